Source: an optimization exercise on an open RTL-to-GDS flow (aim: small area). Production flows keep margins and buffers that such runs may drop.
Function was checked by simulation only, so behaviour that the tests miss may differ from the original.
Order is by start time. A run may have started before the one above it ended, and the first run may already hold edits.
Not every run is shown, and edits may drop behaviour that the tests do not exercise.
The flow treats the clock pin as an ideal source, which a real chip does not have.
Power and IR drop assume default switching activity.

**design/flow/config.mk**
```make
export PLATFORM = sky130hd
export DESIGN_NAME = kmb
export DESIGN_NICKNAME = kmb
export VERILOG_FILES = /design/flow/design.v
export SDC_FILE = /design/flow/constraint.sdc
export NUM_CORES = 4
export LEC_CHECK = 0
export CAP_MARGIN = 20
export CORE_MARGIN = 2
export CORE_UTILIZATION = 40
export SLEW_MARGIN = 20
```
**design/flow/constraint.sdc**
```tcl
create_clock -name core_clock -period 10.0 [get_ports {clk}]
set_input_delay 2.0000 -clock core_clock [delete_from_list [all_inputs] [get_ports {clk}]]
set_output_delay 2.0000 -clock core_clock [all_outputs]
set_load 0.01 [all_outputs]
```
**design/flow/design.v**
```verilog
module kmb (
    input  wire        clk,
    input  wire        rst,         
    input  wire [12:0] key_in,
    input  wire        btn_in,
    input  wire        tick_ms,
    input  wire        tx_ready,
    output wire        tx_valid,
    output wire [7:0]  tx_data,
    output wire        tx_last,
    output wire        led,
    output wire        overlay,
    output reg         res_valid,
    output reg  [2:0]  res_kind,
    output reg  [3:0]  res_line,
    output reg  [1:0]  res_slot
);
    localparam [12:0] KEY_MASK      = 13'h1FFF;
    localparam [6:0]  VEL           = 7'd100;
    localparam [3:0]  CHSEL_LINE0   = 4'd0;
    localparam [3:0]  CHSEL_LINE1   = 4'd1;
    localparam [3:0]  CHSEL_LINE2   = 4'd2;
    localparam [3:0]  CHSEL_LINE3   = 4'd3;
    localparam [3:0]  OCT_DOWN_LINE = 4'd11;
    localparam [3:0]  OCT_UP_LINE   = 4'd12;
    localparam [3:0]  OCT_MIN       = 4'd0;
    localparam [3:0]  OCT_MAX       = 4'd9;
    localparam [3:0]  OCT_RESET     = 4'd5;
    localparam        CC_LEN        = 2;
    localparam [7:0]  CC_CTRL       = 8'h10;
    localparam [15:0] CH_REPEAT_MS  = 16'd100;
    localparam [15:0] OCT_REPEAT_MS = 16'd400;
    localparam [15:0] FLASH_ON_MS   = 16'd150;
    localparam [15:0] FLASH_OFF_MS  = 16'd150;
    localparam [15:0] SETTLE_MS     = 16'd50;
    localparam [3:0] S_IDLE      = 4'd0;
    localparam [3:0] S_SCAN      = 4'd1;
    localparam [3:0] S_TX        = 4'd2;
    localparam [3:0] S_WAIT      = 4'd3;
    localparam [3:0] S_FLASH     = 4'd4;
    localparam [3:0] S_FLASH_GAP = 4'd5;
    localparam [3:0] S_OVL_TOP   = 4'd6;
    localparam [3:0] S_OVL_CH    = 4'd7;
    localparam [3:0] S_OVL_CHW   = 4'd8;
    localparam [3:0] S_OVL_OCTDN = 4'd9;
    localparam [3:0] S_OVL_OCTUP = 4'd10;
    localparam [2:0] K_CLAIM    = 3'd0;
    localparam [2:0] K_REUSE    = 3'd1;
    localparam [2:0] K_FREE     = 3'd2;
    localparam [2:0] K_OVERFLOW = 3'd3;
    localparam [2:0] K_SPURIOUS = 3'd4;
    reg [3:0]  st;
    reg [12:0] prev, cur, pend;
    reg [3:0]  octave;
    reg [1:0]  preset;
    reg [3:0]  slot_v;
    reg [3:0]  slot_k0, slot_k1, slot_k2, slot_k3;
    reg [1:0]  msg_len;
    reg [7:0]  msg_b0, msg_b1, msg_b2;
    reg [1:0]  tx_idx;
    reg [3:0]  tx_ret;
    reg [15:0] wait_cnt;
    reg [3:0]  wait_ret;
    reg [1:0]  flash_cnt;
    reg [2:0]  ch_idx;
    reg        led_r;
    reg        ovl;
    reg [3:0] line;
    integer i;
    always @(*) begin
        line = 4'd0;
        for (i = 12; i >= 0; i = i - 1)
            if (pend[i]) line = i[3:0];
    end
    wire pressed = cur[line];
    wire [3:0] hit;
    assign hit[0] = slot_v[0] && (slot_k0 == line);
    assign hit[1] = slot_v[1] && (slot_k1 == line);
    assign hit[2] = slot_v[2] && (slot_k2 == line);
    assign hit[3] = slot_v[3] && (slot_k3 == line);
    wire [3:0] free = ~slot_v;
    wire [1:0] hit_slot  = hit[0]  ? 2'd0 : hit[1]  ? 2'd1 : hit[2]  ? 2'd2 : 2'd3;
    wire [1:0] free_slot = free[0] ? 2'd0 : free[1] ? 2'd1 : free[2] ? 2'd2 : 2'd3;
    reg        arb_ok;      
    reg [1:0]  arb_slot;
    reg [2:0]  arb_kind;
    always @(*) begin
        if (pressed) begin
            if (hit != 4'd0) begin
                arb_ok = 1'b1; arb_slot = hit_slot;  arb_kind = K_REUSE;
            end else if (free != 4'd0) begin
                arb_ok = 1'b1; arb_slot = free_slot; arb_kind = K_CLAIM;
            end else begin
                arb_ok = 1'b0; arb_slot = 2'd0;      arb_kind = K_OVERFLOW;
            end
        end else begin
            if (hit != 4'd0) begin
                arb_ok = 1'b1; arb_slot = hit_slot;  arb_kind = K_FREE;
            end else begin
                arb_ok = 1'b0; arb_slot = 2'd0;      arb_kind = K_SPURIOUS;
            end
        end
    end
    wire [7:0] note = {4'd0, line} + {4'd0, octave} * 8'd12;
    reg [3:0] chsel_line;
    always @(*) begin
        case (ch_idx[1:0])
            2'd0: chsel_line = CHSEL_LINE0;
            2'd1: chsel_line = CHSEL_LINE1;
            2'd2: chsel_line = CHSEL_LINE2;
            default: chsel_line = CHSEL_LINE3;
        endcase
    end
    reg [7:0] cur_byte;
    always @(*) begin
        case (tx_idx)
            2'd0: cur_byte = msg_b0;
            2'd1: cur_byte = msg_b1;
            default: cur_byte = msg_b2;
        endcase
    end
    assign tx_valid = (st == S_TX);
    assign tx_data  = (st == S_TX) ? cur_byte : 8'h00;
    assign tx_last  = (st == S_TX) && (tx_idx == msg_len - 2'd1);
    assign led      = led_r;
    assign overlay  = ovl;
    always @(posedge clk) begin
        if (rst) begin
            st        <= S_IDLE;
            prev      <= 13'd0;
            cur       <= 13'd0;
            pend      <= 13'd0;
            octave    <= OCT_RESET;
            preset    <= 2'd0;
            slot_v    <= 4'd0;
            slot_k0   <= 4'd0;
            slot_k1   <= 4'd0;
            slot_k2   <= 4'd0;
            slot_k3   <= 4'd0;
            msg_len   <= 2'd3;
            msg_b0    <= 8'h00;
            msg_b1    <= 8'h00;
            msg_b2    <= 8'h00;
            tx_idx    <= 2'd0;
            tx_ret    <= S_IDLE;
            wait_cnt  <= 16'd0;
            wait_ret  <= S_IDLE;
            flash_cnt <= 2'd0;
            ch_idx    <= 3'd0;
            led_r     <= 1'b0;
            ovl       <= 1'b0;
            res_valid <= 1'b0;
            res_kind  <= 3'd0;
            res_line  <= 4'd0;
            res_slot  <= 2'd0;
        end else begin
            res_valid <= 1'b0;
            case (st)
                S_IDLE: begin
                    if (btn_in) begin
                        ovl       <= 1'b1;
                        flash_cnt <= preset;
                        st        <= S_FLASH;
                    end else begin
                        cur  <= key_in;
                        pend <= KEY_MASK & (prev ^ key_in);
                        st   <= S_SCAN;
                    end
                end
                S_SCAN: begin
                    if (pend == 13'd0) begin
                        prev <= cur;
                        st   <= S_IDLE;
                    end else begin
                        pend[line] <= 1'b0;
                        res_valid  <= 1'b1;
                        res_kind   <= arb_kind;
                        res_line   <= line;
                        res_slot   <= arb_slot;
                        if (arb_kind == K_CLAIM) begin
                            slot_v[arb_slot] <= 1'b1;
                            case (arb_slot)
                                2'd0: slot_k0 <= line;
                                2'd1: slot_k1 <= line;
                                2'd2: slot_k2 <= line;
                                default: slot_k3 <= line;
                            endcase
                        end else if (arb_kind == K_FREE) begin
                            slot_v[arb_slot] <= 1'b0;
                            case (arb_slot)
                                2'd0: slot_k0 <= 4'd0;
                                2'd1: slot_k1 <= 4'd0;
                                2'd2: slot_k2 <= 4'd0;
                                default: slot_k3 <= 4'd0;
                            endcase
                        end
                        if (arb_ok) begin
                            msg_len <= 2'd3;
                            msg_b0  <= (pressed ? 8'h90 : 8'h80) | {6'd0, arb_slot};
                            msg_b1  <= note;
                            msg_b2  <= {1'b0, VEL};
                            tx_idx  <= 2'd0;
                            tx_ret  <= S_SCAN;
                            st      <= S_TX;
                        end
                    end
                end
                S_TX: begin
                    if (tx_ready) begin
                        if (tx_idx == msg_len - 2'd1) begin
                            tx_idx <= 2'd0;
                            st     <= tx_ret;
                        end else begin
                            tx_idx <= tx_idx + 2'd1;
                        end
                    end
                end
                S_WAIT: begin
                    if (wait_cnt == 16'd0)
                        st <= wait_ret;
                    else if (tick_ms)
                        wait_cnt <= wait_cnt - 16'd1;
                end
                S_FLASH: begin
                    if (flash_cnt == 2'd0) begin
                        st <= S_OVL_TOP;
                    end else begin
                        led_r    <= 1'b1;
                        wait_cnt <= FLASH_ON_MS;
                        wait_ret <= S_FLASH_GAP;
                        st       <= S_WAIT;
                    end
                end
                S_FLASH_GAP: begin
                    led_r     <= 1'b0;
                    flash_cnt <= flash_cnt - 2'd1;
                    wait_cnt  <= FLASH_OFF_MS;
                    wait_ret  <= S_FLASH;
                    st        <= S_WAIT;
                end
                S_OVL_TOP: begin
                    if (btn_in) begin
                        ch_idx <= 3'd0;
                        st     <= S_OVL_CH;
                    end else begin
                        ovl      <= 1'b0;
                        preset   <= preset + 2'd1;
                        wait_cnt <= SETTLE_MS;
                        wait_ret <= S_IDLE;
                        st       <= S_WAIT;
                    end
                end
                S_OVL_CH: begin
                    if (ch_idx == 3'd4) begin
                        st <= S_OVL_OCTDN;
                    end else if (key_in[chsel_line]) begin
                        msg_b0 <= 8'hB0 | {6'd0, ch_idx[1:0]};
                        if (CC_LEN == 2) begin
                            msg_len <= 2'd2;
                            msg_b1  <= {6'd0, preset};
                            msg_b2  <= 8'h00;
                        end else begin
                            msg_len <= 2'd3;
                            msg_b1  <= CC_CTRL;
                            msg_b2  <= {6'd0, preset};
                        end
                        tx_idx <= 2'd0;
                        tx_ret <= S_OVL_CHW;
                        st     <= S_TX;
                    end else begin
                        ch_idx <= ch_idx + 3'd1;
                    end
                end
                S_OVL_CHW: begin
                    ch_idx   <= ch_idx + 3'd1;
                    wait_cnt <= CH_REPEAT_MS;
                    wait_ret <= S_OVL_CH;
                    st       <= S_WAIT;
                end
                S_OVL_OCTDN: begin
                    if (key_in[OCT_DOWN_LINE]) begin
                        if (octave > OCT_MIN) octave <= octave - 4'd1;
                        wait_cnt <= OCT_REPEAT_MS;
                        wait_ret <= S_OVL_OCTUP;
                        st       <= S_WAIT;
                    end else begin
                        st <= S_OVL_OCTUP;
                    end
                end
                S_OVL_OCTUP: begin
                    if (key_in[OCT_UP_LINE]) begin
                        if (octave < OCT_MAX) octave <= octave + 4'd1;
                        wait_cnt <= OCT_REPEAT_MS;
                        wait_ret <= S_OVL_TOP;
                        st       <= S_WAIT;
                    end else begin
                        st <= S_OVL_TOP;
                    end
                end
                default: st <= S_IDLE;
            endcase
        end
    end
endmodule
```
**design/flow/run.sh**
```bash
#!/bin/bash
# synth_recipe.tcl (not shown) runs the flow's synth.tcl, then flattens the netlist and writes it again
# the make line also repeats each setting of config.mk as NAME=value (left out here)
make -C /OpenROAD-flow-scripts/flow DESIGN_CONFIG=/design/flow/config.mk WORK_HOME=/design/flow/orfs CLKGATE_MAP_FILE= SYNTH_SCRIPT=/design/flow/synth_recipe.tcl finish
```
==> out/results.txt, run 1 <==
status: complete, no violations
DRT antenna net count: 0
Die Span Y: 138 um
Placer Congestion: 0.867
RSZ-0062 raised after global routing: no
Fillers: 1765
hold buffer count at CTS: 0
# Post-CTS Setup Buffers: 0
first drt pass iteration count: 5
yosys warns: 1
Max clock buf depth: 2
Combinational Power Share: 0.514
die area: 0.0190 mm^2
Row Count: 49
Total GRT Usage: 0.203
Seq/Total Area, Yosys: 0.343
switch share: 0.458
worst clock skew: 0.00734 ns
Synth Flop Type: dfxtp_1
Clk pin slew, worst setup/hold paths: 0.06 ns
share of synthesized registers carrying an async set or reset: 0
root buf cell: clkbuf_16
Nets: 953
critical path class: register to output pin
CP max stage delay: 0.80 ns
Area Growth Syn to Fin: 16.8%
Cells after DPL: 1118
final worst path period need: 4.59 ns
1st-iter DRT viols: 611
Port Buf Inserts: 39
I/O pins: 40
Switch Pwr: 1.37 mW
Seq cells post-synth: 123
final max-slew violation count: 0
initial antenna violation count: 0
CP Capture Type: output pin
commonest non-fill, non-tap cell in the layout: dfxtp_1
DP HPWL: 13500 um
Inserted Clock Buffers: 17
Post-Route WL: 19100 um
P_leak: 3.24 nW
Syn Inst Count: 893
CORE AREA: 0.0178 mm^2
Die Wd: 138 um
Final setup viols: 0
DRC: 0
P per Cell Area: 356 mW/mm^2
first-pass GRT wire length: 31700 um
critical path fanouts, max: 22
mapped cell area: 0.00718 mm^2
Hold Crit Class: register to register
Final Instance Count excl. Fillers: 1150
final worst-path cycle share: 0.459
commonest cells after routing, fill and taps aside: dfxtp_1 (123), nand2_1 (118), nor2_1 (100)
Int Power: 1.62 mW
htree depth: 4
WP data required: 8.00 ns
Slew headroom: 0.289
fmax: 0.218 GHz
Final TNS setup: 0 ns
sequential power share: 0.244
syn nets: 938
CP cell instances: nor2b_1, nand2_1, inv_1, and3_1, clkdlybuf4s50_1
gr ovfl total: 0
Slew @ Worst Pin: 1.06 ns
post_cts resized: 0
Worst VDD drop: 0.000167 V
share of layout cells above drive strength 1: 0.0858
ant diodes: 0
DR vias: 6538
vias in the first global route: 6033
CTS tree: built
crit path launch type: register
largest net degree at the start of global routing: 53
Crit-path slowest cell: dfxtp_1
wire per inst: 16.6 um
vias per cell: 5.69
final hold vios: 0
Clock Sinks: 123
Initial Util: 0.404
clock share of power: 0.242
Worst-Skew Late Latency: 0.43 ns
post-synthesis cell type count: 87
# Max-Cap Violations: 0
WP data arrival: 2.59 ns
Syn Area/Cell: 8.04 um^2
EDFF count, synth: 0
-- critical path: cells and delay by family (launching register included) --
kind | cells | cell delay [ns]
and+or+nand+nor | 3 | 0.73
buffers and inverters | 2 | 0.63
DFF | 1 | 0.80
-- state kept, by name, summed over array words and instances, names as in the netlist, 2 cells and up, named ones only --
register,flops
ch_idx,3
cur,13
flash_cnt,2
msg_b0,5
msg_b1,8
octave,4
pend,13
preset,2
prev,13
res_kind,3
res_line,4
res_slot,2
slot_k0,4
slot_k1,4
slot_k2,4
slot_k3,4
st,4
tx_idx,2
wait_cnt,16
wait_ret,4
-- Yosys cell counts (18+ instances only) --
cell type | number | share of area
inv_1 | 29 | 0.015
nor3_1 | 32 | 0.022
clkbuf_1 | 40 | 0.021
nand2_1 | 118 | 0.062
a21oi_1 | 91 | 0.063
o21ai_0 | 41 | 0.029
mux2i_1 | 45 | 0.063
dfxtp_1 | 123 | 0.34
nor2_1 | 100 | 0.052
ha_1 | 24 | 0.042
xnor2_1 | 19 | 0.023
xor2_1 | 18 | 0.022
-- layout make-up --
class / count / area (um^2) / area share
Tap cell: 229 / 287 / 0.0342
Timing Repair Buffer: 46 / 438 / 0.0522
Clock buffer: 17 / 425 / 0.0507
Inverter: 32 / 123 / 0.0146
Clock inverter: 15 / 260 / 0.0310
Multi-Input combinational cell: 688 / 4390 / 0.524
Sequential cell: 123 / 2460 / 0.294
-- through the flow --
step	instance area, um^2	setup slack (ns)	power [mW]	hold slack, ns	utilization
4_1_cts	8390	5.42	2.98	0.457	0.472
3_5_place_dp	7700	5.04	2.24	0.449	0.433
3_3_place_gp	7700	5.05	2.25	0.447	0.433
6_report	8390	5.41	2.99	0.454	0.472
5_1_grt	8390	5.24	3.20	0.486	0.472
2_1_floorplan	7180	6.03	1.89	0.442	-
-- power groups by stage --
stage	Combinational (mW)	Sequential (mW)	Clock [mW]
after global placement	1.51	0.734	0
final	1.54	0.728	0.721
after floorplan	1.21	0.683	0
after detailed placement	1.51	0.736	0
after global routing	1.69	0.748	0.756
after CTS	1.52	0.725	0.730
-- worst paths after layout --
path | start | end | slack (ns) | cells after the start
hold reg to reg | res_line[1]$_SDFFE_PP0P_ | res_line[1]$_SDFFE_PP0P_ | 0.45 | 2
setup / recovery | st[2]$_SDFFE_PP0P_ | tx_data[3] | 5.41 | 5
hold / removal | res_line[1]$_SDFFE_PP0P_ | res_line[1]$_SDFFE_PP0P_ | 0.45 | 2
setup reg to reg | pend[0]$_SDFFE_PP0P_ | msg_b0[4]$_SDFFE_PP0P_ | 5.86 | 9
-- layer usage --
layer / vias up / track usage / wire length [um]
li1: 3221 / - / -
met3: 28 / 0.0405 / 763
met4: 0 / 0.0768 / 421
met5: - / 0 / 0
met2: 153 / 0.290 / 8010
met1: 3136 / 0.300 / 9950
-- cell families after synthesis --
group,count (synthesis),synth area share
buffers and inverters,82,0.0472
muxes,47,0.0658
xor gates and xnor gates,37,0.0451
DFF,123,0.343
AOI/OAI and AO/OA,236,0.218
adders and majority gates,27,0.0502
and+or+nand+nor,341,0.231
==> run 2, diff against run 1 <==
==> design/flow/design.v (replaced) <==
module kmb (
    input  wire        clk,
    input  wire        rst,         
    input  wire [12:0] key_in,
    input  wire        btn_in,
    input  wire        tick_ms,
    input  wire        tx_ready,
    output wire        tx_valid,
    output wire [7:0]  tx_data,
    output wire        tx_last,
    output wire        led,
    output wire        overlay,
    output reg         res_valid,
    output reg  [2:0]  res_kind,
    output reg  [3:0]  res_line,
    output reg  [1:0]  res_slot
);
    localparam [4:0] S_IDLE  = 5'd0;
    localparam [4:0] S_SCAN  = 5'd1;
    localparam [4:0] S_TXN0  = 5'd2;    
    localparam [4:0] S_TXN1  = 5'd3;    
    localparam [4:0] S_TXN2  = 5'd4;    
    localparam [4:0] S_WSET  = 5'd5;    
    localparam [4:0] S_FLASH = 5'd16;
    localparam [4:0] S_WON   = 5'd17;   
    localparam [4:0] S_FGAP  = 5'd18;
    localparam [4:0] S_WOFF  = 5'd19;   
    localparam [4:0] S_TOP   = 5'd20;
    localparam [4:0] S_CH    = 5'd21;
    localparam [4:0] S_TXC0  = 5'd22;   
    localparam [4:0] S_TXC1  = 5'd23;   
    localparam [4:0] S_CHW   = 5'd24;
    localparam [4:0] S_WCH   = 5'd25;   
    localparam [4:0] S_OCTDN = 5'd26;
    localparam [4:0] S_WDN   = 5'd27;   
    localparam [4:0] S_OCTUP = 5'd28;
    localparam [4:0] S_WUP   = 5'd29;   
    localparam [2:0] K_CLAIM    = 3'd0;
    localparam [2:0] K_FREE     = 3'd2;
    localparam [2:0] K_OVERFLOW = 3'd3;
    localparam [2:0] K_SPURIOUS = 3'd4;
    reg [4:0]  st;
    reg [12:0] cur;        
    reg [12:0] ack;        
    reg [3:0]  octave;
    reg [1:0]  preset;
    reg [3:0]  slot_v;
    reg [3:0]  slot_k0, slot_k1, slot_k2, slot_k3;
    reg [8:0]  cnt;        
    reg [2:0]  aux;        
    wire [12:0] pend = ack ^ cur;
    reg [3:0] line;
    integer i;
    always @(*) begin
        line = 4'd0;
        for (i = 12; i >= 0; i = i - 1)
            if (pend[i]) line = i[3:0];
    end
    wire any_pend = |pend;
    wire pressed  = cur[line];
    wire [3:0] hit;
    assign hit[0] = slot_v[0] && (slot_k0 == line);
    assign hit[1] = slot_v[1] && (slot_k1 == line);
    assign hit[2] = slot_v[2] && (slot_k2 == line);
    assign hit[3] = slot_v[3] && (slot_k3 == line);
    wire [3:0] free = ~slot_v;
    wire [1:0] hit_slot  = hit[0]  ? 2'd0 : hit[1]  ? 2'd1 : hit[2]  ? 2'd2 : 2'd3;
    wire [1:0] free_slot = free[0] ? 2'd0 : free[1] ? 2'd1 : free[2] ? 2'd2 : 2'd3;
    wire       arb_ok   = pressed ? (free != 4'd0) : (hit != 4'd0);
    wire [1:0] arb_slot = !arb_ok ? 2'd0 : pressed ? free_slot : hit_slot;
    wire [2:0] arb_kind = pressed ? (arb_ok ? K_CLAIM : K_OVERFLOW)
                                  : (arb_ok ? K_FREE  : K_SPURIOUS);
    wire in_wait = (st == S_WSET) || (st == S_WON) || (st == S_WOFF) ||
                   (st == S_WCH) || (st == S_WDN) || (st == S_WUP);
    wire done_150 = cnt[7] & cnt[4] & cnt[2] & cnt[1];
    wire done_100 = cnt[6] & cnt[5] & cnt[2];
    wire done_400 = cnt[8] & cnt[7] & cnt[4];
    wire done_50  = cnt[5] & cnt[4] & cnt[1];
    wire [7:0] note = {4'd0, res_line} + {4'd0, octave} * 8'd12;
    reg  [7:0] byte_o;
    reg        last_o;
    always @(*) begin
        byte_o = 8'h00;
        last_o = 1'b0;
        case (st)
            S_TXN0: byte_o = {3'b100, res_kind == K_CLAIM, 2'b00, res_slot};
            S_TXN1: byte_o = note;
            S_TXN2: begin byte_o = 8'h64; last_o = 1'b1; end
            S_TXC0: byte_o = {6'b101100, aux[1:0]};
            S_TXC1: begin byte_o = {6'd0, preset}; last_o = 1'b1; end
            default: ;
        endcase
    end
    assign tx_valid = (st == S_TXN0) || (st == S_TXN1) || (st == S_TXN2) ||
                      (st == S_TXC0) || (st == S_TXC1);
    assign tx_data  = byte_o;
    assign tx_last  = last_o;
    assign led      = (st == S_WON) || (st == S_FGAP);
    assign overlay  = st[4];
    always @(posedge clk) begin
        cnt <= in_wait ? cnt + {8'd0, tick_ms} : 9'd0;
        if (rst) begin
            st        <= S_IDLE;
            ack       <= 13'd0;
            octave    <= 4'd5;
            preset    <= 2'd0;
            slot_v    <= 4'd0;
            res_valid <= 1'b0;
            res_kind  <= 3'd0;
            res_line  <= 4'd0;
            res_slot  <= 2'd0;
        end else begin
            res_valid <= 1'b0;
            case (st)
                S_IDLE: begin
                    if (btn_in) begin
                        aux <= 3'd0;
                        st  <= S_FLASH;
                    end else begin
                        cur <= key_in;
                        st  <= S_SCAN;
                    end
                end
                S_SCAN: begin
                    if (!any_pend) begin
                        st <= S_IDLE;
                    end else begin
                        ack[line] <= pressed;
                        res_valid <= 1'b1;
                        res_kind  <= arb_kind;
                        res_line  <= line;
                        res_slot  <= arb_slot;
                        if (arb_ok) begin
                            slot_v[arb_slot] <= pressed;
                            if (pressed) begin
                                case (arb_slot)
                                    2'd0: slot_k0 <= line;
                                    2'd1: slot_k1 <= line;
                                    2'd2: slot_k2 <= line;
                                    default: slot_k3 <= line;
                                endcase
                            end
                            st <= S_TXN0;
                        end
                    end
                end
                S_TXN0: if (tx_ready) st <= S_TXN1;
                S_TXN1: if (tx_ready) st <= S_TXN2;
                S_TXN2: if (tx_ready) st <= S_SCAN;
                S_WSET: if (done_50) st <= S_IDLE;
                S_FLASH: begin
                    if (aux[1:0] == preset) st <= S_TOP;
                    else                    st <= S_WON;
                end
                S_WON:  if (done_150) st <= S_FGAP;
                S_FGAP: begin
                    aux <= aux + 3'd1;
                    st  <= S_WOFF;
                end
                S_WOFF: if (done_150) st <= S_FLASH;
                S_TOP: begin
                    if (btn_in) begin
                        aux <= 3'd0;
                        st  <= S_CH;
                    end else begin
                        preset <= preset + 2'd1;
                        st     <= S_WSET;
                    end
                end
                S_CH: begin
                    if (aux[2])                st  <= S_OCTDN;
                    else if (key_in[aux[1:0]]) st  <= S_TXC0;
                    else                       aux <= aux + 3'd1;
                end
                S_TXC0: if (tx_ready) st <= S_TXC1;
                S_TXC1: if (tx_ready) st <= S_CHW;
                S_CHW: begin
                    aux <= aux + 3'd1;
                    st  <= S_WCH;
                end
                S_WCH: if (done_100) st <= S_CH;
                S_OCTDN: begin
                    if (key_in[11]) begin
                        if (octave != 4'd0) octave <= octave - 4'd1;
                        st <= S_WDN;
                    end else begin
                        st <= S_OCTUP;
                    end
                end
                S_WDN: if (done_400) st <= S_OCTUP;
                S_OCTUP: begin
                    if (key_in[12]) begin
                        if (octave < 4'd9) octave <= octave + 4'd1;
                        st <= S_WUP;
                    end else begin
                        st <= S_TOP;
                    end
                end
                S_WUP: if (done_400) st <= S_TOP;
                default: st <= S_IDLE;
            endcase
        end
    end
endmodule
--- a/design/flow/config.mk
+++ b/design/flow/config.mk
@@ -6,4 +6,5 @@
 export NUM_CORES = 4
 export LEC_CHECK = 0
+export ABC_AREA = 1
 export CAP_MARGIN = 20
 export CORE_MARGIN = 2
==> out/results.txt, run 2 <==
Top delay family on crit path: adder cells
I/O pins: 40 (unchanged)
DP HPWL: 9770 um (-28%)
Area Growth Syn to Fin: 16.4%
hold buffer count at CTS: 0 (unchanged)
DRC: 0 (unchanged)
commonest non-fill, non-tap cell in the layout: nand2_1
first-pass GRT wire length: 21400 um (-32%)
syn nets: 700 (-25%)
EDFF count, synth: 32 (+32)
Final Cell Area: 0.00595 mm^2 (-29%)
root buf cell: clkbuf_16
die area: 0.0137 mm^2 (-28%)
Clock Sinks: 79 (-36%)
CP Capture Type: output pin
most common cell in the netlist: nand2_1
final hold vios: 0 (unchanged)
Buf+Inv Stages, Crit Path: 2 (unchanged)
DP Area: 0.00567 mm^2 (-26%)
Initial Util: 0.408 (+0.00403)
Port Buf Inserts: 39 (unchanged)
Placer Congestion: 0.903 (+4.2%)
Die Span Y: 117 um (-15%)
initial antenna violation count: 0 (unchanged)
Die Wd: 117 um (-15%)
hold path cells: 2 (unchanged)
final worst path period need: 4.81 ns (+0.220 ns)
Hold Crit Class: register to register
P_leak: 2.43 nW (-25%)
DRT antenna net count: 0 (unchanged)
WP data arrival: 2.81 ns (+0.22 ns)
Total GRT Usage: 0.201 (-0.00178)
vias per cell: 5.17 (-9.0%)
RSZ-0062 raised after global routing: no
Largest regs: ack: 13 flops, cur: 13 flops, cnt: 9 flops
Worst-Skew Late Latency: 0.34 ns (-0.09 ns)
synth cell count leaders: nand2_1 (133), inv_1 (70), nor2_1 (64)
commonest cells after routing, fill and taps aside: nand2_1 (133), inv_1 (70), nor2_1 (64)
fmax: 0.208 GHz (-4.6%)
Fillers: 1219 (-31%)
RR Endpoint: slot_k0[3]$_DFFE_PP_
critical path class: register to output pin
htree depth: 3 (-1)
Max clock buf depth: 2 (unchanged)
# Post-CTS Setup Buffers: 0 (unchanged)
wire per inst: 14.9 um (-11%)
vias in the first global route: 4241 (-30%)
final core utilization: 0.475 (+0.00340)
Nets: 740 (-22%)
Slew headroom: 0.435 (+0.146)
gr ovfl total: 0 (unchanged)
CORE AREA: 0.0125 mm^2 (-30%)
Syn Inst Count: 649 (-27%)
Inserted Clock Buffers: 9 (-8)
Slew @ Worst Pin: 0.826 ns (-0.231 ns)
share of layout cells above drive strength 1: 0.0893 (+0.00356)
share of synthesized registers carrying an async set or reset: 0 (unchanged)
Crit-path slowest cell: dfxtp_1
DR vias: 4481 (-31%)
crit path launch: octave[1]$_SDFFE_PP0P_
Seq/Total Area, Yosys: 0.372 (+0.0296)
1st-iter DRT viols: 313 (-49%)
R2R cell count: 20 (+11)
critical path fanouts, max: 6 (-73%)
Clk pin slew, worst setup/hold paths: 0.06 ns (about the same)
post_cts resized: 0 (unchanged)
first drt pass iteration count: 6 (+1)
largest net degree at the start of global routing: 29 (-45%)
final worst-path cycle share: 0.481 (+0.0220)
WHS Endpoint: ack[6]$_SDFFE_PP0P_
status: complete, no violations
P per Cell Area: 235 mW/mm^2 (-34%)
reg2reg setup slack: 5.96 ns (+0.10 ns)
Synth Flop Type: dfxtp_1
Final TNS setup: 0 ns (unchanged)
WP data required: 8.00 ns (about the same)
ant diodes: 0 (unchanged)
Power, Total: 1.40 mW (-53%)
post-synth top area share: 0.188 (-0.155)
Worst R2R Start: cur[8]$_DFFE_PP_
Syn Area/Cell: 7.87 um^2 (-2.2%)
Seq cells post-synth: 79 (-36%)
mapped cell area: 0.00511 mm^2 (-29%)
final max-slew violation count: 0 (unchanged)
post-synthesis cell type count: 58 (-33%)
Hold WS: 0.489 ns (+0.0347 ns)
Final setup viols: 0 (unchanged)
crit path launch type: register
Synth area leader: edfxtp_1
Post-Route WL: 12900 um (-33%)
Worst VDD drop: 0.000128 V (-24%)
Synth area leaders: edfxtp_1 (19%), dfxtp_1 (18%), nand2_1 (9.8%), ha_1 (7.3%), nand3_1 (5.5%)
# Max-Cap Violations: 0 (unchanged)
hold_sp: ack[6]$_SDFFE_PP0P_
CP cell instances: inv_1, ha_1, fa_1, or2_2, a31oi_1, o41ai_1, clkdlybuf4s50_1
Row Count: 41 (-16%)
yosys warns: 1 (unchanged)
worst clock skew: 0.00704 ns (-0.000306 ns)
CP max stage delay: 0.48 ns (-0.32 ns)
CTS tree: built
==> run 2: cell count changes in the layout (fill, tap and decap cells not counted), moves of 14 or more <==
cell / before / now
mux2i_1: 45 / 0
inv_1: 29 / 70
nand3_1: 9 / 56
nand2_1: 118 / 133
o21ai_0: 40 / 26
a211oi_1: 17 / 1
edfxtp_1: 0 / 32
nor2_1: 100 / 64
nor3_1: 32 / 10
a21oi_1: 91 / 40
dfxtp_1: 123 / 47
==> run 2: where the power goes <==
group,total (mW),switching [mW],internal (mW)
logic,0.662,0.435,0.227
registers,0.434,0.0471,0.387
clock network,0.304,0.121,0.183
==> run 2: cell type report <==
type | count | area [um^2] | share of cell area
multi-input combinational | 476 | 2840 | 0.478
timing repair buffer | 41 | 405 | 0.0682
clock buffer | 15 | 269 | 0.0452
inverter | 82 | 310 | 0.0522
tap | 172 | 215 | 0.0362
clock inverter | 1 | 3.75 | 0.000631
sequential | 79 | 1900 | 0.320
==> run 2: layer usage <==
layer	GRT usage	routed length, um	part of all wire
met4	0.0776	259	0.020
met5	0	0	0
met3	0.0345	650	0.050
met1	0.279	6120	0.48
met2	0.314	5840	0.45
==> run 2: worst max path at each step <==
stage | end | slack (ns) | cells after the start
after floorplan | tx_data[6] | 6.18 | 7
after global placement | aux[0]$_DFFE_PP_ | 5.46 | 4
after detailed placement | aux[1]$_DFFE_PP_ | 5.34 | 4
after CTS | tx_data[4] | 5.15 | 7
after global routing | tx_data[7] | 5.04 | 12
final | tx_data[4] | 5.19 | 7
==> run 2: worst register-to-register path, cell delays in order (launching register included) <==
cell	delay [ns]
edfxtp_1	0.41
xnor2_1	0.31
nand2_1	0.09
o21bai_1	0.15
nand2_1	0.07
nand2_1	0.05
nand2_1	0.37
inv_2	0.41
nand2_1	0.08
o21ai_0	0.08
nand2_1	0.07
nand3_1	0.13
nand3_2	0.21
nand2_4	0.21
nand2_4	0.09
nand2_8	0.12
inv_2	0.06
nand2_2	0.14
ha_1	0.23
nand3_1	0.10
nor2_1	0.34
==> run 2: cells by family after synthesis <==
family | synth area share
DFF | 0.372
AOI/OAI and AO/OA | 0.129
adders and majority gates | 0.0853
xor gates and xnor gates | 0.0563
and+or+nand+nor | 0.285
buffers and inverters | 0.0725
==> run 2: through the flow <==
stage / setup slack (ns) / instances
2_1_floorplan: 6.18 / 649
3_3_place_gp: 5.46 / 850
3_5_place_dp: 5.34 / 850
4_1_cts: 5.15 / 866
5_1_grt: 5.04 / 866
6_report: 5.19 / 866
==> run 3, diff against run 2 <==
--- a/design/flow/config.mk
+++ b/design/flow/config.mk
@@ -10,3 +10,4 @@
 export CORE_MARGIN = 2
 export CORE_UTILIZATION = 40
+export CTS_BUF_LIST = sky130_fd_sc_hd__clkbuf_4
 export SLEW_MARGIN = 20
==> out/results.txt, run 3 <==
status: complete, no violations
Inserted Clock Buffers: 9 (unchanged)
DR vias: 4492 (+0.25%)
Final Cell Area: 0.00581 mm^2 (-2.3%)
clock share of power: 0.153 (-0.064)
Worst-Skew Late Latency: 0.46 ns (+0.12 ns)
Seq/Total Area, Yosys: 0.372 (unchanged)
post-synthesis cell type count: 58 (unchanged)
vias in the first global route: 4235 (-0.14%)
Switch Pwr: 588 uW (-2.5%)
Combinational Power Share: 0.512 (+0.039)
CP Capture Type: output pin
syn nets: 700 (unchanged)
Syn Inst Count: 649 (unchanged)
first drt pass iteration count: 5 (-1)
initial antenna violation count: 0 (unchanged)
Seq cells post-synth: 79 (unchanged)
critical path fanouts, max: 6 (unchanged)
sequential power share: 0.335 (+0.025)
Synth area leaders: edfxtp_1 (19%), dfxtp_1 (18%), nand2_1 (9.8%), ha_1 (7.3%), nand3_1 (5.5%)
synth cell count leaders: nand2_1 (133), inv_1 (70), nor2_1 (64)
WP data arrival: 2.95 ns (+0.14 ns)
Syn Area/Cell: 7.87 um^2 (unchanged)
die area: 0.0137 mm^2 (unchanged)
Synth area leader: edfxtp_1
Largest regs: ack: 13 flops, cur: 13 flops, cnt: 9 flops
DRT antenna net count: 0 (unchanged)
Die Wd: 117 um (unchanged)
Final Instance Count excl. Fillers: 866 (unchanged)
largest net degree at the start of global routing: 29 (unchanged)
Slew @ Worst Pin: 0.813 ns (-0.0135 ns)
wire per inst: 14.8 um (-0.45%)
post-synth top area share: 0.188 (unchanged)
RSZ-0062 raised after global routing: no
Placer Congestion: 0.903 (unchanged)
final worst path period need: 4.95 ns (+0.138 ns)
Worst R2R Start: cur[8]$_DFFE_PP_
final core utilization: 0.464 (-0.0107)
worst clock skew: 0.0179 ns (+0.0109 ns)
pre-CTS WS: 5.34 ns (unchanged)
yosys warns: 1 (unchanged)
switch share: 0.456 (+0.0247)
Cells after DPL: 850 (unchanged)
share of layout cells above drive strength 1: 0.0965 (+0.00720)
final hold vios: 0 (unchanged)
most common cell in the netlist: nand2_1
Synth Flop Type: dfxtp_1
hold_sp: ack[6]$_SDFFE_PP0P_
share of synthesized registers carrying an async set or reset: 0 (unchanged)
Final TNS setup: 0 ns (unchanged)
commonest cells after routing, fill and taps aside: nand2_1 (133), inv_1 (70), nor2_1 (64)
Total GRT Usage: 0.201 (-0.000566)
CORE AREA: 0.0125 mm^2 (unchanged)
Power, Total: 1.29 mW (-7.8%)
Die Span Y: 117 um (unchanged)
DP HPWL: 9770 um (unchanged)
# Max-Cap Violations: 0 (unchanged)
Max clock buf depth: 2 (unchanged)
commonest non-fill, non-tap cell in the layout: nand2_1
Worst VDD drop: 0.000126 V (-1.8%)
Clock Sinks: 79 (unchanged)
WP data required: 8.00 ns (about the same)
crit path launch type: register
I/O pins: 40 (unchanged)
final worst-path cycle share: 0.495 (+0.0138)
hold buffer count at CTS: 0 (unchanged)
fmax: 0.202 GHz (-2.8%)
root buf cell: clkbuf_4
EDFF count, synth: 32 (unchanged)
mapped cell area: 0.00511 mm^2 (unchanged)
post_cts resized: 0 (unchanged)
final max-slew violation count: 0 (unchanged)
Port Buf Inserts: 39 (unchanged)
htree depth: 3 (unchanged)
Hold Crit Class: register to register
crit path launch: octave[1]$_SDFFE_PP0P_
Area Growth Syn to Fin: 13.8%
DP Area: 0.00567 mm^2 (unchanged)
Clk pin slew, worst setup/hold paths: 0.12 ns (+0.06 ns)
Final setup viols: 0 (unchanged)
Row Count: 41 (unchanged)
gr ovfl total: 0 (unchanged)
Int Power: 703 uW (-12%)
Initial Util: 0.408 (unchanged)
DRC: 0 (unchanged)
critical path class: register to output pin
vias per cell: 5.19 (+0.25%)
P_leak: 2.38 nW (-2.1%)
Slew headroom: 0.444 (+0.00921)
1st-iter DRT viols: 272 (-13%)
final worst slack: 5.05 ns (-0.138 ns)
CTS tree: built
Hold WS: 0.498 ns (+0.00874 ns)
ant diodes: 0 (unchanged)
first-pass GRT wire length: 21300 um (-0.45%)
Nets: 740 (unchanged)
Post-Route WL: 12800 um (-0.45%)
# Post-CTS Setup Buffers: 0 (unchanged)
P per Cell Area: 222 mW/mm^2 (-5.6%)
==> run 3: layout make-up <==
class / count / area (um^2)
Fill cell: 1226 / 6700
Timing Repair Buffer: 41 / 405
Inverter: 82 / 310
Clock inverter: 2 / 33.8
Tap cell: 172 / 215
Sequential cell: 79 / 1900
Clock buffer: 14 / 105
Multi-Input combinational cell: 476 / 2840
==> run 3: critical path: stages, from the launching register on <==
cell,delay (ns)
dfxtp_1,0.50
inv_1,0.12
ha_1,0.33
fa_1,0.41
or2_2,0.30
a31oi_1,0.24
o41ai_1,0.12
clkdlybuf4s50_1,0.48
==> run 3: power groups by stage <==
stage | Sequential [mW] | Clock (mW) | Combinational (mW)
after CTS | 0.432 | 0.203 | 0.657
after global placement | 0.440 | 0 | 0.651
after detailed placement | 0.438 | 0 | 0.654
final | 0.433 | 0.197 | 0.661
after floorplan | 0.429 | 0 | 0.473
after global routing | 0.438 | 0.216 | 0.743
==> run 3: path summary, 6_finish.rpt <==
check | end | slack (ns) | cells past startpoint
hold reg to reg | ack[6]$_SDFFE_PP0P_ | 0.50 | 2
setup reg to reg | slot_k0[3]$_DFFE_PP_ | 5.95 | 20
hold / removal | ack[6]$_SDFFE_PP0P_ | 0.50 | 2
setup / recovery | tx_data[4] | 5.05 | 7
==> run 3: cell families after synthesis <==
logic type,after synthesis,synth area share
adder cells (fa/ha/maj),33,0.0853
flip-flops,79,0.372
AND/OR/NAND/NOR,309,0.285
buffers and inverters,94,0.0725
AO/OA/AOI/OAI,105,0.129
XOR/XNOR,29,0.0563
==> run 3: per-layer routing <==
metal  GRT usage  wire length [um]  vias up
li1            -                 -     2258
met1       0.277              6150     2078
met2       0.314              5770      133
met3      0.0360               607       23
met4      0.0769               285        0
met5           0                 0        -
==> run 4, diff against run 3 <==
==> design/flow/flow/run.sh (new file) <==
#!/bin/bash
# Own layout flow: the standard ORFS flow with an area-oriented ABC
# script, no full-adder extraction, minimum-size port buffers and a clock
# tree without dummy loads. Synthesis is otherwise the standard one.
set -euo pipefail
W=$PWD
F=$W/flow
CTS_BUFS=${CTS_BUFS:-sky130_fd_sc_hd__clkbuf_8}
sed "s#^source \$::env(SCRIPTS_DIR)/synth_preamble.tcl#&\nset abc_args [list -script $F/area.abc {*}\$lib_args {*}\$lib_dont_use_args -constr \$::env(OBJECTS_DIR)/abc.constr]#" \
    "$FLOW_HOME/scripts/synth.tcl" > "$W/synth_mod.tcl"
sed "s#\$::env(SCRIPTS_DIR)/synth.tcl#$W/synth_mod.tcl#" "$W/synth_recipe.tcl" > "$W/my_synth.tcl"
bash "$W/standard.sh" \
    SYNTH_SCRIPT="$W/my_synth.tcl" \
    ADDER_MAP_FILE= \
    ABC_AREA=1 \
    BUFFER_PORTS_ARGS="-buffer_cell sky130_fd_sc_hd__buf_1" \
    CTS_ARGS="-sink_clustering_enable -repair_clock_nets -dont_use_dummy_load -buf_list {$CTS_BUFS}" \
    finish > "$W/standard_flow.log" 2>&1
==> design/flow/flow/area.abc (new file) <==
strash
&get -n
&st
&syn2
&dch -f
&nf -R 1000 -p
&put
strash
&get -n
&st
&dch -f
&nf -R 1000 -p
&put
==> design/flow/standard.sh (new file) <==
#!/bin/bash
# synth_recipe.tcl (not shown) runs the flow's synth.tcl, then flattens the netlist and writes it again
# the make line also repeats each setting of config.mk as NAME=value (left out here)
make -C /OpenROAD-flow-scripts/flow DESIGN_CONFIG=/design/flow/config.mk WORK_HOME=/design/flow/orfs CLKGATE_MAP_FILE= SYNTH_SCRIPT=/design/flow/synth_recipe.tcl "${@:-finish}"
--- a/design/flow/config.mk
+++ b/design/flow/config.mk
@@ -6,8 +6,6 @@
 export NUM_CORES = 4
 export LEC_CHECK = 0
-export ABC_AREA = 1
 export CAP_MARGIN = 20
 export CORE_MARGIN = 2
 export CORE_UTILIZATION = 40
-export CTS_BUF_LIST = sky130_fd_sc_hd__clkbuf_4
 export SLEW_MARGIN = 20
removed: design/flow/run.sh
==> out/results.txt, run 4 <==
clock share of power: 0.182 (+0.029)
Syn Inst Count: 472 (-27%)
P_leak: 1.56 nW (-34%)
status: complete, no violations
Synth area leaders: edfxtp_1 (23%), dfxtp_1 (23%), nor2_1 (6.6%), xnor2_1 (5.3%), nand2_1 (5.0%)
initial antenna violation count: 0 (unchanged)
Largest regs: ack: 13 flops, cur: 13 flops, cnt: 9 flops
syn nets: 490 (-30%)
Total GRT Usage: 0.202 (+0.00167)
Max clock buf depth: 2 (unchanged)
DP HPWL: 8100 um (-17%)
Final setup viols: 0 (unchanged)
P per Cell Area: 215 mW/mm^2 (-3.2%)
Area Growth Syn to Fin: 12.5%
CP Capture Type: output pin
# Post-CTS Setup Buffers: 0 (unchanged)
Port Buf Inserts: 39 (unchanged)
# Max-Cap Violations: 0 (unchanged)
ant diodes: 0 (unchanged)
gr ovfl total: 0 (unchanged)
sequential power share: 0.437 (+0.102)
mapped cell area: 0.00412 mm^2 (-19%)
Register Area: 0.00190 mm^2 (unchanged)
WP data arrival: 2.34 ns (-0.61 ns)
Inserted Clock Buffers: 9 (unchanged)
post_cts resized: 0 (unchanged)
Placer Congestion: 0.880 (-2.6%)
worst clock skew: 0.0207 ns (+0.00280 ns)
die area: 0.0111 mm^2 (-19%)
1st-iter DRT viols: 250 (-8.1%)
Slew headroom: 0.511 (+0.0669)
fmax: 0.231 GHz (+14%)
post-synth top area share: 0.233 (+0.0449)
final hold vios: 0 (unchanged)
share of synthesized registers carrying an async set or reset: 0 (unchanged)
final max-slew violation count: 0 (unchanged)
hold buffer count at CTS: 0 (unchanged)
Combinational Power Share: 0.381 (-0.131)
final worst path period need: 4.34 ns (-0.617 ns)
largest net degree at the start of global routing: 37 (+28%)
Die Span Y: 106 um (-9.8%)
Worst VDD drop: 0.0000907 V (-28%)
Hold Crit Class: register to register
final worst-path cycle share: 0.434 (-0.0617)
vias per cell: 5.68 (+9.6%)
critical path fanouts, max: 19 (+13)
critical path class: register to output pin
multi-input logic area: 0.00220 mm^2 (-23%)
DP Area: 0.00451 mm^2 (-20%)
Slew @ Worst Pin: 0.728 ns (-0.0850 ns)
wire per inst: 16.4 um (+11%)
share of layout cells above drive strength 1: 0.0398 (-0.0568)
Hold WS: 0.493 ns (-0.00512 ns)
Synth area leader: edfxtp_1
Row Count: 37 (-9.8%)
vias in the first global route: 3577 (-16%)
Post-Route WL: 10900 um (-15%)
Clk pin slew, worst setup/hold paths: 0.06 ns (-0.06 ns)
Worst R2R Start: cur[11]$_DFFE_PP_
Worst-Skew Late Latency: 0.35 ns (-0.11 ns)
first drt pass iteration count: 6 (+1)
first-pass GRT wire length: 17800 um (-17%)
I/O pins: 40 (unchanged)
Syn Area/Cell: 8.73 um^2 (+11%)
Fillers: 1046 (-15%)
DR vias: 3774 (-16%)
EDFF count, synth: 32 (unchanged)
root buf cell: clkbuf_8
yosys warns: 1 (unchanged)
Power, Total: 997 uW (-23%)
Clock Sinks: 79 (unchanged)
CORE AREA: 0.0102 mm^2 (-19%)
Final Cell Area: 0.00464 mm^2 (-20%)
most common cell in the netlist: nor2_1
htree depth: 3 (unchanged)
CTS tree: built
commonest non-fill, non-tap cell in the layout: nor2_1
WP data required: 8.00 ns (about the same)
Seq/Total Area, Yosys: 0.461 (+0.0889)
Int Power: 592 uW (-16%)
post-synthesis cell type count: 42 (-28%)
crit path launch: st[4]$_SDFFE_PP0P_
DRC: 0 (unchanged)
RSZ-0062 raised after global routing: no
Initial Util: 0.405 (-0.00325)
DRT antenna net count: 0 (unchanged)
Final TNS setup: 0 ns (unchanged)
final core utilization: 0.455 (-0.00901)
Switch Pwr: 405 uW (-31%)
Synth Flop Type: dfxtp_1
commonest cells after routing, fill and taps aside: nor2_1 (72), nand2_1 (55), dfxtp_1 (47)
crit path launch type: register
hold_sp: ack[9]$_SDFFE_PP0P_
Die Wd: 106 um (-9.8%)
synth cell count leaders: nor2_1 (72), nand2_1 (55), dfxtp_1 (47)
Seq cells post-synth: 79 (unchanged)
Nets: 548 (-26%)
switch share: 0.406 (-0.0497)
## run 4: changes by cell type after synthesis, sizes merged, moves of 11 or more
| cell | previous run | this run |
|---|---|---|
| nand2 | 144 | 55 |
| a22oi | 0 | 11 |
| inv | 80 | 0 |
| ha | 30 | 0 |
| nor3 | 14 | 33 |
| nand3 | 59 | 13 |
## run 4: cell families (layout without fill, tap and decap cells)
logic type | after synthesis | in the layout | share of synthesized area
and+or+nand+nor | 217 | 217 | 0.241
buffers and inverters | 9 | 65 | 0.00819
DFF | 79 | 79 | 0.461
xor gates and xnor gates | 45 | 45 | 0.0956
AOI/OAI and AO/OA | 115 | 115 | 0.171
muxes | 7 | 7 | 0.0231
## run 4: final cells by class
| cell class | instances | area share |
|---|---|---|
| multi-input combinational | 384 | 0.475 |
| sequential | 79 | 0.410 |
| timing repair buffer | 47 | 0.0445 |
| tap | 136 | 0.0367 |
| clock buffer | 9 | 0.0267 |
| inverter | 9 | 0.00728 |
## run 4: metrics by stage
stage                     cells  worst slack, ns
after floorplan             472             4.91
after global placement      655             6.10
after detailed placement    655             5.81
after CTS                   664             5.72
after global routing        664             5.39
final                       664             5.66
## run 4: worst paths after layout
kind / cells after the start / slack [ns] / end
max: 5 / 5.66 / tx_valid
min reg2reg: 2 / 0.49 / ack[9]$_SDFFE_PP0P_
min: 2 / 0.49 / ack[9]$_SDFFE_PP0P_
max reg2reg: 17 / 5.79 / slot_k0[1]$_DFFE_PP_
## run 4: critical path, stage by stage (launching register included)
cell	delay (ns)
dfxtp_1	0.70
clkinv_1	0.25
nand2_1	0.13
nor2_1	0.12
or4_1	0.63
buf_1	0.17
## run 4: power groups by stage
stage,clock network [mW],registers [mW],logic (mW)
after floorplan,0,0.429,0.257
after global placement,0,0.441,0.373
after global routing,0.202,0.442,0.420
after detailed placement,0,0.441,0.373
final,0.182,0.435,0.380
after CTS,0.188,0.434,0.375
## run 4: per-layer routing
| metal | share of wire | up-vias | GRT usage | routed length [um] |
|---|---|---|---|---|
| met5 | 0 | - | 0 | 0 |
| met4 | 0.026 | 0 | 0.0827 | 282 |
| met3 | 0.068 | 27 | 0.0371 | 740 |
| met2 | 0.48 | 153 | 0.334 | 5240 |
| met1 | 0.42 | 1755 | 0.261 | 4600 |
| li1 | - | 1839 | - | - |
==> run 5, diff against run 4 <==
--- a/design/flow/flow/run.sh
+++ b/design/flow/flow/run.sh
@@ -14,4 +14,5 @@
     ADDER_MAP_FILE= \
     ABC_AREA=1 \
+    GPL_TIMING_DRIVEN=0 \
     BUFFER_PORTS_ARGS="-buffer_cell sky130_fd_sc_hd__buf_1" \
     CTS_ARGS="-sink_clustering_enable -repair_clock_nets -dont_use_dummy_load -buf_list {$CTS_BUFS}" \
==> out/results.txt, run 5 <==
DRT antenna net count: 0 (unchanged)
Inserted Clock Buffers: 9 (unchanged)
share of layout cells above drive strength 1: 0.0382 (-0.00160)
post-synthesis cell type count: 42 (unchanged)
Nets: 544 (-0.73%)
clock share of power: 0.185 (+0.003)
wire per inst: 15.5 um (-5.0%)
# Post-CTS Setup Buffers: 0 (unchanged)
Total GRT Usage: 0.190 (-0.0121)
# Max-Cap Violations: 0 (unchanged)
first-pass GRT wire length: 16800 um (-5.4%)
fmax: 0.209 GHz (-9.6%)
final hold vios: 0 (unchanged)
Syn Area/Cell: 8.73 um^2 (unchanged)
Power, Total: 981 uW (-1.6%)
Die Span Y: 106 um (unchanged)
crit path launch type: register
most common cell in the netlist: nor2_1
Worst VDD drop: 0.000119 V (+31%)
Combinational Power Share: 0.372 (-0.009)
final worst path period need: 4.80 ns (+0.460 ns)
CTS tree: built
adder-cell share of the synthesized area: 0 (unchanged)
Final setup viols: 0 (unchanged)
syn nets: 490 (unchanged)
status: complete, no violations
XOR/XNOR share of the synthesized area: 0.0956 (unchanged)
Seq cells post-synth: 79 (unchanged)
switch share: 0.402 (-0.00371)
DR vias: 3719 (-1.5%)
Max clock buf depth: 2 (unchanged)
Final TNS setup: 0 ns (unchanged)
synth cell count leaders: nor2_1 (72), nand2_1 (55), dfxtp_1 (47)
Seq/Total Area, Yosys: 0.461 (unchanged)
Initial Util: 0.405 (unchanged)
die area: 0.0111 mm^2 (unchanged)
combinational family with the most area after synthesis: simple AND/OR/NAND/NOR gates
Placer Congestion: 0.888 (+0.90%)
simple-gate share of the synthesized area: 0.241 (unchanged)
commonest non-fill, non-tap cell in the layout: nor2_1
compound-gate portion of the synthesized area: 0.171 (unchanged)
root buf cell: clkbuf_8
WP data required: 10.02 ns (+2.02 ns)
Switch Pwr: 394 uW (-2.5%)
I/O pins: 40 (unchanged)
largest net degree at the start of global routing: 37 (unchanged)
htree depth: 3 (unchanged)
mapped cell area: 0.00412 mm^2 (unchanged)
CORE AREA: 0.0102 mm^2 (unchanged)
Synth Flop Type: dfxtp_1
initial antenna violation count: 0 (unchanged)
Die Wd: 106 um (unchanged)
post-synth top area share: 0.233 (unchanged)
Fillers: 1019 (-2.6%)
1st-iter DRT viols: 236 (-5.6%)
Clock Sinks: 79 (unchanged)
vias in the first global route: 3449 (-3.6%)
gr ovfl total: 0 (unchanged)
DRC: 0 (unchanged)
worst clock skew: 0.0176 ns (-0.00315 ns)
final max-slew violation count: 0 (unchanged)
Syn Inst Count: 472 (unchanged)
vias per cell: 5.63 (-0.86%)
critical path class: register to register
first drt pass iteration count: 4 (-2)
Clk pin slew, worst setup/hold paths: 0.08 ns (+0.02 ns)
CP Capture Type: register
critical path fanouts, max: 16 (-3)
Slew headroom: 0.295 (-0.216)
Synth area leaders: edfxtp_1 (23%), dfxtp_1 (23%), nor2_1 (6.6%), xnor2_1 (5.3%), nand2_1 (5.0%)
DP HPWL: 7570 um (-6.5%)
WP data arrival: 4.81 ns (+2.47 ns)
P_leak: 1.54 nW (-1.0%)
Port Buf Inserts: 39 (unchanged)
Synth area leader: edfxtp_1
Hold Crit Class: register to register
Int Power: 586 uW (-1.0%)
final worst-path cycle share: 0.480 (+0.0460)
Row Count: 37 (unchanged)
post_cts resized: 0 (unchanged)
Worst-Skew Late Latency: 0.36 ns (about the same)
EDFF count, synth: 32 (unchanged)
commonest cells after routing, fill and taps aside: nor2_1 (70), nand2_1 (55), dfxtp_1 (47)
P per Cell Area: 212 mW/mm^2 (-1.3%)
share of synthesized registers carrying an async set or reset: 0 (unchanged)
ant diodes: 0 (unchanged)
mux contribution to synthesized area: 0.0231 (unchanged)
Largest regs: ack: 13 flops, cur: 13 flops, cnt: 9 flops
Slew @ Worst Pin: 1.06 ns (+0.330 ns)
yosys warns: 1 (unchanged)
hold buffer count at CTS: 0 (unchanged)
Area Growth Syn to Fin: 12.1%
sequential power share: 0.443 (+0.006)
Post-Route WL: 10300 um (-5.5%)
RSZ-0062 raised after global routing: no
## run 5: cell counts after synthesis
Identical to the previous run, type by type.
## run 5: worst max-delay path, cell delays in order (launching register included)
cell and delay [ns]:
edfxtp_1 0.42, xor2_1 0.22, a21oi_1 0.09, o21ai_0 0.16, a21oi_1 0.09, o21ai_0 0.16, a21oi_1 0.13, nor2_2 0.63
nor2_1 0.14, nand2_1 0.16, clkinv_1 0.11, a21oi_1 0.16, a22oi_1 0.21, buf_2 0.26, nor4_1 0.57, nor2_1 0.18
o21ai_0 0.31, nand2_1 0.15, nor2_1 0.33
## run 5: through the flow
step | util | cells | setup WS (ns) | hold slack, ns | instance area (um^2)
after detailed placement | 0.442 | 651 | 5.26 | 0.484 | 4500
final | 0.454 | 660 | 5.20 | 0.491 | 4620
after floorplan | - | 472 | 4.91 | 0.450 | 4120
after global routing | 0.454 | 660 | 4.70 | 0.533 | 4620
after global placement | 0.436 | 647 | 3.16 | 0.482 | 4440
after CTS | 0.454 | 660 | 5.25 | 0.496 | 4620
## run 5: logic make-up (layout without fill, tap and decap cells)
kind of cell / count (synthesis) / after routing
buffers and inverters: 9 / 61
AO/OA/AOI/OAI: 115 / 115
flip-flops: 79 / 79
XOR/XNOR: 45 / 45
multiplexers: 7 / 7
AND/OR/NAND/NOR: 217 / 217
## run 5: path summary, 6_finish.rpt
path,from,end,slack (ns),depth (start not counted)
worst max register to register,cur[11]$_DFFE_PP_,slot_k0[2]$_DFFE_PP_,5.20,18
worst min register to register,res_line[1]$_SDFFE_PP0P_,res_line[1]$_SDFFE_PP0P_,0.49,2
worst min-delay path,res_line[1]$_SDFFE_PP0P_,res_line[1]$_SDFFE_PP0P_,0.49,2
worst max-delay path,cur[11]$_DFFE_PP_,slot_k0[2]$_DFFE_PP_,5.20,18
## run 5: power groups by stage
stage	combinational (mW)	clock (mW)	sequential [mW]
final	0.364	0.182	0.435
after global routing	0.407	0.200	0.441
after CTS	0.363	0.188	0.434
after detailed placement	0.361	0	0.441
after global placement	0.350	0	0.441
after floorplan	0.257	0	0.429
## run 5: area by class of cell
class | count | area [um^2] | area share
clock buffers | 9 | 124 | 0.0268
inverters | 9 | 33.8 | 0.00731
multi-input cells | 384 | 2210 | 0.478
flip-flops and latches | 79 | 1900 | 0.412
well taps | 136 | 170 | 0.0368
repair buffers | 43 | 183 | 0.0395
## run 5: routing by layer
layer  global-route usage  part of all wire
met5                    0                 0
met4               0.0808             0.023
met1                0.240              0.44
met2                0.310              0.48
met3               0.0464             0.054
==> run 6, diff against run 5 <==
--- a/design/flow/flow/run.sh
+++ b/design/flow/flow/run.sh
@@ -6,5 +6,5 @@
 W=$PWD
 F=$W/flow
-CTS_BUFS=${CTS_BUFS:-sky130_fd_sc_hd__clkbuf_8}
+CTS_BUFS=${CTS_BUFS:-sky130_fd_sc_hd__clkbuf_16}
 sed "s#^source \$::env(SCRIPTS_DIR)/synth_preamble.tcl#&\nset abc_args [list -script $F/area.abc {*}\$lib_args {*}\$lib_dont_use_args -constr \$::env(OBJECTS_DIR)/abc.constr]#" \
     "$FLOW_HOME/scripts/synth.tcl" > "$W/synth_mod.tcl"
==> out/results.txt, run 6 <==
status: complete, no violations
yosys warns: 1 (unchanged)
DP HPWL: 7570 um (unchanged)
final worst path period need: 4.80 ns (+0.00512 ns)
Clk pin slew, worst setup/hold paths: 0.06 ns (-0.02 ns)
P_leak: 1.59 nW (+3.0%)
EDFF count, synth: 32 (unchanged)
CP most frequent cell: a21oi_1
vias per cell: 5.67 (+0.67%)
Combinational Power Share: 0.341 (-0.031)
Buf+Inv Stages, Crit Path: 2 (unchanged)
wire per inst: 15.7 um (+1.1%)
Largest regs: ack: 13 flops, cur: 13 flops, cnt: 9 flops
Hold Crit Class: register to register
Syn Inst Count: 472 (unchanged)
CTS tree: built
# Post-CTS Setup Buffers: 0 (unchanged)
I/O pins: 40 (unchanged)
Crit-path slowest cell: nor2_2
Port Buf Inserts: 39 (unchanged)
Final TNS setup: 0 ns (unchanged)
Die Wd: 106 um (unchanged)
post_cts resized: 0 (unchanged)
largest net degree at the start of global routing: 37 (unchanged)
DRT antenna net count: 0 (unchanged)
multi-input logic area: 0.00221 mm^2 (unchanged)
post-synthesis cell type count: 42 (unchanged)
clock share of power: 0.251 (+0.066)
first drt pass iteration count: 5 (+1)
most common cell in the netlist: nor2_1
RSZ-0062 raised after global routing: no
Power, Total: 1.07 mW (+9.2%)
# Max-Cap Violations: 0 (unchanged)
Synth area leader: edfxtp_1
Clock Sinks: 79 (unchanged)
Inserted Clock Buffers: 9 (unchanged)
mapped cell area: 0.00412 mm^2 (unchanged)
Worst-Skew Late Latency: 0.34 ns (-0.02 ns)
Syn Area/Cell: 8.73 um^2 (unchanged)
switch share: 0.380 (-0.0224)
Die Span Y: 106 um (unchanged)
Total GRT Usage: 0.190 (unchanged)
gr ovfl total: 0 (unchanged)
first-pass GRT wire length: 16900 um (+0.12%)
vias in the first global route: 3455 (+0.17%)
post-synth top area share: 0.233 (unchanged)
Synth Flop Type: dfxtp_1
initial antenna violation count: 0 (unchanged)
Slew @ Worst Pin: 1.06 ns (+0.00447 ns)
Row Count: 37 (unchanged)
WP data arrival: 4.80 ns (about the same)
syn nets: 490 (unchanged)
worst clock skew: 0.0118 ns (-0.00578 ns)
Worst VDD drop: 0.000121 V (+1.6%)
final max-slew violation count: 0 (unchanged)
P per Cell Area: 227 mW/mm^2 (+6.9%)
final core utilization: 0.464 (+0.00995)
sequential power share: 0.407 (-0.036)
share of layout cells above drive strength 1: 0.0382 (unchanged)
Synth area leaders: edfxtp_1 (23%), dfxtp_1 (23%), nor2_1 (6.6%), xnor2_1 (5.3%), nand2_1 (5.0%)
Initial Util: 0.405 (unchanged)
commonest non-fill, non-tap cell in the layout: nor2_1
critical path class: register to register
CP max stage delay: 0.62 ns (about the same)
1st-iter DRT viols: 233 (-1.3%)
Switch Pwr: 407 uW (+3.1%)
CP cell instances: xor2_1, a21oi_1, o21ai_0, a21oi_1, o21ai_0, a21oi_1, nor2_2, nor2_1, nand2_1, clkinv_1, a21oi_1, a22oi_1, buf_2, nor4_1, nor2_1, o21ai_0, nand2_1, nor2_1
crit path launch type: register
Area Growth Syn to Fin: 14.5%
share of synthesized registers carrying an async set or reset: 0 (unchanged)
Top delay family on crit path: simple AND/OR/NAND/NOR gates
fmax: 0.208 GHz (-0.11%)
Placer Congestion: 0.888 (unchanged)
Post-Route WL: 10400 um (+1.1%)
root buf cell: clkbuf_16
Seq cells post-synth: 79 (unchanged)
final hold vios: 0 (unchanged)
Final setup viols: 0 (unchanged)
Register Area: 0.00190 mm^2 (unchanged)
htree depth: 3 (unchanged)
WP data required: 10.00 ns (-0.02 ns)
commonest cells after routing, fill and taps aside: nor2_1 (70), nand2_1 (55), dfxtp_1 (47)
synth cell count leaders: nor2_1 (72), nand2_1 (55), dfxtp_1 (47)
CP Capture Type: register
DRC: 0 (unchanged)
Int Power: 664 uW (+13%)
final worst-path cycle share: 0.480 (+0.000512)
DR vias: 3744 (+0.67%)
Fillers: 1011 (-0.79%)
Max clock buf depth: 2 (unchanged)
Seq/Total Area, Yosys: 0.461 (unchanged)
ant diodes: 0 (unchanged)
CORE AREA: 0.0102 mm^2 (unchanged)
critical path fanouts, max: 16 (unchanged)
Slew headroom: 0.292 (-0.00298)
hold buffer count at CTS: 0 (unchanged)
Nets: 544 (unchanged)
die area: 0.0111 mm^2 (unchanged)
-- run 6: area by class of cell --
cell class	instances	area share
clock buffer	9	0.0477
multi-input combinational	384	0.468
inverter	9	0.00715
sequential	79	0.403
timing repair buffer	43	0.0387
tap	136	0.0360
-- run 6: logic make-up after synthesis --
group,count (synthesis),share of synthesized area
and+or+nand+nor,217,0.241
AOI/OAI and AO/OA,115,0.171
buffers and inverters,9,0.00819
xor gates and xnor gates,45,0.0956
muxes,7,0.0231
DFF,79,0.461
-- run 6: metrics by stage --
step	std cells	cell area [um^2]	hold WS (ns)	setup WS (ns)
final	660	4720	0.491	5.20
after global routing	660	4720	0.531	4.74
after CTS	660	4720	0.492	5.25
after detailed placement	651	4500	0.484	5.26
after global placement	647	4440	0.482	3.16
after floorplan	472	4120	0.450	4.91
-- run 6: path summary, 6_finish.rpt --
check	from	end	slack, ns	depth (start not counted)
hold / removal	res_line[1]$_SDFFE_PP0P_	res_line[1]$_SDFFE_PP0P_	0.49	2
setup reg to reg	cur[9]$_DFFE_PP_	slot_k0[2]$_DFFE_PP_	5.20	18
hold reg to reg	res_line[1]$_SDFFE_PP0P_	res_line[1]$_SDFFE_PP0P_	0.49	2
setup / recovery	cur[9]$_DFFE_PP_	slot_k0[2]$_DFFE_PP_	5.20	18
-- run 6: power groups by stage --
stage | combinational [mW] | sequential (mW) | clock, mW
finish | 0.366 | 0.436 | 0.269
global route | 0.407 | 0.442 | 0.288
CTS | 0.363 | 0.435 | 0.275
detailed placement | 0.361 | 0.441 | 0
global placement | 0.350 | 0.441 | 0
floorplan | 0.257 | 0.429 | 0
-- run 6: per-layer routing --
| metal | vias to the layer above | track usage | wire length (um) |
|---|---|---|---|
| met1 | 1768 | 0.238 | 4560 |
| met2 | 124 | 0.312 | 4910 |
| met3 | 19 | 0.0501 | 626 |
| met4 | 0 | 0.0752 | 274 |
| met5 | - | 0 | 0 |
| li1 | 1833 | - | - |
-- run 6: worst register-to-register path, delay by kind of cell, from the launching register on --
kind,cells,cell delay [ns]
and+or+nand+nor,7,2.14
buffers and inverters,2,0.38
AOI/OAI and AO/OA,8,1.28
xor gates and xnor gates,1,0.25
DFF,1,0.41
==> run 7, diff against run 6 <==
--- a/design/flow/flow/run.sh
+++ b/design/flow/flow/run.sh
@@ -6,5 +6,5 @@
 W=$PWD
 F=$W/flow
-CTS_BUFS=${CTS_BUFS:-sky130_fd_sc_hd__clkbuf_16}
+CTS_BUFS=${CTS_BUFS:-sky130_fd_sc_hd__clkbuf_8}
 sed "s#^source \$::env(SCRIPTS_DIR)/synth_preamble.tcl#&\nset abc_args [list -script $F/area.abc {*}\$lib_args {*}\$lib_dont_use_args -constr \$::env(OBJECTS_DIR)/abc.constr]#" \
     "$FLOW_HOME/scripts/synth.tcl" > "$W/synth_mod.tcl"
@@ -16,4 +16,4 @@
     GPL_TIMING_DRIVEN=0 \
     BUFFER_PORTS_ARGS="-buffer_cell sky130_fd_sc_hd__buf_1" \
-    CTS_ARGS="-sink_clustering_enable -repair_clock_nets -dont_use_dummy_load -buf_list {$CTS_BUFS}" \
+    CTS_ARGS="-repair_clock_nets -dont_use_dummy_load -buf_list {$CTS_BUFS}" \
     finish > "$W/standard_flow.log" 2>&1
==> out/results.txt, run 7 <==
R2R cell count: 18 (unchanged)
Cells after DPL: 651 (unchanged)
die area: 0.0111 mm^2 (unchanged)
syn nets: 490 (unchanged)
Final Instance Count excl. Fillers: 660 (unchanged)
Clock Sinks: 79 (unchanged)
Syn Inst Count: 472 (unchanged)
final worst path period need: 4.80 ns (-0.00512 ns)
gr ovfl total: 0 (unchanged)
hold_sp: res_line[1]$_SDFFE_PP0P_
commonest cells after routing, fill and taps aside: nor2_1 (70), nand2_1 (55), dfxtp_1 (47)
CP max stage delay: 0.63 ns (about the same)
worst clock skew: 0.0176 ns (+0.00578 ns)
commonest non-fill, non-tap cell in the layout: nor2_1
reg2reg setup slack: 5.20 ns (about the same)
critical path depth in cells: 18 (unchanged)
largest net degree at the start of global routing: 37 (unchanged)
first-pass GRT wire length: 16800 um (-0.12%)
Slew @ Worst Pin: 1.06 ns (-0.00447 ns)
WP data arrival: 4.81 ns (about the same)
RR Endpoint: slot_k0[2]$_DFFE_PP_
CORE AREA: 0.0102 mm^2 (unchanged)
final worst-path cycle share: 0.480 (-0.000512)
crit path launch type: register
Area Growth Syn to Fin: 12.1%
final worst slack: 5.20 ns (+0.00512 ns)
Seq/Total Area, Yosys: 0.461 (unchanged)
Die Wd: 106 um (unchanged)
vias in the first global route: 3449 (-0.17%)
crit path launch: cur[11]$_DFFE_PP_
synth cell count leaders: nor2_1 (72), nand2_1 (55), dfxtp_1 (47)
critical path fanouts, max: 16 (unchanged)
Nets: 544 (unchanged)
RSZ-0062 raised after global routing: no
CP Capture Type: register
initial antenna violation count: 0 (unchanged)
root buf cell: clkbuf_8
WP data required: 10.02 ns (+0.02 ns)
Port Buf Inserts: 39 (unchanged)
P_leak: 1.54 nW (-2.9%)
Total GRT Usage: 0.190 (unchanged)
Worst VDD drop: 0.000119 V (-1.6%)
Die Span Y: 106 um (unchanged)
wire per inst: 15.5 um (-1.1%)
most common cell in the netlist: nor2_1
yosys warns: 1 (unchanged)
Row Count: 37 (unchanged)
Top delay family on crit path: simple AND/OR/NAND/NOR gates
Crit-path slowest cell: nor2_2
share of synthesized registers carrying an async set or reset: 0 (unchanged)
ant diodes: 0 (unchanged)
Buf+Inv Stages, Crit Path: 2 (unchanged)
Seq cells post-synth: 79 (unchanged)
1st-iter DRT viols: 236 (+1.3%)
DRT antenna net count: 0 (unchanged)
Worst-Skew Late Latency: 0.36 ns (+0.02 ns)
Post-Route WL: 10300 um (-1.1%)
share of layout cells above drive strength 1: 0.0382 (unchanged)
Synth area leaders: edfxtp_1 (23%), dfxtp_1 (23%), nor2_1 (6.6%), xnor2_1 (5.3%), nand2_1 (5.0%)
DRC: 0 (unchanged)
final max-slew violation count: 0 (unchanged)
critical path class: register to register
hold buffer count at CTS: 0 (unchanged)
P per Cell Area: 212 mW/mm^2 (-6.4%)
WHS Endpoint: res_line[1]$_SDFFE_PP0P_
htree depth: 3 (unchanged)
fmax: 0.209 GHz (+0.11%)
I/O pins: 40 (unchanged)
Inserted Clock Buffers: 9 (unchanged)
Slew headroom: 0.295 (+0.00298)
CP most frequent cell: a21oi_1
final hold vios: 0 (unchanged)
Final setup viols: 0 (unchanged)
EDFF count, synth: 32 (unchanged)
status: complete, no violations
first drt pass iteration count: 4 (-1)
# Post-CTS Setup Buffers: 0 (unchanged)
DR vias: 3719 (-0.67%)
Clk pin slew, worst setup/hold paths: 0.08 ns (+0.02 ns)
post-synthesis cell type count: 42 (unchanged)
vias per cell: 5.63 (-0.67%)
Largest regs: ack: 13 flops, cur: 13 flops, cnt: 9 flops
hold path cells: 2 (unchanged)
Hold WS: 0.491 ns (+0.0000760 ns)
Max clock buf depth: 2 (unchanged)
# Max-Cap Violations: 0 (unchanged)
Placer Congestion: 0.888 (unchanged)
DP HPWL: 7570 um (unchanged)
Final TNS setup: 0 ns (unchanged)
Syn Area/Cell: 8.73 um^2 (unchanged)
post-synth top area share: 0.233 (unchanged)
CP cell instances: xor2_1, a21oi_1, o21ai_0, a21oi_1, o21ai_0, a21oi_1, nor2_2, nor2_1, nand2_1, clkinv_1, a21oi_1, a22oi_1, buf_2, nor4_1, nor2_1, o21ai_0, nand2_1, nor2_1
Worst R2R Start: cur[11]$_DFFE_PP_
post_cts resized: 0 (unchanged)
CTS tree: built
Synth Flop Type: dfxtp_1
Initial Util: 0.405 (unchanged)
pre-CTS WS: 5.26 ns (unchanged)
mapped cell area: 0.00412 mm^2 (unchanged)
Hold Crit Class: register to register
Synth area leader: edfxtp_1
run 7: cell counts after synthesis:
No cell type changed its count.
run 7: how the worst max path moves through the flow:
| stage | slack, ns | to |
|---|---|---|
| floorplan | 4.91 | slot_k1[0]$_DFFE_PP_ |
| global placement | 3.16 | slot_k1[0]$_DFFE_PP_ |
| detailed placement | 5.26 | slot_k1[0]$_DFFE_PP_ |
| CTS | 5.25 | slot_k1[0]$_DFFE_PP_ |
| global route | 4.70 | slot_k0[2]$_DFFE_PP_ |
| finish | 5.20 | slot_k0[2]$_DFFE_PP_ |
run 7: final cells by class:
cell class	instances	area, um^2
well taps	136	170
multi-input cells	384	2210
flip-flops and latches	79	1900
repair buffers	43	183
clock buffers	9	124
fillers	1019	5560
inverters	9	33.8
run 7: cell families after synthesis:
| family | Yosys count | synth area share |
|---|---|---|
| mux | 7 | 0.0231 |
| xor+xnor | 45 | 0.0956 |
| flops | 79 | 0.461 |
| buf+inv | 9 | 0.00819 |
| compound gates | 115 | 0.171 |
| simple gates | 217 | 0.241 |
run 7: power by group:
group | switching, mW | leakage, nW | internal [mW]
registers | 0.0563 | 0.680 | 0.378
clock network | 0.101 | 0.0647 | 0.0804
logic | 0.237 | 0.800 | 0.128
total | 0.394 | 1.54 | 0.586
run 7: metal layers:
| metal | share of wire | global-route usage |
|---|---|---|
| met2 | 0.48 | 0.310 |
| met1 | 0.44 | 0.240 |
| met5 | 0 | 0 |
| met4 | 0.023 | 0.0808 |
| met3 | 0.054 | 0.0464 |
run 7: tightest hold or removal path, stage by stage (launching register included):
cell	delay (ns)
dfxtp_1	0.34
nand2_1	0.06
a21oi_1	0.05
run 7: stage by stage:
step | util | cell area (um^2) | power (mW)
2_1_floorplan | - | 4120 | 0.687
3_3_place_gp | 0.436 | 4440 | 0.791
3_5_place_dp | 0.442 | 4500 | 0.802
4_1_cts | 0.454 | 4620 | 0.985
5_1_grt | 0.454 | 4620 | 1.05
6_report | 0.454 | 4620 | 0.981
==> run 8, diff against run 7 <==
--- a/design/flow/design.v
+++ b/design/flow/design.v
@@ -45,6 +45,5 @@
     reg [3:0]  octave;
     reg [1:0]  preset;
-    reg [3:0]  slot_v;
-    reg [3:0]  slot_k0, slot_k1, slot_k2, slot_k3;
+    reg [3:0]  slot_k0, slot_k1, slot_k2, slot_k3;    
     reg [8:0]  cnt;        
     reg [2:0]  aux;        
@@ -60,9 +59,9 @@
     wire pressed  = cur[line];
     wire [3:0] hit;
-    assign hit[0] = slot_v[0] && (slot_k0 == line);
-    assign hit[1] = slot_v[1] && (slot_k1 == line);
-    assign hit[2] = slot_v[2] && (slot_k2 == line);
-    assign hit[3] = slot_v[3] && (slot_k3 == line);
-    wire [3:0] free = ~slot_v;
+    assign hit[0] = (slot_k0 == line);
+    assign hit[1] = (slot_k1 == line);
+    assign hit[2] = (slot_k2 == line);
+    assign hit[3] = (slot_k3 == line);
+    wire [3:0] free = {&slot_k3, &slot_k2, &slot_k1, &slot_k0};
     wire [1:0] hit_slot  = hit[0]  ? 2'd0 : hit[1]  ? 2'd1 : hit[2]  ? 2'd2 : 2'd3;
     wire [1:0] free_slot = free[0] ? 2'd0 : free[1] ? 2'd1 : free[2] ? 2'd2 : 2'd3;
@@ -105,5 +104,8 @@
             octave    <= 4'd5;
             preset    <= 2'd0;
-            slot_v    <= 4'd0;
+            slot_k0   <= 4'hF;
+            slot_k1   <= 4'hF;
+            slot_k2   <= 4'hF;
+            slot_k3   <= 4'hF;
             res_valid <= 1'b0;
             res_kind  <= 3'd0;
@@ -132,13 +134,10 @@
                         res_slot  <= arb_slot;
                         if (arb_ok) begin
-                            slot_v[arb_slot] <= pressed;
-                            if (pressed) begin
-                                case (arb_slot)
-                                    2'd0: slot_k0 <= line;
-                                    2'd1: slot_k1 <= line;
-                                    2'd2: slot_k2 <= line;
-                                    default: slot_k3 <= line;
-                                endcase
-                            end
+                            case (arb_slot)
+                                2'd0: slot_k0 <= pressed ? line : 4'hF;
+                                2'd1: slot_k1 <= pressed ? line : 4'hF;
+                                2'd2: slot_k2 <= pressed ? line : 4'hF;
+                                default: slot_k3 <= pressed ? line : 4'hF;
+                            endcase
                             st <= S_TXN0;
                         end
--- a/design/flow/flow/run.sh
+++ b/design/flow/flow/run.sh
@@ -6,5 +6,5 @@
 W=$PWD
 F=$W/flow
-CTS_BUFS=${CTS_BUFS:-sky130_fd_sc_hd__clkbuf_8}
+CTS_BUFS=${CTS_BUFS:-sky130_fd_sc_hd__clkbuf_16}
 sed "s#^source \$::env(SCRIPTS_DIR)/synth_preamble.tcl#&\nset abc_args [list -script $F/area.abc {*}\$lib_args {*}\$lib_dont_use_args -constr \$::env(OBJECTS_DIR)/abc.constr]#" \
     "$FLOW_HOME/scripts/synth.tcl" > "$W/synth_mod.tcl"
@@ -16,4 +16,4 @@
     GPL_TIMING_DRIVEN=0 \
     BUFFER_PORTS_ARGS="-buffer_cell sky130_fd_sc_hd__buf_1" \
-    CTS_ARGS="-repair_clock_nets -dont_use_dummy_load -buf_list {$CTS_BUFS}" \
+    CTS_ARGS="-sink_clustering_enable -sink_clustering_size 40 -sink_clustering_max_diameter 200 -repair_clock_nets -dont_use_dummy_load -buf_list {$CTS_BUFS}" \
     finish > "$W/standard_flow.log" 2>&1
==> out/results.txt, run 8 <==
synth cell count leaders: nor2_1 (71), dfxtp_1 (59), nand2_1 (59)
first-pass GRT wire length: 17600 um (+4.3%)
hold path cells: 2 (unchanged)
Slew @ Worst Pin: 1.05 ns (-0.0113 ns)
commonest non-fill, non-tap cell in the layout: nor2_1
final max-slew violation count: 0 (unchanged)
Synth area leader: dfxtp_1
htree depth: 3 (unchanged)
Syn Area/Cell: 8.07 um^2 (-7.6%)
1st-iter DRT viols: 221 (-6.4%)
final core utilization: 0.473 (+0.0189)
Largest regs: ack: 13 flops, cur: 13 flops, cnt: 9 flops
crit path launch type: register
I/O pins: 40 (unchanged)
Final setup viols: 0 (unchanged)
commonest cells after routing, fill and taps aside: nor2_1 (70), nand2_1 (59), dfxtp_1 (59)
R2R cell count: 18 (unchanged)
Syn Inst Count: 492 (+4.2%)
ant diodes: 0 (unchanged)
fmax: 0.199 GHz (-4.7%)
Seq/Total Area, Yosys: 0.418 (-0.0429)
# Post-CTS Setup Buffers: 0 (unchanged)
Max clock buf depth: 2 (unchanged)
post_cts resized: 0 (unchanged)
mapped cell area: 0.00397 mm^2 (-3.7%)
Post-Route WL: 10600 um (+3.6%)
# Max-Cap Violations: 0 (unchanged)
share of layout cells above drive strength 1: 0.0349 (-0.00324)
DRC: 0 (unchanged)
Inserted Clock Buffers: 9 (unchanged)
Worst VDD drop: 0.000116 V (-1.9%)
wire per inst: 15.7 um (+1.0%)
die area: 0.0107 mm^2 (-3.5%)
Die Wd: 104 um (-1.8%)
CORE AREA: 0.00968 mm^2 (-4.9%)
root buf cell: clkbuf_16
Placer Congestion: 1.00 (+13%)
EDFF count, synth: 16 (-50%)
initial antenna violation count: 0 (unchanged)
Synth Flop Type: dfxtp_1
Row Count: 36 (-2.7%)
Hold WS: 0.490 ns (-0.000998 ns)
Area Growth Syn to Fin: 15.2%
Power, Total: 1.07 mW (+9.2%)
Final TNS setup: 0 ns (unchanged)
Worst-Skew Late Latency: 0.33 ns (-0.03 ns)
final worst-path cycle share: 0.503 (+0.0235)
syn nets: 510 (+4.1%)
CTS tree: built
DRT antenna net count: 0 (unchanged)
Total GRT Usage: 0.201 (+0.0110)
Nets: 564 (+3.7%)
Initial Util: 0.410 (+0.00529)
P per Cell Area: 234 mW/mm^2 (+10%)
hold buffer count at CTS: 0 (unchanged)
most common cell in the netlist: nor2_1
RSZ-0062 raised after global routing: no
vias in the first global route: 3577 (+3.7%)
share of synthesized registers carrying an async set or reset: 0 (unchanged)
gr ovfl total: 0 (unchanged)
Synth area leaders: dfxtp_1 (30%), edfxtp_1 (12%), nor2_1 (6.7%), o21ai_0 (6.3%), a21oi_1 (5.9%)
Clk pin slew, worst setup/hold paths: 0.06 ns (-0.02 ns)
yosys warns: 1 (unchanged)
Die Span Y: 104 um (-1.8%)
largest net degree at the start of global routing: 38 (+2.7%)
CP Capture Type: register
Hold Crit Class: register to register
Slew headroom: 0.302 (+0.00753)
final worst path period need: 5.03 ns (+0.235 ns)
status: complete, no violations
DR vias: 3857 (+3.7%)
critical path class: register to register
WP data arrival: 5.23 ns (+0.42 ns)
worst clock skew: 0.0140 ns (-0.00360 ns)
post-synth top area share: 0.297 (+0.0643)
WP data required: 10.20 ns (+0.18 ns)
Seq cells post-synth: 75 (-5.1%)
vias per cell: 5.70 (+1.1%)
post-synthesis cell type count: 40 (-4.8%)
first drt pass iteration count: 5 (+1)
final hold vios: 0 (unchanged)
DP HPWL: 7890 um (+4.3%)
P_leak: 1.56 nW (+1.0%)
critical path fanouts, max: 16 (unchanged)
Clock Sinks: 75 (-5.1%)
Port Buf Inserts: 39 (unchanged)
==> run 8: changes by cell type in the layout (fill, tap and decap cells not counted), sizes merged, moves of 7 or more <==
| cell | change |
|---|---|
| o21ai | +22 |
| a311oi | +8 |
| edfxtp | -16 |
| nor3 | -7 |
| a21oi | +9 |
| dfxtp | +12 |
==> run 8: power breakdown <==
part | total (mW) | switching [mW] | internal (mW)
Sequential | 0.417 | 0.0612 | 0.356
Combinational | 0.391 | 0.258 | 0.132
Clock | 0.263 | 0.106 | 0.157
Total | 1.07 | 0.425 | 0.646
==> run 8: per-layer routing <==
layer	global-route usage	vias up	wire (um)	part of all wire
met5	0	-	0	0
met4	0.0444	0	127	0.012
met3	0.0541	15	643	0.060
met2	0.336	134	5080	0.48
met1	0.262	1805	4780	0.45
li1	-	1903	-	-
==> run 8: logic make-up (layout without fill, tap and decap cells) <==
family / count (synthesis) / after routing / synth area share
flops: 75 / 75 / 0.418
simple gates: 214 / 214 / 0.247
xor+xnor: 40 / 40 / 0.0882
mux: 1 / 1 / 0.00567
buf+inv: 8 / 60 / 0.00756
compound gates: 154 / 154 / 0.233
==> run 8: path summary, 6_finish.rpt <==
path / start / endpoint / slack (ns)
hold / removal: ack[9]$_SDFFE_PP0P_ / ack[9]$_SDFFE_PP0P_ / 0.49
setup / recovery: cur[10]$_DFFE_PP_ / slot_k0[3]$_SDFFE_PP1P_ / 4.97
setup reg to reg: cur[10]$_DFFE_PP_ / slot_k0[3]$_SDFFE_PP1P_ / 4.97
hold reg to reg: ack[9]$_SDFFE_PP0P_ / ack[9]$_SDFFE_PP0P_ / 0.49
==> run 8: area by class of cell <==
cell class | instances | area, um^2
clock buffers | 9 | 225
well taps | 133 | 166
flip-flops and latches | 75 | 1660
repair buffers | 43 | 198
multi-input cells | 409 | 2300
fillers | 989 | 5110
inverters | 8 | 30.0
==> run 8: through the flow <==
step	area (um^2)	worst slack, ns	instances
2_1_floorplan	3970	5.42	492
3_3_place_gp	4280	4.11	664
3_5_place_dp	4350	5.06	668
4_1_cts	4570	5.00	677
5_1_grt	4580	4.42	677
6_report	4580	4.97	677
==> run 8: worst max-delay path: stages (launching register included) <==
cell,delay (ns)
edfxtp_1,0.43
xor2_1,0.17
nand2b_1,0.18
a311o_1,0.18
nand2_1,0.07
a21oi_2,0.63
clkinv_1,0.46
nand2_1,0.31
nor2_1,0.07
nor4_1,0.23
nor2_1,0.10
nor2_1,0.40
a21o_1,0.26
nor3_1,0.09
a31oi_1,0.36
nand2_1,0.12
or3_1,0.54
a21oi_1,0.20
o21ai_0,0.10
==> run 9, diff against run 8 <==
--- a/design/flow/flow/run.sh
+++ b/design/flow/flow/run.sh
@@ -6,5 +6,5 @@
 W=$PWD
 F=$W/flow
-CTS_BUFS=${CTS_BUFS:-sky130_fd_sc_hd__clkbuf_16}
+CTS_BUFS=${CTS_BUFS:-sky130_fd_sc_hd__clkbuf_2}
 sed "s#^source \$::env(SCRIPTS_DIR)/synth_preamble.tcl#&\nset abc_args [list -script $F/area.abc {*}\$lib_args {*}\$lib_dont_use_args -constr \$::env(OBJECTS_DIR)/abc.constr]#" \
     "$FLOW_HOME/scripts/synth.tcl" > "$W/synth_mod.tcl"
@@ -16,4 +16,4 @@
     GPL_TIMING_DRIVEN=0 \
     BUFFER_PORTS_ARGS="-buffer_cell sky130_fd_sc_hd__buf_1" \
-    CTS_ARGS="-sink_clustering_enable -sink_clustering_size 40 -sink_clustering_max_diameter 200 -repair_clock_nets -dont_use_dummy_load -buf_list {$CTS_BUFS}" \
+    CTS_ARGS="-sink_clustering_enable -repair_clock_nets -root_buf sky130_fd_sc_hd__clkbuf_8 -dont_use_dummy_load -buf_list {$CTS_BUFS}" \
     finish > "$W/standard_flow.log" 2>&1
==> out/results.txt, run 9 <==
Synth Flop Type: dfxtp_1
Synth area leader: dfxtp_1
vias in the first global route: 3574 (-0.084%)
Switch Pwr: 414 uW (-2.6%)
Int Power: 568 uW (-12%)
final worst slack: 4.99 ns (+0.0192 ns)
ant diodes: 0 (unchanged)
P per Cell Area: 220 mW/mm^2 (-6.2%)
wire per inst: 15.5 um (-1.2%)
most common cell in the netlist: nor2_1
final max-slew violation count: 0 (unchanged)
mux contribution to synthesized area: 0.00567 (unchanged)
I/O pins: 40 (unchanged)
crit path launch type: register
Worst VDD drop: 0.000134 V (+15%)
commonest non-fill, non-tap cell in the layout: nor2_1
DP HPWL: 7890 um (unchanged)
adder-cell share of the synthesized area: 0 (unchanged)
share of synthesized registers carrying an async set or reset: 0 (unchanged)
reg2reg setup slack: 4.99 ns (+0.02 ns)
htree depth: 3 (unchanged)
Die Wd: 104 um (unchanged)
switch share: 0.422 (+0.0248)
Hold WS: 0.497 ns (+0.00703 ns)
final worst-path cycle share: 0.501 (-0.00192)
DRT antenna net count: 0 (unchanged)
multi-input logic area: 0.00230 mm^2 (unchanged)
Total GRT Usage: 0.200 (-0.00147)
mapped cell area: 0.00397 mm^2 (unchanged)
Cells after DPL: 668 (unchanged)
Nets: 564 (unchanged)
fmax: 0.200 GHz (+0.38%)
# Post-CTS Setup Buffers: 0 (unchanged)
WP data required: 10.22 ns (+0.02 ns)
Seq cells post-synth: 75 (unchanged)
status: complete, no violations
CTS tree: built
Fillers: 1002 (+1.3%)
Slew @ Worst Pin: 1.05 ns (+0.00692 ns)
Largest regs: ack: 13 flops, cur: 13 flops, cnt: 9 flops
Placer Congestion: 1.00 (unchanged)
final hold vios: 0 (unchanged)
P_leak: 1.51 nW (-3.0%)
combinational family with the most area after synthesis: simple AND/OR/NAND/NOR gates
# Max-Cap Violations: 0 (unchanged)
Inserted Clock Buffers: 9 (unchanged)
critical path class: register to register
Final Instance Count excl. Fillers: 677 (unchanged)
die area: 0.0107 mm^2 (unchanged)
Clock Sinks: 75 (unchanged)
synth cell count leaders: nor2_1 (71), dfxtp_1 (59), nand2_1 (59)
critical path fanouts, max: 16 (unchanged)
Combinational Power Share: 0.397 (+0.032)
1st-iter DRT viols: 239 (+8.1%)
Synth area leaders: dfxtp_1 (30%), edfxtp_1 (12%), nor2_1 (6.7%), o21ai_0 (6.3%), a21oi_1 (5.9%)
share of layout cells above drive strength 1: 0.0349 (unchanged)
Final TNS setup: 0 ns (unchanged)
Port Buf Inserts: 39 (unchanged)
Row Count: 36 (unchanged)
hold path cells: 2 (unchanged)
Area Growth Syn to Fin: 12.7%
Final Cell Area: 0.00448 mm^2 (-2.2%)
Syn Inst Count: 492 (unchanged)
DR vias: 3827 (-0.78%)
final core utilization: 0.462 (-0.0105)
Power, Total: 983 uW (-8.3%)
DRC: 0 (unchanged)
Syn Area/Cell: 8.07 um^2 (unchanged)
RSZ-0062 raised after global routing: no
hold buffer count at CTS: 0 (unchanged)
compound-gate portion of the synthesized area: 0.233 (unchanged)
Slew headroom: 0.298 (-0.00461)
WP data arrival: 5.23 ns (about the same)
Max clock buf depth: 2 (unchanged)
largest net degree at the start of global routing: 38 (unchanged)
gr ovfl total: 0 (unchanged)
CORE AREA: 0.00968 mm^2 (unchanged)
final worst path period need: 5.01 ns (-0.0192 ns)
post-synthesis cell type count: 40 (unchanged)
Die Span Y: 104 um (unchanged)
EDFF count, synth: 16 (unchanged)
XOR/XNOR share of the synthesized area: 0.0882 (unchanged)
Seq/Total Area, Yosys: 0.418 (unchanged)
post_cts resized: 0 (unchanged)
Post-Route WL: 10500 um (-1.2%)
Register Area: 0.00166 mm^2 (unchanged)
pre-CTS WS: 5.06 ns (unchanged)
Worst-Skew Late Latency: 0.34 ns (about the same)
simple-gate share of the synthesized area: 0.247 (unchanged)
Final setup viols: 0 (unchanged)
CP Capture Type: register
vias per cell: 5.65 (-0.78%)
sequential power share: 0.424 (+0.034)
syn nets: 510 (unchanged)
R2R cell count: 16 (-2)
initial antenna violation count: 0 (unchanged)
post-synth top area share: 0.297 (unchanged)
first-pass GRT wire length: 17400 um (-0.75%)
Hold Crit Class: register to register
Initial Util: 0.410 (unchanged)
yosys warns: 1 (unchanged)
worst clock skew: 0.0225 ns (+0.00857 ns)
Clk pin slew, worst setup/hold paths: 0.08 ns (+0.02 ns)
root buf cell: clkbuf_8
first drt pass iteration count: 4 (-1)
commonest cells after routing, fill and taps aside: nor2_1 (70), nand2_1 (59), dfxtp_1 (59)
DP Area: 0.00435 mm^2 (unchanged)
clock share of power: 0.180 (-0.066)
-- run 9: cell counts after synthesis --
No cell type changed its count.
-- run 9: path summary, 6_finish.rpt --
| check | end | from |
|---|---|---|
| max | slot_k1[2]$_SDFFE_PP1P_ | cur[10]$_DFFE_PP_ |
| min | ack[9]$_SDFFE_PP0P_ | ack[9]$_SDFFE_PP0P_ |
| max reg2reg | slot_k1[2]$_SDFFE_PP1P_ | cur[10]$_DFFE_PP_ |
| min reg2reg | ack[9]$_SDFFE_PP0P_ | ack[9]$_SDFFE_PP0P_ |
-- run 9: power by group through the flow --
stage                     Combinational (mW)  Clock (mW)  Sequential (mW)
after floorplan                        0.266           0            0.412
after detailed placement               0.384           0            0.422
final                                  0.390       0.176            0.417
after CTS                              0.386       0.186            0.415
after global placement                 0.372           0            0.422
after global routing                   0.441       0.196            0.423
-- run 9: logic make-up (layout without fill, tap and decap cells) --
group | after synthesis | in the layout
AOI/OAI and AO/OA | 154 | 154
DFF | 75 | 75
and+or+nand+nor | 214 | 214
xor gates and xnor gates | 40 | 40
muxes | 1 | 1
buffers and inverters | 8 | 60
-- run 9: area by class of cell --
type | instances | area share
flip-flops and latches | 75 | 0.371
inverters | 8 | 0.00671
repair buffers | 43 | 0.0442
clock buffers | 9 | 0.0277
well taps | 133 | 0.0372
multi-input cells | 409 | 0.513
-- run 9: per-layer routing --
layer | global-route usage | up-vias | wire length [um]
li1 | - | 1905 | -
met1 | 0.259 | 1782 | 4780
met2 | 0.333 | 127 | 4950
met3 | 0.0560 | 13 | 656
met4 | 0.0444 | 0 | 115
met5 | 0 | - | 0
-- run 9: worst max-delay path, stage by stage (launching register included) --
cell	delay, ns
edfxtp_1	0.43
xor2_1	0.17
nand2b_1	0.18
a311o_1	0.18
nand2_1	0.06
a21oi_2	0.63
clkinv_1	0.47
nand2_1	0.32
nor3_1	0.16
nand2_1	0.10
o21ai_0	0.13
a21oi_1	0.86
o32ai_1	0.34
nor3_1	0.58
nand2_1	0.10
o21ai_0	0.10
nand2b_1	0.08
==> run 10, diff against run 9 <==
--- a/design/flow/flow/run.sh
+++ b/design/flow/flow/run.sh
@@ -6,5 +6,5 @@
 W=$PWD
 F=$W/flow
-CTS_BUFS=${CTS_BUFS:-sky130_fd_sc_hd__clkbuf_2}
+CTS_BUFS=${CTS_BUFS:-sky130_fd_sc_hd__clkbuf_4}
 sed "s#^source \$::env(SCRIPTS_DIR)/synth_preamble.tcl#&\nset abc_args [list -script $F/area.abc {*}\$lib_args {*}\$lib_dont_use_args -constr \$::env(OBJECTS_DIR)/abc.constr]#" \
     "$FLOW_HOME/scripts/synth.tcl" > "$W/synth_mod.tcl"
==> out/results.txt, run 10 <==
# Post-CTS Setup Buffers: 0 (unchanged)
Hold WS: 0.497 ns (unchanged)
status: complete, no violations
hold_sp: ack[9]$_SDFFE_PP0P_
Max clock buf depth: 2 (unchanged)
final worst slack: 4.99 ns (unchanged)
CORE AREA: 0.00968 mm^2 (unchanged)
CTS tree: built
first drt pass iteration count: 4 (unchanged)
critical path depth in cells: 16 (unchanged)
DP Area: 0.00435 mm^2 (unchanged)
Clk pin slew, worst setup/hold paths: 0.08 ns (about the same)
gr ovfl total: 0 (unchanged)
htree depth: 3 (unchanged)
CP most frequent cell: nand2_1
DP HPWL: 7890 um (unchanged)
Seq cells post-synth: 75 (unchanged)
vias per cell: 5.65 (unchanged)
final core utilization: 0.462 (unchanged)
Slew @ Worst Pin: 1.05 ns (unchanged)
mapped cell area: 0.00397 mm^2 (unchanged)
Initial Util: 0.410 (unchanged)
vias in the first global route: 3574 (unchanged)
P_leak: 1.51 nW (unchanged)
RR Endpoint: slot_k1[2]$_SDFFE_PP1P_
Power, Total: 983 uW (unchanged)
ant diodes: 0 (unchanged)
Worst VDD drop: 0.000134 V (unchanged)
Cells after DPL: 668 (unchanged)
syn nets: 510 (unchanged)
Slew headroom: 0.298 (unchanged)
wire per inst: 15.5 um (unchanged)
worst clock skew: 0.0225 ns (unchanged)
Syn Area/Cell: 8.07 um^2 (unchanged)
crit path capture: slot_k1[2]$_SDFFE_PP1P_
initial antenna violation count: 0 (unchanged)
# Max-Cap Violations: 0 (unchanged)
1st-iter DRT viols: 239 (unchanged)
DR vias: 3827 (unchanged)
Die Span Y: 104 um (unchanged)
share of layout cells above drive strength 1: 0.0349 (unchanged)
Seq/Total Area, Yosys: 0.418 (unchanged)
Post-Route WL: 10500 um (unchanged)
CP cell instances: xor2_1, nand2b_1, a311o_1, nand2_1, a21oi_2, clkinv_1, nand2_1, nor3_1, nand2_1, o21ai_0, a21oi_1, o32ai_1, nor3_1, nand2_1, o21ai_0, nand2b_1
CP max stage delay: 0.86 ns (about the same)
Worst-Skew Late Latency: 0.34 ns (about the same)
yosys warns: 1 (unchanged)
critical path class: register to register
Register Area: 0.00166 mm^2 (unchanged)
final hold vios: 0 (unchanged)
EDFF count, synth: 16 (unchanged)
pre-CTS WS: 5.06 ns (unchanged)
WP data arrival: 5.23 ns (about the same)
post_cts resized: 0 (unchanged)
final max-slew violation count: 0 (unchanged)
first-pass GRT wire length: 17400 um (unchanged)
Fillers: 1002 (unchanged)
Synth area leaders: dfxtp_1 (30%), edfxtp_1 (12%), nor2_1 (6.7%), o21ai_0 (6.3%), a21oi_1 (5.9%)
Crit-path slowest cell: a21oi_1
DRT antenna net count: 0 (unchanged)
Final Cell Area: 0.00448 mm^2 (unchanged)
largest net degree at the start of global routing: 38 (unchanged)
critical path fanouts, max: 16 (unchanged)
final worst path period need: 5.01 ns (unchanged)
hold buffer count at CTS: 0 (unchanged)
RSZ-0062 raised after global routing: no
DRC: 0 (unchanged)
crit path launch type: register
Synth area leader: dfxtp_1
Inserted Clock Buffers: 9 (unchanged)
Row Count: 36 (unchanged)
Die Wd: 104 um (unchanged)
R2R cell count: 16 (unchanged)
crit path launch: cur[10]$_DFFE_PP_
Total GRT Usage: 0.200 (unchanged)
Area Growth Syn to Fin: 12.7% (unchanged)
synth cell count leaders: nor2_1 (71), dfxtp_1 (59), nand2_1 (59)
final worst-path cycle share: 0.501 (unchanged)
most common cell in the netlist: nor2_1
post-synthesis cell type count: 40 (unchanged)
commonest non-fill, non-tap cell in the layout: nor2_1
multi-input logic area: 0.00230 mm^2 (unchanged)
I/O pins: 40 (unchanged)
Nets: 564 (unchanged)
Final setup viols: 0 (unchanged)
Placer Congestion: 1.00 (unchanged)
Syn Inst Count: 492 (unchanged)
fmax: 0.200 GHz (unchanged)
Port Buf Inserts: 39 (unchanged)
Buf+Inv Stages, Crit Path: 1 (unchanged)
Top delay family on crit path: compound AO/OA/AOI/OAI gates
die area: 0.0107 mm^2 (unchanged)
share of synthesized registers carrying an async set or reset: 0 (unchanged)
Synth Flop Type: dfxtp_1
CP Capture Type: register
post-synth top area share: 0.297 (unchanged)
WP data required: 10.22 ns (about the same)
Clock Sinks: 75 (unchanged)
P per Cell Area: 220 mW/mm^2 (unchanged)
Final Instance Count excl. Fillers: 677 (unchanged)
reg2reg setup slack: 4.99 ns (about the same)
Worst R2R Start: cur[10]$_DFFE_PP_
Hold Crit Class: register to register
root buf cell: clkbuf_8
Largest regs: ack: 13 flops, cur: 13 flops, cnt: 9 flops
commonest cells after routing, fill and taps aside: nor2_1 (70), nand2_1 (59), dfxtp_1 (59)
Final TNS setup: 0 ns (unchanged)
## run 10: cell counts after synthesis
Identical to the previous run, type by type.
## run 10: how the worst min path moves through the flow
stage	depth (start not counted)	to	slack [ns]
after floorplan	2	ack[1]$_SDFFE_PP0P_	0.46
after global placement	2	ack[9]$_SDFFE_PP0P_	0.48
after detailed placement	2	ack[9]$_SDFFE_PP0P_	0.49
after CTS	2	ack[9]$_SDFFE_PP0P_	0.50
after global routing	2	ack[1]$_SDFFE_PP0P_	0.55
final	2	ack[9]$_SDFFE_PP0P_	0.50
## run 10: layout make-up
cell class | instances | area share
clock buffer | 9 | 0.0277
inverter | 8 | 0.00671
multi-input combinational | 409 | 0.513
sequential | 75 | 0.371
tap | 133 | 0.0372
timing repair buffer | 43 | 0.0442
## run 10: where the power goes
part | switching (mW) | internal (mW) | total, mW
clock | 0.0960 | 0.0804 | 0.176
sequential | 0.0611 | 0.355 | 0.417
combinational | 0.257 | 0.132 | 0.390
## run 10: kinds of logic after synthesis
logic type | share of synthesized area
buf+inv | 0.00756
flops | 0.418
compound gates | 0.233
simple gates | 0.247
mux | 0.00567
xor+xnor | 0.0882
## run 10: routing by layer
metal  vias up  routed length (um)  track usage
met2       127                4950        0.333
met4         0                 115       0.0444
met1      1782                4780        0.259
met5         -                   0            0
li1       1905                   -            -
met3        13                 656       0.0560
## run 10: tightest hold or removal path: stages, from the launching register on
cell and delay (ns):
dfxtp_1 0.32, o21ai_0 0.07, a21oi_1 0.06
==> run 11, diff against run 10 <==
--- a/design/flow/flow/run.sh
+++ b/design/flow/flow/run.sh
@@ -14,6 +14,7 @@
     ADDER_MAP_FILE= \
     ABC_AREA=1 \
+    CAP_MARGIN=0 SLEW_MARGIN=0 \
     GPL_TIMING_DRIVEN=0 \
     BUFFER_PORTS_ARGS="-buffer_cell sky130_fd_sc_hd__buf_1" \
-    CTS_ARGS="-sink_clustering_enable -repair_clock_nets -root_buf sky130_fd_sc_hd__clkbuf_8 -dont_use_dummy_load -buf_list {$CTS_BUFS}" \
+    CTS_ARGS="-sink_clustering_enable -repair_clock_nets -root_buf sky130_fd_sc_hd__clkbuf_8 -tree_buf sky130_fd_sc_hd__clkbuf_4 -dont_use_dummy_load -buf_list {$CTS_BUFS}" \
     finish > "$W/standard_flow.log" 2>&1
==> out/results.txt, run 11 <==
vias per cell: 5.71 (+0.96%)
Fillers: 980 (-2.2%)
first drt pass iteration count: 5 (+1)
compound-gate portion of the synthesized area: 0.233 (unchanged)
Inserted Clock Buffers: 9 (unchanged)
die area: 0.0107 mm^2 (unchanged)
final hold vios: 0 (unchanged)
synth cell count leaders: nor2_1 (71), dfxtp_1 (59), nand2_1 (59)
Slew @ Worst Pin: 1.14 ns (+0.0886 ns)
Total GRT Usage: 0.200 (+0.000241)
Final TNS setup: 0 ns (unchanged)
initial antenna violation count: 0 (unchanged)
Hold Crit Class: register to register
gr ovfl total: 0 (unchanged)
Port Buf Inserts: 39 (unchanged)
EDFF count, synth: 16 (unchanged)
WP data required: 10.22 ns (about the same)
Crit-path slowest cell: a21oi_2
Worst VDD drop: 0.000153 V (+14%)
I/O pins: 40 (unchanged)
WP data arrival: 5.23 ns (about the same)
combinational family with the most area after synthesis: simple AND/OR/NAND/NOR gates
first-pass GRT wire length: 17600 um (+1.1%)
crit path launch: cur[10]$_DFFE_PP_
Synth area leader: dfxtp_1
mux contribution to synthesized area: 0.00567 (unchanged)
critical path fanouts, max: 16 (unchanged)
WHS Endpoint: ack[9]$_SDFFE_PP0P_
Row Count: 36 (unchanged)
Synth Flop Type: dfxtp_1
DP Area: 0.00434 mm^2 (-0.26%)
reg2reg setup slack: 5.00 ns (about the same)
Largest regs: ack: 13 flops, cur: 13 flops, cnt: 9 flops
commonest cells after routing, fill and taps aside: nor2_1 (71), nand2_1 (59), dfxtp_1 (59)
final worst-path cycle share: 0.500 (-0.000841)
largest net degree at the start of global routing: 38 (unchanged)
CP Capture Type: register
worst clock skew: 0.0144 ns (-0.00814 ns)
multi-input logic area: 0.00229 mm^2 (-0.11%)
syn nets: 510 (unchanged)
Syn Area/Cell: 8.07 um^2 (unchanged)
Seq cells post-synth: 75 (unchanged)
Max clock buf depth: 2 (unchanged)
ant diodes: 0 (unchanged)
XOR/XNOR share of the synthesized area: 0.0882 (unchanged)
simple-gate share of the synthesized area: 0.247 (unchanged)
Nets: 563 (-0.18%)
hold path cells: 2 (unchanged)
htree depth: 3 (unchanged)
Clk pin slew, worst setup/hold paths: 0.08 ns (about the same)
final worst slack: 5.00 ns (+0.00841 ns)
CP cell instances: xor2_1, nand2b_1, a311o_1, nand2_1, a21oi_2, clkinv_1, nand2_1, nor2_1, nor4_1, nor2_1, nor2_1, a21o_1, nor3_1, a31oi_1, nand2_1, or3_1, a21oi_1, o21ai_0
RR Endpoint: slot_k0[2]$_SDFFE_PP1P_
final worst path period need: 5.00 ns (-0.00841 ns)
CP max stage delay: 0.64 ns (-0.22 ns)
vias in the first global route: 3655 (+2.3%)
post_cts resized: 0 (unchanged)
mapped cell area: 0.00397 mm^2 (unchanged)
CTS tree: built
final max-slew violation count: 0 (unchanged)
Seq/Total Area, Yosys: 0.418 (unchanged)
# Max-Cap Violations: 0 (unchanged)
1st-iter DRT viols: 262 (+9.6%)
most common cell in the netlist: nor2_1
critical path class: register to register
RSZ-0062 raised after global routing: no
R2R cell count: 18 (+2)
hold buffer count at CTS: 0 (unchanged)
Register Area: 0.00166 mm^2 (unchanged)
pre-CTS WS: 4.47 ns (-0.595 ns)
Final Cell Area: 0.00447 mm^2 (-0.22%)
Die Span Y: 104 um (unchanged)
post-synth top area share: 0.297 (unchanged)
P per Cell Area: 220 mW/mm^2 (+0.40%)
Die Wd: 104 um (unchanged)
Clock Sinks: 75 (unchanged)
commonest non-fill, non-tap cell in the layout: nor2_1
share of layout cells above drive strength 1: 0.0313 (-0.00362)
Slew headroom: 0.236 (-0.0619)
DRT antenna net count: 0 (unchanged)
post-synthesis cell type count: 40 (unchanged)
share of synthesized registers carrying an async set or reset: 0 (unchanged)
DP HPWL: 7850 um (-0.56%)
Post-Route WL: 10500 um (+0.15%)
P_leak: 1.51 nW (-0.33%)
hold_sp: ack[9]$_SDFFE_PP0P_
Syn Inst Count: 492 (unchanged)
Area Growth Syn to Fin: 12.4%
crit path launch type: register
fmax: 0.200 GHz (+0.17%)
root buf cell: clkbuf_8
Final setup viols: 0 (unchanged)
CORE AREA: 0.00968 mm^2 (unchanged)
DR vias: 3858 (+0.81%)
Worst-Skew Late Latency: 0.35 ns (about the same)
Top delay family on crit path: simple AND/OR/NAND/NOR gates
wire per inst: 15.6 um (+0.30%)
yosys warns: 1 (unchanged)
Hold WS: 0.498 ns (+0.000657 ns)
DRC: 0 (unchanged)
Buf+Inv Stages, Crit Path: 1 (unchanged)
Synth area leaders: dfxtp_1 (30%), edfxtp_1 (12%), nor2_1 (6.7%), o21ai_0 (6.3%), a21oi_1 (5.9%)
final core utilization: 0.461 (-0.00103)
status: complete, no violations
# Post-CTS Setup Buffers: 0 (unchanged)
Initial Util: 0.410 (unchanged)
Worst R2R Start: cur[10]$_DFFE_PP_
adder-cell share of the synthesized area: 0 (unchanged)
Placer Congestion: 1.00 (unchanged)
-- run 11: cell types whose count changed in the layout (fill, tap and decap cells not counted), sizes merged --
cell / before / now
buf: 43 / 42
-- run 11: area by class of cell --
class,count,area share
Sequential cell,75,0.372
Multi-Input combinational cell,409,0.514
Timing Repair Buffer,42,0.0426
Inverter,8,0.00672
Clock buffer,9,0.0277
Tap cell,133,0.0373
-- run 11: logic make-up (layout without fill, tap and decap cells) --
kind of cell           after synthesis  after routing
AND/OR/NAND/NOR                    214            214
flip-flops                          75             75
XOR/XNOR                            40             40
buffers and inverters                8             59
AO/OA/AOI/OAI                      154            154
multiplexers                         1              1
-- run 11: worst register-to-register path: cells and delay by family (launching register included) --
kind            cells  cell delay, ns
compound gates      6            1.73
simple gates       10            2.08
buf+inv             1            0.46
xor+xnor            1            0.18
flops               1            0.43
-- run 11: power by group --
| group | internal, mW | switching, mW | total (mW) |
|---|---|---|---|
| Clock | 0.0803 | 0.0979 | 0.178 |
| Combinational | 0.132 | 0.257 | 0.389 |
| Sequential | 0.356 | 0.0613 | 0.417 |
| Total | 0.568 | 0.416 | 0.984 |
-- run 11: worst max-delay path by stage --
stage | to | slack [ns] | cells after the start
floorplan | slot_k0[3]$_SDFFE_PP1P_ | 5.42 | 19
global placement | slot_k0[3]$_SDFFE_PP1P_ | 4.11 | 19
detailed placement | slot_k0[0]$_SDFFE_PP1P_ | 4.47 | 18
CTS | slot_k0[1]$_SDFFE_PP1P_ | 4.47 | 18
global route | slot_k0[0]$_SDFFE_PP1P_ | 4.44 | 18
finish | slot_k0[2]$_SDFFE_PP1P_ | 5.00 | 18
-- run 11: metrics by stage --
stage               cells  total power [mW]
global route          676              1.06
global placement      664             0.794
detailed placement    667             0.805
floorplan             492             0.678
finish                676             0.984
CTS                   676             0.986
-- run 11: layer usage --
layer / global-route usage / part of all wire
met5: 0 / 0
met4: 0.0473 / 0.013
met3: 0.0409 / 0.068
met2: 0.332 / 0.47
met1: 0.268 / 0.45
==> run 12, diff against run 11 <==
--- a/design/flow/flow/run.sh
+++ b/design/flow/flow/run.sh
@@ -14,5 +14,4 @@
     ADDER_MAP_FILE= \
     ABC_AREA=1 \
-    CAP_MARGIN=0 SLEW_MARGIN=0 \
     GPL_TIMING_DRIVEN=0 \
     BUFFER_PORTS_ARGS="-buffer_cell sky130_fd_sc_hd__buf_1" \
==> out/results.txt, run 12 <==
status: complete, no violations
Die Wd: 104 um (unchanged)
Crit-path slowest cell: a21oi_1
Total GRT Usage: 0.200 (-0.000241)
clock share of power: 0.180 (about the same)
commonest cells after routing, fill and taps aside: nor2_1 (70), nand2_1 (59), dfxtp_1 (59)
worst clock skew: 0.0225 ns (+0.00814 ns)
Buf+Inv Stages, Crit Path: 1 (unchanged)
crit path launch type: register
CP most frequent cell: nand2_1
DRC: 0 (unchanged)
critical path fanouts, max: 16 (unchanged)
WP data required: 10.22 ns (about the same)
share of synthesized registers carrying an async set or reset: 0 (unchanged)
Clk pin slew, worst setup/hold paths: 0.08 ns (about the same)
Syn Area/Cell: 8.07 um^2 (unchanged)
Hold Crit Class: register to register
WP data arrival: 5.23 ns (about the same)
CP Capture Type: register
final worst-path cycle share: 0.501 (+0.000841)
critical path class: register to register
post_cts resized: 0 (unchanged)
P_leak: 1.51 nW (+0.33%)
largest net degree at the start of global routing: 38 (unchanged)
Cells after DPL: 668 (+0.15%)
Synth Flop Type: dfxtp_1
Max clock buf depth: 2 (unchanged)
Syn Inst Count: 492 (unchanged)
Area Growth Syn to Fin: 12.7%
Synth area leader: dfxtp_1
Die Span Y: 104 um (unchanged)
pre-CTS WS: 5.06 ns (+0.595 ns)
synth cell count leaders: nor2_1 (71), dfxtp_1 (59), nand2_1 (59)
# Max-Cap Violations: 0 (unchanged)
CTS tree: built
DP Area: 0.00435 mm^2 (+0.26%)
root buf cell: clkbuf_8
Seq/Total Area, Yosys: 0.418 (unchanged)
vias per cell: 5.65 (-0.95%)
Slew headroom: 0.298 (+0.0619)
R2R cell count: 16 (-2)
Port Buf Inserts: 39 (unchanged)
Power, Total: 983 uW (-0.18%)
ant diodes: 0 (unchanged)
# Post-CTS Setup Buffers: 0 (unchanged)
first drt pass iteration count: 4 (-1)
Switch Pwr: 414 uW (-0.45%)
vias in the first global route: 3574 (-2.2%)
Clock Sinks: 75 (unchanged)
final max-slew violation count: 0 (unchanged)
post-synthesis cell type count: 40 (unchanged)
fmax: 0.200 GHz (-0.17%)
share of layout cells above drive strength 1: 0.0349 (+0.00362)
EDFF count, synth: 16 (unchanged)
Inserted Clock Buffers: 9 (unchanged)
DP HPWL: 7890 um (+0.56%)
Worst-Skew Late Latency: 0.34 ns (about the same)
1st-iter DRT viols: 239 (-8.8%)
RSZ-0062 raised after global routing: no
initial antenna violation count: 0 (unchanged)
DRT antenna net count: 0 (unchanged)
Placer Congestion: 1.00 (unchanged)
Final setup viols: 0 (unchanged)
critical path depth in cells: 16 (-2)
CP max stage delay: 0.86 ns (+0.22 ns)
yosys warns: 1 (unchanged)
Slew @ Worst Pin: 1.05 ns (-0.0886 ns)
Synth area leaders: dfxtp_1 (30%), edfxtp_1 (12%), nor2_1 (6.7%), o21ai_0 (6.3%), a21oi_1 (5.9%)
wire per inst: 15.5 um (-0.30%)
Final Cell Area: 0.00448 mm^2 (+0.22%)
sequential power share: 0.424 (about the same)
final worst slack: 4.99 ns (-0.00841 ns)
gr ovfl total: 0 (unchanged)
Final Instance Count excl. Fillers: 677 (+0.15%)
final worst path period need: 5.01 ns (+0.00841 ns)
hold buffer count at CTS: 0 (unchanged)
switch share: 0.422 (-0.00116)
first-pass GRT wire length: 17400 um (-1.1%)
Combinational Power Share: 0.397 (+0.002)
die area: 0.0107 mm^2 (unchanged)
I/O pins: 40 (unchanged)
most common cell in the netlist: nor2_1
final core utilization: 0.462 (+0.00103)
htree depth: 3 (unchanged)
commonest non-fill, non-tap cell in the layout: nor2_1
Nets: 564 (+0.18%)
Seq cells post-synth: 75 (unchanged)
hold path cells: 2 (unchanged)
Int Power: 568 uW (about the same)
Final TNS setup: 0 ns (unchanged)
CP cell instances: xor2_1, nand2b_1, a311o_1, nand2_1, a21oi_2, clkinv_1, nand2_1, nor3_1, nand2_1, o21ai_0, a21oi_1, o32ai_1, nor3_1, nand2_1, o21ai_0, nand2b_1
CORE AREA: 0.00968 mm^2 (unchanged)
Row Count: 36 (unchanged)
Worst VDD drop: 0.000134 V (-12%)
P per Cell Area: 220 mW/mm^2 (-0.40%)
Largest regs: ack: 13 flops, cur: 13 flops, cnt: 9 flops
Initial Util: 0.410 (unchanged)
mapped cell area: 0.00397 mm^2 (unchanged)
DR vias: 3827 (-0.80%)
Hold WS: 0.497 ns (-0.000657 ns)
post-synth top area share: 0.297 (unchanged)
syn nets: 510 (unchanged)
Top delay family on crit path: compound AO/OA/AOI/OAI gates
final hold vios: 0 (unchanged)
Post-Route WL: 10500 um (-0.15%)
[run 12: cell families after synthesis]
kind of cell	count (synthesis)	synth area share
buffers and inverters	8	0.00756
XOR/XNOR	40	0.0882
flip-flops	75	0.418
multiplexers	1	0.00567
AO/OA/AOI/OAI	154	0.233
AND/OR/NAND/NOR	214	0.247
[run 12: worst paths after layout]
path                             from                       to  slack [ns]
hold / removal    ack[9]$_SDFFE_PP0P_      ack[9]$_SDFFE_PP0P_        0.50
hold reg to reg   ack[9]$_SDFFE_PP0P_      ack[9]$_SDFFE_PP0P_        0.50
setup reg to reg    cur[10]$_DFFE_PP_  slot_k1[2]$_SDFFE_PP1P_        4.99
setup / recovery    cur[10]$_DFFE_PP_  slot_k1[2]$_SDFFE_PP1P_        4.99
[run 12: routing by layer]
layer | routed length (um) | vias up | part of all wire | global-route usage
li1 | - | 1905 | - | -
met1 | 4780 | 1782 | 0.45 | 0.259
met2 | 4950 | 127 | 0.47 | 0.333
met3 | 656 | 13 | 0.062 | 0.0560
met4 | 115 | 0 | 0.011 | 0.0444
met5 | 0 | - | 0 | 0
[run 12: worst min-delay path: cells and delay by family, from the launching register on]
kind / cells / cell delay, ns
AO/OA/AOI/OAI: 2 / 0.13
flip-flops: 1 / 0.32
[run 12: power by group through the flow]
stage / Sequential (mW) / Clock [mW] / Combinational, mW
3_3_place_gp: 0.422 / 0 / 0.372
5_1_grt: 0.423 / 0.196 / 0.441
6_report: 0.417 / 0.176 / 0.390
3_5_place_dp: 0.422 / 0 / 0.384
2_1_floorplan: 0.412 / 0 / 0.266
4_1_cts: 0.415 / 0.186 / 0.386
[run 12: final cells by class]
class / count / area [um^2]
well taps: 133 / 166
inverters: 8 / 30.0
fillers: 1002 / 5210
clock buffers: 9 / 124
flip-flops and latches: 75 / 1660
multi-input cells: 409 / 2300
repair buffers: 43 / 198
==> run 13, diff against run 12 <==
--- a/design/flow/flow/run.sh
+++ b/design/flow/flow/run.sh
@@ -17,3 +17,4 @@
     BUFFER_PORTS_ARGS="-buffer_cell sky130_fd_sc_hd__buf_1" \
     CTS_ARGS="-sink_clustering_enable -repair_clock_nets -root_buf sky130_fd_sc_hd__clkbuf_8 -tree_buf sky130_fd_sc_hd__clkbuf_4 -dont_use_dummy_load -buf_list {$CTS_BUFS}" \
+    PRE_CTS_TCL="$F/cts_pre.tcl" \
     finish > "$W/standard_flow.log" 2>&1
==> design/flow/flow/cts_pre.tcl (new file) <==
# Drive every register clock pin from one clkbuf_16 placed at the centre
# of the registers, in place of a multi-level clock tree.
set block [ord::get_db_block]
set clknet [$block findNet clk]
set master [[ord::get_db] findMaster sky130_fd_sc_hd__clkbuf_16]
set sinks {}
set sx 0
set sy 0
foreach it [$clknet getITerms] {
  lappend sinks $it
  set bb [[$it getInst] getBBox]
  set sx [expr {$sx + [$bb xMin]}]
  set sy [expr {$sy + [$bb yMin]}]
}
set n [llength $sinks]
set buf [odb::dbInst_create $block $master clkbuf_root]
set net [odb::dbNet_create $block clknet_root]
$net setSigType CLOCK
foreach it $sinks {
  $it disconnect
  $it connect $net
}
[$buf findITerm A] connect $clknet
[$buf findITerm X] connect $net
$buf setLocation [expr {$sx / $n}] [expr {$sy / $n}]
$buf setPlacementStatus PLACED
puts "cts_pre: clkbuf_root drives $n clock sinks"
==> out/results.txt, run 13 <==
1st-iter DRT viols: 214 (-10%)
vias in the first global route: 3570 (-0.11%)
Initial Util: 0.410 (unchanged)
Hold WS: 0.494 ns (-0.00353 ns)
Seq cells post-synth: 75 (unchanged)
WP data required: 10.34 ns (+0.12 ns)
Hold Crit Class: register to register
Clock Sinks: 75 (unchanged)
syn nets: 510 (unchanged)
crit path launch type: register
Inserted Clock Buffers: 9 (unchanged)
Seq/Total Area, Yosys: 0.418 (unchanged)
post_cts resized: 0 (unchanged)
first-pass GRT wire length: 17500 um (+0.16%)
Slew headroom: 0.312 (+0.0141)
Worst VDD drop: 0.000135 V (+0.64%)
RSZ-0062 raised after global routing: no
commonest non-fill, non-tap cell in the layout: nor2_1
Die Span Y: 104 um (unchanged)
wire per inst: 15.5 um (+0.15%)
mapped cell area: 0.00397 mm^2 (unchanged)
share of layout cells above drive strength 1: 0.0367 (+0.00177)
hold_sp: ack[9]$_SDFFE_PP0P_
final max-slew violation count: 0 (unchanged)
I/O pins: 40 (unchanged)
Port Buf Inserts: 39 (unchanged)
Placer Congestion: 1.00 (unchanged)
post-synthesis cell type count: 40 (unchanged)
EDFF count, synth: 16 (unchanged)
die area: 0.0107 mm^2 (unchanged)
Synth Flop Type: dfxtp_1
P per Cell Area: 223 mW/mm^2 (+1.4%)
Final TNS setup: 0 ns (unchanged)
Row Count: 36 (unchanged)
hold buffer count at CTS: 0 (unchanged)
Die Wd: 104 um (unchanged)
hold path cells: 2 (unchanged)
initial antenna violation count: 0 (unchanged)
Final Cell Area: 0.00450 mm^2 (+0.56%)
ant diodes: 0 (unchanged)
Nets: 565 (+0.18%)
DR vias: 3817 (-0.26%)
Syn Area/Cell: 8.07 um^2 (unchanged)
final worst-path cycle share: 0.502 (+0.000866)
P_leak: 1.53 nW (+0.81%)
post-synth top area share: 0.297 (unchanged)
most common cell in the netlist: nor2_1
Slew @ Worst Pin: 1.03 ns (-0.0212 ns)
yosys warns: 1 (unchanged)
DRC: 0 (unchanged)
# Post-CTS Setup Buffers: 0 (unchanged)
gr ovfl total: 0 (unchanged)
R2R cell count: 18 (+2)
Synth area leader: dfxtp_1
Largest regs: ack: 13 flops, cur: 13 flops, cnt: 9 flops
final core utilization: 0.465 (+0.00258)
vias per cell: 5.63 (-0.41%)
Worst-Skew Late Latency: 0.46 ns (+0.12 ns)
Worst R2R Start: cur[10]$_DFFE_PP_
worst clock skew: 0.0214 ns (-0.00117 ns)
final hold vios: 0 (unchanged)
Post-Route WL: 10500 um (+0.30%)
critical path fanouts, max: 16 (unchanged)
synth cell count leaders: nor2_1 (71), dfxtp_1 (59), nand2_1 (59)
Clk pin slew, worst setup/hold paths: 0.08 ns (about the same)
Synth area leaders: dfxtp_1 (30%), edfxtp_1 (12%), nor2_1 (6.7%), o21ai_0 (6.3%), a21oi_1 (5.9%)
final worst path period need: 5.02 ns (+0.00866 ns)
critical path class: register to register
Syn Inst Count: 492 (unchanged)
DP Area: 0.00435 mm^2 (unchanged)
largest net degree at the start of global routing: 38 (unchanged)
Fillers: 999 (-0.30%)
status: complete, no violations
Final setup viols: 0 (unchanged)
Total GRT Usage: 0.198 (-0.00147)
CTS tree: built
DRT antenna net count: 0 (unchanged)
WP data arrival: 5.36 ns (+0.13 ns)
CORE AREA: 0.00968 mm^2 (unchanged)
DP HPWL: 7890 um (unchanged)
commonest cells after routing, fill and taps aside: nor2_1 (70), nand2_1 (59), dfxtp_1 (59)
fmax: 0.199 GHz (-0.17%)
Area Growth Syn to Fin: 13.3%
# Max-Cap Violations: 0 (unchanged)
first drt pass iteration count: 5 (+1)
share of synthesized registers carrying an async set or reset: 0 (unchanged)
crit path launch: cur[10]$_DFFE_PP_
CP Capture Type: register
-- run 13: power breakdown --
group | internal [mW] | leakage (nW) | switching, mW
Combinational | 0.132 | 0.823 | 0.257
Sequential | 0.355 | 0.626 | 0.0611
Clock | 0.0973 | 0.0770 | 0.0993
-- run 13: layout make-up, clock buffers not listed --
cell class                      instances  area (um^2)  area share
Multi-Input combinational cell        409         2300       0.510
Sequential cell                        75         1660       0.369
Timing Repair Buffer                   43          198      0.0439
Tap cell                              133          166      0.0370
Inverter                                8         30.0     0.00667
Buffer                                  1         25.0     0.00556
-- run 13: critical path: stages (launching register included) --
cell      delay (ns)
edfxtp_1        0.43
xor2_1          0.17
nand2b_1        0.18
a311o_1         0.18
nand2_1         0.07
a21oi_2         0.62
clkinv_1        0.47
nand2_1         0.32
nor2_1          0.07
nor4_1          0.22
nor2_1          0.10
nor2_1          0.41
a21o_1          0.27
nor3_1          0.09
a31oi_1         0.37
nand2_1         0.12
or3_1           0.54
a21oi_1         0.17
o21ai_0         0.09
-- run 13: metal layers --
| layer | routed length [um] | vias to the layer above | GRT usage |
|---|---|---|---|
| li1 | - | 1904 | - |
| met4 | 179 | 0 | 0.0454 |
| met1 | 4810 | 1783 | 0.260 |
| met3 | 575 | 19 | 0.0472 |
| met5 | 0 | - | 0 |
| met2 | 4970 | 111 | 0.333 |
-- run 13: through the flow --
stage          instances  total power [mW]  setup slack (ns)
5_1_grt              678              1.08              4.41
6_report             678              1.00              4.98
3_3_place_gp         664             0.794              4.11
4_1_cts              678              1.01              5.06
2_1_floorplan        492             0.678              5.42
3_5_place_dp         668             0.806              5.06
-- run 13: path summary, 6_finish.rpt --
path                            slack, ns                 endpoint
worst min-delay path                 0.49      ack[9]$_SDFFE_PP0P_
worst max register to register       4.98  slot_k0[1]$_SDFFE_PP1P_
worst min register to register       0.49      ack[9]$_SDFFE_PP0P_
worst max-delay path                 4.98  slot_k0[1]$_SDFFE_PP1P_
-- run 13: kinds of logic after synthesis --
| logic type | count (synthesis) | synth area share |
|---|---|---|
| flip-flops | 75 | 0.418 |
| XOR/XNOR | 40 | 0.0882 |
| buffers and inverters | 8 | 0.00756 |
| AO/OA/AOI/OAI | 154 | 0.233 |
| multiplexers | 1 | 0.00567 |
| AND/OR/NAND/NOR | 214 | 0.247 |
==> run 14, diff against run 13 <==
--- a/design/flow/flow/run.sh
+++ b/design/flow/flow/run.sh
@@ -6,5 +6,5 @@
 W=$PWD
 F=$W/flow
-CTS_BUFS=${CTS_BUFS:-sky130_fd_sc_hd__clkbuf_4}
+CTS_BUFS=${CTS_BUFS:-sky130_fd_sc_hd__clkbuf_8}
 sed "s#^source \$::env(SCRIPTS_DIR)/synth_preamble.tcl#&\nset abc_args [list -script $F/area.abc {*}\$lib_args {*}\$lib_dont_use_args -constr \$::env(OBJECTS_DIR)/abc.constr]#" \
     "$FLOW_HOME/scripts/synth.tcl" > "$W/synth_mod.tcl"
@@ -16,5 +16,4 @@
     GPL_TIMING_DRIVEN=0 \
     BUFFER_PORTS_ARGS="-buffer_cell sky130_fd_sc_hd__buf_1" \
-    CTS_ARGS="-sink_clustering_enable -repair_clock_nets -root_buf sky130_fd_sc_hd__clkbuf_8 -tree_buf sky130_fd_sc_hd__clkbuf_4 -dont_use_dummy_load -buf_list {$CTS_BUFS}" \
-    PRE_CTS_TCL="$F/cts_pre.tcl" \
+    CTS_ARGS="-sink_clustering_enable -sink_clustering_size 20 -sink_clustering_max_diameter 200 -repair_clock_nets -dont_use_dummy_load -buf_list {$CTS_BUFS}" \
     finish > "$W/standard_flow.log" 2>&1
removed: design/flow/flow/cts_pre.tcl
==> out/results.txt, run 14 <==
Final setup viols: 0 (unchanged)
Placer Congestion: 1.00 (unchanged)
combinational family with the most area after synthesis: simple AND/OR/NAND/NOR gates
hold buffer count at CTS: 0 (unchanged)
simple-gate share of the synthesized area: 0.247 (unchanged)
Area Growth Syn to Fin: 12.7%
compound-gate portion of the synthesized area: 0.233 (unchanged)
I/O pins: 40 (unchanged)
Hold Crit Class: register to register
Post-Route WL: 10500 um (-0.29%)
post-synthesis cell type count: 40 (unchanged)
clock share of power: 0.180 (-0.016)
Port Buf Inserts: 39 (unchanged)
crit path launch type: register
Fillers: 1002 (+0.30%)
hold path cells: 2 (unchanged)
post_cts resized: 0 (unchanged)
DP HPWL: 7890 um (unchanged)
CP max stage delay: 0.86 ns (+0.24 ns)
sequential power share: 0.424 (+0.008)
post-synth top area share: 0.297 (unchanged)
Clock Sinks: 75 (unchanged)
Syn Inst Count: 492 (unchanged)
Inserted Clock Buffers: 9 (unchanged)
Register Area: 0.00166 mm^2 (unchanged)
Cells after DPL: 668 (unchanged)
first-pass GRT wire length: 17400 um (-0.16%)
Slew @ Worst Pin: 1.05 ns (+0.0212 ns)
fmax: 0.200 GHz (+0.17%)
CP Capture Type: register
P_leak: 1.51 nW (-0.81%)
Die Wd: 104 um (unchanged)
htree depth: 3
CP most frequent cell: nand2_1
Synth area leader: dfxtp_1
synth cell count leaders: nor2_1 (71), dfxtp_1 (59), nand2_1 (59)
Syn Area/Cell: 8.07 um^2 (unchanged)
EDFF count, synth: 16 (unchanged)
Clk pin slew, worst setup/hold paths: 0.08 ns (about the same)
Crit-path slowest cell: a21oi_1
Max clock buf depth: 2
Worst VDD drop: 0.000134 V (-0.64%)
worst clock skew: 0.0225 ns (+0.00117 ns)
critical path class: register to register
Synth Flop Type: dfxtp_1
DRC: 0 (unchanged)
final max-slew violation count: 0 (unchanged)
Worst-Skew Late Latency: 0.34 ns (-0.12 ns)
commonest cells after routing, fill and taps aside: nor2_1 (70), nand2_1 (59), dfxtp_1 (59)
Int Power: 568 uW (-2.9%)
critical path fanouts, max: 16 (unchanged)
vias per cell: 5.65 (+0.41%)
status: complete, no violations
adder-cell share of the synthesized area: 0 (unchanged)
mux contribution to synthesized area: 0.00567 (unchanged)
# Max-Cap Violations: 0 (unchanged)
Buf+Inv Stages, Crit Path: 1 (unchanged)
syn nets: 510 (unchanged)
Total GRT Usage: 0.200 (+0.00147)
share of synthesized registers carrying an async set or reset: 0 (unchanged)
CP cell instances: xor2_1, nand2b_1, a311o_1, nand2_1, a21oi_2, clkinv_1, nand2_1, nor3_1, nand2_1, o21ai_0, a21oi_1, o32ai_1, nor3_1, nand2_1, o21ai_0, nand2b_1
Combinational Power Share: 0.397 (+0.009)
Final Cell Area: 0.00448 mm^2 (-0.56%)
root buf cell: clkbuf_8
WP data required: 10.22 ns (-0.12 ns)
final worst path period need: 5.01 ns (-0.00866 ns)
WP data arrival: 5.23 ns (-0.13 ns)
mapped cell area: 0.00397 mm^2 (unchanged)
largest net degree at the start of global routing: 38 (unchanged)
Row Count: 36 (unchanged)
Largest regs: ack: 13 flops, cur: 13 flops, cnt: 9 flops
share of layout cells above drive strength 1: 0.0349 (-0.00177)
CTS tree: built
Final TNS setup: 0 ns (unchanged)
DRT antenna net count: 0 (unchanged)
Slew headroom: 0.298 (-0.0141)
switch share: 0.422 (+0.00570)
initial antenna violation count: 0 (unchanged)
final hold vios: 0 (unchanged)
XOR/XNOR share of the synthesized area: 0.0882 (unchanged)
Top delay family on crit path: compound AO/OA/AOI/OAI gates
DR vias: 3827 (+0.26%)
vias in the first global route: 3574 (+0.11%)
critical path depth in cells: 16 (-2)
commonest non-fill, non-tap cell in the layout: nor2_1
final worst-path cycle share: 0.501 (-0.000866)
Die Span Y: 104 um (unchanged)
Nets: 564 (-0.18%)
DP Area: 0.00435 mm^2 (unchanged)
yosys warns: 1 (unchanged)
1st-iter DRT viols: 239 (+12%)
Seq/Total Area, Yosys: 0.418 (unchanged)
P per Cell Area: 220 mW/mm^2 (-1.4%)
R2R cell count: 16 (-2)
Initial Util: 0.410 (unchanged)
die area: 0.0107 mm^2 (unchanged)
ant diodes: 0 (unchanged)
Switch Pwr: 414 uW (-0.59%)
# Post-CTS Setup Buffers: 0 (unchanged)
multi-input logic area: 0.00230 mm^2 (unchanged)
Final Instance Count excl. Fillers: 677 (-0.15%)
most common cell in the netlist: nor2_1
Seq cells post-synth: 75 (unchanged)
wire per inst: 15.5 um (-0.15%)
Synth area leaders: dfxtp_1 (30%), edfxtp_1 (12%), nor2_1 (6.7%), o21ai_0 (6.3%), a21oi_1 (5.9%)
first drt pass iteration count: 4 (-1)
RSZ-0062 raised after global routing: no
gr ovfl total: 0 (unchanged)
CORE AREA: 0.00968 mm^2 (unchanged)
## run 14: cell count changes in the layout (fill, tap and decap cells not counted), sizes merged
cell / before / now
clkbuf: 10 / 9
## run 14: worst min-delay path, delay by kind of cell, from the launching register on
kind	cells	cell delay (ns)
compound gates	2	0.13
flops	1	0.32
## run 14: per-stage QoR
step	setup slack [ns]	util	power [mW]	hold slack (ns)
6_report	4.99	0.462	0.983	0.497
5_1_grt	4.42	0.462	1.06	0.547
4_1_cts	5.06	0.462	0.987	0.499
3_5_place_dp	5.06	0.449	0.806	0.488
3_3_place_gp	4.11	0.442	0.794	0.480
2_1_floorplan	5.42	-	0.678	0.455
## run 14: final timing paths
check                       endpoint  slack [ns]           startpoint
max          slot_k1[2]$_SDFFE_PP1P_        4.99    cur[10]$_DFFE_PP_
min              ack[9]$_SDFFE_PP0P_        0.50  ack[9]$_SDFFE_PP0P_
max reg2reg  slot_k1[2]$_SDFFE_PP1P_        4.99    cur[10]$_DFFE_PP_
min reg2reg      ack[9]$_SDFFE_PP0P_        0.50  ack[9]$_SDFFE_PP0P_
## run 14: layout make-up
cell class,instances,share of cell area
multi-input combinational,409,0.513
sequential,75,0.371
timing repair buffer,43,0.0442
tap,133,0.0372
clock buffer,9,0.0277
inverter,8,0.00671
## run 14: routing by layer
layer	wire, um	track usage
met1	4780	0.259
met2	4950	0.333
met3	656	0.0560
met4	115	0.0444
met5	0	0
## run 14: power by group through the flow
stage / sequential, mW / clock [mW] / combinational [mW]
2_1_floorplan: 0.412 / 0 / 0.266
3_3_place_gp: 0.422 / 0 / 0.372
3_5_place_dp: 0.422 / 0 / 0.384
4_1_cts: 0.415 / 0.186 / 0.386
5_1_grt: 0.423 / 0.196 / 0.441
6_report: 0.417 / 0.176 / 0.390
## run 14: kinds of logic after synthesis
group | after synthesis
AOI/OAI and AO/OA | 154
xor gates and xnor gates | 40
buffers and inverters | 8
DFF | 75
muxes | 1
and+or+nand+nor | 214
==> run 15, diff against run 14 <==
==> design/flow/flow/area.abc (replaced) <==
strash
&get -n
&deepsyn -T 30
&dch -f
&nf -R 1000 -p -F 10 -A 10
&put
strash
&get -n
&dch -f
&nf -R 1000 -p -F 10 -A 10
&put
==> out/results.txt, run 15 <==
commonest non-fill, non-tap cell in the layout: nor2_1
EDFF count, synth: 16 (unchanged)
final max-slew violation count: 0 (unchanged)
Final setup viols: 0 (unchanged)
switch share: 0.406 (-0.0154)
Clk pin slew, worst setup/hold paths: 0.07 ns (about the same)
Worst VDD drop: 0.0000940 V (-30%)
Inserted Clock Buffers: 9 (unchanged)
Nets: 508 (-9.9%)
Largest regs: ack: 13 flops, cur: 13 flops, cnt: 9 flops
Max clock buf depth: 2 (unchanged)
status: complete, no violations
RSZ-0062 raised after global routing: no
Syn Area/Cell: 8.56 um^2 (+6.1%)
Switch Pwr: 369 uW (-11%)
post_cts resized: 0 (unchanged)
Synth Flop Type: dfxtp_1
Synth area leader: dfxtp_1
Seq/Total Area, Yosys: 0.441 (+0.0226)
vias per cell: 5.75 (+1.7%)
wire per inst: 16.4 um (+5.8%)
P_leak: 1.50 nW (-1.2%)
die area: 0.0102 mm^2 (-4.9%)
crit path launch type: register
Register Area: 0.00166 mm^2 (unchanged)
final worst-path cycle share: 0.551 (+0.0502)
Hold Crit Class: register to register
final worst path period need: 5.51 ns (+0.502 ns)
share of synthesized registers carrying an async set or reset: 0 (unchanged)
first-pass GRT wire length: 16400 um (-5.7%)
syn nets: 458 (-10%)
root buf cell: clkbuf_8
mapped cell area: 0.00377 mm^2 (-5.1%)
critical path class: register to register
WP data arrival: 5.77 ns (+0.54 ns)
most common cell in the netlist: nor2_1
worst clock skew: 0.0153 ns (-0.00722 ns)
Int Power: 539 uW (-5.1%)
post-synth top area share: 0.314 (+0.0161)
# Post-CTS Setup Buffers: 0 (unchanged)
WP data required: 10.26 ns (+0.04 ns)
first drt pass iteration count: 5 (+1)
Slew @ Worst Pin: 1.03 ns (-0.0202 ns)
Syn Inst Count: 440 (-11%)
hold buffer count at CTS: 0 (unchanged)
CORE AREA: 0.00920 mm^2 (-5.0%)
Fillers: 940 (-6.2%)
CTS tree: built
post-synthesis cell type count: 41 (+2.5%)
Die Span Y: 101 um (-2.5%)
Die Wd: 101 um (-2.5%)
fmax: 0.181 GHz (-9.1%)
Synth area leaders: dfxtp_1 (31%), edfxtp_1 (13%), a21oi_1 (7.3%), nor2_1 (6.4%), xnor2_1 (4.2%)
vias in the first global route: 3374 (-5.6%)
clock share of power: 0.197 (+0.017)
commonest cells after routing, fill and taps aside: nor2_1 (63), dfxtp_1 (59), a21oi_1 (55)
I/O pins: 40 (unchanged)
CP Capture Type: register
yosys warns: 1 (unchanged)
ant diodes: 0 (unchanged)
critical path fanouts, max: 11 (-5)
Area Growth Syn to Fin: 11.0%
Port Buf Inserts: 39 (unchanged)
final hold vios: 0 (unchanged)
Slew headroom: 0.306 (+0.00816)
initial antenna violation count: 0 (unchanged)
sequential power share: 0.442 (+0.018)
synth cell count leaders: nor2_1 (64), dfxtp_1 (59), a21oi_1 (55)
Worst-Skew Late Latency: 0.34 ns (about the same)
Total GRT Usage: 0.206 (+0.00630)
Post-Route WL: 9840 um (-6.4%)
Final TNS setup: 0 ns (unchanged)
Clock Sinks: 75 (unchanged)
1st-iter DRT viols: 156 (-35%)
Combinational Power Share: 0.361 (-0.036)
Initial Util: 0.410 (-0.000418)
Hold WS: 0.480 ns (-0.0173 ns)
largest net degree at the start of global routing: 37 (-2.6%)
DP HPWL: 7200 um (-8.8%)
gr ovfl total: 0 (unchanged)
DRT antenna net count: 0 (unchanged)
# Max-Cap Violations: 0 (unchanged)
share of layout cells above drive strength 1: 0.0246 (-0.0103)
DR vias: 3445 (-10%)
multi-input logic area: 0.00208 mm^2 (-9.3%)
final core utilization: 0.455 (-0.00759)
DRC: 0 (unchanged)
htree depth: 3 (unchanged)
Seq cells post-synth: 75 (unchanged)
P per Cell Area: 217 mW/mm^2 (-0.99%)
Placer Congestion: 0.923 (-7.9%)
Row Count: 35 (-2.8%)
-- run 15: cell count changes in the layout (fill, tap and decap cells not counted), moves of 6 or more --
| cell | change |
|---|---|
| nor2_1 | -7 |
| o21ai_0 | -31 |
| nand2_1 | -23 |
| a311oi_1 | -6 |
| and3_1 | +6 |
| xnor2_1 | -6 |
| a21oi_1 | +9 |
-- run 15: final cells by class --
class | instances | share of cell area
sequential | 75 | 0.397
tap | 111 | 0.0332
inverter | 7 | 0.00629
multi-input combinational | 358 | 0.498
clock buffer | 9 | 0.0296
timing repair buffer | 39 | 0.0353
-- run 15: kinds of logic after synthesis --
family | synth area share
compound gates | 0.215
simple gates | 0.248
buf+inv | 0.00698
xor+xnor | 0.0837
flops | 0.441
mux | 0.00598
-- run 15: power groups by stage --
stage,Clock [mW],Combinational (mW),Sequential [mW]
global placement,0,0.320,0.406
finish,0.179,0.328,0.402
detailed placement,0,0.323,0.407
CTS,0.185,0.324,0.401
floorplan,0,0.226,0.396
global route,0.197,0.368,0.407
-- run 15: path summary, 6_finish.rpt --
kind / cells past startpoint / slack [ns] / startpoint / to
max: 22 / 4.49 / cur[11]$_DFFE_PP_ / st[0]$_SDFFE_PP0P_
max reg2reg: 22 / 4.49 / cur[11]$_DFFE_PP_ / st[0]$_SDFFE_PP0P_
min: 1 / 0.48 / ack[8]$_SDFFE_PP0P_ / ack[8]$_SDFFE_PP0P_
min reg2reg: 1 / 0.48 / ack[8]$_SDFFE_PP0P_ / ack[8]$_SDFFE_PP0P_
-- run 15: stage by stage --
step / setup WS, ns / instance area [um^2] / cells / total power, mW
final: 4.49 / 4180 / 599 / 0.909
after global routing: 3.84 / 4180 / 599 / 0.972
after CTS: 4.62 / 4180 / 599 / 0.910
after detailed placement: 4.65 / 4050 / 590 / 0.730
after global placement: 4.23 / 4050 / 590 / 0.726
after floorplan: 5.61 / 3770 / 440 / 0.623
-- run 15: worst max-delay path: stages, from the launching register on --
cell and delay, ns:
edfxtp_1 0.40, xnor2_1 0.19, nand2b_1 0.14, nand2_1 0.05, a21oi_1 0.15, o21ai_0 0.09, a21oi_1 0.20, nor2_1 0.08
o21ai_1 0.64, nor2b_1 0.33, a221o_1 0.47, a21oi_1 0.43, a41oi_1 0.14, nand2_1 0.14, a41oi_1 0.06, nand2_1 0.12
nand2_1 0.08, nor2_1 0.16, nor2_1 0.12, a2111oi_0 0.88, nor2b_1 0.36, o31ai_1 0.12, o31ai_1 0.08
-- run 15: layer usage --
metal | GRT usage | wire (um) | vias up
li1 | - | - | 1710
met1 | 0.271 | 4490 | 1600
met2 | 0.329 | 4530 | 122
met3 | 0.0576 | 666 | 13
met4 | 0.0613 | 150 | 0
met5 | 0 | 0 | -
==> run 16, diff against run 15 <==
--- a/design/flow/flow/run.sh
+++ b/design/flow/flow/run.sh
@@ -14,4 +14,5 @@
     ADDER_MAP_FILE= \
     ABC_AREA=1 \
+    CORE_UTILIZATION=65 \
     GPL_TIMING_DRIVEN=0 \
     BUFFER_PORTS_ARGS="-buffer_cell sky130_fd_sc_hd__buf_1" \
--- a/design/flow/config.mk
+++ b/design/flow/config.mk
@@ -8,4 +8,4 @@
 export CAP_MARGIN = 20
 export CORE_MARGIN = 2
-export CORE_UTILIZATION = 40
+export CORE_UTILIZATION = 65
 export SLEW_MARGIN = 20
==> out/results.txt, run 16 <==
status: complete, no violations
mux contribution to synthesized area: 0.00598 (unchanged)
first drt pass iteration count: 5 (unchanged)
RSZ-0062 raised after global routing: no
commonest cells after routing, fill and taps aside: nor2_1 (63), dfxtp_1 (59), a21oi_1 (55)
Seq/Total Area, Yosys: 0.441 (unchanged)
Largest regs: ack: 13 flops, cur: 13 flops, cnt: 9 flops
vias in the first global route: 3472 (+2.9%)
post-synthesis cell type count: 41 (unchanged)
gr ovfl total: 0 (unchanged)
Final setup viols: 0 (unchanged)
# Post-CTS Setup Buffers: 0 (unchanged)
adder-cell share of the synthesized area: 0 (unchanged)
multi-input logic area: 0.00208 mm^2 (unchanged)
Initial Util: 0.680 (+0.270)
Die Span Y: 80.1 um (-21%)
vias per cell: 6.34 (+10%)
ant diodes: 0 (unchanged)
Slew headroom: 0.331 (+0.0252)
crit path launch type: register
Cells after DPL: 551 (-6.6%)
htree depth: 3 (unchanged)
die area: 0.00642 mm^2 (-37%)
Final TNS setup: 0 ns (unchanged)
Area Growth Syn to Fin: 9.66%
CP max stage delay: 0.77 ns (-0.11 ns)
# Max-Cap Violations: 0 (unchanged)
mapped cell area: 0.00377 mm^2 (unchanged)
Fillers: 443 (-53%)
critical path fanouts, max: 11 (unchanged)
Placer Congestion: 0.925 (+0.17%)
Total GRT Usage: 0.313 (+0.107)
Die Wd: 80.1 um (-21%)
Syn Area/Cell: 8.56 um^2 (unchanged)
wire per inst: 17.0 um (+3.5%)
final hold vios: 0 (unchanged)
DR vias: 3550 (+3.0%)
final worst path period need: 5.44 ns (-0.0713 ns)
Slew @ Worst Pin: 0.996 ns (-0.0375 ns)
Inserted Clock Buffers: 9 (unchanged)
DP HPWL: 6820 um (-5.2%)
CP Capture Type: register
P per Cell Area: 220 mW/mm^2 (+1.1%)
worst clock skew: 0.0224 ns (+0.00709 ns)
Port Buf Inserts: 39 (unchanged)
1st-iter DRT viols: 272 (+74%)
most common cell in the netlist: nor2_1
share of synthesized registers carrying an async set or reset: 0 (unchanged)
Final Instance Count excl. Fillers: 560 (-6.5%)
Synth Flop Type: dfxtp_1
I/O pins: 40 (unchanged)
Syn Inst Count: 440 (unchanged)
yosys warns: 1 (unchanged)
initial antenna violation count: 0 (unchanged)
DP Area: 0.00401 mm^2 (-1.2%)
DRT antenna net count: 0 (unchanged)
hold buffer count at CTS: 0 (unchanged)
largest net degree at the start of global routing: 37 (unchanged)
Max clock buf depth: 2 (unchanged)
Post-Route WL: 9520 um (-3.2%)
first-pass GRT wire length: 15700 um (-4.7%)
CP most frequent cell: nand2_1
WP data arrival: 5.67 ns (-0.10 ns)
Crit-path slowest cell: a2111oi_0
syn nets: 458 (unchanged)
Synth area leader: dfxtp_1
share of layout cells above drive strength 1: 0.0246 (unchanged)
Synth area leaders: dfxtp_1 (31%), edfxtp_1 (13%), a21oi_1 (7.3%), nor2_1 (6.4%), xnor2_1 (4.2%)
DRC: 0 (unchanged)
CORE AREA: 0.00554 mm^2 (-40%)
Nets: 508 (unchanged)
root buf cell: clkbuf_8
final worst-path cycle share: 0.544 (-0.00713)
post_cts resized: 0 (unchanged)
CP cell instances: xnor2_1, nand2_1, a21oi_1, o21ai_0, a21oi_1, nor2_1, o21ai_1, nor2b_1, a221o_1, a21oi_1, a41oi_1, nand2_1, a41oi_1, nand2_1, nand2_1, nor2_1, nor2_1, a2111oi_0, nor2b_1, o31ai_1, o31ai_1
Power, Total: 908 uW (about the same)
WP data required: 10.23 ns (-0.03 ns)
P_leak: 1.50 nW (unchanged)
Clk pin slew, worst setup/hold paths: 0.08 ns (about the same)
final max-slew violation count: 0 (unchanged)
commonest non-fill, non-tap cell in the layout: nor2_1
post-synth top area share: 0.314 (unchanged)
EDFF count, synth: 16 (unchanged)
compound-gate portion of the synthesized area: 0.215 (unchanged)
Register Area: 0.00166 mm^2 (unchanged)
CTS tree: built
Hold Crit Class: register to register
Final Cell Area: 0.00413 mm^2 (-1.2%)
XOR/XNOR share of the synthesized area: 0.0837 (unchanged)
Seq cells post-synth: 75 (unchanged)
fmax: 0.184 GHz (+1.3%)
Row Count: 27 (-23%)
Worst VDD drop: 0.000126 V (+34%)
synth cell count leaders: nor2_1 (64), dfxtp_1 (59), a21oi_1 (55)
final core utilization: 0.746 (+0.291)
simple-gate share of the synthesized area: 0.248 (unchanged)
Clock Sinks: 75 (unchanged)
combinational family with the most area after synthesis: simple AND/OR/NAND/NOR gates
Worst-Skew Late Latency: 0.35 ns (about the same)
critical path class: register to register
## run 16: cells by family (layout without fill, tap and decap cells)
logic type	count (synthesis)	count (layout)
mux	1	1
simple gates	193	193
buf+inv	7	55
compound gates	128	128
xor+xnor	36	36
flops	75	75
## run 16: metrics by stage
step                hold slack [ns]  worst slack, ns
floorplan                     0.446             5.61
global placement              0.459             4.57
detailed placement            0.470             4.38
CTS                           0.486             4.30
global route                  0.504             4.17
finish                        0.484             4.56
## run 16: area by class of cell
cell class / instances / area share
multi-input combinational: 358 / 0.504
sequential: 75 / 0.402
timing repair buffer: 39 / 0.0357
clock buffer: 9 / 0.0300
tap: 72 / 0.0218
inverter: 7 / 0.00636
## run 16: metal layers
metal,vias up,track usage,routed length [um]
met5,-,0,0
met1,1654,0.409,4170
met4,0,0.127,218
met3,24,0.0438,626
li1,1722,-,-
met2,150,0.521,4500
## run 16: final timing paths
check / from / end / slack (ns) / cells past startpoint
max: cur[9]$_DFFE_PP_ / st[0]$_SDFFE_PP0P_ / 4.56 / 21
min: ack[4]$_SDFFE_PP0P_ / ack[4]$_SDFFE_PP0P_ / 0.48 / 1
max reg2reg: cur[9]$_DFFE_PP_ / st[0]$_SDFFE_PP0P_ / 4.56 / 21
min reg2reg: ack[4]$_SDFFE_PP0P_ / ack[4]$_SDFFE_PP0P_ / 0.48 / 1
## run 16: power breakdown
group	total, mW	internal (mW)	switching (mW)	leakage [nW]
registers	0.403	0.353	0.0504	0.626
logic	0.326	0.106	0.220	0.805
clock network	0.179	0.0804	0.0986	0.0647
total	0.908	0.539	0.369	1.50
## run 16: critical path, delay by kind of cell (launching register included)
kind | cells | cell delay [ns]
AO/OA/AOI/OAI | 11 | 3.11
flip-flops | 1 | 0.41
AND/OR/NAND/NOR | 9 | 1.47
XOR/XNOR | 1 | 0.31
==> run 17, diff against run 16 <==
--- a/design/flow/design.v
+++ b/design/flow/design.v
@@ -97,4 +97,12 @@
     assign led      = (st == S_WON) || (st == S_FGAP);
     assign overlay  = st[4];
+    wire       slot_wr = (st == S_SCAN) && any_pend && arb_ok;
+    wire [3:0] slot_d  = (rst || !pressed) ? 4'hF : line;
+    always @(posedge clk) begin
+        if (rst || (slot_wr && arb_slot == 2'd0)) slot_k0 <= slot_d;
+        if (rst || (slot_wr && arb_slot == 2'd1)) slot_k1 <= slot_d;
+        if (rst || (slot_wr && arb_slot == 2'd2)) slot_k2 <= slot_d;
+        if (rst || (slot_wr && arb_slot == 2'd3)) slot_k3 <= slot_d;
+    end
     always @(posedge clk) begin
         cnt <= in_wait ? cnt + {8'd0, tick_ms} : 9'd0;
@@ -104,8 +112,4 @@
             octave    <= 4'd5;
             preset    <= 2'd0;
-            slot_k0   <= 4'hF;
-            slot_k1   <= 4'hF;
-            slot_k2   <= 4'hF;
-            slot_k3   <= 4'hF;
             res_valid <= 1'b0;
             res_kind  <= 3'd0;
@@ -133,13 +137,5 @@
                         res_line  <= line;
                         res_slot  <= arb_slot;
-                        if (arb_ok) begin
-                            case (arb_slot)
-                                2'd0: slot_k0 <= pressed ? line : 4'hF;
-                                2'd1: slot_k1 <= pressed ? line : 4'hF;
-                                2'd2: slot_k2 <= pressed ? line : 4'hF;
-                                default: slot_k3 <= pressed ? line : 4'hF;
-                            endcase
-                            st <= S_TXN0;
-                        end
+                        if (arb_ok) st <= S_TXN0;
                     end
                 end
--- a/design/flow/flow/run.sh
+++ b/design/flow/flow/run.sh
@@ -14,7 +14,7 @@
     ADDER_MAP_FILE= \
     ABC_AREA=1 \
-    CORE_UTILIZATION=65 \
     GPL_TIMING_DRIVEN=0 \
     BUFFER_PORTS_ARGS="-buffer_cell sky130_fd_sc_hd__buf_1" \
-    CTS_ARGS="-sink_clustering_enable -sink_clustering_size 20 -sink_clustering_max_diameter 200 -repair_clock_nets -dont_use_dummy_load -buf_list {$CTS_BUFS}" \
+    CTS_ARGS="-clk_nets clk -sink_clustering_enable -sink_clustering_size 20 -sink_clustering_max_diameter 200 -repair_clock_nets -dont_use_dummy_load -buf_list {$CTS_BUFS}" \
+    PRE_CTS_TCL="$F/cts_tree.tcl" \
     finish > "$W/standard_flow.log" 2>&1
==> design/flow/flow/cts_tree.tcl (new file) <==
# Two-level clock tree built here instead of by TritonCTS: the register
# clock pins are split into K groups by k-means on their positions; each
# group is driven by one leaf buffer at its centre, and one root buffer at
# the centre of the leaves drives the leaf buffers from the clock port.
set K 6
set leaf_master [[ord::get_db] findMaster sky130_fd_sc_hd__clkbuf_8]
set root_master [[ord::get_db] findMaster sky130_fd_sc_hd__clkbuf_8]
set block [ord::get_db_block]
set clknet [$block findNet clk]
set pts {}
foreach it [$clknet getITerms] {
  set bb [[$it getInst] getBBox]
  lappend pts [list $it [expr {([$bb xMin] + [$bb xMax]) / 2.0}] [expr {([$bb yMin] + [$bb yMax]) / 2.0}]]
}
set n [llength $pts]
set pts [lsort -real -index 1 $pts]
# initial centres: spread along x
set cx {}
set cy {}
for {set k 0} {$k < $K} {incr k} {
  set p [lindex $pts [expr {int(($k + 0.5) * $n / $K)}]]
  lappend cx [lindex $p 1]
  lappend cy [lindex $p 2]
}
for {set iter 0} {$iter < 30} {incr iter} {
  set asg {}
  foreach p $pts {
    set best 0
    set bd 1e30
    for {set k 0} {$k < $K} {incr k} {
      set d [expr {abs([lindex $p 1] - [lindex $cx $k]) + abs([lindex $p 2] - [lindex $cy $k])}]
      if {$d < $bd} { set bd $d; set best $k }
    }
    lappend asg $best
  }
  set sx [lrepeat $K 0.0]; set sy [lrepeat $K 0.0]; set sc [lrepeat $K 0]
  foreach p $pts a $asg {
    lset sx $a [expr {[lindex $sx $a] + [lindex $p 1]}]
    lset sy $a [expr {[lindex $sy $a] + [lindex $p 2]}]
    lset sc $a [expr {[lindex $sc $a] + 1}]
  }
  for {set k 0} {$k < $K} {incr k} {
    if {[lindex $sc $k] > 0} {
      lset cx $k [expr {[lindex $sx $k] / [lindex $sc $k]}]
      lset cy $k [expr {[lindex $sy $k] / [lindex $sc $k]}]
    }
  }
}
set root [odb::dbInst_create $block $root_master clkbuf_root]
set rnet [odb::dbNet_create $block clknet_root]
$rnet setSigType CLOCK
set rx 0.0; set ry 0.0; set used 0
for {set k 0} {$k < $K} {incr k} {
  if {[lindex $sc $k] == 0} continue
  set b [odb::dbInst_create $block $leaf_master clkbuf_leaf_$k]
  set net [odb::dbNet_create $block clknet_leaf_$k]
  $net setSigType CLOCK
  foreach p $pts a $asg {
    if {$a == $k} {
      set it [lindex $p 0]
      $it disconnect
      $it connect $net
    }
  }
  [$b findITerm A] connect $rnet
  [$b findITerm X] connect $net
  $b setLocation [expr {int([lindex $cx $k])}] [expr {int([lindex $cy $k])}]
  $b setPlacementStatus PLACED
  set rx [expr {$rx + [lindex $cx $k]}]
  set ry [expr {$ry + [lindex $cy $k]}]
  incr used
  puts "clock tree: leaf $k drives [lindex $sc $k] registers"
}
[$root findITerm A] connect $clknet
[$root findITerm X] connect $rnet
$root setLocation [expr {int($rx / $used)}] [expr {int($ry / $used)}]
$root setPlacementStatus PLACED
puts "clock tree: root drives $used leaf buffers, $n registers in all"
--- a/design/flow/config.mk
+++ b/design/flow/config.mk
@@ -8,4 +8,4 @@
 export CAP_MARGIN = 20
 export CORE_MARGIN = 2
-export CORE_UTILIZATION = 65
+export CORE_UTILIZATION = 40
 export SLEW_MARGIN = 20
==> out/results.txt, run 17 <==
status: complete, no violations
syn nets: 428 (-6.6%)
crit path launch type: register
share of synthesized registers carrying an async set or reset: 0 (unchanged)
CORE AREA: 0.00924 mm^2 (+67%)
Seq/Total Area, Yosys: 0.480 (+0.0387)
Final Instance Count excl. Fillers: 586 (+4.6%)
CP max stage delay: 0.85 ns (+0.08 ns)
EDFF count, synth: 32 (+16)
final hold vios: 0 (unchanged)
Syn Inst Count: 410 (-6.8%)
DP Area: 0.00412 mm^2 (+2.9%)
commonest cells after routing, fill and taps aside: nor2_1 (49), nand2_1 (46), dfxtp_1 (43)
mux contribution to synthesized area: 0.0138 (+0.00786)
post_cts resized: 0 (unchanged)
Port Buf Inserts: 39 (unchanged)
Crit-path slowest cell: a21oi_1
commonest non-fill, non-tap cell in the layout: nor2_1
Worst VDD drop: 0.0000867 V (-31%)
Synth area leader: edfxtp_1
Clk pin slew, worst setup/hold paths: 0.09 ns (about the same)
CP Capture Type: register
Cells after DPL: 579 (+5.1%)
DRC: 0 (unchanged)
critical path class: register to register
Placer Congestion: 0.897 (-3.0%)
CP cell instances: xnor2_1, nand2_1, o21ai_0, nand2_1, a21oi_1, nor2b_1, a221o_1, a221oi_1, a211o_1, o21a_1, o21ai_0, and2_0, nand2_1, o21bai_1
Total GRT Usage: 0.174 (-0.139)
mapped cell area: 0.00380 mm^2 (+0.80%)
DRT antenna net count: 0 (unchanged)
Slew @ Worst Pin: 1.06 ns (+0.0626 ns)
simple-gate share of the synthesized area: 0.236 (-0.0118)
Syn Area/Cell: 9.26 um^2 (+8.2%)
DR vias: 3253 (-8.4%)
critical path fanouts, max: 11 (unchanged)
final worst slack: 5.25 ns (+0.692 ns)
synth cell count leaders: nor2_1 (50), nand2_1 (46), dfxtp_1 (43)
hold buffer count at CTS: 0 (unchanged)
yosys warns: 1 (unchanged)
Post-Route WL: 9020 um (-5.3%)
multi-input logic area: 0.00196 mm^2 (-5.7%)
Fillers: 925 (+110%)
WP data arrival: 4.76 ns (-0.91 ns)
largest net degree at the start of global routing: 39 (+5.4%)
RSZ-0062 raised after global routing: no
P per Cell Area: 225 mW/mm^2 (+2.4%)
most common cell in the netlist: nor2_1
# Max-Cap Violations: 0 (unchanged)
initial antenna violation count: 0 (unchanged)
Register Area: 0.00182 mm^2 (+9.6%)
Top delay family on crit path: compound AO/OA/AOI/OAI gates
Final Cell Area: 0.00422 mm^2 (+2.2%)
Die Wd: 101 um (+27%)
I/O pins: 40 (unchanged)
fmax: 0.210 GHz (+15%)
adder-cell share of the synthesized area: 0 (unchanged)
CP most frequent cell: nand2_1
DP HPWL: 6680 um (-2.1%)
combinational family with the most area after synthesis: simple AND/OR/NAND/NOR gates
Hold WS: 0.463 ns (-0.0206 ns)
final worst path period need: 4.75 ns (-0.692 ns)
share of layout cells above drive strength 1: 0.0284 (+0.00386)
Hold Crit Class: register to register
Synth Flop Type: dfxtp_1
1st-iter DRT viols: 276 (+1.5%)
gr ovfl total: 0 (unchanged)
Die Span Y: 101 um (+27%)
Row Count: 35 (+30%)
critical path depth in cells: 14 (-33%)
compound-gate portion of the synthesized area: 0.174 (-0.0409)
Area Growth Syn to Fin: 11.2%
post-synthesis cell type count: 46 (+12%)
Final TNS setup: 0 ns (unchanged)
Nets: 477 (-6.1%)
first drt pass iteration count: 4 (-1)
vias in the first global route: 2931 (-16%)
# Post-CTS Setup Buffers: 0 (unchanged)
P_leak: 1.41 nW (-5.8%)
vias per cell: 5.55 (-12%)
Worst-Skew Late Latency: 0.35 ns (about the same)
first-pass GRT wire length: 14700 um (-6.4%)
post-synth top area share: 0.253 (-0.0605)
Initial Util: 0.411 (-0.269)
Slew headroom: 0.295 (-0.0366)
R2R cell count: 14 (-33%)
pre-CTS WS: 5.13 ns (+0.749 ns)
hold path cells: 2 (+1)
WP data required: 10.01 ns (-0.22 ns)
Synth area leaders: edfxtp_1 (25%), dfxtp_1 (23%), nor2_1 (4.9%), xor2_1 (4.6%), nand2_1 (4.5%)
die area: 0.0103 mm^2 (+60%)
Largest regs: ack: 13 flops, cur: 13 flops, cnt: 9 flops
wire per inst: 15.4 um (-9.5%)
XOR/XNOR share of the synthesized area: 0.0900 (+0.00626)
ant diodes: 0 (unchanged)
final max-slew violation count: 0 (unchanged)
Final setup viols: 0 (unchanged)
Seq cells post-synth: 75 (unchanged)
worst clock skew: 0.0223 ns (-0.0000899 ns)
final worst-path cycle share: 0.475 (-0.0692)
Buf+Inv Stages, Crit Path: 0 (unchanged)
run 17: worst paths after layout:
check / end / slack [ns] / startpoint
min: res_kind[0]$_SDFFE_PP0P_ / 0.46 / res_kind[0]$_SDFFE_PP0P_
max reg2reg: slot_k1[1]$_DFFE_PP_ / 5.25 / cur[8]$_DFFE_PP_
min reg2reg: res_kind[0]$_SDFFE_PP0P_ / 0.46 / res_kind[0]$_SDFFE_PP0P_
max: slot_k1[1]$_DFFE_PP_ / 5.25 / cur[8]$_DFFE_PP_
run 17: metal layers:
layer | vias up | GRT usage | wire [um]
met2 | 75 | 0.272 | 4020
met1 | 1539 | 0.265 | 4440
met5 | - | 0 | 0
met3 | 18 | 0.0166 | 339
li1 | 1621 | - | -
met4 | 0 | 0.0312 | 212
run 17: logic make-up after synthesis:
family | count (synthesis)
AO/OA/AOI/OAI | 100
flip-flops | 75
buffers and inverters | 7
XOR/XNOR | 39
AND/OR/NAND/NOR | 185
multiplexers | 4
run 17: power by group:
| group | internal [mW] | leakage [nW] | switching, mW | total (mW) |
|---|---|---|---|---|
| clock network | 0.0631 | 0.0503 | 0.0918 | 0.155 |
| logic | 0.131 | 0.728 | 0.224 | 0.355 |
| registers | 0.384 | 0.631 | 0.0570 | 0.441 |
run 17: cell type report:
type,count,share of cell area
well taps,129,0.0382
inverters,7,0.00622
repair buffers,40,0.0367
multi-input cells,328,0.465
plain buffers,7,0.0228
flip-flops and latches,75,0.431
run 17: worst register-to-register path, delay by kind of cell (launching register included):
family | cells | cell delay (ns)
XOR/XNOR | 1 | 0.27
flip-flops | 1 | 0.44
AND/OR/NAND/NOR | 5 | 1.09
AO/OA/AOI/OAI | 8 | 2.62
run 17: per-stage QoR:
stage                     utilization  total power, mW
after global routing            0.457             1.02
after global placement          0.444            0.794
after floorplan                     -            0.692
final                           0.457            0.951
after CTS                       0.456            0.919
after detailed placement        0.446            0.800
==> run 18, diff against run 17 <==
--- a/design/flow/flow/run.sh
+++ b/design/flow/flow/run.sh
@@ -16,5 +16,4 @@
     GPL_TIMING_DRIVEN=0 \
     BUFFER_PORTS_ARGS="-buffer_cell sky130_fd_sc_hd__buf_1" \
-    CTS_ARGS="-clk_nets clk -sink_clustering_enable -sink_clustering_size 20 -sink_clustering_max_diameter 200 -repair_clock_nets -dont_use_dummy_load -buf_list {$CTS_BUFS}" \
-    PRE_CTS_TCL="$F/cts_tree.tcl" \
+    CTS_ARGS="-sink_clustering_enable -sink_clustering_size 20 -sink_clustering_max_diameter 200 -repair_clock_nets -dont_use_dummy_load -buf_list {$CTS_BUFS}" \
     finish > "$W/standard_flow.log" 2>&1
removed: design/flow/flow/cts_tree.tcl
==> out/results.txt, run 18 <==
Final setup viols: 0 (unchanged)
Port Buf Inserts: 39 (unchanged)
switch share: 0.389 (-0.00347)
WP data required: 10.23 ns (+0.22 ns)
crit path launch type: register
initial antenna violation count: 0 (unchanged)
hold path cells: 2 (unchanged)
critical path class: register to register
syn nets: 428 (unchanged)
ant diodes: 0 (unchanged)
share of synthesized registers carrying an async set or reset: 0 (unchanged)
DRT antenna net count: 0 (unchanged)
wire per inst: 15.5 um (+1.0%)
Synth Flop Type: dfxtp_1
worst clock skew: 0.0161 ns (-0.00616 ns)
Nets: 480 (+0.63%)
Power, Total: 977 uW (+2.7%)
Placer Congestion: 0.897 (unchanged)
commonest cells after routing, fill and taps aside: nor2_1 (49), nand2_1 (46), dfxtp_1 (43)
post_cts resized: 0 (unchanged)
mapped cell area: 0.00380 mm^2 (unchanged)
DR vias: 3275 (+0.68%)
Synth area leader: edfxtp_1
multi-input logic area: 0.00196 mm^2 (unchanged)
root buf cell: clkbuf_8
Clk pin slew, worst setup/hold paths: 0.07 ns (-0.02 ns)
pre-CTS WS: 5.13 ns (unchanged)
reg2reg setup slack: 5.46 ns (+0.21 ns)
Slew headroom: 0.494 (+0.200)
CP Capture Type: register
first-pass GRT wire length: 14700 um (+0.42%)
clock share of power: 0.181 (+0.018)
Hold Crit Class: register to register
Worst-Skew Late Latency: 0.34 ns (about the same)
Slew @ Worst Pin: 0.756 ns (-0.302 ns)
die area: 0.0103 mm^2 (unchanged)
P per Cell Area: 229 mW/mm^2 (+1.9%)
Seq cells post-synth: 75 (unchanged)
final worst slack: 5.46 ns (+0.209 ns)
Int Power: 597 uW (+3.3%)
largest net degree at the start of global routing: 39 (unchanged)
Max clock buf depth: 2
Crit-path slowest cell: nor3_2
Final Instance Count excl. Fillers: 589 (+0.51%)
DP HPWL: 6680 um (unchanged)
Row Count: 35 (unchanged)
Largest regs: ack: 13 flops, cur: 13 flops, cnt: 9 flops
I/O pins: 40 (unchanged)
# Post-CTS Setup Buffers: 0 (unchanged)
post-synthesis cell type count: 46 (unchanged)
Post-Route WL: 9150 um (+1.5%)
Die Wd: 101 um (unchanged)
yosys warns: 1 (unchanged)
Combinational Power Share: 0.367 (-0.006)
synth cell count leaders: nor2_1 (50), nand2_1 (46), dfxtp_1 (43)
final worst path period need: 4.54 ns (-0.209 ns)
# Max-Cap Violations: 0 (unchanged)
CP cell instances: xnor2_1, nand3_1, nand3b_1, nor2_1, clkinv_1, nor3_2, nand2b_1, a21boi_0, o21ai_0, nand2_1, nor3_1, nand2_1, nor2_1, a221oi_1
Synth area leaders: edfxtp_1 (25%), dfxtp_1 (23%), nor2_1 (4.9%), xor2_1 (4.6%), nand2_1 (4.5%)
Syn Inst Count: 410 (unchanged)
Syn Area/Cell: 9.26 um^2 (unchanged)
CTS tree: built
final worst-path cycle share: 0.454 (-0.0209)
Seq/Total Area, Yosys: 0.480 (unchanged)
CP max stage delay: 0.61 ns (-0.24 ns)
RSZ-0062 raised after global routing: no
critical path fanouts, max: 11 (unchanged)
Register Area: 0.00182 mm^2 (unchanged)
Die Span Y: 101 um (unchanged)
Inserted Clock Buffers: 9
Switch Pwr: 380 uW (+1.8%)
EDFF count, synth: 32 (unchanged)
Initial Util: 0.411 (unchanged)
first drt pass iteration count: 6 (+2)
WP data arrival: 4.77 ns (about the same)
CORE AREA: 0.00924 mm^2 (unchanged)
htree depth: 3
vias per cell: 5.56 (+0.16%)
Area Growth Syn to Fin: 12.2%
fmax: 0.220 GHz (+4.6%)
P_leak: 1.43 nW (+1.4%)
Total GRT Usage: 0.184 (+0.00974)
most common cell in the netlist: nor2_1
DRC: 0 (unchanged)
share of layout cells above drive strength 1: 0.0348 (+0.00634)
Worst VDD drop: 0.0000772 V (-11%)
post-synth top area share: 0.253 (unchanged)
1st-iter DRT viols: 327 (+18%)
R2R cell count: 14 (unchanged)
final hold vios: 0 (unchanged)
status: complete, no violations
final max-slew violation count: 0 (unchanged)
Cells after DPL: 579 (unchanged)
gr ovfl total: 0 (unchanged)
sequential power share: 0.452 (-0.012)
commonest non-fill, non-tap cell in the layout: nor2_1
hold buffer count at CTS: 0 (unchanged)
vias in the first global route: 2965 (+1.2%)
Final TNS setup: 0 ns (unchanged)
Clock Sinks: 75
Fillers: 921 (-0.43%)
[run 18: cell counts after synthesis]
Identical to the previous run, type by type.
[run 18: critical path: cells and delay by family (launching register included)]
family	cells	cell delay, ns
simple gates	9	2.52
compound gates	3	0.76
buf+inv	1	0.36
xor+xnor	1	0.34
flops	1	0.45
[run 18: per-stage QoR]
step            util  area (um^2)  hold WS (ns)
2_1_floorplan      -         3800         0.463
6_report       0.461         4260         0.459
4_1_cts        0.459         4240         0.461
3_3_place_gp   0.444         4110         0.448
5_1_grt        0.461         4260         0.492
3_5_place_dp   0.446         4120         0.451
[run 18: per-layer routing]
metal,part of all wire,up-vias,GRT usage
met4,0.018,0,0.0707
li1,-,1626,-
met2,0.45,88,0.269
met1,0.49,1545,0.269
met5,0,-,0
met3,0.040,16,0.0324
[run 18: power groups by stage]
stage | combinational, mW | clock, mW | sequential (mW)
3_3_place_gp | 0.347 | 0 | 0.447
4_1_cts | 0.354 | 0.181 | 0.441
2_1_floorplan | 0.255 | 0 | 0.436
6_report | 0.359 | 0.177 | 0.442
3_5_place_dp | 0.352 | 0 | 0.448
5_1_grt | 0.402 | 0.193 | 0.449
[run 18: final timing paths]
check                                   to                startpoint
setup reg to reg        st[3]$_SDFFE_PP0P_          cur[0]$_DFFE_PP_
hold / removal    res_kind[0]$_SDFFE_PP0P_  res_kind[0]$_SDFFE_PP0P_
setup / recovery        st[3]$_SDFFE_PP0P_          cur[0]$_DFFE_PP_
hold reg to reg   res_kind[0]$_SDFFE_PP0P_  res_kind[0]$_SDFFE_PP0P_
[run 18: area by class of cell]
cell class,count,area share
Clock buffer,9,0.0291
Inverter,7,0.00617
Multi-Input combinational cell,328,0.461
Sequential cell,75,0.428
Tap cell,129,0.0379
Timing Repair Buffer,41,0.0382
[run 18: logic make-up (layout without fill, tap and decap cells)]
kind of cell | after synthesis | count (layout) | synth area share
AND/OR/NAND/NOR | 185 | 185 | 0.236
AO/OA/AOI/OAI | 100 | 100 | 0.174
flip-flops | 75 | 75 | 0.480
XOR/XNOR | 39 | 39 | 0.0900
buffers and inverters | 7 | 57 | 0.00692
multiplexers | 4 | 4 | 0.0138
==> run 19, diff against run 18 <==
--- a/design/flow/flow/run.sh
+++ b/design/flow/flow/run.sh
@@ -16,4 +16,5 @@
     GPL_TIMING_DRIVEN=0 \
     BUFFER_PORTS_ARGS="-buffer_cell sky130_fd_sc_hd__buf_1" \
-    CTS_ARGS="-sink_clustering_enable -sink_clustering_size 20 -sink_clustering_max_diameter 200 -repair_clock_nets -dont_use_dummy_load -buf_list {$CTS_BUFS}" \
+    CTS_ARGS="-clk_nets clk -sink_clustering_enable -sink_clustering_size 20 -sink_clustering_max_diameter 200 -repair_clock_nets -dont_use_dummy_load -buf_list {$CTS_BUFS}" \
+    PRE_CTS_TCL="$F/cts_tree.tcl" \
     finish > "$W/standard_flow.log" 2>&1
==> design/flow/flow/cts_tree.tcl (new file) <==
# Two-level clock tree built here instead of by TritonCTS: the register
# clock pins are split into K groups by k-means on their positions; each
# group is driven by one leaf buffer at its centre, and one root buffer at
# the centre of the leaves drives the leaf buffers from the clock port.
set K 5
set leaf_master [[ord::get_db] findMaster sky130_fd_sc_hd__clkbuf_8]
set root_master [[ord::get_db] findMaster sky130_fd_sc_hd__clkbuf_4]
set block [ord::get_db_block]
set clknet [$block findNet clk]
set pts {}
foreach it [$clknet getITerms] {
  set bb [[$it getInst] getBBox]
  lappend pts [list $it [expr {([$bb xMin] + [$bb xMax]) / 2.0}] [expr {([$bb yMin] + [$bb yMax]) / 2.0}]]
}
set n [llength $pts]
set pts [lsort -real -index 1 $pts]
# initial centres: spread along x
set cx {}
set cy {}
for {set k 0} {$k < $K} {incr k} {
  set p [lindex $pts [expr {int(($k + 0.5) * $n / $K)}]]
  lappend cx [lindex $p 1]
  lappend cy [lindex $p 2]
}
for {set iter 0} {$iter < 30} {incr iter} {
  set asg {}
  foreach p $pts {
    set best 0
    set bd 1e30
    for {set k 0} {$k < $K} {incr k} {
      set d [expr {abs([lindex $p 1] - [lindex $cx $k]) + abs([lindex $p 2] - [lindex $cy $k])}]
      if {$d < $bd} { set bd $d; set best $k }
    }
    lappend asg $best
  }
  set sx [lrepeat $K 0.0]; set sy [lrepeat $K 0.0]; set sc [lrepeat $K 0]
  foreach p $pts a $asg {
    lset sx $a [expr {[lindex $sx $a] + [lindex $p 1]}]
    lset sy $a [expr {[lindex $sy $a] + [lindex $p 2]}]
    lset sc $a [expr {[lindex $sc $a] + 1}]
  }
  for {set k 0} {$k < $K} {incr k} {
    if {[lindex $sc $k] > 0} {
      lset cx $k [expr {[lindex $sx $k] / [lindex $sc $k]}]
      lset cy $k [expr {[lindex $sy $k] / [lindex $sc $k]}]
    }
  }
}
set root [odb::dbInst_create $block $root_master clkbuf_root]
set rnet [odb::dbNet_create $block clknet_root]
$rnet setSigType CLOCK
set rx 0.0; set ry 0.0; set used 0
for {set k 0} {$k < $K} {incr k} {
  if {[lindex $sc $k] == 0} continue
  set b [odb::dbInst_create $block $leaf_master clkbuf_leaf_$k]
  set net [odb::dbNet_create $block clknet_leaf_$k]
  $net setSigType CLOCK
  foreach p $pts a $asg {
    if {$a == $k} {
      set it [lindex $p 0]
      $it disconnect
      $it connect $net
    }
  }
  [$b findITerm A] connect $rnet
  [$b findITerm X] connect $net
  $b setLocation [expr {int([lindex $cx $k])}] [expr {int([lindex $cy $k])}]
  $b setPlacementStatus PLACED
  set rx [expr {$rx + [lindex $cx $k]}]
  set ry [expr {$ry + [lindex $cy $k]}]
  incr used
  puts "clock tree: leaf $k drives [lindex $sc $k] registers"
}
[$root findITerm A] connect $clknet
[$root findITerm X] connect $rnet
$root setLocation [expr {int($rx / $used)}] [expr {int($ry / $used)}]
$root setPlacementStatus PLACED
puts "clock tree: root drives $used leaf buffers, $n registers in all"
==> out/results.txt, run 19 <==
synth cell count leaders: nor2_1 (50), nand2_1 (46), dfxtp_1 (43)
RSZ-0062 raised after global routing: no
Total GRT Usage: 0.173 (-0.0103)
Area Growth Syn to Fin: 10.7%
final hold vios: 0 (unchanged)
CP cell instances: xnor2_1, nand2_1, o21ai_0, nand2_1, a21oi_1, nor2b_1, a221o_1, a221oi_1, a211o_1, o21a_1, o21ai_0, nand2_1, nor3_1, nand2_1, a221oi_1
commonest cells after routing, fill and taps aside: nor2_1 (49), nand2_1 (46), dfxtp_1 (43)
vias per cell: 5.58 (+0.38%)
WP data arrival: 5.05 ns (+0.28 ns)
post-synth top area share: 0.253 (unchanged)
vias in the first global route: 2923 (-1.4%)
hold buffer count at CTS: 0 (unchanged)
post_cts resized: 0 (unchanged)
Synth Flop Type: dfxtp_1
first-pass GRT wire length: 14600 um (-0.94%)
largest net degree at the start of global routing: 39 (unchanged)
Worst-Skew Late Latency: 0.40 ns (+0.06 ns)
share of layout cells above drive strength 1: 0.0263 (-0.00847)
Crit-path slowest cell: a21oi_1
die area: 0.0103 mm^2 (unchanged)
Switch Pwr: 374 uW (-1.5%)
Syn Area/Cell: 9.26 um^2 (unchanged)
commonest non-fill, non-tap cell in the layout: nor2_1
Hold Crit Class: register to register
worst clock skew: 0.0144 ns (-0.00172 ns)
P_leak: 1.40 nW (-2.0%)
post-synthesis cell type count: 46 (unchanged)
Top delay family on crit path: compound AO/OA/AOI/OAI gates
critical path class: register to register
EDFF count, synth: 32 (unchanged)
DR vias: 3265 (-0.31%)
Final setup viols: 0 (unchanged)
Largest regs: ack: 13 flops, cur: 13 flops, cnt: 9 flops
mapped cell area: 0.00380 mm^2 (unchanged)
Die Span Y: 101 um (unchanged)
ant diodes: 0 (unchanged)
CORE AREA: 0.00924 mm^2 (unchanged)
Initial Util: 0.411 (unchanged)
P per Cell Area: 223 mW/mm^2 (-2.7%)
Clk pin slew, worst setup/hold paths: 0.10 ns (+0.03 ns)
final worst path period need: 4.76 ns (+0.221 ns)
Final Cell Area: 0.00420 mm^2 (-1.3%)
I/O pins: 40 (unchanged)
Synth area leader: edfxtp_1
Int Power: 565 uW (-5.5%)
DP HPWL: 6680 um (unchanged)
# Max-Cap Violations: 0 (unchanged)
gr ovfl total: 0 (unchanged)
syn nets: 428 (unchanged)
final worst-path cycle share: 0.476 (+0.0221)
WP data required: 10.29 ns (+0.06 ns)
DRT antenna net count: 0 (unchanged)
Row Count: 35 (unchanged)
fmax: 0.210 GHz (-4.6%)
yosys warns: 1 (unchanged)
Slew @ Worst Pin: 1.05 ns (+0.289 ns)
DP Area: 0.00412 mm^2 (unchanged)
Fillers: 925 (+0.43%)
1st-iter DRT viols: 295 (-9.8%)
Buf+Inv Stages, Crit Path: 0 (-1)
# Post-CTS Setup Buffers: 0 (unchanged)
Seq cells post-synth: 75 (unchanged)
Post-Route WL: 9090 um (-0.73%)
Combinational Power Share: 0.380 (+0.013)
DRC: 0 (unchanged)
initial antenna violation count: 0 (unchanged)
Syn Inst Count: 410 (unchanged)
first drt pass iteration count: 5 (-1)
most common cell in the netlist: nor2_1
clock share of power: 0.150 (-0.031)
share of synthesized registers carrying an async set or reset: 0 (unchanged)
crit path launch type: register
CP most frequent cell: nand2_1
Seq/Total Area, Yosys: 0.480 (unchanged)
Port Buf Inserts: 39 (unchanged)
critical path fanouts, max: 11 (unchanged)
final max-slew violation count: 0 (unchanged)
status: complete, no violations
sequential power share: 0.470 (+0.018)
Slew headroom: 0.303 (-0.191)
switch share: 0.398 (+0.00978)
Die Wd: 101 um (unchanged)
CP Capture Type: register
Synth area leaders: edfxtp_1 (25%), dfxtp_1 (23%), nor2_1 (4.9%), xor2_1 (4.6%), nand2_1 (4.5%)
CP max stage delay: 0.84 ns (+0.23 ns)
wire per inst: 15.5 um (about the same)
Nets: 476 (-0.83%)
Worst VDD drop: 0.0000741 V (-4.1%)
Final TNS setup: 0 ns (unchanged)
Placer Congestion: 0.897 (unchanged)
run 19: cell counts after synthesis:
No cell type changed its count.
run 19: worst register-to-register path: stages, from the launching register on:
cell      delay (ns)
edfxtp_1        0.46
xnor2_1         0.28
nand2_1         0.11
o21ai_0         0.15
nand2_1         0.10
a21oi_1         0.84
nor2b_1         0.58
a221o_1         0.25
a221oi_1        0.05
a211o_1         0.30
o21a_1          0.24
o21ai_0         0.39
nand2_1         0.13
nor3_1          0.23
nand2_1         0.19
a221oi_1        0.36
run 19: worst paths after layout:
| path | cells past startpoint | slack, ns | end | start |
|---|---|---|---|---|
| setup reg to reg | 15 | 5.24 | st[3]$_SDFFE_PP0P_ | cur[8]$_DFFE_PP_ |
| hold reg to reg | 2 | 0.46 | res_kind[0]$_SDFFE_PP0P_ | res_kind[0]$_SDFFE_PP0P_ |
| setup / recovery | 15 | 5.24 | st[3]$_SDFFE_PP0P_ | cur[8]$_DFFE_PP_ |
| hold / removal | 2 | 0.46 | res_kind[0]$_SDFFE_PP0P_ | res_kind[0]$_SDFFE_PP0P_ |
run 19: final cells by class:
type | instances | area (um^2) | area share
plain buffers | 6 | 76.3 | 0.0182
inverters | 7 | 26.3 | 0.00625
multi-input cells | 328 | 1960 | 0.467
flip-flops and latches | 75 | 1820 | 0.433
well taps | 129 | 161 | 0.0384
repair buffers | 40 | 155 | 0.0369
run 19: power by group through the flow:
stage	clock [mW]	sequential, mW	combinational [mW]
final	0.141	0.442	0.356
after global routing	0.156	0.449	0.400
after CTS	0.102	0.448	0.354
after detailed placement	0	0.448	0.352
after global placement	0	0.447	0.347
after floorplan	0	0.436	0.255
run 19: cells by family (layout without fill, tap and decap cells):
| kind of cell | count (synthesis) | after routing | share of synthesized area |
|---|---|---|---|
| AOI/OAI and AO/OA | 100 | 100 | 0.174 |
| muxes | 4 | 4 | 0.0138 |
| DFF | 75 | 75 | 0.480 |
| xor gates and xnor gates | 39 | 39 | 0.0900 |
| buffers and inverters | 7 | 53 | 0.00692 |
| and+or+nand+nor | 185 | 185 | 0.236 |
run 19: routing by layer:
| layer | share of wire | vias to the layer above | global-route usage |
|---|---|---|---|
| met2 | 0.45 | 81 | 0.268 |
| met5 | 0 | - | 0 |
| li1 | - | 1618 | - |
| met3 | 0.044 | 14 | 0.0138 |
| met4 | 0.019 | 0 | 0.0322 |
| met1 | 0.49 | 1552 | 0.267 |
run 19: per-stage QoR:
stage / setup WS, ns / hold WS [ns] / power [mW] / utilization / cells
after floorplan: 6.17 / 0.463 / 0.692 / - / 410
after global placement: 5.14 / 0.448 / 0.794 / 0.444 / 578
after detailed placement: 5.13 / 0.451 / 0.800 / 0.446 / 579
after CTS: 5.06 / 0.453 / 0.905 / 0.454 / 585
after global routing: 4.82 / 0.499 / 1.01 / 0.455 / 585
final: 5.24 / 0.464 / 0.938 / 0.455 / 585
==> run 20, diff against run 19 <==
--- a/design/flow/flow/cts_tree.tcl
+++ b/design/flow/flow/cts_tree.tcl
@@ -3,5 +3,5 @@
 # group is driven by one leaf buffer at its centre, and one root buffer at
 # the centre of the leaves drives the leaf buffers from the clock port.
-set K 5
+set K 6
 set leaf_master [[ord::get_db] findMaster sky130_fd_sc_hd__clkbuf_8]
 set root_master [[ord::get_db] findMaster sky130_fd_sc_hd__clkbuf_4]
==> out/results.txt, run 20 <==
status: complete, no violations
Hold Crit Class: register to register
Synth area leader: edfxtp_1
ant diodes: 0 (unchanged)
post-synth top area share: 0.253 (unchanged)
compound-gate portion of the synthesized area: 0.174 (unchanged)
Final Cell Area: 0.00422 mm^2 (+0.33%)
Syn Inst Count: 410 (unchanged)
hold_sp: res_kind[0]$_SDFFE_PP0P_
Slew @ Worst Pin: 1.06 ns (+0.0131 ns)
first-pass GRT wire length: 14700 um (+0.52%)
initial antenna violation count: 0 (unchanged)
vias per cell: 5.54 (-0.78%)
Clk pin slew, worst setup/hold paths: 0.09 ns (about the same)
DRC: 0 (unchanged)
RR Endpoint: slot_k1[1]$_DFFE_PP_
DP Area: 0.00412 mm^2 (unchanged)
WP data arrival: 4.83 ns (-0.22 ns)
wire per inst: 15.4 um (-0.85%)
met2 usage: 0.272 (+0.00306)
Cells after DPL: 579 (unchanged)
Placer Congestion: 0.897 (unchanged)
DRT antenna net count: 0 (unchanged)
syn nets: 428 (unchanged)
Worst-Skew Late Latency: 0.42 ns (+0.02 ns)
final worst slack: 5.25 ns (+0.0122 ns)
Synth area leaders: edfxtp_1 (25%), dfxtp_1 (23%), nor2_1 (4.9%), xor2_1 (4.6%), nand2_1 (4.5%)
combinational family with the most area after synthesis: simple AND/OR/NAND/NOR gates
crit path capture: slot_k1[1]$_DFFE_PP_
adder-cell share of the synthesized area: 0 (unchanged)
share of layout cells above drive strength 1: 0.0284 (+0.00213)
Final Instance Count excl. Fillers: 586 (+0.17%)
Largest regs: ack: 13 flops, cur: 13 flops, cnt: 9 flops
Top delay family on crit path: compound AO/OA/AOI/OAI gates
Final setup viols: 0 (unchanged)
Die Wd: 101 um (unchanged)
hold path cells: 2 (unchanged)
fmax: 0.210 GHz (+0.26%)
hold buffer count at CTS: 0 (unchanged)
synth cell count leaders: nor2_1 (50), nand2_1 (46), dfxtp_1 (43)
commonest non-fill, non-tap cell in the layout: nor2_1
mapped cell area: 0.00380 mm^2 (unchanged)
critical path depth in cells: 14 (-1)
crit path launch type: register
Initial Util: 0.411 (unchanged)
critical path class: register to register
Worst R2R Start: cur[8]$_DFFE_PP_
critical path fanouts, max: 11 (unchanged)
CP cell instances: xnor2_1, nand2_1, o21ai_0, nand2_1, a21oi_1, nor2b_1, a221o_1, a221oi_1, a211o_1, o21a_1, o21ai_0, and2_0, nand2_1, o21bai_1
Synth Flop Type: dfxtp_1
simple-gate share of the synthesized area: 0.236 (unchanged)
I/O pins: 40 (unchanged)
Crit-path slowest cell: a21oi_1
Area Growth Syn to Fin: 11.1%
final worst-path cycle share: 0.475 (-0.00122)
# Post-CTS Setup Buffers: 0 (unchanged)
CP most frequent cell: nand2_1
met3 Use GR: 0.0166 (+0.00276)
commonest cells after routing, fill and taps aside: nor2_1 (49), nand2_1 (46), dfxtp_1 (43)
CORE AREA: 0.00924 mm^2 (unchanged)
Die Span Y: 101 um (unchanged)
mux contribution to synthesized area: 0.0138 (unchanged)
DP HPWL: 6680 um (unchanged)
final core utilization: 0.456 (+0.00149)
Seq cells post-synth: 75 (unchanged)
gr ovfl total: 0 (unchanged)
post-synthesis cell type count: 46 (unchanged)
# Max-Cap Violations: 0 (unchanged)
Post-Route WL: 9020 um (-0.68%)
GRT met1 Usage: 0.265 (-0.00218)
die area: 0.0103 mm^2 (unchanged)
first drt pass iteration count: 4 (-1)
R2R cell count: 14 (-1)
final max-slew violation count: 0 (unchanged)
Slew headroom: 0.295 (-0.00873)
P per Cell Area: 224 mW/mm^2 (+0.50%)
Seq/Total Area, Yosys: 0.480 (unchanged)
final worst path period need: 4.75 ns (-0.0122 ns)
yosys warns: 1 (unchanged)
CP max stage delay: 0.85 ns (about the same)
Power, Total: 946 uW (+0.83%)
Nets: 477 (+0.21%)
RSZ-0062 raised after global routing: no
reg2reg setup slack: 5.25 ns (about the same)
Syn Area/Cell: 9.26 um^2 (unchanged)
EDFF count, synth: 32 (unchanged)
DR vias: 3245 (-0.61%)
worst clock skew: 0.0224 ns (+0.00796 ns)
vias in the first global route: 2931 (+0.27%)
WP data required: 10.08 ns (-0.21 ns)
Hold WS: 0.463 ns (-0.00128 ns)
grt peak-use layer: met2
crit path launch: cur[8]$_DFFE_PP_
Buf+Inv Stages, Crit Path: 0 (unchanged)
pre-CTS WS: 5.13 ns (unchanged)
P_leak: 1.41 nW (+0.51%)
Row Count: 35 (unchanged)
most common cell in the netlist: nor2_1
Final TNS setup: 0 ns (unchanged)
Worst VDD drop: 0.0000865 V (+17%)
Port Buf Inserts: 39 (unchanged)
CP Capture Type: register
Total GRT Usage: 0.174 (+0.000581)
1st-iter DRT viols: 277 (-6.1%)
post_cts resized: 0 (unchanged)
final hold vios: 0 (unchanged)
share of synthesized registers carrying an async set or reset: 0 (unchanged)
XOR/XNOR share of the synthesized area: 0.0900 (unchanged)
largest net degree at the start of global routing: 39 (unchanged)
## run 20: cell counts after synthesis
Identical to the previous run, type by type.
## run 20: area by class of cell
cell class	instances	area [um^2]
multi-input cells	328	1960
well taps	129	161
fillers	924	5020
plain buffers	7	90.1
inverters	7	26.3
repair buffers	40	155
flip-flops and latches	75	1820
## run 20: report_power, final
group	internal, mW	switching [mW]	total [mW]	leakage (nW)
Clock	0.0581	0.0917	0.150	0.0477
Combinational	0.131	0.224	0.355	0.728
Sequential	0.384	0.0570	0.441	0.631
## run 20: worst reg2reg max path, cell delays in order, from the launching register on
cell and delay (ns):
edfxtp_1 0.44, xnor2_1 0.27, nand2_1 0.11, o21ai_0 0.15, nand2_1 0.09, a21oi_1 0.85, nor2b_1 0.60, a221o_1 0.26
a221oi_1 0.05, a211o_1 0.30, o21a_1 0.24, o21ai_0 0.39, and2_0 0.21, nand2_1 0.08, o21bai_1 0.38
## run 20: worst min path at each step
stage	slack, ns	end
2_1_floorplan	0.46	ack[10]$_SDFFE_PP0P_
3_3_place_gp	0.45	res_kind[0]$_SDFFE_PP0P_
3_5_place_dp	0.45	res_kind[0]$_SDFFE_PP0P_
4_1_cts	0.45	res_kind[0]$_SDFFE_PP0P_
5_1_grt	0.50	res_kind[0]$_SDFFE_PP0P_
6_report	0.46	res_kind[0]$_SDFFE_PP0P_
## run 20: logic make-up (layout without fill, tap and decap cells)
family / after synthesis / after routing
multiplexers: 4 / 4
buffers and inverters: 7 / 54
flip-flops: 75 / 75
AND/OR/NAND/NOR: 185 / 185
XOR/XNOR: 39 / 39
AO/OA/AOI/OAI: 100 / 100
## run 20: routing by layer
metal  wire, um  share of wire  vias up
met3        354          0.039       14
met1       4430           0.49     1541
li1           -              -     1619
met2       4060           0.45       71
met4        180          0.020        0
met5          0              0        -
==> run 21, diff against run 20 <==
==> design/flow/flow/run.sh (replaced) <==
#!/bin/bash
# Own layout flow: the standard ORFS flow (standard.sh) with
#  - synthesis as standard (same script, same register mapping) except for
#    the combinational mapping: no full-adder extraction, and an ABC script
#    built on &deepsyn; it runs with four random seeds and keeps the netlist
#    with the smallest cell area,
#  - minimum-size port buffers,
#  - no timing-driven global placement,
#  - a two-level clock tree built by flow/cts_tree.tcl.
# Each tool's output goes to the logs ORFS writes under orfs/ and syn*/;
# this script's own output goes to run_*.log in the work folder.
set -euo pipefail
W=$PWD
F=$W/flow
sed "s#^source \$::env(SCRIPTS_DIR)/synth_preamble.tcl#&\nset abc_args [list -script \$::env(MY_ABC_SCRIPT) {*}\$lib_args {*}\$lib_dont_use_args -constr \$::env(OBJECTS_DIR)/abc.constr]#" \
    "$FLOW_HOME/scripts/synth.tcl" > "$W/synth_mod.tcl"
sed "s#\$::env(SCRIPTS_DIR)/synth.tcl#$W/synth_mod.tcl#" "$W/synth_recipe.tcl" > "$W/my_synth.tcl"

ARGS=(SYNTH_SCRIPT="$W/my_synth.tcl" ADDER_MAP_FILE= ABC_AREA=1 GPL_TIMING_DRIVEN=0
      BUFFER_PORTS_ARGS="-buffer_cell sky130_fd_sc_hd__buf_1"
      CTS_ARGS="-clk_nets clk -repair_clock_nets -dont_use_dummy_load"
      PRE_CTS_TCL="$F/cts_tree.tcl")

# synthesis with several ABC seeds, in parallel
SEEDS="1 2 3 4"
for s in $SEEDS; do
  sed "s/@SEED@/$s/" "$F/area.abc" > "$W/area_$s.abc"
  bash "$W/standard.sh" "${ARGS[@]}" WORK_HOME="$W/syn$s" MY_ABC_SCRIPT="$W/area_$s.abc" synth \
      > "$W/run_synth_$s.log" 2>&1 &
done
wait
best=""
best_area=""
for s in $SEEDS; do
  rpt="$W/syn$s/reports/sky130hd/kmb/base/synth_stat.txt"
  [[ -f "$rpt" ]] || continue
  a=$(awk '/Chip area/ {print $NF}' "$rpt")
  echo "seed $s: area $a" >> "$W/run_select.log"
  if [[ -z "$best" ]] || awk -v a="$a" -v b="$best_area" 'BEGIN {exit !(a < b)}'; then
    best=$s
    best_area=$a
  fi
done
echo "selected seed $best ($best_area)" >> "$W/run_select.log"
rm -rf "$W/orfs"
cp -a "$W/syn$best" "$W/orfs"
bash "$W/standard.sh" "${ARGS[@]}" MY_ABC_SCRIPT="$W/area_$best.abc" finish > "$W/run_flow.log" 2>&1
==> design/flow/flow/area.abc (replaced) <==
strash
&get -n
&deepsyn -T 30 -S @SEED@
&dch -f
&nf -R 1000 -p -F 10 -A 10
&put
strash
&get -n
&dch -f
&nf -R 1000 -p -F 10 -A 10
&put
--- a/design/flow/flow/cts_tree.tcl
+++ b/design/flow/flow/cts_tree.tcl
@@ -3,5 +3,5 @@
 # group is driven by one leaf buffer at its centre, and one root buffer at
 # the centre of the leaves drives the leaf buffers from the clock port.
-set K 6
+set K 5
 set leaf_master [[ord::get_db] findMaster sky130_fd_sc_hd__clkbuf_8]
 set root_master [[ord::get_db] findMaster sky130_fd_sc_hd__clkbuf_4]
==> out/results.txt, run 21 <==
EDFF count, synth: 32 (unchanged)
vias in the first global route: 3006 (+2.6%)
P_leak: 1.44 nW (+2.2%)
Slew headroom: 0.352 (+0.0577)
Worst VDD drop: 0.000112 V (+30%)
hold buffer count at CTS: 0 (unchanged)
final hold vios: 0 (unchanged)
CP Capture Type: register
Post-Route WL: 9170 um (+1.6%)
Synth area leader: edfxtp_1
Combinational Power Share: 0.344 (-0.031)
DP Area: 0.00408 mm^2 (-1.1%)
largest net degree at the start of global routing: 29 (-26%)
Final TNS setup: 0 ns (unchanged)
Hold Crit Class: register to register
Crit-path slowest cell: nor2_1
fmax: 0.200 GHz (-4.7%)
Placer Congestion: 0.856 (-4.6%)
WP data arrival: 5.00 ns (+0.17 ns)
Int Power: 524 uW (-8.5%)
status: complete, no violations
share of layout cells above drive strength 1: 0.0242 (-0.00427)
Syn Inst Count: 410 (unchanged)
reg2reg setup slack: 5.01 ns (-0.24 ns)
# Post-CTS Setup Buffers: 0 (unchanged)
Worst R2R Start: cur[9]$_DFFE_PP_
clock share of power: 0.164 (+0.006)
commonest non-fill, non-tap cell in the layout: nor2_1
commonest cells after routing, fill and taps aside: nor2_1 (49), dfxtp_1 (43), buf_1 (38)
Worst-Skew Late Latency: 0.39 ns (-0.03 ns)
I/O pins: 40 (unchanged)
Final Instance Count excl. Fillers: 566 (-3.4%)
worst clock skew: 0.0268 ns (+0.00447 ns)
Final Cell Area: 0.00416 mm^2 (-1.5%)
gr ovfl total: 0 (unchanged)
wire per inst: 16.2 um (+5.2%)
Row Count: 35 (unchanged)
critical path class: register to register
yosys warns: 1 (unchanged)
Nets: 475 (-0.42%)
Die Wd: 101 um (-0.22%)
Switch Pwr: 330 uW (-12%)
hold path cells: 1 (-1)
Clk pin slew, worst setup/hold paths: 0.10 ns (about the same)
Seq cells post-synth: 75 (unchanged)
RR Endpoint: slot_k3[3]$_DFFE_PP_
DRT antenna net count: 0 (unchanged)
Register Area: 0.00182 mm^2 (unchanged)
Slew @ Worst Pin: 0.968 ns (-0.0901 ns)
CP cell instances: xor2_1, o21ba_1, nor2_1, nor2_1, o21ai_0, a21oi_1, nor2_1, nor2_1, nor3_1, a221oi_1, a21oi_1, nor3_1, nor2_1, a41oi_1, clkinv_1, a41oi_1, nor2_1, o31ai_1
Final setup viols: 0 (unchanged)
WP data required: 10.01 ns (-0.07 ns)
final core utilization: 0.452 (-0.00463)
Port Buf Inserts: 39 (unchanged)
P per Cell Area: 206 mW/mm^2 (-8.3%)
Die Span Y: 101 um (-0.22%)
Cells after DPL: 560 (-3.3%)
initial antenna violation count: 0 (unchanged)
Synth Flop Type: dfxtp_1
multi-input logic area: 0.00193 mm^2 (-1.9%)
post-synth top area share: 0.254 (+0.00117)
RSZ-0062 raised after global routing: no
DRC: 0 (unchanged)
R2R cell count: 18 (+4)
DP HPWL: 6780 um (+1.6%)
1st-iter DRT viols: 118 (-57%)
first-pass GRT wire length: 14500 um (-0.99%)
share of synthesized registers carrying an async set or reset: 0 (unchanged)
Largest regs: ack: 13 flops, cur: 13 flops, cnt: 9 flops
CORE AREA: 0.00920 mm^2 (-0.47%)
# Max-Cap Violations: 0 (unchanged)
most common cell in the netlist: nor2_1
Top delay family on crit path: compound AO/OA/AOI/OAI gates
hold_sp: cnt[8]$_SDFF_PN0_
first drt pass iteration count: 4 (unchanged)
Power, Total: 854 uW (-9.7%)
Seq/Total Area, Yosys: 0.482 (+0.00222)
Syn Area/Cell: 9.22 um^2 (-0.46%)
post_cts resized: 0 (unchanged)
Area Growth Syn to Fin: 9.93%
Buf+Inv Stages, Crit Path: 1 (+1)
final max-slew violation count: 0 (unchanged)
syn nets: 428 (unchanged)
Initial Util: 0.411 (about the same)
die area: 0.0102 mm^2 (-0.44%)
vias per cell: 5.67 (+2.4%)
synth cell count leaders: nor2_1 (50), dfxtp_1 (43), a21oi_1 (36)
CP max stage delay: 0.74 ns (-0.11 ns)
sequential power share: 0.492 (+0.026)
final worst path period need: 4.99 ns (+0.237 ns)
Fillers: 901 (-2.5%)
DR vias: 3208 (-1.1%)
WHS Endpoint: cnt[8]$_SDFF_PN0_
Synth area leaders: edfxtp_1 (25%), dfxtp_1 (23%), xor2_1 (5.6%), nor2_1 (5.0%), a21oi_1 (4.8%)
post-synthesis cell type count: 44 (-4.3%)
switch share: 0.386 (-0.00820)
crit path launch type: register
mapped cell area: 0.00378 mm^2 (-0.46%)
ant diodes: 0 (unchanged)
CP most frequent cell: nor2_1
final worst-path cycle share: 0.499 (+0.0237)
Total GRT Usage: 0.174 (about the same)
critical path fanouts, max: 9 (-2)
-- run 21: cell count changes in the layout (fill, tap and decap cells not counted), sizes merged, moves of 5 or more --
cell / change
o21bai: -6
clkinv: +5
a21oi: +6
o21ai: +8
nand2: -11
-- run 21: final cells by class --
cell class	count	share of cell area
inverters	12	0.0108
multi-input cells	323	0.463
plain buffers	6	0.0184
repair buffers	39	0.0355
flip-flops and latches	75	0.438
well taps	111	0.0334
-- run 21: through the flow --
stage / setup slack [ns] / hold slack (ns)
after detailed placement: 5.08 / 0.475
after global routing: 4.58 / 0.519
after floorplan: 5.94 / 0.453
after global placement: 4.67 / 0.470
after CTS: 5.05 / 0.482
final: 5.01 / 0.493
-- run 21: power by group through the flow --
stage | registers (mW) | logic [mW] | clock network (mW)
2_1_floorplan | 0.417 | 0.207 | 0
3_3_place_gp | 0.426 | 0.287 | 0
3_5_place_dp | 0.427 | 0.292 | 0
4_1_cts | 0.428 | 0.294 | 0.102
5_1_grt | 0.427 | 0.331 | 0.156
6_report | 0.421 | 0.294 | 0.140
-- run 21: logic make-up (layout without fill, tap and decap cells) --
logic type / after synthesis / in the layout / synth area share
and+or+nand+nor: 174 / 174 / 0.223
DFF: 75 / 75 / 0.482
xor gates and xnor gates: 39 / 39 / 0.0904
AOI/OAI and AO/OA: 107 / 107 / 0.181
muxes: 3 / 3 / 0.0116
buffers and inverters: 12 / 57 / 0.0119
-- run 21: worst max path at each step --
stage,end,start,cells past startpoint
after floorplan,slot_k3[0]$_DFFE_PP_,cur[10]$_DFFE_PP_,14
after global placement,slot_k3[2]$_DFFE_PP_,cur[10]$_DFFE_PP_,14
after detailed placement,slot_k3[0]$_DFFE_PP_,cur[11]$_DFFE_PP_,19
after CTS,slot_k3[0]$_DFFE_PP_,cur[11]$_DFFE_PP_,19
after global routing,slot_k3[3]$_DFFE_PP_,ack[11]$_SDFFE_PP0P_,19
final,slot_k3[3]$_DFFE_PP_,cur[9]$_DFFE_PP_,18
-- run 21: metal layers --
metal,GRT usage,routed length [um],part of all wire,up-vias
met1,0.229,4100,0.45,1524
met4,0.0291,157,0.017,0
met3,0.0145,464,0.051,10
li1,-,-,-,1605
met2,0.315,4450,0.49,69
met5,0,0,0,-
==> run 22, diff against run 21 <==
--- a/design/flow/flow/run.sh
+++ b/design/flow/flow/run.sh
@@ -23,5 +23,5 @@
 
 # synthesis with several ABC seeds, in parallel
-SEEDS="1 2 3 4"
+SEEDS="0 1 2 3"
 for s in $SEEDS; do
   sed "s/@SEED@/$s/" "$F/area.abc" > "$W/area_$s.abc"
==> out/results.txt, run 22 <==
status: complete, no violations
DR vias: 3260 (+1.6%)
Post-Route WL: 9190 um (+0.15%)
Seq cells post-synth: 75 (unchanged)
Nets: 482 (+1.5%)
final worst-path cycle share: 0.524 (+0.0253)
Final setup viols: 0 (unchanged)
post_cts resized: 0 (unchanged)
crit path launch: cur[10]$_DFFE_PP_
Largest regs: ack: 13 flops, cur: 13 flops, cnt: 9 flops
commonest non-fill, non-tap cell in the layout: nor2_1
CP most frequent cell: o21ai_0
# Max-Cap Violations: 0 (unchanged)
final hold vios: 0 (unchanged)
Syn Inst Count: 415 (+1.2%)
Total GRT Usage: 0.185 (+0.0109)
crit path capture: slot_k1[1]$_DFFE_PP_
initial antenna violation count: 0 (unchanged)
post-synth top area share: 0.255 (+0.000844)
CP Capture Type: register
CP cell instances: xnor2_1, nor2b_1, o21ai_0, a21oi_1, or2_0, a21oi_1, a22oi_1, nand2_1, a221oi_1, nor3_1, a31oi_1, o21ai_0, o21ai_0, and2_0, nand2_1, o21ai_0
largest net degree at the start of global routing: 29 (unchanged)
Row Count: 35 (unchanged)
first drt pass iteration count: 5 (+1)
gr ovfl total: 0 (unchanged)
adder-cell share of the synthesized area: 0 (unchanged)
mapped cell area: 0.00377 mm^2 (-0.33%)
Slew headroom: 0.333 (-0.0196)
reg2reg setup slack: 4.76 ns (-0.25 ns)
Placer Congestion: 0.848 (-0.92%)
XOR/XNOR share of the synthesized area: 0.0930 (+0.00262)
Seq/Total Area, Yosys: 0.484 (+0.00160)
Port Buf Inserts: 39 (unchanged)
die area: 0.0102 mm^2 (-0.32%)
crit path launch type: register
compound-gate portion of the synthesized area: 0.180 (-0.000396)
Power, Total: 931 uW (+8.9%)
final max-slew violation count: 0 (unchanged)
EDFF count, synth: 32 (unchanged)
critical path depth in cells: 16 (-2)
Synth area leader: edfxtp_1
Area Growth Syn to Fin: 10.1%
first-pass GRT wire length: 15500 um (+7.1%)
fmax: 0.191 GHz (-4.8%)
DRC: 0 (unchanged)
Final TNS setup: 0 ns (unchanged)
P per Cell Area: 224 mW/mm^2 (+9.1%)
mux contribution to synthesized area: 0.0113 (-0.000294)
DP HPWL: 6720 um (-0.93%)
Slew @ Worst Pin: 0.991 ns (+0.0225 ns)
simple-gate share of the synthesized area: 0.219 (-0.00457)
Top delay family on crit path: compound AO/OA/AOI/OAI gates
wire per inst: 16.0 um (-1.1%)
Initial Util: 0.410 (-0.00136)
syn nets: 433 (+1.2%)
ant diodes: 0 (unchanged)
Fillers: 907 (+0.67%)
vias per cell: 5.69 (+0.38%)
WP data required: 10.06 ns (+0.05 ns)
DRT antenna net count: 0 (unchanged)
1st-iter DRT viols: 167 (+42%)
CP max stage delay: 0.73 ns (about the same)
P_leak: 1.43 nW (-0.59%)
Worst-Skew Late Latency: 0.42 ns (+0.03 ns)
post-synthesis cell type count: 44 (unchanged)
CORE AREA: 0.00920 mm^2 (unchanged)
Worst VDD drop: 0.000109 V (-2.8%)
# Post-CTS Setup Buffers: 0 (unchanged)
combinational family with the most area after synthesis: simple AND/OR/NAND/NOR gates
share of synthesized registers carrying an async set or reset: 0 (unchanged)
synth cell count leaders: nor2_1 (47), dfxtp_1 (43), a21oi_1 (42)
Synth Flop Type: dfxtp_1
commonest cells after routing, fill and taps aside: nor2_1 (47), dfxtp_1 (43), a21oi_1 (41)
final worst path period need: 5.24 ns (+0.253 ns)
R2R cell count: 16 (-2)
share of layout cells above drive strength 1: 0.0238 (-0.000366)
hold buffer count at CTS: 0 (unchanged)
Worst R2R Start: cur[10]$_DFFE_PP_
WP data arrival: 5.30 ns (+0.30 ns)
RR Endpoint: slot_k1[1]$_DFFE_PP_
Buf+Inv Stages, Crit Path: 0 (-1)
vias in the first global route: 3161 (+5.2%)
most common cell in the netlist: nor2_1
Clk pin slew, worst setup/hold paths: 0.11 ns (about the same)
I/O pins: 40 (unchanged)
Crit-path slowest cell: or2_0
RSZ-0062 raised after global routing: no
yosys warns: 1 (unchanged)
Synth area leaders: edfxtp_1 (26%), dfxtp_1 (23%), a21oi_1 (5.6%), xnor2_1 (5.1%), o21ai_0 (4.9%)
critical path class: register to register
worst clock skew: 0.0296 ns (+0.00278 ns)
Syn Area/Cell: 9.08 um^2 (-1.5%)
critical path fanouts, max: 12 (+3)
Hold Crit Class: register to register
Die Span Y: 101 um (-0.16%)
Die Wd: 101 um (-0.16%)
run 22: changes by cell type after synthesis, moves of 6 or more:
cell,before,now
a21oi_1,36,42
xnor2_1,15,22
o21ai_0,24,37
xor2_1,24,18
run 22: worst min-delay path by stage:
stage                                     endpoint  slack [ns]  cells past startpoint                startpoint
after floorplan                ack[0]$_SDFFE_PP0P_        0.46                      1       ack[0]$_SDFFE_PP0P_
after global placement    res_kind[0]$_SDFFE_PP0P_        0.45                      2  res_kind[0]$_SDFFE_PP0P_
after detailed placement  res_kind[0]$_SDFFE_PP0P_        0.46                      2  res_kind[0]$_SDFFE_PP0P_
after CTS                 res_kind[0]$_SDFFE_PP0P_        0.46                      2  res_kind[0]$_SDFFE_PP0P_
after global routing      res_kind[0]$_SDFFE_PP0P_        0.49                      2  res_kind[0]$_SDFFE_PP0P_
final                     res_kind[0]$_SDFFE_PP0P_        0.47                      2  res_kind[0]$_SDFFE_PP0P_
run 22: per-stage QoR:
step | cell area [um^2] | worst slack, ns | hold WS (ns) | utilization | std cells
after floorplan | 3770 | 5.65 | 0.462 | - | 415
after global placement | 4050 | 4.11 | 0.453 | 0.441 | 565
after detailed placement | 4070 | 4.82 | 0.457 | 0.443 | 567
after CTS | 4150 | 4.79 | 0.457 | 0.451 | 573
after global routing | 4150 | 4.23 | 0.488 | 0.451 | 573
final | 4150 | 4.76 | 0.472 | 0.451 | 573
run 22: logic make-up (layout without fill, tap and decap cells):
| family | count (synthesis) | count (layout) |
|---|---|---|
| and+or+nand+nor | 170 | 170 |
| AOI/OAI and AO/OA | 114 | 114 |
| DFF | 75 | 75 |
| xor gates and xnor gates | 40 | 40 |
| buffers and inverters | 13 | 60 |
| muxes | 3 | 3 |
run 22: cell type report:
| cell class | count | area (um^2) | area share |
|---|---|---|---|
| multi-input combinational | 327 | 1900 | 0.458 |
| sequential | 75 | 1820 | 0.439 |
| timing repair buffer | 41 | 163 | 0.0392 |
| tap | 111 | 139 | 0.0335 |
| buffer | 6 | 76.3 | 0.0184 |
| inverter | 13 | 48.8 | 0.0118 |
run 22: worst register-to-register path, cell delays in order, from the launching register on:
cell      delay (ns)
edfxtp_1        0.43
xnor2_1         0.21
nor2b_1         0.19
o21ai_0         0.10
a21oi_1         0.18
or2_0           0.73
a21oi_1         0.35
a22oi_1         0.25
nand2_1         0.08
a221oi_1        0.26
nor3_1          0.15
a31oi_1         0.54
o21ai_0         0.24
o21ai_0         0.26
and2_0          0.26
nand2_1         0.11
o21ai_0         0.53
run 22: where the power goes:
group	internal, mW	switching [mW]	total (mW)
clock	0.0496	0.0901	0.140
sequential	0.385	0.0583	0.443
combinational	0.124	0.224	0.348
run 22: layer usage:
metal / GRT usage / part of all wire / vias up
met2: 0.319 / 0.48 / 81
li1: - / - / 1624
met4: 0.0353 / 0.017 / 0
met1: 0.252 / 0.45 / 1540
met3: 0.0180 / 0.059 / 15
met5: 0 / 0 / -
==> run 23, diff against run 22 <==
--- a/design/flow/flow/run.sh
+++ b/design/flow/flow/run.sh
@@ -17,5 +17,5 @@
 sed "s#\$::env(SCRIPTS_DIR)/synth.tcl#$W/synth_mod.tcl#" "$W/synth_recipe.tcl" > "$W/my_synth.tcl"
 
-ARGS=(SYNTH_SCRIPT="$W/my_synth.tcl" ADDER_MAP_FILE= ABC_AREA=1 GPL_TIMING_DRIVEN=0
+ARGS=(SYNTH_SCRIPT="$W/my_synth.tcl" CAP_MARGIN=0 SLEW_MARGIN=0 ADDER_MAP_FILE= ABC_AREA=1 GPL_TIMING_DRIVEN=0
       BUFFER_PORTS_ARGS="-buffer_cell sky130_fd_sc_hd__buf_1"
       CTS_ARGS="-clk_nets clk -repair_clock_nets -dont_use_dummy_load"
==> out/results.txt, run 23 <==
Synth Flop Type: dfxtp_1
synth cell count leaders: nor2_1 (50), nand2_1 (46), dfxtp_1 (43)
Crit-path slowest cell: nor3_1
first drt pass iteration count: 4 (-1)
most common cell in the netlist: nor2_1
initial antenna violation count: 0 (unchanged)
Seq cells post-synth: 75 (unchanged)
I/O pins: 40 (unchanged)
Nets: 475 (-1.5%)
Worst R2R Start: cur[0]$_DFFE_PP_
post_cts resized: 0 (unchanged)
Syn Inst Count: 410 (-1.2%)
gr ovfl total: 0 (unchanged)
first-pass GRT wire length: 14400 um (-7.3%)
vias in the first global route: 2980 (-5.7%)
Synth area leaders: edfxtp_1 (25%), dfxtp_1 (23%), nor2_1 (4.9%), xor2_1 (4.6%), nand2_1 (4.5%)
final worst-path cycle share: 0.493 (-0.0314)
final worst path period need: 4.93 ns (-0.314 ns)
syn nets: 428 (-1.2%)
CP Capture Type: register
status: complete, no violations
1st-iter DRT viols: 321 (+92%)
share of synthesized registers carrying an async set or reset: 0 (unchanged)
R2R cell count: 14 (-2)
Final TNS setup: 0 ns (unchanged)
die area: 0.0103 mm^2 (+0.76%)
pre-CTS WS: 5.15 ns (+0.328 ns)
RR Endpoint: st[3]$_SDFFE_PP0P_
worst clock skew: 0.0181 ns (-0.0115 ns)
Port Buf Inserts: 39 (unchanged)
Area Growth Syn to Fin: 10.1% (about the same)
Final setup viols: 0 (unchanged)
post-synth top area share: 0.253 (-0.00202)
DR vias: 3202 (-1.8%)
commonest non-fill, non-tap cell in the layout: nor2_1
Worst VDD drop: 0.000109 V (-0.31%)
Hold Crit Class: register to register
critical path fanouts, max: 11 (-1)
DRT antenna net count: 0 (unchanged)
Final Instance Count excl. Fillers: 584 (+1.9%)
Initial Util: 0.411 (+0.00131)
DP HPWL: 6650 um (-1.0%)
mapped cell area: 0.00380 mm^2 (+0.80%)
WP data arrival: 5.24 ns (-0.06 ns)
wire per inst: 15.4 um (-3.8%)
yosys warns: 1 (unchanged)
crit path launch type: register
Row Count: 35 (unchanged)
final max-slew violation count: 0 (unchanged)
Cells after DPL: 578 (+1.9%)
final core utilization: 0.453 (+0.00152)
# Post-CTS Setup Buffers: 0 (unchanged)
RSZ-0062 raised after global routing: no
Total GRT Usage: 0.171 (-0.0135)
Synth area leader: edfxtp_1
vias per cell: 5.48 (-3.6%)
DRC: 0 (unchanged)
Worst-Skew Late Latency: 0.41 ns (about the same)
crit path launch: cur[0]$_DFFE_PP_
CORE AREA: 0.00924 mm^2 (+0.48%)
Syn Area/Cell: 9.26 um^2 (+2.0%)
Power, Total: 929 uW (-0.12%)
share of layout cells above drive strength 1: 0.0176 (-0.00623)
critical path class: register to register
WP data required: 10.31 ns (+0.25 ns)
hold path cells: 2 (unchanged)
post-synthesis cell type count: 46 (+4.5%)
Largest regs: ack: 13 flops, cur: 13 flops, cnt: 9 flops
Post-Route WL: 9000 um (-2.0%)
final hold vios: 0 (unchanged)
Slew headroom: 0.183 (-0.150)
commonest cells after routing, fill and taps aside: nor2_1 (50), nand2_1 (46), dfxtp_1 (43)
WHS Endpoint: res_kind[0]$_SDFFE_PP0P_
fmax: 0.203 GHz (+6.4%)
P per Cell Area: 222 mW/mm^2 (-0.93%)
EDFF count, synth: 32 (unchanged)
hold buffer count at CTS: 0 (unchanged)
hold_sp: res_kind[0]$_SDFFE_PP0P_
Die Wd: 101 um (+0.38%)
Slew @ Worst Pin: 1.22 ns (+0.225 ns)
reg2reg setup slack: 5.07 ns (+0.31 ns)
Die Span Y: 101 um (+0.38%)
CP cell instances: xnor2_1, nand3_1, nand3b_1, nor2_1, clkinv_1, nor3_1, nand2b_1, a21boi_0, o21ai_0, nand2_1, nor3_1, nand2_1, nor2_1, a221oi_1
CP max stage delay: 1.00 ns (+0.27 ns)
Seq/Total Area, Yosys: 0.480 (-0.00382)
P_leak: 1.39 nW (-2.5%)
Clk pin slew, worst setup/hold paths: 0.10 ns (about the same)
largest net degree at the start of global routing: 39 (+34%)
# Max-Cap Violations: 0 (unchanged)
ant diodes: 0 (unchanged)
Placer Congestion: 0.897 (+5.8%)
final worst slack: 5.07 ns (+0.314 ns)
-- run 23: cell types whose count changed in the layout (fill, tap and decap cells not counted), moves of 4 or more --
cell / previous run / this run
and3_1: 12 / 8
nand2_1: 40 / 46
clkinv_1: 13 / 7
o21ai_0: 35 / 16
a21oi_1: 41 / 30
o21bai_1: 0 / 6
-- run 23: cell families (layout without fill, tap and decap cells) --
group,after synthesis,in the layout,synth area share
flip-flops,75,75,0.480
AO/OA/AOI/OAI,100,100,0.174
XOR/XNOR,39,39,0.0900
buffers and inverters,7,52,0.00692
multiplexers,4,4,0.0138
AND/OR/NAND/NOR,185,185,0.236
-- run 23: area by class of cell --
| type | instances | area (um^2) |
|---|---|---|
| Fill cell | 945 | 5060 |
| Multi-Input combinational cell | 328 | 1950 |
| Sequential cell | 75 | 1820 |
| Tap cell | 129 | 161 |
| Timing Repair Buffer | 39 | 148 |
| Buffer | 6 | 76.3 |
| Inverter | 7 | 26.3 |
-- run 23: how the worst max path moves through the flow --
stage	to	slack, ns	cells past startpoint
floorplan	slot_k3[0]$_DFFE_PP_	6.17	17
global placement	slot_k3[0]$_DFFE_PP_	5.14	17
detailed placement	st[3]$_SDFFE_PP0P_	5.15	14
CTS	st[3]$_SDFFE_PP0P_	5.11	14
global route	st[3]$_SDFFE_PP0P_	4.57	14
finish	st[3]$_SDFFE_PP0P_	5.07	14
-- run 23: report_power, final --
group / internal [mW] / switching [mW]
sequential: 0.384 / 0.0561
clock: 0.0496 / 0.0893
combinational: 0.128 / 0.222
total: 0.562 / 0.367
-- run 23: worst max-delay path: cells and delay by family, from the launching register on --
family          cells  cell delay (ns)
flops               1             0.46
simple gates        9             2.86
buf+inv             1             0.35
xor+xnor            1             0.35
compound gates      3             0.78
-- run 23: routing by layer --
metal	vias to the layer above	track usage	routed length, um
li1	1606	-	-
met1	1502	0.253	4320
met2	82	0.276	4070
met3	12	0.0186	483
met4	0	0.0291	135
met5	-	0	0
-- run 23: metrics by stage --
step	cell area, um^2	hold WS, ns
after detailed placement	4110	0.453
after floorplan	3800	0.463
final	4180	0.466
after CTS	4180	0.455
after global routing	4180	0.498
after global placement	4110	0.448
==> run 24, diff against run 23 <==
--- a/design/flow/flow/run.sh
+++ b/design/flow/flow/run.sh
@@ -17,5 +17,5 @@
 sed "s#\$::env(SCRIPTS_DIR)/synth.tcl#$W/synth_mod.tcl#" "$W/synth_recipe.tcl" > "$W/my_synth.tcl"
 
-ARGS=(SYNTH_SCRIPT="$W/my_synth.tcl" CAP_MARGIN=0 SLEW_MARGIN=0 ADDER_MAP_FILE= ABC_AREA=1 GPL_TIMING_DRIVEN=0
+ARGS=(SYNTH_SCRIPT="$W/my_synth.tcl" ADDER_MAP_FILE= ABC_AREA=1 GPL_TIMING_DRIVEN=0
       BUFFER_PORTS_ARGS="-buffer_cell sky130_fd_sc_hd__buf_1"
       CTS_ARGS="-clk_nets clk -repair_clock_nets -dont_use_dummy_load"
==> design/flow/flow/area.abc (replaced) <==
strash
&get -n
&deepsyn -J 50 -T 150 -S @SEED@
&dch -f
&nf -R 1000 -p -F 10 -A 10
&put
strash
&get -n
&dch -f
&nf -R 1000 -p -F 10 -A 10
&put
==> out/results.txt, run 24 <==
commonest non-fill, non-tap cell in the layout: nor2_1
Final TNS setup: 0 ns (unchanged)
Synth area leaders: edfxtp_1 (25%), dfxtp_1 (23%), nor2_1 (4.9%), xor2_1 (4.6%), nand2_1 (4.5%)
Final Instance Count excl. Fillers: 585 (+0.17%)
share of synthesized registers carrying an async set or reset: 0 (unchanged)
Clk pin slew, worst setup/hold paths: 0.10 ns (about the same)
Die Wd: 101 um (unchanged)
final max-slew violation count: 0 (unchanged)
CP cell instances: xnor2_1, nand2_1, o21ai_0, nand2_1, a21oi_1, nor2b_1, a221o_1, a221oi_1, a211o_1, o21a_1, o21ai_0, nand2_1, nor3_1, nand2_1, a221oi_1
Syn Area/Cell: 9.26 um^2 (unchanged)
Post-Route WL: 9090 um (+0.90%)
critical path class: register to register
Slew headroom: 0.303 (+0.120)
WP data arrival: 5.05 ns (-0.19 ns)
vias in the first global route: 2923 (-1.9%)
status: complete, no violations
1st-iter DRT viols: 295 (-8.1%)
Synth Flop Type: dfxtp_1
syn nets: 428 (unchanged)
Initial Util: 0.411 (unchanged)
wire per inst: 15.5 um (+0.73%)
gr ovfl total: 0 (unchanged)
fmax: 0.210 GHz (+3.4%)
CP most frequent cell: nand2_1
Top delay family on crit path: compound AO/OA/AOI/OAI gates
Nets: 476 (+0.21%)
hold buffer count at CTS: 0 (unchanged)
post_cts resized: 0 (unchanged)
first drt pass iteration count: 5 (+1)
commonest cells after routing, fill and taps aside: nor2_1 (49), nand2_1 (46), dfxtp_1 (43)
worst clock skew: 0.0144 ns (-0.00367 ns)
Combinational Power Share: 0.380 (+0.003)
Cells after DPL: 579 (+0.17%)
crit path launch: cur[8]$_DFFE_PP_
crit path launch type: register
Final Cell Area: 0.00420 mm^2 (+0.51%)
Die Span Y: 101 um (unchanged)
most common cell in the netlist: nor2_1
largest net degree at the start of global routing: 39 (unchanged)
post-synthesis cell type count: 46 (unchanged)
DRT antenna net count: 0 (unchanged)
final worst-path cycle share: 0.476 (-0.0163)
mux contribution to synthesized area: 0.0138 (unchanged)
compound-gate portion of the synthesized area: 0.174 (unchanged)
Seq cells post-synth: 75 (unchanged)
die area: 0.0103 mm^2 (unchanged)
Hold Crit Class: register to register
post-synth top area share: 0.253 (unchanged)
Worst-Skew Late Latency: 0.40 ns (about the same)
Final setup viols: 0 (unchanged)
combinational family with the most area after synthesis: simple AND/OR/NAND/NOR gates
final worst path period need: 4.76 ns (-0.163 ns)
Syn Inst Count: 410 (unchanged)
initial antenna violation count: 0 (unchanged)
clock share of power: 0.150 (about the same)
Row Count: 35 (unchanged)
Worst R2R Start: cur[8]$_DFFE_PP_
ant diodes: 0 (unchanged)
P_leak: 1.40 nW (+0.42%)
Crit-path slowest cell: a21oi_1
Fillers: 925 (-2.1%)
Synth area leader: edfxtp_1
final hold vios: 0 (unchanged)
hold_sp: res_kind[0]$_SDFFE_PP0P_
critical path fanouts, max: 11 (unchanged)
WP data required: 10.29 ns (-0.02 ns)
CP max stage delay: 0.84 ns (-0.16 ns)
RSZ-0062 raised after global routing: no
DRC: 0 (unchanged)
I/O pins: 40 (unchanged)
# Max-Cap Violations: 0 (unchanged)
Placer Congestion: 0.897 (unchanged)
XOR/XNOR share of the synthesized area: 0.0900 (unchanged)
Worst VDD drop: 0.0000741 V (-32%)
synth cell count leaders: nor2_1 (50), nand2_1 (46), dfxtp_1 (43)
first-pass GRT wire length: 14600 um (+1.2%)
Switch Pwr: 374 uW (+1.8%)
Total GRT Usage: 0.173 (+0.00216)
P per Cell Area: 223 mW/mm^2 (+0.47%)
DP Area: 0.00412 mm^2 (+0.34%)
DR vias: 3265 (+2.0%)
Int Power: 565 uW (+0.45%)
Port Buf Inserts: 39 (unchanged)
simple-gate share of the synthesized area: 0.236 (unchanged)
vias per cell: 5.58 (+1.8%)
Buf+Inv Stages, Crit Path: 0 (-1)
mapped cell area: 0.00380 mm^2 (unchanged)
adder-cell share of the synthesized area: 0 (unchanged)
CORE AREA: 0.00924 mm^2 (unchanged)
Slew @ Worst Pin: 1.05 ns (-0.171 ns)
sequential power share: 0.470 (-0.004)
switch share: 0.398 (+0.00317)
# Post-CTS Setup Buffers: 0 (unchanged)
Seq/Total Area, Yosys: 0.480 (unchanged)
Power, Total: 938 uW (+0.98%)
share of layout cells above drive strength 1: 0.0263 (+0.00873)
Area Growth Syn to Fin: 10.7%
yosys warns: 1 (unchanged)
DP HPWL: 6680 um (+0.39%)
CP Capture Type: register
Largest regs: ack: 13 flops, cur: 13 flops, cnt: 9 flops
EDFF count, synth: 32 (unchanged)
run 24: cell counts after synthesis:
Identical to the previous run, type by type.
run 24: power by group through the flow:
| stage | sequential [mW] | combinational [mW] | clock, mW |
|---|---|---|---|
| 2_1_floorplan | 0.436 | 0.255 | 0 |
| 3_3_place_gp | 0.447 | 0.347 | 0 |
| 3_5_place_dp | 0.448 | 0.352 | 0 |
| 4_1_cts | 0.448 | 0.354 | 0.102 |
| 5_1_grt | 0.449 | 0.400 | 0.156 |
| 6_report | 0.442 | 0.356 | 0.141 |
run 24: cell type report:
type	count	area, um^2	area share
buffer	6	76.3	0.0182
inverter	7	26.3	0.00625
multi-input combinational	328	1960	0.467
sequential	75	1820	0.433
tap	129	161	0.0384
timing repair buffer	40	155	0.0369
run 24: worst paths after layout:
| kind | end | slack, ns | depth (start not counted) |
|---|---|---|---|
| setup / recovery | st[3]$_SDFFE_PP0P_ | 5.24 | 15 |
| hold / removal | res_kind[0]$_SDFFE_PP0P_ | 0.46 | 2 |
| hold reg to reg | res_kind[0]$_SDFFE_PP0P_ | 0.46 | 2 |
| setup reg to reg | st[3]$_SDFFE_PP0P_ | 5.24 | 15 |
run 24: worst reg2reg max path: stages, from the launching register on:
cell and delay [ns]:
edfxtp_1 0.46, xnor2_1 0.28, nand2_1 0.11, o21ai_0 0.15, nand2_1 0.10, a21oi_1 0.84
nor2b_1 0.58, a221o_1 0.25, a221oi_1 0.05, a211o_1 0.30, o21a_1 0.24, o21ai_0 0.39
nand2_1 0.13, nor3_1 0.23, nand2_1 0.19, a221oi_1 0.36
run 24: metrics by stage:
stage | hold slack (ns) | util | setup slack [ns]
final | 0.464 | 0.455 | 5.24
after global routing | 0.499 | 0.455 | 4.82
after CTS | 0.453 | 0.454 | 5.06
after detailed placement | 0.451 | 0.446 | 5.13
after global placement | 0.448 | 0.444 | 5.14
after floorplan | 0.463 | - | 6.17
run 24: layer usage:
layer / vias to the layer above / wire length [um] / track usage
met4: 0 / 177 / 0.0322
met3: 14 / 400 / 0.0138
li1: 1618 / - / -
met2: 81 / 4050 / 0.268
met1: 1552 / 4450 / 0.267
met5: - / 0 / 0
run 24: kinds of logic after synthesis:
family,count (synthesis)
flip-flops,75
AND/OR/NAND/NOR,185
multiplexers,4
XOR/XNOR,39
AO/OA/AOI/OAI,100
buffers and inverters,7
==> run 25, diff against run 24 <==
--- a/design/flow/design.v
+++ b/design/flow/design.v
@@ -97,12 +97,4 @@
     assign led      = (st == S_WON) || (st == S_FGAP);
     assign overlay  = st[4];
-    wire       slot_wr = (st == S_SCAN) && any_pend && arb_ok;
-    wire [3:0] slot_d  = (rst || !pressed) ? 4'hF : line;
-    always @(posedge clk) begin
-        if (rst || (slot_wr && arb_slot == 2'd0)) slot_k0 <= slot_d;
-        if (rst || (slot_wr && arb_slot == 2'd1)) slot_k1 <= slot_d;
-        if (rst || (slot_wr && arb_slot == 2'd2)) slot_k2 <= slot_d;
-        if (rst || (slot_wr && arb_slot == 2'd3)) slot_k3 <= slot_d;
-    end
     always @(posedge clk) begin
         cnt <= in_wait ? cnt + {8'd0, tick_ms} : 9'd0;
@@ -112,4 +104,8 @@
             octave    <= 4'd5;
             preset    <= 2'd0;
+            slot_k0   <= 4'hF;
+            slot_k1   <= 4'hF;
+            slot_k2   <= 4'hF;
+            slot_k3   <= 4'hF;
             res_valid <= 1'b0;
             res_kind  <= 3'd0;
@@ -137,5 +133,13 @@
                         res_line  <= line;
                         res_slot  <= arb_slot;
-                        if (arb_ok) st <= S_TXN0;
+                        if (arb_ok) begin
+                            case (arb_slot)
+                                2'd0: slot_k0 <= pressed ? line : 4'hF;
+                                2'd1: slot_k1 <= pressed ? line : 4'hF;
+                                2'd2: slot_k2 <= pressed ? line : 4'hF;
+                                default: slot_k3 <= pressed ? line : 4'hF;
+                            endcase
+                            st <= S_TXN0;
+                        end
                     end
                 end
==> out/results.txt, run 25 <==
Clk pin slew, worst setup/hold paths: 0.12 ns (+0.02 ns)
post-synthesis cell type count: 45 (-2.2%)
mapped cell area: 0.00376 mm^2 (-0.86%)
wire per inst: 15.8 um (+1.7%)
final worst-path cycle share: 0.559 (+0.0828)
clock share of power: 0.169 (+0.019)
Crit-path slowest cell: a21oi_1
EDFF count, synth: 16 (-50%)
Final TNS setup: 0 ns (unchanged)
simple-gate share of the synthesized area: 0.226 (-0.0103)
sequential power share: 0.475 (+0.005)
pre-CTS WS: 4.46 ns (-0.676 ns)
syn nets: 462 (+7.9%)
vias in the first global route: 3282 (+12%)
DP HPWL: 7110 um (+6.5%)
ant diodes: 0 (unchanged)
Fillers: 941 (+1.7%)
Total GRT Usage: 0.188 (+0.0147)
Placer Congestion: 0.847 (-5.6%)
status: complete, no violations
commonest non-fill, non-tap cell in the layout: dfxtp_1
gr ovfl total: 0 (unchanged)
Post-Route WL: 9470 um (+4.3%)
synth cell count leaders: dfxtp_1 (59), nor2_1 (55), a21oi_1 (53)
Top Layer Used: met4
worst clock skew: 0.0429 ns (+0.0284 ns)
Slew @ Worst Pin: 0.849 ns (-0.196 ns)
Initial Util: 0.409 (-0.00158)
crit path launch type: register
final worst slack: 4.41 ns (-0.828 ns)
adder-cell share of the synthesized area: 0 (unchanged)
first-pass GRT wire length: 15800 um (+8.4%)
Syn Area/Cell: 8.48 um^2 (-8.4%)
WP data required: 10.34 ns (+0.05 ns)
Combinational Power Share: 0.356 (-0.024)
# Max-Cap Violations: 0 (unchanged)
fmax: 0.179 GHz (-15%)
WP data arrival: 5.93 ns (+0.88 ns)
CP Capture Type: register
CP most frequent cell: nand2_1
RSZ-0062 raised after global routing: no
vias per cell: 5.65 (+1.2%)
combinational family with the most area after synthesis: compound AO/OA/AOI/OAI gates
Synth area leaders: dfxtp_1 (31%), edfxtp_1 (13%), a21oi_1 (7.0%), nor2_1 (5.5%), xnor2_1 (4.4%)
share of layout cells above drive strength 1: 0.0184 (-0.00791)
DRC: 0 (unchanged)
I/O pins: 40 (unchanged)
critical path class: register to register
DR vias: 3389 (+3.8%)
DP Area: 0.00405 mm^2 (-1.6%)
Row Count: 35 (unchanged)
final hold vios: 0 (unchanged)
CP max stage delay: 0.58 ns (-0.26 ns)
yosys warns: 1 (unchanged)
post-route met1 wirelength: 4360 um (-2.0%)
Seq/Total Area, Yosys: 0.441 (-0.0384)
1st-iter DRT viols: 150 (-49%)
share of synthesized registers carrying an async set or reset: 0 (unchanged)
Area Growth Syn to Fin: 9.70%
Die Wd: 101 um (-0.41%)
Syn Inst Count: 444 (+8.3%)
Final Cell Area: 0.00413 mm^2 (-1.8%)
Final setup viols: 0 (unchanged)
DRT antenna net count: 0 (unchanged)
Switch Pwr: 331 uW (-11%)
Die Span Y: 101 um (-0.41%)
# Post-CTS Setup Buffers: 0 (unchanged)
mux contribution to synthesized area: 0.00598 (-0.00786)
compound-gate portion of the synthesized area: 0.235 (+0.0613)
P per Cell Area: 201 mW/mm^2 (-10%)
most common cell in the netlist: dfxtp_1
die area: 0.0102 mm^2 (-0.83%)
metal3 WL: 449 um (+12%)
initial antenna violation count: 0 (unchanged)
Synth Flop Type: dfxtp_1
Worst-Skew Late Latency: 0.42 ns (+0.02 ns)
CORE AREA: 0.00920 mm^2 (-0.47%)
switch share: 0.399 (+0.000623)
Nets: 509 (+6.9%)
CP cell instances: xnor2_1, a21oi_1, o21ai_0, nand2_1, nand2_1, a21o_1, nand2_1, a21oi_1, clkinv_1, a21oi_1, a221oi_1, a211o_1, o21a_1, a41o_1, a41o_1, a41oi_1, nand2_1, and2_0, nand2_1, and2_0, nor2b_1, or2_0, nor2_1, a21oi_1
final worst path period need: 5.59 ns (+0.828 ns)
Slew headroom: 0.428 (+0.125)
Synth area leader: dfxtp_1
Worst VDD drop: 0.000119 V (+60%)
Hold Crit Class: register to register
post_cts resized: 0 (unchanged)
Largest regs: ack: 13 flops, cur: 13 flops, cnt: 9 flops
Seq cells post-synth: 75 (unchanged)
hold buffer count at CTS: 0 (unchanged)
post-synth top area share: 0.314 (+0.0607)
final max-slew violation count: 0 (unchanged)
P_leak: 1.42 nW (+1.2%)
first drt pass iteration count: 4 (-1)
critical path fanouts, max: 8 (-3)
largest net degree at the start of global routing: 35 (-10%)
met2 wire len: 4540 um (+12%)
commonest cells after routing, fill and taps aside: dfxtp_1 (59), nor2_1 (54), a21oi_1 (53)
XOR/XNOR share of the synthesized area: 0.0791 (-0.0109)
Port Buf Inserts: 39 (unchanged)
Int Power: 499 uW (-12%)
## run 25: changes by cell type in the layout (fill, tap and decap cells not counted), sizes merged, moves of 5 or more
cell and delta:
or2 +6, xor2 -5, o21ai +14, clkinv +6
dfxtp +16, edfxtp -16, nor2 +5, nand4 -5
a21oi +23
## run 25: metrics by stage
step,instances,power (mW),utilization,hold slack (ns)
6_report,600,0.830,0.449,0.489
5_1_grt,600,0.889,0.449,0.512
4_1_cts,600,0.799,0.449,0.478
3_5_place_dp,594,0.694,0.441,0.475
3_3_place_gp,594,0.690,0.440,0.460
2_1_floorplan,444,0.600,-,0.445
## run 25: power by group through the flow
stage	Clock, mW	Sequential (mW)	Combinational, mW
2_1_floorplan	0	0.389	0.211
3_3_place_gp	0	0.400	0.290
3_5_place_dp	0	0.400	0.294
4_1_cts	0.102	0.401	0.296
5_1_grt	0.154	0.400	0.335
6_report	0.140	0.394	0.296
## run 25: worst paths after layout
kind | slack, ns | from | end | depth (start not counted)
max | 4.41 | cur[10]$_DFFE_PP_ | slot_k0[2]$_SDFFE_PP1P_ | 24
min | 0.49 | cnt[3]$_SDFF_PN0_ | cnt[3]$_SDFF_PN0_ | 1
max reg2reg | 4.41 | cur[10]$_DFFE_PP_ | slot_k0[2]$_SDFFE_PP1P_ | 24
min reg2reg | 0.49 | cnt[3]$_SDFF_PN0_ | cnt[3]$_SDFF_PN0_ | 1
## run 25: worst max-delay path: cells and delay by family (launching register included)
kind	cells	cell delay [ns]
flip-flops	1	0.43
AND/OR/NAND/NOR	10	1.47
AO/OA/AOI/OAI	12	3.01
XOR/XNOR	1	0.21
buffers and inverters	1	0.37
## run 25: area by class of cell
| type | count | area (um^2) | area share |
|---|---|---|---|
| Inverter | 13 | 48.8 | 0.0118 |
| Multi-Input combinational cell | 356 | 2060 | 0.498 |
| Sequential cell | 75 | 1660 | 0.402 |
| Buffer | 6 | 76.3 | 0.0185 |
| Timing Repair Buffer | 39 | 148 | 0.0357 |
| Tap cell | 111 | 139 | 0.0336 |
## run 25: layer usage
metal / vias to the layer above / track usage
met2: 76 / 0.331
met5: - / 0
met4: 0 / 0.0395
li1: 1721 / -
met3: 8 / 0.0236
met1: 1584 / 0.248
## run 25: kinds of logic after synthesis
kind of cell | Yosys count
flip-flops | 75
XOR/XNOR | 34
multiplexers | 1
AO/OA/AOI/OAI | 141
buffers and inverters | 13
AND/OR/NAND/NOR | 180
==> run 26, diff against run 25 <==
--- a/design/flow/design.v
+++ b/design/flow/design.v
@@ -116,11 +116,8 @@
             case (st)
                 S_IDLE: begin
-                    if (btn_in) begin
-                        aux <= 3'd0;
-                        st  <= S_FLASH;
-                    end else begin
-                        cur <= key_in;
-                        st  <= S_SCAN;
-                    end
+                    cur <= key_in;
+                    aux <= 3'd0;
+                    if (btn_in) st <= S_FLASH;
+                    else        st <= S_SCAN;
                 end
                 S_SCAN: begin
@@ -159,6 +156,6 @@
                 S_WOFF: if (done_150) st <= S_FLASH;
                 S_TOP: begin
+                    aux <= 3'd0;
                     if (btn_in) begin
-                        aux <= 3'd0;
                         st  <= S_CH;
                     end else begin
==> out/results.txt, run 26 <==
Post-Route WL: 9410 um (-0.71%)
Worst-Skew Late Latency: 0.41 ns (about the same)
final worst-path cycle share: 0.521 (-0.0379)
EDFF count, synth: 16 (unchanged)
Slew headroom: 0.278 (-0.150)
1st-iter DRT viols: 193 (+29%)
Initial Util: 0.409 (about the same)
syn nets: 452 (-2.2%)
Final setup viols: 0 (unchanged)
WP data required: 10.33 ns (about the same)
Largest regs: ack: 13 flops, cur: 13 flops, cnt: 9 flops
Synth area leaders: dfxtp_1 (31%), edfxtp_1 (13%), xnor2_1 (7.0%), a21oi_1 (6.0%), nor2_1 (5.7%)
critical path class: register to register
I/O pins: 40 (unchanged)
WP data arrival: 5.54 ns (-0.39 ns)
final hold vios: 0 (unchanged)
first-pass GRT wire length: 15400 um (-2.4%)
Synth area leader: dfxtp_1
Seq cells post-synth: 75 (unchanged)
# Max-Cap Violations: 0 (unchanged)
DP Area: 0.00406 mm^2 (+0.12%)
Die Wd: 101 um (about the same)
Hold WS: 0.476 ns (-0.0134 ns)
Die Span Y: 101 um (about the same)
first drt pass iteration count: 5 (+1)
yosys warns: 1 (unchanged)
vias in the first global route: 3144 (-4.2%)
P_leak: 1.48 nW (+4.2%)
Register Area: 0.00166 mm^2 (unchanged)
wire per inst: 15.9 um (+0.80%)
DRT antenna net count: 0 (unchanged)
commonest cells after routing, fill and taps aside: dfxtp_1 (59), nor2_1 (57), a21oi_1 (45)
multi-input logic area: 0.00207 mm^2 (+0.85%)
Row Count: 35 (unchanged)
P per Cell Area: 219 mW/mm^2 (+8.8%)
commonest non-fill, non-tap cell in the layout: dfxtp_1
Port Buf Inserts: 39 (unchanged)
Hold Crit Class: register to register
crit path launch type: register
Synth Flop Type: dfxtp_1
DR vias: 3405 (+0.47%)
final worst path period need: 5.21 ns (-0.379 ns)
DP HPWL: 7080 um (-0.45%)
CP Capture Type: register
largest net degree at the start of global routing: 21 (-40%)
post-synthesis cell type count: 42 (-6.7%)
Placer Congestion: 0.890 (+5.1%)
Seq/Total Area, Yosys: 0.442 (about the same)
vias per cell: 5.76 (+2.0%)
post-synth top area share: 0.314 (about the same)
most common cell in the netlist: dfxtp_1
RSZ-0062 raised after global routing: no
Nets: 500 (-1.8%)
status: complete, no violations
mapped cell area: 0.00376 mm^2 (about the same)
share of layout cells above drive strength 1: 0.0188 (+0.000345)
critical path fanouts, max: 8 (unchanged)
gr ovfl total: 0 (unchanged)
die area: 0.0102 mm^2 (about the same)
hold buffer count at CTS: 0 (unchanged)
ant diodes: 0 (unchanged)
Area Growth Syn to Fin: 9.95%
final max-slew violation count: 0 (unchanged)
Syn Area/Cell: 8.67 um^2 (+2.2%)
Slew @ Worst Pin: 1.08 ns (+0.234 ns)
synth cell count leaders: dfxtp_1 (59), nor2_1 (57), a21oi_1 (45)
share of synthesized registers carrying an async set or reset: 0 (unchanged)
initial antenna violation count: 0 (unchanged)
CORE AREA: 0.00920 mm^2 (unchanged)
fmax: 0.192 GHz (+7.3%)
Final TNS setup: 0 ns (unchanged)
DRC: 0 (unchanged)
# Post-CTS Setup Buffers: 0 (unchanged)
Total GRT Usage: 0.182 (-0.00585)
Fillers: 934 (-0.74%)
Worst VDD drop: 0.0000950 V (-20%)
Clk pin slew, worst setup/hold paths: 0.11 ns (about the same)
Syn Inst Count: 434 (-2.3%)
worst clock skew: 0.0266 ns (-0.0162 ns)
post_cts resized: 0 (unchanged)
Final Cell Area: 0.00414 mm^2 (+0.12%)
-- run 26: worst max-delay path: stages (launching register included) --
cell and delay (ns):
edfxtp_1 0.43, xor2_1 0.18, nand2b_1 0.14, a21oi_1 0.18, nor2_1 0.06, nor2_1 0.09
nor2_1 0.05, o21ai_0 0.15, nand2_1 0.11, a21oi_1 0.72, nor2b_1 0.51, a22oi_1 0.17
a211o_1 0.35, o21a_1 0.20, a41o_1 0.24, a21oi_1 0.13, a31oi_1 0.09, or3_1 0.45
nor3_1 0.49, nand2b_1 0.24, nor2_1 0.07, a21oi_1 0.11
-- run 26: power breakdown --
group | switching, mW | total, mW | leakage (nW) | internal (mW)
combinational | 0.221 | 0.353 | 0.807 | 0.132
sequential | 0.0524 | 0.411 | 0.628 | 0.358
clock | 0.0908 | 0.141 | 0.0406 | 0.0497
-- run 26: metrics by stage --
step	worst slack (ns)	instances	total power, mW	utilization
after floorplan	5.80	434	0.659	-
after global placement	4.89	584	0.761	0.440
after detailed placement	4.87	585	0.766	0.441
after CTS	4.85	591	0.871	0.450
after global routing	4.27	591	0.968	0.450
final	4.79	591	0.904	0.450
-- run 26: metal layers --
| metal | routed length, um | track usage | vias up |
|---|---|---|---|
| met1 | 4170 | 0.237 | 1630 |
| met4 | 158 | 0.0353 | 0 |
| met3 | 405 | 0.0180 | 12 |
| met5 | 0 | 0 | - |
| met2 | 4670 | 0.330 | 72 |
| li1 | - | - | 1691 |
-- run 26: kinds of logic (layout without fill, tap and decap cells) --
logic type,after synthesis,in the layout,synth area share
AOI/OAI and AO/OA,124,124,0.209
xor gates and xnor gates,40,40,0.0931
buffers and inverters,8,54,0.00798
DFF,75,75,0.442
muxes,1,1,0.00599
and+or+nand+nor,186,186,0.242
-- run 26: layout make-up --
| type | count | area share |
|---|---|---|
| timing repair buffer | 40 | 0.0372 |
| buffer | 6 | 0.0185 |
| inverter | 8 | 0.00726 |
| multi-input combinational | 351 | 0.502 |
| sequential | 75 | 0.402 |
| tap | 111 | 0.0336 |
-- run 26: worst paths after layout --
check                                              start                        to  slack (ns)  cells past startpoint
worst min-delay path            res_kind[0]$_SDFFE_PP0P_  res_kind[0]$_SDFFE_PP0P_        0.48                      2
worst max register to register         cur[10]$_DFFE_PP_   slot_k1[2]$_SDFFE_PP1P_        4.79                     21
worst max-delay path                   cur[10]$_DFFE_PP_   slot_k1[2]$_SDFFE_PP1P_        4.79                     21
worst min register to register  res_kind[0]$_SDFFE_PP0P_  res_kind[0]$_SDFFE_PP0P_        0.48                      2
==> run 27, diff against run 26 <==
--- a/design/flow/design.v
+++ b/design/flow/design.v
@@ -116,8 +116,11 @@
             case (st)
                 S_IDLE: begin
-                    cur <= key_in;
-                    aux <= 3'd0;
-                    if (btn_in) st <= S_FLASH;
-                    else        st <= S_SCAN;
+                    if (btn_in) begin
+                        aux <= 3'd0;
+                        st  <= S_FLASH;
+                    end else begin
+                        cur <= key_in;
+                        st  <= S_SCAN;
+                    end
                 end
                 S_SCAN: begin
@@ -156,6 +159,6 @@
                 S_WOFF: if (done_150) st <= S_FLASH;
                 S_TOP: begin
-                    aux <= 3'd0;
                     if (btn_in) begin
+                        aux <= 3'd0;
                         st  <= S_CH;
                     end else begin
--- a/design/flow/flow/cts_tree.tcl
+++ b/design/flow/flow/cts_tree.tcl
@@ -1,4 +1,4 @@
 # Two-level clock tree built here instead of by TritonCTS: the register
-# clock pins are split into K groups by k-means on their positions; each
+# clock pins are split into K groups of equal size by k-means on their positions; each
 # group is driven by one leaf buffer at its centre, and one root buffer at
 # the centre of the leaves drives the leaf buffers from the clock port.
@@ -23,14 +23,24 @@
   lappend cy [lindex $p 2]
 }
+# k-means with at most ceil(n / K) registers per group: each pass assigns
+# the (register, group) pairs in order of distance, skipping full groups
+set cap [expr {($n + $K - 1) / $K}]
 for {set iter 0} {$iter < 30} {incr iter} {
-  set asg {}
-  foreach p $pts {
-    set best 0
-    set bd 1e30
+  set pairs {}
+  for {set i 0} {$i < $n} {incr i} {
+    set p [lindex $pts $i]
     for {set k 0} {$k < $K} {incr k} {
       set d [expr {abs([lindex $p 1] - [lindex $cx $k]) + abs([lindex $p 2] - [lindex $cy $k])}]
-      if {$d < $bd} { set bd $d; set best $k }
+      lappend pairs [list $d $i $k]
     }
-    lappend asg $best
+  }
+  set pairs [lsort -real -index 0 $pairs]
+  set asg [lrepeat $n -1]
+  set fill [lrepeat $K 0]
+  foreach pr $pairs {
+    lassign $pr d i k
+    if {[lindex $asg $i] >= 0 || [lindex $fill $k] >= $cap} continue
+    lset asg $i $k
+    lset fill $k [expr {[lindex $fill $k] + 1}]
   }
   set sx [lrepeat $K 0.0]; set sy [lrepeat $K 0.0]; set sc [lrepeat $K 0]
==> out/results.txt, run 27 <==
commonest non-fill, non-tap cell in the layout: dfxtp_1
share of layout cells above drive strength 1: 0.0184 (-0.000345)
reg2reg setup slack: 4.32 ns (-0.47 ns)
DP Area: 0.00405 mm^2 (-0.12%)
WP data required: 10.33 ns (about the same)
wire per inst: 16.1 um (+0.99%)
mapped cell area: 0.00376 mm^2 (about the same)
# Max-Cap Violations: 0 (unchanged)
crit path launch type: register
fmax: 0.176 GHz (-8.2%)
P per Cell Area: 203 mW/mm^2 (-7.3%)
CP Capture Type: register
XOR/XNOR share of the synthesized area: 0.0791 (-0.0141)
Die Span Y: 101 um (about the same)
final worst-path cycle share: 0.568 (+0.0465)
met2 usage: 0.338 (+0.00821)
GRT met1 Usage: 0.252 (+0.0158)
Slew @ Worst Pin: 0.847 ns (-0.236 ns)
Synth area leaders: dfxtp_1 (31%), edfxtp_1 (13%), a21oi_1 (7.0%), nor2_1 (5.5%), xnor2_1 (4.4%)
EDFF count, synth: 16 (unchanged)
vias in the first global route: 3269 (+4.0%)
CORE AREA: 0.00920 mm^2 (unchanged)
Total GRT Usage: 0.191 (+0.00847)
mux contribution to synthesized area: 0.00598 (about the same)
Syn Area/Cell: 8.48 um^2 (-2.2%)
Slew headroom: 0.429 (+0.151)
simple-gate share of the synthesized area: 0.226 (-0.0162)
Seq cells post-synth: 75 (unchanged)
first-pass GRT wire length: 15900 um (+3.4%)
first drt pass iteration count: 4 (-1)
1st-iter DRT viols: 170 (-12%)
# Post-CTS Setup Buffers: 0 (unchanged)
combinational family with the most area after synthesis: compound AO/OA/AOI/OAI gates
ant diodes: 0 (unchanged)
largest net degree at the start of global routing: 35 (+67%)
initial antenna violation count: 0 (unchanged)
Final TNS setup: 0 ns (unchanged)
post_cts resized: 0 (unchanged)
I/O pins: 40 (unchanged)
Synth Flop Type: dfxtp_1
Initial Util: 0.409 (about the same)
Nets: 509 (+1.8%)
final core utilization: 0.449 (-0.000544)
grt peak-use layer: met2
final hold vios: 0 (unchanged)
Syn Inst Count: 444 (+2.3%)
synth cell count leaders: dfxtp_1 (59), nor2_1 (55), a21oi_1 (53)
Final setup viols: 0 (unchanged)
Post-Route WL: 9650 um (+2.5%)
critical path class: register to register
DRT antenna net count: 0 (unchanged)
Die Wd: 101 um (about the same)
RSZ-0062 raised after global routing: no
adder-cell share of the synthesized area: 0 (unchanged)
final worst path period need: 5.68 ns (+0.465 ns)
Clk pin slew, worst setup/hold paths: 0.10 ns (about the same)
Largest regs: ack: 13 flops, cur: 13 flops, cnt: 9 flops
Placer Congestion: 0.847 (-4.8%)
syn nets: 462 (+2.2%)
Worst VDD drop: 0.0000902 V (-5.0%)
critical path fanouts, max: 8 (unchanged)
DRC: 0 (unchanged)
most common cell in the netlist: dfxtp_1
DR vias: 3391 (-0.41%)
status: complete, no violations
post-synth top area share: 0.314 (about the same)
gr ovfl total: 0 (unchanged)
DP HPWL: 7110 um (+0.45%)
Area Growth Syn to Fin: 9.70%
Final Cell Area: 0.00413 mm^2 (-0.12%)
Row Count: 35 (unchanged)
vias per cell: 5.65 (-1.9%)
yosys warns: 1 (unchanged)
compound-gate portion of the synthesized area: 0.235 (+0.0257)
Port Buf Inserts: 39 (unchanged)
Seq/Total Area, Yosys: 0.441 (about the same)
commonest cells after routing, fill and taps aside: dfxtp_1 (59), nor2_1 (54), a21oi_1 (53)
share of synthesized registers carrying an async set or reset: 0 (unchanged)
hold buffer count at CTS: 0 (unchanged)
die area: 0.0102 mm^2 (about the same)
met3 Use GR: 0.0180 (unchanged)
post-synthesis cell type count: 45 (+7.1%)
Worst-Skew Late Latency: 0.41 ns (about the same)
P_leak: 1.42 nW (-4.0%)
Synth area leader: dfxtp_1
Hold Crit Class: register to register
worst clock skew: 0.0168 ns (-0.00984 ns)
WP data arrival: 6.01 ns (+0.47 ns)
final max-slew violation count: 0 (unchanged)
-- run 27: cell count changes after synthesis, moves of 4 or more --
cell	before	now
xnor2_1	30	19
nand2_1	33	43
a21oi_1	45	53
a22o_1	7	1
nand2b_1	17	11
or3_1	7	1
clkinv_1	8	13
nand4_1	8	3
o21ai_0	25	30
or2_0	3	8
xor2_1	10	15
a211oi_1	0	4
-- run 27: metal layers --
layer | routed length [um] | part of all wire
met5 | 0 | 0
met2 | 4570 | 0.47
met4 | 165 | 0.017
met3 | 405 | 0.042
met1 | 4510 | 0.47
-- run 27: logic make-up (layout without fill, tap and decap cells) --
logic type / Yosys count / after routing
XOR/XNOR: 34 / 34
flip-flops: 75 / 75
buffers and inverters: 13 / 58
AND/OR/NAND/NOR: 180 / 180
multiplexers: 1 / 1
AO/OA/AOI/OAI: 141 / 141
-- run 27: final cells by class --
cell class                      count  area [um^2]
Timing Repair Buffer               39          148
Sequential cell                    75         1660
Multi-Input combinational cell    356         2060
Buffer                              6         76.3
Fill cell                         944         5070
Tap cell                          111          139
Inverter                           13         48.8
-- run 27: worst max-delay path: stages (launching register included) --
cell and delay (ns):
edfxtp_1 0.46, xor2_1 0.21, a21oi_1 0.09, o21ai_0 0.16, nand2_1 0.08, nand2_1 0.08
a21o_1 0.13, nand2_1 0.07, a21oi_1 0.57, clkinv_1 0.39, a21oi_1 0.61, a221oi_1 0.23
a211o_1 0.33, o21a_1 0.18, a41o_1 0.24, a41o_1 0.24, a41oi_1 0.17, nand2_1 0.12
and2_0 0.18, nand2_1 0.08, and2_0 0.21, nand2_1 0.12, nand4_1 0.11, nor2b_1 0.25
clkinv_1 0.12, o22ai_1 0.19
-- run 27: worst paths after layout --
kind | startpoint | endpoint | depth (start not counted)
hold reg to reg | cnt[3]$_SDFF_PN0_ | cnt[3]$_SDFF_PN0_ | 1
setup / recovery | cur[11]$_DFFE_PP_ | st[0]$_SDFFE_PP0P_ | 25
hold / removal | cnt[3]$_SDFF_PN0_ | cnt[3]$_SDFF_PN0_ | 1
setup reg to reg | cur[11]$_DFFE_PP_ | st[0]$_SDFFE_PP0P_ | 25
-- run 27: power breakdown --
group	internal, mW	switching (mW)	leakage [nW]
sequential	0.348	0.0459	0.625
combinational	0.101	0.195	0.750
clock	0.0499	0.0969	0.0406
-- run 27: metrics by stage --
step                std cells  total power [mW]  hold WS (ns)  worst slack (ns)
finish                    600             0.837         0.491              4.32
floorplan                 444             0.600         0.445              5.68
global route              600             0.895         0.514              3.86
detailed placement        594             0.694         0.475              4.46
global placement          594             0.690         0.460              4.58
CTS                       600             0.799         0.478              4.43
==> run 28, diff against run 27 <==
--- a/design/flow/design.v
+++ b/design/flow/design.v
@@ -116,11 +116,8 @@
             case (st)
                 S_IDLE: begin
-                    if (btn_in) begin
-                        aux <= 3'd0;
-                        st  <= S_FLASH;
-                    end else begin
-                        cur <= key_in;
-                        st  <= S_SCAN;
-                    end
+                    cur <= key_in;
+                    aux <= 3'd0;
+                    if (btn_in) st <= S_FLASH;
+                    else        st <= S_SCAN;
                 end
                 S_SCAN: begin
@@ -159,6 +156,6 @@
                 S_WOFF: if (done_150) st <= S_FLASH;
                 S_TOP: begin
+                    aux <= 3'd0;
                     if (btn_in) begin
-                        aux <= 3'd0;
                         st  <= S_CH;
                     end else begin
==> out/results.txt, run 28 <==
Worst R2R Start: cur[10]$_DFFE_PP_
Hold Crit Class: register to register
Port Buf Inserts: 39 (unchanged)
Slew headroom: 0.325 (-0.104)
vias per cell: 5.68 (+0.47%)
RSZ-0062 raised after global routing: no
critical path class: register to register
final worst-path cycle share: 0.519 (-0.0491)
DRT antenna net count: 0 (unchanged)
Total GRT Usage: 0.183 (-0.00731)
Die Span Y: 101 um (about the same)
commonest non-fill, non-tap cell in the layout: dfxtp_1
Seq cells post-synth: 75 (unchanged)
Final Cell Area: 0.00414 mm^2 (+0.12%)
Slew @ Worst Pin: 1.01 ns (+0.165 ns)
gr ovfl total: 0 (unchanged)
Nets: 500 (-1.8%)
ant diodes: 0 (unchanged)
DRC: 0 (unchanged)
Largest regs: ack: 13 flops, cur: 13 flops, cnt: 9 flops
Synth Flop Type: dfxtp_1
final max-slew violation count: 0 (unchanged)
commonest cells after routing, fill and taps aside: dfxtp_1 (59), nor2_1 (57), a21oi_1 (45)
Register Area: 0.00166 mm^2 (unchanged)
worst clock skew: 0.0111 ns (-0.00564 ns)
post-synth top area share: 0.314 (about the same)
share of layout cells above drive strength 1: 0.0188 (+0.000345)
mapped cell area: 0.00376 mm^2 (about the same)
P per Cell Area: 219 mW/mm^2 (+8.2%)
Syn Area/Cell: 8.67 um^2 (+2.2%)
post_cts resized: 0 (unchanged)
Worst VDD drop: 0.0000936 V (+3.8%)
DP Area: 0.00406 mm^2 (+0.12%)
# Post-CTS Setup Buffers: 0 (unchanged)
P_leak: 1.48 nW (+4.2%)
1st-iter DRT viols: 178 (+4.7%)
hold_sp: res_kind[0]$_SDFFE_PP0P_
fmax: 0.193 GHz (+9.5%)
final hold vios: 0 (unchanged)
WP data required: 10.34 ns (about the same)
Seq/Total Area, Yosys: 0.442 (about the same)
Final TNS setup: 0 ns (unchanged)
# Max-Cap Violations: 0 (unchanged)
CP cell instances: xor2_1, nand2b_1, a21oi_1, nor2_1, nor2_1, nor2_1, o21ai_0, nand2_1, a21oi_1, nor2b_1, a22oi_1, a211o_1, o21a_1, a41o_1, a21oi_1, a31oi_1, or3_1, nor3_1, nand2b_1, nor2_1, a21oi_1
Crit-path slowest cell: a21oi_1
Synth area leaders: dfxtp_1 (31%), edfxtp_1 (13%), xnor2_1 (7.0%), a21oi_1 (6.0%), nor2_1 (5.7%)
WHS Endpoint: res_kind[0]$_SDFFE_PP0P_
wire per inst: 15.9 um (-1.2%)
hold buffer count at CTS: 0 (unchanged)
CP max stage delay: 0.70 ns (+0.09 ns)
status: complete, no violations
CORE AREA: 0.00920 mm^2 (unchanged)
DR vias: 3356 (-1.0%)
multi-input logic area: 0.00207 mm^2 (+0.85%)
Syn Inst Count: 434 (-2.3%)
Post-Route WL: 9390 um (-2.7%)
Final setup viols: 0 (unchanged)
critical path fanouts, max: 8 (unchanged)
RR Endpoint: slot_k1[2]$_SDFFE_PP1P_
I/O pins: 40 (unchanged)
Top delay family on crit path: compound AO/OA/AOI/OAI gates
post-synthesis cell type count: 42 (-6.7%)
vias in the first global route: 3157 (-3.4%)
EDFF count, synth: 16 (unchanged)
Clk pin slew, worst setup/hold paths: 0.09 ns (about the same)
Synth area leader: dfxtp_1
final worst path period need: 5.19 ns (-0.491 ns)
yosys warns: 1 (unchanged)
die area: 0.0102 mm^2 (about the same)
Initial Util: 0.409 (about the same)
reg2reg setup slack: 4.81 ns (+0.49 ns)
most common cell in the netlist: dfxtp_1
largest net degree at the start of global routing: 21 (-40%)
Worst-Skew Late Latency: 0.41 ns (about the same)
Area Growth Syn to Fin: 9.95%
Row Count: 35 (unchanged)
first drt pass iteration count: 4 (unchanged)
CP Capture Type: register
initial antenna violation count: 0 (unchanged)
R2R cell count: 21 (-16%)
hold path cells: 2 (+1)
Die Wd: 101 um (about the same)
first-pass GRT wire length: 15500 um (-2.5%)
share of synthesized registers carrying an async set or reset: 0 (unchanged)
Fillers: 932 (-1.3%)
syn nets: 452 (-2.2%)
WP data arrival: 5.53 ns (-0.48 ns)
DP HPWL: 7080 um (-0.45%)
synth cell count leaders: dfxtp_1 (59), nor2_1 (57), a21oi_1 (45)
Buf+Inv Stages, Crit Path: 0 (-2)
crit path launch type: register
Placer Congestion: 0.890 (+5.1%)
run 28: cell types whose count changed in the layout (fill, tap and decap cells not counted), moves of 4 or more:
cell / delta
xnor2_1: +11
nand2_1: -10
a21oi_1: -8
a22o_1: +6
nand2b_1: +6
o21ai_0: -6
or3_1: +6
clkinv_1: -5
nand4_1: +5
or2_0: -5
xor2_1: -5
a211oi_1: -4
run 28: layer usage:
layer	vias up	wire, um	track usage
li1	1695	-	-
met1	1602	4220	0.239
met2	47	4700	0.332
met3	12	320	0.0180
met4	0	144	0.0343
met5	-	0	0
run 28: layout make-up:
cell class | count | share of cell area
well taps | 111 | 0.0336
flip-flops and latches | 75 | 0.402
repair buffers | 40 | 0.0372
inverters | 8 | 0.00726
multi-input cells | 351 | 0.502
plain buffers | 6 | 0.0185
run 28: cells by family after synthesis:
kind of cell	synth area share
buf+inv	0.00798
flops	0.442
simple gates	0.242
mux	0.00599
compound gates	0.209
xor+xnor	0.0931
run 28: worst max path at each step:
stage,startpoint,endpoint,depth (start not counted)
after floorplan,cur[10]$_DFFE_PP_,slot_k1[0]$_SDFFE_PP1P_,21
after CTS,cur[10]$_DFFE_PP_,slot_k1[2]$_SDFFE_PP1P_,21
after global routing,cur[10]$_DFFE_PP_,slot_k1[2]$_SDFFE_PP1P_,21
after global placement,cur[10]$_DFFE_PP_,slot_k1[0]$_SDFFE_PP1P_,21
final,cur[10]$_DFFE_PP_,slot_k1[2]$_SDFFE_PP1P_,21
after detailed placement,cur[10]$_DFFE_PP_,slot_k1[2]$_SDFFE_PP1P_,21
run 28: report_power, final:
part / total [mW] / switching (mW) / internal (mW)
clock: 0.143 / 0.0934 / 0.0498
sequential: 0.411 / 0.0524 / 0.358
combinational: 0.353 / 0.221 / 0.132
run 28: metrics by stage:
stage	hold WS [ns]	instances	total power, mW	worst slack [ns]	util
after floorplan	0.454	434	0.659	5.80	-
after global placement	0.456	584	0.761	4.89	0.440
after detailed placement	0.465	585	0.766	4.87	0.441
after CTS	0.465	591	0.871	4.85	0.450
after global routing	0.518	591	0.971	4.27	0.450
final	0.471	591	0.907	4.81	0.450
run 28: worst min-delay path, delay by kind of cell, from the launching register on:
kind,cells,cell delay (ns)
flip-flops,1,0.33
AND/OR/NAND/NOR,2,0.10
==> run 29, diff against run 28 <==
--- a/design/flow/flow/cts_tree.tcl
+++ b/design/flow/flow/cts_tree.tcl
@@ -3,7 +3,7 @@
 # group is driven by one leaf buffer at its centre, and one root buffer at
 # the centre of the leaves drives the leaf buffers from the clock port.
-set K 5
-set leaf_master [[ord::get_db] findMaster sky130_fd_sc_hd__clkbuf_8]
-set root_master [[ord::get_db] findMaster sky130_fd_sc_hd__clkbuf_4]
+set K 6
+set leaf_master [[ord::get_db] findMaster sky130_fd_sc_hd__buf_6]
+set root_master [[ord::get_db] findMaster sky130_fd_sc_hd__clkbuf_2]
 set block [ord::get_db_block]
 set clknet [$block findNet clk]
==> out/results.txt, run 29 <==
final core utilization: 0.449 (about the same)
post-synth top area share: 0.314 (unchanged)
hold_sp: res_kind[0]$_SDFFE_PP0P_
Final Cell Area: 0.00413 mm^2 (about the same)
Largest regs: ack: 13 flops, cur: 13 flops, cnt: 9 flops
WP data required: 10.42 ns (+0.08 ns)
Hold Crit Class: register to register
CORE AREA: 0.00920 mm^2 (unchanged)
# Max-Cap Violations: 0 (unchanged)
commonest cells after routing, fill and taps aside: dfxtp_1 (59), nor2_1 (57), a21oi_1 (45)
hold path cells: 2 (unchanged)
gr ovfl total: 0 (unchanged)
Nets: 501 (+0.20%)
Power, Total: 912 uW (+0.60%)
hold buffer count at CTS: 0 (unchanged)
vias per cell: 5.76 (+1.4%)
combinational family with the most area after synthesis: simple AND/OR/NAND/NOR gates
Synth area leaders: dfxtp_1 (31%), edfxtp_1 (13%), xnor2_1 (7.0%), a21oi_1 (6.0%), nor2_1 (5.7%)
Worst VDD drop: 0.0000967 V (+3.3%)
EDFF count, synth: 16 (unchanged)
P per Cell Area: 221 mW/mm^2 (+0.69%)
sequential power share: 0.451 (-0.002)
final max-slew violation count: 0 (unchanged)
Placer Congestion: 0.890 (unchanged)
Row Count: 35 (unchanged)
Switch Pwr: 373 uW (+1.8%)
wire per inst: 16.0 um (+0.85%)
ant diodes: 0 (unchanged)
critical path fanouts, max: 8 (unchanged)
DP HPWL: 7080 um (unchanged)
critical path class: register to register
fmax: 0.192 GHz (-0.19%)
largest net degree at the start of global routing: 21 (unchanged)
CP max stage delay: 0.72 ns (+0.02 ns)
Final TNS setup: 0 ns (unchanged)
syn nets: 452 (unchanged)
CP cell instances: xor2_1, nand2b_1, a21oi_1, nor2_1, nor2_1, nor2_1, o21ai_0, nand2_1, a21oi_1, nor2b_1, a22oi_1, a211o_1, o21a_1, a41o_1, a21oi_1, a31oi_1, or3_1, nor3_1, nand2b_1, nor2_1, a21oi_1
P_leak: 1.48 nW (about the same)
Cells after DPL: 585 (unchanged)
simple-gate share of the synthesized area: 0.242 (unchanged)
synth cell count leaders: dfxtp_1 (59), nor2_1 (57), a21oi_1 (45)
Syn Area/Cell: 8.67 um^2 (unchanged)
adder-cell share of the synthesized area: 0 (unchanged)
yosys warns: 1 (unchanged)
Final setup viols: 0 (unchanged)
pre-CTS WS: 4.87 ns (unchanged)
die area: 0.0102 mm^2 (unchanged)
first drt pass iteration count: 5 (+1)
1st-iter DRT viols: 213 (+20%)
Seq cells post-synth: 75 (unchanged)
share of synthesized registers carrying an async set or reset: 0 (unchanged)
Slew @ Worst Pin: 1.02 ns (+0.00554 ns)
WP data arrival: 5.62 ns (+0.09 ns)
R2R cell count: 21 (unchanged)
Die Span Y: 101 um (unchanged)
WHS Endpoint: res_kind[0]$_SDFFE_PP0P_
clock share of power: 0.160 (+0.002)
DRC: 0 (unchanged)
Worst-Skew Late Latency: 0.48 ns (+0.07 ns)
# Post-CTS Setup Buffers: 0 (unchanged)
DR vias: 3410 (+1.6%)
vias in the first global route: 3155 (-0.063%)
share of layout cells above drive strength 1: 0.0208 (+0.00204)
Port Buf Inserts: 39 (unchanged)
Initial Util: 0.409 (unchanged)
I/O pins: 40 (unchanged)
commonest non-fill, non-tap cell in the layout: dfxtp_1
CP Capture Type: register
crit path launch type: register
initial antenna violation count: 0 (unchanged)
compound-gate portion of the synthesized area: 0.209 (unchanged)
switch share: 0.410 (+0.00500)
Syn Inst Count: 434 (unchanged)
first-pass GRT wire length: 15700 um (+0.76%)
Worst R2R Start: cur[10]$_DFFE_PP_
Synth area leader: dfxtp_1
Combinational Power Share: 0.389 (about the same)
final worst-path cycle share: 0.520 (+0.00100)
post-synthesis cell type count: 42 (unchanged)
Int Power: 538 uW (-0.25%)
Final Instance Count excl. Fillers: 592 (+0.17%)
RR Endpoint: slot_k1[2]$_SDFFE_PP1P_
worst clock skew: 0.00728 ns (-0.00385 ns)
RSZ-0062 raised after global routing: no
final hold vios: 0 (unchanged)
reg2reg setup slack: 4.80 ns (about the same)
DP Area: 0.00406 mm^2 (unchanged)
Post-Route WL: 9480 um (+1.0%)
Crit-path slowest cell: a21oi_1
status: complete, no violations
Slew headroom: 0.322 (-0.00370)
final worst slack: 4.80 ns (-0.0100 ns)
Total GRT Usage: 0.186 (+0.00233)
DRT antenna net count: 0 (unchanged)
final worst path period need: 5.20 ns (+0.0100 ns)
most common cell in the netlist: dfxtp_1
Synth Flop Type: dfxtp_1
mux contribution to synthesized area: 0.00599 (unchanged)
Hold WS: 0.471 ns (-0.000252 ns)
Seq/Total Area, Yosys: 0.442 (unchanged)
Area Growth Syn to Fin: 9.85% (about the same)
Die Wd: 101 um (unchanged)
Clk pin slew, worst setup/hold paths: 0.10 ns (about the same)
post_cts resized: 0 (unchanged)
mapped cell area: 0.00376 mm^2 (unchanged)
XOR/XNOR share of the synthesized area: 0.0931 (unchanged)
run 29: cell counts after synthesis:
No cell type changed its count.
run 29: worst max-delay path by stage:
stage,start,cells after the start,to
floorplan,cur[10]$_DFFE_PP_,21,slot_k1[0]$_SDFFE_PP1P_
global placement,cur[10]$_DFFE_PP_,21,slot_k1[0]$_SDFFE_PP1P_
detailed placement,cur[10]$_DFFE_PP_,21,slot_k1[2]$_SDFFE_PP1P_
CTS,cur[10]$_DFFE_PP_,21,slot_k1[2]$_SDFFE_PP1P_
global route,cur[10]$_DFFE_PP_,21,slot_k1[2]$_SDFFE_PP1P_
finish,cur[10]$_DFFE_PP_,21,slot_k1[2]$_SDFFE_PP1P_
run 29: critical path, delay by kind of cell, from the launching register on:
kind	cells	cell delay, ns
AOI/OAI and AO/OA	10	2.35
xor gates and xnor gates	1	0.17
DFF	1	0.43
and+or+nand+nor	10	2.19
run 29: cell families after synthesis:
group	after synthesis
xor gates and xnor gates	40
AOI/OAI and AO/OA	124
muxes	1
buffers and inverters	8
and+or+nand+nor	186
DFF	75
run 29: routing by layer:
layer | GRT usage | wire length [um]
met1 | 0.244 | 4250
met4 | 0.0333 | 108
met5 | 0 | 0
met2 | 0.337 | 4770
met3 | 0.0153 | 356
run 29: power groups by stage:
stage / Clock, mW / Combinational (mW) / Sequential (mW)
floorplan: 0 / 0.255 / 0.404
global placement: 0 / 0.343 / 0.417
detailed placement: 0 / 0.349 / 0.417
CTS: 0.105 / 0.351 / 0.417
global route: 0.164 / 0.394 / 0.418
finish: 0.146 / 0.355 / 0.411
run 29: cell type report:
class	instances	area, um^2
timing repair buffer	40	154
buffer	7	72.6
fill	931	5060
inverter	8	30.0
sequential	75	1660
multi-input combinational	351	2070
tap	111	139
==> run 30, diff against run 29 <==
--- a/design/flow/flow/cts_tree.tcl
+++ b/design/flow/flow/cts_tree.tcl
@@ -3,5 +3,5 @@
 # group is driven by one leaf buffer at its centre, and one root buffer at
 # the centre of the leaves drives the leaf buffers from the clock port.
-set K 6
+set K 5
 set leaf_master [[ord::get_db] findMaster sky130_fd_sc_hd__buf_6]
 set root_master [[ord::get_db] findMaster sky130_fd_sc_hd__clkbuf_2]
==> out/results.txt, run 30 <==
status: complete, no violations
I/O pins: 40 (unchanged)
RSZ-0062 raised after global routing: no
critical path class: register to register
Clk pin slew, worst setup/hold paths: 0.10 ns (about the same)
EDFF count, synth: 16 (unchanged)
synth cell count leaders: dfxtp_1 (59), nor2_1 (57), a21oi_1 (45)
Post-Route WL: 9480 um (about the same)
post_cts resized: 0 (unchanged)
worst clock skew: 0.00856 ns (+0.00127 ns)
post-synth top area share: 0.314 (unchanged)
Cells after DPL: 585 (unchanged)
Syn Area/Cell: 8.67 um^2 (unchanged)
Nets: 500 (-0.20%)
Syn Inst Count: 434 (unchanged)
Area Growth Syn to Fin: 9.55%
R2R cell count: 21 (unchanged)
share of layout cells above drive strength 1: 0.0188 (-0.00204)
vias in the first global route: 3166 (+0.35%)
Total GRT Usage: 0.184 (-0.00146)
Die Wd: 101 um (unchanged)
DP HPWL: 7080 um (unchanged)
Die Span Y: 101 um (unchanged)
crit path launch type: register
vias per cell: 5.74 (-0.36%)
wire per inst: 16.0 um (about the same)
Placer Congestion: 0.890 (unchanged)
critical path fanouts, max: 8 (unchanged)
die area: 0.0102 mm^2 (unchanged)
Synth area leader: dfxtp_1
Synth area leaders: dfxtp_1 (31%), edfxtp_1 (13%), xnor2_1 (7.0%), a21oi_1 (6.0%), nor2_1 (5.7%)
DRT antenna net count: 0 (unchanged)
Hold Crit Class: register to register
yosys warns: 1 (unchanged)
Final Instance Count excl. Fillers: 591 (-0.17%)
Worst-Skew Late Latency: 0.46 ns (-0.02 ns)
hold buffer count at CTS: 0 (unchanged)
Row Count: 35 (unchanged)
gr ovfl total: 0 (unchanged)
Fillers: 935 (+0.43%)
Worst VDD drop: 0.0000958 V (-0.92%)
Slew @ Worst Pin: 1.07 ns (+0.0531 ns)
Synth Flop Type: dfxtp_1
1st-iter DRT viols: 189 (-11%)
Port Buf Inserts: 39 (unchanged)
syn nets: 452 (unchanged)
WP data arrival: 5.61 ns (about the same)
DR vias: 3392 (-0.53%)
first-pass GRT wire length: 15600 um (-0.36%)
share of synthesized registers carrying an async set or reset: 0 (unchanged)
hold path cells: 2 (unchanged)
Seq cells post-synth: 75 (unchanged)
DRC: 0 (unchanged)
Final TNS setup: 0 ns (unchanged)
Initial Util: 0.409 (unchanged)
Largest regs: ack: 13 flops, cur: 13 flops, cnt: 9 flops
first drt pass iteration count: 5 (unchanged)
# Post-CTS Setup Buffers: 0 (unchanged)
commonest non-fill, non-tap cell in the layout: dfxtp_1
initial antenna violation count: 0 (unchanged)
Slew headroom: 0.286 (-0.0354)
ant diodes: 0 (unchanged)
largest net degree at the start of global routing: 21 (unchanged)
final worst path period need: 5.22 ns (+0.0190 ns)
P per Cell Area: 218 mW/mm^2 (-1.2%)
commonest cells after routing, fill and taps aside: dfxtp_1 (59), nor2_1 (57), a21oi_1 (45)
# Max-Cap Violations: 0 (unchanged)
P_leak: 1.47 nW (-0.41%)
post-synthesis cell type count: 42 (unchanged)
CORE AREA: 0.00920 mm^2 (unchanged)
Seq/Total Area, Yosys: 0.442 (unchanged)
Power, Total: 899 uW (-1.4%)
final worst-path cycle share: 0.522 (+0.00190)
Final setup viols: 0 (unchanged)
mapped cell area: 0.00376 mm^2 (unchanged)
WP data required: 10.39 ns (-0.03 ns)
most common cell in the netlist: dfxtp_1
final hold vios: 0 (unchanged)
final max-slew violation count: 0 (unchanged)
CP Capture Type: register
fmax: 0.192 GHz (-0.36%)
==> run 30: area by class of cell <==
cell class	instances	area (um^2)	share of cell area
multi-input combinational	351	2070	0.503
sequential	75	1660	0.403
timing repair buffer	40	154	0.0374
tap	111	139	0.0337
buffer	6	61.3	0.0149
inverter	8	30.0	0.00729
==> run 30: cells by family after synthesis <==
kind of cell / share of synthesized area
AND/OR/NAND/NOR: 0.242
AO/OA/AOI/OAI: 0.209
flip-flops: 0.442
XOR/XNOR: 0.0931
buffers and inverters: 0.00798
multiplexers: 0.00599
==> run 30: report_power, final <==
part,switching (mW),internal [mW],leakage (nW)
combinational,0.222,0.132,0.807
clock,0.0939,0.0409,0.0344
sequential,0.0526,0.358,0.628
==> run 30: per-stage QoR <==
stage	instance area, um^2	util	hold slack, ns	setup WS, ns
detailed placement	4060	0.441	0.465	4.87
global placement	4050	0.440	0.456	4.89
floorplan	3760	-	0.454	5.80
finish	4120	0.448	0.473	4.78
global route	4120	0.448	0.519	4.27
CTS	4120	0.448	0.465	4.85
==> run 30: worst paths after layout <==
| check | from | end | slack [ns] |
|---|---|---|---|
| min | res_kind[0]$_SDFFE_PP0P_ | res_kind[0]$_SDFFE_PP0P_ | 0.47 |
| min reg2reg | res_kind[0]$_SDFFE_PP0P_ | res_kind[0]$_SDFFE_PP0P_ | 0.47 |
| max | cur[10]$_DFFE_PP_ | slot_k1[2]$_SDFFE_PP1P_ | 4.78 |
| max reg2reg | cur[10]$_DFFE_PP_ | slot_k1[2]$_SDFFE_PP1P_ | 4.78 |
==> run 30: per-layer routing <==
| layer | part of all wire | GRT usage | vias up |
|---|---|---|---|
| met4 | 0.016 | 0.0353 | 0 |
| met1 | 0.45 | 0.240 | 1624 |
| li1 | - | - | 1696 |
| met5 | 0 | 0 | - |
| met3 | 0.037 | 0.0173 | 12 |
| met2 | 0.50 | 0.333 | 60 |
==> run 30: critical path, stage by stage (launching register included) <==
cell	delay, ns
edfxtp_1	0.43
xor2_1	0.17
nand2b_1	0.14
a21oi_1	0.19
nor2_1	0.06
nor2_1	0.09
nor2_1	0.05
o21ai_0	0.15
nand2_1	0.11
a21oi_1	0.73
nor2b_1	0.50
a22oi_1	0.17
a211o_1	0.35
o21a_1	0.20
a41o_1	0.24
a21oi_1	0.13
a31oi_1	0.09
or3_1	0.44
nor3_1	0.48
nand2b_1	0.24
nor2_1	0.07
a21oi_1	0.11
==> run 31, diff against run 30 <==
--- a/design/flow/design.v
+++ b/design/flow/design.v
@@ -41,11 +41,11 @@
     localparam [2:0] K_SPURIOUS = 3'd4;
     reg [4:0]  st;
-    reg [12:0] cur;        
+    reg [12:0] cur;
     reg [12:0] ack;        
     reg [3:0]  octave;
     reg [1:0]  preset;
     reg [3:0]  slot_k0, slot_k1, slot_k2, slot_k3;    
-    reg [8:0]  cnt;        
-    reg [2:0]  aux;        
+    wire [8:0] cnt = cur[8:0];     
+    wire [2:0] aux = cur[11:9];    
     wire [12:0] pend = ack ^ cur;
     reg [3:0] line;
@@ -97,6 +97,26 @@
     assign led      = (st == S_WON) || (st == S_FGAP);
     assign overlay  = st[4];
+    reg [2:0] aux_next;
+    always @(*) begin
+        aux_next = aux;
+        case (st)
+            S_FGAP:  aux_next = aux + 3'd1;
+            S_TOP:   aux_next = 3'd0;
+            S_CH:    if (!aux[2] && !key_in[aux[1:0]]) aux_next = aux + 3'd1;
+            S_CHW:   aux_next = aux + 3'd1;
+            default: ;
+        endcase
+    end
     always @(posedge clk) begin
-        cnt <= in_wait ? cnt + {8'd0, tick_ms} : 9'd0;
+        case (st)
+            S_IDLE: cur <= {key_in[12], btn_in ? 3'd0 : key_in[11:9], key_in[8:0]};
+            S_SCAN, S_TXN0, S_TXN1, S_TXN2: ;
+            default: begin
+                cur[8:0]  <= in_wait ? cnt + {8'd0, tick_ms} : 9'd0;
+                cur[11:9] <= aux_next;
+            end
+        endcase
+    end
+    always @(posedge clk) begin
         if (rst) begin
             st        <= S_IDLE;
@@ -116,6 +136,4 @@
             case (st)
                 S_IDLE: begin
-                    cur <= key_in;
-                    aux <= 3'd0;
                     if (btn_in) st <= S_FLASH;
                     else        st <= S_SCAN;
@@ -150,11 +168,7 @@
                 end
                 S_WON:  if (done_150) st <= S_FGAP;
-                S_FGAP: begin
-                    aux <= aux + 3'd1;
-                    st  <= S_WOFF;
-                end
+                S_FGAP: st <= S_WOFF;
                 S_WOFF: if (done_150) st <= S_FLASH;
                 S_TOP: begin
-                    aux <= 3'd0;
                     if (btn_in) begin
                         st  <= S_CH;
@@ -165,14 +179,10 @@
                 end
                 S_CH: begin
-                    if (aux[2])                st  <= S_OCTDN;
-                    else if (key_in[aux[1:0]]) st  <= S_TXC0;
-                    else                       aux <= aux + 3'd1;
+                    if (aux[2])                st <= S_OCTDN;
+                    else if (key_in[aux[1:0]]) st <= S_TXC0;
                 end
                 S_TXC0: if (tx_ready) st <= S_TXC1;
                 S_TXC1: if (tx_ready) st <= S_CHW;
-                S_CHW: begin
-                    aux <= aux + 3'd1;
-                    st  <= S_WCH;
-                end
+                S_CHW: st <= S_WCH;
                 S_WCH: if (done_100) st <= S_CH;
                 S_OCTDN: begin
==> out/results.txt, run 31 <==
syn nets: 457 (+1.1%)
critical path class: register to register
Int Power: 609 uW (+15%)
die area: 0.00972 mm^2 (-4.6%)
crit path launch type: register
Synth Flop Type: dfxtp_1
gr ovfl total: 0 (unchanged)
# Post-CTS Setup Buffers: 0 (unchanged)
fmax: 0.188 GHz (-1.7%)
Initial Util: 0.411 (+0.00164)
P per Cell Area: 309 mW/mm^2 (+42%)
Worst-Skew Late Latency: 0.46 ns (about the same)
Power, Total: 1.22 mW (+35%)
vias in the first global route: 3135 (-0.98%)
Largest regs: ack: 13 flops, cur: 13 flops, st: 5 flops
ant diodes: 0 (unchanged)
multi-input logic area: 0.00216 mm^2 (+4.2%)
wire per inst: 15.9 um (-1.1%)
Post-Route WL: 9390 um (-0.90%)
most common cell in the netlist: nor2_1
final max-slew violation count: 0 (unchanged)
Slew headroom: 0.416 (+0.130)
CP max stage delay: 0.56 ns (-0.17 ns)
Area Growth Syn to Fin: 9.89%
1st-iter DRT viols: 173 (-8.5%)
synth cell count leaders: nor2_1 (51), dfxtp_1 (50), a21oi_1 (49)
CP cell instances: xnor2_1, nand2_1, nor3_1, nand3_1, nor3_2, nand2b_1, and2_0, a221oi_1, o221ai_1, o21ai_0, nand2b_1, nand2_1, a41oi_1, nand2b_1, nor2_1, a31oi_1, nand2_1, nor3b_1, or2_0, nor2_1, a21oi_1
Seq cells post-synth: 63 (-16%)
clock share of power: 0.102 (-0.048)
sequential power share: 0.361 (-0.096)
status: complete, no violations
Hold Crit Class: register to register
Buf+Inv Stages, Crit Path: 0 (unchanged)
Total GRT Usage: 0.186 (+0.00168)
post_cts resized: 0 (unchanged)
final worst path period need: 5.31 ns (+0.0897 ns)
switch share: 0.499 (+0.0897)
Die Wd: 98.6 um (-2.3%)
I/O pins: 40 (unchanged)
WP data required: 10.39 ns (about the same)
share of synthesized registers carrying an async set or reset: 0 (unchanged)
share of layout cells above drive strength 1: 0.0186 (-0.000155)
first drt pass iteration count: 4 (-1)
final worst-path cycle share: 0.531 (+0.00897)
Combinational Power Share: 0.537 (+0.144)
# Max-Cap Violations: 0 (unchanged)
Nets: 504 (+0.80%)
final worst slack: 4.69 ns (-0.0897 ns)
Port Buf Inserts: 39 (unchanged)
Synth area leaders: dfxtp_1 (28%), edfxtp_1 (11%), a21oi_1 (6.8%), xnor2_1 (6.4%), nor2_1 (5.3%)
worst clock skew: 0.0118 ns (+0.00327 ns)
initial antenna violation count: 0 (unchanged)
largest net degree at the start of global routing: 34 (+62%)
Hold WS: 0.495 ns (+0.0222 ns)
critical path fanouts, max: 8 (unchanged)
Top delay family on crit path: simple AND/OR/NAND/NOR gates
Final Cell Area: 0.00394 mm^2 (-4.5%)
Final setup viols: 0 (unchanged)
final hold vios: 0 (unchanged)
DR vias: 3349 (-1.3%)
vias per cell: 5.66 (-1.4%)
Cells after DPL: 586 (+0.17%)
hold buffer count at CTS: 0 (unchanged)
Switch Pwr: 607 uW (+65%)
Syn Inst Count: 439 (+1.2%)
yosys warns: 1 (unchanged)
EDFF count, synth: 13 (-3)
pre-CTS WS: 4.79 ns (-0.0773 ns)
Worst VDD drop: 0.000103 V (+7.3%)
Fillers: 916 (-2.0%)
Register Area: 0.00139 mm^2 (-16%)
Crit-path slowest cell: nor3_2
Final Instance Count excl. Fillers: 592 (+0.17%)
commonest non-fill, non-tap cell in the layout: nor2_1
Die Span Y: 98.6 um (-2.3%)
Synth area leader: dfxtp_1
commonest cells after routing, fill and taps aside: nor2_1 (51), dfxtp_1 (50), a21oi_1 (49)
Row Count: 34 (-2.9%)
DP HPWL: 7070 um (-0.14%)
mapped cell area: 0.00358 mm^2 (-4.8%)
Slew @ Worst Pin: 0.869 ns (-0.201 ns)
CP Capture Type: register
Placer Congestion: 0.846 (-5.0%)
WP data arrival: 5.69 ns (+0.08 ns)
DRC: 0 (unchanged)
first-pass GRT wire length: 15300 um (-1.7%)
DP Area: 0.00387 mm^2 (-4.6%)
Seq/Total Area, Yosys: 0.389 (-0.0532)
post-synthesis cell type count: 41 (-2.4%)
Syn Area/Cell: 8.16 um^2 (-5.9%)
P_leak: 1.40 nW (-4.8%)
Clk pin slew, worst setup/hold paths: 0.10 ns (about the same)
Final TNS setup: 0 ns (unchanged)
final core utilization: 0.451 (+0.00319)
DRT antenna net count: 0 (unchanged)
CORE AREA: 0.00872 mm^2 (-5.2%)
RSZ-0062 raised after global routing: no
post-synth top area share: 0.280 (-0.0345)
run 31: cell types whose count changed after synthesis, sizes merged, moves of 5 or more:
cell	previous run	this run
xor2	10	18
dfxtp	59	50
o21ai	25	30
nor2	57	51
nand2	33	41
or3	7	2
a31oi	8	2
run 31: worst paths after layout:
path	from	to	slack (ns)	depth (start not counted)
min reg2reg	ack[8]$_SDFFE_PP0P_	ack[8]$_SDFFE_PP0P_	0.49	1
min	ack[8]$_SDFFE_PP0P_	ack[8]$_SDFFE_PP0P_	0.49	1
max	cur[2]$_DFFE_PP_	slot_k2[3]$_SDFFE_PP1P_	4.69	21
max reg2reg	cur[2]$_DFFE_PP_	slot_k2[3]$_SDFFE_PP1P_	4.69	21
run 31: logic make-up after synthesis:
kind of cell           synth area share
flip-flops                        0.389
AO/OA/AOI/OAI                     0.224
buffers and inverters            0.0105
AND/OR/NAND/NOR                   0.266
XOR/XNOR                          0.108
multiplexers                    0.00280
run 31: per-layer routing:
layer	vias to the layer above	GRT usage	part of all wire	routed length (um)
li1	1713	-	-	-
met1	1568	0.258	0.48	4540
met2	53	0.316	0.46	4330
met3	15	0.0191	0.035	325
met4	0	0.0379	0.021	197
met5	-	0	0	0
run 31: layout make-up:
class / instances / share of cell area
buffer: 6 / 0.0156
sequential: 63 / 0.354
multi-input combinational: 366 / 0.549
tap: 108 / 0.0343
timing repair buffer: 39 / 0.0375
inverter: 10 / 0.00954
run 31: power groups by stage:
stage	Clock, mW	Combinational, mW	Sequential (mW)
after global placement	0	0.636	0.440
after CTS	0.0883	0.651	0.444
after floorplan	0	0.486	0.415
after global routing	0.138	0.735	0.449
final	0.124	0.653	0.439
after detailed placement	0	0.647	0.443
==> run 32, diff against run 31 <==
--- a/design/flow/flow/cts_tree.tcl
+++ b/design/flow/flow/cts_tree.tcl
@@ -3,5 +3,5 @@
 # group is driven by one leaf buffer at its centre, and one root buffer at
 # the centre of the leaves drives the leaf buffers from the clock port.
-set K 5
+set K 4
 set leaf_master [[ord::get_db] findMaster sky130_fd_sc_hd__buf_6]
 set root_master [[ord::get_db] findMaster sky130_fd_sc_hd__clkbuf_2]
==> out/results.txt, run 32 <==
vias per cell: 5.66 (about the same)
CORE AREA: 0.00872 mm^2 (unchanged)
first-pass GRT wire length: 15500 um (+1.3%)
status: complete, no violations
Seq/Total Area, Yosys: 0.389 (unchanged)
Largest regs: ack: 13 flops, cur: 13 flops, st: 5 flops
Synth Flop Type: dfxtp_1
DP HPWL: 7070 um (unchanged)
Worst-Skew Late Latency: 0.44 ns (-0.02 ns)
Final setup viols: 0 (unchanged)
share of synthesized registers carrying an async set or reset: 0 (unchanged)
Clk pin slew, worst setup/hold paths: 0.12 ns (+0.02 ns)
P per Cell Area: 308 mW/mm^2 (-0.41%)
Synth area leaders: dfxtp_1 (28%), edfxtp_1 (11%), a21oi_1 (6.8%), xnor2_1 (6.4%), nor2_1 (5.3%)
largest net degree at the start of global routing: 34 (unchanged)
Syn Area/Cell: 8.16 um^2 (unchanged)
Register Area: 0.00139 mm^2 (unchanged)
hold buffer count at CTS: 0 (unchanged)
critical path fanouts, max: 8 (unchanged)
Hold Crit Class: register to register
Synth area leader: dfxtp_1
commonest non-fill, non-tap cell in the layout: nor2_1
Slew headroom: 0.413 (-0.00267)
Final TNS setup: 0 ns (unchanged)
Slew @ Worst Pin: 0.873 ns (+0.00398 ns)
syn nets: 457 (unchanged)
multi-input logic area: 0.00216 mm^2 (unchanged)
Area Growth Syn to Fin: 9.57%
CP Capture Type: register
reg2reg setup slack: 4.69 ns (about the same)
fmax: 0.188 GHz (-0.15%)
wire per inst: 16.0 um (+0.64%)
DRT antenna net count: 0 (unchanged)
Nets: 503 (-0.20%)
DRC: 0 (unchanged)
I/O pins: 40 (unchanged)
final worst-path cycle share: 0.531 (+0.000782)
# Post-CTS Setup Buffers: 0 (unchanged)
commonest cells after routing, fill and taps aside: nor2_1 (51), dfxtp_1 (50), a21oi_1 (49)
Die Wd: 98.6 um (unchanged)
Total GRT Usage: 0.188 (+0.00238)
vias in the first global route: 3150 (+0.48%)
first drt pass iteration count: 4 (unchanged)
synth cell count leaders: nor2_1 (51), dfxtp_1 (50), a21oi_1 (49)
Die Span Y: 98.6 um (unchanged)
Fillers: 921 (+0.55%)
# Max-Cap Violations: 0 (unchanged)
Worst VDD drop: 0.000116 V (+13%)
worst clock skew: 0.0202 ns (+0.00840 ns)
mapped cell area: 0.00358 mm^2 (unchanged)
post-synthesis cell type count: 41 (unchanged)
Hold WS: 0.497 ns (+0.00196 ns)
final max-slew violation count: 0 (unchanged)
initial antenna violation count: 0 (unchanged)
Syn Inst Count: 439 (unchanged)
WP data arrival: 5.69 ns (about the same)
Row Count: 34 (unchanged)
P_leak: 1.39 nW (-0.43%)
Cells after DPL: 586 (unchanged)
yosys warns: 1 (unchanged)
final core utilization: 0.450 (-0.00129)
post_cts resized: 0 (unchanged)
Final Instance Count excl. Fillers: 591 (-0.17%)
crit path launch type: register
WP data required: 10.38 ns (about the same)
ant diodes: 0 (unchanged)
1st-iter DRT viols: 146 (-16%)
Port Buf Inserts: 39 (unchanged)
die area: 0.00972 mm^2 (unchanged)
Initial Util: 0.411 (unchanged)
gr ovfl total: 0 (unchanged)
post-synth top area share: 0.280 (unchanged)
Post-Route WL: 9440 um (+0.47%)
most common cell in the netlist: nor2_1
share of layout cells above drive strength 1: 0.0166 (-0.00203)
final worst path period need: 5.31 ns (+0.00782 ns)
final hold vios: 0 (unchanged)
DR vias: 3346 (-0.090%)
EDFF count, synth: 13 (unchanged)
critical path class: register to register
Placer Congestion: 0.846 (unchanged)
Seq cells post-synth: 63 (unchanged)
RSZ-0062 raised after global routing: no
## run 32: cell counts after synthesis
No cell type changed its count.
## run 32: per-stage QoR
stage	power [mW]	setup slack [ns]	instance area, um^2
floorplan	0.901	5.65	3580
global placement	1.08	4.33	3860
detailed placement	1.09	4.79	3870
CTS	1.17	4.79	3920
global route	1.32	4.08	3920
finish	1.21	4.69	3920
## run 32: final cells by class
| cell class | count | share of cell area |
|---|---|---|
| Buffer | 5 | 0.0128 |
| Sequential cell | 63 | 0.355 |
| Multi-Input combinational cell | 366 | 0.551 |
| Timing Repair Buffer | 39 | 0.0376 |
| Tap cell | 108 | 0.0344 |
| Inverter | 10 | 0.00957 |
## run 32: final timing paths
check,cells after the start,to,from
hold / removal,1,ack[8]$_SDFFE_PP0P_,ack[8]$_SDFFE_PP0P_
setup / recovery,21,slot_k2[3]$_SDFFE_PP1P_,cur[2]$_DFFE_PP_
setup reg to reg,21,slot_k2[3]$_SDFFE_PP1P_,cur[2]$_DFFE_PP_
hold reg to reg,1,ack[8]$_SDFFE_PP0P_,ack[8]$_SDFFE_PP0P_
## run 32: logic make-up (layout without fill, tap and decap cells)
group / Yosys count / count (layout) / synth area share
compound gates: 129 / 129 / 0.224
xor+xnor: 44 / 44 / 0.108
buf+inv: 10 / 54 / 0.0105
flops: 63 / 63 / 0.389
mux: 1 / 1 / 0.00280
simple gates: 192 / 192 / 0.266
## run 32: critical path, cell delays in order, from the launching register on
cell      delay, ns
edfxtp_1       0.53
xnor2_1        0.29
nand2_1        0.11
nor3_1         0.28
nand3_1        0.14
nor3_2         0.56
nand2b_1       0.23
and2_0         0.43
a221oi_1       0.32
o221ai_1       0.15
o21ai_0        0.14
nand2b_1       0.11
nand2_1        0.16
a41oi_1        0.09
nand2b_1       0.13
nor2_1         0.07
a31oi_1        0.32
nand2_1        0.15
nor3b_1        0.56
or2_0          0.29
nor2_1         0.06
a21oi_1        0.11
## run 32: report_power, final
part / internal, mW / switching (mW) / leakage (nW)
registers: 0.336 / 0.101 / 0.543
logic: 0.232 / 0.421 / 0.820
clock network: 0.0335 / 0.0834 / 0.0284
total: 0.601 / 0.606 / 1.39
## run 32: per-layer routing
metal,routed length [um],vias to the layer above,GRT usage
met5,0,-,0
met4,208,0,0.0390
met3,366,19,0.0170
met2,4330,59,0.320
met1,4530,1561,0.262
li1,-,1707,-
==> run 33, diff against run 32 <==
--- a/design/flow/design.v
+++ b/design/flow/design.v
@@ -115,4 +115,5 @@
                 cur[8:0]  <= in_wait ? cnt + {8'd0, tick_ms} : 9'd0;
                 cur[11:9] <= aux_next;
+                cur[12]   <= key_in[12];
             end
         endcase
--- a/design/flow/flow/cts_tree.tcl
+++ b/design/flow/flow/cts_tree.tcl
@@ -3,5 +3,5 @@
 # group is driven by one leaf buffer at its centre, and one root buffer at
 # the centre of the leaves drives the leaf buffers from the clock port.
-set K 4
+set K 5
 set leaf_master [[ord::get_db] findMaster sky130_fd_sc_hd__buf_6]
 set root_master [[ord::get_db] findMaster sky130_fd_sc_hd__clkbuf_2]
==> out/results.txt, run 33 <==
status: complete, no violations
Worst VDD drop: 0.000103 V (-12%)
P_leak: 1.39 nW (-0.38%)
share of synthesized registers carrying an async set or reset: 0 (unchanged)
post-synth top area share: 0.283 (+0.00356)
mapped cell area: 0.00354 mm^2 (-1.3%)
Area Growth Syn to Fin: 9.73%
vias per cell: 5.78 (+2.1%)
Synth area leaders: dfxtp_1 (28%), edfxtp_1 (11%), a21oi_1 (7.2%), nor2_1 (6.5%), xnor2_1 (5.2%)
final core utilization: 0.449 (-0.000638)
Placer Congestion: 0.899 (+6.4%)
CP cell instances: xor2_1, a21oi_1, o21ai_0, a21oi_1, o21ai_0, nand2_1, a21boi_1, nor2b_1, clkinv_1, o22ai_1, nor3_1, nor2_1, nand2_1, a31oi_1, nand2_1, nor3_1, nor2_1, and2_0, or2_0, a31oi_1, a22o_1
DRC: 0 (unchanged)
final worst path period need: 5.12 ns (-0.198 ns)
initial antenna violation count: 0 (unchanged)
multi-input logic area: 0.00211 mm^2 (-2.2%)
WP data required: 10.41 ns (+0.03 ns)
Switch Pwr: 601 uW (-0.84%)
synth cell count leaders: nor2_1 (61), a21oi_1 (51), dfxtp_1 (50)
Syn Area/Cell: 8.02 um^2 (-1.7%)
# Max-Cap Violations: 0 (unchanged)
critical path fanouts, max: 10 (+2)
post-synthesis cell type count: 40 (-2.4%)
Combinational Power Share: 0.526 (-0.015)
CP Capture Type: register
Synth Flop Type: dfxtp_1
Clk pin slew, worst setup/hold paths: 0.10 ns (-0.02 ns)
Seq/Total Area, Yosys: 0.393 (+0.00495)
post_cts resized: 0 (unchanged)
final hold vios: 0 (unchanged)
final worst slack: 4.88 ns (+0.198 ns)
die area: 0.00961 mm^2 (-1.2%)
Cells after DPL: 588 (+0.34%)
CP max stage delay: 0.65 ns (+0.09 ns)
Top delay family on crit path: compound AO/OA/AOI/OAI gates
vias in the first global route: 3221 (+2.3%)
Port Buf Inserts: 39 (unchanged)
Worst R2R Start: cur[9]$_DFFE_PP_
DRT antenna net count: 0 (unchanged)
worst clock skew: 0.0121 ns (-0.00814 ns)
Hold Crit Class: register to register
Final setup viols: 0 (unchanged)
Initial Util: 0.409 (-0.00117)
Register Area: 0.00139 mm^2 (unchanged)
CP most frequent cell: nand2_1
most common cell in the netlist: nor2_1
met3 Use GR: 0.0258 (+0.00875)
1st-iter DRT viols: 163 (+12%)
grt peak-use layer: met2
commonest non-fill, non-tap cell in the layout: nor2_1
I/O pins: 40 (unchanged)
Nets: 506 (+0.60%)
Seq cells post-synth: 63 (unchanged)
DP Area: 0.00382 mm^2 (-1.4%)
switch share: 0.501 (-0.000669)
yosys warns: 1 (unchanged)
Die Span Y: 98.0 um (-0.60%)
Fillers: 904 (-1.8%)
Final Cell Area: 0.00388 mm^2 (-1.1%)
Total GRT Usage: 0.191 (+0.00302)
crit path launch type: register
crit path launch: cur[9]$_DFFE_PP_
Syn Inst Count: 441 (+0.46%)
critical path class: register to register
syn nets: 459 (+0.44%)
hold buffer count at CTS: 0 (unchanged)
Slew @ Worst Pin: 0.964 ns (+0.0903 ns)
Post-Route WL: 9600 um (+1.8%)
wire per inst: 16.2 um (+1.3%)
Slew headroom: 0.358 (-0.0557)
gr ovfl total: 0 (unchanged)
clock share of power: 0.104 (+0.007)
met2 usage: 0.341 (+0.0212)
CORE AREA: 0.00864 mm^2 (-0.98%)
Int Power: 598 uW (-0.57%)
final worst-path cycle share: 0.512 (-0.0198)
WP data arrival: 5.52 ns (-0.17 ns)
share of layout cells above drive strength 1: 0.0165 (-0.000102)
RSZ-0062 raised after global routing: no
# Post-CTS Setup Buffers: 0 (unchanged)
sequential power share: 0.371 (+0.009)
pre-CTS WS: 4.85 ns (+0.0555 ns)
first drt pass iteration count: 4 (unchanged)
Power, Total: 1.20 mW (-0.71%)
Worst-Skew Late Latency: 0.46 ns (+0.02 ns)
EDFF count, synth: 13 (unchanged)
Final TNS setup: 0 ns (unchanged)
final max-slew violation count: 0 (unchanged)
Synth area leader: dfxtp_1
Final Instance Count excl. Fillers: 594 (+0.51%)
largest net degree at the start of global routing: 35 (+2.9%)
GRT met1 Usage: 0.249 (-0.0134)
Largest regs: ack: 13 flops, cur: 13 flops, st: 5 flops
ant diodes: 0 (unchanged)
Row Count: 34 (unchanged)
Hold WS: 0.493 ns (-0.00371 ns)
commonest cells after routing, fill and taps aside: nor2_1 (61), a21oi_1 (51), dfxtp_1 (50)
first-pass GRT wire length: 15500 um (-0.40%)
fmax: 0.195 GHz (+3.9%)
P per Cell Area: 309 mW/mm^2 (+0.42%)
Die Wd: 98.0 um (-0.60%)
Crit-path slowest cell: a21boi_1
DP HPWL: 7180 um (+1.6%)
Buf+Inv Stages, Crit Path: 1 (+1)
hold_sp: res_slot[1]$_SDFFE_PP0P_
DR vias: 3433 (+2.6%)
## run 33: cell families after synthesis
group | Yosys count | share of synthesized area
muxes | 1 | 0.00637
DFF | 63 | 0.393
and+or+nand+nor | 197 | 0.262
xor gates and xnor gates | 39 | 0.0966
AOI/OAI and AO/OA | 133 | 0.234
buffers and inverters | 8 | 0.00849
## run 33: routing by layer
metal / routed length, um / share of wire
met1: 4290 / 0.45
met4: 143 / 0.015
met3: 556 / 0.058
met5: 0 / 0
met2: 4610 / 0.48
## run 33: final cells by class
class / instances / area share
Tap cell: 108 / 0.0348
Buffer: 6 / 0.0158
Inverter: 8 / 0.00774
Multi-Input combinational cell: 370 / 0.545
Sequential cell: 63 / 0.359
Timing Repair Buffer: 39 / 0.0381
## run 33: path summary, 6_finish.rpt
path / end / slack (ns) / cells past startpoint
setup / recovery: st[1]$_SDFFE_PP0P_ / 4.88 / 21
hold / removal: res_slot[1]$_SDFFE_PP0P_ / 0.49 / 2
setup reg to reg: st[1]$_SDFFE_PP0P_ / 4.88 / 21
hold reg to reg: res_slot[1]$_SDFFE_PP0P_ / 0.49 / 2
## run 33: tightest hold or removal path: cells and delay by family (launching register included)
kind / cells / cell delay, ns
AOI/OAI and AO/OA: 1 / 0.05
DFF: 1 / 0.34
and+or+nand+nor: 1 / 0.06
## run 33: power by group through the flow
stage          Sequential [mW]  Clock (mW)  Combinational (mW)
2_1_floorplan            0.419           0               0.468
3_3_place_gp             0.449           0               0.619
3_5_place_dp             0.450           0               0.627
4_1_cts                  0.451      0.0883               0.630
5_1_grt                  0.457       0.136               0.706
6_report                 0.444       0.124               0.630
==> run 34, diff against run 33 <==
--- a/design/flow/flow/run.sh
+++ b/design/flow/flow/run.sh
@@ -3,5 +3,5 @@
 #  - synthesis as standard (same script, same register mapping) except for
 #    the combinational mapping: no full-adder extraction, and an ABC script
-#    built on &deepsyn; it runs with four random seeds and keeps the netlist
+#    built on &deepsyn; it runs with eight random seeds and keeps the netlist
 #    with the smallest cell area,
 #  - minimum-size port buffers,
@@ -22,12 +22,14 @@
       PRE_CTS_TCL="$F/cts_tree.tcl")
 
-# synthesis with several ABC seeds, in parallel
-SEEDS="0 1 2 3"
-for s in $SEEDS; do
-  sed "s/@SEED@/$s/" "$F/area.abc" > "$W/area_$s.abc"
-  bash "$W/standard.sh" "${ARGS[@]}" WORK_HOME="$W/syn$s" MY_ABC_SCRIPT="$W/area_$s.abc" synth \
-      > "$W/run_synth_$s.log" 2>&1 &
+# synthesis with several ABC seeds, four at a time
+SEEDS="0 1 2 3 4 5 6 7"
+for batch in "0 1 2 3" "4 5 6 7"; do
+  for s in $batch; do
+    sed "s/@SEED@/$s/" "$F/area.abc" > "$W/area_$s.abc"
+    bash "$W/standard.sh" "${ARGS[@]}" WORK_HOME="$W/syn$s" MY_ABC_SCRIPT="$W/area_$s.abc" synth \
+        > "$W/run_synth_$s.log" 2>&1 &
+  done
+  wait
 done
-wait
 best=""
 best_area=""
==> out/results.txt, run 34 <==
CORE AREA: 0.00864 mm^2 (unchanged)
gr ovfl total: 0 (unchanged)
worst clock skew: 0.0121 ns (unchanged)
Clk pin slew, worst setup/hold paths: 0.10 ns (about the same)
Nets: 506 (unchanged)
Largest regs: ack: 13 flops, cur: 13 flops, st: 5 flops
Die Wd: 98.0 um (unchanged)
crit path launch type: register
initial antenna violation count: 0 (unchanged)
DRC: 0 (unchanged)
Initial Util: 0.409 (unchanged)
Port Buf Inserts: 39 (unchanged)
P_leak: 1.39 nW (unchanged)
Die Span Y: 98.0 um (unchanged)
synth cell count leaders: nor2_1 (61), a21oi_1 (51), dfxtp_1 (50)
Final TNS setup: 0 ns (unchanged)
reg2reg setup slack: 4.88 ns (about the same)
largest net degree at the start of global routing: 35 (unchanged)
WP data required: 10.41 ns (about the same)
post-synth top area share: 0.283 (unchanged)
Buf+Inv Stages, Crit Path: 1 (unchanged)
wire per inst: 16.2 um (unchanged)
1st-iter DRT viols: 163 (unchanged)
critical path class: register to register
first drt pass iteration count: 4 (unchanged)
ant diodes: 0 (unchanged)
yosys warns: 1 (unchanged)
syn nets: 459 (unchanged)
Final setup viols: 0 (unchanged)
post-synthesis cell type count: 40 (unchanged)
Seq/Total Area, Yosys: 0.393 (unchanged)
CP cell instances: xor2_1, a21oi_1, o21ai_0, a21oi_1, o21ai_0, nand2_1, a21boi_1, nor2b_1, clkinv_1, o22ai_1, nor3_1, nor2_1, nand2_1, a31oi_1, nand2_1, nor3_1, nor2_1, and2_0, or2_0, a31oi_1, a22o_1
Synth Flop Type: dfxtp_1
Hold WS: 0.493 ns (unchanged)
Worst-Skew Late Latency: 0.46 ns (about the same)
final worst path period need: 5.12 ns (unchanged)
first-pass GRT wire length: 15500 um (unchanged)
Fillers: 904 (unchanged)
Seq cells post-synth: 63 (unchanged)
DP HPWL: 7180 um (unchanged)
critical path fanouts, max: 10 (unchanged)
die area: 0.00961 mm^2 (unchanged)
CP most frequent cell: nand2_1
I/O pins: 40 (unchanged)
share of synthesized registers carrying an async set or reset: 0 (unchanged)
Final Instance Count excl. Fillers: 594 (unchanged)
most common cell in the netlist: nor2_1
Slew @ Worst Pin: 0.964 ns (unchanged)
# Post-CTS Setup Buffers: 0 (unchanged)
Worst VDD drop: 0.000103 V (unchanged)
Synth area leaders: dfxtp_1 (28%), edfxtp_1 (11%), a21oi_1 (7.2%), nor2_1 (6.5%), xnor2_1 (5.2%)
final hold vios: 0 (unchanged)
Final Cell Area: 0.00388 mm^2 (unchanged)
Cells after DPL: 588 (unchanged)
post_cts resized: 0 (unchanged)
Placer Congestion: 0.899 (unchanged)
Hold Crit Class: register to register
RSZ-0062 raised after global routing: no
mapped cell area: 0.00354 mm^2 (unchanged)
vias per cell: 5.78 (unchanged)
hold buffer count at CTS: 0 (unchanged)
Slew headroom: 0.358 (unchanged)
# Max-Cap Violations: 0 (unchanged)
Synth area leader: dfxtp_1
final max-slew violation count: 0 (unchanged)
CP Capture Type: register
WP data arrival: 5.52 ns (about the same)
Top delay family on crit path: compound AO/OA/AOI/OAI gates
DP Area: 0.00382 mm^2 (unchanged)
DR vias: 3433 (unchanged)
P per Cell Area: 309 mW/mm^2 (unchanged)
EDFF count, synth: 13 (unchanged)
Area Growth Syn to Fin: 9.73% (unchanged)
commonest cells after routing, fill and taps aside: nor2_1 (61), a21oi_1 (51), dfxtp_1 (50)
share of layout cells above drive strength 1: 0.0165 (unchanged)
fmax: 0.195 GHz (unchanged)
Post-Route WL: 9600 um (unchanged)
final worst-path cycle share: 0.512 (unchanged)
Syn Area/Cell: 8.02 um^2 (unchanged)
Row Count: 34 (unchanged)
Total GRT Usage: 0.191 (unchanged)
vias in the first global route: 3221 (unchanged)
commonest non-fill, non-tap cell in the layout: nor2_1
Syn Inst Count: 441 (unchanged)
status: complete, no violations
DRT antenna net count: 0 (unchanged)
CP max stage delay: 0.65 ns (about the same)
Crit-path slowest cell: a21boi_1
run 34: cell counts in the layout (fill, tap and decap cells not counted):
No cell type changed its count.
run 34: per-stage QoR:
step / setup slack [ns] / utilization / power (mW)
2_1_floorplan: 5.70 / - / 0.887
6_report: 4.88 / 0.449 / 1.20
5_1_grt: 4.19 / 0.449 / 1.30
4_1_cts: 4.82 / 0.449 / 1.17
3_3_place_gp: 4.52 / 0.442 / 1.07
3_5_place_dp: 4.85 / 0.442 / 1.08
run 34: report_power, final:
group          leakage, nW  internal (mW)  switching [mW]
Sequential           0.544          0.340           0.105
Clock               0.0344         0.0406          0.0835
Combinational        0.808          0.218           0.413
Total                 1.39          0.598           0.601
run 34: area by class of cell:
cell class                 count  area, um^2  area share
inverter                       8        30.0     0.00774
tap                          108         135      0.0348
timing repair buffer          39         148      0.0381
buffer                         6        61.3      0.0158
sequential                    63        1390       0.359
multi-input combinational    370        2110       0.545
run 34: worst reg2reg max path, stage by stage (launching register included):
cell and delay, ns:
edfxtp_1 0.63, xor2_1 0.30, a21oi_1 0.06, o21ai_0 0.15, a21oi_1 0.08, o21ai_0 0.16, nand2_1 0.11, a21boi_1 0.65
nor2b_1 0.45, clkinv_1 0.21, o22ai_1 0.19, nor3_1 0.06, nor2_1 0.18, nand2_1 0.18, a31oi_1 0.24, nand2_1 0.12
nor3_1 0.20, nor2_1 0.09, and2_0 0.20, or2_0 0.29, a31oi_1 0.31, a22o_1 0.21
run 34: cell families (layout without fill, tap and decap cells):
kind of cell / count (synthesis) / in the layout / share of synthesized area
XOR/XNOR: 39 / 39 / 0.0966
AO/OA/AOI/OAI: 133 / 133 / 0.234
flip-flops: 63 / 63 / 0.393
buffers and inverters: 8 / 53 / 0.00849
multiplexers: 1 / 1 / 0.00637
AND/OR/NAND/NOR: 197 / 197 / 0.262
run 34: per-layer routing:
| layer | vias up | part of all wire | global-route usage |
|---|---|---|---|
| met5 | - | 0 | 0 |
| met4 | 0 | 0.015 | 0.0353 |
| met3 | 13 | 0.058 | 0.0258 |
| met2 | 93 | 0.48 | 0.341 |
| met1 | 1615 | 0.45 | 0.249 |
| li1 | 1712 | - | - |
run 34: path summary, 6_finish.rpt:
| path | cells past startpoint | endpoint | from |
|---|---|---|---|
| setup / recovery | 21 | st[1]$_SDFFE_PP0P_ | cur[9]$_DFFE_PP_ |
| hold / removal | 2 | res_slot[1]$_SDFFE_PP0P_ | res_slot[1]$_SDFFE_PP0P_ |
| setup reg to reg | 21 | st[1]$_SDFFE_PP0P_ | cur[9]$_DFFE_PP_ |
| hold reg to reg | 2 | res_slot[1]$_SDFFE_PP0P_ | res_slot[1]$_SDFFE_PP0P_ |
==> run 35, diff against run 34 <==
--- a/design/flow/flow/run.sh
+++ b/design/flow/flow/run.sh
@@ -3,5 +3,5 @@
 #  - synthesis as standard (same script, same register mapping) except for
 #    the combinational mapping: no full-adder extraction, and an ABC script
-#    built on &deepsyn; it runs with eight random seeds and keeps the netlist
+#    built on &deepsyn; it runs with four random seeds and keeps the netlist
 #    with the smallest cell area,
 #  - minimum-size port buffers,
@@ -17,19 +17,17 @@
 sed "s#\$::env(SCRIPTS_DIR)/synth.tcl#$W/synth_mod.tcl#" "$W/synth_recipe.tcl" > "$W/my_synth.tcl"
 
-ARGS=(SYNTH_SCRIPT="$W/my_synth.tcl" ADDER_MAP_FILE= ABC_AREA=1 GPL_TIMING_DRIVEN=0
+ARGS=(SYNTH_SCRIPT="$W/my_synth.tcl" CAP_MARGIN=0 SLEW_MARGIN=0 ADDER_MAP_FILE= ABC_AREA=1 GPL_TIMING_DRIVEN=0
       BUFFER_PORTS_ARGS="-buffer_cell sky130_fd_sc_hd__buf_1"
       CTS_ARGS="-clk_nets clk -repair_clock_nets -dont_use_dummy_load"
       PRE_CTS_TCL="$F/cts_tree.tcl")
 
-# synthesis with several ABC seeds, four at a time
-SEEDS="0 1 2 3 4 5 6 7"
-for batch in "0 1 2 3" "4 5 6 7"; do
-  for s in $batch; do
-    sed "s/@SEED@/$s/" "$F/area.abc" > "$W/area_$s.abc"
-    bash "$W/standard.sh" "${ARGS[@]}" WORK_HOME="$W/syn$s" MY_ABC_SCRIPT="$W/area_$s.abc" synth \
-        > "$W/run_synth_$s.log" 2>&1 &
-  done
-  wait
+# synthesis with several ABC seeds, in parallel
+SEEDS="0 1 2 3"
+for s in $SEEDS; do
+  sed "s/@SEED@/$s/" "$F/area.abc" > "$W/area_$s.abc"
+  bash "$W/standard.sh" "${ARGS[@]}" WORK_HOME="$W/syn$s" MY_ABC_SCRIPT="$W/area_$s.abc" synth \
+      > "$W/run_synth_$s.log" 2>&1 &
 done
+wait
 best=""
 best_area=""
==> out/results.txt, run 35 <==
Power, Total: 1.20 mW (unchanged)
RR Endpoint: st[1]$_SDFFE_PP0P_
# Post-CTS Setup Buffers: 0 (unchanged)
first drt pass iteration count: 4 (unchanged)
Die Wd: 98.0 um (unchanged)
CP max stage delay: 0.65 ns (about the same)
RSZ-0062 raised after global routing: no
vias per cell: 5.78 (unchanged)
crit path launch type: register
P per Cell Area: 309 mW/mm^2 (unchanged)
DRT antenna net count: 0 (unchanged)
commonest non-fill, non-tap cell in the layout: nor2_1
Syn Area/Cell: 8.02 um^2 (unchanged)
critical path fanouts, max: 10 (unchanged)
Hold WS: 0.493 ns (unchanged)
Slew headroom: 0.358 (unchanged)
Nets: 506 (unchanged)
Initial Util: 0.409 (unchanged)
Largest regs: ack: 13 flops, cur: 13 flops, st: 5 flops
commonest cells after routing, fill and taps aside: nor2_1 (61), a21oi_1 (51), dfxtp_1 (50)
CP cell instances: xor2_1, a21oi_1, o21ai_0, a21oi_1, o21ai_0, nand2_1, a21boi_1, nor2b_1, clkinv_1, o22ai_1, nor3_1, nor2_1, nand2_1, a31oi_1, nand2_1, nor3_1, nor2_1, and2_0, or2_0, a31oi_1, a22o_1
hold path cells: 2 (unchanged)
first-pass GRT wire length: 15500 um (about the same)
DRC: 0 (unchanged)
final core utilization: 0.449 (unchanged)
DP HPWL: 7180 um (about the same)
worst clock skew: 0.0121 ns (unchanged)
I/O pins: 40 (unchanged)
Slew @ Worst Pin: 0.964 ns (unchanged)
Synth Flop Type: dfxtp_1
Buf+Inv Stages, Crit Path: 1 (unchanged)
Final TNS setup: 0 ns (unchanged)
final max-slew violation count: 0 (unchanged)
Hold Crit Class: register to register
Register Area: 0.00139 mm^2 (unchanged)
syn nets: 459 (unchanged)
Worst VDD drop: 0.000103 V (unchanged)
Placer Congestion: 0.899 (unchanged)
gr ovfl total: 0 (unchanged)
Worst R2R Start: cur[9]$_DFFE_PP_
status: complete, no violations
fmax: 0.195 GHz (unchanged)
CP Capture Type: register
DR vias: 3433 (unchanged)
Clk pin slew, worst setup/hold paths: 0.10 ns (about the same)
CP most frequent cell: nand2_1
die area: 0.00961 mm^2 (unchanged)
P_leak: 1.39 nW (unchanged)
WP data required: 10.41 ns (about the same)
critical path class: register to register
1st-iter DRT viols: 163 (unchanged)
CORE AREA: 0.00864 mm^2 (unchanged)
Synth area leader: dfxtp_1
Fillers: 904 (unchanged)
Syn Inst Count: 441 (unchanged)
Area Growth Syn to Fin: 9.73% (unchanged)
most common cell in the netlist: nor2_1
multi-input logic area: 0.00211 mm^2 (unchanged)
wire per inst: 16.2 um (unchanged)
final hold vios: 0 (unchanged)
share of synthesized registers carrying an async set or reset: 0 (unchanged)
Die Span Y: 98.0 um (unchanged)
post-synthesis cell type count: 40 (unchanged)
# Max-Cap Violations: 0 (unchanged)
share of layout cells above drive strength 1: 0.0165 (unchanged)
hold_sp: res_slot[1]$_SDFFE_PP0P_
yosys warns: 1 (unchanged)
Synth area leaders: dfxtp_1 (28%), edfxtp_1 (11%), a21oi_1 (7.2%), nor2_1 (6.5%), xnor2_1 (5.2%)
Final setup viols: 0 (unchanged)
synth cell count leaders: nor2_1 (61), a21oi_1 (51), dfxtp_1 (50)
R2R cell count: 21 (unchanged)
post-synth top area share: 0.283 (unchanged)
EDFF count, synth: 13 (unchanged)
WP data arrival: 5.52 ns (about the same)
Worst-Skew Late Latency: 0.46 ns (about the same)
Row Count: 34 (unchanged)
reg2reg setup slack: 4.88 ns (about the same)
Port Buf Inserts: 39 (unchanged)
post_cts resized: 0 (unchanged)
Seq/Total Area, Yosys: 0.393 (unchanged)
largest net degree at the start of global routing: 35 (unchanged)
Total GRT Usage: 0.191 (about the same)
initial antenna violation count: 0 (unchanged)
Top delay family on crit path: compound AO/OA/AOI/OAI gates
vias in the first global route: 3219 (-0.062%)
Post-Route WL: 9600 um (unchanged)
Crit-path slowest cell: a21boi_1
hold buffer count at CTS: 0 (unchanged)
ant diodes: 0 (unchanged)
mapped cell area: 0.00354 mm^2 (unchanged)
WHS Endpoint: res_slot[1]$_SDFFE_PP0P_
Seq cells post-synth: 63 (unchanged)
final worst-path cycle share: 0.512 (unchanged)
final worst path period need: 5.12 ns (unchanged)
==> run 35: cell counts after synthesis <==
Identical to the previous run, type by type.
==> run 35: cell families (layout without fill, tap and decap cells) <==
logic type / after synthesis / in the layout / share of synthesized area
flops: 63 / 63 / 0.393
xor+xnor: 39 / 39 / 0.0966
compound gates: 133 / 133 / 0.234
simple gates: 197 / 197 / 0.262
mux: 1 / 1 / 0.00637
buf+inv: 8 / 53 / 0.00849
==> run 35: stage by stage <==
step	setup slack [ns]	std cells	cell area (um^2)
2_1_floorplan	5.70	441	3540
6_report	4.88	594	3880
3_3_place_gp	4.52	588	3820
5_1_grt	4.19	594	3880
4_1_cts	4.45	594	3880
3_5_place_dp	4.47	588	3820
==> run 35: worst max-delay path by stage <==
stage	start	endpoint	slack, ns	cells after the start
finish	cur[9]$_DFFE_PP_	st[1]$_SDFFE_PP0P_	4.88	21
global route	cur[9]$_DFFE_PP_	st[2]$_SDFFE_PP0P_	4.19	21
CTS	cur[9]$_DFFE_PP_	st[1]$_SDFFE_PP0P_	4.45	21
detailed placement	cur[9]$_DFFE_PP_	st[0]$_SDFFE_PP0P_	4.47	21
global placement	cur[9]$_DFFE_PP_	st[0]$_SDFFE_PP0P_	4.52	21
floorplan	cur[9]$_DFFE_PP_	st[2]$_SDFFE_PP0P_	5.70	21
==> run 35: worst reg2reg max path: cells and delay by family (launching register included) <==
kind / cells / cell delay, ns
flops: 1 / 0.63
xor+xnor: 1 / 0.30
compound gates: 9 / 2.05
simple gates: 10 / 1.88
buf+inv: 1 / 0.21
==> run 35: area by class of cell <==
class                   count  share of cell area
multi-input cells         370               0.545
flip-flops and latches     63               0.359
well taps                 108              0.0348
inverters                   8             0.00774
plain buffers               6              0.0158
repair buffers             39              0.0381
==> run 35: per-layer routing <==
metal	GRT usage	vias up	part of all wire
met5	0	-	0
met4	0.0353	0	0.015
met3	0.0258	13	0.058
met2	0.341	93	0.48
met1	0.249	1615	0.45
li1	-	1712	-
==> run 35: report_power, final <==
part / switching [mW] / internal, mW / total [mW]
Clock: 0.0835 / 0.0406 / 0.124
Sequential: 0.105 / 0.340 / 0.444
Combinational: 0.413 / 0.218 / 0.630

==> static timing again, ports no longer ideal <==
Ports are ideal in the flow. The routed layouts listed here were re-timed in OpenROAD.
Step 1, drivers: a clkbuf_16 drives clk and a buf_2 each remaining input, both assumed.
Step 2 moves the port delays by t, midway between the first and last clock arrival at a register: inputs arrive t later, outputs are due t later. That takes back most of the time a late clock gives input paths.
Slacks: ideal / step 1 / step 2; pairs: ideal / step 1.
run | shift t [ns] | setup WS [ns] | slew at the worst register clock pin (ns) | worst slew at a driven data input, ns
run 1 | 0.470 | 5.406 / 5.358 / 5.002 | 0.06 / 0.06 | 0.03
run 2 | 0.374 | 5.186 / 5.147 / 5.314 | 0.06 / 0.06 | 0.03
run 3 | 0.477 | 5.048 / 5.017 / 5.344 | 0.12 / 0.12 | 0.03
run 4 | 0.374 | 5.664 / 5.631 / 5.785 | 0.08 / 0.08 | 0.03
run 5 | 0.383 | 5.204 / 5.204 / 5.204 | 0.08 / 0.08 | 0.03
run 6 | 0.368 | 5.199 / 5.199 / 5.199 | 0.06 / 0.06 | 0.03
run 7 | 0.383 | 5.204 / 5.204 / 5.204 | 0.08 / 0.08 | 0.03
run 8 | 0.356 | 4.969 / 4.969 / 4.969 | 0.06 / 0.06 | 0.03
run 9 | 0.362 | 4.988 / 4.988 / 4.988 | 0.08 / 0.08 | 0.03
run 10 | 0.362 | 4.988 / 4.988 / 4.988 | 0.08 / 0.08 | 0.03
run 11 | 0.373 | 4.997 / 4.997 / 4.997 | 0.08 / 0.08 | 0.03
run 12 | 0.362 | 4.988 / 4.988 / 4.988 | 0.08 / 0.08 | 0.03
run 13 | 0.483 | 4.980 / 4.980 / 4.980 | 0.08 / 0.08 | 0.03
run 14 | 0.362 | 4.988 / 4.988 / 4.988 | 0.08 / 0.08 | 0.03
run 15 | 0.365 | 4.486 / 4.486 / 4.486 | 0.07 / 0.07 | 0.03
run 16 | 0.364 | 4.557 / 4.557 / 4.557 | 0.08 / 0.08 | 0.03
run 17 | 0.371 | 5.249 / 5.249 / 5.249 | 0.09 / 0.09 | 0.03
run 18 | 0.364 | 5.458 / 5.458 / 5.458 | 0.08 / 0.08 | 0.03
run 19 | 0.423 | 5.237 / 5.237 / 5.237 | 0.10 / 0.10 | 0.03
run 20 | 0.442 | 5.249 / 5.249 / 5.249 | 0.09 / 0.09 | 0.03
run 21 | 0.407 | 5.012 / 5.012 / 5.012 | 0.10 / 0.10 | 0.03
run 22 | 0.431 | 4.759 / 4.759 / 4.759 | 0.11 / 0.11 | 0.04
run 23 | 0.434 | 5.073 / 5.073 / 5.073 | 0.10 / 0.10 | 0.03
run 24 | 0.423 | 5.237 / 5.237 / 5.237 | 0.10 / 0.10 | 0.03
run 25 | 0.430 | 4.409 / 4.409 / 4.409 | 0.12 / 0.12 | 0.03
run 26 | 0.424 | 4.788 / 4.788 / 4.788 | 0.11 / 0.11 | 0.03
run 27 | 0.433 | 4.322 / 4.322 / 4.322 | 0.11 / 0.11 | 0.03
run 28 | 0.429 | 4.813 / 4.813 / 4.813 | 0.10 / 0.10 | 0.03
run 29 | 0.506 | 4.803 / 4.803 / 4.803 | 0.10 / 0.10 | 0.03
run 30 | 0.483 | 4.784 / 4.784 / 4.784 | 0.11 / 0.11 | 0.03
run 31 | 0.482 | 4.695 / 4.695 / 4.695 | 0.10 / 0.10 | 0.03
run 32 | 0.460 | 4.687 / 4.687 / 4.687 | 0.12 / 0.12 | 0.03
run 33 | 0.479 | 4.884 / 4.884 / 4.884 | 0.10 / 0.10 | 0.03
run 34 | 0.479 | 4.884 / 4.884 / 4.884 | 0.10 / 0.10 | 0.03
run 35 | 0.479 | 4.884 / 4.884 / 4.884 | 0.10 / 0.10 | 0.03
After both steps every run listed still meets setup and hold. The setup slack of run 1, which loses most, moves by -0.048 ns with the drivers and by -0.404 ns with both steps.
